This is an optimization exercise on Yosys and OpenROAD, whose aim is small area, a short achievable clock period and few clock cycles, not a production implementation.
RTL that was checked went through simulation tests only; none was proved equivalent to the original.
The runs stand in the order in which they began. Some may have run side by side, so a run need not build on the results above it, and the first need not be the original design.
Not every run is shown, and edits may drop behaviour that the tests do not exercise.
For runs 2, 5 to 7, 10 to 18, 22, 24 to 27, 32 and 33, only the layout was checked, not whether the RTL still works.
The clock cells of runs 30 and 32 to 36 come from the design's own scripts or RTL, not from TritonCTS.
The clock input has no modelled driver; a real chip could not lean on it and would need a root buffer or a full tree.
Power figures rest on the tool's default switching activity, not on a simulated workload.

$ cat flow/run.sh
#!/bin/bash
# synth_recipe.tcl (not shown) runs the flow's synth.tcl, then flattens the netlist and writes it again
# the make line also repeats each setting of config.mk as NAME=value (left out here)
make -C /OpenROAD-flow-scripts/flow DESIGN_CONFIG=/design/flow/config.mk WORK_HOME=/design/flow/orfs CLKGATE_MAP_FILE= SYNTH_SCRIPT=/design/flow/synth_recipe.tcl finish
$ cat flow/config.mk
export PLATFORM = sky130hd
export DESIGN_NAME = cic_core
export DESIGN_NICKNAME = cic_core
export VERILOG_FILES = /design/flow/design.v
export SDC_FILE = /design/flow/constraint.sdc
export NUM_CORES = 4
export LEC_CHECK = 0
export CAP_MARGIN = 20
export CORE_MARGIN = 2
export CORE_UTILIZATION = 40
export SLEW_MARGIN = 20
$ cat flow/constraint.sdc
create_clock -name core_clock -period 15.0 [get_ports {sys_clk}]
set_input_delay 3.0000 -clock core_clock [delete_from_list [all_inputs] [get_ports {sys_clk}]]
set_output_delay 3.0000 -clock core_clock [all_outputs]
set_load 0.01 [all_outputs]
$ cat flow/design.v
module cic_core (
    input  wire sys_clk,
    input  wire block_rst,       
    input  wire dclk_in,         
    input  wire dio_in,          
    input  wire reset_held,      
    input  wire cancel,          
    output reg  dio_drive_low,   
    output wire terminated,      
    output wire busy             
);
    localparam [3:0]   HS_NIBBLE = 4'h1;                  
    localparam [7:0]   SEED      = 8'h3F;
    localparam [47:0]  CHECKSUM  = 48'hA536C0F1D859;      
    localparam [127:0] RAM_INIT  = 128'hE09A185A13E10DEC0B14F8B57CD61E98;  
    localparam [4:0]
        ST_WAIT    = 5'd0,    
        ST_TERM    = 5'd1,    
        T_HS       = 5'd2,    
        C_SEED_LD  = 5'd3,    
        C_ENC_LD   = 5'd4,    
        C_ENC_STEP = 5'd5,    
        T_SEED     = 5'd6,    
        C_CK_LD    = 5'd7,    
        T_SYNC     = 5'd8,    
        T_CKBLK    = 5'd9,    
        C_RAMINIT  = 5'd10,   
        T_DRAIN    = 5'd11,   
        T_CMD      = 5'd12,   
        C_CR_LD    = 5'd13,   
        C_CR_P1    = 5'd14,
        C_CR_P2    = 5'd15,
        C_CR_P3    = 5'd16,
        C_CR_P4    = 5'd17,
        C_CR_P5    = 5'd18,
        C_CR_P6    = 5'd19,
        C_CR_SWEEP = 5'd20,
        C_CR_END   = 5'd21,   
        T_CMPR     = 5'd22,   
        T_CMPW     = 5'd23,   
        T_VMARK    = 5'd24,   
        T_VRD      = 5'd25,   
        C_VAR      = 5'd26,   
        T_VSYNC    = 5'd27,   
        T_VWR      = 5'd28,   
        T_RACK     = 5'd29;   
    reg [4:0] st;
    reg [3:0] sm [0:31];      
    reg [3:0] vm [0:29];      
    reg       ch_wait_act;    
    reg       ch_rbit;        
    reg [1:0] bitn;           
    reg [4:0] idx;            
    reg [3:0] nib;            
    reg       cmd_hi;         
    reg [4:0] ram_ptr;        
    reg       enc_ck;         
    reg [1:0] enc_left;       
    reg [4:0] enc_i;
    reg [3:0] enc_a;
    reg [3:0] cr_x;
    reg [3:0] cr_a;
    reg [3:0] cr_b;
    reg [1:0] cr_cnt;         
    reg [3:0] va_a;
    reg       va_carry;
    integer k;
    wire is_xfer = (st == T_HS)    || (st == T_SEED) || (st == T_SYNC)  ||
                   (st == T_CKBLK) || (st == T_DRAIN)|| (st == T_CMD)   ||
                   (st == T_CMPR)  || (st == T_CMPW) || (st == T_VMARK) ||
                   (st == T_VRD)   || (st == T_VSYNC)|| (st == T_VWR)   ||
                   (st == T_RACK);
    wire is_read = (st == T_DRAIN) || (st == T_CMD) || (st == T_CMPR) || (st == T_VRD);
    reg wbit;
    always @(*) begin
        case (st)
            T_HS:             wbit = HS_NIBBLE[3 - bitn];
            T_SEED, T_CKBLK:  wbit = sm[idx][3 - bitn];
            T_CMPW:           wbit = sm[ram_ptr][0];
            T_VMARK:          wbit = ~bitn[0];            
            T_VWR:            wbit = vm[idx][3 - bitn];
            default:          wbit = 1'b0;                
        endcase
    end
    wire [3:0] nib_new = {nib[2:0], ch_rbit};
    assign terminated = (st == ST_TERM);
    assign busy = !is_xfer && (st != ST_WAIT) && (st != ST_TERM);
    wire [3:0] enc_next = enc_a + 4'd1 + sm[enc_i];
    wire [4:0] cr_bi     = {1'b1, cr_b};
    wire [3:0] cr_mb     = sm[cr_bi];
    wire [3:0] cr_p1     = sm[17] + cr_x + 4'd1;
    wire [3:0] cr_p2     = cr_a + sm[18] + 4'd1;
    wire [4:0] cr_t3     = {1'b0, cr_a} + {1'b0, sm[19]} + 5'd1;
    wire [3:0] cr_add    = cr_a + cr_mb;
    wire [3:0] cr_p6     = cr_a[3] ? (cr_a + 4'd8) : (cr_a + 4'd8 + cr_mb);
    wire [3:0] cr_sweep  = cr_a + cr_mb + 4'd1;
    wire [3:0] cr_xdec   = cr_x - 4'd1;
    wire [3:0] va_v  = vm[idx];
    wire [4:0] va_1  = va_v[0] ? {1'b0, va_a} : ({1'b0, va_a} + 5'd8);
    wire [4:0] va_2  = va_1[1] ? va_1 : (va_1 + 5'd4);
    wire [3:0] va_3  = va_2[3:0] + va_v;                  
    wire [4:0] va_4  = va_carry ? {1'b0, va_3} : ({1'b0, va_3} + 5'd7);
    wire [3:0] va_5  = va_4[3:0] + va_3;
    wire [4:0] va_6  = {1'b0, va_5} + {1'b0, va_3} + {4'd0, va_carry};
    wire [3:0] va_7  = ~va_6[3:0];                        
    always @(posedge sys_clk) begin
        if (block_rst) begin
            st            <= ST_WAIT;
            dio_drive_low <= 1'b0;
            ch_wait_act   <= 1'b0;
            ch_rbit       <= 1'b0;
            bitn          <= 2'd0;
            idx           <= 5'd0;
            nib           <= 4'd0;
            cmd_hi        <= 1'b0;
            ram_ptr       <= 5'd0;
            enc_ck        <= 1'b0;
            enc_left      <= 2'd0;
            enc_i         <= 5'd0;
            enc_a         <= 4'd0;
            cr_x          <= 4'd0;
            cr_a          <= 4'd0;
            cr_b          <= 4'd0;
            cr_cnt        <= 2'd0;
            va_a          <= 4'd0;
            va_carry      <= 1'b0;
            for (k = 0; k < 32; k = k + 1) sm[k] <= 4'd0;
            for (k = 0; k < 30; k = k + 1) vm[k] <= 4'd0;
        end else if (st == ST_TERM) begin
            dio_drive_low <= 1'b0;
        end else if (cancel) begin
            st            <= ST_TERM;
            dio_drive_low <= 1'b0;
            ch_wait_act   <= 1'b0;
        end else if (is_xfer) begin
            if (!ch_wait_act) begin
                if (!dclk_in) begin
                    ch_wait_act <= 1'b1;
                    if (is_read)
                        ch_rbit <= dio_in;
                    else if (!wbit)
                        dio_drive_low <= 1'b1;
                end
            end else if (dclk_in) begin
                dio_drive_low <= 1'b0;
                ch_wait_act   <= 1'b0;
                case (st)
                    T_HS: begin
                        bitn <= bitn + 2'd1;
                        if (bitn == 2'd3) st <= C_SEED_LD;
                    end
                    T_SEED: begin
                        bitn <= bitn + 2'd1;
                        if (bitn == 2'd3) begin
                            idx <= idx + 5'd1;
                            if (idx == 5'd15) st <= C_CK_LD;
                        end
                    end
                    T_SYNC: begin
                        idx  <= 5'd0;
                        bitn <= 2'd0;
                        st   <= T_CKBLK;
                    end
                    T_CKBLK: begin
                        bitn <= bitn + 2'd1;
                        if (bitn == 2'd3) begin
                            idx <= idx + 5'd1;
                            if (idx == 5'd15) st <= C_RAMINIT;
                        end
                    end
                    T_DRAIN: begin
                        nib  <= nib_new;
                        bitn <= bitn + 2'd1;
                        if (bitn == 2'd3) begin
                            if (idx[0] == 1'b0) begin
                                sm[1] <= nib_new;
                                idx   <= 5'd1;
                            end else begin
                                sm[17] <= nib_new;
                                idx    <= 5'd0;
                                st     <= T_CMD;
                            end
                        end
                    end
                    T_CMD: begin
                        if (bitn == 2'd0) begin
                            cmd_hi <= ch_rbit;
                            bitn   <= 2'd1;
                        end else begin
                            bitn <= 2'd0;
                            case ({cmd_hi, ch_rbit})
                                2'b00: begin cr_cnt <= 2'd0; st <= C_CR_LD; end
                                2'b01: st <= ST_TERM;
                                2'b10: begin idx <= 5'd0; st <= T_VMARK; end
                                2'b11: st <= T_RACK;
                            endcase
                        end
                    end
                    T_CMPR: st <= T_CMPW;
                    T_CMPW: begin
                        ram_ptr <= ram_ptr + 5'd1;
                        if (ram_ptr[3:0] == 4'hF) st <= T_CMD;
                        else                     st <= T_CMPR;
                    end
                    T_VMARK: begin
                        bitn <= bitn + 2'd1;
                        if (bitn == 2'd3) begin
                            if (idx[0]) begin
                                idx <= 5'd0;
                                st  <= T_VRD;
                            end else begin
                                idx <= 5'd1;
                            end
                        end
                    end
                    T_VRD: begin
                        nib  <= nib_new;
                        bitn <= bitn + 2'd1;
                        if (bitn == 2'd3) begin
                            vm[idx] <= nib_new;
                            if (idx == 5'd29) begin
                                idx      <= 5'd0;
                                va_a     <= 4'd5;
                                va_carry <= 1'b1;
                                st       <= C_VAR;
                            end else begin
                                idx <= idx + 5'd1;
                            end
                        end
                    end
                    T_VSYNC: begin
                        idx  <= 5'd0;
                        bitn <= 2'd0;
                        st   <= T_VWR;
                    end
                    T_VWR: begin
                        bitn <= bitn + 2'd1;
                        if (bitn == 2'd3) begin
                            if (idx == 5'd29) begin
                                idx <= 5'd0;
                                st  <= T_CMD;
                            end else begin
                                idx <= idx + 5'd1;
                            end
                        end
                    end
                    T_RACK: st <= T_CMD;
                    default: st <= ST_TERM;
                endcase
            end
        end else begin
            case (st)
                ST_WAIT: begin
                    if (!reset_held) begin
                        bitn        <= 2'd0;
                        ch_wait_act <= 1'b0;
                        st          <= T_HS;
                    end
                end
                C_SEED_LD: begin
                    sm[10] <= 4'hB;
                    sm[11] <= 4'h5;
                    sm[12] <= SEED[7:4];
                    sm[13] <= SEED[3:0];
                    sm[14] <= SEED[7:4];
                    sm[15] <= SEED[3:0];
                    enc_ck   <= 1'b0;
                    enc_left <= 2'd1;
                    st       <= C_ENC_LD;
                end
                C_CK_LD: begin
                    for (k = 0; k < 12; k = k + 1)
                        sm[4 + k] <= CHECKSUM[47 - 4*k -: 4];
                    enc_ck   <= 1'b1;
                    enc_left <= 2'd3;
                    st       <= C_ENC_LD;
                end
                C_ENC_LD: begin
                    if (enc_ck) begin
                        enc_a <= sm[0];
                        enc_i <= 5'd1;
                    end else begin
                        enc_a <= sm[10];
                        enc_i <= 5'd11;
                    end
                    st <= C_ENC_STEP;
                end
                C_ENC_STEP: begin
                    sm[enc_i] <= enc_next;
                    enc_a     <= enc_next;
                    enc_i     <= enc_i + 5'd1;
                    if (enc_i[3:0] == 4'hF) begin
                        if (enc_left != 2'd0) begin
                            enc_left <= enc_left - 2'd1;
                            st       <= C_ENC_LD;
                        end else if (enc_ck) begin
                            st <= T_SYNC;
                        end else begin
                            idx  <= 5'd10;
                            bitn <= 2'd0;
                            st   <= T_SEED;
                        end
                    end
                end
                C_RAMINIT: begin
                    for (k = 0; k < 32; k = k + 1)
                        sm[k] <= RAM_INIT[127 - 4*k -: 4];
                    idx  <= 5'd0;
                    bitn <= 2'd0;
                    st   <= T_DRAIN;
                end
                C_CR_LD: begin
                    cr_x <= sm[31];
                    st   <= C_CR_P1;
                end
                C_CR_P1: begin                        
                    sm[17] <= cr_p1;
                    cr_a   <= cr_p1;
                    st     <= C_CR_P2;
                end
                C_CR_P2: begin                        
                    cr_a   <= sm[18];
                    sm[18] <= ~cr_p2;
                    st     <= C_CR_P3;
                end
                C_CR_P3: begin                        
                    if (!cr_t3[4]) begin
                        cr_a   <= sm[19];
                        sm[19] <= cr_t3[3:0];
                        cr_b   <= 4'd4;
                    end else begin
                        cr_a   <= cr_t3[3:0];
                        cr_b   <= 4'd3;
                    end
                    st <= C_CR_P4;
                end
                C_CR_P4: begin                        
                    sm[cr_bi] <= cr_add;
                    cr_a      <= cr_add;
                    cr_b      <= cr_b + 4'd1;
                    st        <= C_CR_P5;
                end
                C_CR_P5: begin                        
                    sm[cr_bi] <= cr_add;
                    cr_a      <= cr_mb;
                    cr_b      <= cr_b + 4'd1;
                    st        <= C_CR_P6;
                end
                C_CR_P6: begin                        
                    sm[cr_bi] <= cr_p6;
                    cr_a      <= cr_mb;
                    cr_b      <= cr_b + 4'd1;
                    st        <= C_CR_SWEEP;
                end
                C_CR_SWEEP: begin                     
                    sm[cr_bi] <= cr_sweep;
                    cr_a      <= cr_sweep;
                    cr_b      <= cr_b + 4'd1;
                    if (cr_b == 4'hF) begin
                        cr_x <= cr_xdec;
                        if (cr_xdec == 4'hF) begin
                            cr_cnt <= cr_cnt + 2'd1;
                            if (cr_cnt == 2'd2) st <= C_CR_END;
                            else                st <= C_CR_LD;
                        end else begin
                            st <= C_CR_P1;
                        end
                    end
                end
                C_CR_END: begin
                    ram_ptr <= {1'b1, (sm[23] == 4'd0) ? 4'd1 : sm[23]};
                    st      <= T_CMPR;
                end
                C_VAR: begin
                    vm[idx]  <= va_7;
                    va_a     <= va_7;
                    va_carry <= va_6[4];
                    if (idx == 5'd29) begin
                        idx <= 5'd0;
                        st  <= T_VSYNC;
                    end else begin
                        idx <= idx + 5'd1;
                    end
                end
                default: st <= ST_TERM;
            endcase
        end
    end
endmodule
==> results of run 1 <==
[state kept, by name, indices dropped and copies added, names as in the netlist, 5 cells and up, named ones only]
register	cells
enc_i	5
idx	5
ram_ptr	5
sm	128
st	5
vm	128
[per-layer routing]
layer	vias to the layer above	global-route usage, %
met4	2	9.38
met5	-	0
met1	7588	33.4
li1	6714	-
met2	904	36.0
met3	149	5.34
[layout by cell type (no fill, tap or decap), types with 26 or more instances in the layout]
cell type	Yosys	final
edfxtp_1	256	256
nor2_1	175	175
nand2_1	173	172
mux4_2	130	130
nor3_1	115	115
a21oi_1	95	90
o21ai_0	87	87
dfxtp_1	74	69
mux2i_1	49	48
inv_1	48	48
ha_1	45	45
nand3_1	36	36
clkbuf_16	0	36
buf_4	5	33
nand2b_1	29	29
o21bai_1	26	26
[metrics by stage]
| step | instances | power, mW | hold WS (ps) |
|---|---|---|---|
| after floorplan | 1799 | 1.19 | 432 |
| final | 2420 | 2.11 | 453 |
| after CTS | 2420 | 2.12 | 453 |
| after global routing | 2420 | 2.17 | 483 |
| after detailed placement | 2357 | 1.26 | 447 |
| after global placement | 2356 | 1.26 | 440 |
[logic make-up after synthesis]
logic type               count (synthesis)  synth area share, %
AND/OR/NAND/NOR                        641                 15.1
AO/OA/AOI/OAI                          356                 11.5
flip-flops                             330                 46.2
buffers and inverters                  196                 4.00
multiplexers                           191                 18.1
adder cells (fa/ha/maj)                 52                 3.54
XOR/XNOR                                33                 1.55
[power by group through the flow]
stage | logic [mW] | clock network, mW | registers, mW
2_1_floorplan | 0.142 | 0 | 1.05
3_3_place_gp | 0.196 | 0 | 1.06
3_5_place_dp | 0.198 | 0 | 1.06
4_1_cts | 0.199 | 0.876 | 1.04
5_1_grt | 0.218 | 0.911 | 1.05
6_report | 0.203 | 0.866 | 1.04
[worst min-delay path by stage]
stage               slack, ps   endpoint      start
finish                    450  cr_cnt[0]  cr_cnt[0]
global route              480  cr_cnt[0]  cr_cnt[0]
CTS                       450  cr_cnt[0]  cr_cnt[0]
detailed placement        450  cr_cnt[0]  cr_cnt[0]
global placement          440  cr_cnt[0]  cr_cnt[0]
floorplan                 430  cr_cnt[0]  cr_cnt[0]
[final cells by class]
| cell class | instances | area (sq um) |
|---|---|---|
| Tap cell | 664 | 831 |
| Multi-Input combinational cell | 1273 | 9940 |
| Inverter | 49 | 184 |
| Timing Repair Buffer | 41 | 329 |
| Sequential cell | 330 | 9180 |
| Clock buffer | 43 | 937 |
| Clock inverter | 20 | 181 |
| Fill cell | 4545 | 27400 |
[tightest hold or removal path, stage by stage (launching register included)]
cell and delay [ps]:
dfxtp_1 310, nand2_1 50, a21oi_1 50
==> notes.md, run 1 <==
The post-route clock period utilization came out at 42.4%. The length of routed met3 wiring is 6370 um. Setup violations remaining at the end of the flow were counted as 0. The delay of the slowest cell on the worst path came out at 1020 ps. The aggregate global routing overflow came out at 0. The pin count of the biggest net entering global routing is 70. The worst pin sits at a relative slew slack of 25.4%.

Among the stages of the critical path, the cell type that occurs most often is inv_1. The reported max-cap violation count is 0. The core occupancy in the finished layout is 44.1%.

The cell count of the worst reg-to-reg path came out at 21. The pre-CTS worst setup slack came out at 8480 ps. The number of buffer cells added on primary ports is 8.

The clock tree synthesis step divided the H-tree into 2 levels. The count of warnings emitted by yosys came out at 1. Clock-pin slew was measured on the worst setup and hold paths at 60 ps.

In this run the cell area of the synthesized design comes to 19,800 sq um. The number of endpoints with negative hold slack in the final report is 0. For the worst-skew pair, the clock arrives at the later sink with an insertion delay of 550 ps. The slew at the pin closest to its max-slew limit is 1120 ps.

The path class of the tightest hold or removal check is flop to flop. The total vias in the final route came out at 15,400. The upper clock frequency limit is 157 MHz.

The sequential group share of total power came out at 49.4%. The power share of the combinational group came out at 9.6%. Walking the worst path, the cells encountered are inv_1 -> nand2_1 -> o22ai_1 -> a31oi_1 -> nand3_1 -> inv_1 -> fa_1 -> inv_1 -> ha_1 -> mux2i_1 -> inv_1 -> fa_1 -> inv_1 -> ha_1 -> o21ai_0 -> nand2b_1 -> a21oi_1 -> xor2_1 -> mux2i_4 -> buf_4 -> nor3_1. Once detail routing completed, the nets flagged for antenna violations numbered 0.

The number of hold buffers added after CTS was 0. The die span in x came out at 227 um. The worst register-to-register path ends at vm[21][3].

The core box area came out at 49,000 sq um. The number of optimization iterations in the first detailed-route pass came out at 6. The post-route minimum period is 6360 ps. The floorplan row count came out at 81. The initial core utilization came out at 40.5%.

The internal power contribution came out at 1.58 mW. The net count of the finished layout is 1,789. The sum of buffers and inverters on the critical path is 6. The post-route met1 wirelength came out at 24,600 um. The most repeated cell in the gate-level netlist after synthesis is edfxtp_1. The number of pins exceeding their max-slew limit in the final report is 0.

In the synthesized netlist the dominant register cell turns out to be edfxtp_1. Broken down by cell family, the worst path's largest delay share belongs to adder cells. In this run the worst path has a maximum fanout of 36. The setup total negative slack came out at 0 ps. The remaining design rule violation count came out at 0.

The cell area after layout is 21,600 sq um. The root buffer cell chosen for the clock tree is clkbuf_16. The clock passes through at most 3 buffers. STA classifies the critical path endpoint as a flop. The async set or reset register ratio after synthesis is 0%.

The setup skew after layout is 16.5 ps. The cell type of the slowest stage on the worst timing path is dfxtp_2. TritonCTS built the clock tree. The area share of the largest cell type after synthesis came out at 38.7%. The portion of the post-synthesis area used by sequential elements is 46.2%. The analysis attributes to net switching a power of 0.533 mW. The net count of the mapped netlist came out at 1,857. The final estimated routing congestion in global placement came out at 0.965. The worst register-to-register path has a setup slack of 8640 ps.

The clock buffer count from CTS came out at 36. The initial antenna violation count is 1. The quantity of gates resized following cts came out at 0. By startpoint and endpoint, the worst setup path is classified as flop to flop.

The via count of the first global-routing pass was 14,700. The overall global routing resource usage is 23.9%. After detailed routing, the met2 layer carries 26,900 um of wire. After detailed placement, the total cell area comes to 20,500 sq um. At the worst endpoint, the arrival time is 6720 ps. Relative to the synthesized area, the layout overhead comes to 8.74%. The unique cell type count in the Yosys netlist is 77. The highest metal layer carrying signal wires in the routed design is met5. The post-detailed-route via-to-cell ratio came out at 6.35. Dividing total power by cell area gives a power density of 97.9 nW/um^2. The worst hold path was traced through 2 stages. The worst setup path endpoint is vm[21][3]. The final layout contains routed wiring with a total length of 60,200 um. Counting flops and latches in the post-synthesis netlist gives 330. The synthesized area divided by synthesized cell count came out at 11.0 sq um. The run finished with no timing, DRC or antenna violations. The die boundary height is 227 um. The final worst setup slack came out at 8640 ps.

The first global-routing pass estimated 92,000 um of wire. Setup repair after global routing left no endpoint under its margin. The critical path crosses 21 cells after its start point. The wire-length estimate of the detail-placed layout is 41,500 um. The share of layout cells above drive strength 1 came out at 14.9%. The worst-case IR drop observed on VDD is 0.0645 mV. Ranked by total cell area, the synthesized netlist is headed by edfxtp_1, mux4_2, dfxtp_1. The net switching share of the total power came out at 25.2%. The post-CTS repair timing setup buffer count came out at 0. The area enclosed by the die boundary came out at 51,400 sq um. The first-iteration detailed-routing DRC count came out at 2,094. The clock network fraction of total power is 41.0%. The post-synthesis cell count is 1,799. In this run the count of I/O pins placed on the die edge is 9. By count the netlist is led by edfxtp_1, nor2_1, nand2_1, mux4_2, nor3_1.

The dominant cell type by area after synthesis is edfxtp_1. The leakage dissipation came out at 7.01 nW. The number of antenna diodes in the final layout is 0. Dividing the detail-routed wire length by the instance count gives 24.9 um. For this design, the sink count on the clock tree is 330. The number of enable flip-flop cells after synthesis is 256.

STA puts the critical path data required time at 15,360 ps. The worst setup path is launched from a flop.
Testbench counts, summed over its fixed seeds: cycles 210,112.
==> inputs of run 2 (changes only) <==
==> flow/design.v (replaced) <==
module cic_core (
    input  wire sys_clk,
    input  wire block_rst,       
    input  wire dclk_in,         
    input  wire dio_in,          
    input  wire reset_held,      
    input  wire cancel,          
    output reg  dio_drive_low,   
    output reg  terminated,      
    output reg  busy             
);
    localparam [92:0] PRE_BITS =
        93'b111101000111001111110000100001001010001101011111010001110010000001011110010011100101111011000;
    localparam [3:0]
        ST_WAIT  = 4'd0,
        ST_TERM  = 4'd1,
        ST_PRE   = 4'd2,    
        ST_DRAIN = 4'd3,    
        ST_CMD   = 4'd4,    
        ST_CPAD  = 4'd5,    
        ST_CWR   = 4'd6,    
        ST_VMARK = 4'd7,    
        ST_VRD   = 4'd8,    
        ST_VSYNC = 4'd9,    
        ST_VWR   = 4'd10,   
        ST_RACK  = 4'd11;   
    reg  [3:0]   st;
    reg  [6:0]   cnt;           
    reg          wait_act;      
    reg          rst_q;         
    reg          cmd_hi, cmd_lo;
    reg  [60:1]  mv;
    reg  [3:0]   p;             
    reg          eng_run;
    reg          eng_first;     
    reg  [1:0]   eng_rnd;
    reg  [3:0]   eng_x;
    reg  [119:0] vm;
    reg  [3:0]   nib;
    reg          vshift;        
    reg  [3:0]   va_a;
    reg          va_carry;
    wire [3:0] m1  = mv[4:1],   m2  = mv[8:5],   m3  = mv[12:9],  m4  = mv[16:13];
    wire [3:0] m5  = mv[20:17], m6  = mv[24:21], m7  = mv[28:25], m8  = mv[32:29];
    wire [3:0] m9  = mv[36:33], m10 = mv[40:37], m11 = mv[44:41], m12 = mv[48:45];
    wire [3:0] m13 = mv[52:49], m14 = mv[56:53], m15 = mv[60:57];
    wire [3:0] xe  = eng_first ? m15 : eng_x;
    wire [3:0] n1  = m1 + xe + 4'd1;
    wire [3:0] n2  = ~(n1 + m2 + 4'd1);
    wire [4:0] t3  = {1'b0, m2} + {1'b0, m3} + 5'd1;
    wire       ca  = ~t3[4];                                
    wire [3:0] n3b = t3[3:0] + m3;
    wire [3:0] n3  = ca ? t3[3:0] : n3b;
    wire [3:0] n4a = m3 + m4;
    wire [3:0] n4  = ca ? n4a : (n3b + m4);
    wire [3:0] n5a = n4a + m5;
    wire [3:0] n5b = m4[3] ? (m4 + 4'd8) : (m4 + 4'd8 + m5);
    wire [3:0] n5  = ca ? n5a : n5b;
    wire [3:0] n6a = m5[3] ? (m5 + 4'd8) : (m5 + 4'd8 + m6);
    wire [3:0] n6b = m5 + m6 + 4'd1;
    wire [3:0] n6  = ca ? n6a : n6b;
    wire [3:0] bs  = ca ? m6 : n6b;                         
    wire [3:0] n7  = bs + m7  + 4'd1;
    wire [3:0] n8  = n7  + m8  + 4'd1;
    wire [3:0] n9  = n8  + m9  + 4'd1;
    wire [3:0] n10 = n9  + m10 + 4'd1;
    wire [3:0] n11 = n10 + m11 + 4'd1;
    wire [3:0] n12 = n11 + m12 + 4'd1;
    wire [3:0] n13 = n12 + m13 + 4'd1;
    wire [3:0] n14 = n13 + m14 + 4'd1;
    wire [3:0] n15 = n14 + m15 + 4'd1;
    wire [60:1] mv_iter = {n15, n14, n13, n12, n11, n10, n9, n8,
                           n7, n6, n5, n4, n3, n2, n1};
    wire [3:0] va_1 = {va_a[3] ^ ~nib[0], va_a[2:0]};
    wire [3:0] va_2 = va_1[1] ? va_1 : (va_1 + 4'd4);
    wire [3:0] va_3 = va_2 + nib;
    wire [3:0] va_4 = va_carry ? va_3 : (va_3 + 4'd7);
    wire [3:0] va_5 = va_4 + va_3;
    wire [4:0] va_6 = {1'b0, va_5} + {1'b0, va_3} + {4'd0, va_carry};
    wire [3:0] va_7 = ~va_6[3:0];
    wire eng_hold = (st == ST_CWR) && eng_run;
    wire is_xfer  = (st != ST_WAIT) && (st != ST_TERM) && !eng_hold;
    wire is_read  = (st == ST_DRAIN) || (st == ST_CMD) || (st == ST_CPAD) ||
                    (st == ST_VRD);
    reg [3:0] mp;
    always @(*) begin
        case (p)
            4'd1:  mp = m1;   4'd2:  mp = m2;   4'd3:  mp = m3;
            4'd4:  mp = m4;   4'd5:  mp = m5;   4'd6:  mp = m6;
            4'd7:  mp = m7;   4'd8:  mp = m8;   4'd9:  mp = m9;
            4'd10: mp = m10;  4'd11: mp = m11;  4'd12: mp = m12;
            4'd13: mp = m13;  4'd14: mp = m14;  default: mp = m15;
        endcase
    end
    reg wbit;
    always @(*) begin
        case (st)
            ST_PRE:   wbit = PRE_BITS[cnt];
            ST_CWR:   wbit = mp[0];
            ST_VMARK: wbit = ~cnt[0];                        
            ST_VWR:   wbit = vm[3 - cnt[1:0]];
            default:  wbit = 1'b0;                           
        endcase
    end
    wire capture  = is_xfer && !wait_act && !dclk_in;
    wire complete = is_xfer &&  wait_act &&  dclk_in;
    reg [3:0] st_d;
    reg [6:0] cnt_d;
    reg       wait_act_d, dd_d;
    reg [3:0] p_d;
    reg       eng_run_d;
    always @(*) begin
        st_d       = st;
        cnt_d      = cnt;
        wait_act_d = wait_act;
        dd_d       = dio_drive_low;
        p_d        = p;
        eng_run_d  = eng_run;
        if (eng_run) begin
            p_d = (n7 == 4'd0) ? 4'd1 : n7;
            if (xe == 4'd0 && eng_rnd == 2'd2) eng_run_d = 1'b0;
        end
        if (block_rst) begin
            st_d       = ST_WAIT;
            wait_act_d = 1'b0;
            dd_d       = 1'b0;
            eng_run_d  = 1'b0;
        end else if (st == ST_TERM) begin
            dd_d = 1'b0;
        end else if (cancel) begin
            st_d       = ST_TERM;
            wait_act_d = 1'b0;
            dd_d       = 1'b0;
        end else if (st == ST_WAIT) begin
            if (!reset_held) begin
                st_d       = ST_PRE;
                cnt_d      = 7'd0;
                wait_act_d = 1'b0;
            end
        end else if (capture) begin
            wait_act_d = 1'b1;
            if (!is_read) dd_d = !wbit;
            if (st == ST_CMD && cnt[0] == 1'b0 && !dio_in) eng_run_d = 1'b1;
        end else if (complete) begin
            wait_act_d = 1'b0;
            dd_d       = 1'b0;
            cnt_d      = cnt + 7'd1;
            case (st)
                ST_PRE:   if (cnt == 7'd92) begin st_d = ST_DRAIN; cnt_d = 7'd0; end
                ST_DRAIN: if (cnt == 7'd7)  begin st_d = ST_CMD;   cnt_d = 7'd0; end
                ST_CMD: begin
                    if (cnt[0]) begin
                        cnt_d = 7'd0;
                        case ({cmd_hi, cmd_lo})
                            2'b00: st_d = ST_CPAD;
                            2'b01: st_d = ST_TERM;
                            2'b10: st_d = ST_VMARK;
                            default: st_d = ST_RACK;
                        endcase
                    end
                end
                ST_CPAD:  st_d = ST_CWR;
                ST_CWR: begin
                    p_d = p + 4'd1;
                    if (p == 4'hF) begin st_d = ST_CMD; cnt_d = 7'd0; end
                    else                 st_d = ST_CPAD;
                end
                ST_VMARK: if (cnt == 7'd7)   begin st_d = ST_VRD;   cnt_d = 7'd0; end
                ST_VRD:   if (cnt == 7'd119) begin st_d = ST_VSYNC; cnt_d = 7'd0; end
                ST_VSYNC: begin st_d = ST_VWR; cnt_d = 7'd0; end
                ST_VWR:   if (cnt == 7'd119) begin st_d = ST_CMD;   cnt_d = 7'd0; end
                default:  begin st_d = ST_CMD; cnt_d = 7'd0; end    
            endcase
        end
    end
    always @(posedge sys_clk) begin
        st            <= st_d;
        cnt           <= cnt_d;
        wait_act      <= wait_act_d;
        dio_drive_low <= dd_d;
        terminated    <= (st_d == ST_TERM);
        busy          <= (st_d == ST_CWR) && eng_run_d;
        p             <= p_d;
        eng_run       <= eng_run_d;
        rst_q         <= block_rst;
        if (capture && st == ST_CMD) begin
            if (cnt[0]) cmd_lo <= dio_in;
            else        cmd_hi <= dio_in;
        end
        if (capture && st == ST_CMD && !cnt[0]) begin
            eng_first <= 1'b1;
            eng_rnd   <= 2'd0;
        end else if (eng_run) begin
            eng_x     <= xe - 4'd1;
            eng_first <= (xe == 4'd0);
            if (xe == 4'd0) eng_rnd <= eng_rnd + 2'd1;
        end
        if (rst_q)
            mv[60:5] <= 56'h89E16DC75B8F41;           
        else if (eng_run)
            mv <= mv_iter;
        else if (capture && st == ST_DRAIN && cnt[2])
            mv[4:1] <= {mv[3:1], dio_in};              
        if (capture && (st == ST_VRD))
            nib <= {nib[2:0], dio_in};
        vshift <= capture && (st == ST_VRD || st == ST_VWR) && (cnt[1:0] == 2'd3);
        if (vshift) begin
            vm       <= {va_7, vm[119:4]};
            va_a     <= va_7;
            va_carry <= va_6[4];
        end else if (complete && st == ST_CMD && cnt[0]) begin
            va_a     <= 4'd5;
            va_carry <= 1'b1;
        end
    end
endmodule
==> run 2 against run 1 <==
  * Still clean
  * Flip-flop and latch count down 110
  * Clock skew about the same
  * Largest cell class is now sequential cells
  * Cell area down 43%
==> notes.md, run 2 <==
The run finished with no timing, DRC or antenna violations. The overall global routing resource usage came out at 13.9% (-10 points). The total power density per cell area came out at 106 nW/um^2 (+7.8%). The area of the mapped netlist is 11,000 sq um (-45%). The count of hold-fix buffers inserted at cts came out at 0 (unchanged).

The register bit count reported by yosys came out at 220 (-33%). The commonest cells after synthesis are edfxtp_1, nand2_1, ha_1, dfxtp_1, nor2_1. The placed wire-length estimate after detailed placement came out at 12,600 um (-69%). The library cell used most frequently in the layout, excluding fill and tap cells, is edfxtp_1. The footprint of the multi-input gates is 4760 sq um (-52%).

The clock slew at the register clock pins of the worst setup and hold paths came out at 60 ps (about the same). The unique cell type count in the Yosys netlist came out at 59 (-23%). The number of enable flip-flop cells after synthesis came out at 146 (-43%). The post-route minimum period is 7990 ps (+1630 ps).

The required time at the worst-slack endpoint came out at 15,360 ps (about the same). The worst setup path is of the flop to flop kind. The portion of the post-synthesis area used by sequential elements came out at 53.3% (+7.1 points). The final estimated routing congestion in global placement is 0.825 (-15%). The start point of the worst hold path is vm[36].

The post-CTS repair timing setup buffer count is 0 (unchanged). The worst hold slack after final layout is 412 ps (-41.3 ps). The total number of H-tree levels came to 1 (-1). The total I/O pin count came out at 9 (unchanged). The final net count is 1,041 (-42%). The initial core utilization came out at 40.8% (+0.27 points). The clock latency at the later pin of the worst-skew pair came out at 510 ps (-40 ps). The biggest area contributor in the post-synthesis netlist is edfxtp_1.

The worst register-to-register path begins at mv[9]. The synthesized area divided by synthesized cell count is 11.8 sq um (+6.5%). The layout filler cell count is 2,426 (-47%). The most numerous cell type found on the critical path is fa_1. The number of buffer cells added on primary ports is 8 (unchanged). The core box area is 27,000 sq um (-45%). The number of buffers on the longest clock path came out at 3 (unchanged). The post-layout total power came out at 1.29 mW (-39%). The first-iteration detailed-routing DRC count is 388 (-81%).

The share of layout cells above drive strength 1 is 6.60% (-8.3 points). For this design, the slowest cell found on the critical path is fa_1. The TritonCTS clock tree is done. The area share of the largest cell type after synthesis came out at 39.9% (+1.1 points). Setup repair after global routing left no endpoint under its margin. vm holds more flip-flops than any other register. The number of endpoints with negative hold slack in the final report is 0 (unchanged). The via count of the first global-routing pass was 6,443 (-56%). The data arrival time of the worst path is 8350 ps (+1630 ps). The leakage dissipation came out at 4.55 nW (-35%). The delay of the slowest cell on the worst path came to 610 ps (-410 ps). The worst vdd rail ir drop is 0.0684 mV (+6.0%). The number of flip-flops under the largest register name came out at 120. The most repeated cell in the gate-level netlist after synthesis is edfxtp_1. The setup total negative slack came to 0 ps (unchanged). The hold-critical path depth came out at 0 (-2). The capture point of the worst reg-to-reg path is mv[60]. The clock tree root driver cell is clkbuf_16. The quantity of gates resized following cts is 0 (unchanged). The number of pins exceeding their max-slew limit in the final report came to 0 (unchanged). The relative slew slack came out at 33.7% (+8.2 points). The pin count of the biggest net entering global routing was 69 (-1.4%). The clock buffer count from CTS was 25 (-31%).

The aggregate global routing overflow is 0 (unchanged). The final worst setup slack is 7010 ps (-1630 ps). The combined flip-flop and latch cell area was 5870 sq um (-36%). The routed wire length came out at 19,300 um (-68%).

The upper clock frequency limit is 125 MHz (-20%). Among all flip-flop cells after synthesis, the most frequent one is edfxtp_1. The global-route wire length before repair is 32,900 um (-64%). The kind of start point of the critical path is a flop.

The largest registers in the layout are vm (120), mv (60), cnt (7). The setup skew after layout is 16.4 ps (-0.160 ps). In the layout the commonest cells are edfxtp_1, nand2_1, ha_1.

The post-synthesis cell count is 936 (-48%). The TritonCTS sink count came to 220 (-33%). The reported max-cap violation count is 0 (unchanged). The remaining design rule violation count came out at 0 (unchanged). The pre-CTS worst setup slack is 6930 ps (-1550 ps). In this run the worst hold path is classified as flop to flop. The async set or reset register ratio after synthesis came out at 0% (unchanged). The post-route clock period utilization came out at 53.3% (+11 points). The worst setup slack for register-to-register paths came out at 7010 ps (-1630 ps).

The net count of the mapped netlist came out at 1,040 (-44%). The final cell count without fillers was 1,295 (-46%). The number of nets with antenna violations after routing came out at 0 (unchanged). The number of optimization iterations in the first detailed-route pass came to 4 (-2). The endpoint kind of the worst setup timing path is a flop. The initial antenna violation count was 0 (-1). The total setup violations reported at the end of the flow came out at 0 (unchanged).

The routed length per placed instance came out at 14.9 um (-40%). The number of antenna cells inserted is 0 (unchanged). The count of warnings emitted by yosys came out at 1 (unchanged).

The floorplan row count came out at 60 (-26%). The die boundary height is 170 um (-25%). In the post-synthesis netlist, the biggest area contributors are edfxtp_1, dfxtp_1, ha_1. The total vias in the final route is 6,575 (-57%). The instance count after placement with tap cells included is 1,251 (-47%). For hold timing, the worst endpoint is vm[32]. The die span in x is 170 um (-25%). The area enclosed by the die boundary was 28,800 sq um (-44%). The critical-path maximum fanout came to 21 (-42%). The post-detailed-route via-to-cell ratio came out at 5.08 (-20%). The cell count of the worst reg-to-reg path is 26 (+24%). The area growth from synthesis to layout is 11.1%.

The slew at the pin closest to its max-slew limit was 989 ps (-128 ps).
run 2: cell count changes in the layout (fill, tap and decap cells not counted), sizes merged, moves of 52 or more:
cell,before,now
nand2,173,82
mux4,133,3
nor3,116,12
o21ai,94,42
nor2,175,60
edfxtp,256,146
run 2: stage by stage:
step	area (sq um)	utilization [%]
2_1_floorplan	11000	-
3_3_place_gp	11400	42.3
3_5_place_dp	11400	42.3
4_1_cts	12200	45.4
5_1_grt	12200	45.4
6_report	12200	45.4
run 2: power breakdown:
part	leakage, nW	internal, mW	total [mW]	switching [mW]
clock	0.398	0.360	0.602	0.241
combinational	2.22	0.0169	0.0369	0.0200
sequential	1.93	0.643	0.651	0.00820
total	4.55	1.02	1.29	0.270
run 2: cell families (layout without fill, tap and decap cells):
kind of cell / Yosys count / count (layout) / share of synthesized area [%]
adder cells (fa/ha/maj): 98 / 98 / 12.6
XOR/XNOR: 77 / 77 / 6.83
AND/OR/NAND/NOR: 223 / 223 / 9.36
multiplexers: 47 / 47 / 4.63
flip-flops: 220 / 220 / 53.3
AO/OA/AOI/OAI: 172 / 172 / 9.85
buffers and inverters: 99 / 117 / 3.41
run 2: per-layer routing:
layer	part of all wire (%)	global-route usage (%)
met3	3.0	2.07
met1	50	20.2
met5	0	0
met4	1.9	3.34
met2	45	21.9
run 2: layout make-up:
cell class	count	share of cell area [%]
sequential	220	48.0
clock buffer	30	5.61
timing repair buffer	14	1.02
inverter	59	1.81
multi-input combinational	617	38.9
tap	341	3.49
clock inverter	14	1.10
run 2: worst max path at each step:
| stage | slack (ps) | depth (start not counted) | to | startpoint |
|---|---|---|---|---|
| 6_report | 7010 | 26 | mv[60] | mv[9] |
| 5_1_grt | 6400 | 26 | mv[60] | mv[9] |
| 4_1_cts | 6900 | 26 | mv[60] | mv[9] |
| 3_5_place_dp | 6930 | 26 | mv[60] | mv[9] |
| 3_3_place_gp | 7100 | 26 | mv[60] | mv[9] |
| 2_1_floorplan | 7420 | 26 | mv[60] | mv[9] |
run 2: critical path: cells and delay by family, from the launching register on:
kind | cells | cell delay [ps]
adder cells (fa/ha/maj) | 12 | 5510
AO/OA/AOI/OAI | 5 | 550
AND/OR/NAND/NOR | 4 | 490
flip-flops | 1 | 460
XOR/XNOR | 2 | 420
buffers and inverters | 3 | 370
==> inputs of run 3 (changes only) <==
==> flow/design.v (replaced) <==
module cic_core (
    input  wire sys_clk,
    input  wire block_rst,       
    input  wire dclk_in,         
    input  wire dio_in,          
    input  wire reset_held,      
    input  wire cancel,          
    output reg  dio_drive_low,   
    output reg  terminated,      
    output reg  busy             
);
    localparam [92:0] PRE_BITS =
        93'b111101000111001111110000100001001010001101011111010001110010000001011110010011100101111011000;
    localparam [3:0]
        ST_WAIT  = 4'd0,
        ST_TERM  = 4'd1,
        ST_PRE   = 4'd2,    
        ST_DRAIN = 4'd3,    
        ST_CMD   = 4'd4,    
        ST_CPAD  = 4'd5,    
        ST_CWR   = 4'd6,    
        ST_VMARK = 4'd7,    
        ST_VRD   = 4'd8,    
        ST_VSYNC = 4'd9,    
        ST_VWR   = 4'd10,   
        ST_RACK  = 4'd11,   
        ST_DIE   = 4'd12;   
    reg  [3:0]   st;            
    reg  [6:0]   cnt;           
    reg          wait_act;      
    reg          cap_q;         
    reg          rbit;          
    reg          rst_q;         
    reg          cmd_hi;
    reg  [60:1]  mv;
    reg  [3:0]   p;             
    reg          eng_run;       
    reg          eng_wait;      
    reg          eng_v1;        
    reg          eng_v2;        
    reg          eng_first;     
    reg  [1:0]   eng_rnd;
    reg  [3:0]   eng_x;
    reg  [3:0]   eng_bs;        
    reg  [119:0] vm;
    reg  [3:0]   nib;
    reg          vshift;        
    reg  [3:0]   va_a;
    reg          va_carry;
    wire [3:0] m1  = mv[4:1],   m2  = mv[8:5],   m3  = mv[12:9],  m4  = mv[16:13];
    wire [3:0] m5  = mv[20:17], m6  = mv[24:21], m7  = mv[28:25], m8  = mv[32:29];
    wire [3:0] m9  = mv[36:33], m10 = mv[40:37], m11 = mv[44:41], m12 = mv[48:45];
    wire [3:0] m13 = mv[52:49], m14 = mv[56:53], m15 = mv[60:57];
    wire [3:0] xe  = eng_first ? m15 : eng_x;
    wire [3:0] n1  = m1 + xe + 4'd1;
    wire [3:0] n2  = ~(n1 + m2 + 4'd1);
    wire [4:0] t3  = {1'b0, m2} + {1'b0, m3} + 5'd1;
    wire       ca  = ~t3[4];                                
    wire [3:0] n3b = t3[3:0] + m3;
    wire [3:0] n3  = ca ? t3[3:0] : n3b;
    wire [3:0] n4a = m3 + m4;
    wire [3:0] n4  = ca ? n4a : (n3b + m4);
    wire [3:0] n5a = n4a + m5;
    wire [3:0] n5b = m4[3] ? (m4 + 4'd8) : (m4 + 4'd8 + m5);
    wire [3:0] n5  = ca ? n5a : n5b;
    wire [3:0] n6a = m5[3] ? (m5 + 4'd8) : (m5 + 4'd8 + m6);
    wire [3:0] n6b = m5 + m6 + 4'd1;
    wire [3:0] n6  = ca ? n6a : n6b;
    wire [3:0] bs  = ca ? m6 : n6b;                         
    wire [3:0] n7  = eng_bs + m7  + 4'd1;
    wire [3:0] n8  = n7  + m8  + 4'd1;
    wire [3:0] n9  = n8  + m9  + 4'd1;
    wire [3:0] n10 = n9  + m10 + 4'd1;
    wire [3:0] n11 = m10 + m11 + 4'd1;
    wire [3:0] n12 = n11 + m12 + 4'd1;
    wire [3:0] n13 = n12 + m13 + 4'd1;
    wire [3:0] n14 = n13 + m14 + 4'd1;
    wire [3:0] n15 = n14 + m15 + 4'd1;
    wire eng_busy = eng_run || eng_wait || eng_v1 || eng_v2;
    wire [3:0] va_1 = {va_a[3] ^ ~nib[0], va_a[2:0]};
    wire [3:0] va_2 = va_1[1] ? va_1 : (va_1 + 4'd4);
    wire [3:0] va_3 = va_2 + nib;
    wire [3:0] va_4 = va_carry ? va_3 : (va_3 + 4'd7);
    wire [3:0] va_5 = va_4 + va_3;
    wire [4:0] va_6 = {1'b0, va_5} + {1'b0, va_3} + {4'd0, va_carry};
    wire [3:0] va_7 = ~va_6[3:0];
    wire is_read = (st == ST_DRAIN) || (st == ST_CMD) || (st == ST_CPAD) ||
                   (st == ST_VRD);
    wire can_cap = (st != ST_WAIT) && (st != ST_TERM) && (st != ST_DIE) &&
                   !((st == ST_CWR) && eng_busy);
    reg [3:0] mp;
    always @(*) begin
        case (p)
            4'd1:  mp = m1;   4'd2:  mp = m2;   4'd3:  mp = m3;
            4'd4:  mp = m4;   4'd5:  mp = m5;   4'd6:  mp = m6;
            4'd7:  mp = m7;   4'd8:  mp = m8;   4'd9:  mp = m9;
            4'd10: mp = m10;  4'd11: mp = m11;  4'd12: mp = m12;
            4'd13: mp = m13;  4'd14: mp = m14;  default: mp = m15;
        endcase
    end
    reg wbit;
    always @(*) begin
        case (st)
            ST_PRE:   wbit = PRE_BITS[cnt];
            ST_CWR:   wbit = mp[0];
            ST_VMARK: wbit = ~cnt[0];                        
            ST_VWR:   wbit = vm[3 - cnt[1:0]];
            default:  wbit = 1'b0;                           
        endcase
    end
    wire drive0   = can_cap && !is_read && !wbit;            
    wire capture  = can_cap && !wait_act && !dclk_in;
    wire complete = wait_act && dclk_in;
    wire die_now  = complete && ((st == ST_DIE) ||
                    (cap_q && st == ST_CMD && cnt[0] && !cmd_hi && rbit));
    reg [3:0] st_a;
    reg [6:0] cnt_a;
    reg [3:0] p_a;
    always @(*) begin
        st_a  = st;
        cnt_a = cnt;
        p_a   = p;
        if (eng_v1)
            p_a = (n7 == 4'd0) ? 4'd1 : n7;
        if (cap_q) begin
            cnt_a = cnt + 7'd1;
            case (st)
                ST_PRE:   if (cnt == 7'd92) begin st_a = ST_DRAIN; cnt_a = 7'd0; end
                ST_DRAIN: if (cnt == 7'd7)  begin st_a = ST_CMD;   cnt_a = 7'd0; end
                ST_CMD: begin
                    if (cnt[0]) begin
                        cnt_a = 7'd0;
                        case ({cmd_hi, rbit})
                            2'b00:   st_a = ST_CPAD;
                            2'b01:   st_a = ST_DIE;
                            2'b10:   st_a = ST_VMARK;
                            default: st_a = ST_RACK;
                        endcase
                    end
                end
                ST_CPAD:  st_a = ST_CWR;
                ST_CWR: begin
                    p_a = p + 4'd1;
                    if (p == 4'hF) begin st_a = ST_CMD; cnt_a = 7'd0; end
                    else                 st_a = ST_CPAD;
                end
                ST_VMARK: if (cnt == 7'd7)   begin st_a = ST_VRD;   cnt_a = 7'd0; end
                ST_VRD:   if (cnt == 7'd119) begin st_a = ST_VSYNC; cnt_a = 7'd0; end
                ST_VSYNC: begin st_a = ST_VWR; cnt_a = 7'd0; end
                ST_VWR:   if (cnt == 7'd119) begin st_a = ST_CMD;   cnt_a = 7'd0; end
                ST_RACK:  begin st_a = ST_CMD; cnt_a = 7'd0; end
                default: ;
            endcase
        end
        if (st == ST_WAIT) cnt_a = 7'd0;
    end
    reg [3:0] st_d;
    reg       wait_act_d, dd_d;
    always @(*) begin
        st_d       = st_a;
        wait_act_d = wait_act;
        dd_d       = dio_drive_low;
        if (block_rst) begin
            st_d       = ST_WAIT;
            wait_act_d = 1'b0;
            dd_d       = 1'b0;
        end else if (st == ST_TERM) begin
            st_d       = ST_TERM;
            dd_d       = 1'b0;
        end else if (cancel || die_now) begin
            st_d       = ST_TERM;
            wait_act_d = 1'b0;
            dd_d       = 1'b0;
        end else if (st == ST_WAIT) begin
            if (!reset_held) st_d = ST_PRE;
            wait_act_d = 1'b0;
        end else if (capture) begin
            wait_act_d = 1'b1;
            dd_d       = drive0;
        end else if (complete) begin
            wait_act_d = 1'b0;
            dd_d       = 1'b0;
        end
    end
    wire eng_start = capture && (st == ST_CMD) && !cnt[0] && !dio_in;
    wire eng_end   = eng_run && (xe == 4'd0);                
    wire eng_run_d  = !block_rst && (eng_start ||
                      (eng_run && !eng_end) || (eng_wait && eng_v2 && !eng_v1));
    wire eng_wait_d = !block_rst && !eng_start &&
                      ((eng_end && eng_rnd != 2'd2) || (eng_wait && !(eng_v2 && !eng_v1)));
    wire eng_v1_d   = !block_rst && eng_run;
    wire eng_v2_d   = !block_rst && eng_v1;
    always @(posedge sys_clk) begin
        st            <= st_d;
        cnt           <= cnt_a;
        p             <= p_a;
        wait_act      <= wait_act_d;
        dio_drive_low <= dd_d;
        terminated    <= (st_d == ST_TERM);
        busy          <= (st_a == ST_CWR) &&
                         (eng_run_d || eng_wait_d || eng_v1_d || eng_v2_d);
        cap_q         <= capture;
        rst_q         <= block_rst;
        eng_run       <= eng_run_d;
        eng_wait      <= eng_wait_d;
        eng_v1        <= eng_v1_d;
        eng_v2        <= eng_v2_d;
        if (capture)
            rbit <= dio_in;
        if (cap_q && st == ST_CMD && !cnt[0])
            cmd_hi <= rbit;
        if (eng_start) begin
            eng_first <= 1'b1;
            eng_rnd   <= 2'd0;
        end else if (eng_run) begin
            eng_x     <= xe - 4'd1;
            eng_first <= (xe == 4'd0);
            eng_bs    <= bs;
            if (xe == 4'd0) eng_rnd <= eng_rnd + 2'd1;
        end
        if (eng_run)
            mv[4:1] <= n1;
        else if (cap_q && st == ST_DRAIN && cnt[2])
            mv[4:1] <= {mv[3:1], rbit};               
        if (rst_q)
            mv[24:5] <= 20'hB8F41;                    
        else if (eng_run)
            mv[24:5] <= {n6, n5, n4, n3, n2};
        if (rst_q)
            mv[40:25] <= 16'hDC75;                    
        else if (eng_v1)
            mv[40:25] <= {n10, n9, n8, n7};
        if (rst_q)
            mv[60:41] <= 20'h89E16;                   
        else if (eng_v2)
            mv[60:41] <= {n15, n14, n13, n12, n11};
        if (cap_q && st == ST_VRD)
            nib <= {nib[2:0], rbit};
        vshift <= cap_q && (st == ST_VRD) && (cnt[1:0] == 2'd3);
        if (vshift || (cap_q && st == ST_VWR && cnt[1:0] == 2'd3))
            vm <= {va_7, vm[119:4]};
        if (vshift) begin
            va_a     <= va_7;
            va_carry <= va_6[4];
        end else if (cap_q && st == ST_CMD) begin
            va_a     <= 4'd5;
            va_carry <= 1'b1;
        end
    end
endmodule
==> run 3 against run 2 <==
  * Die area rose by 4.2%
  * First-iteration DRC count is 34% higher
  * Total power grew 3.6%
  * Clock skew grew 14 ps
  * Setup slack improved by 3600 ps
  * Via count increased by 11%
  * Hold slack improved by 1.0 ps
  * Combinational power is essentially flat
  * Synthesized area up 4.3%
  * Cell count rose by 10%
  * Routed wire length up 11%
==> notes.md, run 3 <==
The reported max-cap violation count came to 0 (unchanged). The slew at the pin closest to its max-slew limit came out at 928 ps (-61.6 ps). The register bit count reported by yosys came out at 228 (+3.6%). The final estimated routing congestion in global placement came out at 0.838 (+1.6%). The final worst setup slack is 10,580 ps (+3570 ps). The worst setup slack for register-to-register paths is 10,650 ps (+3640 ps).

The leading cell type in the layout, fill and taps excluded is edfxtp_1. The register with the most flip-flops in the final layout is vm. STA classifies the critical path endpoint as a flop.

The start point of the worst hold path is vm[46]. The clock slew at the register clock pins of the worst setup and hold paths was 60 ps (about the same). The required time at the worst-slack endpoint is 15,150 ps (-210 ps). The library cells used most frequently in the layout, excluding fill and tap cells, are edfxtp_1, dfxtp_1, nand2_1. The async set or reset register ratio after synthesis is 0% (unchanged). The worst vdd rail ir drop is 0.0936 mV (+37%).

In this run the clock root is driven by a clkbuf_16. The pre-CTS worst setup slack came out at 10,080 ps (+3140 ps). The post-place instance area came to 11,900 sq um (+4.5%).

The share of layout cells above drive strength 1 is 5.66% (-0.94 points). The flow ran to the end and the layout has no timing, DRC or antenna violations. The total number of H-tree levels is 1 (unchanged). The die boundary height is 173 um (+2.1%). The number of buffers on the longest clock path came to 3 (unchanged). The total setup violations reported at the end of the flow came to 0 (unchanged). The initial antenna violation count came to 0 (unchanged).

The net count of the mapped netlist was 1,132 (+8.8%). The placed wire-length estimate after detailed placement is 14,100 um (+11%). The unique cell type count in the Yosys netlist is 66 (+12%). The total I/O pin count is 9 (unchanged). The clock buffer count from CTS came out at 26 (+4.0%). The number of pins exceeding their max-slew limit in the final report is 0 (unchanged). The post-route minimum period is 4420 ps (-3570 ps). The total vias in the final route is 7,303 (+11%).

The count of hold-fix buffers inserted at cts is 0 (unchanged). The worst flop-to-flop path startpoint is mv[37]. The floorplan row count came out at 62 (+3.3%). TritonCTS built the clock tree. In the synthesized netlist the dominant register cell turns out to be edfxtp_1. The data arrival time of the worst path is 4570 ps (-3780 ps). The number of nets with antenna violations after routing is 0 (unchanged). By count the netlist is led by edfxtp_1, dfxtp_1, nand2_1, nor2_1, ha_1. The leakage dissipation came out at 4.77 nW (+5.0%). The number of buffer cells added on primary ports is 8 (unchanged). The routed length per placed instance is 15.1 um (+1.2%). The area share of the largest cell type after synthesis came out at 37.4% (-2.4 points). The relative slew slack came out at 38.1% (+4.4 points). The count of warnings emitted by yosys is 1 (unchanged). The post-route clock period utilization is 29.4% (-24 points). The clock latency at the later pin of the worst-skew pair came out at 550 ps (+40 ps).

The area of the mapped netlist came to 11,500 sq um (+4.3%). The total power density per cell area is 105 nW/um^2 (-0.94%). The final net count was 1,131 (+8.6%). The via count of the first global-routing pass is 7,184 (+12%). The number of enable flip-flop cells after synthesis is 143 (-2.1%).

The cell count of the worst reg-to-reg path came out at 13 (-50%). The area growth from synthesis to layout is 11.4%. The hold-critical path depth came to 0 (unchanged). The core box area came to 28,500 sq um (+5.6%). The routed wire length came out at 21,600 um (+11%). The pin count of the biggest net entering global routing is 77 (+12%). The first-iteration detailed-routing DRC count was 521 (+34%).

The synthesized area divided by synthesized cell count is 11.2 sq um (-4.7%). The worst hold slack after final layout was 413 ps (+1.04 ps). The number of flip-flops under the largest register name came out at 120 (unchanged).

The largest total area in the synthesized netlist belongs to edfxtp_1. The number of endpoints with negative hold slack in the final report is 0 (unchanged). In the post-synthesis netlist, the cell with the most instances is edfxtp_1. The area enclosed by the die boundary is 30,100 sq um (+4.2%). The launching element of the worst setup path is dclk_in. The aggregate global routing overflow was 0 (unchanged).

The post-CTS repair timing setup buffer count came out at 0 (unchanged). The die span in x came to 173 um (+2.1%). In the final layout, the registers with the most flip-flops are vm (120), mv (60), cnt (7). The post-detailed-route via-to-cell ratio came out at 5.12 (+0.87%). The setup skew after layout came out at 30.8 ps (+14.4 ps). The remaining design rule violation count was 0 (unchanged).

The number of optimization iterations in the first detailed-route pass came out at 7 (+3). The portion of the post-synthesis area used by sequential elements is 52.2% (-1.1 points). The setup total negative slack is 0 ps (unchanged). The setup path with the least slack is of type input pin to flop. The number of antenna cells inserted came out at 0 (unchanged). The kind of start point of the critical path is an input pin.

The path class of the tightest hold or removal check is flop to flop. Setup repair after global routing left no endpoint under its margin. The cell area after layout came out at 12,800 sq um (+4.6%). The post-synthesis cell count came to 1,025 (+9.5%). The initial core utilization came out at 40.3% (-0.50 points). The overall global routing resource usage is 14.6% (+0.68 points). Ranked by total cell area, the synthesized netlist is headed by edfxtp_1, dfxtp_1, ha_1.

The TritonCTS sink count is 228 (+3.6%). The global-route wire length before repair came out at 36,400 um (+11%). The critical-path maximum fanout is 8 (-62%).

The quantity of gates resized following cts is 0 (unchanged). The upper clock frequency limit is 226 MHz (+81%).
-- run 3: cell count changes in the layout (fill, tap and decap cells not counted), moves of 4 or more --
cell and delta:
nor2_1 +21, a211oi_1 +7, inv_1 +14, mux2i_1 -14, nor2b_1 +7, o21ai_1 +4, a21oi_1 +11, o21a_1 +5
o21ai_0 +10, xnor2_1 -9, nand2b_1 -7, dfxtp_1 +13
-- run 3: power breakdown --
part / leakage (nW) / switching, mW / internal (mW)
Sequential: 1.99 / 0.00738 / 0.662
Combinational: 2.37 / 0.0210 / 0.0163
Clock: 0.418 / 0.257 / 0.372
Total: 4.77 / 0.285 / 1.05
-- run 3: layer usage --
metal | GRT usage (%) | vias up | part of all wire (%)
met5 | 0 | - | 0
met3 | 2.28 | 40 | 4.0
li1 | - | 3654 | -
met1 | 20.9 | 3465 | 50
met4 | 4.63 | 0 | 2.7
met2 | 22.6 | 144 | 44
-- run 3: worst paths after layout --
kind,end
setup / recovery,eng_bs[2]
hold / removal,vm[42]
setup reg to reg,mv[60]
hold reg to reg,vm[42]
-- run 3: area by class of cell --
cell class | instances | area, sq um
tap | 384 | 480
clock inverter | 18 | 206
clock buffer | 28 | 658
multi-input combinational | 679 | 5020
inverter | 72 | 270
fill | 2659 | 15700
timing repair buffer | 17 | 148
sequential | 228 | 6000
-- run 3: kinds of logic after synthesis --
group	after synthesis	share of synthesized area [%]
DFF	228	52.2
AOI/OAI and AO/OA	215	11.7
xor gates and xnor gates	66	5.53
and+or+nand+nor	265	11.1
buffers and inverters	118	4.09
adders and majority gates	101	12.4
muxes	32	2.95
-- run 3: metrics by stage --
step	util [%]	instances	total power [mW]
6_report	44.9	1426	1.34
2_1_floorplan	-	1025	0.709
4_1_cts	44.9	1426	1.36
3_5_place_dp	41.9	1380	0.720
3_3_place_gp	41.9	1380	0.719
5_1_grt	44.9	1426	1.38
-- run 3: critical path, stage by stage --
cell and delay (ps):
clkdlybuf4s50_1 540, nor2_1 60, o21ai_0 110, nor4_1 70
buf_4 190, nor2_1 590
Testbench counts for the RTL of run 3, summed over its fixed seeds: cycles 71,412.
==> inputs of run 4 (changes only) <==
--- a/flow/config.mk
+++ b/flow/config.mk
@@ -7,5 +7,7 @@
 export LEC_CHECK = 0
 export CAP_MARGIN = 20
 export CORE_MARGIN = 2
-export CORE_UTILIZATION = 40
+export CORE_UTILIZATION = 60
+export CTS_BUF_LIST = sky130_fd_sc_hd__clkbuf_8
+export CTS_CLUSTER_SIZE = 30
 export SLEW_MARGIN = 20
==> run 4 against run 3 <==
  * Die area fell by 33%
  * Highest routed layer unchanged
  * Flip-flop and latch count did not move
  * Critical path type unchanged
  * Largest power group unchanged
  * Critical endpoint is now eng_bs[0]
  * Synthesized area did not move
  * Global-route usage rose by 8.4 points
  * Via count rose by 3.3%
==> notes.md, run 4 <==
The commonest cells after synthesis are edfxtp_1, dfxtp_1, nand2_1, nor2_1, ha_1. Of all cell types, the one taking the most synthesized area is edfxtp_1. The worst setup slack for register-to-register paths is 10,560 ps (-90 ps). The routed length per placed instance came out at 17.1 um (+13%). The remaining design rule violation count is 0 (unchanged).

The number of nets with antenna violations after routing is 0 (unchanged). The capture endpoint of the worst hold path is vm[74]. The worst setup path is captured at a flop. The routed wire length came out at 22,200 um (+3.0%). The layout filler cell count is 1,430 (-46%). The register bank with the most flops is vm. The count of hold-fix buffers inserted at cts was 0 (unchanged). The relative slew slack is 35.8% (-2.3 points). The cell count of the worst reg-to-reg path came out at 13 (unchanged). TritonCTS built the clock tree. The number of optimization iterations in the first detailed-route pass was 5 (-2).

The die boundary height is 142 um (-18%). The share of layout cells above drive strength 1 is 6.37% (+0.71 points). The number of buffers on the longest clock path came to 3 (unchanged). The post-detailed-route via-to-cell ratio came out at 5.80 (+13%).

The largest registers in the layout are vm (120), mv (60), cnt (7). The area growth from synthesis to layout came out at 9.23%. The instance count after placement with tap cells included came out at 1,229 (-11%). The endpoint identified for the worst register-to-register timing path is mv[60]. The required time at the worst-slack endpoint is 15,200 ps (+50 ps).

The clock slew at the register clock pins of the worst setup and hold paths came out at 60 ps (about the same). The worst flop-to-flop path startpoint is mv[37]. The die span in x came out at 142 um (-18%).

The number of pins exceeding their max-slew limit in the final report is 0 (unchanged). Yosys instantiated no cell more often than edfxtp_1. The flow ran to the end and the layout has no timing, DRC or antenna violations. The number of endpoints with negative hold slack in the final report is 0 (unchanged).

The slew at the pin closest to its max-slew limit came out at 955 ps (+27.2 ps). The worst vdd rail ir drop was 0.0661 mV (-29%). The area enclosed by the die boundary is 20,200 sq um (-33%). The worst hold slack after final layout came to 409 ps (-3.57 ps). The final estimated routing congestion in global placement came out at 0.919 (+9.6%). The total power density per cell area came out at 102 nW/um^2 (-2.3%).

The number of enable flip-flop cells after synthesis is 143 (unchanged). The kind of start point of the critical path is an input pin. The global-route wire length before repair came out at 37,300 um (+2.5%). The synthesized area divided by synthesized cell count was 11.2 sq um (unchanged).

The met1 track demand over resource came to 33.8% (+13 points). The clock buffer count from CTS is 40 (+54%). The core box area is 18,800 sq um (-34%). The pre-CTS worst setup slack came out at 9870 ps (-213 ps). The final worst setup slack came to 10,370 ps (-211 ps).

The final net count came out at 1,144 (+1.1%). The critical-path maximum fanout is 8 (unchanged). The data arrival time of the worst path was 4830 ps (+260 ps).

After synthesis, the cell types taking the most area are edfxtp_1, dfxtp_1, ha_1. The setup total negative slack came out at 0 ps (unchanged). The post-route minimum period came to 4630 ps (+211 ps). The net count of the mapped netlist was 1,132 (unchanged).

The post-CTS repair timing setup buffer count came out at 0 (unchanged). The post-route clock period utilization came to 30.9% (+1.4 points). The total I/O pin count came out at 9 (unchanged). The number of flip-flops under the largest register name came out at 120 (unchanged). The TritonCTS sink count came to 228 (unchanged).

The post-layout total power came out at 1.28 mW (-4.2%). The post-synthesis cell count is 1,025 (unchanged). The quantity of gates resized following cts was 0 (unchanged).

The area share of the largest cell type after synthesis came out at 37.4% (unchanged). The floorplan row count came to 50 (-19%). The tree is rooted in a clkbuf_8. The unique cell type count in the Yosys netlist came out at 66 (unchanged). The routing usage on met3 came out at 5.05% (+2.8 points). The reported max-cap violation count is 0 (unchanged).

The total number of H-tree levels came out at 2 (+1). The most used flip-flop cell after synthesis is edfxtp_1. The area of the mapped netlist came to 11,500 sq um (unchanged). Setup repair after global routing left no endpoint under its margin. The initial core utilization came out at 61.1% (+21 points). The footprint of the multi-input gates came out at 5020 sq um (unchanged). The placed wire-length estimate after detailed placement is 15,100 um (+6.8%). The pin count of the biggest net entering global routing came out at 67 (-13%).

The global-route track usage on met2 came out at 34.6% (+12 points). The initial antenna violation count is 0 (unchanged). The portion of the post-synthesis area used by sequential elements is 52.2% (unchanged). The total vias in the final route came to 7,547 (+3.3%).

The count of warnings emitted by yosys is 1 (unchanged). The layer flagged by global routing as most heavily used is met2. The aggregate global routing overflow is 0 (unchanged).

The first-iteration detailed-routing DRC count came out at 452 (-13%). In this run the most critical hold path is launched from vm[78]. The total setup violations reported at the end of the flow came out at 0 (unchanged). The clock latency at the later pin of the worst-skew pair came out at 540 ps (about the same). The leakage dissipation came out at 4.81 nW (+0.76%). In the layout the commonest cells are edfxtp_1, inv_1, dfxtp_1. The final cell count without fillers came to 1,301 (-8.8%). The register bit count reported by yosys came to 228 (unchanged).

The combined flip-flop and latch cell area was 6000 sq um (unchanged). The via count of the first global-routing pass came to 7,598 (+5.8%). The critical path is of the input pin to flop type.

The hold-critical path depth came to 0 (unchanged). The leading cell type in the layout, fill and taps excluded is edfxtp_1. The number of antenna cells inserted is 0 (unchanged). The setup skew after layout came out at 12.4 ps (-18.4 ps). The async set or reset register ratio after synthesis came out at 0% (unchanged). The classification of the worst-slack hold path is flop to flop. The overall global routing resource usage came to 23.0% (+8.4 points). The upper clock frequency limit came out at 216 MHz (-4.6%). The number of buffer cells added on primary ports is 8 (unchanged).
[run 4: final cells by class]
| cell class | instances | area share [%] |
|---|---|---|
| clock buffer | 43 | 4.72 |
| clock inverter | 29 | 1.78 |
| inverter | 72 | 2.16 |
| multi-input combinational | 679 | 40.1 |
| sequential | 228 | 47.8 |
| tap | 234 | 2.34 |
| timing repair buffer | 16 | 1.12 |
[run 4: per-layer routing]
layer / vias to the layer above / share of wire [%] / wire [um]
li1: 3693 / - / -
met1: 3640 / 49 / 10800
met2: 183 / 44 / 9770
met3: 31 / 6.0 / 1330
met4: 0 / 1.5 / 323
met5: - / 0 / 0
[run 4: metrics by stage]
step | instance area (sq um) | utilization (%)
5_1_grt | 12500 | 66.8
3_5_place_dp | 11700 | 62.5
6_report | 12500 | 66.8
4_1_cts | 12500 | 66.8
2_1_floorplan | 11500 | -
3_3_place_gp | 11700 | 62.5
[run 4: worst max path at each step]
stage	startpoint	to	slack, ps	cells after the start
after floorplan	cap_q	vm[0]	4920	4
after global placement	dclk_in	eng_bs[0]	9870	5
after detailed placement	dclk_in	eng_bs[3]	9870	5
after CTS	dclk_in	eng_bs[3]	10420	5
after global routing	dclk_in	eng_bs[3]	10190	5
final	dclk_in	eng_bs[0]	10370	5
[run 4: cells by family (layout without fill, tap and decap cells)]
family / Yosys count / count (layout) / share of synthesized area (%)
DFF: 228 / 228 / 52.2
AOI/OAI and AO/OA: 215 / 215 / 11.7
buffers and inverters: 118 / 160 / 4.09
muxes: 32 / 32 / 2.95
adders and majority gates: 101 / 101 / 12.4
and+or+nand+nor: 265 / 265 / 11.1
xor gates and xnor gates: 66 / 66 / 5.53
[run 4: power breakdown]
part,internal [mW],switching [mW],total (mW),leakage [nW]
clock,0.320,0.253,0.572,0.459
sequential,0.663,0.00752,0.670,1.99
combinational,0.0164,0.0216,0.0380,2.36
[run 4: worst max-delay path, cell delays in order]
cell,delay (ps)
clkdlybuf4s50_1,460
nor2_1,110
o21ai_0,130
nor4_1,770
nor2_1,360
==> inputs of run 5 (changes only) <==
--- a/flow/design.v
+++ b/flow/design.v
@@ -42,9 +42,11 @@
     reg  [1:0]   eng_rnd;
     reg  [3:0]   eng_x;
     reg  [3:0]   eng_bs;        
-    reg  [119:0] vm;
-    reg  [3:0]   nib;
-    reg          vshift;        
+    reg  [120:0] ring;
+    reg  [6:0]   vw;            
+    reg          vpend;         
+    reg          vfetch;        
+    reg  [3:0]   onib;          
     reg  [3:0]   va_a;
     reg          va_carry;
     wire [3:0] m1  = mv[4:1],   m2  = mv[8:5],   m3  = mv[12:9],  m4  = mv[16:13];
@@ -77,6 +79,7 @@
     wire [3:0] n14 = n13 + m14 + 4'd1;
     wire [3:0] n15 = n14 + m15 + 4'd1;
     wire eng_busy = eng_run || eng_wait || eng_v1 || eng_v2;
+    wire [3:0] nib  = {ring[2], ring[4], ring[6], ring[8]};
     wire [3:0] va_1 = {va_a[3] ^ ~nib[0], va_a[2:0]};
     wire [3:0] va_2 = va_1[1] ? va_1 : (va_1 + 4'd4);
     wire [3:0] va_3 = va_2 + nib;
@@ -87,7 +90,7 @@
     wire is_read = (st == ST_DRAIN) || (st == ST_CMD) || (st == ST_CPAD) ||
                    (st == ST_VRD);
     wire can_cap = (st != ST_WAIT) && (st != ST_TERM) && (st != ST_DIE) &&
-                   !((st == ST_CWR) && eng_busy);
+                   !((st == ST_CWR) && eng_busy) && !vpend && !vfetch;
     reg [3:0] mp;
     always @(*) begin
         case (p)
@@ -104,7 +107,7 @@
             ST_PRE:   wbit = PRE_BITS[cnt];
             ST_CWR:   wbit = mp[0];
             ST_VMARK: wbit = ~cnt[0];                        
-            ST_VWR:   wbit = vm[3 - cnt[1:0]];
+            ST_VWR:   wbit = onib[3 - cnt[1:0]];
             default:  wbit = 1'b0;                           
         endcase
     end
@@ -190,6 +193,14 @@
                       ((eng_end && eng_rnd != 2'd2) || (eng_wait && !(eng_v2 && !eng_v1)));
     wire eng_v1_d   = !block_rst && eng_run;
     wire eng_v2_d   = !block_rst && eng_v1;
+    wire v_al    = (vw == 7'd0);
+    wire v_rd    = cap_q && (st == ST_VRD);                  
+    wire v_wr    = (v_rd && (v_al || cnt == 7'd0)) || (vpend && v_al);
+    wire v_nx    = cap_q && ((st == ST_VSYNC) ||
+                   (st == ST_VWR && cnt[1:0] == 2'd3 && cnt != 7'd119));
+    wire v_ft    = (v_nx || vfetch) && v_al;                 
+    wire vpend_d  = !block_rst && ((v_rd || vpend) && !v_wr);
+    wire vfetch_d = !block_rst && ((v_nx || vfetch) && !v_ft);
     always @(posedge sys_clk) begin
         st            <= st_d;
         cnt           <= cnt_a;
@@ -197,8 +208,9 @@
         wait_act      <= wait_act_d;
         dio_drive_low <= dd_d;
         terminated    <= (st_d == ST_TERM);
-        busy          <= (st_a == ST_CWR) &&
-                         (eng_run_d || eng_wait_d || eng_v1_d || eng_v2_d);
+        busy          <= ((st_a == ST_CWR) &&
+                          (eng_run_d || eng_wait_d || eng_v1_d || eng_v2_d)) ||
+                         vpend_d || vfetch_d;
         cap_q         <= capture;
         rst_q         <= block_rst;
         eng_run       <= eng_run_d;
@@ -234,12 +246,17 @@
             mv[60:41] <= 20'h89E16;                   
         else if (eng_v2)
             mv[60:41] <= {n15, n14, n13, n12, n11};
-        if (cap_q && st == ST_VRD)
-            nib <= {nib[2:0], rbit};
-        vshift <= cap_q && (st == ST_VRD) && (cnt[1:0] == 2'd3);
-        if (vshift || (cap_q && st == ST_VWR && cnt[1:0] == 2'd3))
-            vm <= {va_7, vm[119:4]};
-        if (vshift) begin
+        ring  <= {v_wr ? rbit : ring[0], ring[120:1]};
+        vpend  <= vpend_d;
+        vfetch <= vfetch_d;
+        if (v_wr)
+            vw <= 7'd1;
+        else if (v_ft)
+            vw <= 7'd7;
+        else
+            vw <= v_al ? 7'd120 : vw - 7'd1;
+        if (v_ft) begin
+            onib     <= va_7;
             va_a     <= va_7;
             va_carry <= va_6[4];
         end else if (cap_q && st == ST_CMD) begin
--- a/flow/config.mk
+++ b/flow/config.mk
@@ -7,7 +7,5 @@
 export LEC_CHECK = 0
 export CAP_MARGIN = 20
 export CORE_MARGIN = 2
-export CORE_UTILIZATION = 60
-export CTS_BUF_LIST = sky130_fd_sc_hd__clkbuf_8
-export CTS_CLUSTER_SIZE = 30
+export CORE_UTILIZATION = 40
 export SLEW_MARGIN = 20
==> run 5 against run 4 <==
  * Synthesized area is 7.7% lower
  * Global-route usage shrank 8.8 points
  * Flip-flop and latch count increased by 9
  * Hold slack got worse by 90 ps
  * Cell count increased by 7.7%
  * Cell area down 5.9%
  * Die area increased by 37%
  * Total power rose by 6.1%
  * Via count shrank 5.8%
==> notes.md, run 5 <==
The core occupancy in the finished layout is 45.3% (-22 points). Ranked by total cell area, the synthesized netlist is headed by dfxtp_1, ha_1, edfxtp_1. The setup skew after layout is 8.18 ps (-4.22 ps). The total number of H-tree levels came out at 1 (-1).

The reported max-cap violation count came out at 0 (unchanged). The die span in x came out at 167 um (+17%). The global-route track usage on met2 is 22.9% (-12 points). The initial antenna violation count came out at 0 (unchanged).

The clock slew at the register clock pins of the worst setup and hold paths came to 60 ps (about the same). The classification of the worst-slack hold path is flop to flop. The unique cell type count in the Yosys netlist came out at 67 (+1.5%). The number of optimization iterations in the first detailed-route pass was 5 (unchanged). The post-layout total power came to 1.36 mW (+6.1%). The setup total negative slack came out at 0 ps (unchanged). The area of the mapped netlist came to 10,600 sq um (-7.7%). The flow ran to the end and the layout has no timing, DRC or antenna violations.

In the synthesized netlist, the cells that appear most often are dfxtp_1, nand2_1, nor2_1, ha_1, inv_1. The global-route wire length before repair came out at 33,400 um (-10%). The most used flip-flop cell after synthesis is dfxtp_1. The final estimated routing congestion in global placement came out at 0.852 (-7.3%). The relative slew slack is 32.7% (-3.1 points). The count of hold-fix buffers inserted at cts was 0 (unchanged). The TritonCTS clock tree is done. The TritonCTS sink count is 237 (+3.9%). Among all stages on the critical path, the largest delay is contributed by or4_1. The first-iteration detailed-routing DRC count came out at 335 (-26%). The post-route clock period utilization came out at 32.3% (+1.5 points). The pre-CTS worst setup slack was 9640 ps (-226 ps). The leading cell type in the layout, fill and taps excluded is dfxtp_1.

The number of pins exceeding their max-slew limit in the final report came to 0 (unchanged). The layer flagged by global routing as most heavily used is met2. The leakage dissipation came out at 4.75 nW (-1.1%).

The routing usage on met3 is 2.45% (-2.6 points). The post-detailed-route via-to-cell ratio came out at 5.08 (-12%). The net count of the mapped netlist is 1,160 (+2.5%). The number of buffer cells added on primary ports is 8 (unchanged). The critical-path maximum fanout came out at 8 (unchanged).

The number of flip-flops under the largest register name came out at 121 (+0.83%). The initial core utilization is 40.7% (-20 points). The placed wire-length estimate after detailed placement came out at 13,300 um (-12%). The layout filler cell count is 2,458 (+72%). The final net count came out at 1,152 (+0.70%).

The portion of the post-synthesis area used by sequential elements is 47.0% (-5.3 points). The post-CTS repair timing setup buffer count is 0 (unchanged). The worst setup path is captured at a flop. By instance count, the leading cell after synthesis is dfxtp_1. The slew at the pin closest to its max-slew limit is 1010 ps (+55.0 ps). The met1 track demand over resource is 19.5% (-14 points).

The area share of the largest cell type after synthesis is 40.4% (+3.0 points). The delay of the slowest cell on the worst path is 680 ps (-90 ps). The number of antenna cells inserted came out at 0 (unchanged). The overall global routing resource usage came out at 14.2% (-8.8 points).

The required time at the worst-slack endpoint came out at 15,210 ps (about the same). The post-synthesis cell count is 1,055 (+2.9%). The total I/O pin count is 9 (unchanged).

The via count of the first global-routing pass is 6,852 (-9.8%). The cell area after layout is 11,800 sq um (-5.9%). The critical path goes through clkdlybuf4s50_1 -> or4_1 -> nor4_1 -> nor2_1.

The register bit count reported by yosys is 237 (+3.9%). In the final layout, the registers with the most flip-flops are ring (121), mv (60). The post-route minimum period came out at 4850 ps (+220 ps). The total vias in the final route came out at 7,113 (-5.8%).

The final worst setup slack came out at 10,150 ps (-220 ps). By startpoint and endpoint, the worst setup path is classified as input pin to flop. The number of enable flip-flop cells after synthesis came out at 23 (-84%). The quantity of gates resized following cts came out at 0 (unchanged). The routed length per placed instance came out at 14.0 um (-18%). The worst setup slack for register-to-register paths is 10,700 ps (+140 ps). The remaining design rule violation count is 0 (unchanged). The synthesized area divided by synthesized cell count came out at 10.0 sq um (-10%). The floorplan row count came out at 59 (+18%). The count of warnings emitted by yosys came out at 1 (unchanged). Setup repair after global routing left no endpoint under its margin. The clock latency at the later pin of the worst-skew pair came out at 540 ps (about the same). The pin count of the biggest net entering global routing came out at 38 (-43%).

In the layout the commonest cells are dfxtp_1, nand2_1, nor2_1. The total setup violations reported at the end of the flow is 0 (unchanged). The area enclosed by the die boundary came out at 27,800 sq um (+37%). The number of buffers on the longest clock path is 3 (unchanged). The total power density per cell area was 115 nW/um^2 (+13%). The routed wire length came out at 19,700 um (-11%). The core box area came out at 26,100 sq um (+39%). Ranked by flip-flop count, first place goes to ring. The clock buffer count from CTS is 25 (-38%).

The number of endpoints with negative hold slack in the final report came out at 0 (unchanged). The area growth from synthesis to layout is 11.3%. The post-place instance area came out at 10,900 sq um (-6.7%). The worst setup path is launched from an input pin. The number of nets with antenna violations after routing is 0 (unchanged).

The clock tree root driver cell is clkbuf_16. The aggregate global routing overflow is 0 (unchanged). The worst vdd rail ir drop came out at 0.113 mV (+72%). Of all cell types, the one taking the most synthesized area is dfxtp_1. The upper clock frequency limit is 206 MHz (-4.5%). The async set or reset register ratio after synthesis is 0% (unchanged). The data arrival time of the worst path came out at 5060 ps (+230 ps). The die boundary height came out at 167 um (+17%). The share of layout cells above drive strength 1 came out at 5.44% (-0.93 points).
[run 5: power breakdown]
part | leakage [nW] | internal (mW) | total [mW] | switching [mW]
Clock | 0.413 | 0.378 | 0.633 | 0.255
Sequential | 1.93 | 0.652 | 0.666 | 0.0142
Combinational | 2.41 | 0.0284 | 0.0594 | 0.0310
[run 5: per-layer routing]
| layer | routed length (um) | share of wire [%] | vias to the layer above |
|---|---|---|---|
| met5 | 0 | 0 | - |
| met4 | 409 | 2.1 | 0 |
| met3 | 839 | 4.3 | 33 |
| met2 | 8870 | 45 | 113 |
| met1 | 9530 | 48 | 3339 |
| li1 | - | - | 3628 |
[run 5: worst paths after layout]
path             start   endpoint  cells past startpoint
min          ring[109]  ring[108]                      0
min reg2reg  ring[109]  ring[108]                      0
max reg2reg     mv[37]     mv[60]                     13
max            dclk_in  eng_bs[3]                      4
[run 5: cell families (layout without fill, tap and decap cells)]
logic type,after synthesis,after routing,synth area share (%)
AO/OA/AOI/OAI,211,211,13.0
adder cells (fa/ha/maj),99,99,13.2
multiplexers,36,36,3.59
AND/OR/NAND/NOR,275,275,12.3
flip-flops,237,237,47.0
XOR/XNOR,72,72,6.48
buffers and inverters,125,136,4.52
[run 5: layout make-up]
| cell class | instances | area (sq um) | area share, % |
|---|---|---|---|
| Clock buffer | 34 | 691 | 5.86 |
| Clock inverter | 12 | 158 | 1.34 |
| Inverter | 78 | 293 | 2.48 |
| Multi-Input combinational cell | 693 | 5150 | 43.6 |
| Sequential cell | 237 | 4970 | 42.2 |
| Tap cell | 335 | 419 | 3.55 |
| Timing Repair Buffer | 12 | 110 | 0.934 |
[run 5: through the flow]
stage          cells  hold slack, ps
2_1_floorplan   1055             310
3_3_place_gp    1355             311
3_5_place_dp    1355             312
4_1_cts         1401             319
5_1_grt         1401             326
6_report        1401             320
[run 5: critical path: cells and delay by family]
kind | cells | cell delay (ps)
buffers and inverters | 1 | 450
and+or+nand+nor | 3 | 1600
==> inputs of run 6 (changes only) <==
==> flow/flow/run.sh (new file) <==
#!/bin/bash
# Standard layout, with repair_timing aiming for setup slack 10.5 ns (a
# tighter achieved period) instead of 0.
set -euo pipefail
bash standard.sh SETUP_SLACK_MARGIN=10.5 finish > run_standard.log 2>&1
==> flow/standard.sh (new file) <==
#!/bin/bash
# synth_recipe.tcl (not shown) runs the flow's synth.tcl, then flattens the netlist and writes it again
# the make line also repeats each setting of config.mk as NAME=value (left out here)
make -C /OpenROAD-flow-scripts/flow DESIGN_CONFIG=/design/flow/config.mk WORK_HOME=/design/flow/orfs CLKGATE_MAP_FILE= SYNTH_SCRIPT=/design/flow/synth_recipe.tcl "${@:-finish}"
removed: flow/run.sh
==> run 6 against run 5 <==
  * Highest routed layer unchanged
  * Non-clock buffer count is 2 higher
  * Cell area is 0.52% higher
  * Largest cell class unchanged
  * Sequential power hardly changed
  * Synthesized area stayed put
  * Critical path depth is 3 lower
  * Global-route usage is 0.64 points higher
  * Critical endpoint is now busy
  * Cell count hardly changed
  * Core utilization is 0.24 points higher
  * Via count is 1.1% higher
  * Fmax is 10% higher
  * Register-to-register slack better by 20 ps
  * Critical path type is now flop to output port
  * Routed wire length is 2.9% higher
==> notes.md, run 6 <==
The floorplan row count is 59 (unchanged). The number of buffer cells added on primary ports came to 8 (unchanged). The aggregate global routing overflow is 0 (unchanged). The endpoint kind of the worst setup timing path is an output port. In this run the critical register-to-register path is launched from mv[37]. The pin count of the biggest net entering global routing is 38 (unchanged).

The overall global routing resource usage is 14.8% (+0.64 points). The setup total negative slack came out at 0 ps (unchanged). The area growth from synthesis to layout is 11.9%. For this run, the leading register cell type out of synthesis is dfxtp_1.

The post-route clock period utilization came out at 29.3% (-3.0 points). The async set or reset register ratio after synthesis is 0% (unchanged). The sum of buffers and inverters on the critical path came out at 1 (unchanged). The setup skew after layout was 15.3 ps (+7.17 ps). The die boundary height is 167 um (unchanged). The final net count is 1,155 (+0.26%). The delay of the slowest cell on the worst path came out at 540 ps (-140 ps). The final estimated routing congestion in global placement came to 0.878 (+3.1%). The critical-path maximum fanout is 1 (-7). The hold-critical path depth is 0 (unchanged). The layout filler cell count was 2,464 (+0.24%). The reported max-cap violation count is 0 (unchanged). The first-iteration detailed-routing DRC count is 404 (+21%). The remaining design rule violation count is 0 (unchanged). The endpoint identified for the worst register-to-register timing path is mv[60]. The via count of the first global-routing pass is 6,932 (+1.2%). The post-route minimum period is 4390 ps (-454 ps). The worst hold path begins at ring[104]. The global-route wire length before repair is 34,800 um (+3.9%). The number of optimization iterations in the first detailed-route pass came out at 9 (+4). Of all cell types, the one taking the most synthesized area is dfxtp_1. The relative slew slack came out at 30.6% (-2.1 points). The number of antenna cells inserted was 0 (unchanged). The number of pins exceeding their max-slew limit in the final report was 0 (unchanged). The signal on the critical path passes through clkdlybuf4s50_1.

The instance count after placement with tap cells included is 1,355 (unchanged). The number of flip-flops under the largest register name is 121 (unchanged). The number of buffers on the longest clock path came out at 3 (unchanged).

By startpoint and endpoint, the worst setup path is classified as flop to output port. In the synthesized netlist, the cells that appear most often are dfxtp_1, nand2_1, nor2_1, ha_1, inv_1. The post-detailed-route via-to-cell ratio is 5.13 (+1.0%). The routed wire length is 20,200 um (+2.9%). The clock latency at the later pin of the worst-skew pair came out at 530 ps (about the same). The unique cell type count in the Yosys netlist came out at 67 (unchanged). The data arrival time of the worst path is 1390 ps (-3670 ps). The run finished with no timing, DRC or antenna violations. The combined flip-flop and latch cell area is 4970 sq um (unchanged). The number of enable flip-flop cells after synthesis is 23 (unchanged).

After synthesis, the cell types taking the most area are dfxtp_1, ha_1, edfxtp_1. Among all cell types in the netlist, the one instantiated most often is dfxtp_1. The clock buffer count from CTS came to 26 (+4.0%). The area enclosed by the die boundary came out at 27,800 sq um (unchanged).

The top cell types in the final layout, fill and taps aside, are dfxtp_1, nand2_1, nor2_1. The total power density per cell area came out at 115 nW/um^2 (-0.28%). The worst setup slack for register-to-register paths came out at 10,720 ps (+20 ps). The worst vdd rail ir drop came out at 0.102 mV (-9.9%). The core box area is 26,100 sq um (unchanged). The footprint of the multi-input gates is 5180 sq um (+0.70%). The net count of the mapped netlist came to 1,160 (unchanged). The required time at the worst-slack endpoint is 12,000 ps (-3210 ps). TritonCTS built the clock tree. In the final layout, the registers with the most flip-flops are ring (121), mv (60). The leakage dissipation is 4.78 nW (+0.50%).

The worst hold path terminates at ring[103]. The TritonCTS sink count came out at 237 (unchanged). The total vias in the final route came to 7,189 (+1.1%). The register bit count reported by yosys was 237 (unchanged). The post-synthesis cell count is 1,055 (unchanged).

The count of hold-fix buffers inserted at cts came out at 0 (unchanged). The upper clock frequency limit was 228 MHz (+10%). The count of warnings emitted by yosys came out at 1 (unchanged).

The synthesized area divided by synthesized cell count is 10.0 sq um (unchanged). The final cell count without fillers is 1,402 (+0.071%). The area of the mapped netlist came out at 10,600 sq um (unchanged). The register bank with the most flops is ring.

The cell count of the worst reg-to-reg path was 13 (unchanged). The total setup violations reported at the end of the flow is 0 (unchanged). Leaving out fill and tap cells, the most frequent cell in the layout is dfxtp_1. The area share of the largest cell type after synthesis came to 40.4% (unchanged). The family with the most delay on the worst path is buffers and inverters. The share of layout cells above drive strength 1 came out at 6.28% (+0.84 points). The initial core utilization is 40.7% (unchanged).

The total number of H-tree levels is 1 (unchanged). The total I/O pin count came out at 9 (unchanged). The number of nets with antenna violations after routing was 0 (unchanged). The kind of start point of the critical path is a flop.

Setup repair after global routing could not meet its margin everywhere. On the critical path, the stage with the largest delay is an instance of clkdlybuf4s50_1. The initial antenna violation count is 0 (unchanged). The slew at the pin closest to its max-slew limit is 1030 ps (+18.3 ps). The portion of the post-synthesis area used by sequential elements came to 47.0% (unchanged). The routed length per placed instance came out at 14.4 um (+2.9%). The classification of the worst-slack hold path is flop to flop. The clock slew at the register clock pins of the worst setup and hold paths was 60 ps (about the same). The die span in x is 167 um (unchanged). The placed wire-length estimate after detailed placement came out at 13,900 um (+5.1%). The tree is rooted in a clkbuf_16.

The number of endpoints with negative hold slack in the final report is 0 (unchanged).
==> run 6: changes by cell type in the layout (fill, tap and decap cells not counted), moves of 2 or more <==
cell / previous run / this run
fa_1: 21 / 19
clkbuf_1: 7 / 4
buf_4: 4 / 6
fa_2: 0 / 2
clkdlybuf4s50_1: 8 / 5
clkinv_2: 2 / 4
dlygate4sd2_1: 0 / 2
==> run 6: timing repair <==
action,CTS,global route
resized for setup,3,5
setup endpoints to repair,10,2
pin swaps,0,3
setup buffers,0,2
==> run 6: cells by family after synthesis <==
kind of cell | Yosys count | synth area share (%)
xor+xnor | 72 | 6.48
compound gates | 211 | 13.0
simple gates | 275 | 12.3
fa+ha+maj | 99 | 13.2
mux | 36 | 3.59
buf+inv | 125 | 4.52
flops | 237 | 47.0
==> run 6: report_power, final <==
part | switching (mW) | internal [mW]
Combinational | 0.0318 | 0.0286
Clock | 0.248 | 0.387
Sequential | 0.0143 | 0.652
Total | 0.294 | 1.07
==> run 6: metrics by stage <==
step | area, sq um | setup slack (ps) | total power, mW | util, % | hold WS (ps)
floorplan | 10600 | 10410 | 0.724 | - | 310
global placement | 11000 | 9890 | 0.738 | 42.1 | 310
detailed placement | 11000 | 9880 | 0.741 | 42.1 | 312
CTS | 11800 | 10500 | 1.38 | 45.4 | 326
global route | 11900 | 10450 | 1.42 | 45.5 | 329
finish | 11900 | 10610 | 1.36 | 45.5 | 322
==> run 6: worst max-delay path by stage <==
stage                     startpoint   endpoint  slack (ps)  cells past startpoint
after floorplan              dclk_in       busy       10410                      5
after global placement       dclk_in  eng_bs[1]        9890                      4
after global routing          mv[37]     mv[60]       10450                     13
after detailed placement     dclk_in  eng_bs[2]        9880                      4
after CTS                    dclk_in       busy       10500                      5
final                           busy       busy       10610                      1
==> run 6: layer usage <==
metal	vias up	global-route usage [%]	share of wire, %
li1	3646	-	-
met1	3352	21.1	49
met2	143	23.1	44
met3	48	2.16	3.9
met4	0	5.25	3.1
met5	-	0	0
==> run 6: final cells by class <==
type / count / area share [%]
repair buffers: 14 / 1.06
clock buffers: 30 / 5.62
flip-flops and latches: 237 / 42.0
multi-input cells: 693 / 43.7
clock inverters: 15 / 1.63
inverters: 78 / 2.47
well taps: 335 / 3.54
==> inputs of run 7 (changes only) <==
==> flow/flow/run.sh (replaced) <==
#!/bin/bash
# Standard layout, with repair_timing aiming for setup slack 11.5 ns (a
# tighter achieved period) instead of 0.
set -euo pipefail
bash standard.sh SETUP_SLACK_MARGIN=11.5 finish > run_standard.log 2>&1
==> run 7 against run 6 <==
  * Count of clock-buffer cells in the layout increased by 2
  * Setup slack improved by 330 ps
  * Synthesized cell count unchanged
  * Clock power decreased by 7.6%
  * Total power decreased by 3.4%
  * Sequential share of layout area decreased by 0.84 points
  * Routed wire length increased by 0.89%
  * Flip-flop and latch count unchanged
  * Cell count increased by 1.8%
  * Sequential power about the same
  * Via count increased by 0.79%
  * Critical path type is now input pin to flop
  * Highest routed layer unchanged
==> notes.md, run 7 <==
The footprint of the multi-input gates came to 5320 sq um (+2.7%). The number of antenna cells inserted was 0 (unchanged). The post-route clock period utilization came out at 27.1% (-2.2 points).

The worst vdd rail ir drop is 0.0742 mV (-27%). The area share of the largest cell type after synthesis came out at 40.4% (unchanged). The first-iteration detailed-routing DRC count came out at 367 (-9.2%). The placed wire-length estimate after detailed placement came to 13,600 um (-2.4%).

The share of layout cells above drive strength 1 came out at 12.4% (+6.1 points). The leading cell type in the layout, fill and taps excluded is dfxtp_1. The total power density per cell area is 108 nW/um^2 (-5.6%). The final worst setup slack was 10,930 ps (+326 ps).

The number of optimization iterations in the first detailed-route pass is 6 (-3). The unique cell type count in the Yosys netlist is 67 (unchanged). The register bit count reported by yosys is 237 (unchanged).

The count of warnings emitted by yosys is 1 (unchanged). The portion of the post-synthesis area used by sequential elements is 47.0% (unchanged). The clock slew at the register clock pins of the worst setup and hold paths is 60 ps (about the same). The number of buffers on the longest clock path came out at 3 (unchanged). The total vias in the final route is 7,246 (+0.79%). The worst setup path is launched from an input pin.

By area the synthesized netlist is led by dfxtp_1, ha_1, edfxtp_1. The data arrival time of the worst path came out at 4550 ps (+3160 ps). The cell count of the worst reg-to-reg path came out at 13 (unchanged). The die span in x came to 167 um (unchanged). The core box area is 26,100 sq um (unchanged). The aggregate global routing overflow came out at 0 (unchanged).

The relative slew slack came to 34.3% (+3.7 points). The global-route wire length before repair is 35,100 um (+0.97%). The setup total negative slack is 0 ps (unchanged).

In the layout the commonest cells are dfxtp_1, nand2_1, nor2_1. The flow ran to the end and the layout has no timing, DRC or antenna violations. The tightest min-delay check is of the flop to flop type. The post-synthesis cell count is 1,055 (unchanged). The area enclosed by the die boundary came to 27,800 sq um (unchanged). The most used flip-flop cell after synthesis is dfxtp_1.

The slew at the pin closest to its max-slew limit is 986 ps (-42.0 ps). The overall global routing resource usage is 14.8% (about the same). The met1 track demand over resource was 21.3% (+0.21 points). In the post-synthesis netlist, the cell with the most instances is dfxtp_1. The clock buffer count from CTS came to 25 (-3.8%). The routed wire length is 20,400 um (+0.89%). The routed length per placed instance came out at 14.3 um (-0.88%). The global-route track usage on met2 is 23.2% (+0.054 points). The required time at the worst-slack endpoint is 15,480 ps (+3480 ps). The upper clock frequency limit is 246 MHz (+8.0%). The remaining design rule violation count is 0 (unchanged).

The layout filler cell count was 2,427 (-1.5%). The instance count after placement with tap cells included came out at 1,357 (+0.15%). The worst setup path is of the input pin to flop kind. The number of enable flip-flop cells after synthesis came out at 23 (unchanged).

The worst hold slack after final layout was 322 ps (-0.496 ps). The number of flip-flops under the largest register name is 121 (unchanged). The total setup violations reported at the end of the flow came out at 0 (unchanged). The routing usage on met3 is 2.23% (+0.071 points).

The async set or reset register ratio after synthesis was 0% (unchanged). The initial antenna violation count came to 0 (unchanged). The post-detailed-route via-to-cell ratio is 5.08 (-0.97%). The number of endpoints with negative hold slack in the final report came out at 0 (unchanged). The number of buffer cells added on primary ports is 8 (unchanged).

The area of the mapped netlist was 10,600 sq um (unchanged). The final cell count without fillers was 1,427 (+1.8%). The floorplan row count is 59 (unchanged). Counting flops per register, the top entry is ring. Setup repair after global routing could not meet its margin everywhere. The setup skew after layout was 22.1 ps (+6.74 ps).

In the synthesized netlist, the cells that appear most often are dfxtp_1, nand2_1, nor2_1, ha_1, inv_1. The TritonCTS sink count is 237 (unchanged). STA classifies the critical path endpoint as a flop. The hold-critical path depth was 0 (unchanged). The number of pins exceeding their max-slew limit in the final report was 0 (unchanged). The area growth from synthesis to layout is 14.4%. The count of hold-fix buffers inserted at cts came out at 0 (unchanged). The leakage dissipation is 4.89 nW (+2.3%). The TritonCTS clock tree is done. The post-route minimum period came out at 4070 ps (-326 ps).

The die boundary height is 167 um (unchanged). The synthesized design spends more area on one cell type than any other, namely dfxtp_1. The cell sitting at the root of the clock tree is a clkbuf_16. The synthesized area divided by synthesized cell count is 10.0 sq um (unchanged). The final net count came out at 1,179 (+2.1%). The pin count of the biggest net entering global routing came out at 38 (unchanged).

The critical-path maximum fanout is 2 (+1). The total number of H-tree levels came out at 1 (unchanged). The via count of the first global-routing pass came out at 7,113 (+2.6%). The largest registers in the layout are ring (121), mv (60). The initial core utilization is 40.7% (unchanged). The busiest layer in global routing is met2.

The total I/O pin count came to 9 (unchanged). The combined flip-flop and latch cell area is 4980 sq um (+0.20%). The final estimated routing congestion in global placement came out at 0.849 (-3.3%). The number of nets with antenna violations after routing was 0 (unchanged). The net count of the mapped netlist came out at 1,160 (unchanged). The reported max-cap violation count is 0 (unchanged). The pre-CTS worst setup slack came out at 9900 ps (+19.2 ps). The clock latency at the later pin of the worst-skew pair came out at 540 ps (about the same).
==> run 7: cell types whose count changed in the layout (fill, tap and decap cells not counted), moves of 4 or more <==
cell / change
a21oi_1: -4
clkbuf_8: +4
dfxtp_2: +5
bufinv_16: -4
dfxtp_1: -6
inv_2: +6
ha_1: -4
inv_1: -6
buf_4: +23
clkdlybuf4s50_1: -5
==> run 7: layer usage <==
metal | share of wire, % | wire [um]
met3 | 3.5 | 705
met5 | 0 | 0
met4 | 2.6 | 540
met1 | 49 | 10100
met2 | 45 | 9110
==> run 7: worst paths after layout <==
kind / startpoint / to / slack [ps]
hold / removal: ring[75] / ring[74] / 320
setup / recovery: dclk_in / busy / 10930
hold reg to reg: ring[75] / ring[74] / 320
setup reg to reg: mv[41] / mv[60] / 11090
==> run 7: critical path: stages <==
cell       delay [ps]
buf_8             100
or4_4             430
or4_4             520
a2111oi_4         300
a311o_1           200
==> run 7: cell families after synthesis <==
| kind of cell | Yosys count | share of synthesized area, % |
|---|---|---|
| flip-flops | 237 | 47.0 |
| AND/OR/NAND/NOR | 275 | 12.3 |
| multiplexers | 36 | 3.59 |
| buffers and inverters | 125 | 4.52 |
| AO/OA/AOI/OAI | 211 | 13.0 |
| adder cells (fa/ha/maj) | 99 | 13.2 |
| XOR/XNOR | 72 | 6.48 |
==> run 7: where the power goes <==
| part | switching (mW) | internal [mW] |
|---|---|---|
| Sequential | 0.0139 | 0.652 |
| Combinational | 0.0325 | 0.0293 |
| Clock | 0.257 | 0.330 |
==> run 7: cell type report <==
cell class | count | share of cell area (%)
Timing Repair Buffer | 39 | 2.60
Sequential cell | 237 | 41.1
Tap cell | 335 | 3.46
Clock buffer | 32 | 5.71
Multi-Input combinational cell | 693 | 43.9
Clock inverter | 13 | 0.774
Inverter | 78 | 2.42
==> run 7: per-stage QoR <==
stage          instance area [sq um]  utilization (%)  power, mW
2_1_floorplan                  10700                -      0.725
4_1_cts                        12000             46.1       1.33
5_1_grt                        12100             46.5       1.37
6_report                       12100             46.5       1.31
3_5_place_dp                   11000             42.3      0.741
3_3_place_gp                   11000             42.3      0.739
==> run 7: what timing repair did <==
| action | 4_1_cts | 5_1_grt |
|---|---|---|
| setup buffers | 19 | 6 |
| pin swaps | 19 | 20 |
| resized for setup | 47 | 17 |
| setup endpoints to repair | 38 | 31 |
==> inputs of run 8 (changes only) <==
--- a/flow/design.v
+++ b/flow/design.v
@@ -208,9 +208,8 @@
         wait_act      <= wait_act_d;
         dio_drive_low <= dd_d;
         terminated    <= (st_d == ST_TERM);
-        busy          <= ((st_a == ST_CWR) &&
-                          (eng_run_d || eng_wait_d || eng_v1_d || eng_v2_d)) ||
-                         vpend_d || vfetch_d;
+        busy          <= ((st_a == ST_CWR) && (eng_run || eng_v1 || eng_wait)) ||
+                         ((v_rd || vpend) && !v_wr) || ((v_nx || vfetch) && !v_ft);
         cap_q         <= capture;
         rst_q         <= block_rst;
         eng_run       <= eng_run_d;
@@ -221,10 +220,11 @@
             rbit <= dio_in;
         if (cap_q && st == ST_CMD && !cnt[0])
             cmd_hi <= rbit;
-        if (eng_start) begin
+        if (!eng_busy) begin                       
             eng_first <= 1'b1;
             eng_rnd   <= 2'd0;
-        end else if (eng_run) begin
+        end
+        if (eng_run) begin
             eng_x     <= xe - 4'd1;
             eng_first <= (xe == 4'd0);
             eng_bs    <= bs;
==> flow/flow/run.sh (replaced) <==
#!/bin/bash
# Standard layout, with repair_timing aiming for setup slack 11 ns (a
# tighter achieved period) instead of 0.
set -euo pipefail
bash standard.sh SETUP_SLACK_MARGIN=11 CTS_CLUSTER_SIZE=40 CTS_CLUSTER_DIAMETER=80 finish > run_standard.log 2>&1
==> run 8 against run 7 <==
  * Cell area shrank 3.8%
  * Still clean
  * Global-route usage shrank 0.59 points
  * Combinational power shrank 26%
  * Highest routed layer unchanged
  * Cell count decreased by 3.2%
  * Routed wire length down 3.8%
  * Count of clock-buffer cells in the layout is 18 lower
==> notes.md, run 8 <==
The run finished with no timing, DRC or antenna violations. The most used flip-flop cell after synthesis is dfxtp_1. The clock buffer count from CTS is 14 (-44%).

The start point of the worst hold path is ring[61]. Broken down by cell family, the worst path's largest delay share belongs to flip-flops. The total vias in the final route is 7,029 (-3.0%).

Setup repair after global routing could not meet its margin everywhere. The async set or reset register ratio after synthesis was 0% (unchanged). The die boundary height came out at 167 um (+0.12%).

Yosys attributes the largest share of cell area to dfxtp_1, ha_1, edfxtp_1. The TritonCTS sink count is 237 (unchanged). The area of the mapped netlist came out at 10,600 sq um (+0.24%). In this run the critical register-to-register path is captured at mv[40].

The post-route clock period utilization came out at 26.8% (-0.34 points). The count of hold-fix buffers inserted at cts is 0 (unchanged). The final worst setup slack is 10,980 ps (+51.1 ps). In this run the clock root is driven by a clkbuf_16. The worst register-to-register path begins at eng_bs[0]. The post-detailed-route via-to-cell ratio is 5.09 (+0.16%). The number of endpoints with negative hold slack in the final report came to 0 (unchanged). The number of buffer cells added on primary ports is 8 (unchanged). The post-route minimum period came out at 4020 ps (-51.1 ps). Counting flops per register, the top entry is ring.

The setup skew after layout came to 55.8 ps (+33.7 ps). The global-route wire length before repair came out at 33,500 um (-4.4%). The cell count of the worst reg-to-reg path is 13 (unchanged). In the layout the commonest cells are dfxtp_1, nand2_1, ha_1. The number of buffers on the longest clock path was 3 (unchanged). The synthesized design spends more area on one cell type than any other, namely dfxtp_1. The instance count after placement with tap cells included is 1,349 (-0.59%). TritonCTS built the clock tree. The post-route met1 wirelength is 10,000 um (-0.43%).

The count of warnings emitted by yosys came out at 1 (unchanged). The critical-path maximum fanout came out at 1 (-1). The sum of buffers and inverters on the critical path came out at 1 (unchanged).

The reported max-cap violation count came to 0 (unchanged). The signal on the critical path passes through buf_6. The post-synthesis cell count came out at 1,049 (-0.57%).

The hold-critical path depth came out at 0 (unchanged). The core occupancy in the finished layout is 44.7% (-1.8 points). The net count of the mapped netlist came out at 1,154 (-0.52%). The length of routed met3 wiring is 825 um (+17%). The clock slew at the register clock pins of the worst setup and hold paths is 120 ps (+60 ps). The area growth from synthesis to layout is 9.79%. The clock latency at the later pin of the worst-skew pair came out at 520 ps (-20 ps). The classification of the worst-slack hold path is flop to flop. The number of flip-flops under the largest register name came out at 121 (unchanged). The relative slew slack is 35.9% (+1.6 points).

The upper clock frequency limit is 249 MHz (+1.3%). The pre-CTS worst setup slack is 9990 ps (+90.9 ps). The data arrival time of the worst path is 1020 ps (-3530 ps). The endpoint kind of the worst setup timing path is an output port. The pin count of the biggest net entering global routing is 41 (+7.9%). The final net count is 1,145 (-2.9%).

The placed wire-length estimate after detailed placement is 13,300 um (-2.5%). The unique cell type count in the Yosys netlist came to 73 (+9.0%). The remaining design rule violation count is 0 (unchanged). The routed length per placed instance is 14.2 um (-0.68%). The setup path with the least slack is of type flop to output port. The number of antenna cells inserted came out at 0 (unchanged). The portion of the post-synthesis area used by sequential elements is 46.9% (about the same). The required time at the worst-slack endpoint came to 12,000 ps (-3480 ps).

The routed wire length was 19,600 um (-3.8%). The worst vdd rail ir drop was 0.133 mV (+79%). STA classifies the critical path startpoint as a flop. The die span in x came out at 167 um (+0.12%).

The initial antenna violation count is 0 (unchanged). The total number of H-tree levels is 1 (unchanged). The slew at the pin closest to its max-slew limit came out at 962 ps (-23.8 ps). The leakage dissipation is 4.61 nW (-5.7%). The final estimated routing congestion in global placement is 0.867 (+2.1%).

The core box area is 26,100 sq um (unchanged). The worst hold slack after final layout was 285 ps (-36.3 ps). The post-place instance area came out at 11,000 sq um (-0.39%). The layout filler cell count was 2,476 (+2.0%). The aggregate global routing overflow is 0 (unchanged). The number of enable flip-flop cells after synthesis was 24 (+4.3%). After detailed routing, no signal wire sits above met4. The number of pins exceeding their max-slew limit in the final report is 0 (unchanged). The final cell count without fillers came out at 1,382 (-3.2%). The register bit count reported by yosys came out at 237 (unchanged). The via count of the first global-routing pass is 6,814 (-4.2%).

The cell area after layout came out at 11,700 sq um (-3.8%). The largest registers in the layout are ring (121), mv (60). The worst setup slack for register-to-register paths is 11,030 ps (-60 ps). The area enclosed by the die boundary came out at 27,900 sq um (+0.23%). The total power density per cell area is 99.9 nW/um^2 (-7.9%).

The most repeated cell in the gate-level netlist after synthesis is dfxtp_1. The setup total negative slack is 0 ps (unchanged). The overall global routing resource usage is 14.3% (-0.59 points).

The share of layout cells above drive strength 1 is 8.69% (-3.7 points). Sorting the synthesized cells by how often they occur yields dfxtp_1, nand2_1, ha_1, inv_1, nor2_1. The delay of the slowest cell on the worst path came out at 380 ps (-140 ps). The number of nets with antenna violations after routing came out at 0 (unchanged). The area share of the largest cell type after synthesis came to 40.2% (-0.28 points).

The cell type of the slowest stage on the worst timing path is dfxtp_4. The floorplan row count was 59 (unchanged). The first-iteration detailed-routing DRC count came out at 359 (-2.2%). The total setup violations reported at the end of the flow is 0 (unchanged). The post-layout total power came out at 1.16 mW (-11%).

The worst hold path terminates at ring[60]. Leaving out fill and tap cells, the most frequent cell in the layout is dfxtp_1. The number of optimization iterations in the first detailed-route pass is 5 (-1). The initial core utilization is 40.7% (+0.096 points). The synthesized area divided by synthesized cell count was 10.1 sq um (+0.81%). The length of routed met2 wiring came out at 8390 um (-7.9%). The total I/O pin count came out at 9 (unchanged).
run 8: cell types whose count changed after synthesis, sizes merged, moves of 4 or more:
cell / previous run / this run
o21ai: 55 / 59
nor2: 80 / 75
nand2b: 9 / 5
nor3: 16 / 11
xnor2: 40 / 36
o22ai: 7 / 3
clkbuf: 42 / 35
a21oi: 45 / 54
buf: 5 / 13
run 8: logic make-up (layout without fill, tap and decap cells):
group	count (synthesis)	count (layout)	synth area share, %
AO/OA/AOI/OAI	213	213	12.9
XOR/XNOR	69	69	6.23
adder cells (fa/ha/maj)	99	99	13.1
buffers and inverters	125	123	4.61
flip-flops	237	237	46.9
multiplexers	36	36	3.83
AND/OR/NAND/NOR	270	270	12.3
run 8: routing by layer:
layer / global-route usage, % / up-vias
met2: 22.5 / 113
met3: 2.45 / 26
met4: 3.52 / 0
met1: 20.4 / 3294
li1: - / 3596
met5: 0 / -
run 8: layout make-up:
class | count | area [sq um] | share of cell area, %
inverter | 77 | 289 | 2.48
sequential | 237 | 5000 | 42.9
clock inverter | 9 | 179 | 1.53
clock buffer | 14 | 350 | 3.00
tap | 335 | 419 | 3.60
multi-input combinational | 687 | 5240 | 44.9
timing repair buffer | 23 | 185 | 1.59
run 8: timing repair:
| item | CTS | global route |
|---|---|---|
| setup buffers | 6 | 4 |
| setup endpoints to repair | 10 | 5 |
| pin swaps | 12 | 15 |
| gates resized for setup | 31 | 15 |
run 8: where the power goes:
group	switching (mW)	internal, mW
clock	0.244	0.210
combinational	0.0247	0.0211
sequential	0.0138	0.651
run 8: how the worst max path moves through the flow:
stage | from | end | slack [ps] | depth (start not counted)
6_report | terminated | terminated | 10980 | 1
5_1_grt | eng_bs[0] | mv[40] | 10820 | 13
4_1_cts | terminated | terminated | 10930 | 1
3_5_place_dp | dclk_in | dio_drive_low | 9990 | 7
3_3_place_gp | dclk_in | dio_drive_low | 10040 | 7
2_1_floorplan | dclk_in | dio_drive_low | 10650 | 6
Testbench counts for the RTL of run 8, summed over its fixed seeds: cycles 71,412.
==> inputs of run 9 (changes only) <==
==> flow/flow/run.sh (replaced) <==
#!/bin/bash
# Standard layout, with repair_timing aiming for setup slack 11 ns (a
# tighter achieved period) instead of 0.
set -euo pipefail
bash standard.sh SETUP_SLACK_MARGIN=11  finish > run_standard.log 2>&1
==> run 9 against run 8 <==
  * Still clean on timing, DRC and antenna
  * Routed wire length rose by 1.0%
  * Flip-flop and latch count did not move
  * Register-to-register slack improved by 60 ps
  * Critical path depth did not move
  * Critical endpoint unchanged
  * Largest power group unchanged
==> notes.md, run 9 <==
The run finished with no timing, DRC or antenna violations. The clock latency at the later pin of the worst-skew pair is 530 ps (about the same). Traced cell by cell, the critical path runs through buf_6. The net load switching power was 0.294 mW (+4.2%). The length of routed met2 wiring came out at 8410 um (+0.18%). The number of endpoints with negative hold slack in the final report is 0 (unchanged). The number of antenna cells inserted came to 0 (unchanged). The capture endpoint of the worst hold path is ring[65].

On the critical path the largest part of the delay comes from flip-flops. The total vias in the final route came out at 7,168 (+2.0%). The post-route minimum period came out at 4000 ps (-14.5 ps). The total setup violations reported at the end of the flow came out at 0 (unchanged).

The post-synthesis cell count is 1,049 (unchanged). The synthesized area divided by synthesized cell count is 10.1 sq um (unchanged). In this run the critical register-to-register path is captured at mv[40]. The routed wire length came out at 19,800 um (+1.0%).

The floorplan row count is 59 (unchanged). The data arrival time of the worst path is 1000 ps (-20 ps). The commonest cells after synthesis are dfxtp_1, nand2_1, ha_1, inv_1, nor2_1. The leakage dissipation was 4.77 nW (+3.4%). In the layout the commonest cells are dfxtp_1, nand2_1, nor2_1. The portion of the post-synthesis area used by sequential elements came out at 46.9% (unchanged). The area growth from synthesis to layout came out at 12.7%. The final net count came out at 1,156 (+0.96%). The reported max-cap violation count came to 0 (unchanged). The layout filler cell count came out at 2,453 (-0.93%).

The routed length per placed instance came out at 14.1 um (-0.56%). The length of routed met3 wiring came out at 920 um (+12%). The die span in x came to 167 um (unchanged). The post-route met1 wirelength was 10000 um (-0.12%). The via count of the first global-routing pass is 6,984 (+2.5%). The hold-critical path depth is 0 (unchanged).

Setup repair after global routing could not meet its margin everywhere. The area enclosed by the die boundary came to 27,900 sq um (unchanged). The number of enable flip-flop cells after synthesis was 24 (unchanged). The cell type of the slowest stage on the worst timing path is dfxtp_4. The first-iteration detailed-routing DRC count came out at 377 (+5.0%). The number of optimization iterations in the first detailed-route pass is 5 (unchanged).

The internal power contribution came out at 1.01 mW (+15%). The pin count of the biggest net entering global routing came out at 37 (-9.8%). The total number of H-tree levels came to 1 (unchanged). The remaining design rule violation count is 0 (unchanged).

The number of flip-flops under the largest register name is 121 (unchanged). The worst hold slack after final layout came out at 320 ps (+35.0 ps). The TritonCTS clock tree is done.

The unique cell type count in the Yosys netlist is 73 (unchanged). In this run the most critical hold path is launched from ring[66]. Signal routing reaches up to met4. The final cell count without fillers came out at 1,404 (+1.6%). The number of buffer cells added on primary ports came out at 8 (unchanged). The global-route wire length before repair was 34,200 um (+2.1%). The cell area after layout is 12,000 sq um (+2.7%). The clock buffer count from CTS came out at 25 (+11). The cell count of the worst reg-to-reg path is 13 (unchanged). The worst register-to-register path begins at mv[25]. The final estimated routing congestion in global placement is 0.867 (unchanged). The number of nets with antenna violations after routing was 0 (unchanged). The area of the mapped netlist is 10,600 sq um (unchanged). The register bit count reported by yosys is 237 (unchanged). The core box area came out at 26,100 sq um (unchanged). The relative slew slack is 34.8% (-1.1 points). The upper clock frequency limit is 250 MHz (+0.36%). The min-delay analysis places its worst path in the category flop to flop. The delay of the slowest cell on the worst path is 360 ps (-20 ps). Of all cell types, the one taking the most synthesized area is dfxtp_1.

By area the synthesized netlist is led by dfxtp_1, ha_1, edfxtp_1. The sum of buffers and inverters on the critical path was 1 (unchanged). The setup skew after layout was 10.0 ps (-45.8 ps). The worst setup slack for register-to-register paths is 11,090 ps (+60 ps). The post-place instance area was 11,000 sq um (unchanged). The net count of the mapped netlist came out at 1,154 (unchanged). The final worst setup slack is 11,000 ps (+14.5 ps).

The power share of the combinational group came to 3.5% (-0.4 points). The number of buffers on the longest clock path came to 3 (unchanged). The initial core utilization came out at 40.7% (unchanged).

In the final layout, the registers with the most flip-flops are ring (121), mv (60). The overall global routing resource usage came out at 14.5% (+0.25 points). The total power density per cell area came out at 109 nW/um^2 (+9.3%). The clock slew at the register clock pins of the worst setup and hold paths is 60 ps (-60 ps). The worst vdd rail ir drop came out at 0.122 mV (-7.9%). The sequential group share of total power is 50.8% (-6.3 points). The setup total negative slack came out at 0 ps (unchanged). The pre-CTS worst setup slack came out at 9990 ps (unchanged). The count of hold-fix buffers inserted at cts came out at 0 (unchanged). The endpoint kind of the worst setup timing path is an output port. The instance count after placement with tap cells included came out at 1,349 (unchanged).

The area share of the largest cell type after synthesis came out at 40.2% (unchanged). The clock network fraction of total power is 45.7% (+6.7 points). The share of layout cells above drive strength 1 was 10.7% (+2.0 points).

The post-route clock period utilization came out at 26.7% (-0.097 points). The post-detailed-route via-to-cell ratio came out at 5.11 (+0.38%). The async set or reset register ratio after synthesis came to 0% (unchanged). The required time at the worst-slack endpoint is 12,000 ps (about the same). dfxtp_1 is the most common cell in the netlist. The initial antenna violation count is 0 (unchanged).

The TritonCTS sink count came out at 237 (unchanged). The register bank with the most flops is ring. STA classifies the critical path startpoint as a flop. The net switching share of the total power was 22.5% (-1.7 points). The placed wire-length estimate after detailed placement came out at 13,300 um (unchanged). The critical path in this run is classified as flop to output port. The library cell used most frequently in the layout, excluding fill and tap cells, is dfxtp_1. The die boundary height came to 167 um (unchanged).

The count of warnings emitted by yosys is 1 (unchanged). The critical-path maximum fanout is 1 (unchanged). The slew at the pin closest to its max-slew limit is 979 ps (+16.4 ps). The number of pins exceeding their max-slew limit in the final report came to 0 (unchanged). The total I/O pin count came out at 9 (unchanged).

The aggregate global routing overflow is 0 (unchanged). Among all flip-flop cells after synthesis, the most frequent one is dfxtp_1. The cell sitting at the root of the clock tree is a clkbuf_16.
[run 9: cell counts after synthesis]
Identical to the previous run, type by type.
[run 9: how the worst max path moves through the flow]
stage,start,end,slack [ps],cells past startpoint
floorplan,dclk_in,dio_drive_low,10650,6
global placement,dclk_in,dio_drive_low,10040,7
detailed placement,dclk_in,dio_drive_low,9990,7
CTS,terminated,terminated,10940,1
global route,mv[25],mv[40],10870,13
finish,terminated,terminated,11000,1
[run 9: timing repair]
| action | in CTS | in global routing |
|---|---|---|
| pin swaps | 14 | 15 |
| setup buffers | 9 | 1 |
| endpoints found under the setup margin | 10 | 6 |
| gates resized for setup | 33 | 16 |
| gates cloned | 0 | 0 |
[run 9: cell families after synthesis]
logic type / after synthesis / share of synthesized area [%]
buffers and inverters: 125 / 4.61
and+or+nand+nor: 270 / 12.3
AOI/OAI and AO/OA: 213 / 12.9
adders and majority gates: 99 / 13.1
muxes: 36 / 3.83
DFF: 237 / 46.9
xor gates and xnor gates: 69 / 6.23
[run 9: cell type report]
cell class	count	area [sq um]	area share (%)
multi-input cells	687	5270	44.0
flip-flops and latches	237	5000	41.7
clock buffers	33	716	5.98
well taps	335	419	3.50
inverters	77	289	2.41
repair buffers	23	185	1.55
clock inverters	12	93.8	0.784
[run 9: through the flow]
stage                     power, mW  utilization [%]
after floorplan               0.709                -
after global placement        0.722             42.1
after detailed placement      0.723             42.1
after CTS                      1.32             45.6
after global routing           1.35             45.9
final                          1.31             45.9
[run 9: per-layer routing]
layer | track usage (%) | vias up
met3 | 2.69 | 30
met5 | 0 | -
li1 | - | 3626
met1 | 20.4 | 3380
met4 | 4.09 | 0
met2 | 22.8 | 132
[run 9: power groups by stage]
stage	logic [mW]	registers, mW	clock network (mW)
5_1_grt	0.0518	0.666	0.637
3_5_place_dp	0.0450	0.678	0
4_1_cts	0.0452	0.664	0.615
3_3_place_gp	0.0438	0.678	0
2_1_floorplan	0.0361	0.673	0
6_report	0.0452	0.665	0.597
==> inputs of run 10 (changes only) <==
--- a/flow/design.v
+++ b/flow/design.v
@@ -53,31 +53,42 @@
     wire [3:0] m5  = mv[20:17], m6  = mv[24:21], m7  = mv[28:25], m8  = mv[32:29];
     wire [3:0] m9  = mv[36:33], m10 = mv[40:37], m11 = mv[44:41], m12 = mv[48:45];
     wire [3:0] m13 = mv[52:49], m14 = mv[56:53], m15 = mv[60:57];
+    function [3:0] add4;
+        input [3:0] a, b;
+        input       ci;
+        reg   [4:0] c;
+        integer     i;
+        begin
+            c[0] = ci;
+            for (i = 0; i < 4; i = i + 1) begin
+                add4[i] = a[i] ^ b[i] ^ c[i];
+                c[i+1]  = (a[i] & b[i]) | (c[i] & (a[i] ^ b[i]));
+            end
+        end
+    endfunction
     wire [3:0] xe  = eng_first ? m15 : eng_x;
-    wire [3:0] n1  = m1 + xe + 4'd1;
-    wire [3:0] n2  = ~(n1 + m2 + 4'd1);
-    wire [4:0] t3  = {1'b0, m2} + {1'b0, m3} + 5'd1;
-    wire       ca  = ~t3[4];                                
-    wire [3:0] n3b = t3[3:0] + m3;
-    wire [3:0] n3  = ca ? t3[3:0] : n3b;
-    wire [3:0] n4a = m3 + m4;
-    wire [3:0] n4  = ca ? n4a : (n3b + m4);
-    wire [3:0] n5a = n4a + m5;
-    wire [3:0] n5b = m4[3] ? (m4 + 4'd8) : (m4 + 4'd8 + m5);
+    wire [3:0] n1  = add4(m1, xe, 1'b1);
+    wire [3:0] n2  = ~add4(n1, m2, 1'b1);
+    wire [3:0] t3  = add4(m2, m3, 1'b1);
+    wire       ca  = (m2 + m3) < 5'd15;                     
+    wire [3:0] n3b = add4(t3, m3, 1'b0);
+    wire [3:0] n3  = ca ? t3 : n3b;
+    wire [3:0] n4a = add4(m3, m4, 1'b0);
+    wire [3:0] n4  = ca ? n4a : add4(n3b, m4, 1'b0);
+    wire [3:0] n5a = add4(n4a, m5, 1'b0);
+    wire [3:0] n5b = add4({~m4[3], m4[2:0]}, m4[3] ? 4'd0 : m5, 1'b0);
     wire [3:0] n5  = ca ? n5a : n5b;
-    wire [3:0] n6a = m5[3] ? (m5 + 4'd8) : (m5 + 4'd8 + m6);
-    wire [3:0] n6b = m5 + m6 + 4'd1;
-    wire [3:0] n6  = ca ? n6a : n6b;
-    wire [3:0] bs  = ca ? m6 : n6b;                         
-    wire [3:0] n7  = eng_bs + m7  + 4'd1;
-    wire [3:0] n8  = n7  + m8  + 4'd1;
-    wire [3:0] n9  = n8  + m9  + 4'd1;
-    wire [3:0] n10 = n9  + m10 + 4'd1;
-    wire [3:0] n11 = m10 + m11 + 4'd1;
-    wire [3:0] n12 = n11 + m12 + 4'd1;
-    wire [3:0] n13 = n12 + m13 + 4'd1;
-    wire [3:0] n14 = n13 + m14 + 4'd1;
-    wire [3:0] n15 = n14 + m15 + 4'd1;
+    wire [3:0] n6  = add4({m5[3] ^ ca, m5[2:0]}, (ca && m5[3]) ? 4'd0 : m6, ~ca);
+    wire [3:0] bs  = ca ? m6 : n6;                          
+    wire [3:0] n7 = add4(eng_bs, m7, 1'b1);
+    wire [3:0] n8 = add4(n7, m8, 1'b1);
+    wire [3:0] n9 = add4(n8, m9, 1'b1);
+    wire [3:0] n10 = add4(n9, m10, 1'b1);
+    wire [3:0] n11 = add4(m10, m11, 1'b1);
+    wire [3:0] n12 = add4(n11, m12, 1'b1);
+    wire [3:0] n13 = add4(n12, m13, 1'b1);
+    wire [3:0] n14 = add4(n13, m14, 1'b1);
+    wire [3:0] n15 = add4(n14, m15, 1'b1);
     wire eng_busy = eng_run || eng_wait || eng_v1 || eng_v2;
     wire [3:0] nib  = {ring[2], ring[4], ring[6], ring[8]};
     wire [3:0] va_1 = {va_a[3] ^ ~nib[0], va_a[2:0]};
@@ -157,33 +168,20 @@
         end
         if (st == ST_WAIT) cnt_a = 7'd0;
     end
+    wire kill       = block_rst || cancel;
+    wire wait_act_d = !(kill || dclk_in) && (wait_act || can_cap);
+    wire dd_d       = !(kill || dclk_in) && (wait_act ? dio_drive_low : drive0);
+    wire term_d     = !block_rst && ((st == ST_TERM) || cancel || die_now);
     reg [3:0] st_d;
-    reg       wait_act_d, dd_d;
-    always @(*) begin
-        st_d       = st_a;
-        wait_act_d = wait_act;
-        dd_d       = dio_drive_low;
-        if (block_rst) begin
-            st_d       = ST_WAIT;
-            wait_act_d = 1'b0;
-            dd_d       = 1'b0;
-        end else if (st == ST_TERM) begin
-            st_d       = ST_TERM;
-            dd_d       = 1'b0;
-        end else if (cancel || die_now) begin
-            st_d       = ST_TERM;
-            wait_act_d = 1'b0;
-            dd_d       = 1'b0;
-        end else if (st == ST_WAIT) begin
-            if (!reset_held) st_d = ST_PRE;
-            wait_act_d = 1'b0;
-        end else if (capture) begin
-            wait_act_d = 1'b1;
-            dd_d       = drive0;
-        end else if (complete) begin
-            wait_act_d = 1'b0;
-            dd_d       = 1'b0;
-        end
+    always @(*) begin
+        if (block_rst)
+            st_d = ST_WAIT;
+        else if (term_d)
+            st_d = ST_TERM;
+        else if (st == ST_WAIT)
+            st_d = reset_held ? ST_WAIT : ST_PRE;
+        else
+            st_d = st_a;
     end
     wire eng_start = capture && (st == ST_CMD) && !cnt[0] && !dio_in;
     wire eng_end   = eng_run && (xe == 4'd0);                
@@ -207,7 +205,7 @@
         p             <= p_a;
         wait_act      <= wait_act_d;
         dio_drive_low <= dd_d;
-        terminated    <= (st_d == ST_TERM);
+        terminated    <= term_d;
         busy          <= ((st_a == ST_CWR) && (eng_run || eng_v1 || eng_wait)) ||
                          ((v_rd || vpend) && !v_wr) || ((v_nx || vfetch) && !v_ft);
         cap_q         <= capture;
==> run 10 against run 9 <==
  * Setup slack better by 9.2 ps
  * First-iteration DRC count is 9.5% lower
  * Flip-flop and latch count stayed put
  * Critical endpoint is now dio_drive_low
  * Highest routed layer unchanged
  * Combinational power is 13% lower
  * Largest power group unchanged
==> notes.md, run 10 <==
The net switching share of the total power came out at 21.3% (-1.2 points). The data arrival time of the worst path came out at 990 ps (about the same). The routed length per placed instance came out at 14.0 um (-0.77%). The portion of the post-synthesis area used by sequential elements is 49.3% (+2.4 points).

The upper clock frequency limit came to 250 MHz (+0.23%). The number of pins exceeding their max-slew limit in the final report is 0 (unchanged). The post-synthesis cell count came out at 969 (-7.6%). The clock latency at the later pin of the worst-skew pair is 510 ps (-20 ps). The largest registers in the layout are ring (121), mv (60). The cell sitting at the root of the clock tree is a clkbuf_16. The async set or reset register ratio after synthesis came to 0% (unchanged).

The number of buffer cells added on primary ports is 8 (unchanged). Setup repair after global routing could not meet its margin everywhere. Tracing the worst setup path back leads to its startpoint at dio_drive_low. The leakage dissipation came out at 4.58 nW (-3.9%).

In the layout the commonest cells are dfxtp_1, nand2_1, inv_1. The placed wire-length estimate after detailed placement is 12,200 um (-8.3%). The cell count of the worst reg-to-reg path was 13 (unchanged). The area growth from synthesis to layout came out at 14.5%.

The total power density per cell area is 114 nW/um^2 (+4.8%). The number of buffers on the longest clock path came to 3 (unchanged). The setup skew after layout came to 8.16 ps (-1.84 ps). The number of optimization iterations in the first detailed-route pass is 5 (unchanged). The critical-path maximum fanout came out at 2 (+1). The final estimated routing congestion in global placement is 0.880 (+1.5%). The flow ran to the end and the layout has no timing, DRC or antenna violations. Among all stages on the critical path, the largest delay is contributed by dfxtp_4. The reported max-cap violation count is 0 (unchanged). The sequential group share of total power came to 50.1% (-0.7 points). The library cell used most frequently in the layout, excluding fill and tap cells, is dfxtp_1. TritonCTS built the clock tree. The initial core utilization came to 40.5% (-0.27 points). The share of layout cells above drive strength 1 came out at 13.0% (+2.3 points).

The number of antenna cells inserted is 0 (unchanged). The dominant synthesized flop cell is dfxtp_1. The number of enable flip-flop cells after synthesis came out at 24 (unchanged).

The net count of the mapped netlist was 1,057 (-8.4%). The core box area was 25,000 sq um (-4.2%). The post-layout total power is 1.32 mW (+1.3%).

The number of nets with antenna violations after routing came to 0 (unchanged). The capture point of the worst reg-to-reg path is mv[60]. The largest total area in the synthesized netlist belongs to dfxtp_1. The final worst setup slack is 11,010 ps (+9.20 ps). The remaining design rule violation count came out at 0 (unchanged). In this run the worst hold path is classified as flop to flop. Ranked by total cell area, the synthesized netlist is headed by dfxtp_1, fa_1, edfxtp_1. The final net count came to 1,071 (-7.4%).

The via count of the first global-routing pass came to 6,395 (-8.4%). The routed wire length is 18,600 um (-6.0%). For hold timing, the worst endpoint is ring[17]. The die span in x came out at 163 um (-2.4%). On the critical path the largest part of the delay comes from flip-flops.

The internal power contribution is 1.04 mW (+2.9%). The post-detailed-route via-to-cell ratio is 5.02 (-1.7%). The kind of start point of the critical path is a flop. The total vias in the final route came to 6,674 (-6.9%).

The power share of the combinational group came out at 3.0% (-0.5 points). The sum of buffers and inverters on the critical path came out at 1 (unchanged). The total number of H-tree levels came out at 1 (unchanged). The TritonCTS sink count is 237 (unchanged). The count of hold-fix buffers inserted at cts came out at 0 (unchanged). The aggregate global routing overflow is 0 (unchanged). The clock slew at the register clock pins of the worst setup and hold paths came out at 60 ps (about the same). The area of the mapped netlist is 10,100 sq um (-4.8%).

The count of warnings emitted by yosys is 1 (unchanged). The total setup violations reported at the end of the flow is 0 (unchanged). The required time at the worst-slack endpoint is 12,000 ps (about the same). The total I/O pin count is 9 (unchanged).

The overall global routing resource usage came out at 14.7% (+0.17 points). The delay of the slowest cell on the worst path is 360 ps (about the same). The worst setup slack for register-to-register paths is 11,010 ps (-80 ps). The relative slew slack came out at 31.0% (-3.8 points). The setup total negative slack is 0 ps (unchanged). The global-route wire length before repair is 32,000 um (-6.5%). The slew at the pin closest to its max-slew limit came to 1020 ps (+42.1 ps). The number of endpoints with negative hold slack in the final report is 0 (unchanged).

The net load switching power is 0.282 mW (-4.3%). The first-iteration detailed-routing DRC count came to 341 (-9.5%). STA classifies the critical path endpoint as an output port. The synthesized area divided by synthesized cell count came to 10.4 sq um (+3.0%). The floorplan row count is 58 (-1.7%). The most repeated cell in the gate-level netlist after synthesis is dfxtp_1. The die boundary height came out at 163 um (-2.4%).

The signal on the critical path passes through buf_6. The worst hold slack after final layout came out at 323 ps (+2.78 ps). The start point of the worst hold path is ring[18]. The post-route clock period utilization came to 26.6% (-0.061 points).

The pin count of the biggest net entering global routing came to 46 (+24%). The worst vdd rail ir drop came to 0.0817 mV (-33%). The hold-critical path depth is 0 (unchanged). In this run the critical register-to-register path is launched from mv[37].

Counting flops per register, the top entry is ring. The initial antenna violation count is 0 (unchanged). The number of flip-flops under the largest register name is 121 (unchanged).

The register bit count reported by yosys came out at 237 (unchanged). The area enclosed by the die boundary is 26,500 sq um (-4.7%). By startpoint and endpoint, the worst setup path is classified as flop to output port. The unique cell type count in the Yosys netlist was 76 (+4.1%). The clock buffer count from CTS came out at 25 (unchanged).

The area share of the largest cell type after synthesis came to 42.2% (+2.0 points). The commonest cells after synthesis are dfxtp_1, nand2_1, inv_1, nor2_1. The post-route minimum period was 3990 ps (-9.20 ps). The clock network fraction of total power came out at 46.9% (+1.2 points). The pre-CTS worst setup slack came out at 9920 ps (-72.1 ps).
-- run 10: cell types whose count changed after synthesis, moves of 7 or more --
cell,change
a21oi_1,-20
a21o_1,-7
o21ai_0,-14
inv_1,+10
xor2_1,-11
ha_1,-36
fa_1,+19
nor2_1,-11
-- run 10: worst max-delay path by stage --
stage	cells past startpoint	endpoint
3_3_place_gp	6	dio_drive_low
4_1_cts	17	eng_bs[3]
2_1_floorplan	5	dio_drive_low
5_1_grt	14	mv[60]
3_5_place_dp	6	dio_drive_low
6_report	1	dio_drive_low
-- run 10: cell type report --
cell class,count,area (sq um)
Timing Repair Buffer,32,250
Sequential cell,237,5000
Clock buffer,30,707
Clock inverter,14,143
Fill cell,2362,13400
Inverter,88,330
Tap cell,330,413
Multi-Input combinational cell,599,4720
-- run 10: per-layer routing --
| layer | vias up | wire length [um] | GRT usage (%) |
|---|---|---|---|
| met2 | 135 | 8010 | 22.3 |
| met1 | 3152 | 9300 | 21.1 |
| li1 | 3343 | - | - |
| met4 | 0 | 589 | 5.19 |
| met5 | - | 0 | 0 |
| met3 | 44 | 744 | 2.44 |
-- run 10: timing repair --
action,CTS,global route
gates resized for setup,48,19
setup buffers,7,10
pin swaps,16,25
gates cloned,1,0
endpoints found under the setup margin,15,8
-- run 10: kinds of logic after synthesis --
| logic type | count (synthesis) | synth area share, % |
|---|---|---|
| xor gates and xnor gates | 53 | 5.01 |
| AOI/OAI and AO/OA | 185 | 12.6 |
| adders and majority gates | 82 | 13.1 |
| buffers and inverters | 134 | 5.23 |
| DFF | 237 | 49.3 |
| muxes | 29 | 3.05 |
| and+or+nand+nor | 249 | 11.7 |
-- run 10: through the flow --
stage / instances / instance area (sq um) / utilization, %
2_1_floorplan: 969 / 10100 / -
6_report: 1330 / 11600 / 46.3
3_5_place_dp: 1268 / 10500 / 41.9
3_3_place_gp: 1268 / 10500 / 41.9
5_1_grt: 1330 / 11600 / 46.3
4_1_cts: 1320 / 11400 / 45.8
-- run 10: power by group through the flow --
stage	Clock (mW)	Sequential (mW)	Combinational, mW
2_1_floorplan	0	0.672	0.0325
3_3_place_gp	0	0.677	0.0393
3_5_place_dp	0	0.677	0.0399
4_1_cts	0.640	0.663	0.0399
5_1_grt	0.665	0.665	0.0453
6_report	0.621	0.663	0.0395
==> inputs of run 11 (changes only) <==
--- a/flow/design.v
+++ b/flow/design.v
@@ -90,6 +90,8 @@
     wire [3:0] n14 = add4(n13, m14, 1'b1);
     wire [3:0] n15 = add4(n14, m15, 1'b1);
     wire eng_busy = eng_run || eng_wait || eng_v1 || eng_v2;
+    wire p_hi     = (p > 4'd10);
+    wire eng_hold = eng_run || eng_wait || eng_v1 || (eng_v2 && p_hi);
     wire [3:0] nib  = {ring[2], ring[4], ring[6], ring[8]};
     wire [3:0] va_1 = {va_a[3] ^ ~nib[0], va_a[2:0]};
     wire [3:0] va_2 = va_1[1] ? va_1 : (va_1 + 4'd4);
@@ -101,7 +103,7 @@
     wire is_read = (st == ST_DRAIN) || (st == ST_CMD) || (st == ST_CPAD) ||
                    (st == ST_VRD);
     wire can_cap = (st != ST_WAIT) && (st != ST_TERM) && (st != ST_DIE) &&
-                   !((st == ST_CWR) && eng_busy) && !vpend && !vfetch;
+                   !((st == ST_CWR) && eng_hold) && !vpend && !vfetch;
     reg [3:0] mp;
     always @(*) begin
         case (p)
@@ -206,7 +208,7 @@
         wait_act      <= wait_act_d;
         dio_drive_low <= dd_d;
         terminated    <= term_d;
-        busy          <= ((st_a == ST_CWR) && (eng_run || eng_v1 || eng_wait)) ||
+        busy          <= ((st_a == ST_CWR) && (eng_run || eng_wait || (eng_v1 && p_a > 4'd10))) ||
                          ((v_rd || vpend) && !v_wr) || ((v_nx || vfetch) && !v_ft);
         cap_q         <= capture;
         rst_q         <= block_rst;
==> flow/flow/run.sh (replaced) <==
#!/bin/bash
# Standard layout, with repair_timing aiming for setup slack 11 ns (a
# tighter achieved period) instead of 0.
set -euo pipefail
bash standard.sh SETUP_SLACK_MARGIN=11 CTS_CLUSTER_SIZE=30 CTS_CLUSTER_DIAMETER=60 finish > run_standard.log 2>&1
==> run 11 against run 10 <==
  * Still clean
  * Clock power shrank 26%
  * Non-clock buffer count shrank 10
  * Global-route usage grew 0.43 points
  * Core utilization shrank 1.4 points
  * Routed wire length grew 2.5%
  * Count of clock-buffer cells in the layout shrank 10
  * Synthesized area grew 0.74%
  * Register-to-register slack lost 210 ps
  * Largest cell class unchanged
  * Highest routed layer unchanged
==> notes.md, run 11 <==
The remaining design rule violation count came out at 0 (unchanged). For hold timing, the worst endpoint is ring[21]. The clock slew at the register clock pins of the worst setup and hold paths is 100 ps (+40 ps). The die boundary height is 164 um (+0.36%).

In this run the worst hold path is classified as flop to flop. The total vias in the final route is 6,614 (-0.90%). The async set or reset register ratio after synthesis came out at 0% (unchanged). The worst hold path begins at ring[22]. The largest total area in the synthesized netlist belongs to dfxtp_1. The cell seen most often among critical-path stages is fa_1. The total number of H-tree levels is 1 (unchanged).

The data arrival time of the worst path is 4570 ps (+3580 ps). The floorplan row count is 58 (unchanged). The most critical setup path has its startpoint at mv[37]. On the critical path, the stage with the largest delay is an instance of fa_2. The leading cell type in the layout, fill and taps excluded is dfxtp_1. The hold-critical path depth is 0 (unchanged). The area growth from synthesis to layout came out at 10.9%. The required time at the worst-slack endpoint came to 15,360 ps (+3360 ps).

The area share of the largest cell type after synthesis came out at 41.9% (-0.31 points). The reported max-cap violation count is 0 (unchanged). Setup repair after global routing could not meet its margin everywhere.

The number of pins exceeding their max-slew limit in the final report is 0 (unchanged). The total setup violations reported at the end of the flow came out at 0 (unchanged). The initial antenna violation count came out at 0 (unchanged). The number of endpoints with negative hold slack in the final report came out at 0 (unchanged). The worst vdd rail ir drop is 0.0896 mV (+9.7%). Yosys attributes the largest share of cell area to dfxtp_1, fa_1, edfxtp_1. The unique cell type count in the Yosys netlist came out at 71 (-6.6%). The initial core utilization came to 40.5% (+0.065 points). The largest registers in the layout are ring (121), mv (60). The register bank with the most flops is ring. The delay of the slowest cell on the worst path was 560 ps (+200 ps). The global-route wire length before repair came to 33,000 um (+3.2%). The number of buffer cells added on primary ports is 8 (unchanged).

The relative slew slack is 32.6% (+1.6 points). The final estimated routing congestion in global placement came out at 0.876 (-0.41%). The layout filler cell count is 2,439 (+3.3%). In this run the critical register-to-register path is captured at mv[60]. The number of antenna cells inserted is 0 (unchanged). The synthesized area divided by synthesized cell count came out at 10.4 sq um (-0.29%).

The overall global routing resource usage is 15.1% (+0.43 points). The post-synthesis share of cell area spent on xor and xnor gates came to 5.24% (+0.22 points). The TritonCTS sink count came to 237 (unchanged). The kind of start point of the critical path is a flop. The dominant synthesized flop cell is dfxtp_1. The cell count of the worst reg-to-reg path came out at 13 (unchanged). Traced cell by cell, the critical path runs through inv_2 -> ha_4 -> fa_1 -> fa_1 -> inv_1 -> fa_1 -> fa_1 -> fa_2 -> inv_1 -> fa_2 -> xor2_1 -> o21ai_1 -> or3b_1. The post-detailed-route via-to-cell ratio is 5.04 (+0.38%). The final net count is 1,062 (-0.84%). The flow ran to the end and the layout has no timing, DRC or antenna violations. The worst hold slack after final layout came out at 325 ps (+2.09 ps). The worst setup slack for register-to-register paths came out at 10,790 ps (-210 ps). The kind of critical path is flop to flop.

The most repeated cell in the gate-level netlist after synthesis is dfxtp_1. The critical-path maximum fanout came out at 2 (unchanged). The register bit count reported by yosys came out at 237 (unchanged). The total I/O pin count is 9 (unchanged). The count of warnings emitted by yosys came out at 1 (unchanged). The area of the mapped netlist was 10,200 sq um (+0.74%). The pre-CTS worst setup slack is 10,630 ps (+707 ps).

The top cell types in the final layout, fill and taps aside, are dfxtp_1, inv_1, nand2_1. The share of synthesized area spent on multiplexers is 3.36% (+0.31 points). The number of flip-flops under the largest register name is 121 (unchanged). The routed wire length is 19,100 um (+2.5%). The clock latency at the later pin of the worst-skew pair is 500 ps (about the same). The fraction of the mapped netlist area in compound gates came out at 12.6% (+0.030 points).

The number of optimization iterations in the first detailed-route pass is 5 (unchanged). The aggregate global routing overflow came out at 0 (unchanged). The routed length per placed instance came to 14.5 um (+3.8%). The number of buffers on the longest clock path is 3 (unchanged). The clock tree root driver cell is clkbuf_16.

The worst register-to-register path begins at mv[37]. The final worst setup slack is 10,790 ps (-215 ps). The total power density per cell area is 104 nW/um^2 (-9.5%). The die span in x is 164 um (+0.36%). By count the netlist is led by dfxtp_1, inv_1, nand2_1, nor2_1, o21ai_0. The setup skew after layout is 36.2 ps (+28.0 ps).

The via count of the first global-routing pass is 6,496 (+1.6%). The portion of the post-synthesis area used by sequential elements is 49.0% (-0.36 points). The leakage dissipation is 4.37 nW (-4.7%). The post-synthesis cell count is 979 (+1.0%).

The placed wire-length estimate after detailed placement is 13,000 um (+6.3%). The share of layout cells above drive strength 1 came to 9.46% (-3.5 points). The upper clock frequency limit came to 238 MHz (-5.1%). The number of nets with antenna violations after routing is 0 (unchanged). The pin count of the biggest net entering global routing came out at 45 (-2.2%). The slew at the pin closest to its max-slew limit is 1000 ps (-15.8 ps). The TritonCTS clock tree is done. The area share of fa/ha/maj cells after synthesis is 13.0% (-0.097 points). The post-route clock period utilization is 28.1% (+1.4 points).

The net count of the mapped netlist came out at 1,067 (+0.95%). The combinational family with the most area after synthesis is adder cells. The core box area was 25,100 sq um (+0.58%). The count of hold-fix buffers inserted at cts was 0 (unchanged). The kind of cell with the highest combined delay along the critical path is adder cells. The endpoint kind of the worst setup timing path is a flop. The number of enable flip-flop cells after synthesis was 24 (unchanged).

The area enclosed by the die boundary came out at 26,700 sq um (+0.73%). The first-iteration detailed-routing DRC count came to 354 (+3.8%). The simple logic cell fraction of the synthesized area came out at 11.6% (-0.037 points).

The sum of buffers and inverters on the critical path came out at 3 (+2). The post-route minimum period is 4210 ps (+215 ps). The setup total negative slack came out at 0 ps (unchanged). The clock buffer count from CTS came out at 16 (-36%).
## run 11: cell families (layout without fill, tap and decap cells)
| group | count (synthesis) | in the layout |
|---|---|---|
| xor+xnor | 56 | 56 |
| fa+ha+maj | 82 | 82 |
| simple gates | 242 | 242 |
| compound gates | 194 | 194 |
| flops | 237 | 237 |
| buf+inv | 138 | 142 |
| mux | 30 | 30 |
## run 11: worst max-delay path by stage
stage | end | cells past startpoint
after floorplan | mv[60] | 13
after detailed placement | dio_drive_low | 4
after global placement | dio_drive_low | 4
final | mv[60] | 13
after CTS | mv[60] | 13
after global routing | mv[60] | 14
## run 11: per-layer routing
| metal | vias up | GRT usage [%] | wire length, um |
|---|---|---|---|
| li1 | 3322 | - | - |
| met1 | 3177 | 21.6 | 9440 |
| met2 | 87 | 24.1 | 8580 |
| met3 | 28 | 2.29 | 632 |
| met4 | 0 | 3.67 | 449 |
| met5 | - | 0 | 0 |
## run 11: power breakdown
part | total [mW] | switching (mW) | internal, mW
clock network | 0.460 | 0.235 | 0.225
registers | 0.662 | 0.0122 | 0.650
logic | 0.0455 | 0.0237 | 0.0218
## run 11: final cells by class
cell class / count / area [sq um] / share of cell area [%]
Clock inverter: 7 / 106 / 0.942
Inverter: 93 / 353 / 3.13
Multi-Input combinational cell: 604 / 4770 / 42.2
Tap cell: 330 / 413 / 3.66
Clock buffer: 20 / 447 / 3.96
Timing Repair Buffer: 22 / 208 / 1.84
Sequential cell: 237 / 4990 / 44.2
## run 11: timing repair
| action | in CTS | in global routing |
|---|---|---|
| pin swaps | 3 | 6 |
| setup endpoints to repair | 9 | 5 |
| setup buffers | 5 | 4 |
| gates cloned | 1 | 0 |
| gates resized for setup | 24 | 13 |
## run 11: worst register-to-register path: cells and delay by family (launching register included)
kind                     cells  cell delay (ps)
adder cells (fa/ha/maj)      7             2960
flip-flops                   1              340
AND/OR/NAND/NOR              1              350
XOR/XNOR                     1              160
AO/OA/AOI/OAI                1              130
buffers and inverters        3              150
## run 11: stage by stage
stage | cells | utilization [%] | power (mW) | cell area (sq um)
3_3_place_gp | 1276 | 42.0 | 0.722 | 10600
4_1_cts | 1309 | 44.6 | 1.18 | 11200
2_1_floorplan | 979 | - | 0.710 | 10200
5_1_grt | 1313 | 44.9 | 1.22 | 11300
6_report | 1313 | 44.9 | 1.17 | 11300
3_5_place_dp | 1276 | 42.0 | 0.723 | 10600
==> inputs of run 12 (changes only) <==
==> flow/flow/run.sh (replaced) <==
#!/bin/bash
# Standard layout, with repair_timing aiming for setup slack 11 ns (a
# tighter achieved period) instead of 0.
set -euo pipefail
bash standard.sh SETUP_SLACK_MARGIN=11 CTS_CLUSTER_SIZE=30 CTS_CLUSTER_DIAMETER=60 CORE_UTILIZATION=55 finish > run_standard.log 2>&1
==> run 12 against run 11 <==
  * Still clean on timing, DRC and antenna
  * Die area fell by 27%
  * Via count grew 2.1%
  * Synthesized cell count is the same
  * Critical endpoint unchanged
  * Highest routed layer unchanged
==> notes.md, run 12 <==
The post-detailed-route via-to-cell ratio came out at 5.55 (+10%). The share of layout cells above drive strength 1 came to 9.83% (+0.37 points). The number of buffers on the longest clock path is 3 (unchanged). The floorplan row count came out at 49 (-16%).

The dominant cell type by area after synthesis is dfxtp_1. The number of buffer cells added on primary ports is 8 (unchanged). The overall global routing resource usage was 20.6% (+5.5 points). The die span in x was 140 um (-14%). The number of endpoints with negative hold slack in the final report came to 0 (unchanged). The number of antenna cells inserted is 0 (unchanged). The leakage dissipation is 4.40 nW (+0.68%). The core box area came out at 18,100 sq um (-28%). The worst hold slack after final layout came out at 333 ps (+7.57 ps). The initial antenna violation count is 0 (unchanged). The kind of start point of the critical path is a flop.

The number of optimization iterations in the first detailed-route pass came to 5 (unchanged). The TritonCTS sink count came out at 237 (unchanged). The cell area after layout came out at 11,200 sq um (-0.74%). STA classifies the critical path endpoint as a flop. The upper clock frequency limit is 241 MHz (+1.4%). Relative to the synthesized area, the layout overhead comes to 10.0%. The clock latency at the later pin of the worst-skew pair is 510 ps (about the same).

The net count of the mapped netlist came out at 1,067 (unchanged). TritonCTS built the clock tree. The largest registers in the layout are ring (121), mv (60). The area share of the largest cell type after synthesis came out at 41.9% (unchanged).

The synthesized area divided by synthesized cell count is 10.4 sq um (unchanged). The post-synthesis cell count is 979 (unchanged). The unique cell type count in the Yosys netlist was 71 (unchanged). The pin count of the biggest net entering global routing came out at 44 (-2.2%). The first-iteration detailed-routing DRC count was 375 (+5.9%). The area enclosed by the die boundary is 19,600 sq um (-27%). The root buffer cell chosen for the clock tree is clkbuf_16. The worst setup slack for register-to-register paths came out at 10,850 ps (+60 ps). Setup repair after global routing could not meet its margin everywhere.

The footprint of the multi-input gates came out at 4760 sq um (-0.13%). The die boundary height came out at 140 um (-14%). The number of nets with antenna violations after routing came out at 0 (unchanged). In this run the worst hold path is classified as flop to flop. The critical-path maximum fanout is 2 (unchanged). The flow ran to the end and the layout has no timing, DRC or antenna violations. The slew at the pin closest to its max-slew limit was 870 ps (-135 ps). The total setup violations reported at the end of the flow is 0 (unchanged). The via count of the first global-routing pass is 6,629 (+2.0%). The total vias in the final route came out at 6,753 (+2.1%). The placed wire-length estimate after detailed placement is 13,600 um (+5.1%).

The layout filler cell count is 1,508 (-38%). The setup skew after layout came out at 25.4 ps (-10.8 ps). The routed wire length is 19,600 um (+2.9%). The data arrival time of the worst path came out at 4550 ps (-20 ps). In the layout the commonest cells are dfxtp_1, inv_1, nand2_1. The area of the mapped netlist is 10,200 sq um (unchanged).

The total power density per cell area is 106 nW/um^2 (+2.1%). ring holds more flip-flops than any other register. The relative slew slack came to 41.7% (+9.1 points). The clock buffer count from CTS came out at 17 (+1). The async set or reset register ratio after synthesis is 0% (unchanged). The most repeated cell in the gate-level netlist after synthesis is dfxtp_1. The final estimated routing congestion in global placement was 0.798 (-8.9%). The setup total negative slack is 0 ps (unchanged).

After synthesis, the cell types taking the most area are dfxtp_1, fa_1, edfxtp_1. The commonest cells after synthesis are dfxtp_1, inv_1, nand2_1, nor2_1, o21ai_0. The aggregate global routing overflow is 0 (unchanged).

The total I/O pin count came out at 9 (unchanged). The count of warnings emitted by yosys came out at 1 (unchanged). The global-route wire length before repair came out at 33,300 um (+0.86%). The initial core utilization is 56.3% (+16 points). The remaining design rule violation count came out at 0 (unchanged). The clock slew at the register clock pins of the worst setup and hold paths came out at 100 ps (about the same). For this run, the leading register cell type out of synthesis is dfxtp_1. The post-layout total power is 1.18 mW (+1.3%). The critical path is of the flop to flop type. The worst vdd rail ir drop came out at 0.0602 mV (-33%). The routed length per placed instance is 16.2 um (+11%). The post-route clock period utilization came to 27.7% (-0.38 points).

The post-route minimum period was 4150 ps (-56.9 ps). The combined flip-flop and latch cell area is 4990 sq um (about the same). The total number of H-tree levels came out at 1 (unchanged). The number of flip-flops under the largest register name came out at 121 (unchanged).

The number of enable flip-flop cells after synthesis is 24 (unchanged). The portion of the post-synthesis area used by sequential elements came to 49.0% (unchanged). The final net count came out at 1,066 (+0.38%). The number of pins exceeding their max-slew limit in the final report was 0 (unchanged).

The register bit count reported by yosys was 237 (unchanged). The post-place instance area is 10,400 sq um (-1.1%). The required time at the worst-slack endpoint came out at 15,400 ps (+40 ps). The reported max-cap violation count came to 0 (unchanged). Leaving out fill and tap cells, the most frequent cell in the layout is dfxtp_1.
==> run 12: what timing repair did <==
action / 4_1_cts / 5_1_grt
setup buffers: 3 / 8
hold endpoints to repair: 0 / 0
cloned: 1 / 0
hold buffers: 0 / 0
resized for setup: 21 / 18
pin swaps: 3 / 10
endpoints found under the setup margin: 9 / 7
==> run 12: power by group <==
group          switching, mW  leakage, nW  internal, mW
sequential            0.0119         1.94         0.650
combinational         0.0248         2.18        0.0220
clock                  0.231        0.279         0.243
total                  0.268         4.40         0.916
==> run 12: metrics by stage <==
| step | instances | util [%] | worst slack [ps] |
|---|---|---|---|
| after floorplan | 979 | - | 10940 |
| final | 1216 | 61.9 | 10850 |
| after global placement | 1176 | 57.7 | 10680 |
| after detailed placement | 1176 | 57.7 | 10590 |
| after CTS | 1208 | 61.4 | 10810 |
| after global routing | 1216 | 61.9 | 10710 |
==> run 12: cell families (layout without fill, tap and decap cells) <==
kind of cell	count (synthesis)	after routing	share of synthesized area (%)
AND/OR/NAND/NOR	242	242	11.6
flip-flops	237	237	49.0
AO/OA/AOI/OAI	194	194	12.6
buffers and inverters	138	146	5.16
adder cells (fa/ha/maj)	82	82	13.0
XOR/XNOR	56	56	5.24
multiplexers	30	30	3.36
==> run 12: worst max-delay path: stages, from the launching register on <==
cell and delay (ps):
dfxtp_2 350, inv_2 40, ha_4 150, fa_1 500, inv_1 60, fa_2 560
fa_2 470, fa_2 380, fa_2 550, inv_1 50, fa_2 330, xor2_1 160
o21ai_1 110, or3b_1 340
==> run 12: cell type report <==
type                       instances  area share (%)
clock buffer                      19            3.95
clock inverter                     9            1.20
inverter                          93            3.15
multi-input combinational        604            42.5
sequential                       237            44.6
tap                              229            2.56
timing repair buffer              25            2.06
==> run 12: path summary, 6_finish.rpt <==
check | start | cells after the start | end
max reg2reg | mv[41] | 13 | mv[60]
min | ring[116] | 0 | ring[115]
max | mv[41] | 13 | mv[60]
min reg2reg | ring[116] | 0 | ring[115]
==> run 12: layer usage <==
| metal | wire (um) | global-route usage, % | vias to the layer above |
|---|---|---|---|
| li1 | - | - | 3339 |
| met1 | 9640 | 30.0 | 3269 |
| met2 | 8880 | 32.8 | 112 |
| met3 | 728 | 2.91 | 33 |
| met4 | 395 | 5.10 | 0 |
| met5 | 0 | 0 | - |
==> inputs of run 13 (changes only) <==
--- a/flow/design.v
+++ b/flow/design.v
@@ -38,9 +38,9 @@
     reg          eng_wait;      
     reg          eng_v1;        
     reg          eng_v2;        
-    reg          eng_first;     
+    reg          eng_v3;        
     reg  [1:0]   eng_rnd;
-    reg  [3:0]   eng_x;
+    reg  [3:0]   eng_x;         
     reg  [3:0]   eng_bs;        
     reg  [120:0] ring;
     reg  [6:0]   vw;            
@@ -66,32 +66,46 @@
             end
         end
     endfunction
-    wire [3:0] xe  = eng_first ? m15 : eng_x;
+    function cout4;
+        input [3:0] a, b;
+        input       ci;
+        reg   [4:0] c;
+        integer     i;
+        begin
+            c[0] = ci;
+            for (i = 0; i < 4; i = i + 1)
+                c[i+1] = (a[i] & b[i]) | (c[i] & (a[i] ^ b[i]));
+            cout4 = c[4];
+        end
+    endfunction
+    wire [3:0] xe  = eng_x;
     wire [3:0] n1  = add4(m1, xe, 1'b1);
     wire [3:0] n2  = ~add4(n1, m2, 1'b1);
     wire [3:0] t3  = add4(m2, m3, 1'b1);
-    wire       ca  = (m2 + m3) < 5'd15;                     
-    wire [3:0] n3b = add4(t3, m3, 1'b0);
+    wire       ca  = ~cout4(m2, m3, 1'b1);                  
+    wire [3:0] n3b = add4(m2, {m3[2:0], 1'b1}, 1'b0);        
     wire [3:0] n3  = ca ? t3 : n3b;
     wire [3:0] n4a = add4(m3, m4, 1'b0);
     wire [3:0] n4  = ca ? n4a : add4(n3b, m4, 1'b0);
     wire [3:0] n5a = add4(n4a, m5, 1'b0);
     wire [3:0] n5b = add4({~m4[3], m4[2:0]}, m4[3] ? 4'd0 : m5, 1'b0);
     wire [3:0] n5  = ca ? n5a : n5b;
-    wire [3:0] n6  = add4({m5[3] ^ ca, m5[2:0]}, (ca && m5[3]) ? 4'd0 : m6, ~ca);
-    wire [3:0] bs  = ca ? m6 : n6;                          
-    wire [3:0] n7 = add4(eng_bs, m7, 1'b1);
-    wire [3:0] n8 = add4(n7, m8, 1'b1);
-    wire [3:0] n9 = add4(n8, m9, 1'b1);
-    wire [3:0] n10 = add4(n9, m10, 1'b1);
-    wire [3:0] n11 = add4(m10, m11, 1'b1);
+    wire [3:0] n6a = add4({~m5[3], m5[2:0]}, m5[3] ? 4'd0 : m6, 1'b0);
+    wire [3:0] n6b = add4(m5, m6, 1'b1);
+    wire [3:0] n6  = ca ? n6a : n6b;
+    wire [3:0] bs  = ca ? m6 : n6b;                         
+    wire [3:0] n7  = add4(eng_bs, m7, 1'b1);
+    wire [3:0] n8  = add4(n7, m8, 1'b1);
+    wire [3:0] n9  = add4(n8, m9, 1'b1);
+    wire [3:0] n10 = add4(m9, m10, 1'b1);
+    wire [3:0] n11 = add4(n10, m11, 1'b1);
     wire [3:0] n12 = add4(n11, m12, 1'b1);
-    wire [3:0] n13 = add4(n12, m13, 1'b1);
+    wire [3:0] n13 = add4(m12, m13, 1'b1);
     wire [3:0] n14 = add4(n13, m14, 1'b1);
     wire [3:0] n15 = add4(n14, m15, 1'b1);
-    wire eng_busy = eng_run || eng_wait || eng_v1 || eng_v2;
-    wire p_hi     = (p > 4'd10);
-    wire eng_hold = eng_run || eng_wait || eng_v1 || (eng_v2 && p_hi);
+    wire eng_busy = eng_run || eng_wait || eng_v1 || eng_v2 || eng_v3;
+    wire eng_hold = eng_run || eng_wait || eng_v1 ||
+                    (eng_v2 && p >= 4'd10) || (eng_v3 && p >= 4'd13);
     wire [3:0] nib  = {ring[2], ring[4], ring[6], ring[8]};
     wire [3:0] va_1 = {va_a[3] ^ ~nib[0], va_a[2:0]};
     wire [3:0] va_2 = va_1[1] ? va_1 : (va_1 + 4'd4);
@@ -187,12 +201,13 @@
     end
     wire eng_start = capture && (st == ST_CMD) && !cnt[0] && !dio_in;
     wire eng_end   = eng_run && (xe == 4'd0);                
-    wire eng_run_d  = !block_rst && (eng_start ||
-                      (eng_run && !eng_end) || (eng_wait && eng_v2 && !eng_v1));
+    wire eng_rest   = eng_wait && eng_v3 && !eng_v2 && !eng_v1;   
+    wire eng_run_d  = !block_rst && (eng_start || (eng_run && !eng_end) || eng_rest);
     wire eng_wait_d = !block_rst && !eng_start &&
-                      ((eng_end && eng_rnd != 2'd2) || (eng_wait && !(eng_v2 && !eng_v1)));
+                      ((eng_end && eng_rnd != 2'd2) || (eng_wait && !eng_rest));
     wire eng_v1_d   = !block_rst && eng_run;
     wire eng_v2_d   = !block_rst && eng_v1;
+    wire eng_v3_d   = !block_rst && eng_v2;
     wire v_al    = (vw == 7'd0);
     wire v_rd    = cap_q && (st == ST_VRD);                  
     wire v_wr    = (v_rd && (v_al || cnt == 7'd0)) || (vpend && v_al);
@@ -208,7 +223,8 @@
         wait_act      <= wait_act_d;
         dio_drive_low <= dd_d;
         terminated    <= term_d;
-        busy          <= ((st_a == ST_CWR) && (eng_run || eng_wait || (eng_v1 && p_a > 4'd10))) ||
+        busy          <= ((st_a == ST_CWR) && (eng_run || eng_wait ||
+                                                (eng_v1 && p_a >= 4'd10) || (eng_v2 && p >= 4'd13))) ||
                          ((v_rd || vpend) && !v_wr) || ((v_nx || vfetch) && !v_ft);
         cap_q         <= capture;
         rst_q         <= block_rst;
@@ -216,17 +232,19 @@
         eng_wait      <= eng_wait_d;
         eng_v1        <= eng_v1_d;
         eng_v2        <= eng_v2_d;
+        eng_v3        <= eng_v3_d;
         if (capture)
             rbit <= dio_in;
         if (cap_q && st == ST_CMD && !cnt[0])
             cmd_hi <= rbit;
         if (!eng_busy) begin                       
-            eng_first <= 1'b1;
+            eng_x     <= m15;
             eng_rnd   <= 2'd0;
         end
+        if (eng_rest)                              
+            eng_x     <= n15;
         if (eng_run) begin
             eng_x     <= xe - 4'd1;
-            eng_first <= (xe == 4'd0);
             eng_bs    <= bs;
             if (xe == 4'd0) eng_rnd <= eng_rnd + 2'd1;
         end
@@ -239,13 +257,17 @@
         else if (eng_run)
             mv[24:5] <= {n6, n5, n4, n3, n2};
         if (rst_q)
-            mv[40:25] <= 16'hDC75;                    
+            mv[36:25] <= 12'hC75;                     
         else if (eng_v1)
-            mv[40:25] <= {n10, n9, n8, n7};
-        if (rst_q)
-            mv[60:41] <= 20'h89E16;                   
+            mv[36:25] <= {n9, n8, n7};
+        if (rst_q)
+            mv[48:37] <= 12'h16D;                     
         else if (eng_v2)
-            mv[60:41] <= {n15, n14, n13, n12, n11};
+            mv[48:37] <= {n12, n11, n10};
+        if (rst_q)
+            mv[60:49] <= 12'h89E;                     
+        else if (eng_v3)
+            mv[60:49] <= {n15, n14, n13};
         ring  <= {v_wr ? rbit : ring[0], ring[120:1]};
         vpend  <= vpend_d;
         vfetch <= vfetch_d;
==> run 13 against run 12 <==
  * Synthesized area shrank 0.64%
  * Via count shrank 0.59%
  * Fmax grew 4.6%
  * Critical endpoint is now dio_drive_low
==> notes.md, run 13 <==
The number of antenna cells inserted came out at 0 (unchanged). The hold-critical path depth came to 0 (unchanged). For hold timing, the worst endpoint is ring[83]. The number of buffer cells added on primary ports was 8 (unchanged). Setup repair after global routing left no endpoint under its margin. The portion of the post-synthesis area used by sequential elements came out at 49.2% (+0.22 points). The number of flip-flops under the largest register name is 121 (unchanged). The number of enable flip-flop cells after synthesis is 23 (-4.2%). The library cells used most frequently in the layout, excluding fill and tap cells, are dfxtp_1, inv_1, nand2_1. The total number of H-tree levels came to 1 (unchanged). The setup total negative slack is 0 ps (unchanged).

The die boundary height is 140 um (-0.31%). The via count of the first global-routing pass came to 6,553 (-1.1%). The area enclosed by the die boundary is 19,500 sq um (-0.62%).

By area the synthesized netlist is led by dfxtp_1, fa_1, edfxtp_1. The unique cell type count in the Yosys netlist came out at 71 (unchanged). The number of pins exceeding their max-slew limit in the final report came out at 0 (unchanged). The post-route clock period utilization is 26.5% (-1.2 points). The overall global routing resource usage came out at 20.2% (-0.38 points). The pin count of the biggest net entering global routing came out at 50 (+14%). The pre-CTS worst setup slack was 10,530 ps (-57.7 ps). The leakage dissipation came out at 4.28 nW (-2.7%). The synthesized area divided by synthesized cell count is 10.2 sq um (-1.9%). The area of the mapped netlist is 10,100 sq um (-0.64%). The core box area was 18,000 sq um (-0.34%).

The total power density per cell area came out at 111 nW/um^2 (+5.3%). More flip-flops sit in one register than any other, and that register is ring. Among all flip-flop cells after synthesis, the most frequent one is dfxtp_1. The total setup violations reported at the end of the flow came out at 0 (unchanged).

STA classifies the critical path startpoint as a flop. The aggregate global routing overflow came to 0 (unchanged). The power share of the combinational group is 3.2% (-0.8 points). The floorplan row count was 49 (unchanged). The post-detailed-route via-to-cell ratio came out at 5.51 (-0.76%). The area share of the largest cell type after synthesis came to 42.4% (+0.47 points). The first-iteration detailed-routing DRC count is 368 (-1.9%). The kind of cell with the highest combined delay along the critical path is flip-flops. The sum of buffers and inverters on the critical path came out at 1 (-2). The total I/O pin count came out at 9 (unchanged). The initial antenna violation count is 0 (unchanged). The critical path in this run is classified as flop to output port. The internal power contribution is 0.912 mW (-0.39%). By instance count, the leading cell after synthesis is dfxtp_1. The remaining design rule violation count came out at 0 (unchanged). The cell count of the worst reg-to-reg path is 12 (-1).

The initial core utilization is 56.1% (-0.17 points). The upper clock frequency limit is 252 MHz (+4.6%). The net count of the mapped netlist is 1,080 (+1.2%). The cell area after layout is 11,000 sq um (-1.8%). The clock buffer count from CTS came to 17 (unchanged). The slew at the pin closest to its max-slew limit came to 906 ps (+36.1 ps). The commonest cells after synthesis are dfxtp_1, inv_1, nand2_1, nor2_1, o21ai_0.

The classification of the worst-slack hold path is flop to flop. The net load switching power came to 0.312 mW (+16%). The data arrival time of the worst path came out at 970 ps (-3580 ps). The final estimated routing congestion in global placement is 0.940 (+18%). The number of endpoints with negative hold slack in the final report is 0 (unchanged). The routed wire length is 19,100 um (-2.8%). The root buffer cell chosen for the clock tree is clkbuf_16. The post-place instance area came out at 10,300 sq um (-1.1%). The final net count came out at 1,066 (unchanged).

The share of layout cells above drive strength 1 came out at 5.66% (-4.2 points). The count of warnings emitted by yosys is 1 (unchanged). The clock slew at the register clock pins of the worst setup and hold paths is 100 ps (about the same). The post-route minimum period is 3970 ps (-181 ps).

The post-synthesis cell count is 992 (+1.3%). The clock network fraction of total power came to 42.6% (+2.5 points). The run finished with no timing, DRC or antenna violations. The sequential group share of total power is 54.2% (-1.7 points).

The placed wire-length estimate after detailed placement is 13,200 um (-3.0%). The required time at the worst-slack endpoint came out at 12,000 ps (-3400 ps). In this run the most critical hold path is launched from ring[84]. The worst vdd rail ir drop is 0.140 mV (+130%).

The routed length per placed instance came out at 15.7 um (-3.0%). The number of optimization iterations in the first detailed-route pass was 5 (unchanged). The critical-path maximum fanout was 2 (unchanged). The setup skew after layout is 17.7 ps (-7.69 ps). The register bit count reported by yosys came out at 237 (unchanged).

In this run the critical register-to-register path is launched from va_a[0]. The total vias in the final route came to 6,713 (-0.59%). The number of nets with antenna violations after routing came out at 0 (unchanged). The async set or reset register ratio after synthesis came out at 0% (unchanged). The TritonCTS sink count came out at 237 (unchanged). The core occupancy in the finished layout came out at 61.0% (-0.92 points). The endpoint identified for the worst register-to-register timing path is va_a[3]. The count of hold-fix buffers inserted at cts is 0 (unchanged).

The delay of the slowest cell on the worst path is 370 ps (-190 ps). The net switching share of the total power came out at 25.5% (+2.8 points). TritonCTS built the clock tree. The final worst setup slack came to 11,030 ps (+181 ps). The global-route wire length before repair came out at 32,700 um (-1.9%). The number of buffers on the longest clock path was 3 (unchanged). The die span in x came out at 140 um (-0.31%). The worst setup path is captured at an output port. In the final layout, the registers with the most flip-flops are ring (121), mv (60).

The clock latency at the later pin of the worst-skew pair is 500 ps (about the same). The largest total area in the synthesized netlist belongs to dfxtp_1. From synthesis to final layout, the design area changed by 8.72%. The worst setup slack for register-to-register paths came to 11,290 ps (+440 ps). The relative slew slack came out at 39.5% (-2.1 points). The critical path goes through buf_6.

The cell type of the slowest stage on the worst timing path is dfxtp_2. The layout filler cell count is 1,531 (+1.5%). The library cell used most frequently in the layout, excluding fill and tap cells, is dfxtp_1. The reported max-cap violation count is 0 (unchanged).
[run 13: area by class of cell]
cell class,instances,area (sq um),area share (%)
Clock buffer,18,439,3.99
Clock inverter,12,230,2.09
Inverter,94,353,3.21
Multi-Input combinational cell,614,4590,41.8
Sequential cell,237,4980,45.2
Tap cell,229,287,2.61
Timing Repair Buffer,14,119,1.08
[run 13: power groups by stage]
| stage | Combinational (mW) | Sequential, mW | Clock, mW |
|---|---|---|---|
| final | 0.0392 | 0.664 | 0.521 |
| after global routing | 0.0446 | 0.666 | 0.558 |
| after CTS | 0.0393 | 0.664 | 0.533 |
| after detailed placement | 0.0392 | 0.679 | 0 |
| after global placement | 0.0374 | 0.678 | 0 |
| after floorplan | 0.0316 | 0.673 | 0 |
[run 13: timing repair]
| item | in CTS | in global routing |
|---|---|---|
| endpoints found under the setup margin | 3 | 2 |
| hold endpoints to repair | 0 | 0 |
| setup buffers | 0 | 1 |
| cloned | 0 | 0 |
| resized for setup | 13 | 2 |
[run 13: worst max-delay path by stage]
stage | start | to | slack [ps] | cells after the start
final | dio_drive_low | dio_drive_low | 11030 | 1
after global routing | dio_drive_low | dio_drive_low | 11000 | 1
after CTS | dio_drive_low | dio_drive_low | 10980 | 1
after detailed placement | block_rst | dio_drive_low | 10530 | 5
after global placement | block_rst | dio_drive_low | 10550 | 5
after floorplan | dclk_in | eng_run | 11250 | 3
[run 13: through the flow]
step / hold WS, ps / total power, mW / std cells
2_1_floorplan: 310 / 0.705 / 992
3_3_place_gp: 312 / 0.715 / 1187
3_5_place_dp: 312 / 0.718 / 1187
6_report: 333 / 1.22 / 1218
5_1_grt: 336 / 1.27 / 1218
4_1_cts: 328 / 1.24 / 1217
[run 13: per-layer routing]
layer  up-vias  global-route usage (%)  share of wire (%)
met5         -                       0                  0
met4         0                    5.89                2.4
met3        24                    2.79                3.4
met2       119                    32.9                 47
met1      3248                    28.4                 47
li1       3322                       -                  -
[run 13: cells by family (layout without fill, tap and decap cells)]
family                   after synthesis  in the layout  share of synthesized area [%]
AND/OR/NAND/NOR                      260            260                           12.6
flip-flops                           237            237                           49.2
AO/OA/AOI/OAI                        194            194                           12.4
buffers and inverters                141            138                           5.41
adder cells (fa/ha/maj)               82             82                           13.2
XOR/XNOR                              54             54                           4.68
multiplexers                          24             24                           2.57
==> inputs of run 14 (changes only) <==
==> flow/flow/run.sh (replaced) <==
#!/bin/bash
# Standard layout, with repair_timing aiming for setup slack 11 ns (a
# tighter achieved period) instead of 0.
set -euo pipefail
bash standard.sh SETUP_SLACK_MARGIN=11  finish > run_standard.log 2>&1
==> run 14 against run 13 <==
  * Clock power is 14% higher
  * Synthesized area stayed put
  * Clock skew is 5.0 ps lower
  * Synthesized cell count stayed put
  * Via count is 1.8% lower
  * Fmax hardly changed
  * First-iteration DRC count is 31% higher
  * Cell count is 9.4% higher
  * Routed wire length is 2.6% lower
  * Total power is 6.1% higher
  * Register-to-register slack better by 60 ps
  * Combinational power is 3% lower
  * Highest routed layer unchanged
==> notes.md, run 14 <==
The combined flip-flop and latch cell area came to 4980 sq um (about the same). The number of pins exceeding their max-slew limit in the final report came out at 0 (unchanged). The relative slew slack came out at 30.4% (-9.1 points). The power share of the combinational group is 2.9% (-0.3 points). The classification of the worst-slack hold path is flop to flop. The aggregate global routing overflow was 0 (unchanged). The worst setup slack for register-to-register paths came out at 11,350 ps (+60 ps). The die boundary height is 163 um (+17%). The internal power contribution is 1.02 mW (+11%). The critical-path maximum fanout came out at 2 (unchanged). The synthesized area divided by synthesized cell count came out at 10.2 sq um (unchanged). The largest registers in the layout are ring (121), mv (60). Among all cell types in the netlist, the one instantiated most often is dfxtp_1. The kind of critical path is flop to output port. The core box area is 25,000 sq um (+39%). The area growth from synthesis to layout came out at 11.2%. STA classifies the critical path endpoint as an output port. The post-place instance area is 10,400 sq um (+1.1%). The number of cells on the critical path is 1 (unchanged). The number of endpoints with negative hold slack in the final report came out at 0 (unchanged). The global-route wire length before repair was 31,900 um (-2.5%). The sum of buffers and inverters on the critical path came out at 1 (unchanged).

The portion of the post-synthesis area used by sequential elements came out at 49.2% (unchanged). The number of nets with antenna violations after routing came to 0 (unchanged). The via count of the first global-routing pass is 6,346 (-3.2%). The total power density per cell area is 115 nW/um^2 (+3.7%). The area enclosed by the die boundary is 26,600 sq um (+36%). The total vias in the final route is 6,592 (-1.8%). The share of layout cells above drive strength 1 came out at 6.29% (+0.63 points).

The critical path ends at dio_drive_low. The leakage dissipation came out at 4.34 nW (+1.4%). In the synthesized netlist the dominant register cell turns out to be dfxtp_1.

The final estimated routing congestion in global placement is 0.870 (-7.5%). The net count of the mapped netlist is 1,080 (unchanged). The setup skew after layout is 12.7 ps (-5.00 ps). The total number of H-tree levels was 1 (unchanged). The clock tree root driver cell is clkbuf_16. The core occupancy in the finished layout is 44.9% (-16 points). The delay of the slowest cell on the worst path is 340 ps (-30 ps). The TritonCTS sink count came out at 237 (unchanged). The worst flop-to-flop path startpoint is mv[45]. Setup repair after global routing could not meet its margin everywhere. The top cell types in the final layout, fill and taps aside, are dfxtp_1, inv_1, nand2_1. The capture point of the worst reg-to-reg path is eng_x[3]. The initial core utilization is 40.4% (-16 points). The post-route minimum period is 3970 ps (+3.10 ps).

The final cell count without fillers came to 1,332 (+9.4%). The die span in x came out at 163 um (+17%). The sequential group share of total power is 51.2% (-3.0 points). The layout filler cell count was 2,378 (+55%). The clock slew at the register clock pins of the worst setup and hold paths came out at 60 ps (-40 ps).

The post-detailed-route via-to-cell ratio came out at 4.95 (-10%). The number of buffer cells added on primary ports came out at 8 (unchanged). The post-route clock period utilization came out at 26.5% (about the same). The async set or reset register ratio after synthesis is 0% (unchanged). The post-synthesis cell count came out at 992 (unchanged). The clock latency at the later pin of the worst-skew pair came out at 520 ps (+20 ps). The unique cell type count in the Yosys netlist came out at 71 (unchanged). The net load switching power is 0.283 mW (-9.2%).

The total setup violations reported at the end of the flow is 0 (unchanged). After synthesis, the cell types taking the most area are dfxtp_1, fa_1, edfxtp_1. The first-iteration detailed-routing DRC count is 482 (+31%). Leaving out fill and tap cells, the most frequent cell in the layout is dfxtp_1. Traced cell by cell, the critical path runs through buf_6.

The instance count after placement with tap cells included was 1,286 (+8.3%). The initial antenna violation count came out at 0 (unchanged). The setup total negative slack came out at 0 ps (unchanged).

The routed length per placed instance came out at 14.0 um (-11%). The clock buffer count from CTS came to 25 (+8). The number of antenna cells inserted was 0 (unchanged). The remaining design rule violation count is 0 (unchanged). The overall global routing resource usage came out at 14.5% (-5.7 points). The cell count of the worst reg-to-reg path is 13 (+1).

STA classifies the critical path startpoint as a flop. The reported max-cap violation count is 0 (unchanged). The largest individual stage delay along the critical path comes from the cell dfxtp_2. The count of warnings emitted by yosys came out at 1 (unchanged). The flow ran to the end and the layout has no timing, DRC or antenna violations. The final net count came out at 1,071 (+0.47%).

Tracing the worst setup path back leads to its startpoint at dio_drive_low. The net switching share of the total power is 21.8% (-3.7 points). The slew at the pin closest to its max-slew limit was 1030 ps (+125 ps). The upper clock frequency limit came out at 252 MHz (about the same). The number of enable flip-flop cells after synthesis is 23 (unchanged). The register bank with the most flops is ring. dfxtp_1 takes more of the synthesized area than any other cell.

The clock network fraction of total power is 45.9% (+3.3 points). The required time at the worst-slack endpoint came out at 12,000 ps (about the same). The commonest cells after synthesis are dfxtp_1, inv_1, nand2_1, nor2_1, o21ai_0. The routed wire length came out at 18,600 um (-2.6%). The worst vdd rail ir drop came out at 0.123 mV (-12%).

The area of the mapped netlist is 10,100 sq um (unchanged). The cell area after layout is 11,200 sq um (+2.3%). The post-CTS repair timing setup buffer count came out at 0 (unchanged). The placed wire-length estimate after detailed placement came out at 12,500 um (-5.6%).

The total I/O pin count is 9 (unchanged). The register bit count reported by yosys came out at 237 (unchanged). Among cell families on the critical path, the largest total delay comes from flip-flops.

The number of buffers on the longest clock path is 3 (unchanged). The number of optimization iterations in the first detailed-route pass is 5 (unchanged). The floorplan row count is 58 (+18%). The pin count of the biggest net entering global routing came out at 50 (unchanged). The area share of the largest cell type after synthesis is 42.4% (unchanged). TritonCTS built the clock tree. The data arrival time of the worst path is 970 ps (about the same).

The number of flip-flops under the largest register name is 121 (unchanged). The footprint of the multi-input gates came out at 4590 sq um (unchanged).
==> run 14: worst min-delay path by stage <==
stage | cells after the start | start | slack, ps | endpoint
2_1_floorplan | 0 | ring[1] | 310 | ring[0]
3_3_place_gp | 0 | ring[29] | 310 | ring[28]
3_5_place_dp | 0 | ring[118] | 310 | ring[117]
4_1_cts | 0 | ring[119] | 310 | ring[118]
5_1_grt | 0 | ring[116] | 330 | ring[115]
6_report | 0 | ring[116] | 320 | ring[115]
==> run 14: power groups by stage <==
stage | Sequential, mW | Clock [mW] | Combinational, mW
5_1_grt | 0.666 | 0.642 | 0.0430
2_1_floorplan | 0.673 | 0 | 0.0316
3_5_place_dp | 0.679 | 0 | 0.0378
4_1_cts | 0.665 | 0.614 | 0.0381
6_report | 0.665 | 0.596 | 0.0380
3_3_place_gp | 0.678 | 0 | 0.0375
==> run 14: cells by family after synthesis <==
| kind of cell | share of synthesized area (%) |
|---|---|
| and+or+nand+nor | 12.6 |
| buffers and inverters | 5.41 |
| xor gates and xnor gates | 4.68 |
| DFF | 49.2 |
| AOI/OAI and AO/OA | 12.4 |
| adders and majority gates | 13.2 |
| muxes | 2.57 |
==> run 14: final cells by class <==
type | instances | area share (%)
Clock inverter | 7 | 0.556
Sequential cell | 237 | 44.3
Inverter | 94 | 3.14
Tap cell | 330 | 3.67
Clock buffer | 39 | 6.66
Timing Repair Buffer | 11 | 0.890
Multi-Input combinational cell | 614 | 40.8
==> run 14: through the flow <==
stage	hold WS (ps)	setup WS (ps)	power [mW]
5_1_grt	327	10990	1.35
6_report	315	11030	1.30
3_5_place_dp	312	10530	0.716
4_1_cts	305	10940	1.32
3_3_place_gp	310	10540	0.716
2_1_floorplan	310	11250	0.705
==> run 14: layer usage <==
metal  wire, um  track usage, %
met2       7950            22.0
met3        805            2.51
met1       9480            21.6
met4        356            3.58
met5          0               0
==> run 14: timing repair <==
action | in CTS | in global routing
hold endpoints to repair | 0 | 0
setup endpoints to repair | 3 | 2
resized for setup | 14 | 3
hold buffers | 0 | 0
==> inputs of run 15 (changes only) <==
--- a/flow/design.v
+++ b/flow/design.v
@@ -13,7 +13,7 @@
         93'b111101000111001111110000100001001010001101011111010001110010000001011110010011100101111011000;
     localparam [3:0]
         ST_WAIT  = 4'd0,
-        ST_TERM  = 4'd1,
+        ST_TERM  = 4'd1,    
         ST_PRE   = 4'd2,    
         ST_DRAIN = 4'd3,    
         ST_CMD   = 4'd4,    
@@ -108,15 +108,14 @@
                     (eng_v2 && p >= 4'd10) || (eng_v3 && p >= 4'd13);
     wire [3:0] nib  = {ring[2], ring[4], ring[6], ring[8]};
     wire [3:0] va_1 = {va_a[3] ^ ~nib[0], va_a[2:0]};
-    wire [3:0] va_2 = va_1[1] ? va_1 : (va_1 + 4'd4);
-    wire [3:0] va_3 = va_2 + nib;
-    wire [3:0] va_4 = va_carry ? va_3 : (va_3 + 4'd7);
-    wire [3:0] va_5 = va_4 + va_3;
-    wire [4:0] va_6 = {1'b0, va_5} + {1'b0, va_3} + {4'd0, va_carry};
+    wire [3:0] va_2 = {va_1[3] ^ (va_1[2] & ~va_1[1]), va_1[2] ^ ~va_1[1], va_1[1:0]};
+    wire [3:0] va_3 = add4(va_2, nib, 1'b0);
+    wire [3:0] va_5 = add4({va_3[2:0], 1'b0}, va_carry ? 4'd0 : 4'd7, 1'b0);
+    wire [4:0] va_6 = {cout4(va_5, va_3, va_carry), add4(va_5, va_3, va_carry)};
     wire [3:0] va_7 = ~va_6[3:0];
     wire is_read = (st == ST_DRAIN) || (st == ST_CMD) || (st == ST_CPAD) ||
                    (st == ST_VRD);
-    wire can_cap = (st != ST_WAIT) && (st != ST_TERM) && (st != ST_DIE) &&
+    wire can_cap = !terminated && !rst_q && (st != ST_WAIT) && (st != ST_DIE) &&
                    !((st == ST_CWR) && eng_hold) && !vpend && !vfetch;
     reg [3:0] mp;
     always @(*) begin
@@ -182,23 +181,13 @@
                 default: ;
             endcase
         end
-        if (st == ST_WAIT) cnt_a = 7'd0;
+        if (st == ST_WAIT || rst_q) cnt_a = 7'd0;
     end
     wire kill       = block_rst || cancel;
     wire wait_act_d = !(kill || dclk_in) && (wait_act || can_cap);
     wire dd_d       = !(kill || dclk_in) && (wait_act ? dio_drive_low : drive0);
-    wire term_d     = !block_rst && ((st == ST_TERM) || cancel || die_now);
-    reg [3:0] st_d;
-    always @(*) begin
-        if (block_rst)
-            st_d = ST_WAIT;
-        else if (term_d)
-            st_d = ST_TERM;
-        else if (st == ST_WAIT)
-            st_d = reset_held ? ST_WAIT : ST_PRE;
-        else
-            st_d = st_a;
-    end
+    wire term_d     = !block_rst && (terminated || cancel || die_now);
+    wire [3:0] st_d = (rst_q || st == ST_WAIT) ? (reset_held ? ST_WAIT : ST_PRE) : st_a;
     wire eng_start = capture && (st == ST_CMD) && !cnt[0] && !dio_in;
     wire eng_end   = eng_run && (xe == 4'd0);                
     wire eng_rest   = eng_wait && eng_v3 && !eng_v2 && !eng_v1;   
@@ -226,7 +215,7 @@
         busy          <= ((st_a == ST_CWR) && (eng_run || eng_wait ||
                                                 (eng_v1 && p_a >= 4'd10) || (eng_v2 && p >= 4'd13))) ||
                          ((v_rd || vpend) && !v_wr) || ((v_nx || vfetch) && !v_ft);
-        cap_q         <= capture;
+        cap_q         <= capture && !block_rst;
         rst_q         <= block_rst;
         eng_run       <= eng_run_d;
         eng_wait      <= eng_wait_d;
==> flow/flow/run.sh (replaced) <==
#!/bin/bash
# Standard layout, with repair_timing aiming for setup slack 11 ns (a
# tighter achieved period) instead of 0.
set -euo pipefail
bash standard.sh SETUP_SLACK_MARGIN=11 CTS_CLUSTER_SIZE=30 CTS_CLUSTER_DIAMETER=60 CORE_UTILIZATION=55 finish > run_standard.log 2>&1
==> run 15 against run 14 <==
  * Synthesized cell count fell by 4.2%
  * Cell count fell by 11%
  * Still clean on timing, DRC and antenna
  * Count of clock-buffer cells in the layout shrank 21
  * Register-to-register slack improved by 50 ps
  * Highest routed layer unchanged
  * Clock skew rose by 30 ps
  * Flip-flop and latch count unchanged
  * Sequential share of layout area rose by 1.9 points
  * Cell area is 4.1% lower
  * First-iteration DRC count fell by 27%
==> notes.md, run 15 <==
The run finished with no timing, DRC or antenna violations. The total number of H-tree levels is 1 (unchanged). The capture point of the worst reg-to-reg path is eng_x[3]. The data arrival time of the worst path is 930 ps (-40 ps).

The cell sitting at the root of the clock tree is a clkbuf_16. The total power density per cell area is 113 nW/um^2 (-1.7%). The first-iteration detailed-routing DRC count is 353 (-27%). The capture endpoint of the worst hold path is ring[12]. The worst vdd rail ir drop came out at 0.129 mV (+4.7%). The worst flop-to-flop path startpoint is mv[49]. The count of hold-fix buffers inserted at cts came out at 0 (unchanged). The worst setup slack for register-to-register paths came out at 11,400 ps (+50 ps). The post-layout total power was 1.22 mW (-5.8%). The async set or reset register ratio after synthesis was 0% (unchanged). The upper clock frequency limit came out at 255 MHz (+1.2%). The hold-critical path depth is 0 (unchanged). In the synthesized netlist, the cells that appear most often are dfxtp_1, inv_1, nand2_1, nor2_1, o21ai_0. The pin count of the biggest net entering global routing came out at 50 (unchanged).

The leakage dissipation came to 4.17 nW (-3.9%). The total vias in the final route is 6,500 (-1.4%). The number of nets with antenna violations after routing was 0 (unchanged). The TritonCTS clock tree is done.

The library cell used most frequently in the layout, excluding fill and tap cells, is dfxtp_1. The count of warnings emitted by yosys came out at 1 (unchanged). The slew at the pin closest to its max-slew limit came out at 835 ps (-196 ps). In the final layout, the registers with the most flip-flops are ring (121), mv (60). The startpoint identified for the worst hold timing path is ring[13]. The combined flip-flop and latch cell area was 4980 sq um (about the same).

The critical path goes through buf_2. The slowest stage of the critical path belongs to the cell dfxtp_2. The library cells used most frequently in the layout, excluding fill and tap cells, are dfxtp_1, inv_1, nand2_1.

Setup repair after global routing left no endpoint under its margin. The initial core utilization is 55.5% (+15 points). The core occupancy in the finished layout came out at 60.5% (+16 points). The number of buffers on the longest clock path is 3 (unchanged). The aggregate global routing overflow is 0 (unchanged). The die span in x is 138 um (-15%).

The register bit count reported by yosys came to 237 (unchanged). The post-synthesis cell count is 950 (-4.2%). The share of layout cells above drive strength 1 came to 5.78% (-0.50 points). The reported max-cap violation count is 0 (unchanged). The area enclosed by the die boundary is 19,100 sq um (-28%). The global-route wire length before repair was 33,300 um (+4.4%). The sum of buffers and inverters on the critical path came out at 1 (unchanged). The final cell count without fillers was 1,180 (-11%). The clock buffer count from CTS is 18 (-28%). The net count of the mapped netlist is 1,038 (-3.9%). The setup total negative slack came out at 0 ps (unchanged). The cell count of the worst reg-to-reg path came out at 13 (unchanged). The placed wire-length estimate after detailed placement came to 13,200 um (+6.2%). The number of flip-flops under the largest register name came out at 121 (unchanged). ring holds more flip-flops than any other register. The dominant synthesized flop cell is dfxtp_1.

STA classifies the critical path endpoint as an output port. The classification of the worst-slack hold path is flop to flop. The family with the most delay on the worst path is flip-flops. The required time at the worst-slack endpoint is 12,000 ps (about the same). The area of the mapped netlist came out at 9910 sq um (-2.0%). The final net count is 1,029 (-3.9%).

Sorting the synthesized cells by area gives the leading types as dfxtp_1, fa_1, edfxtp_1. The portion of the post-synthesis area used by sequential elements is 50.2% (+1.0 points). The critical-path maximum fanout is 2 (unchanged).

The unique cell type count in the Yosys netlist came out at 68 (-4.2%). The remaining design rule violation count was 0 (unchanged). The footprint of the multi-input gates is 4400 sq um (-4.1%). The post-route minimum period is 3930 ps (-46.1 ps). The post-detailed-route via-to-cell ratio is 5.51 (+11%). The number of optimization iterations in the first detailed-route pass came out at 5 (unchanged). The floorplan row count came out at 49 (-16%). The final estimated routing congestion in global placement is 0.877 (+0.80%).

Summed over all instances, the cell type with the most area after synthesis is dfxtp_1. The via count of the first global-routing pass is 6,492 (+2.3%). The routed length per placed instance came out at 16.4 um (+17%). The core box area came out at 17,800 sq um (-29%). The area growth from synthesis to layout is 8.89%.

The number of endpoints with negative hold slack in the final report is 0 (unchanged). The synthesized area divided by synthesized cell count came out at 10.4 sq um (+2.3%). The relative slew slack came out at 44.3% (+14 points). The area share of the largest cell type after synthesis is 43.2% (+0.88 points). The most repeated cell in the gate-level netlist after synthesis is dfxtp_1. The die boundary height came out at 138 um (-15%).

The setup skew after layout came out at 42.9 ps (+30.2 ps). The TritonCTS sink count came out at 237 (unchanged). The number of pins exceeding their max-slew limit in the final report came out at 0 (unchanged). The post-route clock period utilization is 26.2% (-0.31 points). The instance count after placement with tap cells included is 1,149 (-11%).

The clock slew at the register clock pins of the worst setup and hold paths came to 100 ps (+40 ps). The total setup violations reported at the end of the flow is 0 (unchanged). The routed wire length came out at 19,300 um (+4.0%). The number of enable flip-flop cells after synthesis came out at 23 (unchanged). The layout filler cell count came out at 1,536 (-35%). The clock latency at the later pin of the worst-skew pair came out at 520 ps (about the same).

The initial antenna violation count is 0 (unchanged). The kind of start point of the critical path is a flop. The delay of the slowest cell on the worst path came to 320 ps (-20 ps).

The worst setup path is of the flop to output port kind. The number of buffer cells added on primary ports is 8 (unchanged). The number of antenna cells inserted came out at 0 (unchanged).

The total I/O pin count came out at 9 (unchanged). The overall global routing resource usage came to 20.7% (+6.2 points).
[run 15: cell types whose count changed after synthesis, moves of 5 or more]
cell      before  now
xnor2_1       35   22
mux2i_1       17   22
nor2b_1       18   11
buf_2          8    2
nand2_1       84   75
clkbuf_1      33   38
nor2_1        67   62
o21ai_0       59   54
[run 15: worst max path at each step]
stage / from / to / slack (ps) / depth (start not counted)
floorplan: dclk_in / eng_wait / 10950 / 3
global placement: dclk_in / eng_wait / 10400 / 4
detailed placement: dclk_in / eng_wait / 10390 / 4
CTS: terminated / terminated / 10940 / 1
global route: dio_drive_low / dio_drive_low / 11040 / 1
finish: dio_drive_low / dio_drive_low / 11070 / 1
[run 15: cell type report]
type,count,area share [%]
multi-input combinational,572,40.8
clock buffer,18,4.17
clock inverter,12,1.75
tap,229,2.66
sequential,237,46.1
timing repair buffer,15,1.10
inverter,97,3.37
[run 15: through the flow]
stage / hold WS, ps / area (sq um) / setup slack, ps
floorplan: 310 / 9910 / 10950
global placement: 312 / 10100 / 10400
detailed placement: 312 / 10100 / 10390
CTS: 281 / 10800 / 10940
global route: 281 / 10800 / 11040
finish: 293 / 10800 / 11070
[run 15: power by group]
group | internal (mW) | total (mW) | switching [mW]
combinational | 0.0229 | 0.0524 | 0.0294
sequential | 0.650 | 0.664 | 0.0135
clock | 0.244 | 0.508 | 0.264
[run 15: cell families after synthesis]
logic type / after synthesis / share of synthesized area, %
AOI/OAI and AO/OA: 189 / 12.5
xor gates and xnor gates: 46 / 4.36
adders and majority gates: 82 / 13.7
buffers and inverters: 141 / 5.44
DFF: 237 / 50.2
muxes: 26 / 2.79
and+or+nand+nor: 229 / 11.1
[run 15: routing by layer]
metal	up-vias	routed length [um]	global-route usage [%]
li1	3198	-	-
met1	3152	9690	31.5
met2	114	8580	31.9
met3	36	667	2.60
met4	0	407	4.83
met5	-	0	0
[run 15: worst reg2reg max path: cells and delay by family (launching register included)]
family	cells	cell delay, ps
compound gates	1	80
xor+xnor	3	580
fa+ha+maj	5	2040
buf+inv	3	180
flops	1	370
simple gates	1	110
[run 15: what timing repair did]
| action | CTS | global route |
|---|---|---|
| endpoints found under the setup margin | 5 | 2 |
| gates resized for setup | 16 | 2 |
| pin swaps | 0 | 0 |
| setup buffers | 0 | 1 |
==> inputs of run 16 (changes only) <==
==> flow/flow/run.sh (replaced) <==
#!/bin/bash
# Standard layout, with repair_timing aiming for setup slack 11.2 ns (a
# tighter achieved period) instead of 0.
set -euo pipefail
bash standard.sh SETUP_SLACK_MARGIN=11.2 CTS_CLUSTER_SIZE=30 CTS_CLUSTER_DIAMETER=60 CORE_UTILIZATION=55 finish > run_standard.log 2>&1
==> run 16 against run 15 <==
  * Core utilization grew 0.26 points
  * Flip-flop and latch count is the same
  * Critical path depth is the same
  * Total power grew 2.1%
  * Highest routed layer unchanged
  * Clock skew shrank 26 ps
==> notes.md, run 16 <==
The post-route met1 wirelength is 9200 um (-5.1%). The count of hold-fix buffers inserted at cts came out at 0 (unchanged). The core box area is 17,800 sq um (unchanged). The floorplan row count is 49 (unchanged). After synthesis, the cell types taking the most area are dfxtp_1, fa_1, edfxtp_1.

The number of nets with antenna violations after routing came to 0 (unchanged). The global-route wire length before repair is 32,500 um (-2.4%). The final worst setup slack came out at 11,060 ps (-14.9 ps). The area of the mapped netlist came out at 9910 sq um (unchanged).

The clock latency at the later pin of the worst-skew pair is 510 ps (about the same). The number of buffer cells added on primary ports came out at 8 (unchanged). The highest layer touched by signal routing is met4. The relative slew slack came out at 44.5% (+0.21 points). The family with the most delay on the worst path is flip-flops. The final estimated routing congestion in global placement was 0.893 (+1.9%). The net load switching power was 0.314 mW (+2.3%).

The die boundary height came to 138 um (unchanged). The post-CTS repair timing setup buffer count came out at 0 (unchanged). The post-route clock period utilization came out at 26.3% (+0.099 points). Compared with the post-synthesis result, the final layout area differs by 9.36%.

The required time at the worst-slack endpoint came out at 12,000 ps (about the same). The clock network fraction of total power is 42.8% (+1.3 points). The dominant cell type by area after synthesis is dfxtp_1. The number of buffers on the longest clock path came out at 3 (unchanged). The setup skew after layout is 16.7 ps (-26.2 ps).

The slew at the pin closest to its max-slew limit was 832 ps (-3.08 ps). STA classifies the critical path endpoint as an output port. The area enclosed by the die boundary came out at 19,100 sq um (unchanged). The routed wire length is 19,000 um (-1.9%).

The number of flip-flops under the largest register name came out at 121 (unchanged). The total vias in the final route came out at 6,437 (-0.97%). The async set or reset register ratio after synthesis was 0% (unchanged). The overall global routing resource usage came out at 20.3% (-0.42 points).

The number of antenna cells inserted is 0 (unchanged). The hold-critical path depth is 0 (unchanged). The share of layout cells above drive strength 1 is 5.89% (+0.11 points). The clock tree root driver cell is clkbuf_16. The sequential group share of total power came to 53.1% (-1.1 points).

The register with the most flip-flops in the final layout is ring. The pin count of the biggest net entering global routing came out at 50 (unchanged). The run finished with no timing, DRC or antenna violations. The clock buffer count from CTS came out at 18 (unchanged).

The post-layout total power came out at 1.25 mW (+2.1%). The cell area after layout came out at 10,800 sq um (+0.43%). The unique cell type count in the Yosys netlist came out at 68 (unchanged). Among all flip-flop cells after synthesis, the most frequent one is dfxtp_1. The number of cells on the critical path came out at 1 (unchanged). The TritonCTS clock tree is done. The leading cell type in the layout, fill and taps excluded is dfxtp_1. The synthesized area divided by synthesized cell count was 10.4 sq um (unchanged). The reported max-cap violation count came to 0 (unchanged).

The via count of the first global-routing pass came out at 6,578 (+1.3%). The leakage dissipation is 4.19 nW (+0.36%). The setup total negative slack is 0 ps (unchanged). The signal on the critical path passes through buf_6.

The core occupancy in the finished layout is 60.7% (+0.26 points). The pre-CTS worst setup slack is 10,410 ps (+20.1 ps). The post-detailed-route via-to-cell ratio came out at 5.46 (-0.97%). The number of enable flip-flop cells after synthesis came to 23 (unchanged). The post-place instance area came to 10,200 sq um (about the same). The sum of buffers and inverters on the critical path came out at 1 (unchanged). The data arrival time of the worst path is 940 ps (about the same). The total number of H-tree levels is 1 (unchanged). The final net count is 1,028 (-0.097%). The first-iteration detailed-routing DRC count came out at 352 (-0.28%). The total setup violations reported at the end of the flow came to 0 (unchanged).

The critical-path maximum fanout came out at 2 (unchanged). The delay of the slowest cell on the worst path came to 330 ps (about the same). The path class of the tightest hold or removal check is flop to flop. On the critical path, the stage with the largest delay is an instance of dfxtp_2. The register bit count reported by yosys was 237 (unchanged).

The post-synthesis cell count came out at 950 (unchanged). The number of optimization iterations in the first detailed-route pass came out at 5 (unchanged). The total I/O pin count was 9 (unchanged). Counting instances in the post-synthesis netlist gives the leading cell types as dfxtp_1, inv_1, nand2_1, nor2_1, o21ai_0. The number of endpoints with negative hold slack in the final report came out at 0 (unchanged). The number of pins exceeding their max-slew limit in the final report came out at 0 (unchanged). The post-route minimum period is 3940 ps (+14.9 ps).

The placed wire-length estimate after detailed placement is 13,100 um (-1.2%). The length of routed met2 wiring is 8570 um (about the same). The upper clock frequency limit is 254 MHz (-0.38%).

The initial core utilization was 55.5% (unchanged). The largest registers in the layout are ring (121), mv (60). The power share of the combinational group came to 4.1% (-0.2 points).

Leaving out fill and tap cells, the most frequent cells in the layout are dfxtp_1, inv_1, nand2_1. The total power density per cell area came out at 115 nW/um^2 (+1.6%). The worst vdd rail ir drop came to 0.150 mV (+16%). The count of warnings emitted by yosys is 1 (unchanged). Setup repair after global routing could not meet its margin everywhere. The net switching share of the total power is 25.1% (+0.073 points). The die span in x came out at 138 um (unchanged). In the post-synthesis netlist, the cell with the most instances is dfxtp_1. The TritonCTS sink count is 237 (unchanged). The remaining design rule violation count is 0 (unchanged). The initial antenna violation count is 0 (unchanged). The area share of the largest cell type after synthesis is 43.2% (unchanged). The internal power contribution is 0.935 mW (+2.0%). The net count of the mapped netlist is 1,038 (unchanged). The kind of start point of the critical path is a flop. The cell count of the worst reg-to-reg path is 13 (unchanged).

The routed length per placed instance came to 16.1 um (-1.9%). The worst setup path is of the flop to output port kind. The aggregate global routing overflow was 0 (unchanged).

The portion of the post-synthesis area used by sequential elements is 50.2% (unchanged). The length of routed met3 wiring came to 715 um (+7.2%). The clock slew at the register clock pins of the worst setup and hold paths came out at 100 ps (about the same).
-- run 16: changes by cell type in the layout (fill, tap and decap cells not counted), sizes merged --
| cell | before | now |
|---|---|---|
| clkbuf | 18 | 19 |
| clkinv | 7 | 3 |
| clkinvlp | 1 | 0 |
| dlymetal6s2s | 1 | 0 |
| inv | 101 | 106 |
-- run 16: area by class of cell --
class                           instances  area (sq um)
Sequential cell                       237          4980
Tap cell                              229           287
Clock inverter                         12           206
Fill cell                            1462          7000
Timing Repair Buffer                   14           123
Clock buffer                           19           475
Inverter                               97           364
Multi-Input combinational cell        572          4400
-- run 16: cell families (layout without fill, tap and decap cells) --
logic type | count (synthesis) | in the layout | synth area share (%)
simple gates | 229 | 229 | 11.1
mux | 26 | 26 | 2.79
flops | 237 | 237 | 50.2
buf+inv | 141 | 142 | 5.44
compound gates | 189 | 189 | 12.5
fa+ha+maj | 82 | 82 | 13.7
xor+xnor | 46 | 46 | 4.36
-- run 16: power by group through the flow --
stage          clock [mW]  combinational (mW)  sequential [mW]
3_5_place_dp            0              0.0514            0.678
2_1_floorplan           0              0.0409            0.673
4_1_cts             0.549              0.0515            0.663
5_1_grt             0.574              0.0582            0.665
6_report            0.534              0.0513            0.664
3_3_place_gp            0              0.0491            0.677
-- run 16: final timing paths --
check,from,to,slack [ps]
worst max-delay path,dio_drive_low,dio_drive_low,11060
worst min-delay path,ring[9],ring[8],310
worst max register to register,mv[45],eng_x[3],11440
worst min register to register,ring[9],ring[8],310
-- run 16: worst reg2reg max path: stages, from the launching register on --
cell and delay, ps:
dfxtp_1 360, inv_1 70, ha_1 220, fa_1 390, fa_1 520, inv_1 60
fa_1 520, inv_1 60, fa_1 400, xnor2_1 140, xnor2_1 230, nand2_1 100
xor2_1 170, o21ai_0 80
-- run 16: stage by stage --
step	cells	hold slack (ps)
2_1_floorplan	950	310
3_3_place_gp	1149	312
3_5_place_dp	1149	312
4_1_cts	1180	315
5_1_grt	1180	327
6_report	1180	313
-- run 16: layer usage --
layer	track usage (%)	up-vias
met2	32.9	107
li1	-	3187
met3	2.91	46
met4	5.59	0
met1	28.8	3097
met5	0	-
-- run 16: what timing repair did --
action                                  CTS  global route
resized for setup                        23             0
pin swaps                                 3             1
endpoints found under the setup margin    7             4
hold endpoints to repair                  0             0
==> inputs of run 17 (changes only) <==
--- a/flow/design.v
+++ b/flow/design.v
@@ -43,7 +43,7 @@
     reg  [3:0]   eng_x;         
     reg  [3:0]   eng_bs;        
     reg  [120:0] ring;
-    reg  [6:0]   vw;            
+    reg  [6:0]   vw;
     reg          vpend;         
     reg          vfetch;        
     reg  [3:0]   onib;          
@@ -191,20 +191,20 @@
     wire eng_start = capture && (st == ST_CMD) && !cnt[0] && !dio_in;
     wire eng_end   = eng_run && (xe == 4'd0);                
     wire eng_rest   = eng_wait && eng_v3 && !eng_v2 && !eng_v1;   
-    wire eng_run_d  = !block_rst && (eng_start || (eng_run && !eng_end) || eng_rest);
-    wire eng_wait_d = !block_rst && !eng_start &&
+    wire eng_run_d  = !rst_q && (eng_start || (eng_run && !eng_end) || eng_rest);
+    wire eng_wait_d = !rst_q &&
                       ((eng_end && eng_rnd != 2'd2) || (eng_wait && !eng_rest));
-    wire eng_v1_d   = !block_rst && eng_run;
-    wire eng_v2_d   = !block_rst && eng_v1;
-    wire eng_v3_d   = !block_rst && eng_v2;
-    wire v_al    = (vw == 7'd0);
+    wire eng_v1_d   = !rst_q && eng_run;
+    wire eng_v2_d   = !rst_q && eng_v1;
+    wire eng_v3_d   = !rst_q && eng_v2;
+    wire v_al    = &vw;
     wire v_rd    = cap_q && (st == ST_VRD);                  
     wire v_wr    = (v_rd && (v_al || cnt == 7'd0)) || (vpend && v_al);
     wire v_nx    = cap_q && ((st == ST_VSYNC) ||
                    (st == ST_VWR && cnt[1:0] == 2'd3 && cnt != 7'd119));
     wire v_ft    = (v_nx || vfetch) && v_al;                 
-    wire vpend_d  = !block_rst && ((v_rd || vpend) && !v_wr);
-    wire vfetch_d = !block_rst && ((v_nx || vfetch) && !v_ft);
+    wire vpend_d  = !rst_q && ((v_rd || vpend) && !v_wr);
+    wire vfetch_d = !rst_q && ((v_nx || vfetch) && !v_ft);
     always @(posedge sys_clk) begin
         st            <= st_d;
         cnt           <= cnt_a;
@@ -261,11 +261,11 @@
         vpend  <= vpend_d;
         vfetch <= vfetch_d;
         if (v_wr)
-            vw <= 7'd1;
+            vw <= 7'b0111111;                      
         else if (v_ft)
-            vw <= 7'd7;
+            vw <= 7'b0101010;                      
         else
-            vw <= v_al ? 7'd120 : vw - 7'd1;
+            vw <= v_al ? 7'b0000001 : {vw[5:0], vw[6] ^ vw[5]};
         if (v_ft) begin
             onib     <= va_7;
             va_a     <= va_7;
==> flow/flow/run.sh (replaced) <==
#!/bin/bash
# Standard layout, with repair_timing aiming for setup slack 11 ns (a
# tighter achieved period) instead of 0.
set -euo pipefail
bash standard.sh SETUP_SLACK_MARGIN=11 CTS_CLUSTER_SIZE=30 CTS_CLUSTER_DIAMETER=60 CORE_UTILIZATION=55 finish > run_standard.log 2>&1
==> run 17 against run 16 <==
  * Global-route usage is 0.34 points higher
  * Critical path depth did not move
  * Clock skew is essentially flat
  * Critical path type unchanged
  * Largest power group unchanged
==> notes.md, run 17 <==
The number of endpoints with negative hold slack in the final report came out at 0 (unchanged). The routed wire length came to 18,800 um (-0.92%). The area growth from synthesis to layout came out at 10.4%. The relative slew slack is 34.0% (-10 points). The number of buffer cells added on primary ports came out at 8 (unchanged). The clock latency at the later pin of the worst-skew pair came out at 510 ps (about the same).

In the post-synthesis netlist, the cell with the most instances is dfxtp_1. The sum of buffers and inverters on the critical path came out at 1 (unchanged). Setup repair after global routing could not meet its margin everywhere. The final estimated routing congestion in global placement came out at 0.877 (-1.8%). The initial core utilization is 56.6% (+1.0 points). The net count of the mapped netlist came out at 1,032 (-0.58%). The setup total negative slack came out at 0 ps (unchanged). The worst setup path is of the flop to output port kind. The number of enable flip-flop cells after synthesis came out at 23 (unchanged). The aggregate global routing overflow came to 0 (unchanged). The routed length per placed instance is 16.1 um (-0.16%). The endpoint identified for the worst register-to-register timing path is eng_x[3]. The post-route minimum period came to 3960 ps (+19.0 ps). The slowest stage of the critical path belongs to the cell dfxtp_2. The placed wire-length estimate after detailed placement came to 12,700 um (-3.0%).

The portion of the post-synthesis area used by sequential elements is 50.7% (+0.47 points). The clock buffer count from CTS came out at 18 (unchanged). The total I/O pin count is 9 (unchanged). The count of warnings emitted by yosys came to 1 (unchanged).

The data arrival time of the worst path came to 960 ps (+20 ps). The floorplan row count came out at 48 (-2.0%). Traced cell by cell, the critical path runs through buf_6.

In the post-synthesis netlist, the biggest area contributors are dfxtp_1, fa_1, edfxtp_1. The cell count of the worst reg-to-reg path is 13 (unchanged). The hold-critical path depth is 0 (unchanged).

The worst setup path is captured at an output port. The unique cell type count in the Yosys netlist came out at 69 (+1.5%). The number of nets with antenna violations after routing came out at 0 (unchanged). The min-delay analysis places its worst path in the category flop to flop.

The worst vdd rail ir drop is 0.119 mV (-21%). The final net count was 1,021 (-0.68%). The async set or reset register ratio after synthesis is 0% (unchanged). The reported max-cap violation count is 0 (unchanged). The library cell used most frequently in the layout, excluding fill and tap cells, is dfxtp_1. Leaving out fill and tap cells, the most frequent cells in the layout are dfxtp_1, inv_1, nand2_1.

The capture endpoint of the worst hold path is ring[78]. The upper clock frequency limit is 252 MHz (-0.48%). The run finished with no timing, DRC or antenna violations. The tree is rooted in a clkbuf_16. The post-route clock period utilization is 26.4% (+0.13 points). The layout filler cell count was 1,416 (-3.1%).

The worst hold path begins at ring[79]. The total power density per cell area came out at 116 nW/um^2 (+0.54%). The worst setup path is launched from a flop. The remaining design rule violation count is 0 (unchanged). The first-iteration detailed-routing DRC count is 298 (-15%). Among cell families on the critical path, the largest total delay comes from flip-flops. The clock slew at the register clock pins of the worst setup and hold paths is 100 ps (about the same).

The critical-path maximum fanout came out at 2 (unchanged). In this run the critical register-to-register path is launched from mv[45]. The initial antenna violation count is 0 (unchanged). The number of buffers on the longest clock path was 3 (unchanged). The post-detailed-route via-to-cell ratio is 5.53 (+1.4%). The pin count of the biggest net entering global routing came out at 50 (unchanged). The die boundary height came out at 138 um (-0.45%). The number of pins exceeding their max-slew limit in the final report came out at 0 (unchanged). The commonest cells after synthesis are dfxtp_1, inv_1, nand2_1, nor2_1, o21ai_0. The die span in x came out at 138 um (-0.45%). The area enclosed by the die boundary came out at 18,900 sq um (-0.89%). The slew at the pin closest to its max-slew limit is 982 ps (+151 ps). The via count of the first global-routing pass came to 6,386 (-2.9%).

The area share of the largest cell type after synthesis is 43.6% (+0.40 points). The area of the mapped netlist was 9820 sq um (-0.92%). More flip-flops sit in one register than any other, and that register is ring. TritonCTS built the clock tree. The register bit count reported by yosys came to 237 (unchanged).

The required time at the worst-slack endpoint is 12,000 ps (about the same). The total number of H-tree levels came to 1 (unchanged). The number of optimization iterations in the first detailed-route pass was 5 (unchanged). The number of antenna cells inserted is 0 (unchanged). The share of layout cells above drive strength 1 is 5.81% (-0.075 points). The total setup violations reported at the end of the flow is 0 (unchanged). The post-layout total power is 1.26 mW (+0.54%). The post-synthesis cell count was 945 (-0.53%). The number of flip-flops under the largest register name came to 121 (unchanged). The leakage dissipation is 4.23 nW (+1.1%).

The TritonCTS sink count is 237 (unchanged). The total vias in the final route is 6,475 (+0.59%). The dominant synthesized flop cell is dfxtp_1.

The worst hold slack after final layout came out at 330 ps (+16.6 ps). The synthesized area divided by synthesized cell count came to 10.4 sq um (-0.40%). Summed over all instances, the cell type with the most area after synthesis is dfxtp_1. The worst setup slack for register-to-register paths is 11,420 ps (-20 ps). The overall global routing resource usage is 20.6% (+0.34 points). The setup skew after layout came to 17.0 ps (+0.335 ps). The delay of the slowest cell on the worst path came out at 340 ps (about the same).

The global-route wire length before repair is 31,300 um (-3.7%). The core box area was 17,400 sq um (-2.7%). In the final layout, the registers with the most flip-flops are ring (121), mv (60).
-- run 17: cell count changes in the layout (fill, tap and decap cells not counted), moves of 4 or more --
cell	previous run	this run
a21o_1	4	9
inv_1	96	92
clkinv_16	1	6
nor2_1	62	67
o21ai_0	54	49
mux2i_1	22	18
nand3_1	10	16
a21oi_1	40	29
a31oi_1	4	8
a22oi_1	0	5
nand3b_1	2	6
a211oi_1	24	20
nand2_1	75	81
-- run 17: kinds of logic (layout without fill, tap and decap cells) --
group,count (synthesis),after routing,synth area share (%)
AO/OA/AOI/OAI,177,177,11.9
XOR/XNOR,43,43,3.98
adder cells (fa/ha/maj),81,81,13.7
buffers and inverters,138,139,5.38
flip-flops,237,237,50.7
multiplexers,23,23,2.52
AND/OR/NAND/NOR,246,246,11.9
-- run 17: timing repair --
item                                    4_1_cts  5_1_grt
resized for setup                            15        1
endpoints found under the setup margin        3        2
hold buffers                                  0        0
setup buffers                                 1        0
-- run 17: worst max path at each step --
stage / startpoint / endpoint / slack (ps) / depth (start not counted)
after floorplan: dclk_in / eng_run / 11070 / 3
after global placement: dclk_in / eng_run / 10580 / 4
after detailed placement: dclk_in / eng_run / 10550 / 4
after CTS: dio_drive_low / dio_drive_low / 11010 / 1
after global routing: dio_drive_low / dio_drive_low / 10990 / 1
final: dio_drive_low / dio_drive_low / 11040 / 1
-- run 17: final cells by class --
class                           count  area, sq um  area share (%)
Clock buffer                       19          475            4.39
Clock inverter                     13          317            2.92
Timing Repair Buffer               14          116            1.07
Tap cell                          225          282            2.60
Sequential cell                   237         4980            45.9
Multi-Input combinational cell    570         4320            39.9
Inverter                           93          349            3.22
-- run 17: per-layer routing --
layer / GRT usage (%) / wire length, um
met1: 27.6 / 8690
met2: 35.0 / 8890
met3: 2.83 / 841
met4: 6.01 / 376
met5: 0 / 0
-- run 17: per-stage QoR --
step | cell area [sq um] | std cells | setup slack [ps] | util [%]
after global placement | 10000 | 1138 | 10580 | 57.8
after floorplan | 9820 | 945 | 11070 | -
after CTS | 10800 | 1171 | 11010 | 62.4
final | 10800 | 1171 | 11040 | 62.4
after detailed placement | 10000 | 1138 | 10550 | 57.8
after global routing | 10800 | 1171 | 10990 | 62.4
-- run 17: power breakdown --
group / total, mW / internal, mW / switching [mW]
sequential: 0.644 / 0.639 / 0.00534
combinational: 0.0243 / 0.00905 / 0.0152
clock: 0.587 / 0.301 / 0.286
total: 1.26 / 0.949 / 0.307
==> inputs of run 18 (changes only) <==
==> flow/flow/run.sh (replaced) <==
#!/bin/bash
# Standard layout, with repair_timing aiming for setup slack 11 ns (a
# tighter achieved period) instead of 0.
set -euo pipefail
bash standard.sh SETUP_SLACK_MARGIN=11 CTS_CLUSTER_SIZE=50 CTS_CLUSTER_DIAMETER=45 CORE_UTILIZATION=55 finish > run_standard.log 2>&1
==> run 18 against run 17 <==
  * Sequential power barely moved
  * Total power grew 5.5%
  * Fmax is 0.48% lower
  * Global-route usage is 0.15 points higher
  * Largest power group is now clock
==> notes.md, run 18 <==
The instance count after placement with tap cells included was 1,138 (unchanged). The critical path goes through buf_6. In the post-synthesis netlist, the cell with the most instances is dfxtp_1.

The post-layout total power came out at 1.32 mW (+5.5%). The worst vdd rail ir drop is 0.136 mV (+15%). The upper clock frequency limit came out at 251 MHz (-0.48%).

The worst setup path is captured at an output port. The area growth from synthesis to layout is 11.6%. The leakage dissipation is 4.30 nW (+1.6%). The post-route clock period utilization is 26.5% (+0.13 points).

After synthesis, the most frequently instantiated cells are dfxtp_1, inv_1, nand2_1, nor2_1, o21ai_0. The number of enable flip-flop cells after synthesis is 23 (unchanged). In the layout the commonest cells are dfxtp_1, inv_1, nand2_1. The final worst setup slack is 11,020 ps (-19.0 ps). The cell area after layout is 11,000 sq um (+1.1%).

The TritonCTS sink count is 237 (unchanged). The number of nets with antenna violations after routing is 0 (unchanged). The run finished with no timing, DRC or antenna violations. The number of endpoints with negative hold slack in the final report came out at 0 (unchanged). The core box area is 17,400 sq um (unchanged).

The via count of the first global-routing pass is 6,527 (+2.2%). The area share of the largest cell type after synthesis is 43.6% (unchanged). The async set or reset register ratio after synthesis is 0% (unchanged). The overall global routing resource usage came out at 20.8% (+0.15 points).

The share of layout cells above drive strength 1 is 6.66% (+0.85 points). The number of optimization iterations in the first detailed-route pass came out at 7 (+2). The setup skew after layout is 39.8 ps (+22.8 ps). The clock tree root driver cell is clkbuf_16. The slew at the pin closest to its max-slew limit is 995 ps (+13.1 ps).

The number of buffers on the longest clock path came out at 3 (unchanged). The clock slew at the register clock pins of the worst setup and hold paths is 80 ps (-20 ps). The routed length per placed instance came out at 16.0 um (-0.42%). The pre-CTS worst setup slack came out at 10,550 ps (unchanged). The number of cells on the critical path is 1 (unchanged). The clock buffer count from CTS came to 26 (+8). The classification of the worst-slack hold path is flop to flop. The cell count of the worst reg-to-reg path came out at 13 (unchanged). The total setup violations reported at the end of the flow was 0 (unchanged). The pin count of the biggest net entering global routing came to 50 (unchanged). The largest total area in the synthesized netlist belongs to dfxtp_1. The worst hold slack after final layout was 320 ps (-10.1 ps).

Setup repair after global routing could not meet its margin everywhere. The placed wire-length estimate after detailed placement was 12,700 um (unchanged). The portion of the post-synthesis area used by sequential elements is 50.7% (unchanged). The final estimated routing congestion in global placement came out at 0.877 (unchanged).

The reported max-cap violation count is 0 (unchanged). The total number of H-tree levels is 1 (unchanged). The total power density per cell area is 121 nW/um^2 (+4.3%).

Leaving out fill and tap cells, the most frequent cell in the layout is dfxtp_1. The hold-critical path depth came out at 0 (unchanged). The post-CTS repair timing setup buffer count is 0 (-1). The critical path is of the flop to output port type. The register with the most flip-flops in the final layout is ring. The sum of buffers and inverters on the critical path is 1 (unchanged). The initial antenna violation count is 0 (unchanged). The remaining design rule violation count is 0 (unchanged). The final cell count without fillers is 1,186 (+1.3%). The core occupancy in the finished layout is 63.1% (+0.71 points). The number of flip-flops under the largest register name is 121 (unchanged). The aggregate global routing overflow is 0 (unchanged). The global-route wire length before repair came out at 31,500 um (+0.84%).

The delay of the slowest cell on the worst path came to 330 ps (about the same). The largest registers in the layout are ring (121), mv (60). The total vias in the final route came out at 6,520 (+0.69%).

The most used flip-flop cell after synthesis is dfxtp_1. The number of buffer cells added on primary ports is 8 (unchanged). The setup total negative slack came out at 0 ps (unchanged). The first-iteration detailed-routing DRC count was 307 (+3.0%). The die span in x came out at 138 um (unchanged). The routed wire length is 19,000 um (+0.86%). The cell type of the slowest stage on the worst timing path is dfxtp_2. The number of pins exceeding their max-slew limit in the final report came to 0 (unchanged). The register bit count reported by yosys is 237 (unchanged).

The critical-path maximum fanout was 2 (unchanged). The number of antenna cells inserted is 0 (unchanged). The synthesized area divided by synthesized cell count is 10.4 sq um (unchanged).

The area of the mapped netlist is 9820 sq um (unchanged). STA classifies the critical path startpoint as a flop. The area enclosed by the die boundary is 18,900 sq um (unchanged).

The total I/O pin count came out at 9 (unchanged). The initial core utilization came to 56.6% (unchanged). The post-place instance area is 10,000 sq um (unchanged).

The TritonCTS clock tree is done. On the critical path the largest part of the delay comes from flip-flops. The count of warnings emitted by yosys came out at 1 (unchanged). The final net count came out at 1,028 (+0.69%). The data arrival time of the worst path is 980 ps (+20 ps). Ranked by total cell area, the synthesized netlist is headed by dfxtp_1, fa_1, edfxtp_1.

The relative slew slack came out at 33.1% (-0.88 points). The post-detailed-route via-to-cell ratio is 5.50 (-0.58%). The post-route minimum period came out at 3980 ps (+19.0 ps). The required time at the worst-slack endpoint came out at 12,000 ps (about the same). The post-synthesis cell count is 945 (unchanged). The unique cell type count in the Yosys netlist was 69 (unchanged). The floorplan row count came out at 48 (unchanged). The clock latency at the later pin of the worst-skew pair came to 540 ps (+30 ps). The die boundary height is 138 um (unchanged). The net count of the mapped netlist is 1,032 (unchanged).
-- run 18: cell types whose count changed in the layout (fill, tap and decap cells not counted), moves of 2 or more --
| cell | delta |
|---|---|
| clkinv_16 | -6 |
| clkbuf_1 | +5 |
| clkbuf_16 | +7 |
| clkinv_8 | +4 |
| inv_6 | +2 |
-- run 18: final timing paths --
path / slack [ps] / endpoint / startpoint
max: 11020 / dio_drive_low / dio_drive_low
min: 320 / ring[14] / ring[15]
max reg2reg: 11360 / eng_x[3] / mv[45]
min reg2reg: 320 / ring[14] / ring[15]
-- run 18: kinds of logic (layout without fill, tap and decap cells) --
| kind of cell | count (synthesis) | after routing | synth area share [%] |
|---|---|---|---|
| AND/OR/NAND/NOR | 246 | 246 | 11.9 |
| flip-flops | 237 | 237 | 50.7 |
| adder cells (fa/ha/maj) | 81 | 81 | 13.7 |
| multiplexers | 23 | 23 | 2.52 |
| buffers and inverters | 138 | 154 | 5.38 |
| XOR/XNOR | 43 | 43 | 3.98 |
| AO/OA/AOI/OAI | 177 | 177 | 11.9 |
-- run 18: timing repair --
| action | 4_1_cts | 5_1_grt |
|---|---|---|
| setup endpoints to repair | 3 | 2 |
| pin swaps | 0 | 0 |
| hold buffers | 0 | 0 |
| gates resized for setup | 15 | 1 |
| endpoints found under the hold margin | 0 | 0 |
-- run 18: area by class of cell --
class | instances | area (sq um)
clock buffers | 32 | 683
clock inverters | 16 | 238
well taps | 225 | 282
flip-flops and latches | 237 | 4980
inverters | 93 | 349
fillers | 1418 | 6400
repair buffers | 13 | 115
multi-input cells | 570 | 4320
-- run 18: power by group --
part           switching [mW]  internal (mW)  total, mW
sequential            0.00535          0.640      0.645
combinational          0.0151        0.00893     0.0241
clock                   0.290          0.366      0.656
total                   0.310           1.01       1.32
-- run 18: per-layer routing --
layer,share of wire [%],vias to the layer above,GRT usage (%)
met5,0,-,0
met4,2.0,0,6.93
met3,5.0,35,3.50
met2,47,143,34.7
met1,46,3163,27.5
li1,-,3179,-
==> inputs of run 19 (changes only) <==
--- a/flow/design.v
+++ b/flow/design.v
@@ -46,8 +46,7 @@
     reg  [6:0]   vw;
     reg          vpend;         
     reg          vfetch;        
-    reg  [3:0]   onib;          
-    reg  [3:0]   va_a;
+    reg  [3:0]   va_a;          
     reg          va_carry;
     wire [3:0] m1  = mv[4:1],   m2  = mv[8:5],   m3  = mv[12:9],  m4  = mv[16:13];
     wire [3:0] m5  = mv[20:17], m6  = mv[24:21], m7  = mv[28:25], m8  = mv[32:29];
@@ -133,7 +132,7 @@
             ST_PRE:   wbit = PRE_BITS[cnt];
             ST_CWR:   wbit = mp[0];
             ST_VMARK: wbit = ~cnt[0];                        
-            ST_VWR:   wbit = onib[3 - cnt[1:0]];
+            ST_VWR:   wbit = va_a[3 - cnt[1:0]];              
             default:  wbit = 1'b0;                           
         endcase
     end
@@ -267,7 +266,6 @@
         else
             vw <= v_al ? 7'b0000001 : {vw[5:0], vw[6] ^ vw[5]};
         if (v_ft) begin
-            onib     <= va_7;
             va_a     <= va_7;
             va_carry <= va_6[4];
         end else if (cap_q && st == ST_CMD) begin
==> flow/flow/run.sh (replaced) <==
#!/bin/bash
# Standard layout, with repair_timing aiming for setup slack 11 ns (a
# tighter achieved period) instead of 0.
set -euo pipefail
bash standard.sh SETUP_SLACK_MARGIN=11 CTS_CLUSTER_SIZE=30 CTS_CLUSTER_DIAMETER=60 CORE_UTILIZATION=55 finish > run_standard.log 2>&1
==> run 19 against run 18 <==
  * First-iteration DRC count rose by 42%
  * Setup slack gained 27 ps
  * Register-to-register slack better by 80 ps
  * Critical endpoint is now terminated
  * Highest routed layer unchanged
  * Clock skew is 20 ps lower
  * Fmax increased by 0.68%
  * Still clean
  * Count of clock-buffer cells in the layout down 14
  * Flip-flop and latch count down 4
  * Global-route usage about the same
  * Sequential share of layout area rose by 0.28 points
  * Synthesized cell count grew 0.74%
==> notes.md, run 19 <==
The dominant cell type by area after synthesis is dfxtp_1. The post-detailed-route via-to-cell ratio is 5.41 (-1.5%). The reported max-cap violation count came to 0 (unchanged). By count the netlist is led by dfxtp_1, inv_1, nand2_1, nor2_1, o21ai_0. The clock network fraction of total power is 43.0% (-6.5 points).

The area growth from synthesis to layout is 8.74%. STA classifies the critical path endpoint as an output port. The portion of the post-synthesis area used by sequential elements came out at 49.7% (-1.0 points).

The simple logic cell fraction of the synthesized area came out at 12.3% (+0.41 points). The number of enable flip-flop cells after synthesis is 19 (-17%). The clock slew at the register clock pins of the worst setup and hold paths is 100 ps (+20 ps).

The area share of the largest cell type after synthesis came out at 43.8% (+0.20 points). The data arrival time of the worst path came to 950 ps (-30 ps). By area, the combinational part of the netlist is dominated by adder cells. The die boundary height is 137 um (-0.22%). The worst vdd rail ir drop came to 0.120 mV (-12%). The leakage dissipation came out at 4.12 nW (-4.2%). The classification of the worst-slack hold path is flop to flop. The number of optimization iterations in the first detailed-route pass came to 7 (unchanged). The setup skew after layout is 19.8 ps (-20.0 ps). The TritonCTS sink count is 233 (-1.7%). The total power density per cell area came out at 109 nW/um^2 (-10%).

The worst hold slack after final layout came out at 329 ps (+8.90 ps). STA classifies the critical path startpoint as a flop. The core occupancy in the finished layout was 61.2% (-1.9 points). The synthesized area divided by synthesized cell count came out at 10.3 sq um (-1.2%).

The layout filler cell count came out at 1,394 (-1.7%). The async set or reset register ratio after synthesis is 0% (unchanged). The number of buffer cells added on primary ports came out at 8 (unchanged). Sorting the synthesized cells by area gives the leading types as dfxtp_1, fa_1, edfxtp_1. The critical-path maximum fanout came out at 2 (unchanged). The leading cell type in the layout, fill and taps excluded is dfxtp_1. The total vias in the final route came to 6,350 (-2.6%).

The internal power contribution came out at 0.875 mW (-14%). The post-route minimum period came out at 3950 ps (-26.9 ps). The final net count came out at 1,026 (-0.19%).

The clock tree root driver cell is clkbuf_16. The fraction of the mapped netlist area in compound gates was 11.8% (-0.075 points). The area share of fa/ha/maj cells after synthesis came out at 13.7% (+0.061 points). The share of layout cells above drive strength 1 came out at 5.38% (-1.3 points).

The number of pins exceeding their max-slew limit in the final report came to 0 (unchanged). The overall global routing resource usage is 20.8% (about the same). The unique cell type count in the Yosys netlist is 73 (+5.8%). The number of antenna cells inserted is 0 (unchanged). The register with the most flip-flops in the final layout is ring. The required time at the worst-slack endpoint is 12,000 ps (about the same).

The delay of the slowest cell on the worst path is 340 ps (about the same). The total setup violations reported at the end of the flow is 0 (unchanged). The upper clock frequency limit is 253 MHz (+0.68%). The net load switching power came to 0.280 mW (-9.9%).

The routed wire length is 18,700 um (-1.6%). Grouping stages by cell kind, the critical path spends the most delay in flip-flops. The post-place instance area is 10000 sq um (-0.41%). The power share of the combinational group is 2.3% (+0.5 points).

The final estimated routing congestion in global placement came out at 0.890 (+1.5%). The die span in x came to 137 um (-0.22%). The number of nets with antenna violations after routing came out at 0 (unchanged). The pin count of the biggest net entering global routing is 50 (unchanged). The routed length per placed instance is 15.9 um (-0.50%).

The setup total negative slack came out at 0 ps (unchanged). The post-route clock period utilization is 26.4% (-0.18 points). The total I/O pin count came to 9 (unchanged). The number of flip-flops under the largest register name was 121 (unchanged). The register bit count reported by yosys is 233 (-1.7%). The global-route wire length before repair is 31,500 um (-0.22%). The initial core utilization was 56.3% (-0.25 points). The sum of buffers and inverters on the critical path is 1 (unchanged).

The clock buffer count from CTS was 16 (-38%). The clock latency at the later pin of the worst-skew pair is 500 ps (-40 ps). The number of endpoints with negative hold slack in the final report came to 0 (unchanged).

The net count of the mapped netlist is 1,039 (+0.68%). The final worst setup slack is 11,050 ps (+26.9 ps). The cell area after layout was 10,600 sq um (-3.0%). The post-synthesis cell count is 952 (+0.74%). The count of warnings emitted by yosys came out at 1 (unchanged).

The slew at the pin closest to its max-slew limit was 1030 ps (+35.9 ps). The first-iteration detailed-routing DRC count came out at 436 (+42%). TritonCTS built the clock tree.

The run finished with no timing, DRC or antenna violations. Setup repair after global routing left no endpoint under its margin. The most used flip-flop cell after synthesis is dfxtp_1. The post-synthesis share of cell area spent on xor and xnor gates came out at 4.15% (+0.17 points). The largest registers in the layout are ring (121), mv (60).

The placed wire-length estimate after detailed placement came out at 12,900 um (+1.4%). The cell type of the slowest stage on the worst timing path is dfxtp_2. The area enclosed by the die boundary was 18,900 sq um (-0.44%). The aggregate global routing overflow came out at 0 (unchanged). The net switching share of the total power was 24.2% (+0.80 points). In the post-synthesis netlist, the cell with the most instances is dfxtp_1. The sequential group share of total power was 54.8% (+6.1 points).

The setup path with the least slack is of type flop to output port. The relative slew slack was 30.7% (-2.4 points). The floorplan row count came out at 48 (unchanged). The via count of the first global-routing pass came out at 6,374 (-2.3%). The core box area is 17,400 sq um (unchanged). The initial antenna violation count is 0 (unchanged). The area of the mapped netlist is 9770 sq um (-0.45%). The remaining design rule violation count was 0 (unchanged).

The number of buffers on the longest clock path came out at 3 (unchanged). The total number of H-tree levels was 1 (unchanged). In the layout the commonest cells are dfxtp_1, inv_1, nand2_1. The share of synthesized area spent on multiplexers was 2.85% (+0.33 points). Traced cell by cell, the critical path runs through buf_6. The pre-CTS worst setup slack is 10,610 ps (+58.2 ps).
[run 19: worst paths after layout]
path                   start          to  slack [ps]  cells after the start
hold / removal       ring[5]     ring[4]         330                      0
setup / recovery  terminated  terminated       11050                      1
hold reg to reg      ring[5]     ring[4]         330                      0
setup reg to reg      mv[45]    eng_x[3]       11440                     13
[run 19: metal layers]
metal  vias up  wire length (um)  track usage, %
met1      3037              8650            27.7
met2       102              8840            35.2
li1       3181                 -               -
met5         -                 0               0
met3        30               688            3.24
met4         0               481            5.96
[run 19: kinds of logic (layout without fill, tap and decap cells)]
group,Yosys count,after routing
compound gates,176,176
xor+xnor,43,43
fa+ha+maj,81,81
buf+inv,140,136
flops,233,233
mux,26,26
simple gates,253,253
[run 19: what timing repair did]
item | CTS | global route
resized for setup | 14 | 1
setup buffers | 1 | 0
endpoints found under the setup margin | 3 | 1
hold buffers | 0 | 0
[run 19: through the flow]
step / instances / power (mW)
finish: 1173 / 1.15
floorplan: 952 / 0.662
CTS: 1173 / 1.17
detailed placement: 1145 / 0.672
global route: 1173 / 1.20
global placement: 1145 / 0.672
[run 19: power by group through the flow]
stage | sequential, mW | combinational, mW | clock, mW
floorplan | 0.643 | 0.0194 | 0
global placement | 0.646 | 0.0254 | 0
detailed placement | 0.646 | 0.0258 | 0
CTS | 0.632 | 0.0260 | 0.510
global route | 0.633 | 0.0288 | 0.534
finish | 0.632 | 0.0263 | 0.496
[run 19: final cells by class]
| class | count | area [sq um] | area share (%) |
|---|---|---|---|
| Inverter | 95 | 357 | 3.35 |
| Timing Repair Buffer | 14 | 116 | 1.09 |
| Clock buffer | 18 | 439 | 4.13 |
| Clock inverter | 9 | 191 | 1.80 |
| Sequential cell | 233 | 4860 | 45.7 |
| Tap cell | 225 | 282 | 2.65 |
| Multi-Input combinational cell | 579 | 4390 | 41.3 |
Testbench counts for the RTL of run 19, summed over its fixed seeds: cycles 72,031.
==> inputs of run 20 (changes only) <==
==> flow/flow/run.sh (replaced) <==
#!/bin/bash
# Standard layout, with repair_timing aiming for setup slack 11 ns (a
# tighter achieved period) instead of 0.
set -euo pipefail
bash standard.sh SETUP_SLACK_MARGIN=11 CTS_CLUSTER_SIZE=30 CTS_CLUSTER_DIAMETER=60 CORE_UTILIZATION=70 finish > run_standard.log 2>&1
==> run 20 against run 19 <==
  * Synthesized area stayed put
  * Sequential power hardly changed
  * Cell area is 1.5% lower
  * Combinational power hardly changed
  * Hold slack better by 0.75 ps
  * Clock power is 8.1% lower
  * Largest cell class unchanged
  * Largest power group unchanged
==> notes.md, run 20 <==
The flow ran to the end and the layout has no timing, DRC or antenna violations. The reported max-cap violation count came out at 0 (unchanged). The pin count of the biggest net entering global routing is 50 (unchanged). The via count of the first global-routing pass is 6,767 (+6.2%).

The critical path ends at terminated. Broken down by cell family, the worst path's largest delay share belongs to flip-flops. The total setup violations reported at the end of the flow is 0 (unchanged). The number of antenna cells inserted is 0 (unchanged). The initial core utilization came out at 71.0% (+15 points).

The routed length per placed instance was 17.5 um (+10%). The worst setup path is launched from a flop. For this run, the leading register cell type out of synthesis is dfxtp_1. The number of buffers on the longest clock path is 3 (unchanged). The register bit count reported by yosys came out at 233 (unchanged).

The most common cell in the synthesized netlist is dfxtp_1. The tree is rooted in a clkbuf_16. The floorplan row count is 43 (-10%). The slew at the pin closest to its max-slew limit is 995 ps (-36.3 ps). The count of hold-fix buffers inserted at cts was 0 (unchanged).

The area of the mapped netlist was 9770 sq um (unchanged). The slowest stage of the critical path belongs to the cell dfxtp_2. The placed wire-length estimate after detailed placement came to 13,300 um (+3.4%). The remaining design rule violation count came to 0 (unchanged).

Setup repair after global routing left no endpoint under its margin. The synthesized area divided by synthesized cell count came to 10.3 sq um (unchanged). The unique cell type count in the Yosys netlist is 73 (unchanged). The setup skew after layout was 18.7 ps (-1.17 ps).

The share of layout cells above drive strength 1 was 4.87% (-0.51 points). The post-place instance area came out at 9930 sq um (-0.66%). The sum of buffers and inverters on the critical path is 1 (unchanged). The post-route clock period utilization was 26.3% (-0.067 points). The die boundary height came out at 122 um (-11%). The final net count came out at 1,024 (-0.19%). The first-iteration detailed-routing DRC count is 403 (-7.6%). By count the netlist is led by dfxtp_1, inv_1, nand2_1, nor2_1, o21ai_0.

In the final layout, the registers with the most flip-flops are ring (121), mv (60). The top cell types in the final layout, fill and taps aside, are dfxtp_1, inv_1, nand2_1. The capture point of the worst reg-to-reg path is eng_x[3]. TritonCTS built the clock tree. The number of nets with antenna violations after routing is 0 (unchanged). The critical-path maximum fanout came out at 2 (unchanged). The post-route minimum period came to 3940 ps (-10.1 ps). The total vias in the final route came out at 6,606 (+4.0%). The number of buffer cells added on primary ports came out at 8 (unchanged). The layout filler cell count is 929 (-33%). The number of endpoints with negative hold slack in the final report is 0 (unchanged). The core box area is 13,800 sq um (-21%). The core occupancy in the finished layout is 76.0% (+15 points). The portion of the post-synthesis area used by sequential elements is 49.7% (unchanged). The total number of H-tree levels is 1 (unchanged). The worst setup path is captured at an output port. The worst vdd rail ir drop came to 0.138 mV (+15%). The worst setup slack for register-to-register paths was 11,440 ps (about the same).

The clock buffer count from CTS is 15 (-1). The TritonCTS sink count is 233 (unchanged). The kind of critical path is flop to output port. The total power density per cell area was 106 nW/um^2 (-2.0%). The net count of the mapped netlist is 1,039 (unchanged). The final estimated routing congestion in global placement is 0.907 (+1.9%).

The clock latency at the later pin of the worst-skew pair is 500 ps (about the same). The register bank with the most flops is ring. The routed wire length was 19,700 um (+5.6%). The async set or reset register ratio after synthesis came out at 0% (unchanged).

The dominant cell type by area after synthesis is dfxtp_1. The area share of the largest cell type after synthesis came to 43.8% (unchanged). The initial antenna violation count is 0 (unchanged). The clock slew at the register clock pins of the worst setup and hold paths is 100 ps (about the same).

The die span in x came out at 122 um (-11%). The cell count of the worst reg-to-reg path is 13 (unchanged). The area growth from synthesis to layout is 7.10%. The number of pins exceeding their max-slew limit in the final report came to 0 (unchanged).

The classification of the worst-slack hold path is flop to flop. The total I/O pin count came to 9 (unchanged). By area the synthesized netlist is led by dfxtp_1, fa_1, edfxtp_1. The startpoint identified for the worst register-to-register timing path is mv[45]. The launching element of the worst setup path is terminated. The cell area after layout was 10,500 sq um (-1.5%).

The global-route wire length before repair is 32,800 um (+4.3%). The setup total negative slack came out at 0 ps (unchanged). The post-synthesis cell count was 952 (unchanged). The number of flip-flops under the largest register name is 121 (unchanged). The number of optimization iterations in the first detailed-route pass is 5 (-2). The data arrival time of the worst path came out at 940 ps (about the same).

The post-detailed-route via-to-cell ratio was 5.87 (+8.5%). The number of enable flip-flop cells after synthesis is 19 (unchanged). The count of warnings emitted by yosys is 1 (unchanged). The delay of the slowest cell on the worst path came to 330 ps (about the same). The leakage dissipation came out at 4.07 nW (-1.2%). The area enclosed by the die boundary came out at 14,900 sq um (-21%).

The required time at the worst-slack endpoint is 12,000 ps (about the same). The overall global routing resource usage came to 27.7% (+6.9 points). The relative slew slack came to 33.6% (+2.9 points).

The upper clock frequency limit came out at 254 MHz (+0.26%). The number of cells on the critical path is 1 (unchanged). The critical path goes through buf_2. The aggregate global routing overflow is 0 (unchanged).

The library cell used most frequently in the layout, excluding fill and tap cells, is dfxtp_1.
-- run 20: cell counts after synthesis --
No cell type changed its count.
-- run 20: final cells by class --
class | count | area, sq um | area share [%]
clock buffer | 16 | 379 | 3.62
clock inverter | 9 | 163 | 1.55
inverter | 95 | 357 | 3.41
multi-input combinational | 579 | 4390 | 41.9
sequential | 233 | 4860 | 46.4
tap | 180 | 225 | 2.15
timing repair buffer | 13 | 103 | 0.980
-- run 20: through the flow --
stage / hold slack (ps) / setup WS [ps] / std cells / total power, mW
after CTS: 333 / 10950 / 1125 / 1.12
final: 329 / 11060 / 1125 / 1.11
after detailed placement: 312 / 10600 / 1099 / 0.672
after floorplan: 310 / 11120 / 952 / 0.662
after global placement: 312 / 10640 / 1099 / 0.671
after global routing: 339 / 11020 / 1125 / 1.14
-- run 20: worst min-delay path by stage --
| stage | from | to | slack (ps) | depth (start not counted) |
|---|---|---|---|---|
| floorplan | ring[1] | ring[0] | 310 | 0 |
| global placement | ring[5] | ring[4] | 310 | 0 |
| detailed placement | ring[9] | ring[8] | 310 | 0 |
| CTS | ring[23] | ring[22] | 330 | 0 |
| global route | ring[89] | ring[88] | 340 | 0 |
| finish | ring[23] | ring[22] | 330 | 0 |
-- run 20: repair_timing --
| action | CTS | global route |
|---|---|---|
| setup buffers | 1 | 0 |
| endpoints found under the setup margin | 3 | 1 |
| gates resized for setup | 12 | 1 |
-- run 20: power breakdown --
| part | leakage, nW | total, mW | internal [mW] | switching [mW] |
|---|---|---|---|---|
| Combinational | 1.89 | 0.0260 | 0.00888 | 0.0171 |
| Clock | 0.259 | 0.456 | 0.208 | 0.248 |
| Sequential | 1.92 | 0.632 | 0.627 | 0.00501 |
| Total | 4.07 | 1.11 | 0.844 | 0.270 |
-- run 20: kinds of logic after synthesis --
family                   after synthesis  share of synthesized area [%]
buffers and inverters                140                           5.48
XOR/XNOR                              43                           4.15
flip-flops                           233                           49.7
AND/OR/NAND/NOR                      253                           12.3
AO/OA/AOI/OAI                        176                           11.8
multiplexers                          26                           2.85
adder cells (fa/ha/maj)               81                           13.7
-- run 20: metal layers --
layer / up-vias / GRT usage (%) / routed length, um
met4: 0 / 8.76 / 585
met3: 44 / 3.37 / 766
met1: 3215 / 34.6 / 8270
li1: 3195 / - / -
met2: 152 / 50.0 / 10100
met5: - / 0 / 0
==> inputs of run 21 (changes only) <==
==> flow/flow/run.sh (replaced) <==
#!/bin/bash
# Standard layout, with repair_timing aiming for setup slack 11 ns (a
# tighter achieved period) instead of 0.
set -euo pipefail
bash standard.sh SETUP_SLACK_MARGIN=11 CTS_CLUSTER_SIZE=30 CTS_CLUSTER_DIAMETER=60 CORE_UTILIZATION=80 finish > run_standard.log 2>&1
==> run 21 against run 20 <==
  * Sequential share of layout area rose by 0.21 points
  * Core utilization is 11 points higher
  * Flip-flop and latch count did not move
  * Fmax decreased by 0.63%
  * Register-to-register slack got worse by 180 ps
  * Total power is 0.95% lower
  * Synthesized area unchanged
  * Cell count down 3.0%
  * Critical path type unchanged
  * Largest power group unchanged
  * Highest routed layer unchanged
==> notes.md, run 21 <==
The post-route minimum period was 3970 ps (+24.8 ps). The register bit count reported by yosys is 233 (unchanged). The pin count of the biggest net entering global routing came out at 50 (unchanged). The final worst setup slack is 11,030 ps (-24.8 ps). The cell area after layout came out at 10,400 sq um (-0.39%). The post-synthesis cell count came out at 952 (unchanged). The net load switching power came out at 0.257 mW (-4.8%).

The internal power contribution is 0.847 mW (+0.28%). The post-route clock period utilization is 26.4% (+0.17 points). The post-place instance area is 9880 sq um (-0.49%). The async set or reset register ratio after synthesis is 0% (unchanged). The placed wire-length estimate after detailed placement was 14,700 um (+10%). The delay of the slowest cell on the worst path was 350 ps (+20 ps). The clock buffer count from CTS came out at 14 (-1).

The data arrival time of the worst path came to 970 ps (+30 ps). The kind of critical path is flop to output port. The total power density per cell area is 106 nW/um^2 (-0.56%). The number of enable flip-flop cells after synthesis was 19 (unchanged).

The floorplan row count is 40 (-7.0%). The top cell types in the final layout, fill and taps aside, are dfxtp_1, inv_1, nand2_1. The worst flop-to-flop path startpoint is mv[49]. Setup repair after global routing left no endpoint under its margin. The final net count is 1,023 (-0.098%). The setup total negative slack is 0 ps (unchanged). The instance count after placement with tap cells included came out at 1,065 (-3.1%). The area share of the largest cell type after synthesis is 43.8% (unchanged). The number of endpoints with negative hold slack in the final report was 0 (unchanged). The slew at the pin closest to its max-slew limit came out at 1120 ps (+123 ps). The share of layout cells above drive strength 1 was 5.08% (+0.22 points). The core occupancy in the finished layout is 87.2% (+11 points).

The sequential group share of total power is 57.3% (+0.6 points). The number of buffer cells added on primary ports came out at 8 (unchanged). The clock latency at the later pin of the worst-skew pair is 500 ps (about the same). The final cell count without fillers is 1,091 (-3.0%). The clock slew at the register clock pins of the worst setup and hold paths is 110 ps (about the same).

The count of warnings emitted by yosys is 1 (unchanged). The register bank with the most flops is ring. The worst vdd rail ir drop is 0.134 mV (-3.4%). The dominant synthesized flop cell is dfxtp_1.

The portion of the post-synthesis area used by sequential elements came out at 49.7% (unchanged). The TritonCTS clock tree is done. The sum of buffers and inverters on the critical path is 1 (unchanged). From synthesis to final layout, the design area changed by 6.68%. The most critical setup path has its startpoint at terminated. The initial core utilization is 81.7% (+11 points). The worst setup path is launched from a flop. The net switching share of the total power came out at 23.3% (-0.94 points).

The worst hold slack after final layout is 330 ps (+0.253 ps). The remaining design rule violation count came out at 0 (unchanged). The initial antenna violation count came to 0 (unchanged). The run finished with no timing, DRC or antenna violations. The unique cell type count in the Yosys netlist came out at 73 (unchanged).

The power share of the combinational group came out at 2.4% (about the same). The final estimated routing congestion in global placement was 0.937 (+3.3%). The area of the mapped netlist came to 9770 sq um (unchanged). The TritonCTS sink count is 233 (unchanged). In this run the clock root is driven by a clkbuf_16.

By area the synthesized netlist is led by dfxtp_1, fa_1, edfxtp_1. The number of optimization iterations in the first detailed-route pass is 8 (+3). In the final layout, the registers with the most flip-flops are ring (121), mv (60).

Sorting the synthesized cells by how often they occur yields dfxtp_1, inv_1, nand2_1, nor2_1, o21ai_0. The aggregate global routing overflow came out at 0 (unchanged). The number of nets with antenna violations after routing is 0 (unchanged). The core box area was 12,000 sq um (-13%). In the post-synthesis netlist, the cell with the most instances is dfxtp_1. The upper clock frequency limit is 252 MHz (-0.63%).

The post-detailed-route via-to-cell ratio came to 6.58 (+12%). The start point of the worst hold path is ring[94]. The pre-CTS worst setup slack was 10,590 ps (-9.50 ps). The die boundary height came out at 115 um (-6.2%). Leaving out fill and tap cells, the most frequent cell in the layout is dfxtp_1. The clock network fraction of total power is 40.2% (-0.7 points). The number of antenna cells inserted is 0 (unchanged).

The setup skew after layout came to 28.7 ps (+10.1 ps). The number of pins exceeding their max-slew limit in the final report was 0 (unchanged). The dominant cell type by area after synthesis is dfxtp_1. The routed length per placed instance is 21.7 um (+24%). The relative slew slack came out at 24.9% (-8.7 points). The number of buffers on the longest clock path came out at 3 (unchanged). The die span in x came out at 115 um (-6.2%). The reported max-cap violation count is 0 (unchanged). The required time at the worst-slack endpoint is 12,000 ps (about the same). The leakage dissipation came out at 4.07 nW (about the same). The worst setup path is captured at an output port.

The number of flip-flops under the largest register name was 121 (unchanged). The area enclosed by the die boundary came out at 13,100 sq um (-12%). The largest individual stage delay along the critical path comes from the cell dfxtp_2. The post-layout total power is 1.10 mW (-0.95%).

The total number of H-tree levels is 1 (unchanged). The synthesized area divided by synthesized cell count came out at 10.3 sq um (unchanged). The net count of the mapped netlist came out at 1,039 (unchanged).

The overall global routing resource usage is 37.5% (+9.8 points). The total vias in the final route was 7,174 (+8.6%). The critical-path maximum fanout is 2 (unchanged). The family with the most delay on the worst path is flip-flops. The count of hold-fix buffers inserted at cts came out at 0 (unchanged).

The signal on the critical path passes through buf_2. The global-route wire length before repair was 38,300 um (+17%). The routed wire length came out at 23,700 um (+20%). The total I/O pin count came to 9 (unchanged).

The total setup violations reported at the end of the flow came out at 0 (unchanged). The min-delay analysis places its worst path in the category flop to flop. The first-iteration detailed-routing DRC count is 819 (+100%). The via count of the first global-routing pass came to 7,383 (+9.1%).
## run 21: cell count changes in the layout (fill, tap and decap cells not counted), sizes merged
cell    previous run  this run
inv              101        97
clkinv             3         4
clkbuf            16        18
## run 21: timing repair
item,4_1_cts,5_1_grt
pin swaps,0,0
setup buffers,1,1
gates resized for setup,14,3
setup endpoints to repair,3,2
## run 21: per-layer routing
layer / global-route usage, % / wire (um) / up-vias
met4: 18.0 / 1380 / 0
li1: - / - / 3181
met2: 66.5 / 12100 / 397
met1: 44.7 / 8610 / 3468
met5: 0 / 0 / -
met3: 5.82 / 1620 / 128
## run 21: area by class of cell
type / count / area (sq um)
clock buffers: 18 / 408
multi-input cells: 579 / 4400
inverters: 95 / 357
fillers: 546 / 1530
clock inverters: 6 / 116
flip-flops and latches: 233 / 4860
well taps: 147 / 184
repair buffers: 13 / 103
## run 21: cells by family (layout without fill, tap and decap cells)
kind of cell | count (synthesis) | after routing | share of synthesized area, %
AOI/OAI and AO/OA | 176 | 176 | 11.8
xor gates and xnor gates | 43 | 43 | 4.15
adders and majority gates | 81 | 81 | 13.7
buffers and inverters | 140 | 132 | 5.48
DFF | 233 | 233 | 49.7
muxes | 26 | 26 | 2.85
and+or+nand+nor | 253 | 253 | 12.3
## run 21: path summary, 6_finish.rpt
| kind | cells past startpoint | slack, ps | end |
|---|---|---|---|
| max | 1 | 11030 | terminated |
| min | 0 | 330 | ring[93] |
| max reg2reg | 13 | 11260 | eng_x[3] |
| min reg2reg | 0 | 330 | ring[93] |
## run 21: power by group through the flow
stage               Sequential, mW  Clock [mW]  Combinational [mW]
floorplan                    0.643           0              0.0194
global placement             0.646           0              0.0238
detailed placement           0.647           0              0.0248
CTS                          0.632       0.444              0.0258
global route                 0.633       0.465              0.0290
finish                       0.633       0.444              0.0270
==> inputs of run 22 (changes only) <==
--- a/flow/design.v
+++ b/flow/design.v
@@ -33,7 +33,7 @@
     reg          rst_q;         
     reg          cmd_hi;
     reg  [60:1]  mv;
-    reg  [3:0]   p;             
+    reg  [15:1]  ob;            
     reg          eng_run;       
     reg          eng_wait;      
     reg          eng_v1;        
@@ -42,6 +42,8 @@
     reg  [1:0]   eng_rnd;
     reg  [3:0]   eng_x;         
     reg  [3:0]   eng_bs;        
+    reg          eng_have;      
+    reg          eng_need;      
     reg  [120:0] ring;
     reg  [6:0]   vw;
     reg          vpend;         
@@ -103,8 +105,8 @@
     wire [3:0] n14 = add4(n13, m14, 1'b1);
     wire [3:0] n15 = add4(n14, m15, 1'b1);
     wire eng_busy = eng_run || eng_wait || eng_v1 || eng_v2 || eng_v3;
-    wire eng_hold = eng_run || eng_wait || eng_v1 ||
-                    (eng_v2 && p >= 4'd10) || (eng_v3 && p >= 4'd13);
+    wire eng_fin  = eng_v3 && !eng_v2 && !eng_v1 && !eng_run && !eng_wait;
+    wire eng_take = eng_need && eng_have;                    
     wire [3:0] nib  = {ring[2], ring[4], ring[6], ring[8]};
     wire [3:0] va_1 = {va_a[3] ^ ~nib[0], va_a[2:0]};
     wire [3:0] va_2 = {va_1[3] ^ (va_1[2] & ~va_1[1]), va_1[2] ^ ~va_1[1], va_1[1:0]};
@@ -115,22 +117,12 @@
     wire is_read = (st == ST_DRAIN) || (st == ST_CMD) || (st == ST_CPAD) ||
                    (st == ST_VRD);
     wire can_cap = !terminated && !rst_q && (st != ST_WAIT) && (st != ST_DIE) &&
-                   !((st == ST_CWR) && eng_hold) && !vpend && !vfetch;
-    reg [3:0] mp;
-    always @(*) begin
-        case (p)
-            4'd1:  mp = m1;   4'd2:  mp = m2;   4'd3:  mp = m3;
-            4'd4:  mp = m4;   4'd5:  mp = m5;   4'd6:  mp = m6;
-            4'd7:  mp = m7;   4'd8:  mp = m8;   4'd9:  mp = m9;
-            4'd10: mp = m10;  4'd11: mp = m11;  4'd12: mp = m12;
-            4'd13: mp = m13;  4'd14: mp = m14;  default: mp = m15;
-        endcase
-    end
+                   !((st == ST_CWR) && eng_need) && !vpend && !vfetch;
     reg wbit;
     always @(*) begin
         case (st)
             ST_PRE:   wbit = PRE_BITS[cnt];
-            ST_CWR:   wbit = mp[0];
+            ST_CWR:   wbit = ob[cnt[3:0]];
             ST_VMARK: wbit = ~cnt[0];                        
             ST_VWR:   wbit = va_a[3 - cnt[1:0]];              
             default:  wbit = 1'b0;                           
@@ -143,13 +135,9 @@
                     (cap_q && st == ST_CMD && cnt[0] && !cmd_hi && rbit));
     reg [3:0] st_a;
     reg [6:0] cnt_a;
-    reg [3:0] p_a;
     always @(*) begin
         st_a  = st;
         cnt_a = cnt;
-        p_a   = p;
-        if (eng_v1)
-            p_a = (n7 == 4'd0) ? 4'd1 : n7;
         if (cap_q) begin
             cnt_a = cnt + 7'd1;
             case (st)
@@ -166,11 +154,10 @@
                         endcase
                     end
                 end
-                ST_CPAD:  st_a = ST_CWR;
+                ST_CPAD: begin st_a = ST_CWR; cnt_a = cnt; end
                 ST_CWR: begin
-                    p_a = p + 4'd1;
-                    if (p == 4'hF) begin st_a = ST_CMD; cnt_a = 7'd0; end
-                    else                 st_a = ST_CPAD;
+                    if (cnt[3:0] == 4'hF) begin st_a = ST_CMD; cnt_a = 7'd0; end
+                    else                        st_a = ST_CPAD;
                 end
                 ST_VMARK: if (cnt == 7'd7)   begin st_a = ST_VRD;   cnt_a = 7'd0; end
                 ST_VRD:   if (cnt == 7'd119) begin st_a = ST_VSYNC; cnt_a = 7'd0; end
@@ -180,6 +167,8 @@
                 default: ;
             endcase
         end
+        if (eng_take)                        
+            cnt_a = {3'd0, (m7 == 4'd0) ? 4'd1 : m7};
         if (st == ST_WAIT || rst_q) cnt_a = 7'd0;
     end
     wire kill       = block_rst || cancel;
@@ -187,7 +176,10 @@
     wire dd_d       = !(kill || dclk_in) && (wait_act ? dio_drive_low : drive0);
     wire term_d     = !block_rst && (terminated || cancel || die_now);
     wire [3:0] st_d = (rst_q || st == ST_WAIT) ? (reset_held ? ST_WAIT : ST_PRE) : st_a;
-    wire eng_start = capture && (st == ST_CMD) && !cnt[0] && !dio_in;
+    wire cmd_cmp   = cap_q && (st == ST_CMD) && cnt[0] && !cmd_hi && !rbit;
+    wire eng_start = (cap_q && (st == ST_DRAIN) && (cnt == 7'd7)) || eng_take;
+    wire eng_have_d = !rst_q && ((eng_have || eng_fin) && !eng_take);
+    wire eng_need_d = !rst_q && ((eng_need || cmd_cmp) && !eng_take);
     wire eng_end   = eng_run && (xe == 4'd0);                
     wire eng_rest   = eng_wait && eng_v3 && !eng_v2 && !eng_v1;   
     wire eng_run_d  = !rst_q && (eng_start || (eng_run && !eng_end) || eng_rest);
@@ -207,12 +199,10 @@
     always @(posedge sys_clk) begin
         st            <= st_d;
         cnt           <= cnt_a;
-        p             <= p_a;
         wait_act      <= wait_act_d;
         dio_drive_low <= dd_d;
         terminated    <= term_d;
-        busy          <= ((st_a == ST_CWR) && (eng_run || eng_wait ||
-                                                (eng_v1 && p_a >= 4'd10) || (eng_v2 && p >= 4'd13))) ||
+        busy          <= ((st_a == ST_CWR) && eng_need_d) ||
                          ((v_rd || vpend) && !v_wr) || ((v_nx || vfetch) && !v_ft);
         cap_q         <= capture && !block_rst;
         rst_q         <= block_rst;
@@ -221,6 +211,11 @@
         eng_v1        <= eng_v1_d;
         eng_v2        <= eng_v2_d;
         eng_v3        <= eng_v3_d;
+        eng_have      <= eng_have_d;
+        eng_need      <= eng_need_d;
+        if (eng_take)
+            ob <= {m15[0], m14[0], m13[0], m12[0], m11[0], m10[0], m9[0], m8[0],
+                   m7[0], m6[0], m5[0], m4[0], m3[0], m2[0], m1[0]};
         if (capture)
             rbit <= dio_in;
         if (cap_q && st == ST_CMD && !cnt[0])
==> flow/flow/run.sh (replaced) <==
#!/bin/bash
# Standard layout, with repair_timing aiming for setup slack 11 ns (a
# tighter achieved period) instead of 0.
set -euo pipefail
bash standard.sh SETUP_SLACK_MARGIN=11 CTS_CLUSTER_SIZE=30 CTS_CLUSTER_DIAMETER=60 CORE_UTILIZATION=70 finish > run_standard.log 2>&1
==> run 22 against run 21 <==
  * Sequential power grew 5.7%
  * Combinational power shrank 25%
  * Cell count grew 2.7%
  * Cell area grew 3.1%
  * Register-to-register slack gained 270 ps
  * Clock skew shrank 7.3 ps
  * Fmax shrank 1.0%
  * Non-clock buffer count shrank 1
  * First-iteration DRC count shrank 36%
  * Total power grew 1.7%
  * Global-route usage shrank 11 points
  * Routed wire length shrank 18%
  * Critical path type is now input pin to flop
  * Highest routed layer unchanged
==> notes.md, run 22 <==
Leaving out fill and tap cells, the most frequent cell in the layout is dfxtp_1. The final net count came out at 1,013 (-0.98%). The async set or reset register ratio after synthesis was 0% (unchanged). The leakage dissipation is 4.11 nW (+0.92%). The area share of the largest cell type after synthesis came out at 42.1% (-1.8 points). The total power density per cell area was 104 nW/um^2 (-1.4%).

The clock latency at the later pin of the worst-skew pair is 480 ps (-20 ps). The number of antenna cells inserted is 0 (unchanged). The post-detailed-route via-to-cell ratio is 5.84 (-11%). The worst setup path is captured at a flop. The area growth from synthesis to layout is 6.56%. The routed length per placed instance is 17.3 um (-20%). The slew at the pin closest to its max-slew limit is 804 ps (-314 ps).

The total setup violations reported at the end of the flow came out at 0 (unchanged). The TritonCTS sink count came out at 246 (+5.6%). The dominant synthesized flop cell is dfxtp_1.

The first-iteration detailed-routing DRC count was 523 (-36%). The unique cell type count in the Yosys netlist came out at 66 (-9.6%). The worst hold path belongs to the class flop to flop. The aggregate global routing overflow came out at 0 (unchanged). The layout filler cell count was 897 (+64%). The clock buffer count from CTS is 14 (unchanged).

The number of optimization iterations in the first detailed-route pass came out at 5 (-3). The die boundary height is 124 um (+8.3%). The total number of H-tree levels is 1 (unchanged). The synthesized area divided by synthesized cell count is 10.6 sq um (+3.5%). The cell type of the slowest stage on the worst timing path is clkdlybuf4s50_1. The worst vdd rail ir drop came to 0.121 mV (-9.2%). The register bank with the most flops is ring. The via count of the first global-routing pass came out at 6,603 (-11%). The number of cells on the critical path is 6 (+5). The data arrival time of the worst path came to 4420 ps (+3450 ps). The register bit count reported by yosys was 246 (+5.6%). The critical path ends at dio_drive_low. The kind of critical path is input pin to flop. The final estimated routing congestion in global placement came out at 0.884 (-5.7%). Setup repair after global routing could not meet its margin everywhere.

The required time at the worst-slack endpoint came out at 15,410 ps (+3410 ps). The total I/O pin count came out at 9 (unchanged). dfxtp_1 is the most common cell in the netlist. The die span in x is 124 um (+8.3%). The combined flip-flop and latch cell area came out at 5270 sq um (+8.4%). The area of the mapped netlist came out at 10,100 sq um (+3.2%). The capture point of the worst reg-to-reg path is eng_x[3]. The reported max-cap violation count is 0 (unchanged). The upper clock frequency limit is 249 MHz (-1.0%). The post-synthesis cell count came out at 949 (-0.32%).

Counting instances in the post-synthesis netlist gives the leading cell types as dfxtp_1, inv_1, nand2_1, nor2_1, fa_1. The remaining design rule violation count came out at 0 (unchanged). The setup skew after layout came out at 21.4 ps (-7.32 ps).

The number of enable flip-flop cells after synthesis is 34 (+15). The setup total negative slack was 0 ps (unchanged). The delay of the slowest cell on the worst path is 480 ps (+130 ps).

The post-route clock period utilization is 26.7% (+0.27 points). The relative slew slack is 46.3% (+21 points). The number of pins exceeding their max-slew limit in the final report is 0 (unchanged). The footprint of the multi-input gates came out at 4310 sq um (-2.0%). The largest registers in the layout are ring (121), mv (60), ob (15). The count of warnings emitted by yosys came out at 1 (unchanged). Yosys attributes the largest share of cell area to dfxtp_1, edfxtp_1, fa_1. The initial core utilization was 72.1% (-9.6 points).

The post-route minimum period was 4010 ps (+41.2 ps). The critical-path maximum fanout is 4 (+2). Broken down by cell family, the worst path's largest delay share belongs to compound AO/OA/AOI/OAI gates. The core box area came out at 14,000 sq um (+17%). The floorplan row count is 43 (+7.5%). The critical path goes through clkdlybuf4s50_1 -> nor3_2 -> o31ai_1 -> a211oi_2 -> nand3b_1 -> a21oi_1. The number of buffer cells added on primary ports came out at 8 (unchanged). The initial antenna violation count is 0 (unchanged). The portion of the post-synthesis area used by sequential elements came out at 52.2% (+2.5 points).

The launching element of the worst setup path is dclk_in. The routed wire length came out at 19,400 um (-18%). The worst setup slack for register-to-register paths is 11,530 ps (+270 ps). The share of layout cells above drive strength 1 is 5.63% (+0.55 points). The clock slew at the register clock pins of the worst setup and hold paths is 100 ps (about the same). The total vias in the final route came out at 6,542 (-8.8%).

The number of nets with antenna violations after routing came to 0 (unchanged). The count of hold-fix buffers inserted at cts is 0 (unchanged). The startpoint identified for the worst register-to-register timing path is mv[45]. The clock tree root driver cell is clkbuf_16.

The overall global routing resource usage is 26.6% (-11 points). The run finished with no timing, DRC or antenna violations. The pin count of the biggest net entering global routing came out at 51 (+2.0%).

The placed wire-length estimate after detailed placement is 13,700 um (-6.8%). The global-route wire length before repair is 32,100 um (-16%). The sum of buffers and inverters on the critical path is 1 (unchanged). STA classifies the critical path startpoint as an input pin. The number of endpoints with negative hold slack in the final report is 0 (unchanged). The area enclosed by the die boundary came out at 15,400 sq um (+17%). The number of flip-flops under the largest register name came to 121 (unchanged). dfxtp_1 takes more of the synthesized area than any other cell. The worst hold slack after final layout came out at 334 ps (+4.16 ps). TritonCTS built the clock tree. Leaving out fill and tap cells, the most frequent cells in the layout are dfxtp_1, inv_1, nand2_1. The net count of the mapped netlist came out at 1,029 (-0.96%). The cell count of the worst reg-to-reg path came to 13 (unchanged). The number of buffers on the longest clock path came out at 3 (unchanged).
[run 22: cell types whose count changed in the layout (fill, tap and decap cells not counted), sizes merged, moves of 6 or more]
cell / change
a211oi: +6
edfxtp: +15
ha: -7
mux4: +6
nand2: +7
o21ai: -17
xnor2: +6
xor2: -6
[run 22: report_power, final]
group / internal [mW] / total, mW / switching [mW]
logic: 0.00724 / 0.0203 / 0.0130
clock network: 0.203 / 0.432 / 0.229
registers: 0.666 / 0.669 / 0.00285
[run 22: per-stage QoR]
step | area, sq um | worst slack, ps | utilization (%) | power [mW] | cells
6_report | 10800 | 10990 | 76.9 | 1.12 | 1121
5_1_grt | 10800 | 10940 | 76.9 | 1.15 | 1121
4_1_cts | 10700 | 10960 | 76.8 | 1.13 | 1121
3_5_place_dp | 10200 | 10430 | 73.3 | 0.704 | 1096
3_3_place_gp | 10200 | 10570 | 73.3 | 0.703 | 1096
2_1_floorplan | 10100 | 11170 | - | 0.697 | 949
[run 22: worst min-delay path by stage]
stage | start | to | slack, ps | depth (start not counted)
floorplan | ring[1] | ring[0] | 310 | 0
global placement | ring[5] | ring[4] | 310 | 0
detailed placement | ring[47] | ring[46] | 310 | 0
CTS | ring[7] | ring[6] | 340 | 0
global route | ring[27] | ring[26] | 340 | 0
finish | ring[66] | ring[65] | 330 | 0
[run 22: what timing repair did]
item	4_1_cts	5_1_grt
resized for setup	14	2
setup buffers	1	0
setup endpoints to repair	4	2
[run 22: cells by family (layout without fill, tap and decap cells)]
family	Yosys count	count (layout)	synth area share [%]
buffers and inverters	139	131	5.18
xor gates and xnor gates	41	41	3.56
adders and majority gates	74	74	12.5
DFF	246	246	52.2
muxes	35	35	4.42
and+or+nand+nor	255	255	11.8
AOI/OAI and AO/OA	159	159	10.4
[run 22: layout make-up]
cell class                 count  area share, %
clock buffer                  18           3.69
clock inverter                 6          0.896
inverter                      95           3.32
multi-input combinational    564           40.1
sequential                   246           49.0
tap                          180           2.09
timing repair buffer          12          0.885
[run 22: metal layers]
layer  global-route usage, %  share of wire, %  routed length, um  vias to the layer above
met3                    3.30               4.1                805                       44
met1                    34.6                43               8410                     3181
met4                    7.94               2.5                478                        0
li1                        -                 -                  -                     3167
met2                    46.8                50               9740                      150
met5                       0                 0                  0                        -
==> inputs of run 23 (changes only) <==
--- a/flow/design.v
+++ b/flow/design.v
@@ -33,6 +33,7 @@
     reg          rst_q;         
     reg          cmd_hi;
     reg  [60:1]  mv;
+    reg  [3:0]   p;             
     reg  [15:1]  ob;            
     reg          eng_run;       
     reg          eng_wait;      
@@ -122,7 +123,7 @@
     always @(*) begin
         case (st)
             ST_PRE:   wbit = PRE_BITS[cnt];
-            ST_CWR:   wbit = ob[cnt[3:0]];
+            ST_CWR:   wbit = ob[p];
             ST_VMARK: wbit = ~cnt[0];                        
             ST_VWR:   wbit = va_a[3 - cnt[1:0]];              
             default:  wbit = 1'b0;                           
@@ -135,9 +136,13 @@
                     (cap_q && st == ST_CMD && cnt[0] && !cmd_hi && rbit));
     reg [3:0] st_a;
     reg [6:0] cnt_a;
+    reg [3:0] p_a;
     always @(*) begin
         st_a  = st;
         cnt_a = cnt;
+        p_a   = p;
+        if (eng_take)
+            p_a = (m7 == 4'd0) ? 4'd1 : m7;
         if (cap_q) begin
             cnt_a = cnt + 7'd1;
             case (st)
@@ -154,10 +159,11 @@
                         endcase
                     end
                 end
-                ST_CPAD: begin st_a = ST_CWR; cnt_a = cnt; end
+                ST_CPAD:  st_a = ST_CWR;
                 ST_CWR: begin
-                    if (cnt[3:0] == 4'hF) begin st_a = ST_CMD; cnt_a = 7'd0; end
-                    else                        st_a = ST_CPAD;
+                    p_a = p + 4'd1;
+                    if (p == 4'hF) begin st_a = ST_CMD; cnt_a = 7'd0; end
+                    else                 st_a = ST_CPAD;
                 end
                 ST_VMARK: if (cnt == 7'd7)   begin st_a = ST_VRD;   cnt_a = 7'd0; end
                 ST_VRD:   if (cnt == 7'd119) begin st_a = ST_VSYNC; cnt_a = 7'd0; end
@@ -167,8 +173,6 @@
                 default: ;
             endcase
         end
-        if (eng_take)                        
-            cnt_a = {3'd0, (m7 == 4'd0) ? 4'd1 : m7};
         if (st == ST_WAIT || rst_q) cnt_a = 7'd0;
     end
     wire kill       = block_rst || cancel;
@@ -199,6 +203,7 @@
     always @(posedge sys_clk) begin
         st            <= st_d;
         cnt           <= cnt_a;
+        p             <= p_a;
         wait_act      <= wait_act_d;
         dio_drive_low <= dd_d;
         terminated    <= term_d;
==> run 23 against run 22 <==
  * Setup slack better by 68 ps
  * Largest cell class unchanged
  * First-iteration DRC count is 3.6% lower
  * Fmax is 1.7% higher
  * Sequential power is 2% higher
  * Clock skew is 2.8 ps higher
  * Non-clock buffer count is 1 lower
  * Routed wire length is 2.5% lower
  * Count of clock-buffer cells in the layout is 2 lower
  * Flip-flop and latch count is 4 higher
==> notes.md, run 23 <==
The net count of the mapped netlist was 1,048 (+1.8%). The instance count after placement with tap cells included is 1,118 (+2.0%). The register with the most flip-flops in the final layout is ring. The total number of H-tree levels was 1 (unchanged). The kind of critical path is flop to output port. The register bit count reported by yosys is 250 (+1.6%). The upper clock frequency limit is 254 MHz (+1.7%). Of all cell types, the one taking the most synthesized area is dfxtp_1. The setup total negative slack was 0 ps (unchanged).

Setup repair after global routing left no endpoint under its margin. The global-route wire length before repair came out at 32,000 um (-0.45%). The dominant synthesized flop cell is dfxtp_1.

The slew at the pin closest to its max-slew limit came to 1030 ps (+226 ps). The final net count is 1,033 (+2.0%). The relative slew slack is 30.9% (-15 points). The commonest cells after synthesis are dfxtp_1, inv_1, nand2_1, nor2_1, fa_1.

The total I/O pin count came out at 9 (unchanged). STA classifies the critical path startpoint as a flop. The number of endpoints with negative hold slack in the final report came to 0 (unchanged). The TritonCTS sink count is 250 (+1.6%). The leading cell type in the layout, fill and taps excluded is dfxtp_1. The reported max-cap violation count came to 0 (unchanged). The portion of the post-synthesis area used by sequential elements came out at 52.4% (+0.25 points). The final estimated routing congestion in global placement is 0.899 (+1.7%).

The length of routed met3 wiring came out at 791 um (-1.7%). The data arrival time of the worst path came out at 940 ps (-3480 ps). In this run the critical register-to-register path is captured at eng_x[3]. The required time at the worst-slack endpoint is 12,000 ps (-3410 ps). The area share of the largest cell type after synthesis was 42.4% (+0.36 points). The pin count of the biggest net entering global routing is 52 (+2.0%).

The post-detailed-route via-to-cell ratio is 5.69 (-2.5%). The most repeated cell in the gate-level netlist after synthesis is dfxtp_1. The post-place instance area was 10,300 sq um (+0.92%).

In this run the critical register-to-register path is launched from mv[45]. The core box area came out at 14,400 sq um (+2.7%). The unique cell type count in the Yosys netlist is 66 (unchanged). The setup skew after layout came out at 24.2 ps (+2.78 ps). The number of nets with antenna violations after routing is 0 (unchanged). The area enclosed by the die boundary came out at 15,500 sq um (+0.99%). The total power density per cell area came out at 106 nW/um^2 (+1.1%). The synthesized area divided by synthesized cell count came to 10.5 sq um (-0.85%). In this run the most critical hold path is launched from ring[119]. The async set or reset register ratio after synthesis came out at 0% (unchanged).

The placed wire-length estimate after detailed placement was 12,900 um (-5.5%). The number of flip-flops under the largest register name is 121 (unchanged). The largest registers in the layout are ring (121), mv (60), ob (15). The run finished with no timing, DRC or antenna violations. The number of pins exceeding their max-slew limit in the final report is 0 (unchanged). The share of layout cells above drive strength 1 was 6.04% (+0.41 points).

The aggregate global routing overflow came out at 0 (unchanged). The post-route minimum period was 3940 ps (-67.9 ps). The number of enable flip-flop cells after synthesis was 34 (unchanged). The worst setup slack for register-to-register paths is 11,510 ps (-20 ps). The initial core utilization is 70.9% (-1.2 points). After detailed routing, no signal wire sits above met4. The final cell count without fillers came to 1,144 (+2.1%). The routed length per placed instance came out at 16.6 um (-4.4%). The area growth from synthesis to layout came to 6.46% (about the same). The clock buffer count from CTS is 15 (+1). The post-route clock period utilization was 26.3% (-0.45 points). The count of hold-fix buffers inserted at cts came to 0 (unchanged).

The floorplan row count is 44 (+2.3%). The worst vdd rail ir drop is 0.132 mV (+9.0%). The sum of buffers and inverters on the critical path came to 1 (unchanged).

The post-route met1 wirelength is 8940 um (+6.3%). The critical-path maximum fanout is 2 (-2). The delay of the slowest cell on the worst path is 330 ps (-150 ps). The clock latency at the later pin of the worst-skew pair is 500 ps (+20 ps). The overall global routing resource usage came out at 25.1% (-1.5 points).

The area of the mapped netlist is 10,200 sq um (+1.0%). The number of optimization iterations in the first detailed-route pass came to 5 (unchanged). The slowest stage of the critical path belongs to the cell dfxtp_2.

The number of buffer cells added on primary ports came out at 8 (unchanged). The cell count of the worst reg-to-reg path came to 13 (unchanged). The family with the most delay on the worst path is flip-flops. The cell sitting at the root of the clock tree is a clkbuf_16. The die boundary height is 125 um (+0.50%). The cell area after layout came to 10,900 sq um (+0.93%). The signal on the critical path passes through buf_2.

The length of routed met2 wiring came out at 8780 um (-9.9%). By area the synthesized netlist is led by dfxtp_1, edfxtp_1, fa_1. The number of buffers on the longest clock path came out at 3 (unchanged). The initial antenna violation count is 0 (unchanged).

The number of antenna cells inserted came out at 0 (unchanged). The total vias in the final route is 6,509 (-0.50%). The library cells used most frequently in the layout, excluding fill and tap cells, are dfxtp_1, inv_1, nand2_1. The routed wire length came out at 18,900 um (-2.5%). The clock slew at the register clock pins of the worst setup and hold paths came out at 110 ps (about the same). STA classifies the critical path endpoint as an output port. The hold-critical path depth came out at 0 (unchanged). The first-iteration detailed-routing DRC count is 504 (-3.6%).

The die span in x came out at 125 um (+0.50%). The via count of the first global-routing pass is 6,370 (-3.5%). The remaining design rule violation count is 0 (unchanged). The capture endpoint of the worst hold path is ring[118]. The post-synthesis cell count came to 967 (+1.9%).

TritonCTS built the clock tree. The leakage dissipation came out at 4.19 nW (+1.9%). The total setup violations reported at the end of the flow came out at 0 (unchanged).

The worst hold path belongs to the class flop to flop. The count of warnings emitted by yosys came out at 1 (unchanged).
-- run 23: worst max-delay path by stage --
stage,cells past startpoint,end,slack (ps),startpoint
final,1,dio_drive_low,11060,dio_drive_low
after global routing,1,dio_drive_low,11010,dio_drive_low
after CTS,1,terminated,10960,terminated
after detailed placement,6,dio_drive_low,10630,dclk_in
after global placement,6,dio_drive_low,10660,dclk_in
after floorplan,5,dio_drive_low,11270,dclk_in
-- run 23: cells by family after synthesis --
kind of cell	Yosys count	share of synthesized area (%)
adder cells (fa/ha/maj)	75	12.4
multiplexers	30	3.39
AND/OR/NAND/NOR	266	12.4
flip-flops	250	52.4
XOR/XNOR	41	3.52
AO/OA/AOI/OAI	164	10.5
buffers and inverters	141	5.32
-- run 23: layout make-up --
class | count | area [sq um]
tap | 184 | 230
inverter | 98 | 368
timing repair buffer | 11 | 87.6
clock buffer | 16 | 379
fill | 945 | 3520
sequential | 250 | 5350
multi-input combinational | 576 | 4310
clock inverter | 9 | 125
-- run 23: per-stage QoR --
stage | utilization [%] | setup WS (ps) | hold WS, ps | power (mW)
floorplan | - | 11270 | 310 | 0.711
global placement | 72.0 | 10660 | 310 | 0.718
detailed placement | 72.0 | 10630 | 312 | 0.718
CTS | 75.5 | 10960 | 334 | 1.15
global route | 75.5 | 11010 | 336 | 1.18
finish | 75.5 | 11060 | 330 | 1.14
-- run 23: power by group --
group / internal (mW) / leakage (nW) / switching, mW / total (mW)
clock network: 0.201 / 0.239 / 0.241 / 0.441
registers: 0.677 / 2.08 / 0.00441 / 0.682
logic: 0.00835 / 1.87 / 0.0133 / 0.0217
-- run 23: layer usage --
| metal | vias to the layer above | track usage (%) |
|---|---|---|
| met1 | 3112 | 37.4 |
| met2 | 159 | 39.5 |
| met4 | 0 | 6.61 |
| met5 | - | 0 |
| met3 | 32 | 3.22 |
| li1 | 3206 | - |
-- run 23: timing repair --
| item | 4_1_cts | 5_1_grt |
|---|---|---|
| setup endpoints to repair | 3 | 2 |
| setup buffers | 1 | 0 |
| resized for setup | 13 | 2 |
Testbench counts for the RTL of run 23, summed over its fixed seeds: cycles 64,299.
==> inputs of run 24 (changes only) <==
--- a/flow/design.v
+++ b/flow/design.v
@@ -33,7 +33,6 @@
     reg          rst_q;         
     reg          cmd_hi;
     reg  [60:1]  mv;
-    reg  [3:0]   p;             
     reg  [15:1]  ob;            
     reg          eng_run;       
     reg          eng_wait;      
@@ -123,7 +122,7 @@
     always @(*) begin
         case (st)
             ST_PRE:   wbit = PRE_BITS[cnt];
-            ST_CWR:   wbit = ob[p];
+            ST_CWR:   wbit = ob[cnt[3:0]];
             ST_VMARK: wbit = ~cnt[0];                        
             ST_VWR:   wbit = va_a[3 - cnt[1:0]];              
             default:  wbit = 1'b0;                           
@@ -136,13 +135,9 @@
                     (cap_q && st == ST_CMD && cnt[0] && !cmd_hi && rbit));
     reg [3:0] st_a;
     reg [6:0] cnt_a;
-    reg [3:0] p_a;
     always @(*) begin
         st_a  = st;
         cnt_a = cnt;
-        p_a   = p;
-        if (eng_take)
-            p_a = (m7 == 4'd0) ? 4'd1 : m7;
         if (cap_q) begin
             cnt_a = cnt + 7'd1;
             case (st)
@@ -159,11 +154,10 @@
                         endcase
                     end
                 end
-                ST_CPAD:  st_a = ST_CWR;
+                ST_CPAD: begin st_a = ST_CWR; cnt_a = cnt; end
                 ST_CWR: begin
-                    p_a = p + 4'd1;
-                    if (p == 4'hF) begin st_a = ST_CMD; cnt_a = 7'd0; end
-                    else                 st_a = ST_CPAD;
+                    if (cnt[3:0] == 4'hF) begin st_a = ST_CMD; cnt_a = 7'd0; end
+                    else                        st_a = ST_CPAD;
                 end
                 ST_VMARK: if (cnt == 7'd7)   begin st_a = ST_VRD;   cnt_a = 7'd0; end
                 ST_VRD:   if (cnt == 7'd119) begin st_a = ST_VSYNC; cnt_a = 7'd0; end
@@ -173,6 +167,8 @@
                 default: ;
             endcase
         end
+        if (eng_take)                        
+            cnt_a = {3'd0, (m7 == 4'd0) ? 4'd1 : m7};
         if (st == ST_WAIT || rst_q) cnt_a = 7'd0;
     end
     wire kill       = block_rst || cancel;
@@ -203,7 +199,6 @@
     always @(posedge sys_clk) begin
         st            <= st_d;
         cnt           <= cnt_a;
-        p             <= p_a;
         wait_act      <= wait_act_d;
         dio_drive_low <= dd_d;
         terminated    <= term_d;
==> flow/flow/run.sh (replaced) <==
#!/bin/bash
# Standard layout, with repair_timing aiming for setup slack 11.1 ns (a
# tighter achieved period) instead of 0.
set -euo pipefail
bash standard.sh SETUP_SLACK_MARGIN=11.1 CTS_CLUSTER_SIZE=30 CTS_CLUSTER_DIAMETER=60 CORE_UTILIZATION=65 finish > run_standard.log 2>&1
==> run 24 against run 23 <==
  * Clock power rose by 12%
  * First-iteration DRC count shrank 24%
  * Synthesized area down 1.0%
  * Combinational power is 2% lower
  * Core utilization decreased by 3.7 points
  * Flip-flop and latch count is 4 lower
  * Synthesized cell count down 1.9%
  * Non-clock buffer count rose by 3
  * Register-to-register slack gained 30 ps
  * Critical endpoint unchanged
  * Highest routed layer unchanged
==> notes.md, run 24 <==
The run finished with no timing, DRC or antenna violations. The setup skew after layout came out at 24.2 ps (-0.0111 ps). The net load switching power is 0.278 mW (+7.8%). The clock slew at the register clock pins of the worst setup and hold paths is 110 ps (about the same).

The area enclosed by the die boundary came out at 16,500 sq um (+6.4%). In the layout the commonest cells are dfxtp_1, inv_1, nand2_1. STA classifies the critical path endpoint as an output port. The total number of H-tree levels is 1 (unchanged). The internal power contribution is 0.907 mW (+2.3%). The net count of the mapped netlist came out at 1,029 (-1.8%). The clock buffer count from CTS was 16 (+1). The reported max-cap violation count came to 0 (unchanged).

The number of endpoints with negative hold slack in the final report is 0 (unchanged). The routed length per placed instance was 16.9 um (+2.2%). Sorting the synthesized cells by area gives the leading types as dfxtp_1, edfxtp_1, fa_1. The aggregate global routing overflow came out at 0 (unchanged). The unique cell type count in the Yosys netlist is 66 (unchanged). By count the netlist is led by dfxtp_1, inv_1, nand2_1, nor2_1, fa_1.

The leakage dissipation came out at 4.19 nW (about the same). The final worst setup slack is 11,050 ps (-4.60 ps). The post-route clock period utilization is 26.3% (+0.031 points).

The initial core utilization is 66.4% (-4.6 points). The via count of the first global-routing pass is 6,544 (+2.7%). The clock latency at the later pin of the worst-skew pair came to 500 ps (about the same). The total I/O pin count is 9 (unchanged).

The floorplan row count is 45 (+2.3%). The number of enable flip-flop cells after synthesis came to 34 (unchanged). The area of the mapped netlist came out at 10,100 sq um (-1.0%). The net switching share of the total power came to 23.5% (+0.93 points). The global-route wire length before repair is 32,900 um (+2.8%). The count of hold-fix buffers inserted at cts came out at 0 (unchanged). The total power density per cell area came out at 109 nW/um^2 (+2.9%).

The setup total negative slack is 0 ps (unchanged). The pin count of the biggest net entering global routing is 51 (-1.9%). In this run the clock root is driven by a clkbuf_16. The synthesized area divided by synthesized cell count is 10.6 sq um (+0.86%).

The slew at the pin closest to its max-slew limit is 824 ps (-206 ps). The layout filler cell count came out at 1,100 (+16%). The post-synthesis cell count came out at 949 (-1.9%). The worst flop-to-flop path startpoint is mv[45]. The placed wire-length estimate after detailed placement is 12,800 um (-1.1%).

The number of buffer cells added on primary ports came out at 8 (unchanged). The routed wire length is 19,200 um (+1.3%). The register bit count reported by yosys was 246 (-1.6%). The power share of the combinational group came out at 1.8% (about the same). The total vias in the final route is 6,441 (-1.0%). The number of nets with antenna violations after routing is 0 (unchanged). The final estimated routing congestion in global placement came to 0.892 (-0.72%). The async set or reset register ratio after synthesis came to 0% (unchanged).

Walking the worst path, the cells encountered are buf_6. Setup repair after global routing could not meet its margin everywhere. The total setup violations reported at the end of the flow was 0 (unchanged). The sequential group share of total power came out at 56.5% (-3.1 points).

Ranked by flip-flop count, first place goes to ring. The most repeated cell in the gate-level netlist after synthesis is dfxtp_1. The family with the most delay on the worst path is flip-flops.

The core occupancy in the finished layout is 71.8% (-3.7 points). The initial antenna violation count is 0 (unchanged). The TritonCTS sink count came out at 246 (-1.6%). TritonCTS built the clock tree.

The count of warnings emitted by yosys is 1 (unchanged). For this design, the slowest cell found on the critical path is dfxtp_2. In this run the worst setup path begins at dio_drive_low. In this run the most critical hold path is launched from ring[50]. The first-iteration detailed-routing DRC count is 382 (-24%). The clock network fraction of total power is 41.7% (+3.2 points). The portion of the post-synthesis area used by sequential elements was 52.2% (-0.25 points). The required time at the worst-slack endpoint is 12,000 ps (about the same). The overall global routing resource usage came out at 24.6% (-0.52 points). The area growth from synthesis to layout is 8.21%. The critical-path maximum fanout is 2 (unchanged). The die span in x came to 129 um (+3.1%). The post-detailed-route via-to-cell ratio was 5.68 (-0.17%). The delay of the slowest cell on the worst path came to 340 ps (about the same). The number of buffers on the longest clock path came to 3 (unchanged).

The core box area was 15,200 sq um (+5.8%). The worst setup path is launched from a flop. The largest total area in the synthesized netlist belongs to dfxtp_1. The worst vdd rail ir drop came to 0.132 mV (-0.55%). The library cell used most frequently in the layout, excluding fill and tap cells, is dfxtp_1. The data arrival time of the worst path is 950 ps (about the same). The critical path is of the flop to output port type. The final net count is 1,017 (-1.5%).

The relative slew slack is 45.0% (+14 points). The number of pins exceeding their max-slew limit in the final report is 0 (unchanged). The pre-CTS worst setup slack is 10,480 ps (-149 ps). The upper clock frequency limit came to 253 MHz (-0.12%). The sum of buffers and inverters on the critical path is 1 (unchanged). The min-delay analysis places its worst path in the category flop to flop. The share of layout cells above drive strength 1 came out at 6.03% (-0.016 points). The post-route minimum period came out at 3950 ps (+4.60 ps). The number of antenna cells inserted came out at 0 (unchanged). The die boundary height is 129 um (+3.1%).

In the synthesized netlist the dominant register cell turns out to be dfxtp_1. The area share of the largest cell type after synthesis is 42.1% (-0.36 points). The number of optimization iterations in the first detailed-route pass came out at 5 (unchanged). The largest registers in the layout are ring (121), mv (60), ob (15). The number of flip-flops under the largest register name came out at 121 (unchanged). The remaining design rule violation count came out at 0 (unchanged).
==> run 24: changes by cell type after synthesis, moves of 6 or more <==
cell / delta
nor2_1: -14
nor3_1: +8
a211oi_1: +7
buf_2: -6
o21ai_0: -15
o21ai_1: +11
clkbuf_1: +9
==> run 24: power groups by stage <==
stage	Combinational [mW]	Sequential, mW	Clock (mW)
6_report	0.0212	0.669	0.495
5_1_grt	0.0233	0.670	0.528
4_1_cts	0.0206	0.669	0.504
3_5_place_dp	0.0200	0.684	0
3_3_place_gp	0.0199	0.684	0
2_1_floorplan	0.0139	0.683	0
==> run 24: what timing repair did <==
action | 4_1_cts | 5_1_grt
pin swaps | 1 | 2
hold endpoints to repair | 0 | 0
resized for setup | 17 | 3
setup endpoints to repair | 4 | 4
setup buffers | 1 | 1
==> run 24: final cells by class <==
type                       count  area [sq um]  area share [%]
clock buffer                  19           433            3.97
clock inverter                 8           183            1.67
inverter                      95           357            3.27
multi-input combinational    564          4310            39.5
sequential                   246          5270            48.3
tap                          188           235            2.15
timing repair buffer          14           128            1.17
==> run 24: logic make-up (layout without fill, tap and decap cells) <==
kind of cell | count (synthesis) | count (layout) | share of synthesized area [%]
multiplexers | 35 | 35 | 4.42
AO/OA/AOI/OAI | 159 | 159 | 10.4
XOR/XNOR | 41 | 41 | 3.56
adder cells (fa/ha/maj) | 74 | 74 | 12.5
buffers and inverters | 139 | 136 | 5.18
AND/OR/NAND/NOR | 255 | 255 | 11.8
flip-flops | 246 | 246 | 52.2
==> run 24: final timing paths <==
| check | slack, ps | end | depth (start not counted) |
|---|---|---|---|
| hold reg to reg | 320 | ring[49] | 0 |
| setup reg to reg | 11540 | eng_x[3] | 13 |
| hold / removal | 320 | ring[49] | 0 |
| setup / recovery | 11050 | dio_drive_low | 1 |
==> run 24: per-stage QoR <==
stage | total power, mW | hold slack, ps | std cells | cell area, sq um
after floorplan | 0.697 | 310 | 949 | 10100
after global placement | 0.704 | 312 | 1105 | 10300
after detailed placement | 0.704 | 312 | 1105 | 10300
after CTS | 1.19 | 322 | 1133 | 10900
after global routing | 1.22 | 329 | 1134 | 10900
final | 1.19 | 322 | 1134 | 10900
==> run 24: per-layer routing <==
| metal | GRT usage, % | wire length [um] |
|---|---|---|
| met4 | 5.63 | 363 |
| met1 | 34.0 | 8710 |
| met3 | 3.83 | 801 |
| met5 | 0 | 0 |
| met2 | 41.5 | 9330 |
==> inputs of run 25 (changes only) <==
==> flow/flow/run.sh (replaced) <==
#!/bin/bash
# Standard layout, with repair_timing aiming for setup slack 11 ns (a
# tighter achieved period) instead of 0, 70% utilisation, and a clock tree
# of clkbuf_8 leaf buffers (at most 15 flip-flops each) under clkbuf_16.
set -euo pipefail
bash standard.sh SETUP_SLACK_MARGIN=11 CORE_UTILIZATION=70 \
  "CTS_ARGS=-sink_clustering_enable -repair_clock_nets -sink_clustering_size 15 -sink_clustering_max_diameter 60 -buf_list sky130_fd_sc_hd__clkbuf_8 -root_buf sky130_fd_sc_hd__clkbuf_16" \
  finish > run_standard.log 2>&1
==> run 25 against run 24 <==
  * Synthesized area unchanged
  * Critical path depth increased by 5
  * Die area shrank 6.9%
  * Count of clock-buffer cells in the layout increased by 3
  * Critical path type is now input pin to flop
==> notes.md, run 25 <==
The flow ran to the end and the layout has no timing, DRC or antenna violations. The post-detailed-route via-to-cell ratio came out at 5.86 (+3.2%). The area growth from synthesis to layout came out at 5.57%.

After synthesis, the largest family of logic cells by area is adder cells. The synthesized area divided by synthesized cell count came to 10.6 sq um (unchanged). The total number of H-tree levels came out at 1 (unchanged). The overall global routing resource usage came out at 26.4% (+1.8 points). The number of buffers on the longest clock path is 3 (unchanged). The most repeated cell in the gate-level netlist after synthesis is dfxtp_1. The count of hold-fix buffers inserted at cts is 0 (unchanged).

Setup repair after global routing could not meet its margin everywhere. The number of optimization iterations in the first detailed-route pass came to 5 (unchanged). The area share of the largest cell type after synthesis came out at 42.1% (unchanged). The worst hold slack after final layout was 324 ps (+1.28 ps).

The launching element of the worst setup path is dclk_in. The number of pins exceeding their max-slew limit in the final report is 0 (unchanged). The endpoint identified for the worst register-to-register timing path is eng_x[3]. The worst flop-to-flop path startpoint is mv[45]. The aggregate global routing overflow came out at 0 (unchanged). The area share of fa/ha/maj cells after synthesis came out at 12.5% (unchanged). The register bit count reported by yosys is 246 (unchanged). The total I/O pin count is 9 (unchanged). Counting flops per register, the top entry is ring. The final net count came out at 1,019 (+0.20%). The cell area after layout is 10,700 sq um (-2.4%). The leading cell type in the layout, fill and taps excluded is dfxtp_1. The reported max-cap violation count came out at 0 (unchanged). Sorting the synthesized cells by area gives the leading types as dfxtp_1, edfxtp_1, fa_1. The initial core utilization is 72.1% (+5.8 points). The post-place instance area came out at 10,200 sq um (-0.17%).

By count the netlist is led by dfxtp_1, inv_1, nand2_1, nor2_1, fa_1. The fraction of the mapped netlist area in compound gates is 10.4% (unchanged). The post-route clock period utilization is 26.6% (+0.34 points).

The largest registers in the layout are ring (121), mv (60), ob (15). The worst setup path is captured at a flop. The number of antenna cells inserted came out at 0 (unchanged). The pin count of the biggest net entering global routing is 51 (unchanged).

The number of enable flip-flop cells after synthesis is 34 (unchanged). The portion of the post-synthesis area used by sequential elements is 52.2% (unchanged). The clock slew at the register clock pins of the worst setup and hold paths was 100 ps (about the same). The number of buffer cells added on primary ports is 8 (unchanged).

The area enclosed by the die boundary is 15,400 sq um (-6.9%). The post-route minimum period came out at 4000 ps (+51.6 ps). The number of flip-flops under the largest register name is 121 (unchanged).

The global-route wire length before repair is 32,100 um (-2.5%). Clock tree synthesis selected as its root buffer the cell clkbuf_16. The post-synthesis cell count came out at 949 (unchanged). The core box area is 14,000 sq um (-8.0%).

The core occupancy in the finished layout came out at 76.1% (+4.3 points). The simple logic cell fraction of the synthesized area is 11.8% (unchanged). The count of warnings emitted by yosys came out at 1 (unchanged). The placed wire-length estimate after detailed placement is 13,700 um (+7.0%). The dominant synthesized flop cell is dfxtp_1. The leakage dissipation is 4.09 nW (-2.4%). The number of nets with antenna violations after routing is 0 (unchanged). The kind of start point of the critical path is an input pin. The number of endpoints with negative hold slack in the final report came out at 0 (unchanged). The final estimated routing congestion in global placement came out at 0.884 (-0.93%). The pre-CTS worst setup slack is 10,430 ps (-46.2 ps). The initial antenna violation count came out at 0 (unchanged).

The routed wire length came out at 19,500 um (+1.5%). The most critical setup path has its endpoint at dio_drive_low. The slew at the pin closest to its max-slew limit came out at 794 ps (-29.9 ps). The final worst setup slack came out at 11,000 ps (-51.6 ps). The min-delay analysis places its worst path in the category flop to flop. The critical path is of the input pin to flop type.

The data arrival time of the worst path is 4400 ps (+3450 ps). The setup total negative slack came out at 0 ps (unchanged). The critical-path maximum fanout is 4 (+2). The post-CTS repair timing setup buffer count came to 0 (-1). The routed length per placed instance is 17.3 um (+1.9%).

The worst setup slack for register-to-register paths came out at 11,500 ps (-40 ps). The share of synthesized area spent on multiplexers is 4.42% (unchanged). The share of layout cells above drive strength 1 came out at 5.90% (-0.12 points). The relative slew slack is 47.0% (+2.0 points). The required time at the worst-slack endpoint came out at 15,400 ps (+3400 ps). The setup skew after layout was 25.1 ps (+0.871 ps). The floorplan row count came out at 43 (-4.4%). The layout filler cell count is 920 (-16%). The post-synthesis share of cell area spent on xor and xnor gates is 3.56% (unchanged).

The worst vdd rail ir drop came out at 0.101 mV (-23%). The upper clock frequency limit came out at 250 MHz (-1.3%). The first-iteration detailed-routing DRC count came to 508 (+33%). The remaining design rule violation count came out at 0 (unchanged). The unique cell type count in the Yosys netlist is 66 (unchanged). The net count of the mapped netlist is 1,029 (unchanged). The total power density per cell area came out at 99.1 nW/um^2 (-8.7%). The via count of the first global-routing pass is 6,630 (+1.3%). TritonCTS built the clock tree.

The dominant cell type by area after synthesis is dfxtp_1. The area of the mapped netlist is 10,100 sq um (unchanged). The die boundary height is 124 um (-3.5%).

The async set or reset register ratio after synthesis is 0% (unchanged). The total setup violations reported at the end of the flow is 0 (unchanged). The cell count of the worst reg-to-reg path is 13 (unchanged).

The die span in x came out at 124 um (-3.5%). The total vias in the final route came out at 6,621 (+2.8%). The clock buffer count from CTS came to 21 (+5).

The TritonCTS sink count came out at 246 (unchanged). In the layout the commonest cells are dfxtp_1, inv_1, nand2_1. The clock latency at the later pin of the worst-skew pair was 480 ps (-20 ps).
==> run 25: cell counts after synthesis <==
Identical to the previous run, type by type.
==> run 25: layout make-up <==
| cell class | count | area [sq um] | share of cell area [%] |
|---|---|---|---|
| multi-input cells | 564 | 4310 | 40.5 |
| clock inverters | 11 | 63.8 | 0.599 |
| well taps | 180 | 225 | 2.11 |
| inverters | 95 | 357 | 3.35 |
| clock buffers | 22 | 337 | 3.16 |
| flip-flops and latches | 246 | 5270 | 49.5 |
| repair buffers | 11 | 87.6 | 0.822 |
==> run 25: through the flow <==
stage          std cells  total power, mW
2_1_floorplan        949            0.697
3_5_place_dp        1096            0.704
4_1_cts             1129             1.06
3_3_place_gp        1096            0.703
6_report            1129             1.06
5_1_grt             1129             1.09
==> run 25: logic make-up after synthesis <==
logic type,Yosys count
adder cells (fa/ha/maj),74
buffers and inverters,139
XOR/XNOR,41
multiplexers,35
AND/OR/NAND/NOR,255
flip-flops,246
AO/OA/AOI/OAI,159
==> run 25: report_power, final <==
part	total (mW)	internal (mW)	switching [mW]	leakage [nW]
registers	0.669	0.666	0.00300	2.05
clock network	0.366	0.157	0.209	0.226
logic	0.0199	0.00703	0.0129	1.82
==> run 25: layer usage <==
layer  up-vias  part of all wire [%]  global-route usage (%)
li1       3189                     -                       -
met4         0                   2.0                    6.74
met3        31                   4.3                    3.80
met5         -                     0                       0
met1      3228                    44                    34.8
met2       173                    49                    46.1
==> run 25: worst max-delay path, cell delays in order <==
cell and delay, ps:
clkdlybuf4s50_1 480, nor3_2 280, o31ai_1 130, a211oi_2 240
nand3b_1 110, a21oi_1 150
==> run 25: how the worst min path moves through the flow <==
stage / start / to / slack, ps / cells past startpoint
floorplan: ring[1] / ring[0] / 310 / 0
global placement: ring[5] / ring[4] / 310 / 0
detailed placement: ring[47] / ring[46] / 310 / 0
CTS: ring[52] / ring[51] / 330 / 0
global route: ring[19] / ring[18] / 340 / 0
finish: ring[115] / ring[114] / 320 / 0
==> run 25: timing repair <==
action	4_1_cts	5_1_grt
pin swaps	0	0
gates resized for setup	14	2
setup endpoints to repair	4	2
==> inputs of run 26 (changes only) <==
--- a/flow/design.v
+++ b/flow/design.v
@@ -38,7 +38,6 @@
     reg          eng_wait;      
     reg          eng_v1;        
     reg          eng_v2;        
-    reg          eng_v3;        
     reg  [1:0]   eng_rnd;
     reg  [3:0]   eng_x;         
     reg  [3:0]   eng_bs;        
@@ -98,14 +97,14 @@
     wire [3:0] n7  = add4(eng_bs, m7, 1'b1);
     wire [3:0] n8  = add4(n7, m8, 1'b1);
     wire [3:0] n9  = add4(n8, m9, 1'b1);
-    wire [3:0] n10 = add4(m9, m10, 1'b1);
-    wire [3:0] n11 = add4(n10, m11, 1'b1);
+    wire [3:0] n10 = add4(n9, m10, 1'b1);
+    wire [3:0] n11 = add4(m10, m11, 1'b1);
     wire [3:0] n12 = add4(n11, m12, 1'b1);
-    wire [3:0] n13 = add4(m12, m13, 1'b1);
+    wire [3:0] n13 = add4(n12, m13, 1'b1);
     wire [3:0] n14 = add4(n13, m14, 1'b1);
     wire [3:0] n15 = add4(n14, m15, 1'b1);
-    wire eng_busy = eng_run || eng_wait || eng_v1 || eng_v2 || eng_v3;
-    wire eng_fin  = eng_v3 && !eng_v2 && !eng_v1 && !eng_run && !eng_wait;
+    wire eng_busy = eng_run || eng_wait || eng_v1 || eng_v2;
+    wire eng_fin  = eng_v2 && !eng_v1 && !eng_run && !eng_wait;
     wire eng_take = eng_need && eng_have;                    
     wire [3:0] nib  = {ring[2], ring[4], ring[6], ring[8]};
     wire [3:0] va_1 = {va_a[3] ^ ~nib[0], va_a[2:0]};
@@ -181,13 +180,12 @@
     wire eng_have_d = !rst_q && ((eng_have || eng_fin) && !eng_take);
     wire eng_need_d = !rst_q && ((eng_need || cmd_cmp) && !eng_take);
     wire eng_end   = eng_run && (xe == 4'd0);                
-    wire eng_rest   = eng_wait && eng_v3 && !eng_v2 && !eng_v1;   
+    wire eng_rest   = eng_wait && eng_v2 && !eng_v1;   
     wire eng_run_d  = !rst_q && (eng_start || (eng_run && !eng_end) || eng_rest);
     wire eng_wait_d = !rst_q &&
                       ((eng_end && eng_rnd != 2'd2) || (eng_wait && !eng_rest));
     wire eng_v1_d   = !rst_q && eng_run;
     wire eng_v2_d   = !rst_q && eng_v1;
-    wire eng_v3_d   = !rst_q && eng_v2;
     wire v_al    = &vw;
     wire v_rd    = cap_q && (st == ST_VRD);                  
     wire v_wr    = (v_rd && (v_al || cnt == 7'd0)) || (vpend && v_al);
@@ -210,7 +208,6 @@
         eng_wait      <= eng_wait_d;
         eng_v1        <= eng_v1_d;
         eng_v2        <= eng_v2_d;
-        eng_v3        <= eng_v3_d;
         eng_have      <= eng_have_d;
         eng_need      <= eng_need_d;
         if (eng_take)
@@ -240,17 +237,13 @@
         else if (eng_run)
             mv[24:5] <= {n6, n5, n4, n3, n2};
         if (rst_q)
-            mv[36:25] <= 12'hC75;                     
+            mv[40:25] <= 16'hDC75;                    
         else if (eng_v1)
-            mv[36:25] <= {n9, n8, n7};
+            mv[40:25] <= {n10, n9, n8, n7};
         if (rst_q)
-            mv[48:37] <= 12'h16D;                     
+            mv[60:41] <= 20'h89E16;                   
         else if (eng_v2)
-            mv[48:37] <= {n12, n11, n10};
-        if (rst_q)
-            mv[60:49] <= 12'h89E;                     
-        else if (eng_v3)
-            mv[60:49] <= {n15, n14, n13};
+            mv[60:41] <= {n15, n14, n13, n12, n11};
         ring  <= {v_wr ? rbit : ring[0], ring[120:1]};
         vpend  <= vpend_d;
         vfetch <= vfetch_d;
==> flow/flow/run.sh (replaced) <==
#!/bin/bash
# Standard layout, with repair_timing aiming for setup slack 11 ns (a
# tighter achieved period) instead of 0.
set -euo pipefail
bash standard.sh SETUP_SLACK_MARGIN=11 CTS_CLUSTER_SIZE=30 CTS_CLUSTER_DIAMETER=60 CORE_UTILIZATION=70 finish > run_standard.log 2>&1
==> run 26 against run 25 <==
  * Sequential power increased by 2%
  * Synthesized cell count decreased by 1.8%
  * Hold slack improved by 6.9 ps
  * Critical path type is now flop to flop
  * Core utilization increased by 2.1 points
  * Fmax decreased by 7.6%
  * Routed wire length increased by 4.1%
  * Sequential share of layout area decreased by 1.5 points
  * Setup slack got worse by 330 ps
==> notes.md, run 26 <==
The run finished with no timing, DRC or antenna violations. STA classifies the critical path startpoint as a flop. The net load switching power came to 0.271 mW (+20%). The setup total negative slack came to 0 ps (unchanged). The worst flop-to-flop path startpoint is mv[37]. The signal on the critical path passes through inv_2 -> ha_4 -> inv_2 -> fa_1 -> inv_1 -> fa_2 -> inv_2 -> fa_1 -> fa_1 -> fa_2 -> xor2_2 -> xnor2_2 -> xor3_1 -> nor2b_4 -> xnor2_1 -> o21ai_1.

Summed over all instances, the cell type with the most area after synthesis is dfxtp_1. The initial antenna violation count came out at 0 (unchanged). The aggregate global routing overflow came out at 0 (unchanged). The delay of the slowest cell on the worst path came out at 520 ps (+40 ps). The number of optimization iterations in the first detailed-route pass came out at 5 (unchanged). The setup skew after layout is 31.9 ps (+6.85 ps). The post-route clock period utilization came out at 28.8% (+2.2 points). The area enclosed by the die boundary came out at 15,400 sq um (-0.24%).

The area share of the largest cell type after synthesis came out at 42.0% (-0.094 points). STA classifies the critical path endpoint as a flop. The area growth from synthesis to layout came out at 8.80%.

The remaining design rule violation count came out at 0 (unchanged). The synthesized area divided by synthesized cell count is 10.8 sq um (+1.6%). In the synthesized netlist the dominant register cell turns out to be dfxtp_1. The power share of the combinational group came out at 2.7% (+0.8 points). The TritonCTS sink count was 245 (-0.41%). The portion of the post-synthesis area used by sequential elements is 52.1% (-0.069 points).

The number of flip-flops under the largest register name came out at 121 (unchanged). The most common cell in the synthesized netlist is dfxtp_1. In this run the worst hold path is classified as flop to flop. The count of hold-fix buffers inserted at cts came to 0 (unchanged). The number of pins exceeding their max-slew limit in the final report came out at 0 (unchanged). The die span in x came out at 124 um (-0.12%). The pin count of the biggest net entering global routing came out at 46 (-9.8%). The worst hold slack after final layout came out at 330 ps (+6.88 ps). The worst setup path is of the flop to flop kind. The net switching share of the total power is 23.4% (+2.0 points). The global-route wire length before repair is 33,400 um (+4.2%). The total vias in the final route is 6,648 (+0.41%).

The routed wire length is 20,300 um (+4.1%). The number of buffers on the longest clock path was 3 (unchanged). The final net count came out at 1,013 (-0.59%). Setup repair after global routing could not meet its margin everywhere. The reported max-cap violation count is 0 (unchanged). The first-iteration detailed-routing DRC count is 526 (+3.5%).

The top cell types in the final layout, fill and taps aside, are dfxtp_1, inv_1, nand2_1. The internal power contribution came out at 0.890 mW (+7.1%). The number of nets with antenna violations after routing is 0 (unchanged).

The data arrival time of the worst path is 4560 ps (+160 ps). In this run the clock root is driven by a clkbuf_16. The relative slew slack came out at 32.3% (-15 points). The cell type of the slowest stage on the worst timing path is fa_1. The total I/O pin count is 9 (unchanged). The core box area is 14,000 sq um (unchanged). By area the synthesized netlist is led by dfxtp_1, edfxtp_1, fa_1. The post-synthesis cell count came to 932 (-1.8%). The TritonCTS clock tree is done. The clock buffer count from CTS is 15 (-29%). The slew at the pin closest to its max-slew limit came out at 1010 ps (+215 ps).

The most critical setup path has its startpoint at mv[37]. The register bank with the most flops is ring. The clock network fraction of total power is 38.6% (+3.9 points).

The upper clock frequency limit came out at 231 MHz (-7.6%). The post-layout total power came out at 1.16 mW (+10%). The critical-path maximum fanout came out at 2 (-2).

The async set or reset register ratio after synthesis was 0% (unchanged). The overall global routing resource usage came out at 28.0% (+1.5 points). The number of enable flip-flop cells after synthesis is 34 (unchanged). The post-detailed-route via-to-cell ratio was 5.94 (+1.2%). The cell count of the worst reg-to-reg path is 16 (+3). In the final layout, the registers with the most flip-flops are ring (121), mv (60), ob (15). The via count of the first global-routing pass came out at 6,759 (+1.9%). The library cell used most frequently in the layout, excluding fill and tap cells, is dfxtp_1. The worst setup slack for register-to-register paths came out at 10,670 ps (-830 ps).

The endpoint identified for the worst register-to-register timing path is eng_x[3]. The total number of H-tree levels is 1 (unchanged). The number of antenna cells inserted came out at 0 (unchanged).

The area of the mapped netlist came to 10,100 sq um (-0.25%). The unique cell type count in the Yosys netlist is 70 (+6.1%). The floorplan row count is 43 (unchanged). The clock slew at the register clock pins of the worst setup and hold paths is 110 ps (about the same). The sequential group share of total power is 58.7% (-4.7 points). The layout filler cell count came out at 891 (-3.2%). The die boundary height is 124 um (-0.12%). The post-route minimum period came out at 4330 ps (+330 ps). The net count of the mapped netlist came to 1,012 (-1.7%). The clock latency at the later pin of the worst-skew pair is 490 ps (about the same). The required time at the worst-slack endpoint is 15,230 ps (-170 ps). The placed wire-length estimate after detailed placement is 13,400 um (-2.2%). In this run the worst setup path terminates at eng_x[3]. The final estimated routing congestion in global placement is 0.892 (+0.88%). The worst vdd rail ir drop came out at 0.151 mV (+49%). The initial core utilization came out at 71.9% (-0.18 points). The leakage dissipation is 4.28 nW (+4.6%). The total setup violations reported at the end of the flow is 0 (unchanged). After synthesis, the most frequently instantiated cells are dfxtp_1, inv_1, nand2_1, nor2_1, o21ai_0. The share of layout cells above drive strength 1 came out at 10.3% (+4.4 points). The total power density per cell area came out at 106 nW/um^2 (+7.0%). The number of buffer cells added on primary ports is 8 (unchanged). The register bit count reported by yosys came out at 245 (-0.41%).

The number of endpoints with negative hold slack in the final report is 0 (unchanged). The count of warnings emitted by yosys was 1 (unchanged). The routed length per placed instance came out at 18.1 um (+5.0%).
## run 26: changes by cell type in the layout (fill, tap and decap cells not counted), sizes merged, moves of 6 or more
| cell | delta |
|---|---|
| a211oi | -8 |
| a21oi | -6 |
| buf | +14 |
| clkbuf | -6 |
| inv | -8 |
| nand2 | -14 |
| nor3 | -7 |
| o21ai | +11 |
| or2 | +6 |
## run 26: what timing repair did
action	in CTS	in global routing
setup buffers	9	4
gates cloned	0	0
gates resized for setup	25	13
pin swaps	4	6
setup endpoints to repair	8	8
## run 26: cell families (layout without fill, tap and decap cells)
group           count (synthesis)  in the layout  synth area share [%]
xor+xnor                       45             45                  4.20
compound gates                161            161                  10.3
fa+ha+maj                      74             74                  12.5
flops                         245            245                  52.1
simple gates                  236            236                  11.3
buf+inv                       134            142                  5.07
mux                            37             37                  4.53
## run 26: area by class of cell
type | instances | area, sq um | share of cell area, %
well taps | 180 | 225 | 2.06
multi-input cells | 553 | 4390 | 40.1
clock inverters | 8 | 141 | 1.29
repair buffers | 25 | 208 | 1.90
clock buffers | 16 | 379 | 3.46
inverters | 93 | 349 | 3.19
flip-flops and latches | 245 | 5250 | 48.0
## run 26: critical path, delay by kind of cell, from the launching register on
family	cells	cell delay, ps
DFF	1	350
and+or+nand+nor	1	140
adders and majority gates	6	2300
AOI/OAI and AO/OA	1	70
xor gates and xnor gates	4	980
buffers and inverters	4	230
## run 26: routing by layer
| metal | vias to the layer above | part of all wire, % | global-route usage (%) |
|---|---|---|---|
| met1 | 3258 | 42 | 36.8 |
| met4 | 0 | 2.4 | 8.15 |
| li1 | 3135 | - | - |
| met5 | - | 0 | 0 |
| met2 | 211 | 50 | 48.5 |
| met3 | 44 | 5.1 | 3.98 |
## run 26: how the worst min path moves through the flow
| stage | startpoint | to | slack (ps) | cells after the start |
|---|---|---|---|---|
| floorplan | ring[1] | ring[0] | 310 | 0 |
| finish | ring[67] | ring[66] | 330 | 0 |
| CTS | ring[69] | ring[68] | 330 | 0 |
| global route | ring[67] | ring[66] | 340 | 0 |
| global placement | ring[61] | ring[60] | 310 | 0 |
| detailed placement | ring[5] | ring[4] | 310 | 0 |
## run 26: power groups by stage
stage               combinational [mW]  clock [mW]  sequential [mW]
finish                          0.0317       0.448            0.681
global route                    0.0348       0.474            0.682
CTS                             0.0315       0.453            0.680
detailed placement              0.0308           0            0.696
global placement                0.0294           0            0.695
floorplan                       0.0232           0            0.692
## run 26: stage by stage
step	instance area, sq um	utilization, %	cells	setup slack, ps
floorplan	10100	-	932	10840
global placement	10300	73.4	1083	10620
detailed placement	10300	73.4	1083	10470
finish	10900	78.3	1120	10670
global route	10900	78.3	1120	10540
CTS	10900	77.8	1116	10690
==> inputs of run 27 (changes only) <==
==> flow/design.v: back to that of run 22 <==
==> flow/flow/run.sh (replaced) <==
#!/bin/bash
# Standard layout, with:
#  - repair_timing aiming for setup slack 11 ns (a tighter achieved period)
#    instead of 0,
#  - 70% utilisation,
#  - buf_4 cells as the port buffers (every port is still buffered),
#  - a clock tree of clkbuf_8 leaf buffers (at most 15 flip-flops each)
#    under clkbuf_16.
set -euo pipefail
bash standard.sh SETUP_SLACK_MARGIN=11 CORE_UTILIZATION=70 \
  "BUFFER_PORTS_ARGS=-buffer_cell sky130_fd_sc_hd__buf_4" \
  "CTS_ARGS=-sink_clustering_enable -repair_clock_nets -sink_clustering_size 15 -sink_clustering_max_diameter 60 -buf_list sky130_fd_sc_hd__clkbuf_8 -root_buf sky130_fd_sc_hd__clkbuf_16" \
  finish > run_standard.log 2>&1
==> run 27 against run 26 <==
  * Still clean
  * Synthesized cell count is 1.8% higher
  * Count of clock-buffer cells in the layout is 5 higher
  * Critical path depth fell by 15
  * Setup slack better by 370 ps
  * Die area is 0.24% higher
  * Routed wire length is 5.6% lower
==> notes.md, run 27 <==
Ranked by total cell area, the synthesized netlist is headed by dfxtp_1, edfxtp_1, fa_1. The count of hold-fix buffers inserted at cts is 0 (unchanged). The net switching share of the total power was 20.6% (-2.7 points). The critical-path maximum fanout is 2 (unchanged). The clock latency at the later pin of the worst-skew pair came out at 480 ps (about the same). After synthesis, the most frequently instantiated cells are dfxtp_1, inv_1, nand2_1, nor2_1, fa_1. The global-route wire length before repair came out at 32,700 um (-2.3%). The via count of the first global-routing pass came out at 6,713 (-0.68%). The total power density per cell area is 97.7 nW/um^2 (-7.9%). The area share of the largest cell type after synthesis was 42.1% (+0.094 points). The cell count of the worst reg-to-reg path came out at 15 (-1). The aggregate global routing overflow came to 0 (unchanged). STA classifies the critical path startpoint as a flop. The internal power contribution is 0.821 mW (-7.7%).

The register bit count reported by yosys is 246 (+0.41%). The share of layout cells above drive strength 1 came out at 5.71% (-4.6 points). The number of flip-flops under the largest register name came out at 121 (unchanged). The quantity of gates resized following cts is 0 (-100%). The overall global routing resource usage is 26.8% (-1.2 points). The total vias in the final route was 6,585 (-0.95%). The remaining design rule violation count is 0 (unchanged). The sequential group share of total power is 64.7% (+6.0 points).

The synthesized design spends more area on one cell type than any other, namely dfxtp_1. The routed wire length came out at 19,200 um (-5.6%). The clock slew at the register clock pins of the worst setup and hold paths was 100 ps (about the same).

The clock network fraction of total power came out at 33.4% (-5.2 points). The number of antenna cells inserted was 0 (unchanged). CTS placed an instance of clkbuf_16 at the clock tree root.

The unique cell type count in the Yosys netlist came out at 66 (-5.7%). The area growth from synthesis to layout is 4.96%. The final net count is 1,017 (+0.39%). The count of warnings emitted by yosys came out at 1 (unchanged). The die boundary height is 124 um (+0.12%).

The required time at the worst-slack endpoint came to 12,000 ps (-3230 ps). The first-iteration detailed-routing DRC count was 443 (-16%). The endpoint kind of the worst setup timing path is an output port. The clock buffer count from CTS is 20 (+5). Setup repair after global routing left no endpoint under its margin.

The largest registers in the layout are ring (121), mv (60), ob (15). The routing usage on met3 is 3.71% (-0.27 points). The hold-critical path depth is 0 (unchanged).

The die span in x came to 124 um (+0.12%). The setup total negative slack came to 0 ps (unchanged). The total number of H-tree levels is 1 (unchanged). The core occupancy in the finished layout was 75.7% (-2.6 points). The slew at the pin closest to its max-slew limit is 835 ps (-173 ps). In the layout the commonest cells are dfxtp_1, inv_1, nand2_1. The critical path in this run is classified as flop to output port. The net load switching power came to 0.214 mW (-21%). The library cell used most frequently in the layout, excluding fill and tap cells, is dfxtp_1. The reported max-cap violation count is 0 (unchanged). The number of enable flip-flop cells after synthesis is 34 (unchanged). The kind of cell with the highest combined delay along the critical path is flip-flops. The data arrival time of the worst path came out at 960 ps (-3600 ps). The number of buffer cells added on primary ports is 8 (unchanged).

The area of the mapped netlist is 10,100 sq um (+0.25%). The post-detailed-route via-to-cell ratio came to 5.85 (-1.4%). The placed wire-length estimate after detailed placement came out at 13,400 um (+0.53%). The register bank with the most flops is ring. The number of optimization iterations in the first detailed-route pass came out at 5 (unchanged). The sum of buffers and inverters on the critical path is 1 (-3). TritonCTS built the clock tree. Among all cell types in the netlist, the one instantiated most often is dfxtp_1.

The worst vdd rail ir drop came to 0.0948 mV (-37%). The final estimated routing congestion in global placement was 0.904 (+1.3%). The number of cells on the critical path is 1 (-15). The setup skew after layout came out at 25.9 ps (-6.04 ps). The number of pins exceeding their max-slew limit in the final report came out at 0 (unchanged). The post-synthesis cell count came to 949 (+1.8%). The TritonCTS sink count is 246 (+0.41%). The met1 track demand over resource came out at 36.9% (+0.10 points).

The leakage dissipation was 4.07 nW (-4.9%). The instance count after placement with tap cells included is 1,095 (+1.1%). The total I/O pin count came out at 9 (unchanged).

The number of nets with antenna violations after routing was 0 (unchanged). The pin count of the biggest net entering global routing is 51 (+11%). The area enclosed by the die boundary is 15,400 sq um (+0.24%).

The initial core utilization is 72.1% (+0.18 points). The cell type of the slowest stage on the worst timing path is dfxtp_1. The initial antenna violation count came to 0 (unchanged).

The upper clock frequency limit is 253 MHz (+9.4%). The final cell count without fillers came to 1,125 (+0.45%). The core box area came out at 14,000 sq um (unchanged). The relative slew slack came out at 44.2% (+12 points). The net count of the mapped netlist came out at 1,029 (+1.7%). The synthesized area divided by synthesized cell count is 10.6 sq um (-1.5%). The routed length per placed instance came to 17.0 um (-6.0%).

The number of buffers on the longest clock path came out at 3 (unchanged). The floorplan row count is 43 (unchanged). The post-route clock period utilization is 26.4% (-2.5 points).

The flow ran to the end and the layout has no timing, DRC or antenna violations. The number of endpoints with negative hold slack in the final report came to 0 (unchanged). The portion of the post-synthesis area used by sequential elements came out at 52.2% (+0.069 points). The classification of the worst-slack hold path is flop to flop. The async set or reset register ratio after synthesis was 0% (unchanged).

The post-route minimum period is 3960 ps (-371 ps). The power share of the combinational group came out at 1.9% (-0.8 points). The total setup violations reported at the end of the flow came to 0 (unchanged).

The signal on the critical path passes through buf_4. Among all flip-flop cells after synthesis, the most frequent one is dfxtp_1. The global-route track usage on met2 came out at 43.9% (-4.6 points). The delay of the slowest cell on the worst path was 360 ps (-160 ps). met2 is the most crowded layer. The post-CTS repair timing setup buffer count came to 0 (-9).
-- run 27: metrics by stage --
step / hold slack, ps / total power [mW] / instance area, sq um / setup WS, ps
after detailed placement: 312 / 0.704 / 10200 / 10870
after global placement: 312 / 0.704 / 10200 / 10920
after global routing: 331 / 1.07 / 10600 / 11000
after floorplan: 310 / 0.697 / 10100 / 11170
final: 322 / 1.03 / 10600 / 11040
after CTS: 322 / 1.04 / 10600 / 11000
-- run 27: final timing paths --
kind / from / to / slack, ps
worst max-delay path: dio_drive_low / dio_drive_low / 11040
worst max register to register: mv[45] / eng_x[3] / 11520
worst min register to register: ring[7] / ring[6] / 320
worst min-delay path: ring[7] / ring[6] / 320
-- run 27: worst reg2reg max path, cell delays in order, from the launching register on --
cell	delay, ps
dfxtp_1	370
inv_1	70
ha_1	200
inv_1	70
fa_1	160
inv_1	50
fa_1	510
inv_1	70
fa_1	540
inv_1	70
fa_1	410
xnor2_1	150
xnor2_1	230
nand2_1	100
xor2_1	160
o21ai_1	70
-- run 27: power by group through the flow --
stage / clock, mW / sequential [mW] / combinational, mW
2_1_floorplan: 0 / 0.683 / 0.0139
3_3_place_gp: 0 / 0.685 / 0.0190
3_5_place_dp: 0 / 0.684 / 0.0193
4_1_cts: 0.356 / 0.669 / 0.0194
5_1_grt: 0.378 / 0.670 / 0.0215
6_report: 0.346 / 0.669 / 0.0196
-- run 27: area by class of cell --
type                    instances  area [sq um]
repair buffers                 10          75.1
fillers                       916          3400
multi-input cells             564          4300
flip-flops and latches        246          5270
clock buffers                  21           323
inverters                      95           357
well taps                     180           225
clock inverters                 9          40.0
-- run 27: cell families (layout without fill, tap and decap cells) --
group           after synthesis  after routing  synth area share (%)
mux                          35             35                  4.42
fa+ha+maj                    74             74                  12.5
simple gates                255            255                  11.8
buf+inv                     139            135                  5.18
xor+xnor                     41             41                  3.56
flops                       246            246                  52.2
compound gates              159            159                  10.4
-- run 27: layer usage --
layer  part of all wire, %  vias up
li1                      -     3170
met1                    44     3171
met2                    48      196
met3                   4.5       48
met4                   3.0        0
met5                     0        -
==> inputs of run 28 (changes only) <==
--- a/flow/design.v
+++ b/flow/design.v
@@ -33,6 +33,7 @@
     reg          rst_q;         
     reg          cmd_hi;
     reg  [60:1]  mv;
+    reg  [3:0]   p;             
     reg  [15:1]  ob;            
     reg          eng_run;       
     reg          eng_wait;      
@@ -122,7 +123,7 @@
     always @(*) begin
         case (st)
             ST_PRE:   wbit = PRE_BITS[cnt];
-            ST_CWR:   wbit = ob[cnt[3:0]];
+            ST_CWR:   wbit = ob[p];
             ST_VMARK: wbit = ~cnt[0];                        
             ST_VWR:   wbit = va_a[3 - cnt[1:0]];              
             default:  wbit = 1'b0;                           
@@ -135,9 +136,13 @@
                     (cap_q && st == ST_CMD && cnt[0] && !cmd_hi && rbit));
     reg [3:0] st_a;
     reg [6:0] cnt_a;
+    reg [3:0] p_a;
     always @(*) begin
         st_a  = st;
         cnt_a = cnt;
+        p_a   = p;
+        if (eng_take)
+            p_a = (m7 == 4'd0) ? 4'd1 : m7;
         if (cap_q) begin
             cnt_a = cnt + 7'd1;
             case (st)
@@ -154,10 +159,11 @@
                         endcase
                     end
                 end
-                ST_CPAD: begin st_a = ST_CWR; cnt_a = cnt; end
+                ST_CPAD:  st_a = ST_CWR;
                 ST_CWR: begin
-                    if (cnt[3:0] == 4'hF) begin st_a = ST_CMD; cnt_a = 7'd0; end
-                    else                        st_a = ST_CPAD;
+                    p_a = p + 4'd1;
+                    if (p == 4'hF) begin st_a = ST_CMD; cnt_a = 7'd0; end
+                    else                 st_a = ST_CPAD;
                 end
                 ST_VMARK: if (cnt == 7'd7)   begin st_a = ST_VRD;   cnt_a = 7'd0; end
                 ST_VRD:   if (cnt == 7'd119) begin st_a = ST_VSYNC; cnt_a = 7'd0; end
@@ -167,8 +173,6 @@
                 default: ;
             endcase
         end
-        if (eng_take)                        
-            cnt_a = {3'd0, (m7 == 4'd0) ? 4'd1 : m7};
         if (st == ST_WAIT || rst_q) cnt_a = 7'd0;
     end
     wire kill       = block_rst || cancel;
@@ -199,6 +203,7 @@
     always @(posedge sys_clk) begin
         st            <= st_d;
         cnt           <= cnt_a;
+        p             <= p_a;
         wait_act      <= wait_act_d;
         dio_drive_low <= dd_d;
         terminated    <= term_d;
==> run 28 against run 27 <==
  * Count of clock-buffer cells in the layout is the same
  * Fmax grew 0.12%
  * Clock skew shrank 4.6 ps
  * Critical path type unchanged
  * Critical path depth is the same
  * Total power grew 3.5%
  * Flip-flop and latch count grew 4
  * Via count grew 0.97%
  * Die area grew 0.99%
  * Synthesized area grew 1.0%
  * Setup slack gained 4.9 ps
  * Synthesized cell count grew 1.9%
  * Sequential share of layout area grew 0.091 points
  * Largest cell class unchanged
==> notes.md, run 28 <==
The area enclosed by the die boundary was 15,500 sq um (+0.99%). The die span in x is 125 um (+0.50%). The initial antenna violation count is 0 (unchanged).

In this run the critical register-to-register path is launched from mv[45]. The total setup violations reported at the end of the flow came out at 0 (unchanged). The total I/O pin count came out at 9 (unchanged). Of all cell types, the one taking the most synthesized area is dfxtp_1. The library cell used most frequently in the layout, excluding fill and tap cells, is dfxtp_1. The final estimated routing congestion in global placement came out at 0.848 (-6.1%). The setup total negative slack is 0 ps (unchanged). The path class of the tightest hold or removal check is flop to flop. The worst setup slack for register-to-register paths was 11,500 ps (-20 ps). The flow ran to the end and the layout has no timing, DRC or antenna violations. The final cell count without fillers came to 1,154 (+2.6%). The required time at the worst-slack endpoint is 12,000 ps (about the same). The share of layout cells above drive strength 1 came to 6.60% (+0.88 points). The first-iteration detailed-routing DRC count came out at 615 (+39%). The post-synthesis cell count came out at 967 (+1.9%).

The overall global routing resource usage came out at 25.2% (-1.6 points). The layout filler cell count came out at 959 (+4.7%). The register bit count reported by yosys is 250 (+1.6%).

The core box area came out at 14,400 sq um (+2.7%). After synthesis, the largest family of logic cells by area is adder cells. The number of endpoints with negative hold slack in the final report is 0 (unchanged). The cell type of the slowest stage on the worst timing path is dfxtp_2. The power share of the combinational group was 2.1% (+0.2 points). Counting instances in the post-synthesis netlist gives the leading cell types as dfxtp_1, inv_1, nand2_1, nor2_1, fa_1.

The number of buffers on the longest clock path came out at 3 (unchanged). The TritonCTS sink count came out at 250 (+1.6%). The cell count of the worst reg-to-reg path came out at 13 (-2). The synthesized area divided by synthesized cell count is 10.5 sq um (-0.85%).

The internal power contribution came to 0.837 mW (+2.0%). The portion of the post-synthesis area used by sequential elements is 52.4% (+0.25 points). The relative slew slack came to 46.7% (+2.5 points). The global-route wire length before repair came out at 32,400 um (-0.91%). The slew at the pin closest to its max-slew limit came out at 798 ps (-37.6 ps).

The setup skew after layout came out at 21.2 ps (-4.64 ps). The final net count is 1,040 (+2.3%). Walking the worst path, the cells encountered are buf_4. The aggregate global routing overflow came out at 0 (unchanged).

The largest registers in the layout are ring (121), mv (60), ob (15). The upper clock frequency limit is 253 MHz (+0.12%). The number of flip-flops under the largest register name came out at 121 (unchanged). The worst hold path terminates at ring[42]. The number of optimization iterations in the first detailed-route pass came to 5 (unchanged).

The worst vdd rail ir drop came to 0.0997 mV (+5.2%). The number of buffer cells added on primary ports is 8 (unchanged). The routed length per placed instance is 16.4 um (-3.9%).

The number of antenna cells inserted is 0 (unchanged). The worst setup path is launched from a flop. The pin count of the biggest net entering global routing is 52 (+2.0%).

The sum of buffers and inverters on the critical path came out at 1 (unchanged). The post-route minimum period came out at 3950 ps (-4.90 ps). The floorplan row count was 44 (+2.3%). In the layout the commonest cells are dfxtp_1, inv_1, nand2_1. The instance count after placement with tap cells included is 1,120 (+2.3%). The post-route clock period utilization is 26.3% (-0.033 points). The placed wire-length estimate after detailed placement is 12,800 um (-4.5%). The total number of H-tree levels is 1 (unchanged).

Setup repair after global routing left no endpoint under its margin. The register bank with the most flops is ring. The area share of fa/ha/maj cells after synthesis came out at 12.4% (about the same). The delay of the slowest cell on the worst path came to 340 ps (-20 ps). The clock tree root driver cell is clkbuf_16. The post-detailed-route via-to-cell ratio came out at 5.76 (-1.6%). The pre-CTS worst setup slack came out at 10,970 ps (+97.2 ps). The initial core utilization came out at 70.9% (-1.2 points). The share of synthesized area spent on multiplexers came out at 3.39% (-1.0 points). The endpoint kind of the worst setup timing path is an output port. In the post-synthesis netlist, the cell with the most instances is dfxtp_1. The worst hold path begins at ring[43]. The kind of critical path is flop to output port.

The post-synthesis share of cell area spent on xor and xnor gates came to 3.52% (-0.036 points). The clock network fraction of total power came out at 34.3% (+0.9 points). The simple logic cell fraction of the synthesized area is 12.4% (+0.58 points). The unique cell type count in the Yosys netlist is 66 (unchanged). The leakage dissipation came out at 4.19 nW (+2.8%). The net count of the mapped netlist is 1,048 (+1.8%). The routed wire length is 18,900 um (-1.4%). The area of the mapped netlist came out at 10,200 sq um (+1.0%). The core occupancy in the finished layout is 74.7% (-1.0 points).

By area the synthesized netlist is led by dfxtp_1, edfxtp_1, fa_1. TritonCTS built the clock tree. The fraction of the mapped netlist area in compound gates was 10.5% (+0.10 points). The die boundary height came to 125 um (+0.50%). The capture point of the worst reg-to-reg path is eng_x[3]. The count of warnings emitted by yosys is 1 (unchanged). The via count of the first global-routing pass came out at 6,773 (+0.89%). The net switching share of the total power is 21.8% (+1.1 points). The number of pins exceeding their max-slew limit in the final report is 0 (unchanged). The sequential group share of total power is 63.6% (-1.1 points).

The async set or reset register ratio after synthesis is 0% (unchanged). The area share of the largest cell type after synthesis was 42.4% (+0.36 points). The clock buffer count from CTS came out at 21 (+5.0%). The count of hold-fix buffers inserted at cts came to 0 (unchanged).

The critical-path maximum fanout came out at 3 (+1). The total vias in the final route is 6,649 (+0.97%). For this run, the leading register cell type out of synthesis is dfxtp_1. The hold-critical path depth came to 0 (unchanged). The number of enable flip-flop cells after synthesis was 34 (unchanged).

The clock slew at the register clock pins of the worst setup and hold paths came to 100 ps (about the same). The remaining design rule violation count is 0 (unchanged). The data arrival time of the worst path came to 950 ps (about the same). The clock latency at the later pin of the worst-skew pair is 490 ps (about the same). In this design, the largest share of critical-path delay is due to flip-flops.

The number of nets with antenna violations after routing is 0 (unchanged). The net load switching power came out at 0.233 mW (+9.2%). The reported max-cap violation count is 0 (unchanged). Compared with the post-synthesis result, the final layout area differs by 5.28%.

The number of cells on the critical path is 1 (unchanged). The total power density per cell area is 99.8 nW/um^2 (+2.1%). The final worst setup slack came out at 11,050 ps (+4.90 ps).
-- run 28: worst reg2reg max path, stage by stage (launching register included) --
cell and delay (ps):
dfxtp_1 380, inv_1 80, ha_1 200, inv_1 70, fa_1 420, inv_1 90, fa_1 460, fa_1 420
fa_1 380, xnor2_1 160, xnor2_1 260, nand2_1 100, xor2_1 150, o21ai_0 90
-- run 28: layout make-up --
type                            instances  area (sq um)  area share [%]
Clock inverter                         13          65.1           0.606
Multi-Input combinational cell        576          4310            40.1
Tap cell                              184           230            2.15
Sequential cell                       250          5350            49.8
Timing Repair Buffer                   12          90.1           0.840
Inverter                               98           368            3.43
Clock buffer                           21           323            3.01
-- run 28: cell families after synthesis --
group           after synthesis
simple gates                266
flops                       250
compound gates              164
buf+inv                     141
fa+ha+maj                    75
xor+xnor                     41
mux                          30
-- run 28: power groups by stage --
| stage | Clock, mW | Combinational [mW] | Sequential [mW] |
|---|---|---|---|
| final | 0.367 | 0.0224 | 0.681 |
| after global routing | 0.398 | 0.0241 | 0.682 |
| after detailed placement | 0 | 0.0219 | 0.697 |
| after floorplan | 0 | 0.0169 | 0.694 |
| after CTS | 0.377 | 0.0220 | 0.681 |
| after global placement | 0 | 0.0214 | 0.697 |
-- run 28: how the worst max path moves through the flow --
stage | from | end | slack [ps]
2_1_floorplan | dclk_in | dio_drive_low | 11270
5_1_grt | terminated | terminated | 11010
3_5_place_dp | dclk_in | dio_drive_low | 10970
6_report | terminated | terminated | 11050
3_3_place_gp | dclk_in | dio_drive_low | 11020
4_1_cts | terminated | terminated | 11020
-- run 28: through the flow --
stage,instance area [sq um],hold WS (ps),power [mW]
after CTS,10700,320,1.08
final,10700,317,1.07
after floorplan,10200,310,0.711
after global placement,10300,310,0.718
after detailed placement,10300,312,0.719
after global routing,10700,329,1.10
-- run 28: layer usage --
layer / vias up / share of wire, % / GRT usage [%]
li1: 3241 / - / -
met1: 3179 / 47 / 36.7
met2: 189 / 45 / 39.1
met3: 40 / 5.0 / 3.74
met4: 0 / 2.7 / 8.53
met5: - / 0 / 0
-- run 28: repair_timing --
action | CTS | global route
resized for setup | 1 | 0
setup buffers | 0 | 0
endpoints found under the setup margin | 1 | 0
Testbench counts for the RTL of run 28, summed over its fixed seeds: cycles 64,299.
==> inputs of run 29 (changes only) <==
--- a/flow/design.v
+++ b/flow/design.v
@@ -31,9 +31,7 @@
     reg          cap_q;         
     reg          rbit;          
     reg          rst_q;         
-    reg          cmd_hi;
     reg  [60:1]  mv;
-    reg  [3:0]   p;             
     reg  [15:1]  ob;            
     reg          eng_run;       
     reg          eng_wait;      
@@ -123,7 +121,7 @@
     always @(*) begin
         case (st)
             ST_PRE:   wbit = PRE_BITS[cnt];
-            ST_CWR:   wbit = ob[p];
+            ST_CWR:   wbit = ob[cnt[3:0]];
             ST_VMARK: wbit = ~cnt[0];                        
             ST_VWR:   wbit = va_a[3 - cnt[1:0]];              
             default:  wbit = 1'b0;                           
@@ -133,25 +131,22 @@
     wire capture  = can_cap && !wait_act && !dclk_in;
     wire complete = wait_act && dclk_in;
     wire die_now  = complete && ((st == ST_DIE) ||
-                    (cap_q && st == ST_CMD && cnt[0] && !cmd_hi && rbit));
+                    (cap_q && st == ST_CMD && cnt[0] && !cnt[1] && rbit));
     reg [3:0] st_a;
     reg [6:0] cnt_a;
-    reg [3:0] p_a;
     always @(*) begin
         st_a  = st;
         cnt_a = cnt;
-        p_a   = p;
-        if (eng_take)
-            p_a = (m7 == 4'd0) ? 4'd1 : m7;
         if (cap_q) begin
             cnt_a = cnt + 7'd1;
             case (st)
                 ST_PRE:   if (cnt == 7'd92) begin st_a = ST_DRAIN; cnt_a = 7'd0; end
                 ST_DRAIN: if (cnt == 7'd7)  begin st_a = ST_CMD;   cnt_a = 7'd0; end
                 ST_CMD: begin
+                    cnt_a = {5'd0, rbit, 1'b1};      
                     if (cnt[0]) begin
                         cnt_a = 7'd0;
-                        case ({cmd_hi, rbit})
+                        case ({cnt[1], rbit})
                             2'b00:   st_a = ST_CPAD;
                             2'b01:   st_a = ST_DIE;
                             2'b10:   st_a = ST_VMARK;
@@ -159,11 +154,10 @@
                         endcase
                     end
                 end
-                ST_CPAD:  st_a = ST_CWR;
+                ST_CPAD: begin st_a = ST_CWR; cnt_a = cnt; end
                 ST_CWR: begin
-                    p_a = p + 4'd1;
-                    if (p == 4'hF) begin st_a = ST_CMD; cnt_a = 7'd0; end
-                    else                 st_a = ST_CPAD;
+                    if (cnt[3:0] == 4'hF) begin st_a = ST_CMD; cnt_a = 7'd0; end
+                    else                        st_a = ST_CPAD;
                 end
                 ST_VMARK: if (cnt == 7'd7)   begin st_a = ST_VRD;   cnt_a = 7'd0; end
                 ST_VRD:   if (cnt == 7'd119) begin st_a = ST_VSYNC; cnt_a = 7'd0; end
@@ -173,6 +167,8 @@
                 default: ;
             endcase
         end
+        if (eng_take)                        
+            cnt_a = {3'd0, (m7 == 4'd0) ? 4'd1 : m7};
         if (st == ST_WAIT || rst_q) cnt_a = 7'd0;
     end
     wire kill       = block_rst || cancel;
@@ -180,7 +176,7 @@
     wire dd_d       = !(kill || dclk_in) && (wait_act ? dio_drive_low : drive0);
     wire term_d     = !block_rst && (terminated || cancel || die_now);
     wire [3:0] st_d = (rst_q || st == ST_WAIT) ? (reset_held ? ST_WAIT : ST_PRE) : st_a;
-    wire cmd_cmp   = cap_q && (st == ST_CMD) && cnt[0] && !cmd_hi && !rbit;
+    wire cmd_cmp   = cap_q && (st == ST_CMD) && cnt[0] && !cnt[1] && !rbit;
     wire eng_start = (cap_q && (st == ST_DRAIN) && (cnt == 7'd7)) || eng_take;
     wire eng_have_d = !rst_q && ((eng_have || eng_fin) && !eng_take);
     wire eng_need_d = !rst_q && ((eng_need || cmd_cmp) && !eng_take);
@@ -203,7 +199,6 @@
     always @(posedge sys_clk) begin
         st            <= st_d;
         cnt           <= cnt_a;
-        p             <= p_a;
         wait_act      <= wait_act_d;
         dio_drive_low <= dd_d;
         terminated    <= term_d;
@@ -223,8 +218,6 @@
                    m7[0], m6[0], m5[0], m4[0], m3[0], m2[0], m1[0]};
         if (capture)
             rbit <= dio_in;
-        if (cap_q && st == ST_CMD && !cnt[0])
-            cmd_hi <= rbit;
         if (!eng_busy) begin                       
             eng_x     <= m15;
             eng_rnd   <= 2'd0;
==> run 29 against run 28 <==
  * Fmax increased by 0.12%
  * Sequential share of layout area decreased by 0.39 points
  * Count of clock-buffer cells in the layout unchanged
  * Global-route usage increased by 0.71 points
  * Total power decreased by 2.1%
  * Flip-flop and latch count decreased by 5
  * First-iteration DRC count decreased by 26%
  * Cell count decreased by 2.8%
  * Critical endpoint unchanged
==> notes.md, run 29 <==
The dominant synthesized flop cell is dfxtp_1. In the layout the commonest cells are dfxtp_1, inv_1, nand2_1. Walking the worst path, the cells encountered are buf_4.

The number of optimization iterations in the first detailed-route pass is 5 (unchanged). The data arrival time of the worst path is 950 ps (about the same). The final net count is 1,015 (-2.4%). The die boundary height came out at 124 um (-0.48%).

The TritonCTS sink count came out at 245 (-2.0%). The run finished with no timing, DRC or antenna violations. The register bank with the most flops is ring.

The via count of the first global-routing pass is 6,461 (-4.6%). The reported max-cap violation count came out at 0 (unchanged). The clock latency at the later pin of the worst-skew pair is 480 ps (about the same). The setup total negative slack is 0 ps (unchanged). The post-CTS repair timing setup buffer count is 0 (unchanged). The post-synthesis cell count is 948 (-2.0%). The count of warnings emitted by yosys was 1 (unchanged). The post-detailed-route via-to-cell ratio is 5.83 (+1.2%). The area of the mapped netlist is 10,100 sq um (-0.99%). The routed wire length came out at 18,500 um (-1.8%). The first-iteration detailed-routing DRC count came to 453 (-26%). The post-synthesis share of cell area spent on xor and xnor gates came out at 3.56% (+0.035 points). The post-route minimum period is 3950 ps (-4.70 ps). The overall global routing resource usage is 25.9% (+0.71 points). The cell type of the slowest stage on the worst timing path is dfxtp_2. The relative slew slack is 42.0% (-4.8 points). The slew at the pin closest to its max-slew limit came out at 870 ps (+71.6 ps). The total setup violations reported at the end of the flow came out at 0 (unchanged).

The net count of the mapped netlist is 1,028 (-1.9%). Sorting the synthesized cells by how often they occur yields dfxtp_1, inv_1, nand2_1, nor2_1, fa_1. The share of synthesized area spent on multiplexers came to 3.50% (+0.11 points).

The fraction of the mapped netlist area in compound gates is 11.1% (+0.69 points). The share of layout cells above drive strength 1 came to 6.26% (-0.33 points). The synthesized area divided by synthesized cell count is 10.6 sq um (+0.99%). The register bit count reported by yosys is 245 (-2.0%). The cell area after layout is 10,600 sq um (-1.3%). The delay of the slowest cell on the worst path is 360 ps (+20 ps). The family with the most delay on the worst path is flip-flops. The largest registers in the layout are ring (121), mv (60), ob (15). The root buffer cell chosen for the clock tree is clkbuf_16. The unique cell type count in the Yosys netlist was 72 (+9.1%). The number of enable flip-flop cells after synthesis came out at 33 (-2.9%). The worst setup slack for register-to-register paths came out at 11,550 ps (+50 ps). The clock buffer count from CTS is 20 (-4.8%).

The total vias in the final route is 6,544 (-1.6%). After synthesis, the largest family of logic cells by area is adder cells. The post-place instance area came to 10,200 sq um (-1.3%). The portion of the post-synthesis area used by sequential elements came out at 51.9% (-0.56 points). The worst hold slack after final layout is 322 ps (+5.57 ps). The leakage dissipation came out at 4.05 nW (-3.3%).

The placed wire-length estimate after detailed placement came out at 12,800 um (-0.50%). Setup repair after global routing left no endpoint under its margin. The number of buffer cells added on primary ports is 8 (unchanged).

The simple logic cell fraction of the synthesized area was 12.1% (-0.30 points). By instance count, the leading cell after synthesis is dfxtp_1. The core box area came out at 14,000 sq um (-2.6%).

The final worst setup slack came out at 11,050 ps (+4.70 ps). The number of nets with antenna violations after routing was 0 (unchanged). The core occupancy in the finished layout is 75.7% (+1.0 points). The critical-path maximum fanout came out at 3 (unchanged). The final estimated routing congestion in global placement is 0.881 (+3.9%). The sum of buffers and inverters on the critical path is 1 (unchanged). The upper clock frequency limit came out at 253 MHz (+0.12%). The clock slew at the register clock pins of the worst setup and hold paths came out at 100 ps (about the same). The area share of fa/ha/maj cells after synthesis is 12.4% (about the same). The async set or reset register ratio after synthesis is 0% (unchanged). The library cell used most frequently in the layout, excluding fill and tap cells, is dfxtp_1. The routed length per placed instance is 16.5 um (+1.0%). The TritonCTS clock tree is done. The pin count of the biggest net entering global routing is 51 (-1.9%). The endpoint kind of the worst setup timing path is an output port. The area enclosed by the die boundary is 15,400 sq um (-0.96%). The initial core utilization came out at 72.1% (+1.2 points).

The total power density per cell area is 98.9 nW/um^2 (-0.82%). The final cell count without fillers is 1,122 (-2.8%). The number of antenna cells inserted came out at 0 (unchanged). By area the synthesized netlist is led by dfxtp_1, edfxtp_1, fa_1.

The area share of the largest cell type after synthesis came to 42.1% (-0.37 points). The dominant cell type by area after synthesis is dfxtp_1. The instance count after placement with tap cells included is 1,093 (-2.4%). The total I/O pin count is 9 (unchanged). The total number of H-tree levels came out at 1 (unchanged). The number of buffers on the longest clock path came to 3 (unchanged). The count of hold-fix buffers inserted at cts came to 0 (unchanged). The aggregate global routing overflow came out at 0 (unchanged).

The classification of the worst-slack hold path is flop to flop. The global-route wire length before repair is 31,400 um (-2.9%). The worst setup path is launched from a flop. The post-route clock period utilization was 26.3% (-0.031 points). The number of endpoints with negative hold slack in the final report came out at 0 (unchanged).

The area growth from synthesis to layout is 4.97%. The required time at the worst-slack endpoint is 12,000 ps (about the same). The floorplan row count was 43 (-2.3%). The post-layout total power came out at 1.05 mW (-2.1%). The initial antenna violation count was 0 (unchanged). The critical path in this run is classified as flop to output port.

The die span in x came out at 124 um (-0.48%). The number of flip-flops under the largest register name came to 121 (unchanged). The layout filler cell count is 936 (-2.4%). The quantity of gates resized following cts came out at 1 (unchanged). The setup skew after layout was 14.5 ps (-6.73 ps). The worst vdd rail ir drop is 0.100 mV (+0.41%). The remaining design rule violation count was 0 (unchanged). The number of pins exceeding their max-slew limit in the final report was 0 (unchanged). The pre-CTS worst setup slack is 11,080 ps (+112 ps).
run 29: worst paths after layout:
| path | from | end | depth (start not counted) |
|---|---|---|---|
| setup / recovery | terminated | terminated | 1 |
| hold / removal | ring[53] | ring[52] | 0 |
| setup reg to reg | mv[45] | eng_x[3] | 13 |
| hold reg to reg | ring[53] | ring[52] | 0 |
run 29: cell type report:
cell class / count / area [sq um] / area share (%)
tap: 180 / 225 / 2.13
sequential: 245 / 5240 / 49.4
multi-input combinational: 565 / 4320 / 40.8
clock inverter: 8 / 61.3 / 0.579
inverter: 92 / 345 / 3.26
timing repair buffer: 11 / 82.6 / 0.780
clock buffer: 21 / 323 / 3.05
run 29: cells by family (layout without fill, tap and decap cells):
logic type / count (synthesis) / after routing
xor gates and xnor gates: 41 / 41
muxes: 31 / 31
DFF: 245 / 245
adders and majority gates: 74 / 74
AOI/OAI and AO/OA: 164 / 164
buffers and inverters: 138 / 132
and+or+nand+nor: 255 / 255
run 29: metal layers:
| layer | wire [um] | part of all wire, % | global-route usage, % | up-vias |
|---|---|---|---|---|
| met5 | 0 | 0 | 0 | - |
| met1 | 8250 | 44 | 35.1 | 3148 |
| li1 | - | - | - | 3164 |
| met3 | 891 | 4.8 | 3.39 | 48 |
| met4 | 524 | 2.8 | 8.92 | 0 |
| met2 | 8880 | 48 | 43.1 | 184 |
run 29: power by group:
group	internal (mW)	switching [mW]
sequential	0.663	0.00342
clock	0.165	0.199
combinational	0.00619	0.0118
total	0.834	0.214
Testbench counts for the RTL of run 29, summed over its fixed seeds: cycles 64,299.
==> inputs of run 30 (changes only) <==
==> flow/flow/run.sh (replaced) <==
#!/bin/bash
# Standard layout, with:
#  - repair_timing aiming for setup slack 11 ns (a tighter achieved period)
#    instead of 0,
#  - 70% utilisation,
#  - buf_4 cells as the port buffers (every port is still buffered),
#  - after CTS, a two-level clock tree (flow/post_cts.tcl, flow/rebuild.tcl).
set -euo pipefail
export POST_CTS_TCL="$PWD/flow/post_cts.tcl"
bash standard.sh SETUP_SLACK_MARGIN=11 CORE_UTILIZATION=70 \
  "BUFFER_PORTS_ARGS=-buffer_cell sky130_fd_sc_hd__buf_4" \
  "CTS_ARGS=-sink_clustering_enable -repair_clock_nets -dont_use_dummy_load -sink_clustering_size 15 -sink_clustering_max_diameter 60 -buf_list sky130_fd_sc_hd__clkbuf_8 -root_buf sky130_fd_sc_hd__clkbuf_16" \
  finish > run_standard.log 2>&1
==> flow/flow/post_cts.tcl (new file) <==
# Run by ORFS's CTS step after clock_tree_synthesis and its repair (the
# POST_CTS_TCL hook): replace TritonCTS's three-level clock tree by a
# two-level one (a root buffer driving ten leaf buffers, all clkbuf_16, each
# leaf serving a balanced cluster of flip-flops), which has a shorter and
# equal clock latency everywhere; then legalise and repair timing again.
source [file join [file dirname [info script]] rebuild.tcl]
rebuild_clock_tree 10 sky130_fd_sc_hd__clkbuf_16 sky130_fd_sc_hd__clkbuf_16
set_propagated_clock [all_clocks]
detailed_placement
estimate_parasitics -placement
repair_timing_helper
detailed_placement
check_placement -verbose
==> flow/flow/rebuild.tcl (new file) <==
# Replace the clock tree with two levels: one root buffer drives nleaf leaf
# buffers, each placed at the centre of a k-means cluster of flip-flops.
proc rebuild_clock_tree { nleaf leafbuf rootbuf } {
  set db [ord::get_db]
  set block [ord::get_db_block]
  set clk [$block findNet sys_clk]
  # remove the existing clock buffers, moving their sinks back onto sys_clk
  set sinks {}
  set todo [list $clk]
  set bufs {}
  set loads {}
  while {[llength $todo]} {
    set net [lindex $todo 0]; set todo [lrange $todo 1 end]
    foreach it [$net getITerms] {
      if {[$it getIoType] ne "INPUT"} { continue }
      set inst [$it getInst]
      set mname [[$inst getMaster] getName]
      if {[string match "clkload*" [$inst getName]]} {
        lappend loads $inst
      } elseif {[string match "sky130_fd_sc_hd__clkbuf_*" $mname] && [string match "clkbuf_*" [$inst getName]]} {
        lappend bufs $inst
        set onet [[$inst findITerm X] getNet]
        if {$onet ne "NULL" && $onet ne ""} { lappend todo $onet }
      } else {
        lappend sinks $it
      }
    }
  }
  foreach inst $bufs {
    set onet [[$inst findITerm X] getNet]
    odb::dbInst_destroy $inst
    if {$onet ne "NULL" && $onet ne ""} {
      if {[llength [$onet getITerms]] == 0 || 1} {
        foreach it [$onet getITerms] { $it disconnect }
        odb::dbNet_destroy $onet
      }
    }
  }
  foreach inst $loads { odb::dbInst_destroy $inst }
  foreach it $sinks { catch {$it disconnect}; $it connect $clk }
  puts "removed [llength $bufs] clock buffers, [llength $sinks] sinks"
  # k-means on sink positions
  set pts {}
  foreach it $sinks {
    set b [[$it getInst] getBBox]
    lappend pts [list [expr {([$b xMin]+[$b xMax])/2}] [expr {([$b yMin]+[$b yMax])/2}]]
  }
  set n [llength $pts]
  set order [lsort -integer -index 0 $pts]
  set cent {}
  for {set k 0} {$k < $nleaf} {incr k} { lappend cent [lindex $order [expr {int(($k + 0.5) * $n / $nleaf)}]] }
  for {set iter 0} {$iter < 40} {incr iter} {
    set cap [expr {int(ceil(double($n) / $nleaf)) + 2}]
    set pairs {}
    set i 0
    foreach p $pts {
      for {set k 0} {$k < $nleaf} {incr k} {
        set c [lindex $cent $k]
        lappend pairs [list [expr {abs([lindex $p 0]-[lindex $c 0]) + abs([lindex $p 1]-[lindex $c 1])}] $i $k]
      }
      incr i
    }
    set pairs [lsort -real -index 0 $pairs]
    set asg [lrepeat $n -1]
    set used [lrepeat $nleaf 0]
    set left $n
    foreach pr $pairs {
      lassign $pr d i k
      if {[lindex $asg $i] >= 0 || [lindex $used $k] >= $cap} { continue }
      lset asg $i $k
      lset used $k [expr {[lindex $used $k] + 1}]
      incr left -1
      if {$left == 0} { break }
    }
    set sx [lrepeat $nleaf 0.0]; set sy [lrepeat $nleaf 0.0]; set sc [lrepeat $nleaf 0]
    foreach p $pts a $asg {
      lset sx $a [expr {[lindex $sx $a] + [lindex $p 0]}]
      lset sy $a [expr {[lindex $sy $a] + [lindex $p 1]}]
      lset sc $a [expr {[lindex $sc $a] + 1}]
    }
    for {set k 0} {$k < $nleaf} {incr k} {
      if {[lindex $sc $k] > 0} {
        lset cent $k [list [expr {int([lindex $sx $k]/[lindex $sc $k])}] [expr {int([lindex $sy $k]/[lindex $sc $k])}]]
      }
    }
  }
  puts "cluster sizes: $sc"
  set cx 0; set cy 0
  foreach c $cent { set cx [expr {$cx + [lindex $c 0]}]; set cy [expr {$cy + [lindex $c 1]}] }
  set cx [expr {$cx / $nleaf}]; set cy [expr {$cy / $nleaf}]
  set root [odb::dbInst_create $block [$db findMaster $rootbuf] clkbuf_root]
  $root setLocation $cx $cy
  $root setPlacementStatus PLACED
  set rnet [odb::dbNet_create $block clknet_root]
  $rnet setSigType CLOCK
  foreach it $sinks { $it disconnect }
  [$root findITerm A] connect $clk
  [$root findITerm X] connect $rnet
  for {set k 0} {$k < $nleaf} {incr k} {
    set c [lindex $cent $k]
    set leaf [odb::dbInst_create $block [$db findMaster $leafbuf] clkbuf_leaf_$k]
    $leaf setLocation [lindex $c 0] [lindex $c 1]
    $leaf setPlacementStatus PLACED
    set lnet [odb::dbNet_create $block clknet_leaf_$k]
    $lnet setSigType CLOCK
    [$leaf findITerm A] connect $rnet
    [$leaf findITerm X] connect $lnet
    set ln($k) $lnet
  }
  foreach it $sinks a $asg { $it connect $ln($a) }
}
==> run 30 against run 29 <==
  * Register-to-register slack lost 70 ps
  * Global-route usage is 0.32 points higher
  * Largest power group unchanged
  * First-iteration DRC count rose by 11%
  * Flip-flop and latch count stayed put
  * Still clean on timing, DRC and antenna
  * Clock power is 13% lower
  * Critical path type unchanged
  * Core utilization down 0.79 points
==> notes.md, run 30 <==
The remaining design rule violation count was 0 (unchanged). The setup total negative slack was 0 ps (unchanged). The number of nets with antenna violations after routing came out at 0 (unchanged).

In the synthesized netlist, the cells that appear most often are dfxtp_1, inv_1, nand2_1, nor2_1, fa_1. The placed wire-length estimate after detailed placement came out at 12,800 um (unchanged). Ranked by total cell area, the synthesized netlist is headed by dfxtp_1, edfxtp_1, fa_1. The slowest stage of the critical path is the dfxtp_1 cell. The upper clock frequency limit is 254 MHz (+0.18%). The async set or reset register ratio after synthesis is 0% (unchanged). The number of endpoints with negative hold slack in the final report came out at 0 (unchanged). STA classifies the critical path endpoint as an output port.

The overall global routing resource usage came to 26.2% (+0.32 points). The unique cell type count in the Yosys netlist is 72 (unchanged). The net count of the mapped netlist came out at 1,028 (unchanged). The initial antenna violation count came out at 0 (unchanged). The floorplan row count came out at 43 (unchanged). The delay of the slowest cell on the worst path was 390 ps (+30 ps). The flow ran to the end and the layout has no timing, DRC or antenna violations. The final net count came out at 1,006 (-0.89%). The synthesized area divided by synthesized cell count came out at 10.6 sq um (unchanged). Among all flip-flop cells after synthesis, the most frequent one is dfxtp_1.

The largest registers in the layout are ring (121), mv (60), ob (15). Grouping stages by cell kind, the critical path spends the most delay in flip-flops. The post-route minimum period is 3940 ps (-7.30 ps). The critical-path maximum fanout came out at 3 (unchanged).

The number of enable flip-flop cells after synthesis is 33 (unchanged). Leaving out fill and tap cells, the most frequent cell in the layout is dfxtp_1. The worst vdd rail ir drop came out at 0.0916 mV (-8.5%). The relative slew slack is 43.3% (+1.3 points). The total I/O pin count is 9 (unchanged).

The total vias in the final route is 6,532 (-0.18%). The clock slew at the register clock pins of the worst setup and hold paths was 90 ps (about the same). The core box area came out at 14,000 sq um (unchanged).

The signal on the critical path passes through buf_4. The top cell types in the final layout, fill and taps aside, are dfxtp_1, inv_1, nand2_1. The TritonCTS sink count came out at 245 (unchanged). The global-route wire length before repair is 32,000 um (+1.9%).

The final estimated routing congestion in global placement came to 0.881 (unchanged). The sum of buffers and inverters on the critical path is 1 (unchanged). The area enclosed by the die boundary is 15,400 sq um (unchanged). The via count of the first global-routing pass is 6,507 (+0.71%). The total setup violations reported at the end of the flow is 0 (unchanged).

Setup repair after global routing left no endpoint under its margin. The routed length per placed instance is 17.2 um (+4.2%). The area growth from synthesis to layout is 3.88%. The count of warnings emitted by yosys is 1 (unchanged).

The post-synthesis cell count is 948 (unchanged). The share of layout cells above drive strength 1 came to 4.98% (-1.3 points). The post-layout total power came to 1.00 mW (-4.5%). The routed wire length came out at 19,000 um (+2.5%).

The required time at the worst-slack endpoint is 12,000 ps (about the same). The number of optimization iterations in the first detailed-route pass was 5 (unchanged). The clock latency at the later pin of the worst-skew pair is 410 ps (-70 ps). The setup skew after layout came out at 19.2 ps (+4.68 ps). The aggregate global routing overflow came out at 0 (unchanged).

The slew at the pin closest to its max-slew limit is 850 ps (-20.0 ps). The number of pins exceeding their max-slew limit in the final report is 0 (unchanged). Ranked by flip-flop count, first place goes to ring.

The number of buffer cells added on primary ports is 8 (unchanged). The total power density per cell area came out at 95.4 nW/um^2 (-3.5%). The number of flip-flops under the largest register name came out at 121 (unchanged). The register bit count reported by yosys is 245 (unchanged). The area of the mapped netlist was 10,100 sq um (unchanged). The reported max-cap violation count came out at 0 (unchanged). The post-detailed-route via-to-cell ratio came out at 5.92 (+1.4%). The worst setup path is of the flop to output port kind. The leakage dissipation came out at 3.97 nW (-2.0%). The pin count of the biggest net entering global routing came out at 51 (unchanged). The portion of the post-synthesis area used by sequential elements is 51.9% (unchanged). The die boundary height was 124 um (unchanged).

The first-iteration detailed-routing DRC count is 501 (+11%). The min-delay analysis places its worst path in the category flop to flop. STA classifies the critical path startpoint as a flop. The area share of the largest cell type after synthesis was 42.1% (unchanged). dfxtp_1 takes more of the synthesized area than any other cell. The die span in x was 124 um (unchanged). In the post-synthesis netlist, the cell with the most instances is dfxtp_1. The number of antenna cells inserted is 0 (unchanged). The data arrival time of the worst path is 940 ps (about the same). The post-route clock period utilization is 26.3% (-0.049 points). The initial core utilization came out at 72.1% (unchanged).
run 30: cell counts after synthesis:
Identical to the previous run, type by type.
run 30: metal layers:
layer	part of all wire, %	vias to the layer above	track usage (%)
met3	5.0	39	2.93
li1	-	3143	-
met2	50	175	45.6
met4	2.3	0	7.87
met5	0	-	0
met1	43	3175	34.7
run 30: cells by family (layout without fill, tap and decap cells):
logic type	Yosys count	in the layout	share of synthesized area, %
buffers and inverters	138	114	5.34
adder cells (fa/ha/maj)	74	74	12.4
flip-flops	245	245	51.9
multiplexers	31	31	3.50
AND/OR/NAND/NOR	255	255	12.1
XOR/XNOR	41	41	3.56
AO/OA/AOI/OAI	164	164	11.1
run 30: path summary, 6_finish.rpt:
check	startpoint	to	slack, ps	cells after the start
worst max-delay path	terminated	terminated	11060	1
worst max register to register	mv[45]	eng_x[3]	11480	13
worst min register to register	ring[23]	ring[22]	330	0
worst min-delay path	ring[23]	ring[22]	330	0
run 30: layout make-up:
| class | count | area, sq um |
|---|---|---|
| buffer | 11 | 275 |
| fill | 946 | 3510 |
| multi-input combinational | 565 | 4320 |
| inverter | 92 | 345 |
| timing repair buffer | 11 | 82.6 |
| sequential | 245 | 5240 |
| tap | 180 | 225 |
run 30: per-stage QoR:
| step | utilization (%) | hold slack (ps) | area (sq um) | std cells | worst slack (ps) |
|---|---|---|---|---|---|
| floorplan | - | 310 | 10100 | 948 | 11310 |
| global placement | 73.0 | 312 | 10200 | 1093 | 11080 |
| finish | 74.9 | 329 | 10500 | 1104 | 11060 |
| global route | 74.9 | 335 | 10500 | 1104 | 11020 |
| detailed placement | 73.0 | 312 | 10200 | 1093 | 11080 |
run 30: power breakdown:
group	switching [mW]	internal [mW]
Combinational	0.0120	0.00618
Clock	0.184	0.132
Sequential	0.00346	0.663
Total	0.199	0.801
==> inputs of run 31 (changes only) <==
==> flow/flow/run.sh (replaced) <==
#!/bin/bash
# Standard layout, with:
#  - repair_timing aiming for setup slack 11 ns (a tighter achieved period)
#    instead of 0,
#  - 70% utilisation,
#  - buf_4 cells as the port buffers (every port is still buffered),
#  - a clock tree of clkbuf_8 leaf buffers (at most 15 flip-flops each)
#    under clkbuf_16, without dummy clock loads.
set -euo pipefail
bash standard.sh SETUP_SLACK_MARGIN=11 CORE_UTILIZATION=70 \
  "BUFFER_PORTS_ARGS=-buffer_cell sky130_fd_sc_hd__buf_4" \
  "CTS_ARGS=-sink_clustering_enable -repair_clock_nets -dont_use_dummy_load -sink_clustering_size 15 -sink_clustering_max_diameter 60 -buf_list sky130_fd_sc_hd__clkbuf_8 -root_buf sky130_fd_sc_hd__clkbuf_16" \
  finish > run_standard.log 2>&1
removed: flow/flow/post_cts.tcl
removed: flow/flow/rebuild.tcl
==> run 31 against run 30 <==
  * Combinational power about the same
  * Hold slack got worse by 11 ps
  * Total power increased by 1.1%
  * Register-to-register slack improved by 80 ps
  * Setup slack improved by 13 ps
  * Fmax increased by 0.32%
  * Via count increased by 0.15%
  * Clock skew increased by 4.3 ps
  * Core utilization increased by 0.25 points
  * Sequential power about the same
  * Routed wire length decreased by 2.6%
  * Largest power group unchanged
  * Highest routed layer unchanged
==> notes.md, run 31 <==
The run finished with no timing, DRC or antenna violations. The number of pins exceeding their max-slew limit in the final report came out at 0 (unchanged). The number of antenna cells inserted came to 0 (unchanged). TritonCTS built the clock tree. The number of nets with antenna violations after routing is 0 (unchanged). The initial antenna violation count is 0 (unchanged).

The post-synthesis cell count was 948 (unchanged). In the layout the commonest cells are dfxtp_1, inv_1, nand2_1. The clock slew at the register clock pins of the worst setup and hold paths is 90 ps (about the same).

The register bit count reported by yosys came to 245 (unchanged). The slew at the pin closest to its max-slew limit came out at 860 ps (+10.1 ps). The count of warnings emitted by yosys is 1 (unchanged). The via count of the first global-routing pass came to 6,496 (-0.17%). The routed length per placed instance is 16.6 um (-3.4%). The post-CTS repair timing setup buffer count came out at 0. The number of optimization iterations in the first detailed-route pass came out at 5 (unchanged).

The async set or reset register ratio after synthesis was 0% (unchanged). The endpoint kind of the worst setup timing path is an output port. The final net count came out at 1,015 (+0.89%). The cell area after layout was 10,500 sq um (+0.33%). The area of the mapped netlist came out at 10,100 sq um (unchanged). The portion of the post-synthesis area used by sequential elements is 51.9% (unchanged). The floorplan row count was 43 (unchanged). The leakage dissipation is 3.99 nW (+0.60%). The global-route wire length before repair is 31,400 um (-1.9%). The cell count of the worst reg-to-reg path is 13 (unchanged).

The relative slew slack is 42.6% (-0.67 points). The setup total negative slack is 0 ps (unchanged). The share of layout cells above drive strength 1 was 6.00% (+1.0 points). The placed wire-length estimate after detailed placement is 12,800 um (unchanged). The routed wire length came to 18,500 um (-2.6%). The pin count of the biggest net entering global routing came to 51 (unchanged). The total power density per cell area is 96.2 nW/um^2 (+0.79%).

The aggregate global routing overflow came out at 0 (unchanged). The data arrival time of the worst path came out at 930 ps (about the same). The reported max-cap violation count came out at 0 (unchanged). The worst hold path begins at ring[53]. Traced cell by cell, the critical path runs through buf_4. The required time at the worst-slack endpoint is 12,000 ps (about the same). The initial core utilization came to 72.1% (unchanged). The die span in x came out at 124 um (unchanged).

In this design, the largest share of critical-path delay is due to flip-flops. The synthesized area divided by synthesized cell count is 10.6 sq um (unchanged). The net count of the mapped netlist is 1,028 (unchanged). The upper clock frequency limit was 255 MHz (+0.32%).

The worst hold path terminates at ring[52]. In the synthesized netlist the dominant register cell turns out to be dfxtp_1. The overall global routing resource usage came out at 25.9% (-0.33 points). The number of enable flip-flop cells after synthesis came out at 33 (unchanged). The first-iteration detailed-routing DRC count is 472 (-5.8%). The TritonCTS sink count came to 245 (unchanged). The cell sitting at the root of the clock tree is a clkbuf_16. The area enclosed by the die boundary is 15,400 sq um (unchanged). The largest registers in the layout are ring (121), mv (60), ob (15).

The total I/O pin count was 9 (unchanged). The total setup violations reported at the end of the flow came out at 0 (unchanged). The post-route minimum period came out at 3930 ps (-12.6 ps). In this run the critical register-to-register path is captured at eng_x[3]. The number of buffers on the longest clock path came out at 3. The unique cell type count in the Yosys netlist came out at 72 (unchanged). By area the synthesized netlist is led by dfxtp_1, edfxtp_1, fa_1. The final estimated routing congestion in global placement is 0.881 (unchanged). The die boundary height is 124 um (unchanged).

The commonest cells after synthesis are dfxtp_1, inv_1, nand2_1, nor2_1, fa_1. The register with the most flip-flops in the final layout is ring. The library cell used most frequently in the layout, excluding fill and tap cells, is dfxtp_1. The hold-critical path depth came out at 0 (unchanged).

The area share of the largest cell type after synthesis came out at 42.1% (unchanged). The critical path is of the flop to output port type. The number of buffer cells added on primary ports is 8 (unchanged).

The setup skew after layout is 23.5 ps (+4.33 ps). The worst setup path is launched from a flop. The slowest stage of the critical path belongs to the cell dfxtp_2. The clock buffer count from CTS is 20. The number of flip-flops under the largest register name came out at 121 (unchanged). The sum of buffers and inverters on the critical path is 1 (unchanged).

The most repeated cell in the gate-level netlist after synthesis is dfxtp_1. Of all cell types, the one taking the most synthesized area is dfxtp_1. The post-route clock period utilization came out at 26.2% (-0.084 points). Setup repair after global routing left no endpoint under its margin. The number of endpoints with negative hold slack in the final report is 0 (unchanged). The worst vdd rail ir drop is 0.100 mV (+9.3%). The delay of the slowest cell on the worst path is 350 ps (-40 ps).

The total vias in the final route came to 6,542 (+0.15%). The remaining design rule violation count is 0 (unchanged). The startpoint identified for the worst register-to-register timing path is mv[45]. In this run the number of H-tree levels came out at 1. The area growth from synthesis to layout is 4.23%. The classification of the worst-slack hold path is flop to flop. The worst setup slack for register-to-register paths came out at 11,560 ps (+80 ps).

The core box area is 14,000 sq um (unchanged). The critical-path maximum fanout is 3 (unchanged). The clock latency at the later pin of the worst-skew pair was 470 ps (+60 ps). The post-place instance area is 10,200 sq um (unchanged). The post-detailed-route via-to-cell ratio is 5.88 (-0.66%).
## run 31: cell counts after synthesis
No cell type changed its count.
## run 31: repair_timing
action,in CTS,in global routing
hold buffers,0,0
resized for setup,0,1
endpoints found under the setup margin,0,1
## run 31: per-layer routing
metal | GRT usage, % | share of wire (%) | vias to the layer above
li1 | - | - | 3156
met1 | 35.0 | 45 | 3169
met2 | 42.9 | 48 | 169
met3 | 3.48 | 4.7 | 48
met4 | 9.41 | 2.9 | 0
met5 | 0 | 0 | -
## run 31: cell type report
cell class,instances,area (sq um)
Inverter,92,345
Multi-Input combinational cell,565,4320
Timing Repair Buffer,11,82.6
Sequential cell,245,5240
Fill cell,956,3470
Tap cell,180,225
Clock buffer,20,309
## run 31: cells by family after synthesis
| kind of cell | synth area share (%) |
|---|---|
| multiplexers | 3.50 |
| buffers and inverters | 5.34 |
| flip-flops | 51.9 |
| AND/OR/NAND/NOR | 12.1 |
| AO/OA/AOI/OAI | 11.1 |
| adder cells (fa/ha/maj) | 12.4 |
| XOR/XNOR | 3.56 |
## run 31: how the worst max path moves through the flow
| stage | slack (ps) | cells after the start | from | to |
|---|---|---|---|---|
| floorplan | 11310 | 4 | dclk_in | dio_drive_low |
| global placement | 11080 | 5 | dclk_in | dio_drive_low |
| detailed placement | 11080 | 5 | dclk_in | dio_drive_low |
| CTS | 11010 | 1 | terminated | terminated |
| global route | 11030 | 1 | terminated | terminated |
| finish | 11070 | 1 | terminated | terminated |
## run 31: power by group
group          total (mW)  internal (mW)  leakage, nW  switching [mW]
clock               0.327          0.138        0.159           0.189
sequential          0.667          0.663         2.03         0.00340
combinational      0.0181        0.00619         1.80          0.0119
## run 31: stage by stage
step	instances	hold WS, ps	util [%]	power (mW)	setup WS (ps)
finish	1113	318	75.2	1.01	11070
global route	1113	323	75.2	1.05	11030
CTS	1113	314	75.2	1.02	11010
detailed placement	1093	312	73.0	0.699	11080
global placement	1093	312	73.0	0.699	11080
floorplan	948	310	-	0.693	11310
==> inputs of run 32 (changes only) <==
--- a/flow/design.v
+++ b/flow/design.v
@@ -13,7 +13,6 @@
         93'b111101000111001111110000100001001010001101011111010001110010000001011110010011100101111011000;
     localparam [3:0]
         ST_WAIT  = 4'd0,
-        ST_TERM  = 4'd1,    
         ST_PRE   = 4'd2,    
         ST_DRAIN = 4'd3,    
         ST_CMD   = 4'd4,    
@@ -31,6 +30,8 @@
     reg          cap_q;         
     reg          rbit;          
     reg          rst_q;         
+    reg          term_i;        
+    reg          dd_i;          
     reg  [60:1]  mv;
     reg  [15:1]  ob;            
     reg          eng_run;       
@@ -115,7 +116,7 @@
     wire [3:0] va_7 = ~va_6[3:0];
     wire is_read = (st == ST_DRAIN) || (st == ST_CMD) || (st == ST_CPAD) ||
                    (st == ST_VRD);
-    wire can_cap = !terminated && !rst_q && (st != ST_WAIT) && (st != ST_DIE) &&
+    wire can_cap = !term_i && !rst_q && (st != ST_WAIT) && (st != ST_DIE) &&
                    !((st == ST_CWR) && eng_need) && !vpend && !vfetch;
     reg wbit;
     always @(*) begin
@@ -173,8 +174,8 @@
     end
     wire kill       = block_rst || cancel;
     wire wait_act_d = !(kill || dclk_in) && (wait_act || can_cap);
-    wire dd_d       = !(kill || dclk_in) && (wait_act ? dio_drive_low : drive0);
-    wire term_d     = !block_rst && (terminated || cancel || die_now);
+    wire dd_d       = !(kill || dclk_in) && (wait_act ? dd_i : drive0);
+    wire term_d     = !block_rst && (term_i || cancel || die_now);
     wire [3:0] st_d = (rst_q || st == ST_WAIT) ? (reset_held ? ST_WAIT : ST_PRE) : st_a;
     wire cmd_cmp   = cap_q && (st == ST_CMD) && cnt[0] && !cnt[1] && !rbit;
     wire eng_start = (cap_q && (st == ST_DRAIN) && (cnt == 7'd7)) || eng_take;
@@ -200,8 +201,10 @@
         st            <= st_d;
         cnt           <= cnt_a;
         wait_act      <= wait_act_d;
-        dio_drive_low <= dd_d;
-        terminated    <= term_d;
+        dio_drive_low <= !(kill || dclk_in) && (wait_act ? dio_drive_low : drive0);
+        dd_i          <= dd_d;
+        terminated    <= !block_rst && (terminated || cancel || die_now);
+        term_i        <= term_d;
         busy          <= ((st_a == ST_CWR) && eng_need_d) ||
                          ((v_rd || vpend) && !v_wr) || ((v_nx || vfetch) && !v_ft);
         cap_q         <= capture && !block_rst;
==> flow/flow/run.sh (replaced) <==
#!/bin/bash
# Standard layout, with:
#  - repair_timing aiming for setup slack 11 ns (a tighter achieved period)
#    instead of 0,
#  - 70% utilisation,
#  - buf_4 cells as the port buffers (every port is still buffered),
#  - after CTS, a two-level clock tree (flow/post_cts.tcl, flow/rebuild.tcl).
set -euo pipefail
export POST_CTS_TCL="$PWD/flow/post_cts.tcl"
bash standard.sh SETUP_SLACK_MARGIN=11 CORE_UTILIZATION=70 \
  "BUFFER_PORTS_ARGS=-buffer_cell sky130_fd_sc_hd__buf_4" \
  "CTS_ARGS=-sink_clustering_enable -repair_clock_nets -dont_use_dummy_load -sink_clustering_size 15 -sink_clustering_max_diameter 60 -buf_list sky130_fd_sc_hd__clkbuf_8 -root_buf sky130_fd_sc_hd__clkbuf_16" \
  finish > run_standard.log 2>&1
==> flow/flow/post_cts.tcl (new file) <==
# Run by ORFS's CTS step after clock_tree_synthesis and its repair (the
# POST_CTS_TCL hook): replace TritonCTS's three-level clock tree by a
# two-level one (a root buffer driving ten leaf buffers, all clkbuf_16, each
# leaf serving a balanced cluster of flip-flops), which has a shorter and
# equal clock latency everywhere; then legalise and repair timing again.
source [file join [file dirname [info script]] rebuild.tcl]
rebuild_clock_tree 10 sky130_fd_sc_hd__clkbuf_16 sky130_fd_sc_hd__clkbuf_16
set_propagated_clock [all_clocks]
detailed_placement
estimate_parasitics -placement
repair_timing_helper
detailed_placement
check_placement -verbose
==> flow/flow/rebuild.tcl: back to that of run 30 <==
==> run 32 against run 31 <==
  * Still clean on timing, DRC and antenna
  * Routed wire length increased by 0.83%
  * Sequential share of layout area fell by 0.10 points
  * Via count decreased by 0.43%
  * Synthesized area up 0.82%
  * First-iteration DRC count decreased by 9.7%
  * Clock skew up 8.8 ps
  * Die area increased by 0.79%
  * Setup slack improved by 50 ps
  * Critical path type is now input pin to flop
==> notes.md, run 32 <==
The run finished with no timing, DRC or antenna violations. The count of warnings emitted by yosys is 1 (unchanged). The die boundary height is 125 um (+0.39%). The worst setup path is of the input pin to flop kind. Leaving out fill and tap cells, the most frequent cells in the layout are dfxtp_1, inv_1, nand2_1. The final estimated routing congestion in global placement came out at 0.858 (-2.6%). The area of the mapped netlist came to 10,200 sq um (+0.82%). The total power density per cell area was 97.3 nW/um^2 (+1.2%). The number of pins exceeding their max-slew limit in the final report came out at 0 (unchanged). The initial antenna violation count is 0 (unchanged).

The post-layout total power is 1.03 mW (+1.7%). The net count of the mapped netlist is 1,034 (+0.58%). The clock latency at the later pin of the worst-skew pair came to 400 ps (-70 ps). The upper clock frequency limit is 258 MHz (+1.3%). The total setup violations reported at the end of the flow is 0 (unchanged). In this run the critical register-to-register path is captured at eng_x[3].

The leakage dissipation came out at 4.11 nW (+2.9%). Counting instances in the post-synthesis netlist gives the leading cell types as dfxtp_1, inv_1, nand2_1, nor2_1, fa_1. The global-route track usage on met2 was 41.9% (-1.0 points). The worst setup slack for register-to-register paths came out at 11,510 ps (-50 ps). The slew at the pin closest to its max-slew limit is 948 ps (+88.6 ps). The cell count of the worst reg-to-reg path came out at 13 (unchanged).

The synthesized area divided by synthesized cell count is 10.7 sq um (+0.61%). The library cell used most frequently in the layout, excluding fill and tap cells, is dfxtp_1. Yosys attributes the largest share of cell area to dfxtp_1, edfxtp_1, fa_1. The via count of the first global-routing pass is 6,657 (+2.5%). In the synthesized netlist the dominant register cell turns out to be dfxtp_1. The die span in x came to 125 um (+0.39%). The instance count after placement with tap cells included is 1,102 (+0.82%). The initial core utilization came to 70.8% (-1.3 points). The final cell count without fillers came to 1,113 (unchanged). The global-route wire length before repair was 31,800 um (+1.1%). STA classifies the critical path endpoint as a flop. The required time at the worst-slack endpoint came out at 15,320 ps (+3320 ps). The overall global routing resource usage came out at 24.5% (-1.3 points).

The area growth from synthesis to layout came out at 3.97%. The startpoint identified for the worst register-to-register timing path is mv[45]. The data arrival time of the worst path is 4190 ps (+3260 ps). The number of nets with antenna violations after routing came to 0 (unchanged).

The setup total negative slack came out at 0 ps (unchanged). The post-synthesis cell count was 950 (+0.21%). The post-place instance area is 10,300 sq um (+0.96%).

The setup skew after layout came out at 32.4 ps (+8.84 ps). The reported max-cap violation count is 0 (unchanged). The number of endpoints with negative hold slack in the final report came to 0 (unchanged).

The routing usage on met3 is 2.66% (-0.82 points). The routed wire length was 18,700 um (+0.83%). The number of flip-flops under the largest register name came out at 121 (unchanged).

The total vias in the final route came out at 6,514 (-0.43%). The number of optimization iterations in the first detailed-route pass came out at 5 (unchanged). The worst hold path begins at ring[30]. The final worst setup slack is 11,120 ps (+49.8 ps). The total I/O pin count came out at 9 (unchanged). The async set or reset register ratio after synthesis is 0% (unchanged). By instance count, the leading cell after synthesis is dfxtp_1. The capture endpoint of the worst hold path is ring[29]. The relative slew slack came out at 36.4% (-6.2 points). The cell area after layout is 10,600 sq um (+0.57%). The aggregate global routing overflow came out at 0 (unchanged).

The share of layout cells above drive strength 1 is 5.60% (-0.40 points). The clock slew at the register clock pins of the worst setup and hold paths is 90 ps (about the same). The number of enable flip-flop cells after synthesis is 33 (unchanged).

The number of antenna cells inserted came out at 0 (unchanged). The unique cell type count in the Yosys netlist was 73 (+1.4%). The post-detailed-route via-to-cell ratio is 5.85 (-0.43%). The register bit count reported by yosys is 246 (+0.41%). The critical-path maximum fanout is 4 (+1). The routed length per placed instance is 16.8 um (+0.83%).

The met1 track demand over resource came out at 33.8% (-1.1 points). The placed wire-length estimate after detailed placement came out at 12,800 um (+0.37%). The hold-critical path depth came to 0 (unchanged). The worst vdd rail ir drop came out at 0.101 mV (+1.1%).

The busiest layer in global routing is met2. Setup repair after global routing left no endpoint under its margin. The number of buffer cells added on primary ports is 8 (unchanged). The post-route minimum period came to 3880 ps (-49.8 ps). The post-route clock period utilization came out at 25.8% (-0.33 points). The first-iteration detailed-routing DRC count is 426 (-9.7%). In this run the worst hold path is classified as flop to flop.

The portion of the post-synthesis area used by sequential elements is 51.7% (-0.22 points). The TritonCTS sink count came out at 246 (+0.41%). The dominant cell type by area after synthesis is dfxtp_1. The pin count of the biggest net entering global routing came out at 52 (+2.0%).

The floorplan row count is 44 (+2.3%). The area share of the largest cell type after synthesis came out at 41.9% (-0.14 points). The kind of start point of the critical path is an input pin. The area enclosed by the die boundary is 15,500 sq um (+0.79%). The pre-CTS worst setup slack is 10,710 ps (-368 ps). The remaining design rule violation count is 0 (unchanged). The core box area came out at 14,400 sq um (+2.7%).

The final net count is 1,015 (unchanged). The largest registers in the layout are ring (121), mv (60), ob (15). Ranked by flip-flop count, first place goes to ring.
run 32: cell type report:
type / count / area, sq um
timing repair buffer: 12 / 90.1
fill: 1000 / 3790
multi-input combinational: 562 / 4360
inverter: 98 / 368
tap: 184 / 230
sequential: 246 / 5260
buffer: 11 / 275
run 32: worst max path at each step:
stage / startpoint / end / cells past startpoint
final: dclk_in / dio_drive_low / 5
after global placement: dclk_in / dio_drive_low / 5
after detailed placement: dclk_in / dio_drive_low / 5
after global routing: dclk_in / dio_drive_low / 5
after floorplan: dclk_in / dio_drive_low / 4
run 32: cell families (layout without fill, tap and decap cells):
family                     after synthesis  in the layout  synth area share (%)
DFF                                    246            246                  51.7
xor gates and xnor gates                39             39                  3.49
muxes                                   32             32                  3.69
buffers and inverters                  142            121                  5.50
AOI/OAI and AO/OA                      174            174                  11.2
adders and majority gates               78             78                  12.8
and+or+nand+nor                        239            239                  11.6
run 32: critical path, stage by stage:
cell       delay, ps
buf_4            120
nor3_1           360
o2111ai_1        190
a211o_1          300
o31ai_1          220
run 32: power breakdown:
| group | switching (mW) | total (mW) | internal [mW] | leakage, nW |
|---|---|---|---|---|
| sequential | 0.00967 | 0.686 | 0.676 | 2.04 |
| combinational | 0.0177 | 0.0316 | 0.0139 | 1.93 |
| clock | 0.180 | 0.312 | 0.132 | 0.136 |
| total | 0.207 | 1.03 | 0.822 | 4.11 |
run 32: layer usage:
metal / part of all wire, % / vias to the layer above
met4: 2.1 / 0
met5: 0 / -
met3: 4.8 / 30
met2: 49 / 171
met1: 44 / 3161
li1: - / 3152
run 32: stage by stage:
stage,hold slack (ps),util (%)
floorplan,310,-
global placement,313,71.7
detailed placement,312,71.7
global route,340,73.6
finish,333,73.6
==> inputs of run 33 (changes only) <==
==> flow/flow/run.sh (replaced) <==
#!/bin/bash
# Standard layout, with:
#  - repair_timing aiming for setup slack 11.2 ns (a tighter achieved period)
#    instead of 0,
#  - 70% utilisation,
#  - buf_4 cells as the port buffers (every port is still buffered),
#  - after CTS, a two-level clock tree (flow/post_cts.tcl, flow/rebuild.tcl).
set -euo pipefail
export POST_CTS_TCL="$PWD/flow/post_cts.tcl"
bash standard.sh SETUP_SLACK_MARGIN=11.2 CORE_UTILIZATION=70 \
  "BUFFER_PORTS_ARGS=-buffer_cell sky130_fd_sc_hd__buf_4" \
  "CTS_ARGS=-sink_clustering_enable -repair_clock_nets -dont_use_dummy_load -sink_clustering_size 15 -sink_clustering_max_diameter 60 -buf_list sky130_fd_sc_hd__clkbuf_8 -root_buf sky130_fd_sc_hd__clkbuf_16" \
  finish > run_standard.log 2>&1
==> run 33 against run 32 <==
  * Routed wire length is 0.65% higher
  * Clock skew is 1.4 ps lower
  * Critical path depth is 4 lower
  * Cell count stayed put
  * Cell area is 0.25% higher
  * Clock power hardly changed
  * Sequential power hardly changed
  * Synthesized area stayed put
  * Hold slack worse by 6.0 ps
  * Critical path type is now flop to output port
  * Largest cell class unchanged
  * Highest routed layer unchanged
==> notes.md, run 33 <==
The total power density per cell area was 97.2 nW/um^2 (-0.14%). The routed length per placed instance was 16.9 um (+0.65%). The routing usage on met3 is 2.96% (+0.30 points). In this run the most used layer during global routing was met2.

The core box area is 14,400 sq um (unchanged). The largest registers in the layout are ring (121), mv (60), ob (15). Setup repair after global routing could not meet its margin everywhere.

The slew at the pin closest to its max-slew limit is 971 ps (+22.5 ps). The number of pins exceeding their max-slew limit in the final report is 0 (unchanged). The critical-path maximum fanout came to 2 (-2). The kind of cell with the highest combined delay along the critical path is flip-flops. The fraction of the mapped netlist area in compound gates is 11.2% (unchanged).

The capture point of the worst reg-to-reg path is eng_x[3]. The final net count came to 1,015 (unchanged). The required time at the worst-slack endpoint is 12,000 ps (-3320 ps). The reported max-cap violation count is 0 (unchanged). The leakage dissipation came out at 4.11 nW (+0.15%). The post-route minimum period came out at 3830 ps (-44.6 ps). The upper clock frequency limit came to 261 MHz (+1.2%). The startpoint identified for the worst hold timing path is ring[110]. The cell type of the slowest stage on the worst timing path is dfxtp_2.

The kind of critical path is flop to output port. The number of endpoints with negative hold slack in the final report was 0 (unchanged). The relative slew slack came out at 34.9% (-1.5 points).

The endpoint kind of the worst setup timing path is an output port. The overall global routing resource usage was 24.8% (+0.29 points). The first-iteration detailed-routing DRC count came to 388 (-8.9%). The number of buffer cells added on primary ports came out at 8 (unchanged). The final worst setup slack is 11,170 ps (+44.6 ps). The global-route wire length before repair is 32,100 um (+0.96%). The sum of buffers and inverters on the critical path came out at 1 (unchanged).

The total vias in the final route is 6,531 (+0.26%). The initial core utilization is 70.8% (unchanged). The leading cell type in the layout, fill and taps excluded is dfxtp_1. The worst vdd rail ir drop is 0.103 mV (+2.0%). The remaining design rule violation count was 0 (unchanged). By area, the combinational part of the netlist is dominated by adder cells. The async set or reset register ratio after synthesis is 0% (unchanged). The floorplan row count is 44 (unchanged). Among all flip-flop cells after synthesis, the most frequent one is dfxtp_1. The setup skew after layout is 30.9 ps (-1.42 ps). The die span in x came to 125 um (unchanged).

Ranked by flip-flop count, first place goes to ring. The placed wire-length estimate after detailed placement came to 12,900 um (+0.25%). The signal on the critical path passes through buf_6. The path class of the tightest hold or removal check is flop to flop. The register bit count reported by yosys is 246 (unchanged). The area of the mapped netlist came out at 10,200 sq um (unchanged). The number of antenna cells inserted came to 0 (unchanged). The post-detailed-route via-to-cell ratio came out at 5.87 (+0.26%).

The clock slew at the register clock pins of the worst setup and hold paths is 90 ps (about the same). The die boundary height came out at 125 um (unchanged). The unique cell type count in the Yosys netlist is 73 (unchanged). The pin count of the biggest net entering global routing came out at 52 (unchanged). The number of flip-flops under the largest register name came out at 121 (unchanged). The top cell types in the final layout, fill and taps aside, are dfxtp_1, inv_1, nand2_1. The setup total negative slack is 0 ps (unchanged). The total I/O pin count is 9 (unchanged). The post-synthesis cell count is 950 (unchanged).

The area share of the largest cell type after synthesis came out at 41.9% (unchanged). The number of nets with antenna violations after routing is 0 (unchanged). The aggregate global routing overflow came out at 0 (unchanged).

The post-synthesis share of cell area spent on xor and xnor gates is 3.49% (unchanged). The share of synthesized area spent on multiplexers came out at 3.69% (unchanged). The worst setup slack for register-to-register paths is 11,510 ps (about the same). The worst setup path is launched from a flop. The worst hold path terminates at ring[109].

The net count of the mapped netlist is 1,034 (unchanged). The largest total area in the synthesized netlist belongs to dfxtp_1. The pre-CTS worst setup slack was 10,940 ps (+226 ps). The flow ran to the end and the layout has no timing, DRC or antenna violations.

The hold-critical path depth came out at 0 (unchanged). The global-route track usage on met2 is 42.6% (+0.68 points). The worst register-to-register path begins at mv[45]. The simple logic cell fraction of the synthesized area came out at 11.6% (unchanged). The TritonCTS sink count came out at 246 (unchanged).

The met1 track demand over resource is 34.3% (+0.45 points). The portion of the post-synthesis area used by sequential elements is 51.7% (unchanged). The initial antenna violation count came to 0 (unchanged). The final estimated routing congestion in global placement came out at 0.866 (+0.93%). The area growth from synthesis to layout is 4.23%.

The number of enable flip-flop cells after synthesis came out at 33 (unchanged). The via count of the first global-routing pass is 6,538 (-1.8%). The number of optimization iterations in the first detailed-route pass came out at 5 (unchanged). The most repeated cell in the gate-level netlist after synthesis is dfxtp_1. The synthesized area divided by synthesized cell count came to 10.7 sq um (unchanged). The delay of the slowest cell on the worst path came out at 330 ps (-30 ps).

The clock latency at the later pin of the worst-skew pair came out at 410 ps (about the same). The area share of fa/ha/maj cells after synthesis is 12.8% (unchanged). The share of layout cells above drive strength 1 came out at 6.03% (+0.43 points). The routed wire length is 18,800 um (+0.65%). The total setup violations reported at the end of the flow is 0 (unchanged).

Sorting the synthesized cells by how often they occur yields dfxtp_1, inv_1, nand2_1, nor2_1, fa_1. The area enclosed by the die boundary came to 15,500 sq um (unchanged). The post-route clock period utilization is 25.5% (-0.30 points).

The count of warnings emitted by yosys came out at 1 (unchanged). The data arrival time of the worst path is 830 ps (-3360 ps). Ranked by total cell area, the synthesized netlist is headed by dfxtp_1, edfxtp_1, fa_1. The cell count of the worst reg-to-reg path came to 15 (+2).
[run 33: cell count changes in the layout (fill, tap and decap cells not counted)]
cell | before | now
buf_4 | 12 | 9
buf_6 | 0 | 3
dfxtp_1 | 213 | 210
dfxtp_2 | 0 | 3
nor3_1 | 18 | 17
nor3_4 | 0 | 1
[run 33: kinds of logic (layout without fill, tap and decap cells)]
logic type | after synthesis | count (layout)
flops | 246 | 246
fa+ha+maj | 78 | 78
simple gates | 239 | 239
buf+inv | 142 | 121
mux | 32 | 32
compound gates | 174 | 174
xor+xnor | 39 | 39
[run 33: area by class of cell]
type,count,area (sq um)
Sequential cell,246,5260
Multi-Input combinational cell,562,4370
Fill cell,970,3760
Inverter,98,368
Buffer,11,275
Tap cell,184,230
Timing Repair Buffer,12,101
[run 33: report_power, final]
part | leakage [nW] | total [mW] | internal, mW | switching, mW
clock | 0.136 | 0.311 | 0.132 | 0.180
sequential | 2.04 | 0.686 | 0.676 | 0.0100
combinational | 1.94 | 0.0328 | 0.0141 | 0.0186
total | 4.11 | 1.03 | 0.822 | 0.208
[run 33: per-layer routing]
| layer | up-vias | wire [um] |
|---|---|---|
| met5 | - | 0 |
| met1 | 3211 | 8400 |
| met3 | 35 | 711 |
| met4 | 0 | 370 |
| li1 | 3157 | - |
| met2 | 128 | 9300 |
[run 33: per-stage QoR]
stage / utilization, % / hold WS, ps / area (sq um) / power [mW] / std cells
final: 73.8 / 327 / 10600 / 1.03 / 1113
after global routing: 73.8 / 332 / 10600 / 1.06 / 1113
after detailed placement: 71.8 / 312 / 10300 / 0.733 / 1102
after global placement: 71.8 / 313 / 10300 / 0.729 / 1102
after floorplan: - / 310 / 10200 / 0.721 / 950
[run 33: worst max-delay path by stage]
stage,depth (start not counted),end,start,slack (ps)
floorplan,4,dio_drive_low,block_rst,11200
detailed placement,5,dio_drive_low,block_rst,10940
global placement,5,dio_drive_low,block_rst,10980
finish,1,dio_drive_low,dio_drive_low,11170
global route,1,dio_drive_low,dio_drive_low,11140
==> inputs of run 34 (changes only) <==
--- a/flow/design.v
+++ b/flow/design.v
@@ -13,6 +13,7 @@
         93'b111101000111001111110000100001001010001101011111010001110010000001011110010011100101111011000;
     localparam [3:0]
         ST_WAIT  = 4'd0,
+        ST_TERM  = 4'd1,    
         ST_PRE   = 4'd2,    
         ST_DRAIN = 4'd3,    
         ST_CMD   = 4'd4,    
@@ -30,8 +31,6 @@
     reg          cap_q;         
     reg          rbit;          
     reg          rst_q;         
-    reg          term_i;        
-    reg          dd_i;          
     reg  [60:1]  mv;
     reg  [15:1]  ob;            
     reg          eng_run;       
@@ -116,7 +115,7 @@
     wire [3:0] va_7 = ~va_6[3:0];
     wire is_read = (st == ST_DRAIN) || (st == ST_CMD) || (st == ST_CPAD) ||
                    (st == ST_VRD);
-    wire can_cap = !term_i && !rst_q && (st != ST_WAIT) && (st != ST_DIE) &&
+    wire can_cap = !terminated && !rst_q && (st != ST_WAIT) && (st != ST_DIE) &&
                    !((st == ST_CWR) && eng_need) && !vpend && !vfetch;
     reg wbit;
     always @(*) begin
@@ -174,8 +173,8 @@
     end
     wire kill       = block_rst || cancel;
     wire wait_act_d = !(kill || dclk_in) && (wait_act || can_cap);
-    wire dd_d       = !(kill || dclk_in) && (wait_act ? dd_i : drive0);
-    wire term_d     = !block_rst && (term_i || cancel || die_now);
+    wire dd_d       = !(kill || dclk_in) && (wait_act ? dio_drive_low : drive0);
+    wire term_d     = !block_rst && (terminated || cancel || die_now);
     wire [3:0] st_d = (rst_q || st == ST_WAIT) ? (reset_held ? ST_WAIT : ST_PRE) : st_a;
     wire cmd_cmp   = cap_q && (st == ST_CMD) && cnt[0] && !cnt[1] && !rbit;
     wire eng_start = (cap_q && (st == ST_DRAIN) && (cnt == 7'd7)) || eng_take;
@@ -201,10 +200,8 @@
         st            <= st_d;
         cnt           <= cnt_a;
         wait_act      <= wait_act_d;
-        dio_drive_low <= !(kill || dclk_in) && (wait_act ? dio_drive_low : drive0);
-        dd_i          <= dd_d;
-        terminated    <= !block_rst && (terminated || cancel || die_now);
-        term_i        <= term_d;
+        dio_drive_low <= dd_d;
+        terminated    <= term_d;
         busy          <= ((st_a == ST_CWR) && eng_need_d) ||
                          ((v_rd || vpend) && !v_wr) || ((v_nx || vfetch) && !v_ft);
         cap_q         <= capture && !block_rst;
==> run 34 against run 33 <==
  * Global-route usage up 1.6 points
  * First-iteration DRC count up 26%
  * Still clean
  * Combinational power down 42%
  * Flip-flop and latch count down 1
  * Hold slack better by 0.95 ps
  * Critical path depth unchanged
  * Highest routed layer unchanged
  * Cell area down 0.86%
  * Cell count down 0.63%
  * Sequential power down 3%
==> notes.md, run 34 <==
The run finished with no timing, DRC or antenna violations. Ranked by instance count, the synthesized netlist is headed by dfxtp_1, inv_1, nand2_1, nor2_1, fa_1. The area enclosed by the die boundary is 15,400 sq um (-0.79%). The most common cell in the synthesized netlist is dfxtp_1. The number of optimization iterations in the first detailed-route pass was 5 (unchanged). The number of enable flip-flop cells after synthesis is 33 (unchanged). The signal on the critical path passes through buf_6.

The relative slew slack came to 41.3% (+6.4 points). The number of nets with antenna violations after routing was 0 (unchanged). The required time at the worst-slack endpoint was 12,000 ps (about the same).

The share of layout cells above drive strength 1 was 5.51% (-0.52 points). The total power density per cell area came out at 95.5 nW/um^2 (-1.7%). The footprint of the multi-input gates is 4320 sq um (-1.2%). The aggregate global routing overflow came to 0 (unchanged). The setup total negative slack came out at 0 ps (unchanged). The initial core utilization was 72.1% (+1.3 points). The total vias in the final route is 6,549 (+0.28%). The routed length per placed instance is 17.3 um (+2.5%). The number of pins exceeding their max-slew limit in the final report is 0 (unchanged). The number of antenna cells inserted is 0 (unchanged). The core box area was 14,000 sq um (-2.6%). The routed wire length came to 19,100 um (+1.9%). The combined flip-flop and latch cell area was 5240 sq um (-0.38%). Setup repair after global routing could not meet its margin everywhere. In the layout the commonest cells are dfxtp_1, inv_1, nand2_1. The area share of the largest cell type after synthesis came out at 42.1% (+0.14 points).

The TritonCTS sink count is 245 (-0.41%). The first-iteration detailed-routing DRC count is 489 (+26%). In this design, the largest share of critical-path delay is due to flip-flops.

The setup skew after layout was 21.6 ps (-9.29 ps). The post-detailed-route via-to-cell ratio came out at 5.92 (+0.91%). The pre-CTS worst setup slack came to 11,080 ps (+142 ps). The final net count is 1,008 (-0.69%). The worst setup path is of the flop to output port kind. The die span in x came out at 124 um (-0.39%). The unique cell type count in the Yosys netlist came to 72 (-1.4%). The clock slew at the register clock pins of the worst setup and hold paths is 100 ps (about the same). The register bit count reported by yosys came out at 245 (-0.41%).

The via count of the first global-routing pass is 6,526 (-0.18%). The final estimated routing congestion in global placement came out at 0.881 (+1.7%). The number of endpoints with negative hold slack in the final report was 0 (unchanged). The async set or reset register ratio after synthesis is 0% (unchanged). The library cell used most frequently in the layout, excluding fill and tap cells, is dfxtp_1.

The count of warnings emitted by yosys is 1 (unchanged). The upper clock frequency limit came to 259 MHz (-0.77%). The clock latency at the later pin of the worst-skew pair is 410 ps (about the same). The startpoint identified for the worst register-to-register timing path is mv[45]. The cell type of the slowest stage on the worst timing path is dfxtp_2. The number of buffer cells added on primary ports was 8 (unchanged).

The die boundary height came out at 124 um (-0.39%). The total I/O pin count is 9 (unchanged). The pin count of the biggest net entering global routing came to 51 (-1.9%). In the synthesized netlist the dominant register cell turns out to be dfxtp_1. The global-route wire length before repair is 32,200 um (+0.30%). The floorplan row count is 43 (-2.3%).

The worst setup slack for register-to-register paths came out at 11,480 ps (-30 ps). The post-place instance area was 10,200 sq um (-1.1%). The start point of the worst hold path is ring[23]. The final worst setup slack came out at 11,140 ps (-29.9 ps).

The portion of the post-synthesis area used by sequential elements is 51.9% (+0.22 points). More flip-flops sit in one register than any other, and that register is ring. The final cell count without fillers was 1,106 (-0.63%). The cell area after layout is 10,500 sq um (-0.86%). The overall global routing resource usage came out at 26.4% (+1.6 points). The area of the mapped netlist was 10,100 sq um (-0.81%). The hold-critical path depth is 0 (unchanged). The cell count of the worst reg-to-reg path is 13 (-2). The critical-path maximum fanout came out at 2 (unchanged). The path class of the tightest hold or removal check is flop to flop.

The total setup violations reported at the end of the flow is 0 (unchanged). The layout filler cell count came out at 943 (-2.8%). The area growth from synthesis to layout came out at 4.18% (about the same). The post-route minimum period is 3860 ps (+29.9 ps). The delay of the slowest cell on the worst path came to 340 ps (about the same). The number of flip-flops under the largest register name came to 121 (unchanged).

The post-route clock period utilization came to 25.7% (+0.20 points). The reported max-cap violation count is 0 (unchanged). The instance count after placement with tap cells included came out at 1,093 (-0.82%). The initial antenna violation count is 0 (unchanged). For hold timing, the worst endpoint is ring[22]. STA classifies the critical path startpoint as a flop. The worst vdd rail ir drop is 0.0916 mV (-11%). The net count of the mapped netlist came out at 1,028 (-0.58%). The leakage dissipation came out at 3.98 nW (-3.2%). The synthesized area divided by synthesized cell count is 10.6 sq um (-0.60%).

The data arrival time of the worst path is 860 ps (+30 ps). The endpoint identified for the worst register-to-register timing path is eng_x[3]. The synthesized design spends more area on one cell type than any other, namely dfxtp_1. In the final layout, the registers with the most flip-flops are ring (121), mv (60), ob (15). STA classifies the critical path endpoint as an output port. The placed wire-length estimate after detailed placement came to 12,800 um (-0.61%). The slew at the pin closest to its max-slew limit was 879 ps (-91.8 ps). The post-synthesis cell count is 948 (-0.21%).

The remaining design rule violation count came out at 0 (unchanged). Ranked by total cell area, the synthesized netlist is headed by dfxtp_1, edfxtp_1, fa_1. The sum of buffers and inverters on the critical path came out at 1 (unchanged).
## run 34: where the power goes
part	internal (mW)	switching [mW]	total (mW)
clock network	0.132	0.187	0.318
logic	0.00676	0.0123	0.0190
registers	0.663	0.00330	0.667
total	0.802	0.202	1.00
## run 34: kinds of logic after synthesis
family	Yosys count	synth area share [%]
compound gates	164	11.1
xor+xnor	41	3.56
fa+ha+maj	74	12.4
buf+inv	138	5.34
flops	245	51.9
mux	31	3.50
simple gates	255	12.1
## run 34: area by class of cell
class | instances | share of cell area (%)
sequential | 245 | 49.8
tap | 180 | 2.14
inverter | 92 | 3.28
buffer | 11 | 2.62
timing repair buffer | 13 | 1.04
multi-input combinational | 565 | 41.1
## run 34: how the worst max path moves through the flow
stage,startpoint,to,depth (start not counted)
6_report,terminated,terminated,1
5_1_grt,terminated,terminated,1
2_1_floorplan,dclk_in,dio_drive_low,4
3_3_place_gp,dclk_in,dio_drive_low,5
3_5_place_dp,dclk_in,dio_drive_low,5
## run 34: per-layer routing
layer / track usage [%] / share of wire (%) / wire, um / vias to the layer above
met5: 0 / 0 / 0 / -
met4: 8.50 / 2.3 / 449 / 0
met3: 3.21 / 4.7 / 894 / 45
met2: 45.6 / 50 / 9490 / 181
met1: 34.7 / 43 / 8310 / 3177
li1: - / - / - / 3146
## run 34: through the flow
stage | hold slack (ps) | power, mW | utilization (%)
floorplan | 310 | 0.693 | -
global placement | 312 | 0.699 | 73.0
detailed placement | 312 | 0.699 | 73.0
global route | 335 | 1.03 | 75.2
finish | 328 | 1.00 | 75.2
Testbench counts for the RTL of run 34, summed over its fixed seeds: cycles 64,299.
==> inputs of run 35 (changes only) <==
==> flow/flow/run.sh (replaced) <==
#!/bin/bash
# Standard layout, with:
#  - repair_timing aiming for setup slack 11.3 ns (a tighter achieved period)
#    instead of 0,
#  - 70% utilisation,
#  - buf_4 cells as the port buffers (every port is still buffered),
#  - after CTS, a two-level clock tree (flow/post_cts.tcl, flow/rebuild.tcl).
set -euo pipefail
export POST_CTS_TCL="$PWD/flow/post_cts.tcl"
bash standard.sh SETUP_SLACK_MARGIN=11.3 CORE_UTILIZATION=70 \
  "BUFFER_PORTS_ARGS=-buffer_cell sky130_fd_sc_hd__buf_4" \
  "CTS_ARGS=-sink_clustering_enable -repair_clock_nets -dont_use_dummy_load -sink_clustering_size 15 -sink_clustering_max_diameter 60 -buf_list sky130_fd_sc_hd__clkbuf_8 -root_buf sky130_fd_sc_hd__clkbuf_16" \
  finish > run_standard.log 2>&1
==> flow/flow/post_cts.tcl (replaced) <==
# Run by ORFS's CTS step after clock_tree_synthesis and its repair (the
# POST_CTS_TCL hook): replace TritonCTS's three-level clock tree by a
# two-level one (two root buffers driving ten leaf buffers, all clkbuf_16, each
# leaf serving a balanced cluster of flip-flops), which has a shorter and
# equal clock latency everywhere; then legalise and repair timing again.
source [file join [file dirname [info script]] rebuild.tcl]
rebuild_clock_tree 10 sky130_fd_sc_hd__clkbuf_16 sky130_fd_sc_hd__clkbuf_16 2
set_propagated_clock [all_clocks]
detailed_placement
estimate_parasitics -placement
repair_timing_helper
detailed_placement
check_placement -verbose
--- a/flow/flow/rebuild.tcl
+++ b/flow/flow/rebuild.tcl
@@ -1,6 +1,6 @@
 # Replace the clock tree with two levels: one root buffer drives nleaf leaf
 # buffers, each placed at the centre of a k-means cluster of flip-flops.
-proc rebuild_clock_tree { nleaf leafbuf rootbuf } {
+proc rebuild_clock_tree { nleaf leafbuf rootbuf {nroot 1} } {
   set db [ord::get_db]
   set block [ord::get_db_block]
   set clk [$block findNet sys_clk]
@@ -85,17 +85,25 @@
     }
   }
   puts "cluster sizes: $sc"
-  set cx 0; set cy 0
-  foreach c $cent { set cx [expr {$cx + [lindex $c 0]}]; set cy [expr {$cy + [lindex $c 1]}] }
-  set cx [expr {$cx / $nleaf}]; set cy [expr {$cy / $nleaf}]
-  set root [odb::dbInst_create $block [$db findMaster $rootbuf] clkbuf_root]
-  $root setLocation $cx $cy
-  $root setPlacementStatus PLACED
-  set rnet [odb::dbNet_create $block clknet_root]
-  $rnet setSigType CLOCK
+  # leaves split among nroot root buffers by x position; the clock port
+  # drives the roots
+  set lorder [lsort -integer -index 1 [lmap c $cent k [lrange [lsearch -all $cent *] 0 end] {list $k [lindex $c 0]}]]
+  set rnets {}
+  for {set r 0} {$r < $nroot} {incr r} {
+    set mine [lrange $lorder [expr {$r * $nleaf / $nroot}] [expr {($r + 1) * $nleaf / $nroot - 1}]]
+    set cx 0; set cy 0
+    foreach m $mine { set c [lindex $cent [lindex $m 0]]; set cx [expr {$cx + [lindex $c 0]}]; set cy [expr {$cy + [lindex $c 1]}] }
+    set cx [expr {$cx / [llength $mine]}]; set cy [expr {$cy / [llength $mine]}]
+    set root [odb::dbInst_create $block [$db findMaster $rootbuf] clkbuf_root_$r]
+    $root setLocation $cx $cy
+    $root setPlacementStatus PLACED
+    set rnet [odb::dbNet_create $block clknet_root_$r]
+    $rnet setSigType CLOCK
+    [$root findITerm A] connect $clk
+    [$root findITerm X] connect $rnet
+    foreach m $mine { set rootof([lindex $m 0]) $rnet }
+  }
   foreach it $sinks { $it disconnect }
-  [$root findITerm A] connect $clk
-  [$root findITerm X] connect $rnet
   for {set k 0} {$k < $nleaf} {incr k} {
     set c [lindex $cent $k]
     set leaf [odb::dbInst_create $block [$db findMaster $leafbuf] clkbuf_leaf_$k]
@@ -103,7 +111,7 @@
     $leaf setPlacementStatus PLACED
     set lnet [odb::dbNet_create $block clknet_leaf_$k]
     $lnet setSigType CLOCK
-    [$leaf findITerm A] connect $rnet
+    [$leaf findITerm A] connect $rootof($k)
     [$leaf findITerm X] connect $lnet
     set ln($k) $lnet
   }
==> run 35 against run 34 <==
  * Via count grew 0.40%
  * Register-to-register slack is essentially flat
  * Critical path depth is the same
  * Routed wire length grew 0.86%
  * Cell count is essentially flat
  * Largest power group unchanged
  * Critical endpoint unchanged
  * Cell area grew 0.27%
  * First-iteration DRC count shrank 6.7%
  * Still clean
  * Global-route usage grew 0.17 points
  * Fmax grew 2.1%
  * Critical path type unchanged
  * Synthesized cell count is the same
==> notes.md, run 35 <==
The number of antenna cells inserted is 0 (unchanged). In the post-synthesis netlist, the biggest area contributors are dfxtp_1, edfxtp_1, fa_1. The total setup violations reported at the end of the flow is 0 (unchanged). The number of flip-flops under the largest register name came out at 121 (unchanged). The dominant cell type by area after synthesis is dfxtp_1.

The share of layout cells above drive strength 1 came out at 5.83% (+0.32 points). The post-detailed-route via-to-cell ratio is 5.94 (+0.31%). The critical-path maximum fanout is 2 (unchanged). The length of routed met3 wiring came out at 956 um (+6.9%).

The cell area after layout is 10,500 sq um (+0.27%). The worst hold slack after final layout is 327 ps (-0.646 ps). The clock slew at the register clock pins of the worst setup and hold paths was 90 ps (about the same).

The number of pins exceeding their max-slew limit in the final report is 0 (unchanged). The final estimated routing congestion in global placement came out at 0.881 (unchanged). The setup skew after layout came out at 19.4 ps (-2.20 ps). The die boundary height is 124 um (unchanged). The via count of the first global-routing pass is 6,550 (+0.37%). The TritonCTS sink count came out at 245 (unchanged).

The core occupancy in the finished layout came out at 75.4% (+0.21 points). The async set or reset register ratio after synthesis was 0% (unchanged). The detailed router used layers up to and including met4. The core box area is 14,000 sq um (unchanged). The portion of the post-synthesis area used by sequential elements is 51.9% (unchanged). The total power density per cell area came out at 96.2 nW/um^2 (+0.75%). The count of warnings emitted by yosys came out at 1 (unchanged). The net count of the mapped netlist was 1,028 (unchanged). From synthesis to final layout, the design area changed by 4.46%.

The routed length per placed instance came out at 17.4 um (+0.77%). In the synthesized netlist, the cells that appear most often are dfxtp_1, inv_1, nand2_1, nor2_1, fa_1. The floorplan row count is 43 (unchanged). The slew at the pin closest to its max-slew limit is 859 ps (-20.0 ps). The endpoint kind of the worst setup timing path is an output port. The routed wire length came out at 19,300 um (+0.86%).

The most used flip-flop cell after synthesis is dfxtp_1. The data arrival time of the worst path came to 780 ps (-80 ps). The post-route met1 wirelength came out at 8190 um (-1.4%). The required time at the worst-slack endpoint came out at 12,000 ps (about the same). The delay of the slowest cell on the worst path came to 340 ps (about the same).

The post-route minimum period came out at 3780 ps (-78.8 ps). The length of routed met2 wiring is 9680 um (+2.0%). Yosys instantiated no cell more often than dfxtp_1. The area of the mapped netlist is 10,100 sq um (unchanged). The reported max-cap violation count came out at 0 (unchanged).

The total vias in the final route was 6,575 (+0.40%). The register with the most flip-flops in the final layout is ring. The aggregate global routing overflow is 0 (unchanged). The number of optimization iterations in the first detailed-route pass is 5 (unchanged). The cell type of the slowest stage on the worst timing path is dfxtp_2. The initial antenna violation count came to 0 (unchanged). The flow ran to the end and the layout has no timing, DRC or antenna violations. The unique cell type count in the Yosys netlist came out at 72 (unchanged). The layout filler cell count is 931 (-1.3%). The number of enable flip-flop cells after synthesis came out at 33 (unchanged). The worst setup path is of the flop to output port kind. The final net count is 1,009 (+0.099%). The area enclosed by the die boundary is 15,400 sq um (unchanged). The number of nets with antenna violations after routing came out at 0 (unchanged). The area share of the largest cell type after synthesis came out at 42.1% (unchanged). Setup repair after global routing could not meet its margin everywhere. The upper clock frequency limit is 264 MHz (+2.1%). The post-place instance area is 10,200 sq um (unchanged). The total I/O pin count came out at 9 (unchanged). The setup total negative slack is 0 ps (unchanged). The synthesized area divided by synthesized cell count came out at 10.6 sq um (unchanged). The kind of start point of the critical path is a flop. The library cells used most frequently in the layout, excluding fill and tap cells, are dfxtp_1, inv_1, nand2_1. The register bit count reported by yosys came out at 245 (unchanged). The post-layout total power came to 1.01 mW (+1.0%). The post-synthesis cell count came out at 948 (unchanged). The number of buffer cells added on primary ports came out at 8 (unchanged).

The pin count of the biggest net entering global routing came out at 51 (unchanged). The first-iteration detailed-routing DRC count came out at 456 (-6.7%). The die span in x is 124 um (unchanged). The worst vdd rail ir drop is 0.0916 mV (about the same).

The global-route wire length before repair was 32,200 um (about the same). The post-route clock period utilization was 25.2% (-0.53 points). The overall global routing resource usage came out at 26.5% (+0.17 points). The number of endpoints with negative hold slack in the final report came out at 0 (unchanged).

The leakage dissipation is 3.99 nW (+0.27%). The initial core utilization came out at 72.1% (unchanged). The remaining design rule violation count came out at 0 (unchanged). The relative slew slack came out at 42.7% (+1.3 points). The library cell used most frequently in the layout, excluding fill and tap cells, is dfxtp_1. Traced cell by cell, the critical path runs through buf_6. The clock latency at the later pin of the worst-skew pair came out at 340 ps (-70 ps).

The placed wire-length estimate after detailed placement is 12,800 um (unchanged). The classification of the worst-slack hold path is flop to flop. The sum of buffers and inverters on the critical path is 1 (unchanged). In the final layout, the registers with the most flip-flops are ring (121), mv (60), ob (15). The family with the most delay on the worst path is flip-flops.
-- run 35: cell families after synthesis --
logic type                 synth area share [%]
AOI/OAI and AO/OA                          11.1
xor gates and xnor gates                   3.56
adders and majority gates                  12.4
buffers and inverters                      5.34
DFF                                        51.9
muxes                                      3.50
and+or+nand+nor                            12.1
-- run 35: metal layers --
layer,GRT usage [%],vias to the layer above
li1,-,3152
met1,34.9,3191
met2,45.8,192
met3,3.57,40
met4,8.29,0
met5,0,-
-- run 35: worst paths after layout --
check             start    endpoint  slack [ps]  cells after the start
max          terminated  terminated       11220                      1
min            ring[23]    ring[22]         330                      0
max reg2reg      mv[49]    eng_x[3]       11480                     13
min reg2reg    ring[23]    ring[22]         330                      0
-- run 35: layout make-up --
class | count | area, sq um | area share, %
buffer | 12 | 300 | 2.85
sequential | 245 | 5240 | 49.7
multi-input combinational | 565 | 4320 | 41.0
timing repair buffer | 13 | 109 | 1.03
inverter | 92 | 345 | 3.28
tap | 180 | 225 | 2.14
-- run 35: power breakdown --
group | switching, mW | internal, mW | total [mW]
combinational | 0.0123 | 0.00676 | 0.0191
sequential | 0.00332 | 0.663 | 0.667
clock | 0.184 | 0.145 | 0.329
-- run 35: through the flow --
step                      std cells  setup WS [ps]
after detailed placement       1093          11080
after global routing           1107          11190
after floorplan                 948          11310
final                          1107          11220
after global placement         1093          11080
==> inputs of run 36 (changes only) <==
--- a/flow/flow/rebuild.tcl
+++ b/flow/flow/rebuild.tcl
@@ -1,5 +1,7 @@
-# Replace the clock tree with two levels: one root buffer drives nleaf leaf
-# buffers, each placed at the centre of a k-means cluster of flip-flops.
+# Replace the clock tree with two levels: nroot root buffers, driven by the
+# clock port, drive nleaf leaf buffers, each placed at the centre of a
+# balanced k-means cluster of flip-flops. TritonCTS's buffers and dummy
+# loads are removed first.
 proc rebuild_clock_tree { nleaf leafbuf rootbuf {nroot 1} } {
   set db [ord::get_db]
   set block [ord::get_db_block]
==> run 36 against run 35 <==
  * Still clean on timing, DRC and antenna
  * Cell area unchanged
  * First-iteration DRC count unchanged
  * Combinational power is essentially flat
  * Sequential power about the same
  * Cell count did not move
  * Critical path depth is the same
  * Clock power about the same
  * Synthesized area stayed put
  * Flip-flop and latch count unchanged
  * Die area is the same
  * Core utilization stayed put
==> notes.md, run 36 <==
The slew at the pin closest to its max-slew limit is 859 ps (unchanged). The global-route wire length before repair came out at 32,200 um (unchanged). The worst vdd rail ir drop is 0.0916 mV (unchanged). The final cell count without fillers is 1,107 (unchanged). The critical-path maximum fanout was 2 (unchanged). The simple logic cell fraction of the synthesized area came out at 12.1% (unchanged). The dominant cell type by area after synthesis is dfxtp_1. The delay of the slowest cell on the worst path came out at 340 ps (about the same). The critical path is of the flop to output port type. The run finished with no timing, DRC or antenna violations. The register bit count reported by yosys is 245 (unchanged). The final estimated routing congestion in global placement is 0.881 (unchanged). The aggregate global routing overflow is 0 (unchanged). The reported max-cap violation count came to 0 (unchanged). The first-iteration detailed-routing DRC count came to 456 (unchanged). The number of endpoints with negative hold slack in the final report was 0 (unchanged). Leaving out fill and tap cells, the most frequent cells in the layout are dfxtp_1, inv_1, nand2_1. The share of synthesized area spent on multiplexers is 3.50% (unchanged). Walking the worst path, the cells encountered are buf_6. The total setup violations reported at the end of the flow came to 0 (unchanged). The fraction of the mapped netlist area in compound gates came out at 11.1% (unchanged).

The combinational family with the most area after synthesis is adder cells. The dominant synthesized flop cell is dfxtp_1. The initial antenna violation count came out at 0 (unchanged).

The number of pins exceeding their max-slew limit in the final report is 0 (unchanged). The number of cells on the critical path was 1 (unchanged). The instance count after placement with tap cells included came out at 1,093 (unchanged). The worst setup path is launched from a flop.

The synthesized area divided by synthesized cell count is 10.6 sq um (unchanged). By instance count, the leading cell after synthesis is dfxtp_1. The number of buffer cells added on primary ports came out at 8 (unchanged). The portion of the post-synthesis area used by sequential elements is 51.9% (unchanged).

On the critical path the largest part of the delay comes from flip-flops. The core box area came out at 14,000 sq um (unchanged). The floorplan row count is 43 (unchanged). The post-synthesis cell count is 948 (unchanged). The pin count of the biggest net entering global routing came to 51 (unchanged). The area enclosed by the die boundary came out at 15,400 sq um (unchanged). The remaining design rule violation count came out at 0 (unchanged). The number of nets with antenna violations after routing is 0 (unchanged). The leakage dissipation is 3.99 nW (unchanged).

Ranked by total cell area, the synthesized netlist is headed by dfxtp_1, edfxtp_1, fa_1. The upper clock frequency limit came out at 264 MHz (unchanged). The share of layout cells above drive strength 1 came to 5.83% (unchanged). STA classifies the critical path endpoint as an output port. The area of the mapped netlist came out at 10,100 sq um (unchanged). The post-detailed-route via-to-cell ratio came to 5.94 (unchanged). The library cell used most frequently in the layout, excluding fill and tap cells, is dfxtp_1.

The total power density per cell area came to 96.2 nW/um^2 (unchanged). The post-route minimum period is 3780 ps (unchanged). The async set or reset register ratio after synthesis came to 0% (unchanged).

The die span in x is 124 um (unchanged). In the final layout, the registers with the most flip-flops are ring (121), mv (60), ob (15). The number of flip-flops under the largest register name came to 121 (unchanged). The net count of the mapped netlist came to 1,028 (unchanged). The post-synthesis share of cell area spent on xor and xnor gates is 3.56% (unchanged). The number of optimization iterations in the first detailed-route pass came to 5 (unchanged). The register bank with the most flops is ring. The required time at the worst-slack endpoint came out at 12,000 ps (about the same). The worst hold path belongs to the class flop to flop. The area share of the largest cell type after synthesis came out at 42.1% (unchanged). The area share of fa/ha/maj cells after synthesis is 12.4% (unchanged).

The commonest cells after synthesis are dfxtp_1, inv_1, nand2_1, nor2_1, fa_1. The cell count of the worst reg-to-reg path came out at 13 (unchanged). The total vias in the final route is 6,575 (unchanged). The die boundary height is 124 um (unchanged). The count of warnings emitted by yosys is 1 (unchanged). The post-route clock period utilization came to 25.2% (unchanged). The unique cell type count in the Yosys netlist is 72 (unchanged). The total I/O pin count is 9 (unchanged).

The TritonCTS sink count came to 245 (unchanged). The area growth from synthesis to layout was 4.46% (unchanged). The clock slew at the register clock pins of the worst setup and hold paths came out at 90 ps (about the same). The clock latency at the later pin of the worst-skew pair was 340 ps (about the same).

The setup total negative slack is 0 ps (unchanged). The data arrival time of the worst path came out at 780 ps (about the same). The number of enable flip-flop cells after synthesis is 33 (unchanged). The overall global routing resource usage is 26.5% (unchanged). The relative slew slack came out at 42.7% (unchanged). The initial core utilization came to 72.1% (unchanged). Setup repair after global routing could not meet its margin everywhere. The slowest stage of the critical path is the dfxtp_2 cell.

The sum of buffers and inverters on the critical path was 1 (unchanged). The routed length per placed instance is 17.4 um (unchanged). The final net count came to 1,009 (unchanged). The placed wire-length estimate after detailed placement is 12,800 um (unchanged). The routed wire length is 19,300 um (unchanged).

The setup skew after layout came out at 19.4 ps (unchanged). The via count of the first global-routing pass is 6,550 (unchanged). The hold-critical path depth came out at 0 (unchanged). The number of antenna cells inserted is 0 (unchanged).
-- run 36: layout make-up --
class	count	area [sq um]
inverters	92	345
multi-input cells	565	4320
plain buffers	12	300
fillers	931	3450
well taps	180	225
flip-flops and latches	245	5240
repair buffers	13	109
-- run 36: where the power goes --
group | internal (mW) | switching (mW)
clock network | 0.145 | 0.184
registers | 0.663 | 0.00332
logic | 0.00676 | 0.0123
total | 0.814 | 0.200
-- run 36: kinds of logic after synthesis --
family	Yosys count
compound gates	164
mux	31
simple gates	255
xor+xnor	41
buf+inv	138
fa+ha+maj	74
flops	245
-- run 36: worst paths after layout --
kind | from | end | slack [ps]
setup / recovery | terminated | terminated | 11220
hold / removal | ring[23] | ring[22] | 330
setup reg to reg | mv[49] | eng_x[3] | 11480
hold reg to reg | ring[23] | ring[22] | 330
-- run 36: stage by stage --
step	util, %	hold WS, ps	area (sq um)	power [mW]	setup slack [ps]
5_1_grt	75.4	335	10500	1.04	11190
3_3_place_gp	73.0	312	10200	0.699	11080
2_1_floorplan	-	310	10100	0.693	11310
6_report	75.4	327	10500	1.01	11220
3_5_place_dp	73.0	312	10200	0.699	11080
-- run 36: routing by layer --
| layer | up-vias | track usage (%) | wire [um] | share of wire [%] |
|---|---|---|---|---|
| met5 | - | 0 | 0 | 0 |
| met4 | 0 | 8.29 | 478 | 2.5 |
| met3 | 40 | 3.57 | 956 | 5.0 |
| met2 | 192 | 45.8 | 9680 | 50 |
| met1 | 3191 | 34.9 | 8190 | 42 |
| li1 | 3152 | - | - | - |

## port drivers added, routing unchanged
The flow's constraints put no driver on any port. The routed layouts listed below were extracted and timed again, unchanged, in two steps.
Step 1: set_driving_cell puts a clkbuf_16 on sys_clk and a buf_2 on each other input, an assumption about the parent block.
Step 2 adds t to the input delays and takes it off the output delays; t is the mean of the earliest and latest rising clock arrival at the registers after step 1. Input paths then give back, and output paths get back, about the clock's delay inside the block.
Slacks: no drivers / after step 1 / after step 2; pairs: no drivers / after step 1.
run | t, ns | slack for setup (ns) | latest minus earliest clock arrival (ns) | pins driven straight from the clock port
run 1 | 0.597 | 8.638 / 8.638 / 8.403 | 0.016 / 0.017 | 1
run 2 | 0.547 | 7.011 / 7.011 / 7.011 | 0.017 / 0.018 | 1
run 3 | 0.579 | 10.583 / 10.552 / 10.026 | 0.031 / 0.030 | 1
run 4 | 0.577 | 10.372 / 10.378 / 9.801 | 0.018 / 0.017 | 1
run 5 | 0.579 | 10.151 / 10.176 / 9.597 | 0.010 / 0.010 | 1
run 6 | 0.564 | 10.606 / 10.561 / 10.255 | 0.016 / 0.016 | 1
run 7 | 0.572 | 10.932 / 10.907 / 10.369 | 0.025 / 0.024 | 1
run 8 | 0.538 | 10.983 / 10.937 / 10.557 | 0.068 / 0.069 | 1
run 9 | 0.568 | 10.997 / 10.953 / 10.523 | 0.011 / 0.011 | 1
run 10 | 0.552 | 11.007 / 10.960 / 10.525 | 0.011 / 0.011 | 1
run 11 | 0.532 | 10.792 / 10.792 / 10.615 | 0.038 / 0.038 | 1
run 12 | 0.536 | 10.849 / 10.849 / 10.525 | 0.028 / 0.027 | 1
run 13 | 0.545 | 11.030 / 10.980 / 10.600 | 0.022 / 0.022 | 1
run 14 | 0.562 | 11.027 / 10.981 / 10.502 | 0.015 / 0.015 | 1
run 15 | 0.545 | 11.073 / 11.027 / 10.601 | 0.046 / 0.046 | 1
run 16 | 0.542 | 11.058 / 11.014 / 10.734 | 0.020 / 0.020 | 1
run 17 | 0.540 | 11.039 / 10.998 / 10.531 | 0.019 / 0.019 | 1
run 18 | 0.567 | 11.020 / 10.974 / 10.533 | 0.041 / 0.040 | 1
run 19 | 0.532 | 11.047 / 11.005 / 10.591 | 0.025 / 0.025 | 1
run 20 | 0.533 | 11.057 / 11.015 / 10.591 | 0.020 / 0.020 | 1
run 21 | 0.522 | 11.033 / 10.993 / 10.585 | 0.029 / 0.030 | 1
run 22 | 0.520 | 10.991 / 11.008 / 10.488 | 0.027 / 0.026 | 1
run 23 | 0.527 | 11.059 / 11.015 / 10.681 | 0.024 / 0.024 | 1
run 24 | 0.534 | 11.055 / 11.011 / 10.554 | 0.028 / 0.028 | 1
run 25 | 0.512 | 11.003 / 10.998 / 10.504 | 0.027 / 0.027 | 1
run 26 | 0.518 | 10.673 / 10.673 / 10.673 | 0.033 / 0.033 | 1
run 27 | 0.500 | 11.045 / 11.006 / 10.867 | 0.030 / 0.030 | 1
run 28 | 0.524 | 11.050 / 11.002 / 10.934 | 0.022 / 0.021 | 1
run 29 | 0.511 | 11.054 / 11.010 / 11.060 | 0.018 / 0.018 | 1
run 30 | 0.437 | 11.062 / 11.022 / 11.074 | 0.021 / 0.020 | 1
run 31 | 0.504 | 11.074 / 11.030 / 11.046 | 0.025 / 0.025 | 1
run 32 | 0.428 | 11.124 / 11.106 / 10.708 | 0.033 / 0.033 | 1
run 33 | 0.433 | 11.169 / 11.129 / 10.930 | 0.032 / 0.032 | 1
run 34 | 0.443 | 11.139 / 11.099 / 11.066 | 0.022 / 0.021 | 1
run 35 | 0.384 | 11.218 / 11.163 / 11.068 | 0.020 / 0.019 | 2
run 36 | 0.384 | 11.218 / 11.163 / 11.068 | 0.020 / 0.019 | 2
After both steps setup and hold are still met in every run listed. The setup slack of run 4, which loses most, moves by +0.006 ns with the drivers and by -0.571 ns with both steps.
